Background: an optimization exercise with open tools, aiming at small area, a short achievable clock period and few clock cycles. Do not read the settings as production practice.
At most, simulation tests tie the RTL to the original design; equivalence was not proved.
Order is by start time. A run may have started before the one above it ended, and the first run may already hold edits.
The series may have gaps, and a smaller design here may also do less where the tests do not look.
No functional check of the RTL was part of run 3.

==> flow/design.v <==
module dwmac_i2f (
    input  wire [31:0] a,
    output wire [31:0] f
);
    wire        sgn = a[31];
    wire [31:0] mag = sgn ? (~a + 32'd1) : a;
    reg  [5:0]  lz;
    integer     i;
    always @(*) begin
        lz = 6'd32;
        for (i = 0; i < 32; i = i + 1)
            if (mag[i]) lz = 6'd31 - i[5:0];
    end
    wire [31:0] norm  = mag << lz[4:0];
    wire [23:0] keep  = norm[31:8];
    wire        guard = norm[7];
    wire        stick = |norm[6:0];
    wire        rnd   = guard & (stick | keep[0]);
    wire [24:0] mant  = {1'b0, keep} + {24'd0, rnd};
    wire [7:0]  exp0  = 8'd158 - {2'b00, lz};    
    wire [7:0]  exp1  = mant[24] ? exp0 + 8'd1 : exp0;
    wire [22:0] frac  = mant[24] ? 23'd0 : mant[22:0];
    assign f = (mag == 32'd0) ? 32'd0 : {sgn, exp1, frac};
endmodule
module dwmac_fmul (
    input  wire [31:0] a,
    input  wire [31:0] b,
    output reg  [31:0] p,
    output wire        nan
);
    wire        sa = a[31], sb = b[31];
    wire [7:0]  ea = a[30:23], eb = b[30:23];
    wire [22:0] ma = a[22:0],  mb = b[22:0];
    wire a_nan  = (ea == 8'hff) && (ma != 23'd0);
    wire b_nan  = (eb == 8'hff) && (mb != 23'd0);
    wire a_inf  = (ea == 8'hff) && (ma == 23'd0);
    wire b_inf  = (eb == 8'hff) && (mb == 23'd0);
    wire a_zero = (ea == 8'h00);
    wire b_zero = (eb == 8'h00);
    assign nan = a_nan | b_nan | (a_inf & b_zero) | (b_inf & a_zero);
    wire inf   = a_inf | b_inf;
    wire zero  = a_zero | b_zero;
    wire sp    = sa ^ sb;
    wire [47:0] prod = {1'b1, ma} * {1'b1, mb};
    wire signed [10:0] esum = $signed({3'b000, ea}) + $signed({3'b000, eb}) - 11'sd127;
    wire [23:0] keep  = prod[47] ? prod[47:24] : prod[46:23];
    wire        guard = prod[47] ? prod[23]    : prod[22];
    wire        stick = prod[47] ? (|prod[22:0]) : (|prod[21:0]);
    wire        rnd   = guard & (stick | keep[0]);
    wire [24:0] mant  = {1'b0, keep} + {24'd0, rnd};
    wire signed [10:0] e1 = prod[47] ? esum + 11'sd1 : esum;
    wire signed [10:0] e2 = mant[24] ? e1 + 11'sd1 : e1;
    wire [22:0] frac = mant[24] ? 23'd0 : mant[22:0];
    always @(*) begin
        if (nan)
            p = 32'h7fc00000;
        else if (inf)
            p = {sp, 8'hff, 23'd0};
        else if (zero)
            p = {sp, 31'd0};
        else if (e2 >= 11'sd255)
            p = {sp, 8'hff, 23'd0};
        else if (e2 <= 11'sd0)
            p = {sp, 31'd0};
        else
            p = {sp, e2[7:0], frac};
    end
endmodule
module dwmac_f2u8 (
    input  wire [31:0] m,
    input  wire        nan,
    input  wire [7:0]  zp,
    output reg  [7:0]  q
);
    wire        sgn  = m[31];
    wire [7:0]  e    = m[30:23];
    wire [23:0] sig  = {1'b1, m[22:0]};
    wire [7:0]  sh8   = 8'd150 - e;
    wire [4:0]  sh    = sh8[4:0];
    wire [47:0] wide  = {sig, 24'd0} >> sh;
    wire [9:0]  ipart = wide[33:24];
    wire        guard = wide[23];
    wire        stick = |wide[22:0];
    wire        rnd   = guard & (stick | ipart[0]);
    wire [9:0]  r     = ipart + {9'd0, rnd};
    wire signed [11:0] v = (sgn ? -$signed({2'b00, r}) : $signed({2'b00, r}))
                           + $signed({4'd0, zp});
    always @(*) begin
        if (nan)
            q = 8'd0;
        else if (e >= 8'd136)              
            q = sgn ? 8'd0 : 8'd255;
        else if (e < 8'd126)               
            q = zp;
        else if (v < 12'sd0)
            q = 8'd0;
        else if (v > 12'sd255)
            q = 8'd255;
        else
            q = v[7:0];
    end
endmodule
module dwmac_req (
    input  wire [31:0] sum,
    input  wire [31:0] bias,
    input  wire [31:0] scale,
    input  wire [7:0]  zp,
    output wire [7:0]  q
);
    wire [31:0] t = sum + bias;
    wire [31:0] f;
    wire [31:0] m;
    wire        nan;
    dwmac_i2f  u_i2f  (.a(t), .f(f));
    dwmac_fmul u_fmul (.a(f), .b(scale), .p(m), .nan(nan));
    dwmac_f2u8 u_f2u8 (.m(m), .nan(nan), .zp(zp), .q(q));
endmodule
module dwmac_lanes (
    input  wire          clk,
    input  wire          rst,
    input  wire          in_valid,
    output wire          in_ready,
    input  wire          in_last,
    input  wire [31:0]   in_src,      
    input  wire [31:0]   in_wt,       
    input  wire [127:0]  in_bias,     
    input  wire [127:0]  in_scale,    
    input  wire [7:0]    in_zp,       
    output reg           out_valid,
    input  wire          out_ready,
    output reg  [31:0]   out_data     
);
    localparam W = 4;
    reg  [31:0] acc [0:W-1];
    reg         first;               
    reg         r_valid;
    reg  [31:0] r_sum   [0:W-1];
    reg  [31:0] r_bias  [0:W-1];
    reg  [31:0] r_scale [0:W-1];
    reg  [7:0]  r_zp;
    wire r_ready = !out_valid || out_ready;
    assign in_ready = !r_valid || r_ready;
    wire fire = in_valid && in_ready;
    wire [31:0] acc_next [0:W-1];
    wire [7:0]  q        [0:W-1];
    genvar g;
    generate
        for (g = 0; g < W; g = g + 1) begin : lane
            wire signed [8:0]  src_s = {1'b0, in_src[8*g +: 8]};
            wire signed [7:0]  wt_s  = in_wt[8*g +: 8];
            wire signed [16:0] prod  = src_s * wt_s;
            wire [31:0]        base  = first ? 32'd0 : acc[g];
            assign acc_next[g] = base + {{15{prod[16]}}, prod};
            dwmac_req u_req (
                .sum   (r_sum[g]),
                .bias  (r_bias[g]),
                .scale (r_scale[g]),
                .zp    (r_zp),
                .q     (q[g])
            );
        end
    endgenerate
    integer i;
    always @(posedge clk) begin
        if (rst) begin
            first <= 1'b1;
        end else if (fire) begin
            first <= in_last;
            for (i = 0; i < W; i = i + 1)
                acc[i] <= acc_next[i];
        end
    end
    always @(posedge clk) begin
        if (rst) begin
            r_valid <= 1'b0;
        end else if (fire && in_last) begin
            r_valid <= 1'b1;
        end else if (r_ready) begin
            r_valid <= 1'b0;
        end
    end
    always @(posedge clk) begin
        if (fire && in_last) begin
            for (i = 0; i < W; i = i + 1) begin
                r_sum[i]   <= acc_next[i];
                r_bias[i]  <= in_bias[32*i +: 32];
                r_scale[i] <= in_scale[32*i +: 32];
            end
            r_zp <= in_zp;
        end
    end
    always @(posedge clk) begin
        if (rst) begin
            out_valid <= 1'b0;
        end else if (r_ready) begin
            out_valid <= r_valid;
        end
    end
    always @(posedge clk) begin
        if (r_ready && r_valid) begin
            for (i = 0; i < W; i = i + 1)
                out_data[8*i +: 8] <= q[i];
        end
    end
endmodule
==> flow/run.sh <==
#!/bin/bash
# synth_recipe.tcl (not shown) runs the flow's synth.tcl, then flattens the netlist and writes it again
# the make line also repeats each setting of config.mk as NAME=value (left out here)
make -C /OpenROAD-flow-scripts/flow DESIGN_CONFIG=/design/flow/config.mk WORK_HOME=/design/flow/orfs CLKGATE_MAP_FILE= SYNTH_SCRIPT=/design/flow/synth_recipe.tcl finish
==> flow/config.mk <==
export PLATFORM = sky130hd
export DESIGN_NAME = dwmac_lanes
export DESIGN_NICKNAME = dwmac_lanes
export VERILOG_FILES = /design/flow/design.v
export SDC_FILE = /design/flow/constraint.sdc
export NUM_CORES = 4
export LEC_CHECK = 0
export CAP_MARGIN = 20
export CORE_MARGIN = 2
export CORE_UTILIZATION = 40
export SLEW_MARGIN = 20
==> flow/constraint.sdc <==
create_clock -name core_clock -period 27.0 [get_ports {clk}]
set_input_delay 5.4000 -clock core_clock [delete_from_list [all_inputs] [get_ports {clk}]]
set_output_delay 5.4000 -clock core_clock [all_outputs]
set_load 0.01 [all_outputs]
==> summary.txt, run 1 <==
* Syn_nets at 22800
* Worst skew pair latency at 0.87 ns
* Reg area at 16600 um2
* Status: no timing/DRC/antenna violations
* Period minus WS final at 25.59 ns
* Fraction of the mapped netlist area in compound gates at 16.9%
* Worst hold path class: reg2reg
* Simple-gate portion of the synthesized area at 20.6%
* Syn avg cell area at 8.34 um2
* Share of layout cells above drive strength 1 at 6.25%
* Final wirelength at 535000 um
* Die footprint at 404000 um2
* RSZ-0062 raised after global routing: false
* Xor-xnor portion of the synthesized cell area at 4.94%
* Critical path capture point type: register
* Vias in the first global route at 142000
* Drt first pass iters at 7
* Share of the yosys chip area belonging to registers at 10.4%
* Via count at 142000
* Synth cell types at 164
* Via density at 5.79
* Final nets at 22900
* Initial antenna violation count at 20
* CTS max path bufs at 4
* Standard-cell rows at 231
* Clk sinks at 555
* Largest net degree at the start of global routing at 76
* Adder-cell share of the synthesized area at 36.0%
* Ports at 367
* Initial DRC Count at 11400
* Max Cap Viol at 0
* Largest family of logic cells by synthesized area: adder cells
* Number of remaining DRC errors at 0
* CTS Hold Buffers Added at 0
* Yosys warns at 12
* Post-route ant nets at 0
* Average routed wire per standard cell at 21.8 um
* Crit Path Category: reg2reg
* Initial Utilization at 40.3%
* Post-synthesis mux area share at 2.36%
* Die H at 636 um
* DP Wirelength at 430000 um
* CTS tree: done
* Crit path max fanout at 45
* Fin. Hold Viols at 0
* GRT Overall Usage at 26.0%
* FILL cells at 39800
* Critical path arrival at 26.27 ns
* Final worst-path cycle share at 94.8%
* Worst-Margin Slew at 1.13 ns
* Syn Inst Count at 19100
* P&R area growth vs syn at 8.65%
* Final GP Congestion at 0.973
* CP required at 27.68 ns
* Port Buffers at 366
* Setup TNS Final at 0 ns
* Final number of max-transition violations at 0
* Number of synthesized flops with an enable pin at 552
* Fmax at 39.1 MHz
* Clk_skew at 0.113 ns
* CTS root buffer: clkbuf_16
* Mapped cell area at 160000 um2
* Worst path slowest cell: o32ai_1
* Max-slew headroom at 24.0%
* Core area at 397000 um2
* Synth async-reset ratio at 0%
* Post-synthesis sequential element count at 555
* Area taken by multi-input logic gates at 130000 um2
* Final setup fails at 0
* Die Wd at 636 um
* Clock-pin slew of the registers on the worst-case setup and hold paths at 0.06 ns
* First-pass GRT wire length at 836000 um
* Num CTS Buffers at 80
* H-Tree Depth at 3
* Total gr overflow at 0
* Crit start category: register
* Prevailing post-synth register cell: edfxtp_1
* Crit-path max cell delay at 0.85 ns
==> layout by cell type (no fill, tap or decap), types with 55 or more instances in the layout <==
cell type        netlist  final
xnor2_1              625    595
o22ai_1              102    102
o21ai_0              559    555
or2_2                 78     78
a211o_1               92     92
a31oi_1              156    156
a21o_1               227    226
xor2_1               257    240
o31ai_1               80     79
and3_1               176    175
edfxtp_1             552    552
nor4_1               196    190
o211ai_1             175    175
nor2_1              1077   1061
o2111ai_1             60     60
mux2i_1              245    245
nand4_1              187    187
ha_1                1248   1248
or4_1                 72     72
nor2b_1              208    207
o21a_1               122    122
o21ai_1               57     56
a221oi_1              60     59
mux2_2                74     74
clkbuf_16              0     80
o21bai_1             157    157
nand3_1              395    393
or3_1                122    122
o211a_1               55     55
clkdlybuf4s50_1        0    366
nand2_1             2244   2242
a211oi_1             208    203
and2_1               828    828
inv_1               2762   2761
nand2b_1             131    131
fa_1                2092   2092
a21oi_1              821    817
nor3_1               524    514
buf_4                 22    448
==> layout make-up <==
| type | instances | area share (%) |
|---|---|---|
| multi-input cells | 15000 | 74.9 |
| well taps | 5242 | 3.78 |
| inverters | 2781 | 6.03 |
| diodes | 51 | 0.0736 |
| clock buffers | 86 | 1.17 |
| clock inverters | 50 | 0.328 |
| repair buffers | 825 | 4.16 |
| flip-flops and latches | 555 | 9.59 |
==> metal layers <==
metal  global-route usage [%]  routed length, um  share of wire, %
met3                     3.18              33500               6.3
met2                     43.2             249000                47
met5                        0                 13            0.0024
met1                     33.7             224000                42
met4                     11.9              28300               5.3
==> sequential cells by signal (all words and copies together), names as in the netlist <==
| signal | count |
|---|---|
| r_zp | 8 |
| first | 1 |
| r_sum | 128 |
| out_valid | 1 |
| r_valid | 1 |
| r_scale | 128 |
| acc | 128 |
| out_data | 32 |
| r_bias | 128 |
==> repair_timing <==
item	in CTS	in global routing
resized for setup	0	45
endpoints found under the setup margin	0	28
setup buffers	0	4
==> metrics by stage <==
step | cells | instance area [um2] | utilization [%] | hold slack (ns) | setup slack, ns
floorplan | 19100 | 160000 | - | 0.455 | 4.23
global placement | 24300 | 170000 | 42.9 | 0.488 | 1.57
detailed placement | 24300 | 170000 | 43.0 | 0.505 | 1.31
CTS | 24500 | 173000 | 43.6 | 0.511 | 1.20
global route | 24500 | 173000 | 43.7 | 0.547 | 0.0157
finish | 24500 | 173000 | 43.7 | 0.505 | 1.41
==> Yosys cell counts (all sizes together), types with 64 or more instances <==
| library cell | n | area share, % |
|---|---|---|
| a2111oi | 64 | 0.45 |
| a211o | 93 | 0.52 |
| a211oi | 230 | 1.2 |
| a21o | 228 | 1.1 |
| a21oi | 840 | 2.7 |
| a221oi | 67 | 0.40 |
| a31oi | 157 | 0.62 |
| and2 | 840 | 3.3 |
| and3 | 177 | 0.70 |
| buf | 227 | 0.77 |
| clkbuf | 629 | 1.5 |
| edfxtp | 552 | 10 |
| fa | 2092 | 26 |
| ha | 1248 | 9.8 |
| inv | 2772 | 6.5 |
| mux2 | 77 | 0.55 |
| mux2i | 245 | 1.5 |
| nand2 | 2246 | 5.3 |
| nand2b | 132 | 0.52 |
| nand3 | 404 | 1.3 |
| nand4 | 192 | 0.77 |
| nor2 | 1090 | 2.6 |
| nor2b | 208 | 0.82 |
| nor3 | 550 | 1.8 |
| nor4 | 214 | 0.95 |
| o211ai | 185 | 0.90 |
| o21a | 122 | 0.57 |
| o21ai | 628 | 2.0 |
| o21bai | 157 | 0.74 |
| o22ai | 103 | 0.41 |
| o31ai | 85 | 0.44 |
| or2 | 105 | 0.41 |
| or3 | 125 | 0.50 |
| or4 | 75 | 0.36 |
| xnor2 | 631 | 3.5 |
| xor2 | 259 | 1.4 |
==> logic make-up after synthesis <==
logic type | count (synthesis)
AOI/OAI and AO/OA | 3801
adders and majority gates | 3340
DFF | 555
and+or+nand+nor | 6576
xor gates and xnor gates | 891
buffers and inverters | 3637
muxes | 342
==> critical path: cells and delay by family, from the launching register on <==
kind | cells | cell delay (ns)
flops | 1 | 0.48
simple gates | 21 | 4.78
mux | 2 | 0.61
buf+inv | 9 | 1.08
fa+ha+maj | 13 | 5.58
compound gates | 38 | 12.83
==> worst paths after layout <==
path	start	to	slack [ns]	cells after the start
hold / removal	r_valid	out_valid	0.50	2
setup reg to reg	r_bias[1][16]	out_data[15]	1.41	83
setup / recovery	r_bias[1][16]	out_data[15]	1.41	83
hold reg to reg	r_valid	out_valid	0.50	2
Testbench counts, summed over its fixed seeds: cycles 32,642.
Power of run 1 is left out: the tool's default activity adds up to more than one toggle a clock period on the data nets, which glitch-free logic cannot reach.
==> run 2, diff against run 1 <==
==> flow/design.v (replaced) <==
module dwmac_req (
    input  wire        clk,
    input  wire        rst,
    input  wire        in_v,
    input  wire [1:0]  in_l,
    input  wire [31:0] t,
    input  wire [31:0] scale,
    input  wire [7:0]  zp,
    output wire        out_v,
    output wire [1:0]  out_l,
    output reg  [7:0]  q
);
    wire        st  = t[31];
    wire [31:0] mag = st ? (~t + 32'd1) : t;
    reg  [5:0]  lz;
    integer     i;
    always @(*) begin
        lz = 6'd32;
        for (i = 0; i < 32; i = i + 1)
            if (mag[i]) lz = 6'd31 - i[5:0];
    end
    wire [31:0] norm  = mag << lz[4:0];
    wire [23:0] keep  = norm[31:8];
    wire        guard = norm[7];
    wire        stick = |norm[6:0];
    wire        rnd   = guard & (stick | keep[0]);
    wire [24:0] fm    = {1'b0, keep} + {24'd0, rnd};
    wire        tz    = (t == 32'd0);
    wire        ss    = scale[31];
    wire [7:0]  es    = scale[30:23];
    wire        s_max = (es == 8'hff);
    wire        s_nan = s_max && (scale[22:0] != 23'd0);
    wire        s_inf = s_max && (scale[22:0] == 23'd0);
    wire        s_zero = (es == 8'h00);
    wire [9:0]  e0 = {4'd0, fm[24] ? 6'd32 : 6'd31} - {4'd0, lz} + {2'd0, es};
    reg  [22:0] a1, b1;
    reg  [9:0]  e1;
    reg         ps1, zero1, sat1, nan1, v1;
    reg  [1:0]  l1;
    reg  [7:0]  zp1;
    always @(posedge clk) begin
        a1    <= fm[24] ? 23'd0 : fm[22:0];
        b1    <= scale[22:0];
        e1    <= e0;
        ps1   <= st ^ ss;
        nan1  <= s_nan || (s_inf && tz);
        sat1  <= s_inf;
        zero1 <= tz || s_zero;
        zp1   <= zp;
        l1    <= in_l;
        v1    <= in_v && !rst;
    end
    wire [47:0] prod = {1'b1, a1} * {1'b1, b1};
    wire [23:0] pk = prod[47] ? prod[47:24] : prod[46:23];
    wire        pg = prod[47] ? prod[23]    : prod[22];
    wire        pt = prod[47] ? (|prod[22:0]) : (|prod[21:0]);
    wire [24:0] m  = {1'b0, pk} + {24'd0, pg & (pt | pk[0])};
    wire [9:0]  e  = e1 + {9'd0, prod[47]};
    wire        huge   = (e >= 10'd135) && !e[9];
    wire        tiny = (e < 10'd126) || e[9];
    wire [4:0]  sh    = 5'd22 - e[4:0];    
    wire [48:0] wide  = {m, 24'd0} >> sh;
    wire [8:0]  ip    = wide[32:24];
    wire        hg    = wide[23];
    wire        hs    = |wide[22:0];
    wire [9:0]  r     = {1'b0, ip} + {9'd0, hg & (hs | ip[0])};
    wire signed [11:0] v = ps1 ? ($signed({4'd0, zp1}) - $signed({2'd0, r}))
                               : ($signed({4'd0, zp1}) + $signed({2'd0, r}));
    always @(*) begin
        if (nan1)
            q = 8'd0;
        else if (sat1)
            q = ps1 ? 8'd0 : 8'd255;
        else if (zero1 || tiny)
            q = zp1;
        else if (huge)
            q = ps1 ? 8'd0 : 8'd255;
        else if (v < 12'sd0)
            q = 8'd0;
        else if (v > 12'sd255)
            q = 8'd255;
        else
            q = v[7:0];
    end
    assign out_v = v1;
    assign out_l = l1;
endmodule
module dwmac_lanes (
    input  wire          clk,
    input  wire          rst,
    input  wire          in_valid,
    output wire          in_ready,
    input  wire          in_last,
    input  wire [31:0]   in_src,      
    input  wire [31:0]   in_wt,       
    input  wire [127:0]  in_bias,     
    input  wire [127:0]  in_scale,    
    input  wire [7:0]    in_zp,       
    output reg           out_valid,
    input  wire          out_ready,
    output reg  [31:0]   out_data     
);
    localparam W = 4;
    reg         busy;        
    reg         iss;         
    reg  [1:0]  lane;        
    reg         inflight;    
    wire writable = !busy || (iss && lane == 2'd3);
    assign in_ready = !in_last || writable;
    wire fire = in_valid && in_ready;
    wire cap  = fire && in_last;
    wire start = busy && !iss && !inflight && (!out_valid || out_ready);
    wire issue = start || iss;
    reg  [31:0] acc     [0:W-1];
    reg  [31:0] s_t     [0:W-1];
    reg  [31:0] s_scale [0:W-1];
    reg  [7:0]  s_zp;
    genvar g;
    generate
        for (g = 0; g < W; g = g + 1) begin : lane_g
            wire [7:0]         src  = in_src[8*g +: 8] & {8{fire}};
            wire signed [16:0] prod = $signed({1'b0, src}) * $signed(in_wt[8*g +: 8]);
            wire [31:0]        sum  = acc[g] + {{15{prod[16]}}, prod}
                                      + (in_bias[32*g +: 32] & {32{cap}});
            always @(posedge clk) begin
                if (rst || cap)
                    acc[g] <= 32'd0;
                else
                    acc[g] <= sum;
                if (cap) begin
                    s_t[g]     <= sum;
                    s_scale[g] <= in_scale[32*g +: 32];
                end
            end
        end
    endgenerate
    always @(posedge clk) begin
        if (cap)
            s_zp <= in_zp;
    end
    always @(posedge clk) begin
        if (rst) begin
            busy     <= 1'b0;
            iss      <= 1'b0;
            lane     <= 2'd0;
        end else begin
            if (cap)
                busy <= 1'b1;
            else if (iss && lane == 2'd3)
                busy <= 1'b0;
            if (issue) begin
                lane <= lane + 2'd1;
                iss  <= (lane != 2'd3);
            end
        end
    end
    wire        r1_v = issue;
    wire [1:0]  r1_l = lane;
    wire [31:0] r1_t = s_t[lane];
    wire [31:0] r1_s = s_scale[lane];
    wire [7:0]  q;
    wire        q_v;
    wire [1:0]  q_l;
    dwmac_req u_req (
        .clk   (clk),
        .rst   (rst),
        .in_v  (r1_v),
        .in_l  (r1_l),
        .t     (r1_t),
        .scale (r1_s),
        .zp    (s_zp),
        .out_v (q_v),
        .out_l (q_l),
        .q     (q)
    );
    always @(posedge clk) begin
        if (rst) begin
            inflight  <= 1'b0;
            out_valid <= 1'b0;
        end else begin
            if (start)
                inflight <= 1'b1;
            else if (q_v && q_l == 2'd3)
                inflight <= 1'b0;
            if (q_v && q_l == 2'd3)
                out_valid <= 1'b1;
            else if (out_ready)
                out_valid <= 1'b0;
        end
    end
    integer i;
    always @(posedge clk) begin
        for (i = 0; i < W; i = i + 1)
            if (q_v && q_l == i[1:0])
                out_data[8*i +: 8] <= q;
    end
endmodule
==> run 2 against run 1 <==
Clock skew decreased by 0.060 ns. Global-route usage fell by 2.7 points. Hold slack got worse by 0.16 ns. Cell count decreased by 62%. Highest routed layer is now met4. Die area down 60%. Sequential share of layout area rose by 8.8 points. Utilization rose by 1.5 points. Via count is 65% lower.
==> summary.txt, run 2 <==
* Status: no timing/DRC/antenna violations
* Critical path capture point type: register
* Share of layout cells above drive strength 1 at 3.83% (-2.4 points)
* CTS Hold Buffers Added at 0 (unchanged)
* Via density at 5.36 (-7.4%)
* Final setup fails at 0 (unchanged)
* Yosys warns at 5 (-7)
* GRT Overall Usage at 23.3% (-2.7 points)
* Period minus WS final at 16.02 ns (-9.58 ns)
* Fin. Hold Viols at 0 (unchanged)
* P&R area growth vs syn at 12.6%
* Standard-cell rows at 145 (-37%)
* Top-count cell post-synth: inv_1
* DP Wirelength at 146000 um (-66%)
* Fmax at 62.4 MHz (+60%)
* Synth cell types at 101 (-38%)
* Synth async-reset ratio at 0% (unchanged)
* Syn_nets at 8606 (-62%)
* Worst skew pair latency at 0.69 ns (-0.18 ns)
* Largest family of logic cells by synthesized area: adder cells
* Top flop regs: acc x128, s_scale x128, s_t x128
* Mapped cell area at 62700 um2 (-61%)
* CTS tree: done
* Synth area leader: fa_1
* Post-route ant nets at 0 (unchanged)
* First-pass GRT wire length at 292000 um (-65%)
* Die Wd at 400 um (-37%)
* Clock-pin slew of the registers on the worst-case setup and hold paths at 0.06 ns (about the same)
* Ports at 367 (unchanged)
* Crit Path Category: reg2reg
* Critical path arrival at 16.38 ns (-9.89 ns)
* Final GP Congestion at 0.911 (-6.3%)
* Crit start category: register
* CP required at 27.36 ns (-0.32 ns)
* Via count at 50000 (-65%)
* RSZ-0062 raised after global routing: false
* CTS root buffer: clkbuf_16
* Die footprint at 160000 um2 (-60%)
* Max Cap Viol at 0 (unchanged)
* Post-CTS setup repair buffer count at 0 (unchanged)
* Drt first pass iters at 8 (+1)
* Cts repair resizes at 0 (unchanged)
* Largest net degree at the start of global routing at 209 (+180%)
* Adder-cell share of the synthesized area at 34.5% (-1.5 points)
* Prevailing post-synth register cell: edfxtp_1
* Core area at 156000 um2 (-61%)
* Final worst-path cycle share at 59.3% (-35 points)
* Cell repeated most along the worst path: fa_1
* Share of the yosys chip area belonging to registers at 20.7% (+10 points)
* Post-synthesis sequential element count at 501 (-9.7%)
* Max-slew headroom at 20.9% (-3.1 points)
* Num CTS Buffers at 60 (-25%)
* Simple-gate portion of the synthesized area at 16.8% (-3.8 points)
* CTS max path bufs at 3 (-1)
* Most frequent cells after synthesis: 1288 x inv_1, 762 x fa_1, 643 x nand2_1
* Worst hold path class: reg2reg
* Synth top area cells: fa_1 24%, edfxtp_1 14%, ha_1 10%
* Post-synthesis mux area share at 2.00% (-0.36 points)
* Final Instance Count excl. Fillers at 9335 (-62%)
* Crit-path max cell delay at 0.77 ns (-0.08 ns)
* Setup TNS Final at 0 ns (unchanged)
* Worst-Margin Slew at 1.18 ns (+0.0558 ns)
* Average routed wire per standard cell at 19.9 um (-9.0%)
* Most frequent cells in the layout: 1287 x inv_1, 762 x fa_1, 643 x nand2_1
* Crit path max fanout at 17 (-62%)
* Initial DRC Count at 3794 (-67%)
* Most common cell after layout, fill and taps aside: inv_1
* Syn Inst Count at 7002 (-63%)
* Number of synthesized flops with an enable pin at 296 (-46%)
* H-Tree Depth at 2 (-1)
* Fraction of the mapped netlist area in compound gates at 12.2% (-4.7 points)
* Dpl cells at 9221 (-62%)
* Initial Utilization at 40.2% (-0.065 points)
* Initial antenna violation count at 4 (-80%)
* Syn avg cell area at 8.96 um2 (+7.4%)
* Final nets at 8829 (-61%)
* Worst path slowest cell: dfxtp_1
* Xor-xnor portion of the synthesized cell area at 4.25% (-0.70 points)
* Clk_skew at 0.0529 ns (-0.0600 ns)
* Clk sinks at 501 (-9.7%)
* Number of remaining DRC errors at 0 (unchanged)
* Vias in the first global route at 51000 (-64%)
* Final number of max-transition violations at 0 (unchanged)
* Port Buffers at 366 (unchanged)
* Final wirelength at 185000 um (-65%)
* Die H at 400 um (-37%)
* Total gr overflow at 0 (unchanged)
* Yosys top cell area share at 24.3% (-1.9 points)
-- run 2: layer usage --
| metal | vias to the layer above | global-route usage (%) | wire (um) |
|---|---|---|---|
| met3 | 263 | 3.14 | 11200 |
| li1 | 23600 | - | - |
| met5 | - | 0 | 0 |
| met1 | 24600 | 30.7 | 78800 |
| met4 | 0 | 6.88 | 5830 |
| met2 | 1563 | 39.7 | 89500 |
-- run 2: kinds of logic (layout without fill, tap and decap cells) --
kind of cell | after synthesis | count (layout)
compound gates | 1123 | 1123
xor+xnor | 304 | 304
fa+ha+maj | 1271 | 1271
buf+inv | 1581 | 1855
flops | 501 | 501
mux | 111 | 111
other cells | 0 | 1
simple gates | 2111 | 2111
-- run 2: layout make-up --
cell class | count | area (um2)
fill | 15200 | 85400
multi-input combinational | 4920 | 43800
clock inverter | 34 | 440
tap | 2058 | 2570
sequential | 501 | 13000
clock buffer | 79 | 1610
inverter | 1294 | 4860
timing repair buffer | 448 | 4300
antenna | 1 | 2.50
-- run 2: worst paths after layout --
kind              slack, ns            to  cells after the start         from
setup / recovery      10.98  out_data[27]                     53  u_req.b1[8]
hold / removal         0.34  u_req.zp1[6]                      0      s_zp[6]
setup reg to reg      10.98  out_data[27]                     53  u_req.b1[8]
hold reg to reg        0.34  u_req.zp1[6]                      0      s_zp[6]
-- run 2: critical path, delay by kind of cell (launching register included) --
family | cells | cell delay, ns
muxes | 3 | 0.80
AOI/OAI and AO/OA | 20 | 5.46
and+or+nand+nor | 11 | 3.16
adders and majority gates | 11 | 4.63
DFF | 1 | 0.77
buffers and inverters | 8 | 0.83
-- run 2: per-stage QoR --
| step | hold WS [ns] | utilization [%] | cell area [um2] | setup slack [ns] |
|---|---|---|---|---|
| 6_report | 0.343 | 45.3 | 70600 | 10.98 |
| 3_5_place_dp | 0.329 | 44.0 | 68600 | 11.20 |
| 4_1_cts | 0.345 | 45.3 | 70600 | 11.09 |
| 2_1_floorplan | 0.323 | - | 62700 | 8.16 |
| 3_3_place_gp | 0.327 | 43.9 | 68600 | 11.51 |
| 5_1_grt | 0.346 | 45.3 | 70600 | 9.82 |
Testbench counts for the RTL of run 2, summed over its fixed seeds: cycles 33,175.
Power of run 2 is left out for the same reason.
==> run 3, diff against run 2 <==
==> flow/design.v (replaced) <==
module dwmac_req (
    input  wire        clk,
    input  wire        rst,
    input  wire        in_v,
    input  wire [1:0]  in_l,
    input  wire [31:0] t,
    input  wire [31:0] scale,
    input  wire [7:0]  zp,
    output wire        out_v,
    output wire [1:0]  out_l,
    output reg  [7:0]  q
);
    wire        st  = t[31];
    wire [31:0] mag = st ? (~t + 32'd1) : t;
    wire        z16 = (mag[31:16] == 16'd0);
    wire [31:0] n1  = z16 ? {mag[15:0], 16'd0} : mag;
    wire        z8  = (n1[31:24] == 8'd0);
    wire [31:0] n2  = z8 ? {n1[23:0], 8'd0} : n1;
    wire        z4  = (n2[31:28] == 4'd0);
    wire [31:0] n3  = z4 ? {n2[27:0], 4'd0} : n2;
    wire        z2  = (n3[31:30] == 2'd0);
    wire [31:0] n4  = z2 ? {n3[29:0], 2'd0} : n3;
    wire        z1  = !n4[31];
    wire [31:0] nm  = z1 ? {n4[30:0], 1'b0} : n4;
    wire [4:0]  lz  = {z16, z8, z4, z2, z1};
    wire        rnd = nm[7] & ((|nm[6:0]) | nm[8]);
    wire        tz     = (t == 32'd0);
    wire        ss     = scale[31];
    wire [7:0]  es     = scale[30:23];
    wire        s_max  = (es == 8'hff);
    wire        s_nan  = s_max && (scale[22:0] != 23'd0);
    wire        s_inf  = s_max && (scale[22:0] == 23'd0);
    wire        s_zero = (es == 8'h00);
    wire [8:0]  e0 = {1'b0, es} + {4'd0, ~lz};       
    reg  [22:0] a1, b1;
    reg         r1;
    reg  [8:0]  e1;
    reg         ps1, zero1, sat1, nan1, v1;
    reg  [1:0]  l1;
    reg  [7:0]  zp1;
    always @(posedge clk) begin
        a1    <= nm[30:8];
        r1    <= rnd;
        b1    <= scale[22:0];
        e1    <= e0;
        ps1   <= st ^ ss;
        nan1  <= s_nan || (s_inf && tz);
        sat1  <= s_inf;
        zero1 <= tz || s_zero;
        zp1   <= zp;
        l1    <= in_l;
        v1    <= in_v && !rst;
    end
    wire [23:0] sa = {1'b1, a1};
    wire [23:0] sb = {1'b1, b1};
    wire [8:0]  kk = 9'd134 - e1;
    reg  [47:0] p;
    reg  [3:0]  k2;
    reg         hugeA, hugeB, tinyA, tinyB;
    reg         ps2, zero2, sat2, nan2, v2;
    reg  [1:0]  l2;
    reg  [7:0]  zp2;
    always @(posedge clk) begin
        p     <= sa * sb + (r1 ? {24'd0, sb} : 48'd0);
        k2    <= kk[3:0];
        hugeA <= (e1 >= 9'd135);
        hugeB <= (e1 == 9'd134);
        tinyA <= (e1 < 9'd125);
        tinyB <= (e1 == 9'd125);
        ps2   <= ps1;
        nan2  <= nan1;
        sat2  <= sat1;
        zero2 <= zero1;
        zp2   <= zp1;
        l2    <= l1;
        v2    <= v1 && !rst;
    end
    wire        n     = p[47];
    wire        huge  = hugeA || (hugeB && n);
    wire        tiny  = tinyA || (tinyB && !n);
    wire        lsb24 = n ? p[24] : p[23];
    wire        rb24  = n ? p[23] : p[22];
    wire        stk24 = (|p[21:0]) || (n && p[22]);
    wire        inc   = rb24 && (stk24 || lsb24);
    wire [56:0] wp    = {9'd0, p} >> k2;      
    wire [8:0]  ip    = wp[47:39];
    wire        hb    = wp[38];
    reg  [22:0] lm;                           
    integer     j;
    always @(*)
        for (j = 0; j < 23; j = j + 1)
            lm[j] = (j <= 13) || ({1'b0, k2} >= j - 13);
    wire        lnz   = (|(p[46:24] & lm)) || (!n && p[23]);
    wire        lall  = (&(p[46:24] | ~lm)) && (n || p[23]);
    wire        c     = inc && lall;
    wire        rbit  = c ? (hb || ip[0]) : (hb && (lnz || inc || ip[0]));
    wire signed [11:0] v = ps2 ? ($signed({4'd0, zp2}) - $signed({3'd0, ip}) - $signed({11'd0, rbit}))
                               : ($signed({4'd0, zp2}) + $signed({3'd0, ip}) + $signed({11'd0, rbit}));
    always @(*) begin
        if (nan2)
            q = 8'd0;
        else if (sat2)
            q = ps2 ? 8'd0 : 8'd255;
        else if (zero2 || tiny)
            q = zp2;
        else if (huge)
            q = ps2 ? 8'd0 : 8'd255;
        else if (v < 12'sd0)
            q = 8'd0;
        else if (v > 12'sd255)
            q = 8'd255;
        else
            q = v[7:0];
    end
    assign out_v = v2;
    assign out_l = l2;
endmodule
module dwmac_lanes (
    input  wire          clk,
    input  wire          rst,
    input  wire          in_valid,
    output wire          in_ready,
    input  wire          in_last,
    input  wire [31:0]   in_src,      
    input  wire [31:0]   in_wt,       
    input  wire [127:0]  in_bias,     
    input  wire [127:0]  in_scale,    
    input  wire [7:0]    in_zp,       
    output reg           out_valid,
    input  wire          out_ready,
    output reg  [31:0]   out_data     
);
    localparam W = 4;
    reg         rdy;
    assign in_ready = rdy;
    wire fire = in_valid && rdy;
    wire cap  = fire && in_last;
    reg         m_last;      
    reg         i_full;      
    reg         a_full;      
    reg         a_iss;       
    reg  [1:0]  lane;        
    reg         inflight;    
    wire a_last  = a_iss && lane == 2'd3;
    wire a_free  = !a_full || a_last;
    wire move    = i_full && a_free;
    wire start   = a_full && !a_iss && !inflight && (!out_valid || out_ready);
    wire issue   = start || a_iss;
    wire i_full_n = cap || (i_full && !move);
    wire a_full_n = move || (a_full && !a_last);
    wire a_iss_n  = issue && lane != 2'd3;
    wire [1:0] lane_n = issue ? lane + 2'd1 : lane;
    always @(posedge clk) begin
        if (rst) begin
            rdy    <= 1'b1;
            m_last <= 1'b0;
            i_full <= 1'b0;
            a_full <= 1'b0;
            a_iss  <= 1'b0;
            lane   <= 2'd0;
        end else begin
            rdy    <= !i_full_n || !a_full_n || (a_iss_n && lane_n == 2'd3);
            m_last <= cap;
            i_full <= i_full_n;
            a_full <= a_full_n;
            a_iss  <= a_iss_n;
            lane   <= lane_n;
        end
    end
    reg  [31:0] m_src;
    reg  [31:0] m_wt;
    always @(posedge clk) begin
        m_src <= in_src & {32{fire}};
        m_wt  <= in_wt;
    end
    reg  [31:0] acc   [0:W-1];
    reg  [31:0] i_tb  [0:W-1];       
    reg  [31:0] i_sc  [0:W-1];
    reg  [7:0]  i_zp;
    reg  [31:0] a_t   [0:W-1];       
    reg  [31:0] a_sc  [0:W-1];
    reg  [7:0]  a_zp;
    genvar g;
    generate
        for (g = 0; g < W; g = g + 1) begin : lane_g
            wire signed [31:0] sum = $signed(acc[g])
                                     + $signed({1'b0, m_src[8*g +: 8]}) * $signed(m_wt[8*g +: 8])
                                     + $signed(i_tb[g] & {32{m_last}});
            always @(posedge clk) begin
                if (rst || m_last)
                    acc[g] <= 32'd0;
                else
                    acc[g] <= sum;
                if (cap) begin
                    i_tb[g] <= in_bias[32*g +: 32];
                    i_sc[g] <= in_scale[32*g +: 32];
                end else if (m_last && !move) begin
                    i_tb[g] <= sum;
                end
                if (move) begin
                    a_t[g]  <= m_last ? sum : i_tb[g];
                    a_sc[g] <= i_sc[g];
                end
            end
        end
    endgenerate
    always @(posedge clk) begin
        if (cap)
            i_zp <= in_zp;
        if (move)
            a_zp <= i_zp;
    end
    wire [7:0]  q;
    wire        q_v;
    wire [1:0]  q_l;
    dwmac_req u_req (
        .clk   (clk),
        .rst   (rst),
        .in_v  (issue),
        .in_l  (lane),
        .t     (a_t[lane]),
        .scale (a_sc[lane]),
        .zp    (a_zp),
        .out_v (q_v),
        .out_l (q_l),
        .q     (q)
    );
    always @(posedge clk) begin
        if (rst) begin
            inflight  <= 1'b0;
            out_valid <= 1'b0;
        end else begin
            if (start)
                inflight <= 1'b1;
            else if (q_v && q_l == 2'd3)
                inflight <= 1'b0;
            if (q_v && q_l == 2'd3)
                out_valid <= 1'b1;
            else if (out_ready)
                out_valid <= 1'b0;
        end
    end
    integer i;
    always @(posedge clk) begin
        for (i = 0; i < W; i = i + 1)
            if (q_v && q_l == i[1:0])
                out_data[8*i +: 8] <= q;
    end
endmodule
==> run 3 against run 2 <==
Synthesized cell count is 2.1% higher. Die area rose by 15%. Hold slack worse by 0.017 ns. Count of clock-buffer cells in the layout grew 60. Register-to-register slack better by 6.9 ns. Via count increased by 1.6%. Critical path depth fell by 26.
==> summary.txt, run 3 <==
* Worst setup startpoint: lane[0]
* Critical path capture point type: register
* Standard-cell rows at 156 (+7.6%)
* GRT Overall Usage at 22.1% (-1.2 points)
* Crit start category: register
* Max-slew headroom at 20.3% (-0.62 points)
* Crit Path Category: reg2reg
* Setup TNS Final at 0 ns (unchanged)
* Worst hold path class: reg2reg
* Prevailing post-synth register cell: edfxtp_1
* Worst-Margin Slew at 1.19 ns (+0.00936 ns)
* Port Buffers at 366 (unchanged)
* Fin. Hold Viols at 0 (unchanged)
* Final number of max-transition violations at 0 (unchanged)
* Synth area leader: edfxtp_1
* Largest net degree at the start of global routing at 147 (-30%)
* CP required at 27.59 ns (+0.23 ns)
* Post-Layout Inst Area at 82100 um2 (+16%)
* Critical path arrival at 9.76 ns (-6.62 ns)
* Mapped cell area at 72300 um2 (+15%)
* Cts repair resizes at 0 (unchanged)
* Clk_skew at 0.0518 ns (-0.00108 ns)
* Num CTS Buffers at 103 (+72%)
* Pre-CTS WS at 16.90 ns (+5.70 ns)
* Number of synthesized flops with an enable pin at 560 (+89%)
* DP Wirelength at 152000 um (+4.2%)
* Placed inst area at 78500 um2 (+14%)
* Syn Inst Count at 7147 (+2.1%)
* Final GP Congestion at 0.890 (-2.3%)
* Average routed wire per standard cell at 20.3 um (+2.3%)
* CTS max path bufs at 3 (unchanged)
* Max Cap Viol at 0 (unchanged)
* Drt first pass iters at 9 (+1)
* Crit path max fanout at 56 (+39)
* Status: no timing/DRC/antenna violations
* Final nets at 9195 (+4.1%)
* Total gr overflow at 0 (unchanged)
* Final worst-path cycle share at 33.9% (-25 points)
* Post-route ant nets at 0 (unchanged)
* Synth cell types at 94 (-6.9%)
* P&R area growth vs syn at 13.6%
* Die H at 429 um (+7.3%)
* Post-CTS setup repair buffer count at 0 (unchanged)
* Synth top area cells: edfxtp_1 23%, fa_1 23%, ha_1 10%
* Core area at 180000 um2 (+15%)
* CTS Hold Buffers Added at 0 (unchanged)
* RSZ-0062 raised after global routing: false
* Period minus WS final at 9.17 ns (-6.85 ns)
* Via count at 50800 (+1.6%)
* Ports at 367 (unchanged)
* Yosys top cell area share at 23.3% (-1.1 points)
* Final wirelength at 201000 um (+8.5%)
* Syn_nets at 8907 (+3.5%)
* Most common cell after layout, fill and taps aside: inv_1
* Syn avg cell area at 10.1 um2 (+13%)
* Via density at 5.13 (-4.2%)
* Most frequent cells in the layout: 1227 x inv_1, 917 x nand2_1, 828 x fa_1
* Clk sinks at 903 (+80%)
* H-Tree Depth at 3 (+1)
* Worst skew pair latency at 0.75 ns (+0.06 ns)
* Final hold slack at 0.326 ns (-0.0174 ns)
* Critical hold path startpoint: u_req.zero1
* First-pass GRT wire length at 313000 um (+7.3%)
* Share of the yosys chip area belonging to registers at 32.8% (+12 points)
* Most frequent cells after synthesis: 1230 x inv_1, 917 x nand2_1, 828 x fa_1
* Top-count cell post-synth: inv_1
* Die footprint at 184000 um2 (+15%)
* Final setup fails at 0 (unchanged)
* Number of remaining DRC errors at 0 (unchanged)
* Post-synthesis sequential element count at 903 (+80%)
* Share of layout cells above drive strength 1 at 4.93% (+1.1 points)
* Vias in the first global route at 53100 (+4.1%)
* Clock-pin slew of the registers on the worst-case setup and hold paths at 0.06 ns (about the same)
* Initial antenna violation count at 2 (-2)
* Initial Utilization at 40.1% (-0.058 points)
* CTS root buffer: clkbuf_16
* Initial DRC Count at 3360 (-11%)
* Yosys warns at 12 (+7)
* Die Wd at 429 um (+7.3%)
* Setup ws final at 17.83 ns (+6.85 ns)
* Synth async-reset ratio at 0% (unchanged)
* Critical R2R Launch: lane[0]
* Fmax at 109 MHz (+75%)
* CTS tree: done
run 3: cell types whose count changed in the layout (fill, tap and decap cells not counted), sizes merged, moves of 88 or more:
cell | before | now
nor3 | 155 | 65
nand2 | 643 | 918
ha | 509 | 599
o21ai | 160 | 274
dfxtp | 205 | 343
nand3 | 196 | 61
and3 | 157 | 58
a21oi | 333 | 245
xnor2 | 226 | 138
edfxtp | 296 | 560
run 3: kinds of logic after synthesis:
logic type | count (synthesis) | share of synthesized area, %
simple gates | 2093 | 13.7
buf+inv | 1495 | 7.92
compound gates | 912 | 8.19
flops | 903 | 32.8
mux | 85 | 1.30
xor+xnor | 229 | 2.77
fa+ha+maj | 1430 | 33.3
run 3: cell type report:
class                   count  area (um2)
clock inverters            57         688
well taps                2370        2970
repair buffers            444        4280
inverters                1234        4640
diodes                      5        12.5
flip-flops and latches    903       23700
fillers                 16900       98000
multi-input cells        4749       43000
clock buffers             139        2900
run 3: critical path, stage by stage, from the launching register on:
cell	delay, ns
dfxtp_1	0.35
inv_1	0.13
ha_1	0.17
buf_4	0.34
clkinv_2	0.76
o21ai_1	0.69
ha_1	0.26
a21boi_1	0.53
nand4_2	0.34
or4_1	0.59
a2111o_1	0.47
a2111oi_4	0.48
and4_1	0.26
buf_4	0.25
a21oi_2	0.23
nor2b_2	0.21
buf_4	0.24
inv_2	0.23
o221a_2	0.71
nand2_1	0.14
ha_1	0.26
fa_1	0.46
a21o_1	0.19
a21oi_1	0.22
inv_1	0.06
a21oi_1	0.17
nand2b_1	0.14
xnor2_1	0.08
run 3: layer usage:
metal	part of all wire, %	routed length (um)	global-route usage [%]	up-vias
li1	-	-	-	23700
met1	42	83500	28.3	25300
met2	49	98500	37.9	1448
met3	5.5	11100	2.72	292
met4	4.0	7980	8.57	0
met5	0	0	0	-
run 3: path summary, 6_finish.rpt:
path | end | slack (ns) | cells after the start
max reg2reg | u_req.e1[6] | 17.83 | 27
max | u_req.e1[6] | 17.83 | 27
min | u_req.zero2 | 0.33 | 0
min reg2reg | u_req.zero2 | 0.33 | 0
run 3: metrics by stage:
stage | instances | util [%]
5_1_grt | 9898 | 45.6
6_report | 9901 | 45.6
3_3_place_gp | 9699 | 43.6
4_1_cts | 9895 | 45.6
2_1_floorplan | 7147 | -
3_5_place_dp | 9699 | 43.6
Power of run 3 is left out for the same reason.
==> run 4, diff against run 3 <==
--- a/flow/design.v
+++ b/flow/design.v
@@ -12,17 +12,9 @@
 );
     wire        st  = t[31];
     wire [31:0] mag = st ? (~t + 32'd1) : t;
-    wire        z16 = (mag[31:16] == 16'd0);
-    wire [31:0] n1  = z16 ? {mag[15:0], 16'd0} : mag;
-    wire        z8  = (n1[31:24] == 8'd0);
-    wire [31:0] n2  = z8 ? {n1[23:0], 8'd0} : n1;
-    wire        z4  = (n2[31:28] == 4'd0);
-    wire [31:0] n3  = z4 ? {n2[27:0], 4'd0} : n2;
-    wire        z2  = (n3[31:30] == 2'd0);
-    wire [31:0] n4  = z2 ? {n3[29:0], 2'd0} : n3;
-    wire        z1  = !n4[31];
-    wire [31:0] nm  = z1 ? {n4[30:0], 1'b0} : n4;
-    wire [4:0]  lz  = {z16, z8, z4, z2, z1};
+    wire [4:0]  lz;
+    dwmac_lzc32 u_lzc (.a(mag), .lz(lz));
+    wire [31:0] nm  = mag << lz;
     wire        rnd = nm[7] & ((|nm[6:0]) | nm[8]);
     wire        tz     = (t == 32'd0);
     wire        ss     = scale[31];
@@ -31,10 +23,10 @@
     wire        s_nan  = s_max && (scale[22:0] != 23'd0);
     wire        s_inf  = s_max && (scale[22:0] == 23'd0);
     wire        s_zero = (es == 8'h00);
-    wire [8:0]  e0 = {1'b0, es} + {4'd0, ~lz};       
     reg  [22:0] a1, b1;
     reg         r1;
-    reg  [8:0]  e1;
+    reg  [4:0]  lz1;
+    reg  [7:0]  es1;
     reg         ps1, zero1, sat1, nan1, v1;
     reg  [1:0]  l1;
     reg  [7:0]  zp1;
@@ -42,7 +34,8 @@
         a1    <= nm[30:8];
         r1    <= rnd;
         b1    <= scale[22:0];
-        e1    <= e0;
+        lz1   <= lz;
+        es1   <= es;
         ps1   <= st ^ ss;
         nan1  <= s_nan || (s_inf && tz);
         sat1  <= s_inf;
@@ -53,7 +46,19 @@
     end
     wire [23:0] sa = {1'b1, a1};
     wire [23:0] sb = {1'b1, b1};
+    wire [8:0]  e1 = {1'b0, es1} + {4'd0, ~lz1};       
     wire [8:0]  kk = 9'd134 - e1;
+    localparam N = 25;
+    wire [48*N-1:0] rows;
+    genvar gj;
+    generate
+        for (gj = 0; gj < 24; gj = gj + 1) begin : pp
+            assign rows[48*gj +: 48] = {24'd0, sa & {24{sb[gj]}}} << gj;
+        end
+    endgenerate
+    assign rows[48*24 +: 48] = {24'd0, sb & {24{r1}}};
+    wire [47:0] ps, pc;
+    dwmac_csa #(.N(N), .W(48)) u_csa (.rows(rows), .s(ps), .c(pc));
     reg  [47:0] p;
     reg  [3:0]  k2;
     reg         hugeA, hugeB, tinyA, tinyB;
@@ -61,7 +66,7 @@
     reg  [1:0]  l2;
     reg  [7:0]  zp2;
     always @(posedge clk) begin
-        p     <= sa * sb + (r1 ? {24'd0, sb} : 48'd0);
+        p     <= ps + pc;
         k2    <= kk[3:0];
         hugeA <= (e1 >= 9'd135);
         hugeB <= (e1 == 9'd134);
@@ -115,6 +120,36 @@
     assign out_v = v2;
     assign out_l = l2;
 endmodule
+module dwmac_lzc32 (
+    input  wire [31:0] a,
+    output wire [4:0]  lz
+);
+    wire [15:0] z0;
+    wire [15:0] c0;
+    genvar i;
+    generate
+        for (i = 0; i < 16; i = i + 1) begin : l0
+            assign z0[i] = !(a[2*i+1] | a[2*i]);
+            assign c0[i] = !a[2*i+1];
+        end
+        for (i = 0; i < 8; i = i + 1) begin : l1
+            wire [1:0] c;
+            assign c = z0[2*i+1] ? {1'b1, c0[2*i]} : {1'b0, c0[2*i+1]};
+        end
+        for (i = 0; i < 4; i = i + 1) begin : l2
+            wire [2:0] c;
+            wire       zh = z0[4*i+3] & z0[4*i+2];
+            assign c = zh ? {1'b1, l1[2*i].c} : {1'b0, l1[2*i+1].c};
+        end
+        for (i = 0; i < 2; i = i + 1) begin : l3
+            wire [3:0] c;
+            wire       zh = &z0[8*i+7 : 8*i+4];
+            assign c = zh ? {1'b1, l2[2*i].c} : {1'b0, l2[2*i+1].c};
+        end
+    endgenerate
+    wire zh4 = &z0[15:8];
+    assign lz = zh4 ? {1'b1, l3[0].c} : {1'b0, l3[1].c};
+endmodule
 module dwmac_lanes (
     input  wire          clk,
     input  wire          rst,
@@ -134,82 +169,87 @@
     reg         rdy;
     assign in_ready = rdy;
     wire fire = in_valid && rdy;
-    wire cap  = fire && in_last;
-    reg         m_last;      
-    reg         i_full;      
+    reg         x_lv;        
+    reg         x_wait;      
     reg         a_full;      
     reg         a_iss;       
     reg  [1:0]  lane;        
     reg         inflight;    
+    wire x_px    = x_lv || x_wait;           
     wire a_last  = a_iss && lane == 2'd3;
     wire a_free  = !a_full || a_last;
-    wire move    = i_full && a_free;
+    wire move    = x_px && a_free;
+    wire hold    = x_px && !a_free;
     wire start   = a_full && !a_iss && !inflight && (!out_valid || out_ready);
     wire issue   = start || a_iss;
-    wire i_full_n = cap || (i_full && !move);
     wire a_full_n = move || (a_full && !a_last);
     wire a_iss_n  = issue && lane != 2'd3;
     wire [1:0] lane_n = issue ? lane + 2'd1 : lane;
+    wire a_free_n = !a_full_n || (a_iss_n && lane_n == 2'd3);
+    wire x_px_n   = (fire && in_last) || hold;
     always @(posedge clk) begin
         if (rst) begin
             rdy    <= 1'b1;
-            m_last <= 1'b0;
-            i_full <= 1'b0;
+            x_lv   <= 1'b0;
+            x_wait <= 1'b0;
             a_full <= 1'b0;
             a_iss  <= 1'b0;
             lane   <= 2'd0;
         end else begin
-            rdy    <= !i_full_n || !a_full_n || (a_iss_n && lane_n == 2'd3);
-            m_last <= cap;
-            i_full <= i_full_n;
+            rdy    <= !(x_px_n && !a_free_n);
+            x_lv   <= fire && in_last;
+            x_wait <= hold;
             a_full <= a_full_n;
             a_iss  <= a_iss_n;
             lane   <= lane_n;
         end
     end
-    reg  [31:0] m_src;
-    reg  [31:0] m_wt;
+    reg  [31:0] x_src;
+    reg  [31:0] x_wt;
+    reg  [7:0]  x_zp;
+    reg  [7:0]  a_zp;
     always @(posedge clk) begin
-        m_src <= in_src & {32{fire}};
-        m_wt  <= in_wt;
+        x_src <= in_src & {32{fire}};
+        x_wt  <= in_wt;
+        if (!hold)
+            x_zp <= in_zp;
+        if (move)
+            a_zp <= x_zp;
     end
     reg  [31:0] acc   [0:W-1];
-    reg  [31:0] i_tb  [0:W-1];       
-    reg  [31:0] i_sc  [0:W-1];
-    reg  [7:0]  i_zp;
-    reg  [31:0] a_t   [0:W-1];       
+    reg  [31:0] x_b   [0:W-1];       
+    reg  [31:0] x_sc  [0:W-1];
+    reg  [31:0] a_t   [0:W-1];
     reg  [31:0] a_sc  [0:W-1];
-    reg  [7:0]  a_zp;
     genvar g;
     generate
         for (g = 0; g < W; g = g + 1) begin : lane_g
-            wire signed [31:0] sum = $signed(acc[g])
-                                     + $signed({1'b0, m_src[8*g +: 8]}) * $signed(m_wt[8*g +: 8])
-                                     + $signed(i_tb[g] & {32{m_last}});
+            wire [31:0] sum;
+            dwmac_mac u_mac (
+                .acc  (acc[g]),
+                .src  (x_src[8*g +: 8]),
+                .wt   (x_wt[8*g +: 8]),
+                .bias (x_b[g] & {32{x_lv}}),
+                .sum  (sum)
+            );
             always @(posedge clk) begin
-                if (rst || m_last)
+                if (rst || x_lv)
                     acc[g] <= 32'd0;
                 else
                     acc[g] <= sum;
-                if (cap) begin
-                    i_tb[g] <= in_bias[32*g +: 32];
-                    i_sc[g] <= in_scale[32*g +: 32];
-                end else if (m_last && !move) begin
-                    i_tb[g] <= sum;
+                if (!hold) begin
+                    x_b[g]  <= in_bias[32*g +: 32];
+                    x_sc[g] <= in_scale[32*g +: 32];
+                end else if (x_lv) begin
+                    x_b[g]  <= sum;
                 end
                 if (move) begin
-                    a_t[g]  <= m_last ? sum : i_tb[g];
-                    a_sc[g] <= i_sc[g];
+                    a_t[g]  <= x_lv ? sum : x_b[g];
+                    a_sc[g] <= x_sc[g];
                 end
             end
         end
     endgenerate
-    always @(posedge clk) begin
-        if (cap)
-            i_zp <= in_zp;
-        if (move)
-            a_zp <= i_zp;
-    end
     wire [7:0]  q;
     wire        q_v;
     wire [1:0]  q_l;
@@ -247,3 +287,81 @@
                 out_data[8*i +: 8] <= q;
     end
 endmodule
+module dwmac_mac (
+    input  wire [31:0] acc,
+    input  wire [7:0]  src,
+    input  wire [7:0]  wt,
+    input  wire [31:0] bias,
+    output wire [31:0] sum
+);
+    localparam N = 11;
+    wire [32*N-1:0] rows;
+    genvar i;
+    generate
+        for (i = 0; i < 8; i = i + 1) begin : pp
+            assign rows[32*i +: 32] = {25'd0, wt[6:0] & {7{src[i]}}} << i;
+        end
+    endgenerate
+    assign rows[32*8  +: 32] = ~({24'd0, src & {8{wt[7]}}} << 7);
+    assign rows[32*9  +: 32] = 32'd1;
+    assign rows[32*10 +: 32] = acc;
+    wire [31:0] s1, c1, s, c;
+    dwmac_csa #(.N(N), .W(32)) u_csa (.rows(rows), .s(s1), .c(c1));
+    dwmac_csa #(.N(3), .W(32)) u_csb (.rows({bias, c1, s1}), .s(s), .c(c));
+    assign sum = s + c;
+endmodule
+module dwmac_csa #(
+    parameter N = 3,
+    parameter W = 8
+) (
+    input  wire [N*W-1:0] rows,
+    output wire [W-1:0]   s,
+    output wire [W-1:0]   c
+);
+    function integer nrows(input integer n0, input integer lv);
+        integer k, n;
+        begin
+            n = n0;
+            for (k = 0; k < lv; k = k + 1)
+                n = (n <= 2) ? n : 2 * (n / 3) + (n % 3);
+            nrows = n;
+        end
+    endfunction
+    function integer nlevels(input integer n0);
+        integer k;
+        begin
+            k = 0;
+            while (nrows(n0, k) > 2)
+                k = k + 1;
+            nlevels = k;
+        end
+    endfunction
+    localparam L = nlevels(N);
+    wire [N*W-1:0] lvl [0:L];
+    assign lvl[0] = rows;
+    genvar l, k;
+    generate
+        for (l = 0; l < L; l = l + 1) begin : level
+            localparam n  = nrows(N, l);
+            localparam nn = nrows(N, l + 1);
+            localparam gq = n / 3;
+            localparam gr = n % 3;
+            for (k = 0; k < gq; k = k + 1) begin : fa
+                wire [W-1:0] a = lvl[l][(3*k)*W +: W];
+                wire [W-1:0] b = lvl[l][(3*k+1)*W +: W];
+                wire [W-1:0] d = lvl[l][(3*k+2)*W +: W];
+                wire [W-1:0] m = (a & b) | (a & d) | (b & d);
+                assign lvl[l+1][(2*k)*W +: W]   = a ^ b ^ d;
+                assign lvl[l+1][(2*k+1)*W +: W] = {m[W-2:0], 1'b0};
+            end
+            for (k = 0; k < gr; k = k + 1) begin : pass
+                assign lvl[l+1][(2*gq+k)*W +: W] = lvl[l][(3*gq+k)*W +: W];
+            end
+            if (nn < N) begin : pad
+                assign lvl[l+1][N*W-1 : nn*W] = {((N-nn)*W){1'b0}};
+            end
+        end
+    endgenerate
+    assign s = lvl[L][0 +: W];
+    assign c = (nrows(N, L) > 1) ? lvl[L][W +: W] : {W{1'b0}};
+endmodule
--- a/flow/config.mk
+++ b/flow/config.mk
@@ -5,6 +5,7 @@
 export SDC_FILE = /design/flow/constraint.sdc
 export NUM_CORES = 4
 export LEC_CHECK = 0
+export ABC_AREA = 1
 export CAP_MARGIN = 20
 export CORE_MARGIN = 2
 export CORE_UTILIZATION = 40
==> run 4 against run 3 <==
Still clean on timing, DRC and antenna. First-iteration DRC count rose by 5.5%. Flip-flop and latch count rose by 4. Via count rose by 8.4%. Critical path type unchanged. Critical endpoint is now u_req.p[44]. Largest cell class unchanged.
==> summary.txt, run 4 <==
* Worst-Margin Slew at 1.16 ns (-0.0386 ns)
* Post-route ant nets at 0 (unchanged)
* Max Cap Viol at 0 (unchanged)
* Post-Layout Inst Area at 83300 um2 (+1.4%)
* Reg area at 22500 um2 (-5.1%)
* Average routed wire per standard cell at 17.4 um (-14%)
* First-pass GRT wire length at 315000 um (+0.66%)
* Number of synthesized flops with an enable pin at 432 (-23%)
* Worst skew pair latency at 0.79 ns (+0.04 ns)
* Yosys warns at 15 (+3)
* Drt first pass iters at 7 (-2)
* Core area at 183000 um2 (+1.5%)
* Status: no timing/DRC/antenna violations
* Critical path capture point type: register
* Standard-cell rows at 157 (+0.64%)
* FILL cells at 17700 (+4.6%)
* Max-slew headroom at 22.9% (+2.6 points)
* Final nets at 10600 (+16%)
* Syn avg cell area at 8.45 um2 (-17%)
* Crit path max fanout at 24 (-57%)
* Most common cell after layout, fill and taps aside: nand2_1
* Crit Path Category: reg2reg
* Mapped cell area at 73500 um2 (+1.7%)
* Period minus WS final at 7.63 ns (-1.54 ns)
* Largest net degree at the start of global routing at 95 (-35%)
* Initial DRC Count at 3546 (+5.5%)
* Fmax at 131 MHz (+20%)
* Final wirelength at 200000 um (-0.58%)
* Prevailing post-synth register cell: dfxtp_1
* Via density at 4.80 (-6.5%)
* Via count at 55100 (+8.4%)
* CTS tree: done
* Share of layout cells above drive strength 1 at 3.84% (-1.1 points)
* Vias in the first global route at 56800 (+7.0%)
* CP required at 27.72 ns (+0.13 ns)
* Synth cell types at 63 (-33%)
* Worst hold path class: reg2reg
* Setup TNS Final at 0 ns (unchanged)
* Initial antenna violation count at 13 (+11)
* Synth async-reset ratio at 0% (unchanged)
* Die H at 433 um (+0.83%)
* Initial Utilization at 40.2% (+0.069 points)
* Number of remaining DRC errors at 0 (unchanged)
* Top-count cell post-synth: nand2_1
* Port Buffers at 366 (unchanged)
* Die footprint at 187000 um2 (+1.7%)
* Ports at 367 (unchanged)
* Syn_nets at 10400 (+17%)
* Synth top area cells: fa_1 23%, edfxtp_1 18%, dfxtp_1 13%
* GRT Overall Usage at 21.6% (-0.46 points)
* Final number of max-transition violations at 0 (unchanged)
* CTS root buffer: clkbuf_16
* Synth area leader: fa_1
* P&R area growth vs syn at 13.3%
* Share of the yosys chip area belonging to registers at 30.6% (-2.2 points)
* Clk sinks at 907 (+0.44%)
* Clk_skew at 0.0935 ns (+0.0418 ns)
* CTS max path bufs at 3 (unchanged)
* Most frequent cells in the layout: 2257 x nand2_1, 2120 x inv_1, 851 x fa_1
* RSZ-0062 raised after global routing: false
* Cts repair resizes at 0 (unchanged)
* Fin. Hold Viols at 0 (unchanged)
* Critical path arrival at 8.35 ns (-1.41 ns)
* H-Tree Depth at 3 (unchanged)
* Die Wd at 433 um (+0.83%)
* Crit start category: register
* Yosys top cell area share at 23.2% (-0.087 points)
* Final setup fails at 0 (unchanged)
* Clock-pin slew of the registers on the worst-case setup and hold paths at 0.07 ns (about the same)
* Final worst-path cycle share at 28.3% (-5.7 points)
* DP Wirelength at 154000 um (+1.9%)
* CTS Hold Buffers Added at 0 (unchanged)
* Total gr overflow at 0 (unchanged)
* Syn Inst Count at 8704 (+22%)
* Final GP Congestion at 0.898 (+0.93%)
* Placed inst area at 79500 um2 (+1.2%)
* Most frequent cells after synthesis: 2258 x nand2_1, 2120 x inv_1, 851 x fa_1
* Area taken by multi-input logic gates at 41700 um2 (-3.0%)
* Post-synthesis sequential element count at 907 (+0.44%)
* Post-CTS setup repair buffer count at 0 (unchanged)
* Num CTS Buffers at 103 (unchanged)
[run 4: cell count changes after synthesis, moves of 57 or more]
cell	before	now
a222oi_1	57	0
and2_1	449	6
and3_1	58	0
dfxtp_1	343	475
edfxtp_1	560	432
ha_1	599	517
inv_1	1230	2120
mux2_2	60	0
nand2_1	917	2258
nand3_1	61	170
nor2_1	335	431
[run 4: final cells by class]
cell class	count	area share, %
Sequential cell	907	27.0
Inverter	2139	9.66
Antenna cell	10	0.0300
Clock buffer	136	3.47
Tap cell	2464	3.70
Timing Repair Buffer	433	5.00
Clock inverter	59	1.10
Multi-Input combinational cell	5337	50.0
[run 4: metal layers]
metal | track usage, % | up-vias | share of wire, %
met2 | 38.1 | 1338 | 50
met1 | 27.0 | 27000 | 42
met5 | 0 | - | 0
li1 | - | 26500 | -
met4 | 7.46 | 0 | 3.0
met3 | 2.97 | 250 | 5.1
[run 4: logic make-up (layout without fill, tap and decap cells)]
group	after synthesis	after routing	share of synthesized area, %
buffers and inverters	2460	2767	12.8
multiplexers	1	1	0.0136
flip-flops	907	907	30.6
AO/OA/AOI/OAI	748	748	5.97
AND/OR/NAND/NOR	3019	3019	16.3
XOR/XNOR	201	201	2.40
adder cells (fa/ha/maj)	1368	1368	32.0
other	0	10	0
[run 4: worst max-delay path, cell delays in order, from the launching register on]
cell,delay [ns]
dfxtp_1,1.04
nand2_1,0.18
fa_1,0.52
fa_1,0.51
inv_1,0.06
fa_1,0.50
inv_1,0.06
fa_1,0.49
fa_1,0.50
inv_1,0.05
fa_1,0.45
ha_1,0.30
ha_1,0.36
a21oi_1,0.16
o21ai_0,0.09
a21oi_1,0.21
o21ai_0,0.27
a21boi_0,0.56
o21ai_0,0.23
a21boi_0,0.45
inv_1,0.08
nand2_1,0.07
o211ai_1,0.12
a21oi_1,0.19
xor2_1,0.15
[run 4: path summary, 6_finish.rpt]
kind	startpoint	to	slack (ns)	depth (start not counted)
worst min-delay path	u_req.zero1	u_req.zero2	0.28	0
worst max register to register	u_req.a1[3]	u_req.p[44]	19.37	24
worst max-delay path	u_req.a1[3]	u_req.p[44]	19.37	24
worst min register to register	u_req.zero1	u_req.zero2	0.28	0
[run 4: through the flow]
step,utilization [%],cells,setup slack (ns),hold slack (ns)
after floorplan,-,8704,14.08,0.310
after global placement,43.5,11300,18.97,0.311
after detailed placement,43.5,11300,18.89,0.312
after CTS,45.5,11500,19.30,0.285
after global routing,45.5,11500,18.94,0.307
final,45.5,11500,19.37,0.284
Testbench counts for the RTL of run 4, summed over its fixed seeds: cycles 33,211.
Power of run 4 is left out for the same reason.
==> run 5, diff against run 4 <==
--- a/flow/config.mk
+++ b/flow/config.mk
@@ -8,5 +8,6 @@
 export ABC_AREA = 1
 export CAP_MARGIN = 20
 export CORE_MARGIN = 2
-export CORE_UTILIZATION = 40
+export CORE_UTILIZATION = 60
+export PLACE_DENSITY = 0.72
 export SLEW_MARGIN = 20
==> run 5 against run 4 <==
Still clean. Flip-flop and latch count is the same. Worst setup slack got worse by 0.024 ns. Cell count fell by 7.4%. Global-route usage rose by 8.8 points. Register-to-register slack got worse by 0.02 ns. Area after synthesis unchanged. Die area down 33%. Critical path type unchanged. Highest routed layer unchanged.
==> summary.txt, run 5 <==
* DP Wirelength at 145000 um (-6.2%)
* H-Tree Depth at 3 (unchanged)
* Core area at 122000 um2 (-33%)
* Critical path capture point type: register
* Max-slew headroom at 24.7% (+1.8 points)
* Synth top area cells: fa_1 23%, edfxtp_1 18%, dfxtp_1 13%
* Clk sinks at 907 (unchanged)
* Most common cell after layout, fill and taps aside: nand2_1
* Prevailing post-synth register cell: dfxtp_1
* Standard-cell rows at 128 (-18%)
* CTS root buffer: clkbuf_16
* Post-CTS setup repair buffer count at 0 (unchanged)
* Initial Utilization at 60.4% (+20 points)
* Worst skew pair latency at 0.75 ns (-0.04 ns)
* Synth cell types at 63 (unchanged)
* Average routed wire per standard cell at 17.6 um (+0.85%)
* Critical R2R Launch: u_req.a1[2]
* CTS tree: done
* Synth area leader: fa_1
* Fmax at 131 MHz (-0.32%)
* Largest net degree at the start of global routing at 190 (+100%)
* Fin. Hold Viols at 0 (unchanged)
* Share of the yosys chip area belonging to registers at 30.6% (unchanged)
* Crit path max fanout at 24 (unchanged)
* Max Cap Viol at 0 (unchanged)
* Period minus WS final at 7.65 ns (+0.0244 ns)
* Syn avg cell area at 8.45 um2 (unchanged)
* GRT Overall Usage at 30.4% (+8.8 points)
* Final worst-path cycle share at 28.4% (+0.090 points)
* Critical path arrival at 8.33 ns (-0.02 ns)
* Synth async-reset ratio at 0% (unchanged)
* Number of remaining DRC errors at 0 (unchanged)
* Final nets at 10600 (-0.075%)
* Status: no timing/DRC/antenna violations
* Num CTS Buffers at 99 (-3.9%)
* Crit start category: register
* Top-count cell post-synth: nand2_1
* Worst hold path class: reg2reg
* Syn_nets at 10400 (unchanged)
* CTS Hold Buffers Added at 0 (unchanged)
* Final GP Congestion at 0.934 (+4.0%)
* P&R area growth vs syn at 11.4%
* Number of synthesized flops with an enable pin at 432 (unchanged)
* Final setup fails at 0 (unchanged)
* Clk_skew at 0.0671 ns (-0.0264 ns)
* Final number of max-transition violations at 0 (unchanged)
* Drt first pass iters at 6 (-1)
* Die H at 354 um (-18%)
* R2r setup slk at 19.35 ns (-0.02 ns)
* Worst-Margin Slew at 1.13 ns (-0.0298 ns)
* Initial antenna violation count at 5 (-8)
* Most frequent cells in the layout: 2257 x nand2_1, 2120 x inv_1, 851 x fa_1
* Post-synthesis sequential element count at 907 (unchanged)
* CTS max path bufs at 3 (unchanged)
* Yosys top cell area share at 23.2% (unchanged)
* Most frequent cells after synthesis: 2258 x nand2_1, 2120 x inv_1, 851 x fa_1
* Clock-pin slew of the registers on the worst-case setup and hold paths at 0.06 ns (about the same)
* Yosys warns at 15 (unchanged)
* Post-route ant nets at 0 (unchanged)
* Die Wd at 354 um (-18%)
* Mapped cell area at 73500 um2 (unchanged)
* Via count at 55200 (+0.27%)
* Vias in the first global route at 56800 (-0.13%)
* Hold Path Depth at 0 (unchanged)
* RSZ-0062 raised after global routing: false
* Worst setup startpoint: u_req.a1[2]
* Initial DRC Count at 4002 (+13%)
* Cts repair resizes at 0 (unchanged)
* Critical hold path startpoint: u_req.zp1[1]
* CP required at 27.68 ns (-0.04 ns)
* Via density at 5.20 (+8.3%)
* Final wirelength at 187000 um (-6.7%)
* Setup TNS Final at 0 ns (unchanged)
* Total gr overflow at 0 (unchanged)
* Share of layout cells above drive strength 1 at 3.66% (-0.18 points)
* Port Buffers at 366 (unchanged)
* FF-to-FF path depth at 24 (unchanged)
* Ports at 367 (unchanged)
* Crit Path Category: reg2reg
* First-pass GRT wire length at 301000 um (-4.7%)
* Syn Inst Count at 8704 (unchanged)
* Die footprint at 125000 um2 (-33%)
-- run 5: cell counts after synthesis --
No cell type changed its count.
-- run 5: logic make-up (layout without fill, tap and decap cells) --
group | after synthesis | in the layout | synth area share [%]
AO/OA/AOI/OAI | 748 | 748 | 5.97
XOR/XNOR | 201 | 201 | 2.40
adder cells (fa/ha/maj) | 1368 | 1368 | 32.0
buffers and inverters | 2460 | 2756 | 12.8
flip-flops | 907 | 907 | 30.6
multiplexers | 1 | 1 | 0.0136
other | 0 | 5 | 0
AND/OR/NAND/NOR | 3019 | 3019 | 16.3
-- run 5: final timing paths --
check                 end
max           u_req.p[44]
min          u_req.zp2[1]
max reg2reg   u_req.p[44]
min reg2reg  u_req.zp2[1]
-- run 5: metal layers --
metal | routed length, um | GRT usage (%) | up-vias | share of wire, %
li1 | - | - | 26500 | -
met5 | 0 | 0 | - | 0
met1 | 76500 | 39.2 | 26700 | 41
met3 | 11600 | 4.19 | 334 | 6.2
met4 | 6990 | 11.6 | 0 | 3.7
met2 | 91600 | 52.1 | 1699 | 49
-- run 5: layout make-up --
cell class	instances	area (um2)
sequential	907	22500
fill	9957	39800
inverter	2139	8040
antenna	5	12.5
multi-input combinational	5337	41700
clock buffer	128	2730
clock inverter	60	782
timing repair buffer	429	4150
tap	1625	2030
-- run 5: through the flow --
| stage | cell area [um2] | instances | setup slack [ns] | hold WS (ns) | util (%) |
|---|---|---|---|---|---|
| floorplan | 73500 | 8704 | 14.08 | 0.310 | - |
| global placement | 78400 | 10400 | 19.01 | 0.310 | 64.4 |
| detailed placement | 78400 | 10400 | 18.95 | 0.312 | 64.4 |
| CTS | 81900 | 10600 | 19.47 | 0.307 | 67.3 |
| global route | 81900 | 10600 | 18.95 | 0.321 | 67.3 |
| finish | 81900 | 10600 | 19.35 | 0.310 | 67.3 |
-- run 5: worst max-delay path, cell delays in order (launching register included) --
cell	delay, ns
dfxtp_1	1.04
nand2_1	0.19
fa_1	0.57
inv_1	0.05
fa_1	0.49
inv_1	0.06
fa_1	0.56
fa_1	0.43
fa_1	0.40
fa_1	0.51
inv_1	0.04
ha_1	0.27
ha_1	0.37
a21oi_1	0.22
o21ai_0	0.10
a21oi_1	0.20
o21ai_0	0.19
a21boi_0	0.48
o21ai_0	0.33
a21boi_0	0.51
inv_1	0.08
nand2_1	0.07
o211ai_1	0.11
a21oi_1	0.19
xor2_1	0.15
Power of run 5 is left out for the same reason.
==> run 6, diff against run 5 <==
--- a/flow/design.v
+++ b/flow/design.v
@@ -23,7 +23,21 @@
     wire        s_nan  = s_max && (scale[22:0] != 23'd0);
     wire        s_inf  = s_max && (scale[22:0] == 23'd0);
     wire        s_zero = (es == 8'h00);
+    wire [26:0] bx = {2'b01, scale[22:0], 1'b0};
+    wire [12:0] b_one, b_two, b_neg;
+    genvar gi;
+    generate
+        for (gi = 0; gi < 13; gi = gi + 1) begin : be
+            wire x2 = bx[2*gi+2];
+            wire x1 = bx[2*gi+1];
+            wire x0 = bx[2*gi];
+            assign b_one[gi] = x1 ^ x0;
+            assign b_two[gi] = (x2 & ~x1 & ~x0) | (~x2 & x1 & x0);
+            assign b_neg[gi] = x2 & ~(x1 & x0);
+        end
+    endgenerate
     reg  [22:0] a1, b1;
+    reg  [12:0] one1, two1, neg1;
     reg         r1;
     reg  [4:0]  lz1;
     reg  [7:0]  es1;
@@ -34,6 +48,9 @@
         a1    <= nm[30:8];
         r1    <= rnd;
         b1    <= scale[22:0];
+        one1  <= b_one;
+        two1  <= b_two;
+        neg1  <= b_neg;
         lz1   <= lz;
         es1   <= es;
         ps1   <= st ^ ss;
@@ -48,17 +65,17 @@
     wire [23:0] sb = {1'b1, b1};
     wire [8:0]  e1 = {1'b0, es1} + {4'd0, ~lz1};       
     wire [8:0]  kk = 9'd134 - e1;
-    localparam N = 25;
-    wire [48*N-1:0] rows;
-    genvar gj;
-    generate
-        for (gj = 0; gj < 24; gj = gj + 1) begin : pp
-            assign rows[48*gj +: 48] = {24'd0, sa & {24{sb[gj]}}} << gj;
-        end
-    endgenerate
-    assign rows[48*24 +: 48] = {24'd0, sb & {24{r1}}};
     wire [47:0] ps, pc;
-    dwmac_csa #(.N(N), .W(48)) u_csa (.rows(rows), .s(ps), .c(pc));
+    dwmac_mul_tree u_mul (
+        .sa  (sa),
+        .sb  (sb),
+        .r   (r1),
+        .one (one1),
+        .two (two1),
+        .neg (neg1),
+        .s   (ps),
+        .c   (pc)
+    );
     reg  [47:0] p;
     reg  [3:0]  k2;
     reg         hugeA, hugeB, tinyA, tinyB;
@@ -150,6 +167,692 @@
     wire zh4 = &z0[15:8];
     assign lz = zh4 ? {1'b1, l3[0].c} : {1'b0, l3[1].c};
 endmodule
+module dwmac_mul_tree (
+    input  wire [23:0] sa,
+    input  wire [23:0] sb,
+    input  wire        r,
+    input  wire [12:0] one,
+    input  wire [12:0] two,
+    input  wire [12:0] neg,
+    output wire [47:0] s,
+    output wire [47:0] c
+);
+    wire [24:0] m0 = ({1'b0, sa} & {25{one[0]}}) | ({sa, 1'b0} & {25{two[0]}});
+    wire [24:0] b0 = m0 ^ {25{neg[0]}};
+    wire [24:0] m1 = ({1'b0, sa} & {25{one[1]}}) | ({sa, 1'b0} & {25{two[1]}});
+    wire [24:0] b1 = m1 ^ {25{neg[1]}};
+    wire [24:0] m2 = ({1'b0, sa} & {25{one[2]}}) | ({sa, 1'b0} & {25{two[2]}});
+    wire [24:0] b2 = m2 ^ {25{neg[2]}};
+    wire [24:0] m3 = ({1'b0, sa} & {25{one[3]}}) | ({sa, 1'b0} & {25{two[3]}});
+    wire [24:0] b3 = m3 ^ {25{neg[3]}};
+    wire [24:0] m4 = ({1'b0, sa} & {25{one[4]}}) | ({sa, 1'b0} & {25{two[4]}});
+    wire [24:0] b4 = m4 ^ {25{neg[4]}};
+    wire [24:0] m5 = ({1'b0, sa} & {25{one[5]}}) | ({sa, 1'b0} & {25{two[5]}});
+    wire [24:0] b5 = m5 ^ {25{neg[5]}};
+    wire [24:0] m6 = ({1'b0, sa} & {25{one[6]}}) | ({sa, 1'b0} & {25{two[6]}});
+    wire [24:0] b6 = m6 ^ {25{neg[6]}};
+    wire [24:0] m7 = ({1'b0, sa} & {25{one[7]}}) | ({sa, 1'b0} & {25{two[7]}});
+    wire [24:0] b7 = m7 ^ {25{neg[7]}};
+    wire [24:0] m8 = ({1'b0, sa} & {25{one[8]}}) | ({sa, 1'b0} & {25{two[8]}});
+    wire [24:0] b8 = m8 ^ {25{neg[8]}};
+    wire [24:0] m9 = ({1'b0, sa} & {25{one[9]}}) | ({sa, 1'b0} & {25{two[9]}});
+    wire [24:0] b9 = m9 ^ {25{neg[9]}};
+    wire [24:0] m10 = ({1'b0, sa} & {25{one[10]}}) | ({sa, 1'b0} & {25{two[10]}});
+    wire [24:0] b10 = m10 ^ {25{neg[10]}};
+    wire [24:0] m11 = ({1'b0, sa} & {25{one[11]}}) | ({sa, 1'b0} & {25{two[11]}});
+    wire [24:0] b11 = m11 ^ {25{neg[11]}};
+    wire [24:0] m12 = ({1'b0, sa} & {25{one[12]}}) | ({sa, 1'b0} & {25{two[12]}});
+    wire [24:0] b12 = m12 ^ {25{neg[12]}};
+    wire t1, t2, t3, t4, t5, t6, t7, t8, t9, t10, t11, t12, t13, t14, t15, t16, t17, t18, t19, t20, t21, t22, t23, t24, t25, t26, t27, t28, t29, t30, t31, t32, t33, t34, t35, t36, t37, t38, t39, t40, t41, t42, t43, t44, t45, t46, t47, t48, t49, t50, t51, t52, t53, t54, t55, t56, t57, t58, t59, t60, t61, t62, t63, t64, t65, t66, t67, t68, t69, t70, t71, t72, t73, t74, t75, t76, t77, t78, t79, t80, t81, t82, t83, t84, t85, t86, t87, t88, t89, t90, t91, t92, t93, t94, t95, t96, t97, t98, t99, t100, t101, t102, t103, t104, t105, t106, t107, t108, t109, t110, t111, t112, t113, t114, t115, t116, t117, t118, t119, t120, t121, t122, t123, t124, t125, t126, t127, t128, t129, t130, t131, t132, t133, t134, t135, t136, t137, t138, t139, t140, t141, t142, t143, t144, t145, t146, t147, t148, t149, t150, t151, t152, t153, t154, t155, t156, t157, t158, t159, t160, t161, t162, t163, t164, t165, t166, t167, t168, t169, t170, t171, t172, t173, t174, t175, t176, t177, t178, t179, t180, t181, t182, t183, t184, t185, t186, t187, t188, t189, t190, t191, t192, t193, t194, t195, t196, t197, t198, t199, t200, t201, t202, t203, t204, t205, t206, t207, t208, t209, t210, t211, t212, t213, t214, t215, t216, t217, t218, t219, t220, t221, t222, t223, t224, t225, t226, t227, t228, t229, t230, t231, t232, t233, t234, t235, t236, t237, t238, t239, t240, t241, t242, t243, t244, t245, t246, t247, t248, t249, t250, t251, t252, t253, t254, t255, t256, t257, t258, t259, t260, t261, t262, t263, t264, t265, t266, t267, t268, t269, t270, t271, t272, t273, t274, t275, t276, t277, t278, t279, t280, t281, t282, t283, t284, t285, t286, t287, t288, t289, t290, t291, t292, t293, t294, t295, t296, t297, t298, t299, t300, t301, t302, t303, t304, t305, t306, t307, t308, t309, t310, t311, t312, t313, t314, t315, t316, t317, t318, t319, t320, t321, t322, t323, t324, t325, t326, t327, t328, t329, t330, t331, t332, t333, t334, t335, t336, t337, t338, t339, t340, t341, t342, t343, t344, t345, t346, t347, t348, t349, t350, t351, t352, t353, t354, t355, t356, t357, t358, t359, t360, t361, t362, t363, t364, t365, t366, t367, t368, t369, t370, t371, t372, t373, t374, t375, t376, t377, t378, t379, t380, t381, t382, t383, t384, t385, t386, t387, t388, t389, t390, t391, t392, t393, t394, t395, t396, t397, t398, t399, t400, t401, t402, t403, t404, t405, t406, t407, t408, t409, t410, t411, t412, t413, t414, t415, t416, t417, t418, t419, t420, t421, t422, t423, t424, t425, t426, t427, t428, t429, t430, t431, t432, t433, t434, t435, t436, t437, t438, t439, t440, t441, t442, t443, t444, t445, t446, t447, t448, t449, t450, t451, t452, t453, t454, t455, t456, t457, t458, t459, t460, t461, t462, t463, t464, t465, t466, t467, t468, t469, t470, t471, t472, t473, t474, t475, t476, t477, t478, t479, t480, t481, t482, t483, t484, t485, t486, t487, t488, t489, t490, t491, t492, t493, t494, t495, t496, t497, t498, t499, t500, t501, t502, t503, t504, t505, t506, t507, t508, t509, t510, t511, t512, t513, t514, t515, t516, t517, t518, t519, t520, t521, t522, t523, t524, t525, t526, t527, t528, t529, t530, t531, t532, t533, t534, t535, t536, t537, t538, t539, t540, t541, t542, t543, t544, t545, t546, t547, t548, t549, t550, t551, t552, t553, t554, t555, t556, t557, t558, t559, t560, t561, t562, t563, t564, t565, t566, t567, t568, t569, t570, t571, t572, t573, t574, t575, t576, t577, t578, t579, t580, t581, t582, t583, t584, t585, t586, t587, t588, t589, t590, t591, t592, t593, t594, t595, t596, t597, t598, t599, t600, t601, t602, t603, t604, t605, t606, t607, t608, t609, t610, t611, t612, t613, t614, t615, t616, t617, t618, t619, t620, t621, t622, t623, t624, t625, t626, t627, t628, t629, t630, t631, t632, t633, t634, t635, t636, t637, t638, t639, t640, t641, t642, t643, t644, t645, t646;
+    assign t1 = neg[11] ^ (sb[22] & r);
+    assign t2 = neg[11] & (sb[22] & r);
+    assign t3 = (sb[23] & r) ^ b0[23];
+    assign t4 = (sb[23] & r) & b0[23];
+    assign t5 = b0[24] ^ b1[22];
+    assign t6 = b0[24] & b1[22];
+    assign t7 = ~(~neg[0] ^ b1[23]);
+    assign t8 = ~neg[0] | b1[23];
+    assign t9 = ~b1[24];
+    assign t10 = b1[24];
+    assign t11 = neg[7] ^ (sb[14] & r);
+    assign t12 = neg[7] & (sb[14] & r);
+    assign t13 = (sb[15] & r) ^ b0[15];
+    assign t14 = (sb[15] & r) & b0[15];
+    assign t15 = neg[8] ^ (sb[16] & r) ^ b0[16];
+    assign t16 = (neg[8] & (sb[16] & r)) | (neg[8] & b0[16]) | ((sb[16] & r) & b0[16]);
+    assign t17 = b1[14] ^ b2[12];
+    assign t18 = b1[14] & b2[12];
+    assign t19 = (sb[17] & r) ^ b0[17] ^ b1[15];
+    assign t20 = ((sb[17] & r) & b0[17]) | ((sb[17] & r) & b1[15]) | (b0[17] & b1[15]);
+    assign t21 = b2[13] ^ b3[11];
+    assign t22 = b2[13] & b3[11];
+    assign t23 = neg[9] ^ (sb[18] & r) ^ b0[18];
+    assign t24 = (neg[9] & (sb[18] & r)) | (neg[9] & b0[18]) | ((sb[18] & r) & b0[18]);
+    assign t25 = b1[16] ^ b2[14] ^ b3[12];
+    assign t26 = (b1[16] & b2[14]) | (b1[16] & b3[12]) | (b2[14] & b3[12]);
+    assign t27 = b4[10] ^ b5[8];
+    assign t28 = b4[10] & b5[8];
+    assign t29 = (sb[19] & r) ^ b0[19] ^ b1[17];
+    assign t30 = ((sb[19] & r) & b0[19]) | ((sb[19] & r) & b1[17]) | (b0[19] & b1[17]);
+    assign t31 = b2[15] ^ b3[13] ^ b4[11];
+    assign t32 = (b2[15] & b3[13]) | (b2[15] & b4[11]) | (b3[13] & b4[11]);
+    assign t33 = b5[9] ^ b6[7];
+    assign t34 = b5[9] & b6[7];
+    assign t35 = neg[10] ^ (sb[20] & r) ^ b0[20];
+    assign t36 = (neg[10] & (sb[20] & r)) | (neg[10] & b0[20]) | ((sb[20] & r) & b0[20]);
+    assign t37 = b1[18] ^ b2[16] ^ b3[14];
+    assign t38 = (b1[18] & b2[16]) | (b1[18] & b3[14]) | (b2[16] & b3[14]);
+    assign t39 = b4[12] ^ b5[10] ^ b6[8];
+    assign t40 = (b4[12] & b5[10]) | (b4[12] & b6[8]) | (b5[10] & b6[8]);
+    assign t41 = b7[6] ^ b8[4];
+    assign t42 = b7[6] & b8[4];
+    assign t43 = (sb[21] & r) ^ b0[21] ^ b1[19];
+    assign t44 = ((sb[21] & r) & b0[21]) | ((sb[21] & r) & b1[19]) | (b0[21] & b1[19]);
+    assign t45 = b2[17] ^ b3[15] ^ b4[13];
+    assign t46 = (b2[17] & b3[15]) | (b2[17] & b4[13]) | (b3[15] & b4[13]);
+    assign t47 = b5[11] ^ b6[9] ^ b7[7];
+    assign t48 = (b5[11] & b6[9]) | (b5[11] & b7[7]) | (b6[9] & b7[7]);
+    assign t49 = b8[5] ^ b9[3];
+    assign t50 = b8[5] & b9[3];
+    assign t51 = t1 ^ b0[22] ^ b1[20];
+    assign t52 = (t1 & b0[22]) | (t1 & b1[20]) | (b0[22] & b1[20]);
+    assign t53 = b2[18] ^ b3[16] ^ b4[14];
+    assign t54 = (b2[18] & b3[16]) | (b2[18] & b4[14]) | (b3[16] & b4[14]);
+    assign t55 = b5[12] ^ b6[10] ^ b7[8];
+    assign t56 = (b5[12] & b6[10]) | (b5[12] & b7[8]) | (b6[10] & b7[8]);
+    assign t57 = b8[6] ^ b9[4] ^ b10[2];
+    assign t58 = (b8[6] & b9[4]) | (b8[6] & b10[2]) | (b9[4] & b10[2]);
+    assign t59 = t2 ^ b1[21] ^ b2[19];
+    assign t60 = (t2 & b1[21]) | (t2 & b2[19]) | (b1[21] & b2[19]);
+    assign t61 = b3[17] ^ b4[15] ^ b5[13];
+    assign t62 = (b3[17] & b4[15]) | (b3[17] & b5[13]) | (b4[15] & b5[13]);
+    assign t63 = b6[11] ^ b7[9] ^ b8[7];
+    assign t64 = (b6[11] & b7[9]) | (b6[11] & b8[7]) | (b7[9] & b8[7]);
+    assign t65 = b9[5] ^ b10[3] ^ b11[1];
+    assign t66 = (b9[5] & b10[3]) | (b9[5] & b11[1]) | (b10[3] & b11[1]);
+    assign t67 = b2[20] ^ b3[18] ^ b4[16];
+    assign t68 = (b2[20] & b3[18]) | (b2[20] & b4[16]) | (b3[18] & b4[16]);
+    assign t69 = b5[14] ^ b6[12] ^ b7[10];
+    assign t70 = (b5[14] & b6[12]) | (b5[14] & b7[10]) | (b6[12] & b7[10]);
+    assign t71 = b8[8] ^ b9[6] ^ b10[4];
+    assign t72 = (b8[8] & b9[6]) | (b8[8] & b10[4]) | (b9[6] & b10[4]);
+    assign t73 = b11[2] ^ b12[0] ^ t4;
+    assign t74 = (b11[2] & b12[0]) | (b11[2] & t4) | (b12[0] & t4);
+    assign t75 = b2[21] ^ b3[19] ^ b4[17];
+    assign t76 = (b2[21] & b3[19]) | (b2[21] & b4[17]) | (b3[19] & b4[17]);
+    assign t77 = b5[15] ^ b6[13] ^ b7[11];
+    assign t78 = (b5[15] & b6[13]) | (b5[15] & b7[11]) | (b6[13] & b7[11]);
+    assign t79 = b8[9] ^ b9[7] ^ b10[5];
+    assign t80 = (b8[9] & b9[7]) | (b8[9] & b10[5]) | (b9[7] & b10[5]);
+    assign t81 = b11[3] ^ b12[1] ^ t6;
+    assign t82 = (b11[3] & b12[1]) | (b11[3] & t6) | (b12[1] & t6);
+    assign t83 = b2[22] ^ b3[20] ^ b4[18];
+    assign t84 = (b2[22] & b3[20]) | (b2[22] & b4[18]) | (b3[20] & b4[18]);
+    assign t85 = b5[16] ^ b6[14] ^ b7[12];
+    assign t86 = (b5[16] & b6[14]) | (b5[16] & b7[12]) | (b6[14] & b7[12]);
+    assign t87 = b8[10] ^ b9[8] ^ b10[6];
+    assign t88 = (b8[10] & b9[8]) | (b8[10] & b10[6]) | (b9[8] & b10[6]);
+    assign t89 = b11[4] ^ b12[2] ^ t9;
+    assign t90 = (b11[4] & b12[2]) | (b11[4] & t9) | (b12[2] & t9);
+    assign t91 = ~neg[1] ^ b2[23] ^ b3[21];
+    assign t92 = (~neg[1] & b2[23]) | (~neg[1] & b3[21]) | (b2[23] & b3[21]);
+    assign t93 = b4[19] ^ b5[17] ^ b6[15];
+    assign t94 = (b4[19] & b5[17]) | (b4[19] & b6[15]) | (b5[17] & b6[15]);
+    assign t95 = b7[13] ^ b8[11] ^ b9[9];
+    assign t96 = (b7[13] & b8[11]) | (b7[13] & b9[9]) | (b8[11] & b9[9]);
+    assign t97 = b10[7] ^ b11[5] ^ b12[3];
+    assign t98 = (b10[7] & b11[5]) | (b10[7] & b12[3]) | (b11[5] & b12[3]);
+    assign t99 = ~(b2[24] ^ b3[22]);
+    assign t100 = b2[24] | b3[22];
+    assign t101 = b4[20] ^ b5[18] ^ b6[16];
+    assign t102 = (b4[20] & b5[18]) | (b4[20] & b6[16]) | (b5[18] & b6[16]);
+    assign t103 = b7[14] ^ b8[12] ^ b9[10];
+    assign t104 = (b7[14] & b8[12]) | (b7[14] & b9[10]) | (b8[12] & b9[10]);
+    assign t105 = b10[8] ^ b11[6];
+    assign t106 = b10[8] & b11[6];
+    assign t107 = ~neg[2] ^ b3[23] ^ b4[21];
+    assign t108 = (~neg[2] & b3[23]) | (~neg[2] & b4[21]) | (b3[23] & b4[21]);
+    assign t109 = b5[19] ^ b6[17] ^ b7[15];
+    assign t110 = (b5[19] & b6[17]) | (b5[19] & b7[15]) | (b6[17] & b7[15]);
+    assign t111 = b8[13] ^ b9[11] ^ b10[9];
+    assign t112 = (b8[13] & b9[11]) | (b8[13] & b10[9]) | (b9[11] & b10[9]);
+    assign t113 = ~(b3[24] ^ b4[22]);
+    assign t114 = b3[24] | b4[22];
+    assign t115 = b5[20] ^ b6[18] ^ b7[16];
+    assign t116 = (b5[20] & b6[18]) | (b5[20] & b7[16]) | (b6[18] & b7[16]);
+    assign t117 = b8[14] ^ b9[12];
+    assign t118 = b8[14] & b9[12];
+    assign t119 = ~neg[3] ^ b4[23] ^ b5[21];
+    assign t120 = (~neg[3] & b4[23]) | (~neg[3] & b5[21]) | (b4[23] & b5[21]);
+    assign t121 = b6[19] ^ b7[17] ^ b8[15];
+    assign t122 = (b6[19] & b7[17]) | (b6[19] & b8[15]) | (b7[17] & b8[15]);
+    assign t123 = ~(b4[24] ^ b5[22]);
+    assign t124 = b4[24] | b5[22];
+    assign t125 = b6[20] ^ b7[18];
+    assign t126 = b6[20] & b7[18];
+    assign t127 = ~neg[4] ^ b5[23] ^ b6[21];
+    assign t128 = (~neg[4] & b5[23]) | (~neg[4] & b6[21]) | (b5[23] & b6[21]);
+    assign t129 = ~b5[24];
+    assign t130 = b5[24];
+    assign t131 = neg[4] ^ (sb[8] & r);
+    assign t132 = neg[4] & (sb[8] & r);
+    assign t133 = (sb[9] & r) ^ b0[9];
+    assign t134 = (sb[9] & r) & b0[9];
+    assign t135 = neg[5] ^ (sb[10] & r) ^ b0[10];
+    assign t136 = (neg[5] & (sb[10] & r)) | (neg[5] & b0[10]) | ((sb[10] & r) & b0[10]);
+    assign t137 = b1[8] ^ b2[6];
+    assign t138 = b1[8] & b2[6];
+    assign t139 = (sb[11] & r) ^ b0[11] ^ b1[9];
+    assign t140 = ((sb[11] & r) & b0[11]) | ((sb[11] & r) & b1[9]) | (b0[11] & b1[9]);
+    assign t141 = b2[7] ^ b3[5];
+    assign t142 = b2[7] & b3[5];
+    assign t143 = neg[6] ^ (sb[12] & r) ^ b0[12];
+    assign t144 = (neg[6] & (sb[12] & r)) | (neg[6] & b0[12]) | ((sb[12] & r) & b0[12]);
+    assign t145 = b1[10] ^ b2[8] ^ b3[6];
+    assign t146 = (b1[10] & b2[8]) | (b1[10] & b3[6]) | (b2[8] & b3[6]);
+    assign t147 = b4[4] ^ b5[2];
+    assign t148 = b4[4] & b5[2];
+    assign t149 = (sb[13] & r) ^ b0[13] ^ b1[11];
+    assign t150 = ((sb[13] & r) & b0[13]) | ((sb[13] & r) & b1[11]) | (b0[13] & b1[11]);
+    assign t151 = b2[9] ^ b3[7] ^ b4[5];
+    assign t152 = (b2[9] & b3[7]) | (b2[9] & b4[5]) | (b3[7] & b4[5]);
+    assign t153 = b5[3] ^ b6[1];
+    assign t154 = b5[3] & b6[1];
+    assign t155 = t11 ^ b0[14] ^ b1[12];
+    assign t156 = (t11 & b0[14]) | (t11 & b1[12]) | (b0[14] & b1[12]);
+    assign t157 = b2[10] ^ b3[8] ^ b4[6];
+    assign t158 = (b2[10] & b3[8]) | (b2[10] & b4[6]) | (b3[8] & b4[6]);
+    assign t159 = b5[4] ^ b6[2] ^ b7[0];
+    assign t160 = (b5[4] & b6[2]) | (b5[4] & b7[0]) | (b6[2] & b7[0]);
+    assign t161 = t12 ^ b1[13] ^ b2[11];
+    assign t162 = (t12 & b1[13]) | (t12 & b2[11]) | (b1[13] & b2[11]);
+    assign t163 = b3[9] ^ b4[7] ^ b5[5];
+    assign t164 = (b3[9] & b4[7]) | (b3[9] & b5[5]) | (b4[7] & b5[5]);
+    assign t165 = b6[3] ^ b7[1] ^ t13;
+    assign t166 = (b6[3] & b7[1]) | (b6[3] & t13) | (b7[1] & t13);
+    assign t167 = b3[10] ^ b4[8] ^ b5[6];
+    assign t168 = (b3[10] & b4[8]) | (b3[10] & b5[6]) | (b4[8] & b5[6]);
+    assign t169 = b6[4] ^ b7[2] ^ b8[0];
+    assign t170 = (b6[4] & b7[2]) | (b6[4] & b8[0]) | (b7[2] & b8[0]);
+    assign t171 = t14 ^ t17 ^ t15;
+    assign t172 = (t14 & t17) | (t14 & t15) | (t17 & t15);
+    assign t173 = b4[9] ^ b5[7] ^ b6[5];
+    assign t174 = (b4[9] & b5[7]) | (b4[9] & b6[5]) | (b5[7] & b6[5]);
+    assign t175 = b7[3] ^ b8[1] ^ t18;
+    assign t176 = (b7[3] & b8[1]) | (b7[3] & t18) | (b8[1] & t18);
+    assign t177 = t21 ^ t16 ^ t19;
+    assign t178 = (t21 & t16) | (t21 & t19) | (t16 & t19);
+    assign t179 = b6[6] ^ b7[4] ^ b8[2];
+    assign t180 = (b6[6] & b7[4]) | (b6[6] & b8[2]) | (b7[4] & b8[2]);
+    assign t181 = b9[0] ^ t22 ^ t27;
+    assign t182 = (b9[0] & t22) | (b9[0] & t27) | (t22 & t27);
+    assign t183 = t20 ^ t23 ^ t25;
+    assign t184 = (t20 & t23) | (t20 & t25) | (t23 & t25);
+    assign t185 = b7[5] ^ b8[3] ^ b9[1];
+    assign t186 = (b7[5] & b8[3]) | (b7[5] & b9[1]) | (b8[3] & b9[1]);
+    assign t187 = t28 ^ t33 ^ t24;
+    assign t188 = (t28 & t33) | (t28 & t24) | (t33 & t24);
+    assign t189 = t26 ^ t29 ^ t31;
+    assign t190 = (t26 & t29) | (t26 & t31) | (t29 & t31);
+    assign t191 = b9[2] ^ b10[0] ^ t34;
+    assign t192 = (b9[2] & b10[0]) | (b9[2] & t34) | (b10[0] & t34);
+    assign t193 = t41 ^ t30 ^ t32;
+    assign t194 = (t41 & t30) | (t41 & t32) | (t30 & t32);
+    assign t195 = t35 ^ t37 ^ t39;
+    assign t196 = (t35 & t37) | (t35 & t39) | (t37 & t39);
+    assign t197 = b10[1] ^ t42 ^ t49;
+    assign t198 = (b10[1] & t42) | (b10[1] & t49) | (t42 & t49);
+    assign t199 = t36 ^ t38 ^ t40;
+    assign t200 = (t36 & t38) | (t36 & t40) | (t38 & t40);
+    assign t201 = t43 ^ t45 ^ t47;
+    assign t202 = (t43 & t45) | (t43 & t47) | (t45 & t47);
+    assign t203 = b11[0] ^ t50 ^ t44;
+    assign t204 = (b11[0] & t50) | (b11[0] & t44) | (t50 & t44);
+    assign t205 = t46 ^ t48 ^ t51;
+    assign t206 = (t46 & t48) | (t46 & t51) | (t48 & t51);
+    assign t207 = t53 ^ t55 ^ t57;
+    assign t208 = (t53 & t55) | (t53 & t57) | (t55 & t57);
+    assign t209 = t3 ^ t52 ^ t54;
+    assign t210 = (t3 & t52) | (t3 & t54) | (t52 & t54);
+    assign t211 = t56 ^ t58 ^ t59;
+    assign t212 = (t56 & t58) | (t56 & t59) | (t58 & t59);
+    assign t213 = t61 ^ t63 ^ t65;
+    assign t214 = (t61 & t63) | (t61 & t65) | (t63 & t65);
+    assign t215 = t5 ^ t60 ^ t62;
+    assign t216 = (t5 & t60) | (t5 & t62) | (t60 & t62);
+    assign t217 = t64 ^ t66 ^ t67;
+    assign t218 = (t64 & t66) | (t64 & t67) | (t66 & t67);
+    assign t219 = t69 ^ t71 ^ t73;
+    assign t220 = (t69 & t71) | (t69 & t73) | (t71 & t73);
+    assign t221 = t68 ^ t70 ^ t72;
+    assign t222 = (t68 & t70) | (t68 & t72) | (t70 & t72);
+    assign t223 = t75 ^ t77 ^ t79;
+    assign t224 = (t75 & t77) | (t75 & t79) | (t77 & t79);
+    assign t225 = t7 ^ t74 ^ t81;
+    assign t226 = (t7 & t74) | (t7 & t81) | (t74 & t81);
+    assign t227 = t76 ^ t78 ^ t80;
+    assign t228 = (t76 & t78) | (t76 & t80) | (t78 & t80);
+    assign t229 = t8 ^ t83 ^ t85;
+    assign t230 = (t8 & t83) | (t8 & t85) | (t83 & t85);
+    assign t231 = t87 ^ t82 ^ t89;
+    assign t232 = (t87 & t82) | (t87 & t89) | (t82 & t89);
+    assign t233 = t10 ^ t84 ^ t86;
+    assign t234 = (t10 & t84) | (t10 & t86) | (t84 & t86);
+    assign t235 = t88 ^ t91 ^ t93;
+    assign t236 = (t88 & t91) | (t88 & t93) | (t91 & t93);
+    assign t237 = t95 ^ t97 ^ t90;
+    assign t238 = (t95 & t97) | (t95 & t90) | (t97 & t90);
+    assign t239 = b12[4] ^ t105 ^ t92;
+    assign t240 = (b12[4] & t105) | (b12[4] & t92) | (t105 & t92);
+    assign t241 = t94 ^ t96 ^ t98;
+    assign t242 = (t94 & t96) | (t94 & t98) | (t96 & t98);
+    assign t243 = t99 ^ t101 ^ t103;
+    assign t244 = (t99 & t101) | (t99 & t103) | (t101 & t103);
+    assign t245 = b11[7] ^ b12[5] ^ t106;
+    assign t246 = (b11[7] & b12[5]) | (b11[7] & t106) | (b12[5] & t106);
+    assign t247 = t100 ^ t102 ^ t104;
+    assign t248 = (t100 & t102) | (t100 & t104) | (t102 & t104);
+    assign t249 = t107 ^ t109 ^ t111;
+    assign t250 = (t107 & t109) | (t107 & t111) | (t109 & t111);
+    assign t251 = b10[10] ^ b11[8] ^ b12[6];
+    assign t252 = (b10[10] & b11[8]) | (b10[10] & b12[6]) | (b11[8] & b12[6]);
+    assign t253 = t117 ^ t108 ^ t110;
+    assign t254 = (t117 & t108) | (t117 & t110) | (t108 & t110);
+    assign t255 = t112 ^ t113 ^ t115;
+    assign t256 = (t112 & t113) | (t112 & t115) | (t113 & t115);
+    assign t257 = b9[13] ^ b10[11] ^ b11[9];
+    assign t258 = (b9[13] & b10[11]) | (b9[13] & b11[9]) | (b10[11] & b11[9]);
+    assign t259 = b12[7] ^ t118 ^ t114;
+    assign t260 = (b12[7] & t118) | (b12[7] & t114) | (t118 & t114);
+    assign t261 = t116 ^ t119 ^ t121;
+    assign t262 = (t116 & t119) | (t116 & t121) | (t119 & t121);
+    assign t263 = b8[16] ^ b9[14] ^ b10[12];
+    assign t264 = (b8[16] & b9[14]) | (b8[16] & b10[12]) | (b9[14] & b10[12]);
+    assign t265 = b11[10] ^ b12[8] ^ t125;
+    assign t266 = (b11[10] & b12[8]) | (b11[10] & t125) | (b12[8] & t125);
+    assign t267 = t120 ^ t122 ^ t123;
+    assign t268 = (t120 & t122) | (t120 & t123) | (t122 & t123);
+    assign t269 = b7[19] ^ b8[17] ^ b9[15];
+    assign t270 = (b7[19] & b8[17]) | (b7[19] & b9[15]) | (b8[17] & b9[15]);
+    assign t271 = b10[13] ^ b11[11] ^ b12[9];
+    assign t272 = (b10[13] & b11[11]) | (b10[13] & b12[9]) | (b11[11] & b12[9]);
+    assign t273 = t126 ^ t124 ^ t127;
+    assign t274 = (t126 & t124) | (t126 & t127) | (t124 & t127);
+    assign t275 = b6[22] ^ b7[20] ^ b8[18];
+    assign t276 = (b6[22] & b7[20]) | (b6[22] & b8[18]) | (b7[20] & b8[18]);
+    assign t277 = b9[16] ^ b10[14] ^ b11[12];
+    assign t278 = (b9[16] & b10[14]) | (b9[16] & b11[12]) | (b10[14] & b11[12]);
+    assign t279 = b12[10] ^ t129 ^ t128;
+    assign t280 = (b12[10] & t129) | (b12[10] & t128) | (t129 & t128);
+    assign t281 = ~neg[5] ^ b6[23] ^ b7[21];
+    assign t282 = (~neg[5] & b6[23]) | (~neg[5] & b7[21]) | (b6[23] & b7[21]);
+    assign t283 = b8[19] ^ b9[17] ^ b10[15];
+    assign t284 = (b8[19] & b9[17]) | (b8[19] & b10[15]) | (b9[17] & b10[15]);
+    assign t285 = b11[13] ^ b12[11] ^ t130;
+    assign t286 = (b11[13] & b12[11]) | (b11[13] & t130) | (b12[11] & t130);
+    assign t287 = ~(b6[24] ^ b7[22]);
+    assign t288 = b6[24] | b7[22];
+    assign t289 = b8[20] ^ b9[18] ^ b10[16];
+    assign t290 = (b8[20] & b9[18]) | (b8[20] & b10[16]) | (b9[18] & b10[16]);
+    assign t291 = b11[14] ^ b12[12];
+    assign t292 = b11[14] & b12[12];
+    assign t293 = ~neg[6] ^ b7[23] ^ b8[21];
+    assign t294 = (~neg[6] & b7[23]) | (~neg[6] & b8[21]) | (b7[23] & b8[21]);
+    assign t295 = b9[19] ^ b10[17] ^ b11[15];
+    assign t296 = (b9[19] & b10[17]) | (b9[19] & b11[15]) | (b10[17] & b11[15]);
+    assign t297 = ~(b7[24] ^ b8[22]);
+    assign t298 = b7[24] | b8[22];
+    assign t299 = b9[20] ^ b10[18];
+    assign t300 = b9[20] & b10[18];
+    assign t301 = ~neg[7] ^ b8[23] ^ b9[21];
+    assign t302 = (~neg[7] & b8[23]) | (~neg[7] & b9[21]) | (b8[23] & b9[21]);
+    assign t303 = ~b8[24];
+    assign t304 = b8[24];
+    assign t305 = neg[2] ^ (sb[4] & r);
+    assign t306 = neg[2] & (sb[4] & r);
+    assign t307 = (sb[5] & r) ^ b0[5];
+    assign t308 = (sb[5] & r) & b0[5];
+    assign t309 = neg[3] ^ (sb[6] & r) ^ b0[6];
+    assign t310 = (neg[3] & (sb[6] & r)) | (neg[3] & b0[6]) | ((sb[6] & r) & b0[6]);
+    assign t311 = b1[4] ^ b2[2];
+    assign t312 = b1[4] & b2[2];
+    assign t313 = (sb[7] & r) ^ b0[7] ^ b1[5];
+    assign t314 = ((sb[7] & r) & b0[7]) | ((sb[7] & r) & b1[5]) | (b0[7] & b1[5]);
+    assign t315 = b2[3] ^ b3[1];
+    assign t316 = b2[3] & b3[1];
+    assign t317 = t131 ^ b0[8] ^ b1[6];
+    assign t318 = (t131 & b0[8]) | (t131 & b1[6]) | (b0[8] & b1[6]);
+    assign t319 = b2[4] ^ b3[2] ^ b4[0];
+    assign t320 = (b2[4] & b3[2]) | (b2[4] & b4[0]) | (b3[2] & b4[0]);
+    assign t321 = t132 ^ b1[7] ^ b2[5];
+    assign t322 = (t132 & b1[7]) | (t132 & b2[5]) | (b1[7] & b2[5]);
+    assign t323 = b3[3] ^ b4[1] ^ t133;
+    assign t324 = (b3[3] & b4[1]) | (b3[3] & t133) | (b4[1] & t133);
+    assign t325 = b3[4] ^ b4[2] ^ b5[0];
+    assign t326 = (b3[4] & b4[2]) | (b3[4] & b5[0]) | (b4[2] & b5[0]);
+    assign t327 = t134 ^ t137 ^ t135;
+    assign t328 = (t134 & t137) | (t134 & t135) | (t137 & t135);
+    assign t329 = b4[3] ^ b5[1] ^ t138;
+    assign t330 = (b4[3] & b5[1]) | (b4[3] & t138) | (b5[1] & t138);
+    assign t331 = t141 ^ t136 ^ t139;
+    assign t332 = (t141 & t136) | (t141 & t139) | (t136 & t139);
+    assign t333 = b6[0] ^ t142 ^ t147;
+    assign t334 = (b6[0] & t142) | (b6[0] & t147) | (t142 & t147);
+    assign t335 = t140 ^ t143 ^ t145;
+    assign t336 = (t140 & t143) | (t140 & t145) | (t143 & t145);
+    assign t337 = t148 ^ t153 ^ t144;
+    assign t338 = (t148 & t153) | (t148 & t144) | (t153 & t144);
+    assign t339 = t146 ^ t149 ^ t151;
+    assign t340 = (t146 & t149) | (t146 & t151) | (t149 & t151);
+    assign t341 = t154 ^ t150 ^ t152;
+    assign t342 = (t154 & t150) | (t154 & t152) | (t150 & t152);
+    assign t343 = t155 ^ t157 ^ t159;
+    assign t344 = (t155 & t157) | (t155 & t159) | (t157 & t159);
+    assign t345 = t156 ^ t158 ^ t160;
+    assign t346 = (t156 & t158) | (t156 & t160) | (t158 & t160);
+    assign t347 = t161 ^ t163 ^ t165;
+    assign t348 = (t161 & t163) | (t161 & t165) | (t163 & t165);
+    assign t349 = t162 ^ t164 ^ t167;
+    assign t350 = (t162 & t164) | (t162 & t167) | (t164 & t167);
+    assign t351 = t169 ^ t166 ^ t171;
+    assign t352 = (t169 & t166) | (t169 & t171) | (t166 & t171);
+    assign t353 = t168 ^ t170 ^ t173;
+    assign t354 = (t168 & t170) | (t168 & t173) | (t170 & t173);
+    assign t355 = t175 ^ t172 ^ t177;
+    assign t356 = (t175 & t172) | (t175 & t177) | (t172 & t177);
+    assign t357 = t174 ^ t179 ^ t176;
+    assign t358 = (t174 & t179) | (t174 & t176) | (t179 & t176);
+    assign t359 = t181 ^ t178 ^ t183;
+    assign t360 = (t181 & t178) | (t181 & t183) | (t178 & t183);
+    assign t361 = t180 ^ t185 ^ t182;
+    assign t362 = (t180 & t185) | (t180 & t182) | (t185 & t182);
+    assign t363 = t184 ^ t187 ^ t189;
+    assign t364 = (t184 & t187) | (t184 & t189) | (t187 & t189);
+    assign t365 = t186 ^ t191 ^ t188;
+    assign t366 = (t186 & t191) | (t186 & t188) | (t191 & t188);
+    assign t367 = t190 ^ t193 ^ t195;
+    assign t368 = (t190 & t193) | (t190 & t195) | (t193 & t195);
+    assign t369 = t192 ^ t197 ^ t194;
+    assign t370 = (t192 & t197) | (t192 & t194) | (t197 & t194);
+    assign t371 = t196 ^ t199 ^ t201;
+    assign t372 = (t196 & t199) | (t196 & t201) | (t199 & t201);
+    assign t373 = t198 ^ t200 ^ t202;
+    assign t374 = (t198 & t200) | (t198 & t202) | (t200 & t202);
+    assign t375 = t203 ^ t205 ^ t207;
+    assign t376 = (t203 & t205) | (t203 & t207) | (t205 & t207);
+    assign t377 = t204 ^ t206 ^ t208;
+    assign t378 = (t204 & t206) | (t204 & t208) | (t206 & t208);
+    assign t379 = t209 ^ t211 ^ t213;
+    assign t380 = (t209 & t211) | (t209 & t213) | (t211 & t213);
+    assign t381 = t210 ^ t212 ^ t214;
+    assign t382 = (t210 & t212) | (t210 & t214) | (t212 & t214);
+    assign t383 = t215 ^ t217 ^ t219;
+    assign t384 = (t215 & t217) | (t215 & t219) | (t217 & t219);
+    assign t385 = t216 ^ t218 ^ t221;
+    assign t386 = (t216 & t218) | (t216 & t221) | (t218 & t221);
+    assign t387 = t223 ^ t220 ^ t225;
+    assign t388 = (t223 & t220) | (t223 & t225) | (t220 & t225);
+    assign t389 = t222 ^ t224 ^ t227;
+    assign t390 = (t222 & t224) | (t222 & t227) | (t224 & t227);
+    assign t391 = t229 ^ t226 ^ t231;
+    assign t392 = (t229 & t226) | (t229 & t231) | (t226 & t231);
+    assign t393 = t228 ^ t230 ^ t233;
+    assign t394 = (t228 & t230) | (t228 & t233) | (t230 & t233);
+    assign t395 = t235 ^ t232 ^ t237;
+    assign t396 = (t235 & t232) | (t235 & t237) | (t232 & t237);
+    assign t397 = t234 ^ t236 ^ t239;
+    assign t398 = (t234 & t236) | (t234 & t239) | (t236 & t239);
+    assign t399 = t241 ^ t243 ^ t238;
+    assign t400 = (t241 & t243) | (t241 & t238) | (t243 & t238);
+    assign t401 = t245 ^ t240 ^ t242;
+    assign t402 = (t245 & t240) | (t245 & t242) | (t240 & t242);
+    assign t403 = t244 ^ t247 ^ t249;
+    assign t404 = (t244 & t247) | (t244 & t249) | (t247 & t249);
+    assign t405 = t251 ^ t246 ^ t248;
+    assign t406 = (t251 & t246) | (t251 & t248) | (t246 & t248);
+    assign t407 = t250 ^ t253 ^ t255;
+    assign t408 = (t250 & t253) | (t250 & t255) | (t253 & t255);
+    assign t409 = t252 ^ t257 ^ t254;
+    assign t410 = (t252 & t257) | (t252 & t254) | (t257 & t254);
+    assign t411 = t256 ^ t259 ^ t261;
+    assign t412 = (t256 & t259) | (t256 & t261) | (t259 & t261);
+    assign t413 = t258 ^ t263 ^ t265;
+    assign t414 = (t258 & t263) | (t258 & t265) | (t263 & t265);
+    assign t415 = t260 ^ t262 ^ t267;
+    assign t416 = (t260 & t262) | (t260 & t267) | (t262 & t267);
+    assign t417 = t264 ^ t269 ^ t271;
+    assign t418 = (t264 & t269) | (t264 & t271) | (t269 & t271);
+    assign t419 = t266 ^ t268 ^ t273;
+    assign t420 = (t266 & t268) | (t266 & t273) | (t268 & t273);
+    assign t421 = t270 ^ t272 ^ t275;
+    assign t422 = (t270 & t272) | (t270 & t275) | (t272 & t275);
+    assign t423 = t277 ^ t274 ^ t279;
+    assign t424 = (t277 & t274) | (t277 & t279) | (t274 & t279);
+    assign t425 = t276 ^ t278 ^ t281;
+    assign t426 = (t276 & t278) | (t276 & t281) | (t278 & t281);
+    assign t427 = t283 ^ t285 ^ t280;
+    assign t428 = (t283 & t285) | (t283 & t280) | (t285 & t280);
+    assign t429 = t291 ^ t282 ^ t284;
+    assign t430 = (t291 & t282) | (t291 & t284) | (t282 & t284);
+    assign t431 = t287 ^ t289 ^ t286;
+    assign t432 = (t287 & t289) | (t287 & t286) | (t289 & t286);
+    assign t433 = b12[13] ^ t292 ^ t288;
+    assign t434 = (b12[13] & t292) | (b12[13] & t288) | (t292 & t288);
+    assign t435 = t290 ^ t293 ^ t295;
+    assign t436 = (t290 & t293) | (t290 & t295) | (t293 & t295);
+    assign t437 = b11[16] ^ b12[14] ^ t299;
+    assign t438 = (b11[16] & b12[14]) | (b11[16] & t299) | (b12[14] & t299);
+    assign t439 = t294 ^ t296 ^ t297;
+    assign t440 = (t294 & t296) | (t294 & t297) | (t296 & t297);
+    assign t441 = b10[19] ^ b11[17] ^ b12[15];
+    assign t442 = (b10[19] & b11[17]) | (b10[19] & b12[15]) | (b11[17] & b12[15]);
+    assign t443 = t300 ^ t298 ^ t301;
+    assign t444 = (t300 & t298) | (t300 & t301) | (t298 & t301);
+    assign t445 = b9[22] ^ b10[20] ^ b11[18];
+    assign t446 = (b9[22] & b10[20]) | (b9[22] & b11[18]) | (b10[20] & b11[18]);
+    assign t447 = b12[16] ^ t303 ^ t302;
+    assign t448 = (b12[16] & t303) | (b12[16] & t302) | (t303 & t302);
+    assign t449 = ~neg[8] ^ b9[23] ^ b10[21];
+    assign t450 = (~neg[8] & b9[23]) | (~neg[8] & b10[21]) | (b9[23] & b10[21]);
+    assign t451 = b11[19] ^ b12[17] ^ t304;
+    assign t452 = (b11[19] & b12[17]) | (b11[19] & t304) | (b12[17] & t304);
+    assign t453 = ~(b9[24] ^ b10[22]);
+    assign t454 = b9[24] | b10[22];
+    assign t455 = b11[20] ^ b12[18];
+    assign t456 = b11[20] & b12[18];
+    assign t457 = ~neg[9] ^ b10[23] ^ b11[21];
+    assign t458 = (~neg[9] & b10[23]) | (~neg[9] & b11[21]) | (b10[23] & b11[21]);
+    assign t459 = ~b10[24];
+    assign t460 = b10[24];
+    assign t461 = neg[1] ^ (sb[2] & r);
+    assign t462 = neg[1] & (sb[2] & r);
+    assign t463 = (sb[3] & r) ^ b0[3];
+    assign t464 = (sb[3] & r) & b0[3];
+    assign t465 = t305 ^ b0[4] ^ b1[2];
+    assign t466 = (t305 & b0[4]) | (t305 & b1[2]) | (b0[4] & b1[2]);
+    assign t467 = t306 ^ b1[3] ^ b2[1];
+    assign t468 = (t306 & b1[3]) | (t306 & b2[1]) | (b1[3] & b2[1]);
+    assign t469 = b3[0] ^ t308 ^ t311;
+    assign t470 = (b3[0] & t308) | (b3[0] & t311) | (t308 & t311);
+    assign t471 = t312 ^ t315 ^ t310;
+    assign t472 = (t312 & t315) | (t312 & t310) | (t315 & t310);
+    assign t473 = t316 ^ t314 ^ t317;
+    assign t474 = (t316 & t314) | (t316 & t317) | (t314 & t317);
+    assign t475 = t318 ^ t320 ^ t321;
+    assign t476 = (t318 & t320) | (t318 & t321) | (t320 & t321);
+    assign t477 = t322 ^ t325 ^ t324;
+    assign t478 = (t322 & t325) | (t322 & t324) | (t325 & t324);
+    assign t479 = t326 ^ t329 ^ t328;
+    assign t480 = (t326 & t329) | (t326 & t328) | (t329 & t328);
+    assign t481 = t330 ^ t333 ^ t332;
+    assign t482 = (t330 & t333) | (t330 & t332) | (t333 & t332);
+    assign t483 = t334 ^ t336 ^ t337;
+    assign t484 = (t334 & t336) | (t334 & t337) | (t336 & t337);
+    assign t485 = t338 ^ t340 ^ t341;
+    assign t486 = (t338 & t340) | (t338 & t341) | (t340 & t341);
+    assign t487 = t342 ^ t344 ^ t345;
+    assign t488 = (t342 & t344) | (t342 & t345) | (t344 & t345);
+    assign t489 = t346 ^ t349 ^ t348;
+    assign t490 = (t346 & t349) | (t346 & t348) | (t349 & t348);
+    assign t491 = t350 ^ t353 ^ t352;
+    assign t492 = (t350 & t353) | (t350 & t352) | (t353 & t352);
+    assign t493 = t354 ^ t357 ^ t356;
+    assign t494 = (t354 & t357) | (t354 & t356) | (t357 & t356);
+    assign t495 = t358 ^ t361 ^ t360;
+    assign t496 = (t358 & t361) | (t358 & t360) | (t361 & t360);
+    assign t497 = t362 ^ t365 ^ t364;
+    assign t498 = (t362 & t365) | (t362 & t364) | (t365 & t364);
+    assign t499 = t366 ^ t369 ^ t368;
+    assign t500 = (t366 & t369) | (t366 & t368) | (t369 & t368);
+    assign t501 = t370 ^ t373 ^ t372;
+    assign t502 = (t370 & t373) | (t370 & t372) | (t373 & t372);
+    assign t503 = t374 ^ t377 ^ t376;
+    assign t504 = (t374 & t377) | (t374 & t376) | (t377 & t376);
+    assign t505 = t378 ^ t381 ^ t380;
+    assign t506 = (t378 & t381) | (t378 & t380) | (t381 & t380);
+    assign t507 = t382 ^ t385 ^ t384;
+    assign t508 = (t382 & t385) | (t382 & t384) | (t385 & t384);
+    assign t509 = t386 ^ t389 ^ t388;
+    assign t510 = (t386 & t389) | (t386 & t388) | (t389 & t388);
+    assign t511 = t390 ^ t393 ^ t392;
+    assign t512 = (t390 & t393) | (t390 & t392) | (t393 & t392);
+    assign t513 = t394 ^ t397 ^ t399;
+    assign t514 = (t394 & t397) | (t394 & t399) | (t397 & t399);
+    assign t515 = t398 ^ t401 ^ t403;
+    assign t516 = (t398 & t401) | (t398 & t403) | (t401 & t403);
+    assign t517 = t402 ^ t405 ^ t404;
+    assign t518 = (t402 & t405) | (t402 & t404) | (t405 & t404);
+    assign t519 = t406 ^ t409 ^ t408;
+    assign t520 = (t406 & t409) | (t406 & t408) | (t409 & t408);
+    assign t521 = t413 ^ t410 ^ t412;
+    assign t522 = (t413 & t410) | (t413 & t412) | (t410 & t412);
+    assign t523 = t417 ^ t414 ^ t416;
+    assign t524 = (t417 & t414) | (t417 & t416) | (t414 & t416);
+    assign t525 = t418 ^ t421 ^ t423;
+    assign t526 = (t418 & t421) | (t418 & t423) | (t421 & t423);
+    assign t527 = t422 ^ t425 ^ t424;
+    assign t528 = (t422 & t425) | (t422 & t424) | (t425 & t424);
+    assign t529 = t426 ^ t429 ^ t431;
+    assign t530 = (t426 & t429) | (t426 & t431) | (t429 & t431);
+    assign t531 = t430 ^ t433 ^ t435;
+    assign t532 = (t430 & t433) | (t430 & t435) | (t433 & t435);
+    assign t533 = t437 ^ t434 ^ t436;
+    assign t534 = (t437 & t434) | (t437 & t436) | (t434 & t436);
+    assign t535 = t441 ^ t438 ^ t440;
+    assign t536 = (t441 & t438) | (t441 & t440) | (t438 & t440);
+    assign t537 = t442 ^ t445 ^ t444;
+    assign t538 = (t442 & t445) | (t442 & t444) | (t445 & t444);
+    assign t539 = t446 ^ t449 ^ t451;
+    assign t540 = (t446 & t449) | (t446 & t451) | (t449 & t451);
+    assign t541 = t455 ^ t450 ^ t453;
+    assign t542 = (t455 & t450) | (t455 & t453) | (t450 & t453);
+    assign t543 = b12[19] ^ t456 ^ t454;
+    assign t544 = (b12[19] & t456) | (b12[19] & t454) | (t456 & t454);
+    assign t545 = b11[22] ^ b12[20] ^ t459;
+    assign t546 = (b11[22] & b12[20]) | (b11[22] & t459) | (b12[20] & t459);
+    assign t547 = ~neg[10] ^ b11[23] ^ b12[21];
+    assign t548 = (~neg[10] & b11[23]) | (~neg[10] & b12[21]) | (b11[23] & b12[21]);
+    assign t549 = ~b11[24];
+    assign t550 = b11[24];
+    assign t551 = neg[0] ^ (sb[0] & r);
+    assign t552 = neg[0] & (sb[0] & r);
+    assign t553 = (sb[1] & r) ^ b0[1];
+    assign t554 = (sb[1] & r) & b0[1];
+    assign t555 = t461 ^ b0[2] ^ b1[0];
+    assign t556 = (t461 & b0[2]) | (t461 & b1[0]) | (b0[2] & b1[0]);
+    assign t557 = t462 ^ b1[1] ^ t463;
+    assign t558 = (t462 & b1[1]) | (t462 & t463) | (b1[1] & t463);
+    assign t559 = b2[0] ^ t464 ^ t465;
+    assign t560 = (b2[0] & t464) | (b2[0] & t465) | (t464 & t465);
+    assign t561 = t307 ^ t466 ^ t467;
+    assign t562 = (t307 & t466) | (t307 & t467) | (t466 & t467);
+    assign t563 = t468 ^ t309 ^ t469;
+    assign t564 = (t468 & t309) | (t468 & t469) | (t309 & t469);
+    assign t565 = t313 ^ t470 ^ t471;
+    assign t566 = (t313 & t470) | (t313 & t471) | (t470 & t471);
+    assign t567 = t319 ^ t472 ^ t473;
+    assign t568 = (t319 & t472) | (t319 & t473) | (t472 & t473);
+    assign t569 = t323 ^ t474 ^ t475;
+    assign t570 = (t323 & t474) | (t323 & t475) | (t474 & t475);
+    assign t571 = t476 ^ t327 ^ t477;
+    assign t572 = (t476 & t327) | (t476 & t477) | (t327 & t477);
+    assign t573 = t331 ^ t478 ^ t479;
+    assign t574 = (t331 & t478) | (t331 & t479) | (t478 & t479);
+    assign t575 = t335 ^ t480 ^ t481;
+    assign t576 = (t335 & t480) | (t335 & t481) | (t480 & t481);
+    assign t577 = t339 ^ t482 ^ t483;
+    assign t578 = (t339 & t482) | (t339 & t483) | (t482 & t483);
+    assign t579 = t343 ^ t484 ^ t485;
+    assign t580 = (t343 & t484) | (t343 & t485) | (t484 & t485);
+    assign t581 = t347 ^ t486 ^ t487;
+    assign t582 = (t347 & t486) | (t347 & t487) | (t486 & t487);
+    assign t583 = t488 ^ t351 ^ t489;
+    assign t584 = (t488 & t351) | (t488 & t489) | (t351 & t489);
+    assign t585 = t355 ^ t490 ^ t491;
+    assign t586 = (t355 & t490) | (t355 & t491) | (t490 & t491);
+    assign t587 = t359 ^ t492 ^ t493;
+    assign t588 = (t359 & t492) | (t359 & t493) | (t492 & t493);
+    assign t589 = t363 ^ t494 ^ t495;
+    assign t590 = (t363 & t494) | (t363 & t495) | (t494 & t495);
+    assign t591 = t367 ^ t496 ^ t497;
+    assign t592 = (t367 & t496) | (t367 & t497) | (t496 & t497);
+    assign t593 = t371 ^ t498 ^ t499;
+    assign t594 = (t371 & t498) | (t371 & t499) | (t498 & t499);
+    assign t595 = t375 ^ t500 ^ t501;
+    assign t596 = (t375 & t500) | (t375 & t501) | (t500 & t501);
+    assign t597 = t379 ^ t502 ^ t503;
+    assign t598 = (t379 & t502) | (t379 & t503) | (t502 & t503);
+    assign t599 = t383 ^ t504 ^ t505;
+    assign t600 = (t383 & t504) | (t383 & t505) | (t504 & t505);
+    assign t601 = t387 ^ t506 ^ t507;
+    assign t602 = (t387 & t506) | (t387 & t507) | (t506 & t507);
+    assign t603 = t391 ^ t508 ^ t509;
+    assign t604 = (t391 & t508) | (t391 & t509) | (t508 & t509);
+    assign t605 = t395 ^ t510 ^ t511;
+    assign t606 = (t395 & t510) | (t395 & t511) | (t510 & t511);
+    assign t607 = t396 ^ t513 ^ t512;
+    assign t608 = (t396 & t513) | (t396 & t512) | (t513 & t512);
+    assign t609 = t400 ^ t515 ^ t514;
+    assign t610 = (t400 & t515) | (t400 & t514) | (t515 & t514);
+    assign t611 = t407 ^ t516 ^ t517;
+    assign t612 = (t407 & t516) | (t407 & t517) | (t516 & t517);
+    assign t613 = t411 ^ t518 ^ t519;
+    assign t614 = (t411 & t518) | (t411 & t519) | (t518 & t519);
+    assign t615 = t415 ^ t520 ^ t521;
+    assign t616 = (t415 & t520) | (t415 & t521) | (t520 & t521);
+    assign t617 = t419 ^ t522 ^ t523;
+    assign t618 = (t419 & t522) | (t419 & t523) | (t522 & t523);
+    assign t619 = t420 ^ t524 ^ t525;
+    assign t620 = (t420 & t524) | (t420 & t525) | (t524 & t525);
+    assign t621 = t427 ^ t526 ^ t527;
+    assign t622 = (t427 & t526) | (t427 & t527) | (t526 & t527);
+    assign t623 = t428 ^ t529 ^ t528;
+    assign t624 = (t428 & t529) | (t428 & t528) | (t529 & t528);
+    assign t625 = t432 ^ t531 ^ t530;
+    assign t626 = (t432 & t531) | (t432 & t530) | (t531 & t530);
+    assign t627 = t439 ^ t533 ^ t532;
+    assign t628 = (t439 & t533) | (t439 & t532) | (t533 & t532);
+    assign t629 = t443 ^ t534 ^ t535;
+    assign t630 = (t443 & t534) | (t443 & t535) | (t534 & t535);
+    assign t631 = t447 ^ t536 ^ t537;
+    assign t632 = (t447 & t536) | (t447 & t537) | (t536 & t537);
+    assign t633 = t448 ^ t539 ^ t538;
+    assign t634 = (t448 & t539) | (t448 & t538) | (t539 & t538);
+    assign t635 = t452 ^ t541 ^ t540;
+    assign t636 = (t452 & t541) | (t452 & t540) | (t541 & t540);
+    assign t637 = t457 ^ t542 ^ t543;
+    assign t638 = (t457 & t542) | (t457 & t543) | (t542 & t543);
+    assign t639 = t458 ^ t545 ^ t544;
+    assign t640 = (t458 & t545) | (t458 & t544) | (t545 & t544);
+    assign t641 = t460 ^ t547 ^ t546;
+    assign t642 = (t460 & t547) | (t460 & t546) | (t547 & t546);
+    assign t643 = b12[22] ^ t549 ^ t548;
+    assign t644 = (b12[22] & t549) | (b12[22] & t548) | (t549 & t548);
+    assign t645 = ~neg[11] ^ b12[23] ^ t550;
+    assign t646 = (~neg[11] & b12[23]) | (~neg[11] & t550) | (b12[23] & t550);
+    assign s = {t644, t642, t640, t638, t636, t634, t632, t630, t628, t626, t624, t622, t620, t618, t616, t614, t612, t610, t608, t606, t604, t602, t600, t598, t596, t594, t592, t590, t588, t586, t584, t582, t580, t578, t576, t574, t572, t570, t568, t566, t564, t562, t560, t558, t556, t554, t552, t551};
+    assign c = {t645, t643, t641, t639, t637, t635, t633, t631, t629, t627, t625, t623, t621, t619, t617, t615, t613, t611, t609, t607, t605, t603, t601, t599, t597, t595, t593, t591, t589, t587, t585, t583, t581, t579, t577, t575, t573, t571, t569, t567, t565, t563, t561, t559, t557, t555, t553, b0[0]};
+endmodule
 module dwmac_lanes (
     input  wire          clk,
     input  wire          rst,
@@ -168,6 +871,9 @@
     localparam W = 4;
     reg         rdy;
     assign in_ready = rdy;
+    reg         rst_q;
+    always @(posedge clk)
+        rst_q <= rst;
     wire fire = in_valid && rdy;
     reg         x_lv;        
     reg         x_wait;      
@@ -233,7 +939,7 @@
                 .sum  (sum)
             );
             always @(posedge clk) begin
-                if (rst || x_lv)
+                if (rst_q || x_lv)
                     acc[g] <= 32'd0;
                 else
                     acc[g] <= sum;
@@ -294,74 +1000,229 @@
     input  wire [31:0] bias,
     output wire [31:0] sum
 );
-    localparam N = 11;
-    wire [32*N-1:0] rows;
-    genvar i;
-    generate
-        for (i = 0; i < 8; i = i + 1) begin : pp
-            assign rows[32*i +: 32] = {25'd0, wt[6:0] & {7{src[i]}}} << i;
-        end
-    endgenerate
-    assign rows[32*8  +: 32] = ~({24'd0, src & {8{wt[7]}}} << 7);
-    assign rows[32*9  +: 32] = 32'd1;
-    assign rows[32*10 +: 32] = acc;
-    wire [31:0] s1, c1, s, c;
-    dwmac_csa #(.N(N), .W(32)) u_csa (.rows(rows), .s(s1), .c(c1));
-    dwmac_csa #(.N(3), .W(32)) u_csb (.rows({bias, c1, s1}), .s(s), .c(c));
+    wire [31:0] s, c;
+    dwmac_mac_tree u_tree (.acc(acc), .src(src), .wt(wt), .bias(bias), .s(s), .c(c));
     assign sum = s + c;
 endmodule
-module dwmac_csa #(
-    parameter N = 3,
-    parameter W = 8
-) (
-    input  wire [N*W-1:0] rows,
-    output wire [W-1:0]   s,
-    output wire [W-1:0]   c
+module dwmac_mac_tree (
+    input  wire [31:0] acc,
+    input  wire [7:0]  src,
+    input  wire [7:0]  wt,
+    input  wire [31:0] bias,
+    output wire [31:0] s,
+    output wire [31:0] c
 );
-    function integer nrows(input integer n0, input integer lv);
-        integer k, n;
-        begin
-            n = n0;
-            for (k = 0; k < lv; k = k + 1)
-                n = (n <= 2) ? n : 2 * (n / 3) + (n % 3);
-            nrows = n;
-        end
-    endfunction
-    function integer nlevels(input integer n0);
-        integer k;
-        begin
-            k = 0;
-            while (nrows(n0, k) > 2)
-                k = k + 1;
-            nlevels = k;
-        end
-    endfunction
-    localparam L = nlevels(N);
-    wire [N*W-1:0] lvl [0:L];
-    assign lvl[0] = rows;
-    genvar l, k;
-    generate
-        for (l = 0; l < L; l = l + 1) begin : level
-            localparam n  = nrows(N, l);
-            localparam nn = nrows(N, l + 1);
-            localparam gq = n / 3;
-            localparam gr = n % 3;
-            for (k = 0; k < gq; k = k + 1) begin : fa
-                wire [W-1:0] a = lvl[l][(3*k)*W +: W];
-                wire [W-1:0] b = lvl[l][(3*k+1)*W +: W];
-                wire [W-1:0] d = lvl[l][(3*k+2)*W +: W];
-                wire [W-1:0] m = (a & b) | (a & d) | (b & d);
-                assign lvl[l+1][(2*k)*W +: W]   = a ^ b ^ d;
-                assign lvl[l+1][(2*k+1)*W +: W] = {m[W-2:0], 1'b0};
-            end
-            for (k = 0; k < gr; k = k + 1) begin : pass
-                assign lvl[l+1][(2*gq+k)*W +: W] = lvl[l][(3*gq+k)*W +: W];
-            end
-            if (nn < N) begin : pad
-                assign lvl[l+1][N*W-1 : nn*W] = {((N-nn)*W){1'b0}};
-            end
-        end
-    endgenerate
-    assign s = lvl[L][0 +: W];
-    assign c = (nrows(N, L) > 1) ? lvl[L][W +: W] : {W{1'b0}};
+    wire t1, t2, t3, t4, t5, t6, t7, t8, t9, t10, t11, t12, t13, t14, t15, t16, t17, t18, t19, t20, t21, t22, t23, t24, t25, t26, t27, t28, t29, t30, t31, t32, t33, t34, t35, t36, t37, t38, t39, t40, t41, t42, t43, t44, t45, t46, t47, t48, t49, t50, t51, t52, t53, t54, t55, t56, t57, t58, t59, t60, t61, t62, t63, t64, t65, t66, t67, t68, t69, t70, t71, t72, t73, t74, t75, t76, t77, t78, t79, t80, t81, t82, t83, t84, t85, t86, t87, t88, t89, t90, t91, t92, t93, t94, t95, t96, t97, t98, t99, t100, t101, t102, t103, t104, t105, t106, t107, t108, t109, t110, t111, t112, t113, t114, t115, t116, t117, t118, t119, t120, t121, t122, t123, t124, t125, t126, t127, t128, t129, t130, t131, t132, t133, t134, t135, t136, t137, t138, t139, t140, t141, t142, t143, t144, t145, t146, t147, t148, t149, t150, t151, t152, t153, t154, t155, t156, t157, t158, t159, t160, t161, t162, t163, t164, t165, t166, t167, t168, t169, t170, t171, t172, t173, t174, t175, t176, t177, t178, t179, t180, t181, t182, t183, t184, t185, t186, t187, t188, t189, t190, t191, t192, t193, t194, t195, t196, t197, t198, t199, t200, t201, t202, t203, t204, t205, t206, t207, t208, t209, t210;
+    assign t1 = ~(acc[7] ^ (src[1] & wt[6]));
+    assign t2 = acc[7] | (src[1] & wt[6]);
+    assign t3 = acc[8] ^ (src[2] & wt[6]);
+    assign t4 = acc[8] & (src[2] & wt[6]);
+    assign t5 = acc[4] ^ (src[0] & wt[4]);
+    assign t6 = acc[4] & (src[0] & wt[4]);
+    assign t7 = acc[5] ^ (src[0] & wt[5]) ^ (src[1] & wt[4]);
+    assign t8 = (acc[5] & (src[0] & wt[5])) | (acc[5] & (src[1] & wt[4])) | ((src[0] & wt[5]) & (src[1] & wt[4]));
+    assign t9 = (src[2] & wt[3]) ^ (src[3] & wt[2]);
+    assign t10 = (src[2] & wt[3]) & (src[3] & wt[2]);
+    assign t11 = acc[6] ^ (src[0] & wt[6]) ^ (src[1] & wt[5]);
+    assign t12 = (acc[6] & (src[0] & wt[6])) | (acc[6] & (src[1] & wt[5])) | ((src[0] & wt[6]) & (src[1] & wt[5]));
+    assign t13 = (src[2] & wt[4]) ^ (src[3] & wt[3]) ^ (src[4] & wt[2]);
+    assign t14 = ((src[2] & wt[4]) & (src[3] & wt[3])) | ((src[2] & wt[4]) & (src[4] & wt[2])) | ((src[3] & wt[3]) & (src[4] & wt[2]));
+    assign t15 = (src[5] & wt[1]) ^ (src[6] & wt[0]);
+    assign t16 = (src[5] & wt[1]) & (src[6] & wt[0]);
+    assign t17 = (src[2] & wt[5]) ^ (src[3] & wt[4]) ^ (src[4] & wt[3]);
+    assign t18 = ((src[2] & wt[5]) & (src[3] & wt[4])) | ((src[2] & wt[5]) & (src[4] & wt[3])) | ((src[3] & wt[4]) & (src[4] & wt[3]));
+    assign t19 = (src[5] & wt[2]) ^ (src[6] & wt[1]) ^ (src[7] & wt[0]);
+    assign t20 = ((src[5] & wt[2]) & (src[6] & wt[1])) | ((src[5] & wt[2]) & (src[7] & wt[0])) | ((src[6] & wt[1]) & (src[7] & wt[0]));
+    assign t21 = ~(src[0] & wt[7]) ^ t1 ^ bias[7];
+    assign t22 = (~(src[0] & wt[7]) & t1) | (~(src[0] & wt[7]) & bias[7]) | (t1 & bias[7]);
+    assign t23 = (src[3] & wt[5]) ^ (src[4] & wt[4]) ^ (src[5] & wt[3]);
+    assign t24 = ((src[3] & wt[5]) & (src[4] & wt[4])) | ((src[3] & wt[5]) & (src[5] & wt[3])) | ((src[4] & wt[4]) & (src[5] & wt[3]));
+    assign t25 = (src[6] & wt[2]) ^ (src[7] & wt[1]) ^ ~(src[1] & wt[7]);
+    assign t26 = ((src[6] & wt[2]) & (src[7] & wt[1])) | ((src[6] & wt[2]) & ~(src[1] & wt[7])) | ((src[7] & wt[1]) & ~(src[1] & wt[7]));
+    assign t27 = t3 ^ t2 ^ bias[8];
+    assign t28 = (t3 & t2) | (t3 & bias[8]) | (t2 & bias[8]);
+    assign t29 = acc[9] ^ (src[3] & wt[6]) ^ (src[4] & wt[5]);
+    assign t30 = (acc[9] & (src[3] & wt[6])) | (acc[9] & (src[4] & wt[5])) | ((src[3] & wt[6]) & (src[4] & wt[5]));
+    assign t31 = (src[5] & wt[4]) ^ (src[6] & wt[3]) ^ (src[7] & wt[2]);
+    assign t32 = ((src[5] & wt[4]) & (src[6] & wt[3])) | ((src[5] & wt[4]) & (src[7] & wt[2])) | ((src[6] & wt[3]) & (src[7] & wt[2]));
+    assign t33 = ~(src[2] & wt[7]) ^ t4 ^ bias[9];
+    assign t34 = (~(src[2] & wt[7]) & t4) | (~(src[2] & wt[7]) & bias[9]) | (t4 & bias[9]);
+    assign t35 = acc[10] ^ (src[4] & wt[6]) ^ (src[5] & wt[5]);
+    assign t36 = (acc[10] & (src[4] & wt[6])) | (acc[10] & (src[5] & wt[5])) | ((src[4] & wt[6]) & (src[5] & wt[5]));
+    assign t37 = (src[6] & wt[4]) ^ (src[7] & wt[3]) ^ ~(src[3] & wt[7]);
+    assign t38 = ((src[6] & wt[4]) & (src[7] & wt[3])) | ((src[6] & wt[4]) & ~(src[3] & wt[7])) | ((src[7] & wt[3]) & ~(src[3] & wt[7]));
+    assign t39 = acc[11] ^ (src[5] & wt[6]) ^ (src[6] & wt[5]);
+    assign t40 = (acc[11] & (src[5] & wt[6])) | (acc[11] & (src[6] & wt[5])) | ((src[5] & wt[6]) & (src[6] & wt[5]));
+    assign t41 = acc[2] ^ (src[0] & wt[2]);
+    assign t42 = acc[2] & (src[0] & wt[2]);
+    assign t43 = acc[3] ^ (src[0] & wt[3]) ^ (src[1] & wt[2]);
+    assign t44 = (acc[3] & (src[0] & wt[3])) | (acc[3] & (src[1] & wt[2])) | ((src[0] & wt[3]) & (src[1] & wt[2]));
+    assign t45 = (src[2] & wt[1]) ^ (src[3] & wt[0]);
+    assign t46 = (src[2] & wt[1]) & (src[3] & wt[0]);
+    assign t47 = (src[1] & wt[3]) ^ (src[2] & wt[2]) ^ (src[3] & wt[1]);
+    assign t48 = ((src[1] & wt[3]) & (src[2] & wt[2])) | ((src[1] & wt[3]) & (src[3] & wt[1])) | ((src[2] & wt[2]) & (src[3] & wt[1]));
+    assign t49 = (src[4] & wt[0]) ^ t5 ^ bias[4];
+    assign t50 = ((src[4] & wt[0]) & t5) | ((src[4] & wt[0]) & bias[4]) | (t5 & bias[4]);
+    assign t51 = (src[4] & wt[1]) ^ (src[5] & wt[0]) ^ t6;
+    assign t52 = ((src[4] & wt[1]) & (src[5] & wt[0])) | ((src[4] & wt[1]) & t6) | ((src[5] & wt[0]) & t6);
+    assign t53 = t9 ^ t7 ^ bias[5];
+    assign t54 = (t9 & t7) | (t9 & bias[5]) | (t7 & bias[5]);
+    assign t55 = t10 ^ t15 ^ t8;
+    assign t56 = (t10 & t15) | (t10 & t8) | (t15 & t8);
+    assign t57 = t11 ^ t13 ^ bias[6];
+    assign t58 = (t11 & t13) | (t11 & bias[6]) | (t13 & bias[6]);
+    assign t59 = t16 ^ t12 ^ t14;
+    assign t60 = (t16 & t12) | (t16 & t14) | (t12 & t14);
+    assign t61 = t17 ^ t19 ^ t21;
+    assign t62 = (t17 & t19) | (t17 & t21) | (t19 & t21);
+    assign t63 = t18 ^ t20 ^ t23;
+    assign t64 = (t18 & t20) | (t18 & t23) | (t20 & t23);
+    assign t65 = t25 ^ t22 ^ t27;
+    assign t66 = (t25 & t22) | (t25 & t27) | (t22 & t27);
+    assign t67 = t24 ^ t26 ^ t29;
+    assign t68 = (t24 & t26) | (t24 & t29) | (t26 & t29);
+    assign t69 = t31 ^ t28 ^ t33;
+    assign t70 = (t31 & t28) | (t31 & t33) | (t28 & t33);
+    assign t71 = t30 ^ t32 ^ t35;
+    assign t72 = (t30 & t32) | (t30 & t35) | (t32 & t35);
+    assign t73 = t37 ^ bias[10] ^ t34;
+    assign t74 = (t37 & bias[10]) | (t37 & t34) | (bias[10] & t34);
+    assign t75 = (src[7] & wt[4]) ^ ~(src[4] & wt[7]) ^ t36;
+    assign t76 = ((src[7] & wt[4]) & ~(src[4] & wt[7])) | ((src[7] & wt[4]) & t36) | (~(src[4] & wt[7]) & t36);
+    assign t77 = t38 ^ t39 ^ bias[11];
+    assign t78 = (t38 & t39) | (t38 & bias[11]) | (t39 & bias[11]);
+    assign t79 = acc[12] ^ (src[6] & wt[6]) ^ (src[7] & wt[5]);
+    assign t80 = (acc[12] & (src[6] & wt[6])) | (acc[12] & (src[7] & wt[5])) | ((src[6] & wt[6]) & (src[7] & wt[5]));
+    assign t81 = ~(src[5] & wt[7]) ^ t40 ^ bias[12];
+    assign t82 = (~(src[5] & wt[7]) & t40) | (~(src[5] & wt[7]) & bias[12]) | (t40 & bias[12]);
+    assign t83 = acc[13] ^ (src[7] & wt[6]) ^ ~(src[6] & wt[7]);
+    assign t84 = (acc[13] & (src[7] & wt[6])) | (acc[13] & ~(src[6] & wt[7])) | ((src[7] & wt[6]) & ~(src[6] & wt[7]));
+    assign t85 = acc[1] ^ (src[0] & wt[1]);
+    assign t86 = acc[1] & (src[0] & wt[1]);
+    assign t87 = (src[1] & wt[1]) ^ (src[2] & wt[0]) ^ t41;
+    assign t88 = ((src[1] & wt[1]) & (src[2] & wt[0])) | ((src[1] & wt[1]) & t41) | ((src[2] & wt[0]) & t41);
+    assign t89 = t42 ^ t45 ^ t43;
+    assign t90 = (t42 & t45) | (t42 & t43) | (t45 & t43);
+    assign t91 = t46 ^ t44 ^ t47;
+    assign t92 = (t46 & t44) | (t46 & t47) | (t44 & t47);
+    assign t93 = t48 ^ t51 ^ t50;
+    assign t94 = (t48 & t51) | (t48 & t50) | (t51 & t50);
+    assign t95 = t52 ^ t55 ^ t54;
+    assign t96 = (t52 & t55) | (t52 & t54) | (t55 & t54);
+    assign t97 = t56 ^ t59 ^ t58;
+    assign t98 = (t56 & t59) | (t56 & t58) | (t59 & t58);
+    assign t99 = t60 ^ t63 ^ t62;
+    assign t100 = (t60 & t63) | (t60 & t62) | (t63 & t62);
+    assign t101 = t64 ^ t67 ^ t66;
+    assign t102 = (t64 & t67) | (t64 & t66) | (t67 & t66);
+    assign t103 = t68 ^ t71 ^ t70;
+    assign t104 = (t68 & t71) | (t68 & t70) | (t71 & t70);
+    assign t105 = t72 ^ t75 ^ t77;
+    assign t106 = (t72 & t75) | (t72 & t77) | (t75 & t77);
+    assign t107 = t79 ^ t76 ^ t78;
+    assign t108 = (t79 & t76) | (t79 & t78) | (t76 & t78);
+    assign t109 = t80 ^ t83 ^ bias[13];
+    assign t110 = (t80 & t83) | (t80 & bias[13]) | (t83 & bias[13]);
+    assign t111 = acc[14] ^ ~(src[7] & wt[7]) ^ t84;
+    assign t112 = (acc[14] & ~(src[7] & wt[7])) | (acc[14] & t84) | (~(src[7] & wt[7]) & t84);
+    assign t113 = ~acc[15];
+    assign t114 = acc[15];
+    assign t115 = ~acc[16];
+    assign t116 = acc[16];
+    assign t117 = ~acc[17];
+    assign t118 = acc[17];
+    assign t119 = ~acc[18];
+    assign t120 = acc[18];
+    assign t121 = ~acc[19];
+    assign t122 = acc[19];
+    assign t123 = ~acc[20];
+    assign t124 = acc[20];
+    assign t125 = ~acc[21];
+    assign t126 = acc[21];
+    assign t127 = ~acc[22];
+    assign t128 = acc[22];
+    assign t129 = ~acc[23];
+    assign t130 = acc[23];
+    assign t131 = ~acc[24];
+    assign t132 = acc[24];
+    assign t133 = ~acc[25];
+    assign t134 = acc[25];
+    assign t135 = ~acc[26];
+    assign t136 = acc[26];
+    assign t137 = ~acc[27];
+    assign t138 = acc[27];
+    assign t139 = ~acc[28];
+    assign t140 = acc[28];
+    assign t141 = ~acc[29];
+    assign t142 = acc[29];
+    assign t143 = ~acc[30];
+    assign t144 = acc[30];
+    assign t145 = ~acc[31];
+    assign t146 = acc[31];
+    assign t147 = acc[0] ^ (src[0] & wt[0]);
+    assign t148 = acc[0] & (src[0] & wt[0]);
+    assign t149 = (src[1] & wt[0]) ^ t85 ^ bias[1];
+    assign t150 = ((src[1] & wt[0]) & t85) | ((src[1] & wt[0]) & bias[1]) | (t85 & bias[1]);
+    assign t151 = t86 ^ t87 ^ bias[2];
+    assign t152 = (t86 & t87) | (t86 & bias[2]) | (t87 & bias[2]);
+    assign t153 = t88 ^ bias[3] ^ t89;
+    assign t154 = (t88 & bias[3]) | (t88 & t89) | (bias[3] & t89);
+    assign t155 = t90 ^ t91 ^ t49;
+    assign t156 = (t90 & t91) | (t90 & t49) | (t91 & t49);
+    assign t157 = t92 ^ t53 ^ t93;
+    assign t158 = (t92 & t53) | (t92 & t93) | (t53 & t93);
+    assign t159 = t57 ^ t94 ^ t95;
+    assign t160 = (t57 & t94) | (t57 & t95) | (t94 & t95);
+    assign t161 = t96 ^ t97 ^ t61;
+    assign t162 = (t96 & t97) | (t96 & t61) | (t97 & t61);
+    assign t163 = t98 ^ t65 ^ t99;
+    assign t164 = (t98 & t65) | (t98 & t99) | (t65 & t99);
+    assign t165 = t69 ^ t100 ^ t101;
+    assign t166 = (t69 & t100) | (t69 & t101) | (t100 & t101);
+    assign t167 = t73 ^ t102 ^ t103;
+    assign t168 = (t73 & t102) | (t73 & t103) | (t102 & t103);
+    assign t169 = t74 ^ t105 ^ t104;
+    assign t170 = (t74 & t105) | (t74 & t104) | (t105 & t104);
+    assign t171 = t81 ^ t106 ^ t107;
+    assign t172 = (t81 & t106) | (t81 & t107) | (t106 & t107);
+    assign t173 = t82 ^ t109 ^ t108;
+    assign t174 = (t82 & t109) | (t82 & t108) | (t109 & t108);
+    assign t175 = bias[14] ^ t111 ^ t110;
+    assign t176 = (bias[14] & t111) | (bias[14] & t110) | (t111 & t110);
+    assign t177 = t113 ^ t112 ^ bias[15];
+    assign t178 = (t113 & t112) | (t113 & bias[15]) | (t112 & bias[15]);
+    assign t179 = t114 ^ t115 ^ bias[16];
+    assign t180 = (t114 & t115) | (t114 & bias[16]) | (t115 & bias[16]);
+    assign t181 = t116 ^ t117 ^ bias[17];
+    assign t182 = (t116 & t117) | (t116 & bias[17]) | (t117 & bias[17]);
+    assign t183 = t118 ^ t119 ^ bias[18];
+    assign t184 = (t118 & t119) | (t118 & bias[18]) | (t119 & bias[18]);
+    assign t185 = t120 ^ t121 ^ bias[19];
+    assign t186 = (t120 & t121) | (t120 & bias[19]) | (t121 & bias[19]);
+    assign t187 = t122 ^ t123 ^ bias[20];
+    assign t188 = (t122 & t123) | (t122 & bias[20]) | (t123 & bias[20]);
+    assign t189 = t124 ^ t125 ^ bias[21];
+    assign t190 = (t124 & t125) | (t124 & bias[21]) | (t125 & bias[21]);
+    assign t191 = t126 ^ t127 ^ bias[22];
+    assign t192 = (t126 & t127) | (t126 & bias[22]) | (t127 & bias[22]);
+    assign t193 = t128 ^ t129 ^ bias[23];
+    assign t194 = (t128 & t129) | (t128 & bias[23]) | (t129 & bias[23]);
+    assign t195 = t130 ^ t131 ^ bias[24];
+    assign t196 = (t130 & t131) | (t130 & bias[24]) | (t131 & bias[24]);
+    assign t197 = t132 ^ t133 ^ bias[25];
+    assign t198 = (t132 & t133) | (t132 & bias[25]) | (t133 & bias[25]);
+    assign t199 = t134 ^ t135 ^ bias[26];
+    assign t200 = (t134 & t135) | (t134 & bias[26]) | (t135 & bias[26]);
+    assign t201 = t136 ^ t137 ^ bias[27];
+    assign t202 = (t136 & t137) | (t136 & bias[27]) | (t137 & bias[27]);
+    assign t203 = t138 ^ t139 ^ bias[28];
+    assign t204 = (t138 & t139) | (t138 & bias[28]) | (t139 & bias[28]);
+    assign t205 = t140 ^ t141 ^ bias[29];
+    assign t206 = (t140 & t141) | (t140 & bias[29]) | (t141 & bias[29]);
+    assign t207 = t142 ^ t143 ^ bias[30];
+    assign t208 = (t142 & t143) | (t142 & bias[30]) | (t143 & bias[30]);
+    assign t209 = t144 ^ t145 ^ bias[31];
+    assign t210 = (t144 & t145) | (t144 & bias[31]) | (t145 & bias[31]);
+    assign s = {t208, t206, t204, t202, t200, t198, t196, t194, t192, t190, t188, t186, t184, t182, t180, t178, t176, t174, t172, t170, t168, t166, t164, t162, t160, t158, t156, t154, t152, t150, t148, t147};
+    assign c = {t209, t207, t205, t203, t201, t199, t197, t195, t193, t191, t189, t187, t185, t183, t181, t179, t177, t175, t173, t171, t169, t167, t165, t163, t161, t159, t157, t155, t153, t151, t149, bias[0]};
 endmodule
--- a/flow/config.mk
+++ b/flow/config.mk
@@ -8,6 +8,5 @@
 export ABC_AREA = 1
 export CAP_MARGIN = 20
 export CORE_MARGIN = 2
-export CORE_UTILIZATION = 60
-export PLACE_DENSITY = 0.72
+export CORE_UTILIZATION = 40
 export SLEW_MARGIN = 20
==> run 6 against run 5 <==
Sequential share of layout area up 3.0 points. Count of clock-buffer cells in the layout up 1. Wire length up 10%. Clock skew up 0.0029 ns. Cell count down 3.6%.
==> summary.txt, run 6 <==
* Status: no timing/DRC/antenna violations
* Clk_skew at 0.0700 ns (+0.00287 ns)
* Num CTS Buffers at 105 (+6.1%)
* Die Wd at 414 um (+17%)
* Synth cell types at 69 (+9.5%)
* Synth top area cells: edfxtp_1 19%, fa_1 18%, dfxtp_1 15%
* Worst-Margin Slew at 1.09 ns (-0.0355 ns)
* Synth area leader: edfxtp_1
* H-Tree Depth at 3 (unchanged)
* Period minus WS final at 7.35 ns (-0.307 ns)
* CTS tree: done
* Crit start category: register
* CP Buf/Inv Count at 1 (-3)
* GRT Overall Usage at 24.1% (-6.3 points)
* CTS Hold Buffers Added at 0 (unchanged)
* Mapped cell area at 67100 um2 (-8.8%)
* Initial antenna violation count at 10 (+5)
* Syn avg cell area at 8.64 um2 (+2.3%)
* Final wirelength at 206000 um (+10%)
* Post-route ant nets at 0 (unchanged)
* Core area at 167000 um2 (+37%)
* Port Buffers at 366 (unchanged)
* Number of synthesized flops with an enable pin at 432 (unchanged)
* Die H at 414 um (+17%)
* Most frequent cells in the layout: 1698 x nand2_1, 1428 x inv_1, 599 x fa_1
* Via count at 52300 (-5.3%)
* Number of remaining DRC errors at 0 (unchanged)
* Standard-cell rows at 150 (+17%)
* Yosys top cell area share at 19.3% (-3.8 points)
* Syn_nets at 8989 (-14%)
* Simple-gate portion of the synthesized area at 15.1% (-1.1 points)
* Synth async-reset ratio at 0% (unchanged)
* DP Wirelength at 157000 um (+8.7%)
* Ports at 367 (unchanged)
* Crit-path max cell delay at 0.68 ns (-0.36 ns)
* P&R area growth vs syn at 13.5%
* Final GP Congestion at 0.961 (+2.8%)
* Crit path max-delay family: buffers and inverters
* Via density at 5.10 (-1.8%)
* Average routed wire per standard cell at 20.1 um (+15%)
* Final setup fails at 0 (unchanged)
* Post-synthesis sequential element count at 942 (+3.9%)
* Setup TNS Final at 0 ns (unchanged)
* Largest family of logic cells by synthesized area: adder cells
* Critical path capture point type: primary output
* Worst hold path class: reg2reg
* Post-synthesis mux area share at 0.0149% (+0.0013 points)
* Initial DRC Count at 4033 (+0.77%)
* First-pass GRT wire length at 314000 um (+4.4%)
* Drt first pass iters at 6 (unchanged)
* Share of layout cells above drive strength 1 at 4.50% (+0.85 points)
* Vias in the first global route at 53200 (-6.2%)
* Xor-xnor portion of the synthesized cell area at 6.65% (+4.2 points)
* Syn Inst Count at 7766 (-11%)
* RSZ-0062 raised after global routing: false
* CP Cell Sequence: clkdlybuf4s50_1
* Most common cell after layout, fill and taps aside: nand2_1
* Final nets at 9168 (-14%)
* Final worst-path cycle share at 27.2% (-1.1 points)
* Largest net degree at the start of global routing at 122 (-36%)
* Fraction of the mapped netlist area in compound gates at 9.81% (+3.8 points)
* Most frequent cells after synthesis: 1699 x nand2_1, 1428 x inv_1, 599 x fa_1
* Cts repair resizes at 0 (unchanged)
* Post-CTS setup repair buffer count at 0 (unchanged)
* Crit path max fanout at 2 (-92%)
* Critical path arrival at 1.95 ns (-6.38 ns)
* CP required at 21.60 ns (-6.08 ns)
* Worst path slowest cell: clkdlybuf4s50_1
* Total gr overflow at 0 (unchanged)
* Final number of max-transition violations at 0 (unchanged)
* Fin. Hold Viols at 0 (unchanged)
* Fmax at 136 MHz (+4.2%)
* Yosys warns at 12 (-3)
* Worst skew pair latency at 0.78 ns (+0.03 ns)
* Max Cap Viol at 0 (unchanged)
* Max-slew headroom at 27.2% (+2.6 points)
* Top-count cell post-synth: nand2_1
* Clk sinks at 942 (+3.9%)
* Initial Utilization at 40.2% (-20 points)
* Share of the yosys chip area belonging to registers at 34.6% (+4.0 points)
* Prevailing post-synth register cell: dfxtp_1
* Die footprint at 171000 um2 (+36%)
* CTS root buffer: clkbuf_16
* CTS max path bufs at 3 (unchanged)
* Clock-pin slew of the registers on the worst-case setup and hold paths at 0.07 ns (about the same)
* Adder-cell share of the synthesized area at 23.3% (-8.7 points)
* Crit Path Category: reg2out
-- run 6: changes by cell type after synthesis, moves of 35 or more --
cell | previous run | this run
buf_1 | 16 | 55
nand2_1 | 2258 | 1699
dfxtp_1 | 475 | 510
fa_1 | 851 | 599
ha_1 | 517 | 291
xor2_1 | 108 | 404
inv_1 | 2120 | 1428
o21ai_0 | 234 | 272
nor2_1 | 431 | 484
o22ai_1 | 30 | 303
-- run 6: area by class of cell --
| cell class | count | area (um2) |
|---|---|---|
| diodes | 3 | 7.51 |
| clock buffers | 129 | 2780 |
| clock inverters | 71 | 893 |
| fillers | 16000 | 90700 |
| inverters | 1463 | 5510 |
| multi-input cells | 5012 | 36900 |
| flip-flops and latches | 942 | 23200 |
| well taps | 2204 | 2760 |
| repair buffers | 421 | 4090 |
-- run 6: kinds of logic after synthesis --
kind of cell / count (synthesis)
muxes: 1
xor gates and xnor gates: 509
DFF: 942
adders and majority gates: 890
and+or+nand+nor: 2516
buffers and inverters: 1812
AOI/OAI and AO/OA: 1096
-- run 6: final timing paths --
check           endpoint           from  cells past startpoint  slack, ns
max            out_valid      out_valid                      1      19.65
min          u_req.zero2    u_req.zero1                      0       0.30
max reg2reg  u_req.p[40]  u_req.neg1[9]                     21      20.30
min reg2reg  u_req.zero2    u_req.zero1                      0       0.30
-- run 6: metal layers --
| metal | GRT usage, % | part of all wire, % |
|---|---|---|
| met1 | 31.1 | 42 |
| met2 | 40.5 | 48 |
| met3 | 4.14 | 6.8 |
| met4 | 8.56 | 3.8 |
| met5 | 0 | 0.017 |
-- run 6: worst reg2reg max path: cells and delay by family, from the launching register on --
kind            cells  cell delay [ns]
buf+inv             6             1.25
compound gates      8             1.68
fa+ha+maj           6             3.22
xor+xnor            1             0.13
flops               1             0.32
-- run 6: per-stage QoR --
| stage | setup slack [ns] | hold slack (ns) | utilization [%] | cells | instance area, um2 |
|---|---|---|---|---|---|
| CTS | 19.53 | 0.296 | 45.6 | 10200 | 76100 |
| finish | 19.65 | 0.303 | 45.6 | 10200 | 76100 |
| floorplan | 14.01 | 0.310 | - | 7766 | 67100 |
| global route | 19.60 | 0.303 | 45.6 | 10200 | 76100 |
| global placement | 19.79 | 0.311 | 43.4 | 10000 | 72400 |
| detailed placement | 19.75 | 0.312 | 43.4 | 10000 | 72400 |
Testbench counts for the RTL of run 6, summed over its fixed seeds: cycles 33,211.
Power of run 6 is left out for the same reason.
==> run 7, diff against run 6 <==
==> flow/flow/run.sh (new file) <==
#!/bin/bash
# The standard layout (standard.sh: standard synthesis, floorplan,
# placement, CTS, routing), with one change: the buffers that ORFS puts on
# every input and output port are buf_4 cells instead of the cell that
# buffer_ports picks by itself (a clkdlybuf4s50_1 delay buffer).
set -o pipefail
cp standard.sh standard.sh.log
export BUFFER_PORTS_ARGS="-buffer_cell sky130_fd_sc_hd__buf_4"
bash standard.sh 2>&1 | tee standard.log
==> flow/standard.sh (new file) <==
#!/bin/bash
# synth_recipe.tcl (not shown) runs the flow's synth.tcl, then flattens the netlist and writes it again
# the make line also repeats each setting of config.mk as NAME=value (left out here)
make -C /OpenROAD-flow-scripts/flow DESIGN_CONFIG=/design/flow/config.mk WORK_HOME=/design/flow/orfs CLKGATE_MAP_FILE= SYNTH_SCRIPT=/design/flow/synth_recipe.tcl "${@:-finish}"
removed: flow/run.sh
==> run 7 against run 6 <==
Final area down 1.3%. Non-clock buffer count did not move. Utilization fell by 0.59 points. Die area did not move. Sequential share of layout area increased by 0.40 points. Maximum frequency fell by 1.7%. Critical path depth increased by 22. Hold slack improved by 0.022 ns. Clock skew shrank 0.016 ns. Global-route usage rose by 0.084 points. Wire length increased by 0.68%. Highest routed layer unchanged.
==> summary.txt, run 7 <==
* Yosys top cell area share at 19.3% (unchanged)
* Synth top area cells: edfxtp_1 19%, fa_1 18%, dfxtp_1 15%
* Worst-Margin Slew at 1.13 ns (+0.0398 ns)
* Core area at 167000 um2 (unchanged)
* Initial antenna violation count at 6 (-4)
* Worst skew pair latency at 0.77 ns (about the same)
* DP Wirelength at 160000 um (+1.5%)
* Port Buffers at 366 (unchanged)
* CTS Hold Buffers Added at 0 (unchanged)
* Worst hold path class: reg2reg
* Top-count cell post-synth: nand2_1
* Average routed wire per standard cell at 20.2 um (+0.71%)
* Cts repair resizes at 0 (unchanged)
* Die footprint at 171000 um2 (unchanged)
* Number of remaining DRC errors at 0 (unchanged)
* Clk_skew at 0.0541 ns (-0.0159 ns)
* Critical path arrival at 8.12 ns (+6.17 ns)
* Most common cell after layout, fill and taps aside: nand2_1
* Post-CTS setup repair buffer count at 0 (unchanged)
* Max-slew headroom at 24.6% (-2.7 points)
* GRT Overall Usage at 24.1% (+0.084 points)
* Synth async-reset ratio at 0% (unchanged)
* Mapped cell area at 67100 um2 (unchanged)
* P&R area growth vs syn at 12.0%
* Share of layout cells above drive strength 1 at 9.03% (+4.5 points)
* Prevailing post-synth register cell: dfxtp_1
* Share of the yosys chip area belonging to registers at 34.6% (unchanged)
* Num CTS Buffers at 103 (-1.9%)
* Crit Path Category: reg2reg
* FILL cells at 16200 (+1.1%)
* Ports at 367 (unchanged)
* Synth cell types at 69 (unchanged)
* Fmax at 134 MHz (-1.7%)
* Clock-pin slew of the registers on the worst-case setup and hold paths at 0.06 ns (about the same)
* Most frequent cells in the layout: 1698 x nand2_1, 1428 x inv_1, 599 x fa_1
* Clk sinks at 942 (unchanged)
* Syn avg cell area at 8.64 um2 (unchanged)
* Post-synthesis sequential element count at 942 (unchanged)
* Period minus WS final at 7.48 ns (+0.129 ns)
* Largest net degree at the start of global routing at 106 (-13%)
* Status: no timing/DRC/antenna violations
* Total gr overflow at 0 (unchanged)
* Crit path max fanout at 16 (+14)
* Drt first pass iters at 6 (unchanged)
* Final wirelength at 207000 um (+0.68%)
* Final setup fails at 0 (unchanged)
* Syn Inst Count at 7766 (unchanged)
* First-pass GRT wire length at 314000 um (about the same)
* Number of synthesized flops with an enable pin at 432 (unchanged)
* Vias in the first global route at 52600 (-1.1%)
* Post-route ant nets at 0 (unchanged)
* Via density at 5.09 (-0.33%)
* Final number of max-transition violations at 0 (unchanged)
* CTS root buffer: clkbuf_16
* H-Tree Depth at 3 (unchanged)
* Final nets at 9166 (-0.022%)
* Standard-cell rows at 150 (unchanged)
* Via count at 52100 (-0.36%)
* Crit start category: register
* Critical path capture point type: register
* Setup TNS Final at 0 ns (unchanged)
* CP required at 27.64 ns (+6.04 ns)
* Most frequent cells after synthesis: 1699 x nand2_1, 1428 x inv_1, 599 x fa_1
* Initial Utilization at 40.2% (unchanged)
* Final GP Congestion at 0.956 (-0.48%)
* Final worst-path cycle share at 27.7% (+0.48 points)
* CTS max path bufs at 3 (unchanged)
* Yosys warns at 12 (unchanged)
* Fin. Hold Viols at 0 (unchanged)
* Initial DRC Count at 4087 (+1.3%)
* CTS tree: done
* Die H at 414 um (unchanged)
* Die Wd at 414 um (unchanged)
* Synth area leader: edfxtp_1
* Syn_nets at 8989 (unchanged)
* RSZ-0062 raised after global routing: false
* Max Cap Viol at 0 (unchanged)
==> run 7: path summary, 6_finish.rpt <==
check | slack [ns] | end | start | depth (start not counted)
worst min register to register | 0.32 | u_req.zp2[1] | u_req.zp1[1] | 0
worst max register to register | 19.52 | u_req.p[42] | u_req.b1[1] | 23
worst min-delay path | 0.32 | u_req.zp2[1] | u_req.zp1[1] | 0
worst max-delay path | 19.52 | u_req.p[42] | u_req.b1[1] | 23
==> run 7: metrics by stage <==
stage	hold slack (ns)	setup WS, ns	util (%)	instance area [um2]	std cells
floorplan	0.310	14.01	-	67100	7766
global placement	0.313	19.64	42.9	71500	10000
detailed placement	0.312	19.59	42.9	71500	10000
CTS	0.326	19.50	45.0	75100	10200
global route	0.329	19.11	45.0	75100	10200
finish	0.325	19.52	45.0	75100	10200
==> run 7: area by class of cell <==
class / instances / area [um2] / area share, %
sequential: 942 / 23200 / 30.9
clock inverter: 71 / 846 / 1.13
multi-input combinational: 5012 / 36900 / 49.1
timing repair buffer: 421 / 3160 / 4.21
antenna: 5 / 12.5 / 0.0167
clock buffer: 124 / 2750 / 3.66
tap: 2204 / 2760 / 3.67
inverter: 1463 / 5510 / 7.33
==> run 7: critical path: stages, from the launching register on <==
cell and delay (ns):
dfxtp_1 0.99, clkinv_1 0.95, xor2_1 0.43, ha_1 0.18
inv_1 0.06, fa_1 0.48, fa_1 0.52, fa_1 0.46
fa_1 0.51, fa_1 0.55, inv_1 0.04, ha_1 0.34
a21oi_1 0.22, o21ai_0 0.11, a21oi_1 0.11, o21ai_0 0.09
a21oi_1 0.23, inv_1 0.07, a21oi_1 0.25, inv_1 0.08
a21oi_1 0.21, o21bai_1 0.14, a21oi_1 0.17, xnor2_1 0.14
==> run 7: routing by layer <==
metal,vias up,share of wire [%],track usage [%]
li1,24700,-,-
met1,25400,42,31.5
met2,1707,48,40.6
met3,358,6.6,4.03
met4,2,3.4,8.09
met5,-,0.0063,0
==> run 7: cells by family (layout without fill, tap and decap cells) <==
| group | count (synthesis) | count (layout) | synth area share [%] |
|---|---|---|---|
| and+or+nand+nor | 2516 | 2516 | 15.1 |
| buffers and inverters | 1812 | 2079 | 10.5 |
| AOI/OAI and AO/OA | 1096 | 1096 | 9.81 |
| DFF | 942 | 942 | 34.6 |
| adders and majority gates | 890 | 890 | 23.3 |
| xor gates and xnor gates | 509 | 509 | 6.65 |
| muxes | 1 | 1 | 0.0149 |
| other | 0 | 5 | 0 |
Power of run 7 is left out for the same reason.
==> run 8, diff against run 7 <==
--- a/flow/design.v
+++ b/flow/design.v
@@ -66,6 +66,7 @@
     wire [8:0]  e1 = {1'b0, es1} + {4'd0, ~lz1};       
     wire [8:0]  kk = 9'd134 - e1;
     wire [47:0] ps, pc;
+    wire [47:0] pw = ps + pc;
     dwmac_mul_tree u_mul (
         .sa  (sa),
         .sb  (sb),
@@ -76,14 +77,16 @@
         .s   (ps),
         .c   (pc)
     );
-    reg  [47:0] p;
+    reg  [47:22] p;
+    reg         stk;                     
     reg  [3:0]  k2;
     reg         hugeA, hugeB, tinyA, tinyB;
     reg         ps2, zero2, sat2, nan2, v2;
     reg  [1:0]  l2;
     reg  [7:0]  zp2;
     always @(posedge clk) begin
-        p     <= ps + pc;
+        p     <= pw[47:22];
+        stk   <= |pw[21:0];
         k2    <= kk[3:0];
         hugeA <= (e1 >= 9'd135);
         hugeB <= (e1 == 9'd134);
@@ -102,9 +105,9 @@
     wire        tiny  = tinyA || (tinyB && !n);
     wire        lsb24 = n ? p[24] : p[23];
     wire        rb24  = n ? p[23] : p[22];
-    wire        stk24 = (|p[21:0]) || (n && p[22]);
+    wire        stk24 = stk || (n && p[22]);
     wire        inc   = rb24 && (stk24 || lsb24);
-    wire [56:0] wp    = {9'd0, p} >> k2;      
+    wire [56:0] wp    = {9'd0, p, 22'd0} >> k2;    
     wire [8:0]  ip    = wp[47:39];
     wire        hb    = wp[38];
     reg  [22:0] lm;                           
==> flow/flow/run.sh (replaced) <==
#!/bin/bash
# The standard layout (standard.sh: standard synthesis, floorplan,
# placement, CTS, routing), with one change: the buffer that ORFS puts on
# every input and output port is a buf_2 cell instead of the cell that
# buffer_ports picks by itself (a clkdlybuf4s50_1 delay buffer, which is
# larger and slower). Every port still gets its buffer.
set -o pipefail
export BUFFER_PORTS_ARGS="-buffer_cell sky130_fd_sc_hd__buf_2"
bash standard.sh 2>&1 | tee standard.log
==> run 8 against run 7 <==
Via count down 1.0%. Worst setup slack lost 0.18 ns. Die area is 1.0% lower. Clock skew up 0.032 ns. First-iteration DRC count increased by 5.0%.
==> summary.txt, run 8 <==
* Most frequent cells in the layout: 1721 x nand2_1, 1378 x inv_1, 599 x fa_1
* Critical hold path startpoint: u_req.zp1[3]
* Largest net degree at the start of global routing at 126 (+19%)
* Top-count cell post-synth: nand2_1
* Fin. Hold Viols at 0 (unchanged)
* Synth cell types at 65 (-5.8%)
* Mapped cell area at 66400 um2 (-1.0%)
* Status: no timing/DRC/antenna violations
* CTS Hold Buffers Added at 0 (unchanged)
* Die H at 411 um (-0.51%)
* Final wirelength at 200000 um (-3.4%)
* Final worst-path cycle share at 28.4% (+0.67 points)
* Post-CTS setup repair buffer count at 0 (unchanged)
* Vias in the first global route at 51900 (-1.5%)
* Setup TNS Final at 0 ns (unchanged)
* FILL cells at 16200 (-0.23%)
* Syn avg cell area at 8.61 um2 (-0.33%)
* Worst setup startpoint: u_req.b1[1]
* Worst hold path class: reg2reg
* CP required at 27.67 ns (+0.03 ns)
* Final nets at 9114 (-0.57%)
* Clk_skew at 0.0859 ns (+0.0318 ns)
* Die Wd at 411 um (-0.51%)
* Pre-CTS WS at 19.44 ns (-0.156 ns)
* Syn Inst Count at 7712 (-0.70%)
* Final setup fails at 0 (unchanged)
* Reg area at 22800 um2 (-1.8%)
* Prevailing post-synth register cell: dfxtp_1
* Area taken by multi-input logic gates at 36800 um2 (-0.18%)
* Final GP Congestion at 0.988 (+3.3%)
* First-pass GRT wire length at 307000 um (-2.2%)
* Setup ws final at 19.34 ns (-0.181 ns)
* RSZ-0062 raised after global routing: false
* Die footprint at 169000 um2 (-1.0%)
* Via density at 5.07 (-0.35%)
* Yosys warns at 12 (unchanged)
* Worst-Margin Slew at 1.01 ns (-0.123 ns)
* Final hold slack at 0.284 ns (-0.0414 ns)
* Num CTS Buffers at 102 (-0.97%)
* Post-route ant nets at 0 (unchanged)
* H-Tree Depth at 3 (unchanged)
* Placed inst area at 70000 um2 (-2.1%)
* CP Cell Sequence: clkinv_1 > xor2_1 > fa_1 > inv_1 > fa_1 > fa_1 > inv_1 > fa_1 > inv_1 > ha_1 > a21oi_1 > o21ai_0 > a21oi_1 > inv_1 > a21oi_1 > o21ai_0 > a21boi_0 > o21ai_0 > nand2_1 > nand2_1 > a21boi_0 > o21ai_0 > xor2_1
* Cts repair resizes at 0 (unchanged)
* Yosys top cell area share at 19.5% (+0.20 points)
* Final number of max-transition violations at 0 (unchanged)
* Initial antenna violation count at 4 (-2)
* Synth async-reset ratio at 0% (unchanged)
* Clock-pin slew of the registers on the worst-case setup and hold paths at 0.06 ns (about the same)
* Most frequent cells after synthesis: 1722 x nand2_1, 1378 x inv_1, 599 x fa_1
* Initial Utilization at 40.2% (about the same)
* CTS tree: done
* Share of layout cells above drive strength 1 at 9.20% (+0.17 points)
* Post-Layout Inst Area at 73500 um2 (-2.1%)
* Period minus WS final at 7.66 ns (+0.181 ns)
* Crit Path Category: reg2reg
* Port Buffers at 366 (unchanged)
* Crit path max fanout at 16 (unchanged)
* Worst skew pair latency at 0.79 ns (+0.02 ns)
* Critical path arrival at 8.33 ns (+0.21 ns)
* Drt first pass iters at 18 (+12)
* Max Cap Viol at 0 (unchanged)
* Worst path slowest cell: clkinv_1
* Core area at 165000 um2 (-1.1%)
* Standard-cell rows at 149 (-0.67%)
* Most common cell after layout, fill and taps aside: nand2_1
* Critical path capture point type: register
* Share of the yosys chip area belonging to registers at 34.3% (-0.28 points)
* Synth top area cells: edfxtp_1 20%, fa_1 18%, dfxtp_1 15%
* CTS max path bufs at 3 (unchanged)
* Fmax at 131 MHz (-2.4%)
* Clk sinks at 921 (-2.2%)
* P&R area growth vs syn at 10.7%
* Syn_nets at 8935 (-0.60%)
* Critical R2R Launch: u_req.b1[1]
* Number of remaining DRC errors at 0 (unchanged)
* Number of synthesized flops with an enable pin at 432 (unchanged)
* Crit-path max cell delay at 0.90 ns (-0.09 ns)
* Via count at 51600 (-1.0%)
* Post-synthesis sequential element count at 921 (-2.2%)
* Max-slew headroom at 32.8% (+8.2 points)
* Synth area leader: edfxtp_1
* Total gr overflow at 0 (unchanged)
* Crit start category: register
* Average routed wire per standard cell at 19.7 um (-2.7%)
* CTS root buffer: clkbuf_16
* Ports at 367 (unchanged)
* GRT Overall Usage at 23.6% (-0.56 points)
* Initial DRC Count at 4291 (+5.0%)
* DP Wirelength at 155000 um (-2.8%)
==> run 8: cell count changes after synthesis, moves of 8 or more <==
cell	before	now
nand2_1	1699	1722
dfxtp_1	510	489
nand3_1	164	172
nand2_2	27	19
buf_6	20	12
buf_2	17	26
o21ai_1	26	34
o21ai_0	272	263
inv_1	1428	1378
==> run 8: area by class of cell <==
cell class | instances | share of cell area, %
inverter | 1420 | 7.27
clock buffer | 130 | 3.87
antenna | 2 | 0.00681
timing repair buffer | 428 | 3.14
tap | 2189 | 3.73
clock inverter | 62 | 0.914
multi-input combinational | 5018 | 50.1
sequential | 921 | 31.0
==> run 8: critical path, delay by kind of cell, from the launching register on <==
family                     cells  cell delay [ns]
xor gates and xnor gates       2             0.55
DFF                            1             0.87
adders and majority gates      5             2.39
and+or+nand+nor                2             0.19
buffers and inverters          5             1.15
AOI/OAI and AO/OA              9             2.38
==> run 8: stage by stage <==
stage	cells	util, %
after CTS	10200	44.6
after detailed placement	9976	42.4
after global routing	10200	44.6
final	10200	44.6
after floorplan	7712	-
after global placement	9976	42.4
==> run 8: logic make-up (layout without fill, tap and decap cells) <==
kind of cell | after synthesis | count (layout) | synth area share (%)
simple gates | 2536 | 2536 | 15.4
buf+inv | 1773 | 2040 | 10.3
compound gates | 1084 | 1084 | 9.81
flops | 921 | 921 | 34.3
fa+ha+maj | 890 | 890 | 23.5
xor+xnor | 506 | 506 | 6.69
mux | 2 | 2 | 0.0302
other cells | 0 | 2 | 0
==> run 8: routing by layer <==
| layer | vias up | track usage (%) | wire, um |
|---|---|---|---|
| met4 | 0 | 8.37 | 6890 |
| met1 | 24800 | 31.8 | 87000 |
| li1 | 24500 | - | - |
| met5 | - | 0 | 0 |
| met2 | 1846 | 38.1 | 92100 |
| met3 | 321 | 4.05 | 14400 |
==> run 8: final timing paths <==
kind / endpoint / slack, ns / cells after the start
max: u_req.p[40] / 19.34 / 23
min: u_req.zp2[3] / 0.28 / 0
max reg2reg: u_req.p[40] / 19.34 / 23
min reg2reg: u_req.zp2[3] / 0.28 / 0
Testbench counts for the RTL of run 8, summed over its fixed seeds: cycles 33,211.
Power of run 8 is left out for the same reason.
==> run 9, diff against run 8 <==
==> flow/design.v (replaced) <==
module dwmac_req (
    input  wire        clk,
    input  wire        rst,
    input  wire        in_v,
    input  wire [1:0]  in_l,
    input  wire [31:0] t,
    input  wire [31:0] scale,
    input  wire [7:0]  zp,
    output wire        out_v,
    output wire [1:0]  out_l,
    output reg  [7:0]  q
);
    wire        st  = t[31];
    wire [31:0] mag = st ? (~t + 32'd1) : t;
    wire [4:0]  lz;
    dwmac_lzc32 u_lzc (.a(mag), .lz(lz));
    wire [31:0] nm  = mag << lz;
    wire        rnd = nm[7] & ((|nm[6:0]) | nm[8]);
    wire        tz     = (t == 32'd0);
    wire        ss     = scale[31];
    wire [7:0]  es     = scale[30:23];
    wire        s_max  = (es == 8'hff);
    wire        s_nan  = s_max && (scale[22:0] != 23'd0);
    wire        s_inf  = s_max && (scale[22:0] == 23'd0);
    wire        s_zero = (es == 8'h00);
    wire [26:0] bx = {2'b01, scale[22:0], 1'b0};
    wire [12:0] b_one, b_two, b_neg;
    genvar gi;
    generate
        for (gi = 0; gi < 13; gi = gi + 1) begin : be
            wire x2 = bx[2*gi+2];
            wire x1 = bx[2*gi+1];
            wire x0 = bx[2*gi];
            assign b_one[gi] = x1 ^ x0;
            assign b_two[gi] = (x2 & ~x1 & ~x0) | (~x2 & x1 & x0);
            assign b_neg[gi] = x2 & ~(x1 & x0);
        end
    endgenerate
    reg  [22:0] a1, b1;
    reg  [12:0] one1, two1, neg1;
    reg         r1;
    reg  [4:0]  lz1;
    reg  [7:0]  es1;
    reg         ps1, zero1, sat1, nan1, v1;
    reg  [1:0]  l1;
    reg  [7:0]  zp1;
    always @(posedge clk) begin
        a1    <= nm[30:8];
        r1    <= rnd;
        b1    <= scale[22:0];
        one1  <= b_one;
        two1  <= b_two;
        neg1  <= b_neg;
        lz1   <= lz;
        es1   <= es;
        ps1   <= st ^ ss;
        nan1  <= s_nan || (s_inf && tz);
        sat1  <= s_inf;
        zero1 <= tz || s_zero;
        zp1   <= zp;
        l1    <= in_l;
        v1    <= in_v && !rst;
    end
    wire [23:0] sa = {1'b1, a1};
    wire [23:0] sb = {1'b1, b1};
    wire [8:0]  e1 = {1'b0, es1} + {4'd0, ~lz1};       
    wire [8:0]  kk = 9'd134 - e1;
    wire [47:0] ps, pc;
    wire [47:0] pw = ps + pc;
    dwmac_mul_tree u_mul (
        .sa  (sa),
        .sb  (sb),
        .r   (r1),
        .one (one1),
        .two (two1),
        .neg (neg1),
        .s   (ps),
        .c   (pc)
    );
    reg  [47:22] p;
    reg         stk;                     
    reg  [3:0]  k2;
    reg         hugeA, hugeB, tinyA, tinyB;
    reg         ps2, zero2, sat2, nan2, v2;
    reg  [1:0]  l2;
    reg  [7:0]  zp2;
    always @(posedge clk) begin
        p     <= pw[47:22];
        stk   <= |pw[21:0];
        k2    <= kk[3:0];
        hugeA <= (e1 >= 9'd135);
        hugeB <= (e1 == 9'd134);
        tinyA <= (e1 < 9'd125);
        tinyB <= (e1 == 9'd125);
        ps2   <= ps1;
        nan2  <= nan1;
        sat2  <= sat1;
        zero2 <= zero1;
        zp2   <= zp1;
        l2    <= l1;
        v2    <= v1 && !rst;
    end
    wire        n     = p[47];
    wire        huge  = hugeA || (hugeB && n);
    wire        tiny  = tinyA || (tinyB && !n);
    wire        lsb24 = n ? p[24] : p[23];
    wire        rb24  = n ? p[23] : p[22];
    wire        stk24 = stk || (n && p[22]);
    wire        inc   = rb24 && (stk24 || lsb24);
    wire [56:0] wp    = {9'd0, p, 22'd0} >> k2;    
    wire [8:0]  ip    = wp[47:39];
    wire        hb    = wp[38];
    reg  [22:0] lm;                           
    integer     j;
    always @(*)
        for (j = 0; j < 23; j = j + 1)
            lm[j] = (j <= 13) || ({1'b0, k2} >= j - 13);
    wire        lnz   = (|(p[46:24] & lm)) || (!n && p[23]);
    wire        lall  = (&(p[46:24] | ~lm)) && (n || p[23]);
    wire        c     = inc && lall;
    wire        rbit  = c ? (hb || ip[0]) : (hb && (lnz || inc || ip[0]));
    wire signed [11:0] v = ps2 ? ($signed({4'd0, zp2}) - $signed({3'd0, ip}) - $signed({11'd0, rbit}))
                               : ($signed({4'd0, zp2}) + $signed({3'd0, ip}) + $signed({11'd0, rbit}));
    always @(*) begin
        if (nan2)
            q = 8'd0;
        else if (sat2)
            q = ps2 ? 8'd0 : 8'd255;
        else if (zero2 || tiny)
            q = zp2;
        else if (huge)
            q = ps2 ? 8'd0 : 8'd255;
        else if (v < 12'sd0)
            q = 8'd0;
        else if (v > 12'sd255)
            q = 8'd255;
        else
            q = v[7:0];
    end
    assign out_v = v2;
    assign out_l = l2;
endmodule
module dwmac_lzc32 (
    input  wire [31:0] a,
    output wire [4:0]  lz
);
    wire [15:0] z0;
    wire [15:0] c0;
    genvar i;
    generate
        for (i = 0; i < 16; i = i + 1) begin : l0
            assign z0[i] = !(a[2*i+1] | a[2*i]);
            assign c0[i] = !a[2*i+1];
        end
        for (i = 0; i < 8; i = i + 1) begin : l1
            wire [1:0] c;
            assign c = z0[2*i+1] ? {1'b1, c0[2*i]} : {1'b0, c0[2*i+1]};
        end
        for (i = 0; i < 4; i = i + 1) begin : l2
            wire [2:0] c;
            wire       zh = z0[4*i+3] & z0[4*i+2];
            assign c = zh ? {1'b1, l1[2*i].c} : {1'b0, l1[2*i+1].c};
        end
        for (i = 0; i < 2; i = i + 1) begin : l3
            wire [3:0] c;
            wire       zh = &z0[8*i+7 : 8*i+4];
            assign c = zh ? {1'b1, l2[2*i].c} : {1'b0, l2[2*i+1].c};
        end
    endgenerate
    wire zh4 = &z0[15:8];
    assign lz = zh4 ? {1'b1, l3[0].c} : {1'b0, l3[1].c};
endmodule
module dwmac_mul_tree (
    input  wire [23:0] sa,
    input  wire [23:0] sb,
    input  wire        r,
    input  wire [12:0] one,
    input  wire [12:0] two,
    input  wire [12:0] neg,
    output wire [47:0] s,
    output wire [47:0] c
);
    wire [24:0] m0 = ({1'b0, sa} & {25{one[0]}}) | ({sa, 1'b0} & {25{two[0]}});
    wire [24:0] b0 = m0 ^ {25{neg[0]}};
    wire [24:0] m1 = ({1'b0, sa} & {25{one[1]}}) | ({sa, 1'b0} & {25{two[1]}});
    wire [24:0] b1 = m1 ^ {25{neg[1]}};
    wire [24:0] m2 = ({1'b0, sa} & {25{one[2]}}) | ({sa, 1'b0} & {25{two[2]}});
    wire [24:0] b2 = m2 ^ {25{neg[2]}};
    wire [24:0] m3 = ({1'b0, sa} & {25{one[3]}}) | ({sa, 1'b0} & {25{two[3]}});
    wire [24:0] b3 = m3 ^ {25{neg[3]}};
    wire [24:0] m4 = ({1'b0, sa} & {25{one[4]}}) | ({sa, 1'b0} & {25{two[4]}});
    wire [24:0] b4 = m4 ^ {25{neg[4]}};
    wire [24:0] m5 = ({1'b0, sa} & {25{one[5]}}) | ({sa, 1'b0} & {25{two[5]}});
    wire [24:0] b5 = m5 ^ {25{neg[5]}};
    wire [24:0] m6 = ({1'b0, sa} & {25{one[6]}}) | ({sa, 1'b0} & {25{two[6]}});
    wire [24:0] b6 = m6 ^ {25{neg[6]}};
    wire [24:0] m7 = ({1'b0, sa} & {25{one[7]}}) | ({sa, 1'b0} & {25{two[7]}});
    wire [24:0] b7 = m7 ^ {25{neg[7]}};
    wire [24:0] m8 = ({1'b0, sa} & {25{one[8]}}) | ({sa, 1'b0} & {25{two[8]}});
    wire [24:0] b8 = m8 ^ {25{neg[8]}};
    wire [24:0] m9 = ({1'b0, sa} & {25{one[9]}}) | ({sa, 1'b0} & {25{two[9]}});
    wire [24:0] b9 = m9 ^ {25{neg[9]}};
    wire [24:0] m10 = ({1'b0, sa} & {25{one[10]}}) | ({sa, 1'b0} & {25{two[10]}});
    wire [24:0] b10 = m10 ^ {25{neg[10]}};
    wire [24:0] m11 = ({1'b0, sa} & {25{one[11]}}) | ({sa, 1'b0} & {25{two[11]}});
    wire [24:0] b11 = m11 ^ {25{neg[11]}};
    wire [24:0] m12 = ({1'b0, sa} & {25{one[12]}}) | ({sa, 1'b0} & {25{two[12]}});
    wire [24:0] b12 = m12 ^ {25{neg[12]}};
    wire t1, t2, t3, t4, t5, t6, t7, t8, t9, t10, t11, t12, t13, t14, t15, t16, t17, t18, t19, t20, t21, t22, t23, t24, t25, t26, t27, t28, t29, t30, t31, t32, t33, t34, t35, t36, t37, t38, t39, t40, t41, t42, t43, t44, t45, t46, t47, t48, t49, t50, t51, t52, t53, t54, t55, t56, t57, t58, t59, t60, t61, t62, t63, t64, t65, t66, t67, t68, t69, t70, t71, t72, t73, t74, t75, t76, t77, t78, t79, t80, t81, t82, t83, t84, t85, t86, t87, t88, t89, t90, t91, t92, t93, t94, t95, t96, t97, t98, t99, t100, t101, t102, t103, t104, t105, t106, t107, t108, t109, t110, t111, t112, t113, t114, t115, t116, t117, t118, t119, t120, t121, t122, t123, t124, t125, t126, t127, t128, t129, t130, t131, t132, t133, t134, t135, t136, t137, t138, t139, t140, t141, t142, t143, t144, t145, t146, t147, t148, t149, t150, t151, t152, t153, t154, t155, t156, t157, t158, t159, t160, t161, t162, t163, t164, t165, t166, t167, t168, t169, t170, t171, t172, t173, t174, t175, t176, t177, t178, t179, t180, t181, t182, t183, t184, t185, t186, t187, t188, t189, t190, t191, t192, t193, t194, t195, t196, t197, t198, t199, t200, t201, t202, t203, t204, t205, t206, t207, t208, t209, t210, t211, t212, t213, t214, t215, t216, t217, t218, t219, t220, t221, t222, t223, t224, t225, t226, t227, t228, t229, t230, t231, t232, t233, t234, t235, t236, t237, t238, t239, t240, t241, t242, t243, t244, t245, t246, t247, t248, t249, t250, t251, t252, t253, t254, t255, t256, t257, t258, t259, t260, t261, t262, t263, t264, t265, t266, t267, t268, t269, t270, t271, t272, t273, t274, t275, t276, t277, t278, t279, t280, t281, t282, t283, t284, t285, t286, t287, t288, t289, t290, t291, t292, t293, t294, t295, t296, t297, t298, t299, t300, t301, t302, t303, t304, t305, t306, t307, t308, t309, t310, t311, t312, t313, t314, t315, t316, t317, t318, t319, t320, t321, t322, t323, t324, t325, t326, t327, t328, t329, t330, t331, t332, t333, t334, t335, t336, t337, t338, t339, t340, t341, t342, t343, t344, t345, t346, t347, t348, t349, t350, t351, t352, t353, t354, t355, t356, t357, t358, t359, t360, t361, t362, t363, t364, t365, t366, t367, t368, t369, t370, t371, t372, t373, t374, t375, t376, t377, t378, t379, t380, t381, t382, t383, t384, t385, t386, t387, t388, t389, t390, t391, t392, t393, t394, t395, t396, t397, t398, t399, t400, t401, t402, t403, t404, t405, t406, t407, t408, t409, t410, t411, t412, t413, t414, t415, t416, t417, t418, t419, t420, t421, t422, t423, t424, t425, t426, t427, t428, t429, t430, t431, t432, t433, t434, t435, t436, t437, t438, t439, t440, t441, t442, t443, t444, t445, t446, t447, t448, t449, t450, t451, t452, t453, t454, t455, t456, t457, t458, t459, t460, t461, t462, t463, t464, t465, t466, t467, t468, t469, t470, t471, t472, t473, t474, t475, t476, t477, t478, t479, t480, t481, t482, t483, t484, t485, t486, t487, t488, t489, t490, t491, t492, t493, t494, t495, t496, t497, t498, t499, t500, t501, t502, t503, t504, t505, t506, t507, t508, t509, t510, t511, t512, t513, t514, t515, t516, t517, t518, t519, t520, t521, t522, t523, t524, t525, t526, t527, t528, t529, t530, t531, t532, t533, t534, t535, t536, t537, t538, t539, t540, t541, t542, t543, t544, t545, t546, t547, t548, t549, t550, t551, t552, t553, t554, t555, t556, t557, t558, t559, t560, t561, t562, t563, t564, t565, t566, t567, t568, t569, t570, t571, t572, t573, t574, t575, t576, t577, t578, t579, t580, t581, t582, t583, t584, t585, t586, t587, t588, t589, t590, t591, t592, t593, t594, t595, t596, t597, t598, t599, t600, t601, t602, t603, t604, t605, t606, t607, t608, t609, t610, t611, t612, t613, t614, t615, t616, t617, t618, t619, t620, t621, t622, t623, t624, t625, t626, t627, t628, t629, t630, t631, t632, t633, t634, t635, t636, t637, t638, t639, t640, t641, t642, t643, t644, t645, t646;
    assign t1 = neg[11] ^ (sb[22] & r);
    assign t2 = neg[11] & (sb[22] & r);
    assign t3 = (sb[23] & r) ^ b0[23];
    assign t4 = (sb[23] & r) & b0[23];
    assign t5 = b0[24] ^ b1[22];
    assign t6 = b0[24] & b1[22];
    assign t7 = ~(~neg[0] ^ b1[23]);
    assign t8 = ~neg[0] | b1[23];
    assign t9 = ~b1[24];
    assign t10 = b1[24];
    assign t11 = neg[7] ^ (sb[14] & r);
    assign t12 = neg[7] & (sb[14] & r);
    assign t13 = (sb[15] & r) ^ b0[15];
    assign t14 = (sb[15] & r) & b0[15];
    assign {t16, t15} = {1'b0, neg[8]} + {1'b0, (sb[16] & r)} + {1'b0, b0[16]};
    assign t17 = b1[14] ^ b2[12];
    assign t18 = b1[14] & b2[12];
    assign {t20, t19} = {1'b0, (sb[17] & r)} + {1'b0, b0[17]} + {1'b0, b1[15]};
    assign t21 = b2[13] ^ b3[11];
    assign t22 = b2[13] & b3[11];
    assign {t24, t23} = {1'b0, neg[9]} + {1'b0, (sb[18] & r)} + {1'b0, b0[18]};
    assign {t26, t25} = {1'b0, b1[16]} + {1'b0, b2[14]} + {1'b0, b3[12]};
    assign t27 = b4[10] ^ b5[8];
    assign t28 = b4[10] & b5[8];
    assign {t30, t29} = {1'b0, (sb[19] & r)} + {1'b0, b0[19]} + {1'b0, b1[17]};
    assign {t32, t31} = {1'b0, b2[15]} + {1'b0, b3[13]} + {1'b0, b4[11]};
    assign t33 = b5[9] ^ b6[7];
    assign t34 = b5[9] & b6[7];
    assign {t36, t35} = {1'b0, neg[10]} + {1'b0, (sb[20] & r)} + {1'b0, b0[20]};
    assign {t38, t37} = {1'b0, b1[18]} + {1'b0, b2[16]} + {1'b0, b3[14]};
    assign {t40, t39} = {1'b0, b4[12]} + {1'b0, b5[10]} + {1'b0, b6[8]};
    assign t41 = b7[6] ^ b8[4];
    assign t42 = b7[6] & b8[4];
    assign {t44, t43} = {1'b0, (sb[21] & r)} + {1'b0, b0[21]} + {1'b0, b1[19]};
    assign {t46, t45} = {1'b0, b2[17]} + {1'b0, b3[15]} + {1'b0, b4[13]};
    assign {t48, t47} = {1'b0, b5[11]} + {1'b0, b6[9]} + {1'b0, b7[7]};
    assign t49 = b8[5] ^ b9[3];
    assign t50 = b8[5] & b9[3];
    assign {t52, t51} = {1'b0, t1} + {1'b0, b0[22]} + {1'b0, b1[20]};
    assign {t54, t53} = {1'b0, b2[18]} + {1'b0, b3[16]} + {1'b0, b4[14]};
    assign {t56, t55} = {1'b0, b5[12]} + {1'b0, b6[10]} + {1'b0, b7[8]};
    assign {t58, t57} = {1'b0, b8[6]} + {1'b0, b9[4]} + {1'b0, b10[2]};
    assign {t60, t59} = {1'b0, t2} + {1'b0, b1[21]} + {1'b0, b2[19]};
    assign {t62, t61} = {1'b0, b3[17]} + {1'b0, b4[15]} + {1'b0, b5[13]};
    assign {t64, t63} = {1'b0, b6[11]} + {1'b0, b7[9]} + {1'b0, b8[7]};
    assign {t66, t65} = {1'b0, b9[5]} + {1'b0, b10[3]} + {1'b0, b11[1]};
    assign {t68, t67} = {1'b0, b2[20]} + {1'b0, b3[18]} + {1'b0, b4[16]};
    assign {t70, t69} = {1'b0, b5[14]} + {1'b0, b6[12]} + {1'b0, b7[10]};
    assign {t72, t71} = {1'b0, b8[8]} + {1'b0, b9[6]} + {1'b0, b10[4]};
    assign {t74, t73} = {1'b0, b11[2]} + {1'b0, b12[0]} + {1'b0, t4};
    assign {t76, t75} = {1'b0, b2[21]} + {1'b0, b3[19]} + {1'b0, b4[17]};
    assign {t78, t77} = {1'b0, b5[15]} + {1'b0, b6[13]} + {1'b0, b7[11]};
    assign {t80, t79} = {1'b0, b8[9]} + {1'b0, b9[7]} + {1'b0, b10[5]};
    assign {t82, t81} = {1'b0, b11[3]} + {1'b0, b12[1]} + {1'b0, t6};
    assign {t84, t83} = {1'b0, b2[22]} + {1'b0, b3[20]} + {1'b0, b4[18]};
    assign {t86, t85} = {1'b0, b5[16]} + {1'b0, b6[14]} + {1'b0, b7[12]};
    assign {t88, t87} = {1'b0, b8[10]} + {1'b0, b9[8]} + {1'b0, b10[6]};
    assign {t90, t89} = {1'b0, b11[4]} + {1'b0, b12[2]} + {1'b0, t9};
    assign {t92, t91} = {1'b0, ~neg[1]} + {1'b0, b2[23]} + {1'b0, b3[21]};
    assign {t94, t93} = {1'b0, b4[19]} + {1'b0, b5[17]} + {1'b0, b6[15]};
    assign {t96, t95} = {1'b0, b7[13]} + {1'b0, b8[11]} + {1'b0, b9[9]};
    assign {t98, t97} = {1'b0, b10[7]} + {1'b0, b11[5]} + {1'b0, b12[3]};
    assign t99 = ~(b2[24] ^ b3[22]);
    assign t100 = b2[24] | b3[22];
    assign {t102, t101} = {1'b0, b4[20]} + {1'b0, b5[18]} + {1'b0, b6[16]};
    assign {t104, t103} = {1'b0, b7[14]} + {1'b0, b8[12]} + {1'b0, b9[10]};
    assign t105 = b10[8] ^ b11[6];
    assign t106 = b10[8] & b11[6];
    assign {t108, t107} = {1'b0, ~neg[2]} + {1'b0, b3[23]} + {1'b0, b4[21]};
    assign {t110, t109} = {1'b0, b5[19]} + {1'b0, b6[17]} + {1'b0, b7[15]};
    assign {t112, t111} = {1'b0, b8[13]} + {1'b0, b9[11]} + {1'b0, b10[9]};
    assign t113 = ~(b3[24] ^ b4[22]);
    assign t114 = b3[24] | b4[22];
    assign {t116, t115} = {1'b0, b5[20]} + {1'b0, b6[18]} + {1'b0, b7[16]};
    assign t117 = b8[14] ^ b9[12];
    assign t118 = b8[14] & b9[12];
    assign {t120, t119} = {1'b0, ~neg[3]} + {1'b0, b4[23]} + {1'b0, b5[21]};
    assign {t122, t121} = {1'b0, b6[19]} + {1'b0, b7[17]} + {1'b0, b8[15]};
    assign t123 = ~(b4[24] ^ b5[22]);
    assign t124 = b4[24] | b5[22];
    assign t125 = b6[20] ^ b7[18];
    assign t126 = b6[20] & b7[18];
    assign {t128, t127} = {1'b0, ~neg[4]} + {1'b0, b5[23]} + {1'b0, b6[21]};
    assign t129 = ~b5[24];
    assign t130 = b5[24];
    assign t131 = neg[4] ^ (sb[8] & r);
    assign t132 = neg[4] & (sb[8] & r);
    assign t133 = (sb[9] & r) ^ b0[9];
    assign t134 = (sb[9] & r) & b0[9];
    assign {t136, t135} = {1'b0, neg[5]} + {1'b0, (sb[10] & r)} + {1'b0, b0[10]};
    assign t137 = b1[8] ^ b2[6];
    assign t138 = b1[8] & b2[6];
    assign {t140, t139} = {1'b0, (sb[11] & r)} + {1'b0, b0[11]} + {1'b0, b1[9]};
    assign t141 = b2[7] ^ b3[5];
    assign t142 = b2[7] & b3[5];
    assign {t144, t143} = {1'b0, neg[6]} + {1'b0, (sb[12] & r)} + {1'b0, b0[12]};
    assign {t146, t145} = {1'b0, b1[10]} + {1'b0, b2[8]} + {1'b0, b3[6]};
    assign t147 = b4[4] ^ b5[2];
    assign t148 = b4[4] & b5[2];
    assign {t150, t149} = {1'b0, (sb[13] & r)} + {1'b0, b0[13]} + {1'b0, b1[11]};
    assign {t152, t151} = {1'b0, b2[9]} + {1'b0, b3[7]} + {1'b0, b4[5]};
    assign t153 = b5[3] ^ b6[1];
    assign t154 = b5[3] & b6[1];
    assign {t156, t155} = {1'b0, t11} + {1'b0, b0[14]} + {1'b0, b1[12]};
    assign {t158, t157} = {1'b0, b2[10]} + {1'b0, b3[8]} + {1'b0, b4[6]};
    assign {t160, t159} = {1'b0, b5[4]} + {1'b0, b6[2]} + {1'b0, b7[0]};
    assign {t162, t161} = {1'b0, t12} + {1'b0, b1[13]} + {1'b0, b2[11]};
    assign {t164, t163} = {1'b0, b3[9]} + {1'b0, b4[7]} + {1'b0, b5[5]};
    assign {t166, t165} = {1'b0, b6[3]} + {1'b0, b7[1]} + {1'b0, t13};
    assign {t168, t167} = {1'b0, b3[10]} + {1'b0, b4[8]} + {1'b0, b5[6]};
    assign {t170, t169} = {1'b0, b6[4]} + {1'b0, b7[2]} + {1'b0, b8[0]};
    assign {t172, t171} = {1'b0, t14} + {1'b0, t17} + {1'b0, t15};
    assign {t174, t173} = {1'b0, b4[9]} + {1'b0, b5[7]} + {1'b0, b6[5]};
    assign {t176, t175} = {1'b0, b7[3]} + {1'b0, b8[1]} + {1'b0, t18};
    assign {t178, t177} = {1'b0, t21} + {1'b0, t16} + {1'b0, t19};
    assign {t180, t179} = {1'b0, b6[6]} + {1'b0, b7[4]} + {1'b0, b8[2]};
    assign {t182, t181} = {1'b0, b9[0]} + {1'b0, t22} + {1'b0, t27};
    assign {t184, t183} = {1'b0, t20} + {1'b0, t23} + {1'b0, t25};
    assign {t186, t185} = {1'b0, b7[5]} + {1'b0, b8[3]} + {1'b0, b9[1]};
    assign {t188, t187} = {1'b0, t28} + {1'b0, t33} + {1'b0, t24};
    assign {t190, t189} = {1'b0, t26} + {1'b0, t29} + {1'b0, t31};
    assign {t192, t191} = {1'b0, b9[2]} + {1'b0, b10[0]} + {1'b0, t34};
    assign {t194, t193} = {1'b0, t41} + {1'b0, t30} + {1'b0, t32};
    assign {t196, t195} = {1'b0, t35} + {1'b0, t37} + {1'b0, t39};
    assign {t198, t197} = {1'b0, b10[1]} + {1'b0, t42} + {1'b0, t49};
    assign {t200, t199} = {1'b0, t36} + {1'b0, t38} + {1'b0, t40};
    assign {t202, t201} = {1'b0, t43} + {1'b0, t45} + {1'b0, t47};
    assign {t204, t203} = {1'b0, b11[0]} + {1'b0, t50} + {1'b0, t44};
    assign {t206, t205} = {1'b0, t46} + {1'b0, t48} + {1'b0, t51};
    assign {t208, t207} = {1'b0, t53} + {1'b0, t55} + {1'b0, t57};
    assign {t210, t209} = {1'b0, t3} + {1'b0, t52} + {1'b0, t54};
    assign {t212, t211} = {1'b0, t56} + {1'b0, t58} + {1'b0, t59};
    assign {t214, t213} = {1'b0, t61} + {1'b0, t63} + {1'b0, t65};
    assign {t216, t215} = {1'b0, t5} + {1'b0, t60} + {1'b0, t62};
    assign {t218, t217} = {1'b0, t64} + {1'b0, t66} + {1'b0, t67};
    assign {t220, t219} = {1'b0, t69} + {1'b0, t71} + {1'b0, t73};
    assign {t222, t221} = {1'b0, t68} + {1'b0, t70} + {1'b0, t72};
    assign {t224, t223} = {1'b0, t75} + {1'b0, t77} + {1'b0, t79};
    assign {t226, t225} = {1'b0, t7} + {1'b0, t74} + {1'b0, t81};
    assign {t228, t227} = {1'b0, t76} + {1'b0, t78} + {1'b0, t80};
    assign {t230, t229} = {1'b0, t8} + {1'b0, t83} + {1'b0, t85};
    assign {t232, t231} = {1'b0, t87} + {1'b0, t82} + {1'b0, t89};
    assign {t234, t233} = {1'b0, t10} + {1'b0, t84} + {1'b0, t86};
    assign {t236, t235} = {1'b0, t88} + {1'b0, t91} + {1'b0, t93};
    assign {t238, t237} = {1'b0, t95} + {1'b0, t97} + {1'b0, t90};
    assign {t240, t239} = {1'b0, b12[4]} + {1'b0, t105} + {1'b0, t92};
    assign {t242, t241} = {1'b0, t94} + {1'b0, t96} + {1'b0, t98};
    assign {t244, t243} = {1'b0, t99} + {1'b0, t101} + {1'b0, t103};
    assign {t246, t245} = {1'b0, b11[7]} + {1'b0, b12[5]} + {1'b0, t106};
    assign {t248, t247} = {1'b0, t100} + {1'b0, t102} + {1'b0, t104};
    assign {t250, t249} = {1'b0, t107} + {1'b0, t109} + {1'b0, t111};
    assign {t252, t251} = {1'b0, b10[10]} + {1'b0, b11[8]} + {1'b0, b12[6]};
    assign {t254, t253} = {1'b0, t117} + {1'b0, t108} + {1'b0, t110};
    assign {t256, t255} = {1'b0, t112} + {1'b0, t113} + {1'b0, t115};
    assign {t258, t257} = {1'b0, b9[13]} + {1'b0, b10[11]} + {1'b0, b11[9]};
    assign {t260, t259} = {1'b0, b12[7]} + {1'b0, t118} + {1'b0, t114};
    assign {t262, t261} = {1'b0, t116} + {1'b0, t119} + {1'b0, t121};
    assign {t264, t263} = {1'b0, b8[16]} + {1'b0, b9[14]} + {1'b0, b10[12]};
    assign {t266, t265} = {1'b0, b11[10]} + {1'b0, b12[8]} + {1'b0, t125};
    assign {t268, t267} = {1'b0, t120} + {1'b0, t122} + {1'b0, t123};
    assign {t270, t269} = {1'b0, b7[19]} + {1'b0, b8[17]} + {1'b0, b9[15]};
    assign {t272, t271} = {1'b0, b10[13]} + {1'b0, b11[11]} + {1'b0, b12[9]};
    assign {t274, t273} = {1'b0, t126} + {1'b0, t124} + {1'b0, t127};
    assign {t276, t275} = {1'b0, b6[22]} + {1'b0, b7[20]} + {1'b0, b8[18]};
    assign {t278, t277} = {1'b0, b9[16]} + {1'b0, b10[14]} + {1'b0, b11[12]};
    assign {t280, t279} = {1'b0, b12[10]} + {1'b0, t129} + {1'b0, t128};
    assign {t282, t281} = {1'b0, ~neg[5]} + {1'b0, b6[23]} + {1'b0, b7[21]};
    assign {t284, t283} = {1'b0, b8[19]} + {1'b0, b9[17]} + {1'b0, b10[15]};
    assign {t286, t285} = {1'b0, b11[13]} + {1'b0, b12[11]} + {1'b0, t130};
    assign t287 = ~(b6[24] ^ b7[22]);
    assign t288 = b6[24] | b7[22];
    assign {t290, t289} = {1'b0, b8[20]} + {1'b0, b9[18]} + {1'b0, b10[16]};
    assign t291 = b11[14] ^ b12[12];
    assign t292 = b11[14] & b12[12];
    assign {t294, t293} = {1'b0, ~neg[6]} + {1'b0, b7[23]} + {1'b0, b8[21]};
    assign {t296, t295} = {1'b0, b9[19]} + {1'b0, b10[17]} + {1'b0, b11[15]};
    assign t297 = ~(b7[24] ^ b8[22]);
    assign t298 = b7[24] | b8[22];
    assign t299 = b9[20] ^ b10[18];
    assign t300 = b9[20] & b10[18];
    assign {t302, t301} = {1'b0, ~neg[7]} + {1'b0, b8[23]} + {1'b0, b9[21]};
    assign t303 = ~b8[24];
    assign t304 = b8[24];
    assign t305 = neg[2] ^ (sb[4] & r);
    assign t306 = neg[2] & (sb[4] & r);
    assign t307 = (sb[5] & r) ^ b0[5];
    assign t308 = (sb[5] & r) & b0[5];
    assign {t310, t309} = {1'b0, neg[3]} + {1'b0, (sb[6] & r)} + {1'b0, b0[6]};
    assign t311 = b1[4] ^ b2[2];
    assign t312 = b1[4] & b2[2];
    assign {t314, t313} = {1'b0, (sb[7] & r)} + {1'b0, b0[7]} + {1'b0, b1[5]};
    assign t315 = b2[3] ^ b3[1];
    assign t316 = b2[3] & b3[1];
    assign {t318, t317} = {1'b0, t131} + {1'b0, b0[8]} + {1'b0, b1[6]};
    assign {t320, t319} = {1'b0, b2[4]} + {1'b0, b3[2]} + {1'b0, b4[0]};
    assign {t322, t321} = {1'b0, t132} + {1'b0, b1[7]} + {1'b0, b2[5]};
    assign {t324, t323} = {1'b0, b3[3]} + {1'b0, b4[1]} + {1'b0, t133};
    assign {t326, t325} = {1'b0, b3[4]} + {1'b0, b4[2]} + {1'b0, b5[0]};
    assign {t328, t327} = {1'b0, t134} + {1'b0, t137} + {1'b0, t135};
    assign {t330, t329} = {1'b0, b4[3]} + {1'b0, b5[1]} + {1'b0, t138};
    assign {t332, t331} = {1'b0, t141} + {1'b0, t136} + {1'b0, t139};
    assign {t334, t333} = {1'b0, b6[0]} + {1'b0, t142} + {1'b0, t147};
    assign {t336, t335} = {1'b0, t140} + {1'b0, t143} + {1'b0, t145};
    assign {t338, t337} = {1'b0, t148} + {1'b0, t153} + {1'b0, t144};
    assign {t340, t339} = {1'b0, t146} + {1'b0, t149} + {1'b0, t151};
    assign {t342, t341} = {1'b0, t154} + {1'b0, t150} + {1'b0, t152};
    assign {t344, t343} = {1'b0, t155} + {1'b0, t157} + {1'b0, t159};
    assign {t346, t345} = {1'b0, t156} + {1'b0, t158} + {1'b0, t160};
    assign {t348, t347} = {1'b0, t161} + {1'b0, t163} + {1'b0, t165};
    assign {t350, t349} = {1'b0, t162} + {1'b0, t164} + {1'b0, t167};
    assign {t352, t351} = {1'b0, t169} + {1'b0, t166} + {1'b0, t171};
    assign {t354, t353} = {1'b0, t168} + {1'b0, t170} + {1'b0, t173};
    assign {t356, t355} = {1'b0, t175} + {1'b0, t172} + {1'b0, t177};
    assign {t358, t357} = {1'b0, t174} + {1'b0, t179} + {1'b0, t176};
    assign {t360, t359} = {1'b0, t181} + {1'b0, t178} + {1'b0, t183};
    assign {t362, t361} = {1'b0, t180} + {1'b0, t185} + {1'b0, t182};
    assign {t364, t363} = {1'b0, t184} + {1'b0, t187} + {1'b0, t189};
    assign {t366, t365} = {1'b0, t186} + {1'b0, t191} + {1'b0, t188};
    assign {t368, t367} = {1'b0, t190} + {1'b0, t193} + {1'b0, t195};
    assign {t370, t369} = {1'b0, t192} + {1'b0, t197} + {1'b0, t194};
    assign {t372, t371} = {1'b0, t196} + {1'b0, t199} + {1'b0, t201};
    assign {t374, t373} = {1'b0, t198} + {1'b0, t200} + {1'b0, t202};
    assign {t376, t375} = {1'b0, t203} + {1'b0, t205} + {1'b0, t207};
    assign {t378, t377} = {1'b0, t204} + {1'b0, t206} + {1'b0, t208};
    assign {t380, t379} = {1'b0, t209} + {1'b0, t211} + {1'b0, t213};
    assign {t382, t381} = {1'b0, t210} + {1'b0, t212} + {1'b0, t214};
    assign {t384, t383} = {1'b0, t215} + {1'b0, t217} + {1'b0, t219};
    assign {t386, t385} = {1'b0, t216} + {1'b0, t218} + {1'b0, t221};
    assign {t388, t387} = {1'b0, t223} + {1'b0, t220} + {1'b0, t225};
    assign {t390, t389} = {1'b0, t222} + {1'b0, t224} + {1'b0, t227};
    assign {t392, t391} = {1'b0, t229} + {1'b0, t226} + {1'b0, t231};
    assign {t394, t393} = {1'b0, t228} + {1'b0, t230} + {1'b0, t233};
    assign {t396, t395} = {1'b0, t235} + {1'b0, t232} + {1'b0, t237};
    assign {t398, t397} = {1'b0, t234} + {1'b0, t236} + {1'b0, t239};
    assign {t400, t399} = {1'b0, t241} + {1'b0, t243} + {1'b0, t238};
    assign {t402, t401} = {1'b0, t245} + {1'b0, t240} + {1'b0, t242};
    assign {t404, t403} = {1'b0, t244} + {1'b0, t247} + {1'b0, t249};
    assign {t406, t405} = {1'b0, t251} + {1'b0, t246} + {1'b0, t248};
    assign {t408, t407} = {1'b0, t250} + {1'b0, t253} + {1'b0, t255};
    assign {t410, t409} = {1'b0, t252} + {1'b0, t257} + {1'b0, t254};
    assign {t412, t411} = {1'b0, t256} + {1'b0, t259} + {1'b0, t261};
    assign {t414, t413} = {1'b0, t258} + {1'b0, t263} + {1'b0, t265};
    assign {t416, t415} = {1'b0, t260} + {1'b0, t262} + {1'b0, t267};
    assign {t418, t417} = {1'b0, t264} + {1'b0, t269} + {1'b0, t271};
    assign {t420, t419} = {1'b0, t266} + {1'b0, t268} + {1'b0, t273};
    assign {t422, t421} = {1'b0, t270} + {1'b0, t272} + {1'b0, t275};
    assign {t424, t423} = {1'b0, t277} + {1'b0, t274} + {1'b0, t279};
    assign {t426, t425} = {1'b0, t276} + {1'b0, t278} + {1'b0, t281};
    assign {t428, t427} = {1'b0, t283} + {1'b0, t285} + {1'b0, t280};
    assign {t430, t429} = {1'b0, t291} + {1'b0, t282} + {1'b0, t284};
    assign {t432, t431} = {1'b0, t287} + {1'b0, t289} + {1'b0, t286};
    assign {t434, t433} = {1'b0, b12[13]} + {1'b0, t292} + {1'b0, t288};
    assign {t436, t435} = {1'b0, t290} + {1'b0, t293} + {1'b0, t295};
    assign {t438, t437} = {1'b0, b11[16]} + {1'b0, b12[14]} + {1'b0, t299};
    assign {t440, t439} = {1'b0, t294} + {1'b0, t296} + {1'b0, t297};
    assign {t442, t441} = {1'b0, b10[19]} + {1'b0, b11[17]} + {1'b0, b12[15]};
    assign {t444, t443} = {1'b0, t300} + {1'b0, t298} + {1'b0, t301};
    assign {t446, t445} = {1'b0, b9[22]} + {1'b0, b10[20]} + {1'b0, b11[18]};
    assign {t448, t447} = {1'b0, b12[16]} + {1'b0, t303} + {1'b0, t302};
    assign {t450, t449} = {1'b0, ~neg[8]} + {1'b0, b9[23]} + {1'b0, b10[21]};
    assign {t452, t451} = {1'b0, b11[19]} + {1'b0, b12[17]} + {1'b0, t304};
    assign t453 = ~(b9[24] ^ b10[22]);
    assign t454 = b9[24] | b10[22];
    assign t455 = b11[20] ^ b12[18];
    assign t456 = b11[20] & b12[18];
    assign {t458, t457} = {1'b0, ~neg[9]} + {1'b0, b10[23]} + {1'b0, b11[21]};
    assign t459 = ~b10[24];
    assign t460 = b10[24];
    assign t461 = neg[1] ^ (sb[2] & r);
    assign t462 = neg[1] & (sb[2] & r);
    assign t463 = (sb[3] & r) ^ b0[3];
    assign t464 = (sb[3] & r) & b0[3];
    assign {t466, t465} = {1'b0, t305} + {1'b0, b0[4]} + {1'b0, b1[2]};
    assign {t468, t467} = {1'b0, t306} + {1'b0, b1[3]} + {1'b0, b2[1]};
    assign {t470, t469} = {1'b0, b3[0]} + {1'b0, t308} + {1'b0, t311};
    assign {t472, t471} = {1'b0, t312} + {1'b0, t315} + {1'b0, t310};
    assign {t474, t473} = {1'b0, t316} + {1'b0, t314} + {1'b0, t317};
    assign {t476, t475} = {1'b0, t318} + {1'b0, t320} + {1'b0, t321};
    assign {t478, t477} = {1'b0, t322} + {1'b0, t325} + {1'b0, t324};
    assign {t480, t479} = {1'b0, t326} + {1'b0, t329} + {1'b0, t328};
    assign {t482, t481} = {1'b0, t330} + {1'b0, t333} + {1'b0, t332};
    assign {t484, t483} = {1'b0, t334} + {1'b0, t336} + {1'b0, t337};
    assign {t486, t485} = {1'b0, t338} + {1'b0, t340} + {1'b0, t341};
    assign {t488, t487} = {1'b0, t342} + {1'b0, t344} + {1'b0, t345};
    assign {t490, t489} = {1'b0, t346} + {1'b0, t349} + {1'b0, t348};
    assign {t492, t491} = {1'b0, t350} + {1'b0, t353} + {1'b0, t352};
    assign {t494, t493} = {1'b0, t354} + {1'b0, t357} + {1'b0, t356};
    assign {t496, t495} = {1'b0, t358} + {1'b0, t361} + {1'b0, t360};
    assign {t498, t497} = {1'b0, t362} + {1'b0, t365} + {1'b0, t364};
    assign {t500, t499} = {1'b0, t366} + {1'b0, t369} + {1'b0, t368};
    assign {t502, t501} = {1'b0, t370} + {1'b0, t373} + {1'b0, t372};
    assign {t504, t503} = {1'b0, t374} + {1'b0, t377} + {1'b0, t376};
    assign {t506, t505} = {1'b0, t378} + {1'b0, t381} + {1'b0, t380};
    assign {t508, t507} = {1'b0, t382} + {1'b0, t385} + {1'b0, t384};
    assign {t510, t509} = {1'b0, t386} + {1'b0, t389} + {1'b0, t388};
    assign {t512, t511} = {1'b0, t390} + {1'b0, t393} + {1'b0, t392};
    assign {t514, t513} = {1'b0, t394} + {1'b0, t397} + {1'b0, t399};
    assign {t516, t515} = {1'b0, t398} + {1'b0, t401} + {1'b0, t403};
    assign {t518, t517} = {1'b0, t402} + {1'b0, t405} + {1'b0, t404};
    assign {t520, t519} = {1'b0, t406} + {1'b0, t409} + {1'b0, t408};
    assign {t522, t521} = {1'b0, t413} + {1'b0, t410} + {1'b0, t412};
    assign {t524, t523} = {1'b0, t417} + {1'b0, t414} + {1'b0, t416};
    assign {t526, t525} = {1'b0, t418} + {1'b0, t421} + {1'b0, t423};
    assign {t528, t527} = {1'b0, t422} + {1'b0, t425} + {1'b0, t424};
    assign {t530, t529} = {1'b0, t426} + {1'b0, t429} + {1'b0, t431};
    assign {t532, t531} = {1'b0, t430} + {1'b0, t433} + {1'b0, t435};
    assign {t534, t533} = {1'b0, t437} + {1'b0, t434} + {1'b0, t436};
    assign {t536, t535} = {1'b0, t441} + {1'b0, t438} + {1'b0, t440};
    assign {t538, t537} = {1'b0, t442} + {1'b0, t445} + {1'b0, t444};
    assign {t540, t539} = {1'b0, t446} + {1'b0, t449} + {1'b0, t451};
    assign {t542, t541} = {1'b0, t455} + {1'b0, t450} + {1'b0, t453};
    assign {t544, t543} = {1'b0, b12[19]} + {1'b0, t456} + {1'b0, t454};
    assign {t546, t545} = {1'b0, b11[22]} + {1'b0, b12[20]} + {1'b0, t459};
    assign {t548, t547} = {1'b0, ~neg[10]} + {1'b0, b11[23]} + {1'b0, b12[21]};
    assign t549 = ~b11[24];
    assign t550 = b11[24];
    assign t551 = neg[0] ^ (sb[0] & r);
    assign t552 = neg[0] & (sb[0] & r);
    assign t553 = (sb[1] & r) ^ b0[1];
    assign t554 = (sb[1] & r) & b0[1];
    assign {t556, t555} = {1'b0, t461} + {1'b0, b0[2]} + {1'b0, b1[0]};
    assign {t558, t557} = {1'b0, t462} + {1'b0, b1[1]} + {1'b0, t463};
    assign {t560, t559} = {1'b0, b2[0]} + {1'b0, t464} + {1'b0, t465};
    assign {t562, t561} = {1'b0, t307} + {1'b0, t466} + {1'b0, t467};
    assign {t564, t563} = {1'b0, t468} + {1'b0, t309} + {1'b0, t469};
    assign {t566, t565} = {1'b0, t313} + {1'b0, t470} + {1'b0, t471};
    assign {t568, t567} = {1'b0, t319} + {1'b0, t472} + {1'b0, t473};
    assign {t570, t569} = {1'b0, t323} + {1'b0, t474} + {1'b0, t475};
    assign {t572, t571} = {1'b0, t476} + {1'b0, t327} + {1'b0, t477};
    assign {t574, t573} = {1'b0, t331} + {1'b0, t478} + {1'b0, t479};
    assign {t576, t575} = {1'b0, t335} + {1'b0, t480} + {1'b0, t481};
    assign {t578, t577} = {1'b0, t339} + {1'b0, t482} + {1'b0, t483};
    assign {t580, t579} = {1'b0, t343} + {1'b0, t484} + {1'b0, t485};
    assign {t582, t581} = {1'b0, t347} + {1'b0, t486} + {1'b0, t487};
    assign {t584, t583} = {1'b0, t488} + {1'b0, t351} + {1'b0, t489};
    assign {t586, t585} = {1'b0, t355} + {1'b0, t490} + {1'b0, t491};
    assign {t588, t587} = {1'b0, t359} + {1'b0, t492} + {1'b0, t493};
    assign {t590, t589} = {1'b0, t363} + {1'b0, t494} + {1'b0, t495};
    assign {t592, t591} = {1'b0, t367} + {1'b0, t496} + {1'b0, t497};
    assign {t594, t593} = {1'b0, t371} + {1'b0, t498} + {1'b0, t499};
    assign {t596, t595} = {1'b0, t375} + {1'b0, t500} + {1'b0, t501};
    assign {t598, t597} = {1'b0, t379} + {1'b0, t502} + {1'b0, t503};
    assign {t600, t599} = {1'b0, t383} + {1'b0, t504} + {1'b0, t505};
    assign {t602, t601} = {1'b0, t387} + {1'b0, t506} + {1'b0, t507};
    assign {t604, t603} = {1'b0, t391} + {1'b0, t508} + {1'b0, t509};
    assign {t606, t605} = {1'b0, t395} + {1'b0, t510} + {1'b0, t511};
    assign {t608, t607} = {1'b0, t396} + {1'b0, t513} + {1'b0, t512};
    assign {t610, t609} = {1'b0, t400} + {1'b0, t515} + {1'b0, t514};
    assign {t612, t611} = {1'b0, t407} + {1'b0, t516} + {1'b0, t517};
    assign {t614, t613} = {1'b0, t411} + {1'b0, t518} + {1'b0, t519};
    assign {t616, t615} = {1'b0, t415} + {1'b0, t520} + {1'b0, t521};
    assign {t618, t617} = {1'b0, t419} + {1'b0, t522} + {1'b0, t523};
    assign {t620, t619} = {1'b0, t420} + {1'b0, t524} + {1'b0, t525};
    assign {t622, t621} = {1'b0, t427} + {1'b0, t526} + {1'b0, t527};
    assign {t624, t623} = {1'b0, t428} + {1'b0, t529} + {1'b0, t528};
    assign {t626, t625} = {1'b0, t432} + {1'b0, t531} + {1'b0, t530};
    assign {t628, t627} = {1'b0, t439} + {1'b0, t533} + {1'b0, t532};
    assign {t630, t629} = {1'b0, t443} + {1'b0, t534} + {1'b0, t535};
    assign {t632, t631} = {1'b0, t447} + {1'b0, t536} + {1'b0, t537};
    assign {t634, t633} = {1'b0, t448} + {1'b0, t539} + {1'b0, t538};
    assign {t636, t635} = {1'b0, t452} + {1'b0, t541} + {1'b0, t540};
    assign {t638, t637} = {1'b0, t457} + {1'b0, t542} + {1'b0, t543};
    assign {t640, t639} = {1'b0, t458} + {1'b0, t545} + {1'b0, t544};
    assign {t642, t641} = {1'b0, t460} + {1'b0, t547} + {1'b0, t546};
    assign {t644, t643} = {1'b0, b12[22]} + {1'b0, t549} + {1'b0, t548};
    assign {t646, t645} = {1'b0, ~neg[11]} + {1'b0, b12[23]} + {1'b0, t550};
    assign s = {t644, t642, t640, t638, t636, t634, t632, t630, t628, t626, t624, t622, t620, t618, t616, t614, t612, t610, t608, t606, t604, t602, t600, t598, t596, t594, t592, t590, t588, t586, t584, t582, t580, t578, t576, t574, t572, t570, t568, t566, t564, t562, t560, t558, t556, t554, t552, t551};
    assign c = {t645, t643, t641, t639, t637, t635, t633, t631, t629, t627, t625, t623, t621, t619, t617, t615, t613, t611, t609, t607, t605, t603, t601, t599, t597, t595, t593, t591, t589, t587, t585, t583, t581, t579, t577, t575, t573, t571, t569, t567, t565, t563, t561, t559, t557, t555, t553, b0[0]};
endmodule
module dwmac_lanes (
    input  wire          clk,
    input  wire          rst,
    input  wire          in_valid,
    output wire          in_ready,
    input  wire          in_last,
    input  wire [31:0]   in_src,      
    input  wire [31:0]   in_wt,       
    input  wire [127:0]  in_bias,     
    input  wire [127:0]  in_scale,    
    input  wire [7:0]    in_zp,       
    output reg           out_valid,
    input  wire          out_ready,
    output reg  [31:0]   out_data     
);
    localparam W = 4;
    reg         rdy;
    assign in_ready = rdy;
    reg         rst_q;
    always @(posedge clk)
        rst_q <= rst;
    wire fire = in_valid && rdy;
    reg         x_lv;        
    reg         x_wait;      
    reg         a_full;      
    reg         a_iss;       
    reg  [1:0]  lane;        
    reg         inflight;    
    wire x_px    = x_lv || x_wait;           
    wire a_last  = a_iss && lane == 2'd3;
    wire a_free  = !a_full || a_last;
    wire move    = x_px && a_free;
    wire hold    = x_px && !a_free;
    wire start   = a_full && !a_iss && !inflight && (!out_valid || out_ready);
    wire issue   = start || a_iss;
    wire a_full_n = move || (a_full && !a_last);
    wire a_iss_n  = issue && lane != 2'd3;
    wire [1:0] lane_n = issue ? lane + 2'd1 : lane;
    wire a_free_n = !a_full_n || (a_iss_n && lane_n == 2'd3);
    wire x_px_n   = (fire && in_last) || hold;
    always @(posedge clk) begin
        if (rst) begin
            rdy    <= 1'b1;
            x_lv   <= 1'b0;
            x_wait <= 1'b0;
            a_full <= 1'b0;
            a_iss  <= 1'b0;
            lane   <= 2'd0;
        end else begin
            rdy    <= !(x_px_n && !a_free_n);
            x_lv   <= fire && in_last;
            x_wait <= hold;
            a_full <= a_full_n;
            a_iss  <= a_iss_n;
            lane   <= lane_n;
        end
    end
    reg  [31:0] x_src;
    reg  [31:0] x_wt;
    reg  [7:0]  x_zp;
    reg  [7:0]  a_zp;
    always @(posedge clk) begin
        x_src <= in_src & {32{fire}};
        x_wt  <= in_wt;
        if (!hold)
            x_zp <= in_zp;
        if (move)
            a_zp <= x_zp;
    end
    reg  [31:0] acc   [0:W-1];
    reg  [31:0] x_b   [0:W-1];       
    reg  [31:0] x_sc  [0:W-1];
    reg  [31:0] a_t   [0:W-1];
    reg  [31:0] a_sc  [0:W-1];
    genvar g;
    generate
        for (g = 0; g < W; g = g + 1) begin : lane_g
            wire [31:0] sum;
            dwmac_mac u_mac (
                .acc  (acc[g]),
                .src  (x_src[8*g +: 8]),
                .wt   (x_wt[8*g +: 8]),
                .bias (x_b[g] & {32{x_lv}}),
                .sum  (sum)
            );
            always @(posedge clk) begin
                if (rst_q || x_lv)
                    acc[g] <= 32'd0;
                else
                    acc[g] <= sum;
                if (!hold) begin
                    x_b[g]  <= in_bias[32*g +: 32];
                    x_sc[g] <= in_scale[32*g +: 32];
                end else if (x_lv) begin
                    x_b[g]  <= sum;
                end
                if (move) begin
                    a_t[g]  <= x_lv ? sum : x_b[g];
                    a_sc[g] <= x_sc[g];
                end
            end
        end
    endgenerate
    wire [7:0]  q;
    wire        q_v;
    wire [1:0]  q_l;
    dwmac_req u_req (
        .clk   (clk),
        .rst   (rst),
        .in_v  (issue),
        .in_l  (lane),
        .t     (a_t[lane]),
        .scale (a_sc[lane]),
        .zp    (a_zp),
        .out_v (q_v),
        .out_l (q_l),
        .q     (q)
    );
    always @(posedge clk) begin
        if (rst) begin
            inflight  <= 1'b0;
            out_valid <= 1'b0;
        end else begin
            if (start)
                inflight <= 1'b1;
            else if (q_v && q_l == 2'd3)
                inflight <= 1'b0;
            if (q_v && q_l == 2'd3)
                out_valid <= 1'b1;
            else if (out_ready)
                out_valid <= 1'b0;
        end
    end
    integer i;
    always @(posedge clk) begin
        for (i = 0; i < W; i = i + 1)
            if (q_v && q_l == i[1:0])
                out_data[8*i +: 8] <= q;
    end
endmodule
module dwmac_mac (
    input  wire [31:0] acc,
    input  wire [7:0]  src,
    input  wire [7:0]  wt,
    input  wire [31:0] bias,
    output wire [31:0] sum
);
    wire [31:0] s, c;
    dwmac_mac_tree u_tree (.acc(acc), .src(src), .wt(wt), .bias(bias), .s(s), .c(c));
    assign sum = s + c;
endmodule
module dwmac_mac_tree (
    input  wire [31:0] acc,
    input  wire [7:0]  src,
    input  wire [7:0]  wt,
    input  wire [31:0] bias,
    output wire [31:0] s,
    output wire [31:0] c
);
    wire t1, t2, t3, t4, t5, t6, t7, t8, t9, t10, t11, t12, t13, t14, t15, t16, t17, t18, t19, t20, t21, t22, t23, t24, t25, t26, t27, t28, t29, t30, t31, t32, t33, t34, t35, t36, t37, t38, t39, t40, t41, t42, t43, t44, t45, t46, t47, t48, t49, t50, t51, t52, t53, t54, t55, t56, t57, t58, t59, t60, t61, t62, t63, t64, t65, t66, t67, t68, t69, t70, t71, t72, t73, t74, t75, t76, t77, t78, t79, t80, t81, t82, t83, t84, t85, t86, t87, t88, t89, t90, t91, t92, t93, t94, t95, t96, t97, t98, t99, t100, t101, t102, t103, t104, t105, t106, t107, t108, t109, t110, t111, t112, t113, t114, t115, t116, t117, t118, t119, t120, t121, t122, t123, t124, t125, t126, t127, t128, t129, t130, t131, t132, t133, t134, t135, t136, t137, t138, t139, t140, t141, t142, t143, t144, t145, t146, t147, t148, t149, t150, t151, t152, t153, t154, t155, t156, t157, t158, t159, t160, t161, t162, t163, t164, t165, t166, t167, t168, t169, t170, t171, t172, t173, t174, t175, t176, t177, t178, t179, t180, t181, t182, t183, t184, t185, t186, t187, t188, t189, t190, t191, t192, t193, t194, t195, t196, t197, t198, t199, t200, t201, t202, t203, t204, t205, t206, t207, t208, t209, t210;
    assign t1 = ~(acc[7] ^ (src[1] & wt[6]));
    assign t2 = acc[7] | (src[1] & wt[6]);
    assign t3 = acc[8] ^ (src[2] & wt[6]);
    assign t4 = acc[8] & (src[2] & wt[6]);
    assign t5 = acc[4] ^ (src[0] & wt[4]);
    assign t6 = acc[4] & (src[0] & wt[4]);
    assign {t8, t7} = {1'b0, acc[5]} + {1'b0, (src[0] & wt[5])} + {1'b0, (src[1] & wt[4])};
    assign t9 = (src[2] & wt[3]) ^ (src[3] & wt[2]);
    assign t10 = (src[2] & wt[3]) & (src[3] & wt[2]);
    assign {t12, t11} = {1'b0, acc[6]} + {1'b0, (src[0] & wt[6])} + {1'b0, (src[1] & wt[5])};
    assign {t14, t13} = {1'b0, (src[2] & wt[4])} + {1'b0, (src[3] & wt[3])} + {1'b0, (src[4] & wt[2])};
    assign t15 = (src[5] & wt[1]) ^ (src[6] & wt[0]);
    assign t16 = (src[5] & wt[1]) & (src[6] & wt[0]);
    assign {t18, t17} = {1'b0, (src[2] & wt[5])} + {1'b0, (src[3] & wt[4])} + {1'b0, (src[4] & wt[3])};
    assign {t20, t19} = {1'b0, (src[5] & wt[2])} + {1'b0, (src[6] & wt[1])} + {1'b0, (src[7] & wt[0])};
    assign {t22, t21} = {1'b0, ~(src[0] & wt[7])} + {1'b0, t1} + {1'b0, bias[7]};
    assign {t24, t23} = {1'b0, (src[3] & wt[5])} + {1'b0, (src[4] & wt[4])} + {1'b0, (src[5] & wt[3])};
    assign {t26, t25} = {1'b0, (src[6] & wt[2])} + {1'b0, (src[7] & wt[1])} + {1'b0, ~(src[1] & wt[7])};
    assign {t28, t27} = {1'b0, t3} + {1'b0, t2} + {1'b0, bias[8]};
    assign {t30, t29} = {1'b0, acc[9]} + {1'b0, (src[3] & wt[6])} + {1'b0, (src[4] & wt[5])};
    assign {t32, t31} = {1'b0, (src[5] & wt[4])} + {1'b0, (src[6] & wt[3])} + {1'b0, (src[7] & wt[2])};
    assign {t34, t33} = {1'b0, ~(src[2] & wt[7])} + {1'b0, t4} + {1'b0, bias[9]};
    assign {t36, t35} = {1'b0, acc[10]} + {1'b0, (src[4] & wt[6])} + {1'b0, (src[5] & wt[5])};
    assign {t38, t37} = {1'b0, (src[6] & wt[4])} + {1'b0, (src[7] & wt[3])} + {1'b0, ~(src[3] & wt[7])};
    assign {t40, t39} = {1'b0, acc[11]} + {1'b0, (src[5] & wt[6])} + {1'b0, (src[6] & wt[5])};
    assign t41 = acc[2] ^ (src[0] & wt[2]);
    assign t42 = acc[2] & (src[0] & wt[2]);
    assign {t44, t43} = {1'b0, acc[3]} + {1'b0, (src[0] & wt[3])} + {1'b0, (src[1] & wt[2])};
    assign t45 = (src[2] & wt[1]) ^ (src[3] & wt[0]);
    assign t46 = (src[2] & wt[1]) & (src[3] & wt[0]);
    assign {t48, t47} = {1'b0, (src[1] & wt[3])} + {1'b0, (src[2] & wt[2])} + {1'b0, (src[3] & wt[1])};
    assign {t50, t49} = {1'b0, (src[4] & wt[0])} + {1'b0, t5} + {1'b0, bias[4]};
    assign {t52, t51} = {1'b0, (src[4] & wt[1])} + {1'b0, (src[5] & wt[0])} + {1'b0, t6};
    assign {t54, t53} = {1'b0, t9} + {1'b0, t7} + {1'b0, bias[5]};
    assign {t56, t55} = {1'b0, t10} + {1'b0, t15} + {1'b0, t8};
    assign {t58, t57} = {1'b0, t11} + {1'b0, t13} + {1'b0, bias[6]};
    assign {t60, t59} = {1'b0, t16} + {1'b0, t12} + {1'b0, t14};
    assign {t62, t61} = {1'b0, t17} + {1'b0, t19} + {1'b0, t21};
    assign {t64, t63} = {1'b0, t18} + {1'b0, t20} + {1'b0, t23};
    assign {t66, t65} = {1'b0, t25} + {1'b0, t22} + {1'b0, t27};
    assign {t68, t67} = {1'b0, t24} + {1'b0, t26} + {1'b0, t29};
    assign {t70, t69} = {1'b0, t31} + {1'b0, t28} + {1'b0, t33};
    assign {t72, t71} = {1'b0, t30} + {1'b0, t32} + {1'b0, t35};
    assign {t74, t73} = {1'b0, t37} + {1'b0, bias[10]} + {1'b0, t34};
    assign {t76, t75} = {1'b0, (src[7] & wt[4])} + {1'b0, ~(src[4] & wt[7])} + {1'b0, t36};
    assign {t78, t77} = {1'b0, t38} + {1'b0, t39} + {1'b0, bias[11]};
    assign {t80, t79} = {1'b0, acc[12]} + {1'b0, (src[6] & wt[6])} + {1'b0, (src[7] & wt[5])};
    assign {t82, t81} = {1'b0, ~(src[5] & wt[7])} + {1'b0, t40} + {1'b0, bias[12]};
    assign {t84, t83} = {1'b0, acc[13]} + {1'b0, (src[7] & wt[6])} + {1'b0, ~(src[6] & wt[7])};
    assign t85 = acc[1] ^ (src[0] & wt[1]);
    assign t86 = acc[1] & (src[0] & wt[1]);
    assign {t88, t87} = {1'b0, (src[1] & wt[1])} + {1'b0, (src[2] & wt[0])} + {1'b0, t41};
    assign {t90, t89} = {1'b0, t42} + {1'b0, t45} + {1'b0, t43};
    assign {t92, t91} = {1'b0, t46} + {1'b0, t44} + {1'b0, t47};
    assign {t94, t93} = {1'b0, t48} + {1'b0, t51} + {1'b0, t50};
    assign {t96, t95} = {1'b0, t52} + {1'b0, t55} + {1'b0, t54};
    assign {t98, t97} = {1'b0, t56} + {1'b0, t59} + {1'b0, t58};
    assign {t100, t99} = {1'b0, t60} + {1'b0, t63} + {1'b0, t62};
    assign {t102, t101} = {1'b0, t64} + {1'b0, t67} + {1'b0, t66};
    assign {t104, t103} = {1'b0, t68} + {1'b0, t71} + {1'b0, t70};
    assign {t106, t105} = {1'b0, t72} + {1'b0, t75} + {1'b0, t77};
    assign {t108, t107} = {1'b0, t79} + {1'b0, t76} + {1'b0, t78};
    assign {t110, t109} = {1'b0, t80} + {1'b0, t83} + {1'b0, bias[13]};
    assign {t112, t111} = {1'b0, acc[14]} + {1'b0, ~(src[7] & wt[7])} + {1'b0, t84};
    assign t113 = ~acc[15];
    assign t114 = acc[15];
    assign t115 = ~acc[16];
    assign t116 = acc[16];
    assign t117 = ~acc[17];
    assign t118 = acc[17];
    assign t119 = ~acc[18];
    assign t120 = acc[18];
    assign t121 = ~acc[19];
    assign t122 = acc[19];
    assign t123 = ~acc[20];
    assign t124 = acc[20];
    assign t125 = ~acc[21];
    assign t126 = acc[21];
    assign t127 = ~acc[22];
    assign t128 = acc[22];
    assign t129 = ~acc[23];
    assign t130 = acc[23];
    assign t131 = ~acc[24];
    assign t132 = acc[24];
    assign t133 = ~acc[25];
    assign t134 = acc[25];
    assign t135 = ~acc[26];
    assign t136 = acc[26];
    assign t137 = ~acc[27];
    assign t138 = acc[27];
    assign t139 = ~acc[28];
    assign t140 = acc[28];
    assign t141 = ~acc[29];
    assign t142 = acc[29];
    assign t143 = ~acc[30];
    assign t144 = acc[30];
    assign t145 = ~acc[31];
    assign t146 = acc[31];
    assign t147 = acc[0] ^ (src[0] & wt[0]);
    assign t148 = acc[0] & (src[0] & wt[0]);
    assign {t150, t149} = {1'b0, (src[1] & wt[0])} + {1'b0, t85} + {1'b0, bias[1]};
    assign {t152, t151} = {1'b0, t86} + {1'b0, t87} + {1'b0, bias[2]};
    assign {t154, t153} = {1'b0, t88} + {1'b0, bias[3]} + {1'b0, t89};
    assign {t156, t155} = {1'b0, t90} + {1'b0, t91} + {1'b0, t49};
    assign {t158, t157} = {1'b0, t92} + {1'b0, t53} + {1'b0, t93};
    assign {t160, t159} = {1'b0, t57} + {1'b0, t94} + {1'b0, t95};
    assign {t162, t161} = {1'b0, t96} + {1'b0, t97} + {1'b0, t61};
    assign {t164, t163} = {1'b0, t98} + {1'b0, t65} + {1'b0, t99};
    assign {t166, t165} = {1'b0, t69} + {1'b0, t100} + {1'b0, t101};
    assign {t168, t167} = {1'b0, t73} + {1'b0, t102} + {1'b0, t103};
    assign {t170, t169} = {1'b0, t74} + {1'b0, t105} + {1'b0, t104};
    assign {t172, t171} = {1'b0, t81} + {1'b0, t106} + {1'b0, t107};
    assign {t174, t173} = {1'b0, t82} + {1'b0, t109} + {1'b0, t108};
    assign {t176, t175} = {1'b0, bias[14]} + {1'b0, t111} + {1'b0, t110};
    assign {t178, t177} = {1'b0, t113} + {1'b0, t112} + {1'b0, bias[15]};
    assign {t180, t179} = {1'b0, t114} + {1'b0, t115} + {1'b0, bias[16]};
    assign {t182, t181} = {1'b0, t116} + {1'b0, t117} + {1'b0, bias[17]};
    assign {t184, t183} = {1'b0, t118} + {1'b0, t119} + {1'b0, bias[18]};
    assign {t186, t185} = {1'b0, t120} + {1'b0, t121} + {1'b0, bias[19]};
    assign {t188, t187} = {1'b0, t122} + {1'b0, t123} + {1'b0, bias[20]};
    assign {t190, t189} = {1'b0, t124} + {1'b0, t125} + {1'b0, bias[21]};
    assign {t192, t191} = {1'b0, t126} + {1'b0, t127} + {1'b0, bias[22]};
    assign {t194, t193} = {1'b0, t128} + {1'b0, t129} + {1'b0, bias[23]};
    assign {t196, t195} = {1'b0, t130} + {1'b0, t131} + {1'b0, bias[24]};
    assign {t198, t197} = {1'b0, t132} + {1'b0, t133} + {1'b0, bias[25]};
    assign {t200, t199} = {1'b0, t134} + {1'b0, t135} + {1'b0, bias[26]};
    assign {t202, t201} = {1'b0, t136} + {1'b0, t137} + {1'b0, bias[27]};
    assign {t204, t203} = {1'b0, t138} + {1'b0, t139} + {1'b0, bias[28]};
    assign {t206, t205} = {1'b0, t140} + {1'b0, t141} + {1'b0, bias[29]};
    assign {t208, t207} = {1'b0, t142} + {1'b0, t143} + {1'b0, bias[30]};
    assign {t210, t209} = {1'b0, t144} + {1'b0, t145} + {1'b0, bias[31]};
    assign s = {t208, t206, t204, t202, t200, t198, t196, t194, t192, t190, t188, t186, t184, t182, t180, t178, t176, t174, t172, t170, t168, t166, t164, t162, t160, t158, t156, t154, t152, t150, t148, t147};
    assign c = {t209, t207, t205, t203, t201, t199, t197, t195, t193, t191, t189, t187, t185, t183, t181, t179, t177, t175, t173, t171, t169, t167, t165, t163, t161, t159, t157, t155, t153, t151, t149, bias[0]};
endmodule
==> run 9 against run 8 <==
Maximum frequency rose by 14%. Highest routed layer is now met5. Critical path type unchanged. Still clean on timing, DRC and antenna. Sequential share of layout area is 0.26 points higher. Hold slack improved by 0.014 ns.
==> summary.txt, run 9 <==
* Reg area at 22800 um2 (unchanged)
* CTS max path bufs at 3 (unchanged)
* Met1 Use GR at 30.7% (-1.1 points)
* Ports at 367 (unchanged)
* Die H at 410 um (-0.45%)
* Max Cap Viol at 0 (unchanged)
* Synth top area cells: edfxtp_1 20%, fa_1 18%, dfxtp_1 15%
* Max-slew headroom at 20.3% (-12 points)
* Placed inst area at 69300 um2 (-0.98%)
* Via density at 5.09 (+0.46%)
* Syn_nets at 8811 (-1.4%)
* Critical path capture point type: register
* Post-synthesis sequential element count at 921 (unchanged)
* Total gr overflow at 0 (unchanged)
* CTS root buffer: clkbuf_16
* Initial Utilization at 40.3% (+0.088 points)
* Clk sinks at 921 (unchanged)
* GRT Overall Usage at 23.3% (-0.32 points)
* Yosys warns at 12 (unchanged)
* Average routed wire per standard cell at 19.6 um (-0.39%)
* Setup TNS Final at 0 ns (unchanged)
* Final nets at 8977 (-1.5%)
* Hold Path Depth at 0 (unchanged)
* CP required at 27.64 ns (-0.03 ns)
* Synth area leader: edfxtp_1
* Post-Layout Inst Area at 72900 um2 (-0.84%)
* Via count at 51000 (-1.0%)
* Pre-CTS WS at 20.10 ns (+0.659 ns)
* Most common cell after layout, fill and taps aside: nand2_1
* Most frequent cells in the layout: 1759 x nand2_1, 1281 x inv_1, 599 x fa_1
* Share of layout cells above drive strength 1 at 8.85% (-0.35 points)
* Clock-pin slew of the registers on the worst-case setup and hold paths at 0.07 ns (about the same)
* Share of the yosys chip area belonging to registers at 34.6% (+0.31 points)
* Final hold slack at 0.298 ns (+0.0140 ns)
* P&R area growth vs syn at 10.8% (about the same)
* Syn avg cell area at 8.67 um2 (+0.72%)
* Die Wd at 410 um (-0.45%)
* Worst skew pair latency at 0.75 ns (-0.04 ns)
* FF-to-FF path depth at 19 (-17%)
* GR peak layer: met2
* First-pass GRT wire length at 302000 um (-1.6%)
* Fmax at 149 MHz (+14%)
* Cts repair resizes at 0 (unchanged)
* Vias in the first global route at 51500 (-0.61%)
* H-Tree Depth at 3 (unchanged)
* Final setup fails at 0 (unchanged)
* Crit start category: register
* CTS Hold Buffers Added at 0 (unchanged)
* Most frequent cells after synthesis: 1760 x nand2_1, 1282 x inv_1, 599 x fa_1
* Post-CTS setup repair buffer count at 0 (unchanged)
* Critical path arrival at 7.36 ns (-0.97 ns)
* Yosys top cell area share at 19.7% (+0.18 points)
* Post-route ant nets at 0 (unchanged)
* Top-count cell post-synth: nand2_1
* Status: no timing/DRC/antenna violations
* Final GP Congestion at 0.947 (-4.1%)
* Port Buffers at 366 (unchanged)
* Largest net degree at the start of global routing at 102 (-19%)
* Fin. Hold Viols at 0 (unchanged)
* CTS tree: done
* Initial antenna violation count at 13 (+9)
* Core area at 163000 um2 (-1.1%)
* Synth cell types at 64 (-1.5%)
* FILL cells at 16000 (-1.3%)
* Number of synthesized flops with an enable pin at 432 (unchanged)
* Mapped cell area at 65800 um2 (-0.90%)
* Area taken by multi-input logic gates at 36700 um2 (-0.41%)
* Synth async-reset ratio at 0% (unchanged)
* Final wirelength at 197000 um (-1.9%)
* Crit path max fanout at 13 (-3)
* Clk_skew at 0.0591 ns (-0.0267 ns)
* Final number of max-transition violations at 0 (unchanged)
* Final worst-path cycle share at 24.9% (-3.5 points)
* Met2 global-route usage at 38.3% (+0.25 points)
* Number of remaining DRC errors at 0 (unchanged)
* Period minus WS final at 6.72 ns (-0.938 ns)
* Crit Path Category: reg2reg
* DP Wirelength at 150000 um (-3.7%)
* Initial DRC Count at 4095 (-4.6%)
* Die footprint at 168000 um2 (-0.89%)
* Prevailing post-synth register cell: dfxtp_1
* Setup ws final at 20.28 ns (+0.938 ns)
* Drt first pass iters at 7 (-11)
* RSZ-0062 raised after global routing: false
* Worst hold path class: reg2reg
* Standard-cell rows at 148 (-0.67%)
* Worst-Margin Slew at 1.19 ns (+0.183 ns)
* GR Layer Usage met3 at 3.94% (-0.11 points)
* Syn Inst Count at 7588 (-1.6%)
* Num CTS Buffers at 100 (-2.0%)
-- run 9: cell types whose count changed in the layout (fill, tap and decap cells not counted), moves of 13 or more --
cell and delta:
inv_1 -97, nand2_1 +38, o21ai_0 -18, nand3_1 -16
xor2_1 -15, a21boi_0 -13, nor3_1 -13, xnor2_1 +13
-- run 9: cell families after synthesis --
family / share of synthesized area (%)
compound gates: 9.63
fa+ha+maj: 23.8
flops: 34.6
mux: 0.0609
buf+inv: 9.74
simple gates: 15.5
xor+xnor: 6.70
-- run 9: final cells by class --
| class | instances | area share [%] |
|---|---|---|
| diodes | 2 | 0.00687 |
| clock buffers | 129 | 3.76 |
| clock inverters | 61 | 1.15 |
| inverters | 1308 | 6.76 |
| multi-input cells | 5007 | 50.3 |
| flip-flops and latches | 921 | 31.2 |
| well taps | 2175 | 3.73 |
| repair buffers | 416 | 3.05 |
-- run 9: worst paths after layout --
path | from | to | slack, ns
max | u_req.a1[22] | u_req.p[45] | 20.28
min | u_req.zero1 | u_req.zero2 | 0.30
max reg2reg | u_req.a1[22] | u_req.p[45] | 20.28
min reg2reg | u_req.zero1 | u_req.zero2 | 0.30
-- run 9: per-stage QoR --
stage / instances / utilization, %
after CTS: 10000 / 44.7
after floorplan: 7588 / -
after global routing: 10000 / 44.7
final: 10000 / 44.7
after detailed placement: 9827 / 42.5
after global placement: 9827 / 42.5
-- run 9: routing by layer --
layer / vias to the layer above / wire (um)
li1: 24200 / -
met3: 392 / 12600
met4: 4 / 7670
met1: 24700 / 84500
met2: 1732 / 91800
met5: - / 32
-- run 9: worst max-delay path, cell delays in order (launching register included) --
cell	delay (ns)
dfxtp_1	0.80
inv_1	0.53
o22ai_1	0.29
xor2_1	0.20
fa_1	0.49
fa_1	0.49
fa_1	0.40
fa_1	0.49
fa_1	0.51
inv_1	0.04
ha_1	0.37
nand2_1	0.10
nor2_1	0.17
nand4_1	0.13
o221ai_1	0.20
a21oi_1	0.12
o31ai_1	0.63
a21oi_1	0.23
o211ai_1	0.25
xor2_1	0.16
Testbench counts for the RTL of run 9, summed over its fixed seeds: cycles 33,211.
Power of run 9 is left out for the same reason.
==> run 10, diff against run 9 <==
--- a/flow/design.v
+++ b/flow/design.v
@@ -5,7 +5,7 @@
     input  wire [1:0]  in_l,
     input  wire [31:0] t,
     input  wire [31:0] scale,
-    input  wire [7:0]  zp,
+    input  wire [7:0]  zp,       
     output wire        out_v,
     output wire [1:0]  out_l,
     output reg  [7:0]  q
@@ -36,18 +36,16 @@
             assign b_neg[gi] = x2 & ~(x1 & x0);
         end
     endgenerate
-    reg  [22:0] a1, b1;
+    reg  [22:0] a1;
+    reg  [23:0] rs1;                     
     reg  [12:0] one1, two1, neg1;
-    reg         r1;
     reg  [4:0]  lz1;
     reg  [7:0]  es1;
     reg         ps1, zero1, sat1, nan1, v1;
     reg  [1:0]  l1;
-    reg  [7:0]  zp1;
     always @(posedge clk) begin
         a1    <= nm[30:8];
-        r1    <= rnd;
-        b1    <= scale[22:0];
+        rs1   <= {1'b1, scale[22:0]} & {24{rnd}};
         one1  <= b_one;
         two1  <= b_two;
         neg1  <= b_neg;
@@ -57,20 +55,17 @@
         nan1  <= s_nan || (s_inf && tz);
         sat1  <= s_inf;
         zero1 <= tz || s_zero;
-        zp1   <= zp;
         l1    <= in_l;
         v1    <= in_v && !rst;
     end
     wire [23:0] sa = {1'b1, a1};
-    wire [23:0] sb = {1'b1, b1};
     wire [8:0]  e1 = {1'b0, es1} + {4'd0, ~lz1};       
     wire [8:0]  kk = 9'd134 - e1;
     wire [47:0] ps, pc;
     wire [47:0] pw = ps + pc;
     dwmac_mul_tree u_mul (
         .sa  (sa),
-        .sb  (sb),
-        .r   (r1),
+        .rs  (rs1),
         .one (one1),
         .two (two1),
         .neg (neg1),
@@ -83,7 +78,6 @@
     reg         hugeA, hugeB, tinyA, tinyB;
     reg         ps2, zero2, sat2, nan2, v2;
     reg  [1:0]  l2;
-    reg  [7:0]  zp2;
     always @(posedge clk) begin
         p     <= pw[47:22];
         stk   <= |pw[21:0];
@@ -96,7 +90,6 @@
         nan2  <= nan1;
         sat2  <= sat1;
         zero2 <= zero1;
-        zp2   <= zp1;
         l2    <= l1;
         v2    <= v1 && !rst;
     end
@@ -119,15 +112,15 @@
     wire        lall  = (&(p[46:24] | ~lm)) && (n || p[23]);
     wire        c     = inc && lall;
     wire        rbit  = c ? (hb || ip[0]) : (hb && (lnz || inc || ip[0]));
-    wire signed [11:0] v = ps2 ? ($signed({4'd0, zp2}) - $signed({3'd0, ip}) - $signed({11'd0, rbit}))
-                               : ($signed({4'd0, zp2}) + $signed({3'd0, ip}) + $signed({11'd0, rbit}));
+    wire signed [11:0] v = ps2 ? ($signed({4'd0, zp}) - $signed({3'd0, ip}) - $signed({11'd0, rbit}))
+                               : ($signed({4'd0, zp}) + $signed({3'd0, ip}) + $signed({11'd0, rbit}));
     always @(*) begin
         if (nan2)
             q = 8'd0;
         else if (sat2)
             q = ps2 ? 8'd0 : 8'd255;
         else if (zero2 || tiny)
-            q = zp2;
+            q = zp;
         else if (huge)
             q = ps2 ? 8'd0 : 8'd255;
         else if (v < 12'sd0)
@@ -172,8 +165,7 @@
 endmodule
 module dwmac_mul_tree (
     input  wire [23:0] sa,
-    input  wire [23:0] sb,
-    input  wire        r,
+    input  wire [23:0] rs,
     input  wire [12:0] one,
     input  wire [12:0] two,
     input  wire [12:0] neg,
@@ -207,40 +199,40 @@
     wire [24:0] m12 = ({1'b0, sa} & {25{one[12]}}) | ({sa, 1'b0} & {25{two[12]}});
     wire [24:0] b12 = m12 ^ {25{neg[12]}};
     wire t1, t2, t3, t4, t5, t6, t7, t8, t9, t10, t11, t12, t13, t14, t15, t16, t17, t18, t19, t20, t21, t22, t23, t24, t25, t26, t27, t28, t29, t30, t31, t32, t33, t34, t35, t36, t37, t38, t39, t40, t41, t42, t43, t44, t45, t46, t47, t48, t49, t50, t51, t52, t53, t54, t55, t56, t57, t58, t59, t60, t61, t62, t63, t64, t65, t66, t67, t68, t69, t70, t71, t72, t73, t74, t75, t76, t77, t78, t79, t80, t81, t82, t83, t84, t85, t86, t87, t88, t89, t90, t91, t92, t93, t94, t95, t96, t97, t98, t99, t100, t101, t102, t103, t104, t105, t106, t107, t108, t109, t110, t111, t112, t113, t114, t115, t116, t117, t118, t119, t120, t121, t122, t123, t124, t125, t126, t127, t128, t129, t130, t131, t132, t133, t134, t135, t136, t137, t138, t139, t140, t141, t142, t143, t144, t145, t146, t147, t148, t149, t150, t151, t152, t153, t154, t155, t156, t157, t158, t159, t160, t161, t162, t163, t164, t165, t166, t167, t168, t169, t170, t171, t172, t173, t174, t175, t176, t177, t178, t179, t180, t181, t182, t183, t184, t185, t186, t187, t188, t189, t190, t191, t192, t193, t194, t195, t196, t197, t198, t199, t200, t201, t202, t203, t204, t205, t206, t207, t208, t209, t210, t211, t212, t213, t214, t215, t216, t217, t218, t219, t220, t221, t222, t223, t224, t225, t226, t227, t228, t229, t230, t231, t232, t233, t234, t235, t236, t237, t238, t239, t240, t241, t242, t243, t244, t245, t246, t247, t248, t249, t250, t251, t252, t253, t254, t255, t256, t257, t258, t259, t260, t261, t262, t263, t264, t265, t266, t267, t268, t269, t270, t271, t272, t273, t274, t275, t276, t277, t278, t279, t280, t281, t282, t283, t284, t285, t286, t287, t288, t289, t290, t291, t292, t293, t294, t295, t296, t297, t298, t299, t300, t301, t302, t303, t304, t305, t306, t307, t308, t309, t310, t311, t312, t313, t314, t315, t316, t317, t318, t319, t320, t321, t322, t323, t324, t325, t326, t327, t328, t329, t330, t331, t332, t333, t334, t335, t336, t337, t338, t339, t340, t341, t342, t343, t344, t345, t346, t347, t348, t349, t350, t351, t352, t353, t354, t355, t356, t357, t358, t359, t360, t361, t362, t363, t364, t365, t366, t367, t368, t369, t370, t371, t372, t373, t374, t375, t376, t377, t378, t379, t380, t381, t382, t383, t384, t385, t386, t387, t388, t389, t390, t391, t392, t393, t394, t395, t396, t397, t398, t399, t400, t401, t402, t403, t404, t405, t406, t407, t408, t409, t410, t411, t412, t413, t414, t415, t416, t417, t418, t419, t420, t421, t422, t423, t424, t425, t426, t427, t428, t429, t430, t431, t432, t433, t434, t435, t436, t437, t438, t439, t440, t441, t442, t443, t444, t445, t446, t447, t448, t449, t450, t451, t452, t453, t454, t455, t456, t457, t458, t459, t460, t461, t462, t463, t464, t465, t466, t467, t468, t469, t470, t471, t472, t473, t474, t475, t476, t477, t478, t479, t480, t481, t482, t483, t484, t485, t486, t487, t488, t489, t490, t491, t492, t493, t494, t495, t496, t497, t498, t499, t500, t501, t502, t503, t504, t505, t506, t507, t508, t509, t510, t511, t512, t513, t514, t515, t516, t517, t518, t519, t520, t521, t522, t523, t524, t525, t526, t527, t528, t529, t530, t531, t532, t533, t534, t535, t536, t537, t538, t539, t540, t541, t542, t543, t544, t545, t546, t547, t548, t549, t550, t551, t552, t553, t554, t555, t556, t557, t558, t559, t560, t561, t562, t563, t564, t565, t566, t567, t568, t569, t570, t571, t572, t573, t574, t575, t576, t577, t578, t579, t580, t581, t582, t583, t584, t585, t586, t587, t588, t589, t590, t591, t592, t593, t594, t595, t596, t597, t598, t599, t600, t601, t602, t603, t604, t605, t606, t607, t608, t609, t610, t611, t612, t613, t614, t615, t616, t617, t618, t619, t620, t621, t622, t623, t624, t625, t626, t627, t628, t629, t630, t631, t632, t633, t634, t635, t636, t637, t638, t639, t640, t641, t642, t643, t644, t645, t646;
-    assign t1 = neg[11] ^ (sb[22] & r);
-    assign t2 = neg[11] & (sb[22] & r);
-    assign t3 = (sb[23] & r) ^ b0[23];
-    assign t4 = (sb[23] & r) & b0[23];
+    assign t1 = neg[11] ^ rs[22];
+    assign t2 = neg[11] & rs[22];
+    assign t3 = rs[23] ^ b0[23];
+    assign t4 = rs[23] & b0[23];
     assign t5 = b0[24] ^ b1[22];
     assign t6 = b0[24] & b1[22];
     assign t7 = ~(~neg[0] ^ b1[23]);
     assign t8 = ~neg[0] | b1[23];
     assign t9 = ~b1[24];
     assign t10 = b1[24];
-    assign t11 = neg[7] ^ (sb[14] & r);
-    assign t12 = neg[7] & (sb[14] & r);
-    assign t13 = (sb[15] & r) ^ b0[15];
-    assign t14 = (sb[15] & r) & b0[15];
-    assign {t16, t15} = {1'b0, neg[8]} + {1'b0, (sb[16] & r)} + {1'b0, b0[16]};
+    assign t11 = neg[7] ^ rs[14];
+    assign t12 = neg[7] & rs[14];
+    assign t13 = rs[15] ^ b0[15];
+    assign t14 = rs[15] & b0[15];
+    assign {t16, t15} = {1'b0, neg[8]} + {1'b0, rs[16]} + {1'b0, b0[16]};
     assign t17 = b1[14] ^ b2[12];
     assign t18 = b1[14] & b2[12];
-    assign {t20, t19} = {1'b0, (sb[17] & r)} + {1'b0, b0[17]} + {1'b0, b1[15]};
+    assign {t20, t19} = {1'b0, rs[17]} + {1'b0, b0[17]} + {1'b0, b1[15]};
     assign t21 = b2[13] ^ b3[11];
     assign t22 = b2[13] & b3[11];
-    assign {t24, t23} = {1'b0, neg[9]} + {1'b0, (sb[18] & r)} + {1'b0, b0[18]};
+    assign {t24, t23} = {1'b0, neg[9]} + {1'b0, rs[18]} + {1'b0, b0[18]};
     assign {t26, t25} = {1'b0, b1[16]} + {1'b0, b2[14]} + {1'b0, b3[12]};
     assign t27 = b4[10] ^ b5[8];
     assign t28 = b4[10] & b5[8];
-    assign {t30, t29} = {1'b0, (sb[19] & r)} + {1'b0, b0[19]} + {1'b0, b1[17]};
+    assign {t30, t29} = {1'b0, rs[19]} + {1'b0, b0[19]} + {1'b0, b1[17]};
     assign {t32, t31} = {1'b0, b2[15]} + {1'b0, b3[13]} + {1'b0, b4[11]};
     assign t33 = b5[9] ^ b6[7];
     assign t34 = b5[9] & b6[7];
-    assign {t36, t35} = {1'b0, neg[10]} + {1'b0, (sb[20] & r)} + {1'b0, b0[20]};
+    assign {t36, t35} = {1'b0, neg[10]} + {1'b0, rs[20]} + {1'b0, b0[20]};
     assign {t38, t37} = {1'b0, b1[18]} + {1'b0, b2[16]} + {1'b0, b3[14]};
     assign {t40, t39} = {1'b0, b4[12]} + {1'b0, b5[10]} + {1'b0, b6[8]};
     assign t41 = b7[6] ^ b8[4];
     assign t42 = b7[6] & b8[4];
-    assign {t44, t43} = {1'b0, (sb[21] & r)} + {1'b0, b0[21]} + {1'b0, b1[19]};
+    assign {t44, t43} = {1'b0, rs[21]} + {1'b0, b0[21]} + {1'b0, b1[19]};
     assign {t46, t45} = {1'b0, b2[17]} + {1'b0, b3[15]} + {1'b0, b4[13]};
     assign {t48, t47} = {1'b0, b5[11]} + {1'b0, b6[9]} + {1'b0, b7[7]};
     assign t49 = b8[5] ^ b9[3];
@@ -292,21 +284,21 @@
     assign {t128, t127} = {1'b0, ~neg[4]} + {1'b0, b5[23]} + {1'b0, b6[21]};
     assign t129 = ~b5[24];
     assign t130 = b5[24];
-    assign t131 = neg[4] ^ (sb[8] & r);
-    assign t132 = neg[4] & (sb[8] & r);
-    assign t133 = (sb[9] & r) ^ b0[9];
-    assign t134 = (sb[9] & r) & b0[9];
-    assign {t136, t135} = {1'b0, neg[5]} + {1'b0, (sb[10] & r)} + {1'b0, b0[10]};
+    assign t131 = neg[4] ^ rs[8];
+    assign t132 = neg[4] & rs[8];
+    assign t133 = rs[9] ^ b0[9];
+    assign t134 = rs[9] & b0[9];
+    assign {t136, t135} = {1'b0, neg[5]} + {1'b0, rs[10]} + {1'b0, b0[10]};
     assign t137 = b1[8] ^ b2[6];
     assign t138 = b1[8] & b2[6];
-    assign {t140, t139} = {1'b0, (sb[11] & r)} + {1'b0, b0[11]} + {1'b0, b1[9]};
+    assign {t140, t139} = {1'b0, rs[11]} + {1'b0, b0[11]} + {1'b0, b1[9]};
     assign t141 = b2[7] ^ b3[5];
     assign t142 = b2[7] & b3[5];
-    assign {t144, t143} = {1'b0, neg[6]} + {1'b0, (sb[12] & r)} + {1'b0, b0[12]};
+    assign {t144, t143} = {1'b0, neg[6]} + {1'b0, rs[12]} + {1'b0, b0[12]};
     assign {t146, t145} = {1'b0, b1[10]} + {1'b0, b2[8]} + {1'b0, b3[6]};
     assign t147 = b4[4] ^ b5[2];
     assign t148 = b4[4] & b5[2];
-    assign {t150, t149} = {1'b0, (sb[13] & r)} + {1'b0, b0[13]} + {1'b0, b1[11]};
+    assign {t150, t149} = {1'b0, rs[13]} + {1'b0, b0[13]} + {1'b0, b1[11]};
     assign {t152, t151} = {1'b0, b2[9]} + {1'b0, b3[7]} + {1'b0, b4[5]};
     assign t153 = b5[3] ^ b6[1];
     assign t154 = b5[3] & b6[1];
@@ -390,14 +382,14 @@
     assign {t302, t301} = {1'b0, ~neg[7]} + {1'b0, b8[23]} + {1'b0, b9[21]};
     assign t303 = ~b8[24];
     assign t304 = b8[24];
-    assign t305 = neg[2] ^ (sb[4] & r);
-    assign t306 = neg[2] & (sb[4] & r);
-    assign t307 = (sb[5] & r) ^ b0[5];
-    assign t308 = (sb[5] & r) & b0[5];
-    assign {t310, t309} = {1'b0, neg[3]} + {1'b0, (sb[6] & r)} + {1'b0, b0[6]};
+    assign t305 = neg[2] ^ rs[4];
+    assign t306 = neg[2] & rs[4];
+    assign t307 = rs[5] ^ b0[5];
+    assign t308 = rs[5] & b0[5];
+    assign {t310, t309} = {1'b0, neg[3]} + {1'b0, rs[6]} + {1'b0, b0[6]};
     assign t311 = b1[4] ^ b2[2];
     assign t312 = b1[4] & b2[2];
-    assign {t314, t313} = {1'b0, (sb[7] & r)} + {1'b0, b0[7]} + {1'b0, b1[5]};
+    assign {t314, t313} = {1'b0, rs[7]} + {1'b0, b0[7]} + {1'b0, b1[5]};
     assign t315 = b2[3] ^ b3[1];
     assign t316 = b2[3] & b3[1];
     assign {t318, t317} = {1'b0, t131} + {1'b0, b0[8]} + {1'b0, b1[6]};
@@ -475,10 +467,10 @@
     assign {t458, t457} = {1'b0, ~neg[9]} + {1'b0, b10[23]} + {1'b0, b11[21]};
     assign t459 = ~b10[24];
     assign t460 = b10[24];
-    assign t461 = neg[1] ^ (sb[2] & r);
-    assign t462 = neg[1] & (sb[2] & r);
-    assign t463 = (sb[3] & r) ^ b0[3];
-    assign t464 = (sb[3] & r) & b0[3];
+    assign t461 = neg[1] ^ rs[2];
+    assign t462 = neg[1] & rs[2];
+    assign t463 = rs[3] ^ b0[3];
+    assign t464 = rs[3] & b0[3];
     assign {t466, t465} = {1'b0, t305} + {1'b0, b0[4]} + {1'b0, b1[2]};
     assign {t468, t467} = {1'b0, t306} + {1'b0, b1[3]} + {1'b0, b2[1]};
     assign {t470, t469} = {1'b0, b3[0]} + {1'b0, t308} + {1'b0, t311};
@@ -523,10 +515,10 @@
     assign {t548, t547} = {1'b0, ~neg[10]} + {1'b0, b11[23]} + {1'b0, b12[21]};
     assign t549 = ~b11[24];
     assign t550 = b11[24];
-    assign t551 = neg[0] ^ (sb[0] & r);
-    assign t552 = neg[0] & (sb[0] & r);
-    assign t553 = (sb[1] & r) ^ b0[1];
-    assign t554 = (sb[1] & r) & b0[1];
+    assign t551 = neg[0] ^ rs[0];
+    assign t552 = neg[0] & rs[0];
+    assign t553 = rs[1] ^ b0[1];
+    assign t554 = rs[1] & b0[1];
     assign {t556, t555} = {1'b0, t461} + {1'b0, b0[2]} + {1'b0, b1[0]};
     assign {t558, t557} = {1'b0, t462} + {1'b0, b1[1]} + {1'b0, t463};
     assign {t560, t559} = {1'b0, b2[0]} + {1'b0, t464} + {1'b0, t465};
@@ -637,6 +629,7 @@
     reg  [31:0] x_wt;
     reg  [7:0]  x_zp;
     reg  [7:0]  a_zp;
+    reg  [7:0]  q_zp;        
     always @(posedge clk) begin
         x_src <= in_src & {32{fire}};
         x_wt  <= in_wt;
@@ -644,6 +637,8 @@
             x_zp <= in_zp;
         if (move)
             a_zp <= x_zp;
+        if (start)
+            q_zp <= a_zp;
     end
     reg  [31:0] acc   [0:W-1];
     reg  [31:0] x_b   [0:W-1];       
@@ -689,7 +684,7 @@
         .in_l  (lane),
         .t     (a_t[lane]),
         .scale (a_sc[lane]),
-        .zp    (a_zp),
+        .zp    (q_zp),
         .out_v (q_v),
         .out_l (q_l),
         .q     (q)
==> run 10 against run 9 <==
Still clean on timing, DRC and antenna. Global-route usage down 0.31 points. Maximum frequency decreased by 6.3%. Via count shrank 0.23%. Die area grew 0.17%. First-iteration DRC count down 14%. Hold slack improved by 0.028 ns. Non-clock buffer count rose by 14. Highest routed layer is now met4.
==> summary.txt, run 10 <==
* Syn avg cell area at 8.68 um2 (+0.12%)
* Synth top area cells: edfxtp_1 20%, fa_1 18%, dfxtp_1 14%
* Die Wd at 410 um (about the same)
* Synth cell types at 64 (unchanged)
* Clock-pin slew of the registers on the worst-case setup and hold paths at 0.06 ns (about the same)
* Post-Layout Inst Area at 73100 um2 (+0.32%)
* Cts repair resizes at 0 (unchanged)
* Die footprint at 168000 um2 (+0.17%)
* Number of remaining DRC errors at 0 (unchanged)
* Average routed wire per standard cell at 19.3 um (-1.7%)
* Vias in the first global route at 51200 (-0.60%)
* Critical path capture point type: register
* Most frequent cells in the layout: 1724 x nand2_1, 1286 x inv_1, 599 x fa_1
* Clk_skew at 0.0769 ns (+0.0177 ns)
* Placed inst area at 69500 um2 (+0.29%)
* Core area at 163000 um2 (unchanged)
* Max Cap Viol at 0 (unchanged)
* Mapped cell area at 65900 um2 (+0.17%)
* Via density at 5.07 (-0.53%)
* Most frequent cells after synthesis: 1725 x nand2_1, 1288 x inv_1, 599 x fa_1
* Initial DRC Count at 3525 (-14%)
* Prevailing post-synth register cell: dfxtp_1
* Final setup fails at 0 (unchanged)
* Final number of max-transition violations at 0 (unchanged)
* Final GP Congestion at 0.943 (-0.45%)
* First-pass GRT wire length at 299000 um (-0.98%)
* Share of the yosys chip area belonging to registers at 34.5% (-0.12 points)
* Post-CTS setup repair buffer count at 0 (unchanged)
* CTS max path bufs at 3 (unchanged)
* Fin. Hold Viols at 0 (unchanged)
* Largest net degree at the start of global routing at 130 (+27%)
* CP required at 27.58 ns (-0.06 ns)
* Crit start category: register
* CTS root buffer: clkbuf_16
* Syn Inst Count at 7592 (+0.053%)
* Standard-cell rows at 148 (unchanged)
* Crit Path Category: reg2reg
* Post-synthesis sequential element count at 915 (-0.65%)
* Die H at 410 um (about the same)
* Synth async-reset ratio at 0% (unchanged)
* Initial Utilization at 40.4% (+0.068 points)
* Final nets at 9001 (+0.27%)
* Critical path arrival at 7.74 ns (+0.38 ns)
* RSZ-0062 raised after global routing: false
* Worst-Margin Slew at 1.07 ns (-0.125 ns)
* Clk sinks at 915 (-0.65%)
* Drt first pass iters at 6 (-1)
* P&R area growth vs syn at 11.0%
* Share of layout cells above drive strength 1 at 9.37% (+0.52 points)
* Period minus WS final at 7.17 ns (+0.450 ns)
* Status: no timing/DRC/antenna violations
* DP Wirelength at 148000 um (-1.0%)
* Ports at 367 (unchanged)
* Worst skew pair latency at 0.75 ns (about the same)
* Yosys top cell area share at 20.0% (+0.33 points)
* Total gr overflow at 0 (unchanged)
* CTS Hold Buffers Added at 0 (unchanged)
* Crit path max fanout at 16 (+3)
* Post-route ant nets at 0 (unchanged)
* Fmax at 139 MHz (-6.3%)
* Max-slew headroom at 29.0% (+8.7 points)
* Initial antenna violation count at 27 (+14)
* GRT Overall Usage at 23.0% (-0.31 points)
* Synth area leader: edfxtp_1
* Syn_nets at 8815 (+0.045%)
* H-Tree Depth at 3 (unchanged)
* Setup TNS Final at 0 ns (unchanged)
* Port Buffers at 366 (unchanged)
* Most common cell after layout, fill and taps aside: nand2_1
* Number of synthesized flops with an enable pin at 440 (+1.9%)
* Yosys warns at 12 (unchanged)
* Via count at 50900 (-0.23%)
* Num CTS Buffers at 102 (+2.0%)
* Final wirelength at 194000 um (-1.4%)
* CTS tree: done
* Final worst-path cycle share at 26.6% (+1.7 points)
* Top-count cell post-synth: nand2_1
* Worst hold path class: reg2reg
==> run 10: changes by cell type in the layout (fill, tap and decap cells not counted), sizes merged, moves of 9 or more <==
cell,delta
o21ai,+17
a21oi,-20
nor2,+20
nand2,-34
buf,+14
dfxtp,-14
xnor2,-15
o211ai,-9
inv,+12
nor3,+16
==> run 10: layout make-up <==
class	count	area, um2
diodes	6	15.0
flip-flops and latches	915	22700
clock buffers	124	2720
multi-input cells	5014	36800
repair buffers	430	2330
fillers	15900	90000
well taps	2175	2720
inverters	1315	4950
clock inverters	70	887
==> run 10: layer usage <==
layer / share of wire (%) / routed length [um] / GRT usage [%]
met5: 0 / 0 / 0
met1: 44 / 84500 / 30.8
met3: 6.0 / 11500 / 3.01
met2: 48 / 92100 / 38.5
met4: 3.0 / 5730 / 7.02
==> run 10: cell families after synthesis <==
family | Yosys count | synth area share, %
XOR/XNOR | 494 | 6.58
multiplexers | 9 | 0.137
AND/OR/NAND/NOR | 2550 | 15.6
buffers and inverters | 1663 | 9.77
adder cells (fa/ha/maj) | 890 | 23.7
flip-flops | 915 | 34.5
AO/OA/AOI/OAI | 1071 | 9.70
==> run 10: through the flow <==
step | cells | utilization [%] | hold slack [ns] | setup WS [ns]
after global placement | 9849 | 42.6 | 0.312 | 19.92
after floorplan | 7592 | - | 0.310 | 13.81
after global routing | 10000 | 44.8 | 0.335 | 19.34
final | 10000 | 44.8 | 0.326 | 19.83
after CTS | 10000 | 44.8 | 0.328 | 19.86
after detailed placement | 9849 | 42.6 | 0.314 | 19.89
==> run 10: worst paths after layout <==
check | from | endpoint | slack [ns] | cells past startpoint
min | u_req.ps1 | u_req.ps2 | 0.33 | 0
max | u_req.neg1[0] | u_req.p[47] | 19.83 | 20
min reg2reg | u_req.ps1 | u_req.ps2 | 0.33 | 0
max reg2reg | u_req.neg1[0] | u_req.p[47] | 19.83 | 20
==> run 10: worst max-delay path: stages, from the launching register on <==
cell and delay, ns:
dfxtp_1 0.87, inv_1 0.59, xor2_1 0.36, fa_1 0.49
fa_1 0.52, fa_1 0.43, fa_1 0.50, fa_1 0.52
inv_1 0.04, ha_1 0.35, nand2_1 0.15, nor2_1 0.08
a211oi_1 0.26, o21ai_0 0.13, a21oi_1 0.32, inv_1 0.08
a21oi_1 0.53, inv_1 0.09, a21oi_1 0.34, o311ai_0 0.19
xor2_1 0.18
Testbench counts for the RTL of run 10, summed over its fixed seeds: cycles 33,211.
Power of run 10 is left out for the same reason.
==> run 11, diff against run 10 <==
==> flow/design.v (replaced) <==
module dwmac_req (
    input  wire        clk,
    input  wire        rst,
    input  wire        in_v,
    input  wire        in_ph,    
    input  wire [1:0]  in_l,
    input  wire [31:0] t,
    input  wire [31:0] scale,
    input  wire [7:0]  zp,
    output wire        out_v,
    output wire [1:0]  out_l,
    output reg  [7:0]  q
);
    wire        st  = t[31];
    wire [31:0] mag = st ? (~t + 32'd1) : t;
    wire [4:0]  lz;
    dwmac_lzc32 u_lzc (.a(mag), .lz(lz));
    wire [31:0] nm  = mag << lz;
    wire        rnd = nm[7] & ((|nm[6:0]) | nm[8]);
    wire        tz     = (t == 32'd0);
    wire        ss     = scale[31];
    wire [7:0]  es     = scale[30:23];
    wire        s_max  = (es == 8'hff);
    wire        s_nan  = s_max && (scale[22:0] != 23'd0);
    wire        s_inf  = s_max && (scale[22:0] == 23'd0);
    wire        s_zero = (es == 8'h00);
    wire [26:0] bx = {2'b01, scale[22:0], 1'b0};
    wire [12:0] b_one, b_two, b_neg;
    genvar gi;
    generate
        for (gi = 0; gi < 13; gi = gi + 1) begin : be
            wire x2 = bx[2*gi+2];
            wire x1 = bx[2*gi+1];
            wire x0 = bx[2*gi];
            assign b_one[gi] = x1 ^ x0;
            assign b_two[gi] = (x2 & ~x1 & ~x0) | (~x2 & x1 & x0);
            assign b_neg[gi] = x2 & ~(x1 & x0);
        end
    endgenerate
    reg  [22:0] a1;
    reg  [23:0] rs1;                     
    reg  [6:0]  one1, two1, neg1;        
    reg         ph1;
    reg  [4:0]  lz1;
    reg  [7:0]  es1;
    reg         ps1, zero1, sat1, nan1, v1;
    reg  [1:0]  l1;
    reg  [7:0]  zp1;
    always @(posedge clk) begin
        a1    <= nm[30:8];
        rs1   <= {1'b1, scale[22:0]} & {24{rnd}};
        one1  <= in_ph ? b_one[12:6] : {1'b0, b_one[5:0]};
        two1  <= in_ph ? b_two[12:6] : {1'b0, b_two[5:0]};
        neg1  <= in_ph ? b_neg[12:6] : {1'b0, b_neg[5:0]};
        ph1   <= in_ph;
        lz1   <= lz;
        es1   <= es;
        ps1   <= st ^ ss;
        nan1  <= s_nan || (s_inf && tz);
        sat1  <= s_inf;
        zero1 <= tz || s_zero;
        l1    <= in_l;
        zp1   <= zp;
        v1    <= in_v && !rst;
    end
    wire [23:0] sa = {1'b1, a1};
    wire [8:0]  e1 = {1'b0, es1} + {4'd0, ~lz1};       
    wire [8:0]  kk = 9'd134 - e1;
    reg  [36:0] q0;
    wire [24:0] xrow = ph1 ? {~q0[36], q0[35:12]} : {1'b1, rs1};
    wire [36:0] ts, tc;
    wire [36:0] tw = ts + tc;
    dwmac_mul_tree u_mul (
        .sa  (sa),
        .x   (xrow),
        .one (one1),
        .two (two1),
        .neg (neg1),
        .s   (ts),
        .c   (tc)
    );
    reg  [47:22] p;
    reg         stk;                     
    reg  [3:0]  k2;
    reg         hugeA, hugeB, tinyA, tinyB;
    reg         ps2, zero2, sat2, nan2, v2;
    reg  [1:0]  l2;
    reg  [7:0]  zp2;
    always @(posedge clk) begin
        q0    <= tw;
        p     <= tw[35:10];
        stk   <= (|tw[9:0]) || (|q0[11:0]);
        k2    <= kk[3:0];
        hugeA <= (e1 >= 9'd135);
        hugeB <= (e1 == 9'd134);
        tinyA <= (e1 < 9'd125);
        tinyB <= (e1 == 9'd125);
        ps2   <= ps1;
        nan2  <= nan1;
        sat2  <= sat1;
        zero2 <= zero1;
        l2    <= l1;
        zp2   <= zp1;
        v2    <= v1 && ph1 && !rst;
    end
    wire        n     = p[47];
    wire        huge  = hugeA || (hugeB && n);
    wire        tiny  = tinyA || (tinyB && !n);
    wire        lsb24 = n ? p[24] : p[23];
    wire        rb24  = n ? p[23] : p[22];
    wire        stk24 = stk || (n && p[22]);
    wire        inc   = rb24 && (stk24 || lsb24);
    wire [56:0] wp    = {9'd0, p, 22'd0} >> k2;    
    wire [8:0]  ip    = wp[47:39];
    wire        hb    = wp[38];
    reg  [22:0] lm;                           
    integer     j;
    always @(*)
        for (j = 0; j < 23; j = j + 1)
            lm[j] = (j <= 13) || ({1'b0, k2} >= j - 13);
    wire        lnz   = (|(p[46:24] & lm)) || (!n && p[23]);
    wire        lall  = (&(p[46:24] | ~lm)) && (n || p[23]);
    wire        c     = inc && lall;
    wire        rbit  = c ? (hb || ip[0]) : (hb && (lnz || inc || ip[0]));
    wire signed [11:0] v = ps2 ? ($signed({4'd0, zp2}) - $signed({3'd0, ip}) - $signed({11'd0, rbit}))
                               : ($signed({4'd0, zp2}) + $signed({3'd0, ip}) + $signed({11'd0, rbit}));
    always @(*) begin
        if (nan2)
            q = 8'd0;
        else if (sat2)
            q = ps2 ? 8'd0 : 8'd255;
        else if (zero2 || tiny)
            q = zp2;
        else if (huge)
            q = ps2 ? 8'd0 : 8'd255;
        else if (v < 12'sd0)
            q = 8'd0;
        else if (v > 12'sd255)
            q = 8'd255;
        else
            q = v[7:0];
    end
    assign out_v = v2;
    assign out_l = l2;
endmodule
module dwmac_lzc32 (
    input  wire [31:0] a,
    output wire [4:0]  lz
);
    wire [15:0] z0;
    wire [15:0] c0;
    genvar i;
    generate
        for (i = 0; i < 16; i = i + 1) begin : l0
            assign z0[i] = !(a[2*i+1] | a[2*i]);
            assign c0[i] = !a[2*i+1];
        end
        for (i = 0; i < 8; i = i + 1) begin : l1
            wire [1:0] c;
            assign c = z0[2*i+1] ? {1'b1, c0[2*i]} : {1'b0, c0[2*i+1]};
        end
        for (i = 0; i < 4; i = i + 1) begin : l2
            wire [2:0] c;
            wire       zh = z0[4*i+3] & z0[4*i+2];
            assign c = zh ? {1'b1, l1[2*i].c} : {1'b0, l1[2*i+1].c};
        end
        for (i = 0; i < 2; i = i + 1) begin : l3
            wire [3:0] c;
            wire       zh = &z0[8*i+7 : 8*i+4];
            assign c = zh ? {1'b1, l2[2*i].c} : {1'b0, l2[2*i+1].c};
        end
    endgenerate
    wire zh4 = &z0[15:8];
    assign lz = zh4 ? {1'b1, l3[0].c} : {1'b0, l3[1].c};
endmodule
module dwmac_mul_tree (
    input  wire [23:0] sa,
    input  wire [24:0] x,
    input  wire [6:0]  one,
    input  wire [6:0]  two,
    input  wire [6:0]  neg,
    output wire [36:0] s,
    output wire [36:0] c
);
    wire [24:0] m0 = ({1'b0, sa} & {25{one[0]}}) | ({sa, 1'b0} & {25{two[0]}});
    wire [24:0] b0 = m0 ^ {25{neg[0]}};
    wire [24:0] m1 = ({1'b0, sa} & {25{one[1]}}) | ({sa, 1'b0} & {25{two[1]}});
    wire [24:0] b1 = m1 ^ {25{neg[1]}};
    wire [24:0] m2 = ({1'b0, sa} & {25{one[2]}}) | ({sa, 1'b0} & {25{two[2]}});
    wire [24:0] b2 = m2 ^ {25{neg[2]}};
    wire [24:0] m3 = ({1'b0, sa} & {25{one[3]}}) | ({sa, 1'b0} & {25{two[3]}});
    wire [24:0] b3 = m3 ^ {25{neg[3]}};
    wire [24:0] m4 = ({1'b0, sa} & {25{one[4]}}) | ({sa, 1'b0} & {25{two[4]}});
    wire [24:0] b4 = m4 ^ {25{neg[4]}};
    wire [24:0] m5 = ({1'b0, sa} & {25{one[5]}}) | ({sa, 1'b0} & {25{two[5]}});
    wire [24:0] b5 = m5 ^ {25{neg[5]}};
    wire [24:0] m6 = ({1'b0, sa} & {25{one[6]}}) | ({sa, 1'b0} & {25{two[6]}});
    wire [24:0] b6 = m6 ^ {25{neg[6]}};
    wire t1, t2, t3, t4, t5, t6, t7, t8, t9, t10, t11, t12, t13, t14, t15, t16, t17, t18, t19, t20, t21, t22, t23, t24, t25, t26, t27, t28, t29, t30, t31, t32, t33, t34, t35, t36, t37, t38, t39, t40, t41, t42, t43, t44, t45, t46, t47, t48, t49, t50, t51, t52, t53, t54, t55, t56, t57, t58, t59, t60, t61, t62, t63, t64, t65, t66, t67, t68, t69, t70, t71, t72, t73, t74, t75, t76, t77, t78, t79, t80, t81, t82, t83, t84, t85, t86, t87, t88, t89, t90, t91, t92, t93, t94, t95, t96, t97, t98, t99, t100, t101, t102, t103, t104, t105, t106, t107, t108, t109, t110, t111, t112, t113, t114, t115, t116, t117, t118, t119, t120, t121, t122, t123, t124, t125, t126, t127, t128, t129, t130, t131, t132, t133, t134, t135, t136, t137, t138, t139, t140, t141, t142, t143, t144, t145, t146, t147, t148, t149, t150, t151, t152, t153, t154, t155, t156, t157, t158, t159, t160, t161, t162, t163, t164, t165, t166, t167, t168, t169, t170, t171, t172, t173, t174, t175, t176, t177, t178, t179, t180, t181, t182, t183, t184, t185, t186, t187, t188, t189, t190, t191, t192, t193, t194, t195, t196, t197, t198, t199, t200, t201, t202, t203, t204, t205, t206, t207, t208, t209, t210, t211, t212, t213, t214, t215, t216, t217, t218, t219, t220, t221, t222, t223, t224, t225, t226, t227, t228, t229, t230, t231, t232, t233, t234, t235, t236, t237, t238, t239, t240, t241, t242, t243, t244, t245, t246, t247, t248, t249, t250, t251, t252, t253, t254, t255, t256, t257, t258, t259, t260, t261, t262, t263, t264, t265, t266, t267, t268, t269, t270, t271, t272, t273, t274, t275, t276, t277, t278, t279, t280, t281, t282, t283, t284, t285, t286, t287, t288, t289, t290, t291, t292, t293, t294, t295, t296, t297, t298, t299, t300, t301, t302, t303, t304, t305, t306, t307, t308, t309, t310, t311, t312, t313, t314, t315, t316, t317, t318, t319, t320, t321, t322, t323, t324, t325, t326;
    assign t1 = neg[4] ^ x[8];
    assign t2 = neg[4] & x[8];
    assign t3 = x[9] ^ b0[9];
    assign t4 = x[9] & b0[9];
    assign {t6, t5} = {1'b0, neg[5]} + {1'b0, x[10]} + {1'b0, b0[10]};
    assign t7 = b1[8] ^ b2[6];
    assign t8 = b1[8] & b2[6];
    assign {t10, t9} = {1'b0, x[11]} + {1'b0, b0[11]} + {1'b0, b1[9]};
    assign t11 = b2[7] ^ b3[5];
    assign t12 = b2[7] & b3[5];
    assign {t14, t13} = {1'b0, x[12]} + {1'b0, b0[12]} + {1'b0, b1[10]};
    assign {t16, t15} = {1'b0, b2[8]} + {1'b0, b3[6]} + {1'b0, b4[4]};
    assign {t18, t17} = {1'b0, x[13]} + {1'b0, b0[13]} + {1'b0, b1[11]};
    assign {t20, t19} = {1'b0, b2[9]} + {1'b0, b3[7]} + {1'b0, b4[5]};
    assign {t22, t21} = {1'b0, x[14]} + {1'b0, b0[14]} + {1'b0, b1[12]};
    assign {t24, t23} = {1'b0, b2[10]} + {1'b0, b3[8]} + {1'b0, b4[6]};
    assign {t26, t25} = {1'b0, x[15]} + {1'b0, b0[15]} + {1'b0, b1[13]};
    assign {t28, t27} = {1'b0, b2[11]} + {1'b0, b3[9]} + {1'b0, b4[7]};
    assign {t30, t29} = {1'b0, x[16]} + {1'b0, b0[16]} + {1'b0, b1[14]};
    assign {t32, t31} = {1'b0, b2[12]} + {1'b0, b3[10]} + {1'b0, b4[8]};
    assign {t34, t33} = {1'b0, x[17]} + {1'b0, b0[17]} + {1'b0, b1[15]};
    assign {t36, t35} = {1'b0, b2[13]} + {1'b0, b3[11]} + {1'b0, b4[9]};
    assign {t38, t37} = {1'b0, x[18]} + {1'b0, b0[18]} + {1'b0, b1[16]};
    assign {t40, t39} = {1'b0, b2[14]} + {1'b0, b3[12]} + {1'b0, b4[10]};
    assign {t42, t41} = {1'b0, x[19]} + {1'b0, b0[19]} + {1'b0, b1[17]};
    assign {t44, t43} = {1'b0, b2[15]} + {1'b0, b3[13]} + {1'b0, b4[11]};
    assign {t46, t45} = {1'b0, x[20]} + {1'b0, b0[20]} + {1'b0, b1[18]};
    assign {t48, t47} = {1'b0, b2[16]} + {1'b0, b3[14]} + {1'b0, b4[12]};
    assign {t50, t49} = {1'b0, x[21]} + {1'b0, b0[21]} + {1'b0, b1[19]};
    assign {t52, t51} = {1'b0, b2[17]} + {1'b0, b3[15]} + {1'b0, b4[13]};
    assign {t54, t53} = {1'b0, x[22]} + {1'b0, b0[22]} + {1'b0, b1[20]};
    assign {t56, t55} = {1'b0, b2[18]} + {1'b0, b3[16]} + {1'b0, b4[14]};
    assign {t58, t57} = {1'b0, x[23]} + {1'b0, b0[23]} + {1'b0, b1[21]};
    assign {t60, t59} = {1'b0, b2[19]} + {1'b0, b3[17]} + {1'b0, b4[15]};
    assign t61 = ~(x[24] ^ b0[24]);
    assign t62 = x[24] | b0[24];
    assign {t64, t63} = {1'b0, b1[22]} + {1'b0, b2[20]} + {1'b0, b3[18]};
    assign t65 = b4[16] ^ b5[14];
    assign t66 = b4[16] & b5[14];
    assign {t68, t67} = {1'b0, ~neg[0]} + {1'b0, b1[23]} + {1'b0, b2[21]};
    assign {t70, t69} = {1'b0, b3[19]} + {1'b0, b4[17]} + {1'b0, b5[15]};
    assign t71 = ~(b1[24] ^ b2[22]);
    assign t72 = b1[24] | b2[22];
    assign t73 = b3[20] ^ b4[18];
    assign t74 = b3[20] & b4[18];
    assign {t76, t75} = {1'b0, ~neg[1]} + {1'b0, b2[23]} + {1'b0, b3[21]};
    assign t77 = ~b2[24];
    assign t78 = b2[24];
    assign t79 = neg[2] ^ x[4];
    assign t80 = neg[2] & x[4];
    assign t81 = x[5] ^ b0[5];
    assign t82 = x[5] & b0[5];
    assign {t84, t83} = {1'b0, neg[3]} + {1'b0, x[6]} + {1'b0, b0[6]};
    assign t85 = b1[4] ^ b2[2];
    assign t86 = b1[4] & b2[2];
    assign {t88, t87} = {1'b0, x[7]} + {1'b0, b0[7]} + {1'b0, b1[5]};
    assign t89 = b2[3] ^ b3[1];
    assign t90 = b2[3] & b3[1];
    assign {t92, t91} = {1'b0, t1} + {1'b0, b0[8]} + {1'b0, b1[6]};
    assign {t94, t93} = {1'b0, b2[4]} + {1'b0, b3[2]} + {1'b0, b4[0]};
    assign {t96, t95} = {1'b0, t2} + {1'b0, b1[7]} + {1'b0, b2[5]};
    assign {t98, t97} = {1'b0, b3[3]} + {1'b0, b4[1]} + {1'b0, t3};
    assign {t100, t99} = {1'b0, b3[4]} + {1'b0, b4[2]} + {1'b0, b5[0]};
    assign {t102, t101} = {1'b0, t4} + {1'b0, t7} + {1'b0, t5};
    assign {t104, t103} = {1'b0, b4[3]} + {1'b0, b5[1]} + {1'b0, t8};
    assign {t106, t105} = {1'b0, t11} + {1'b0, t6} + {1'b0, t9};
    assign {t108, t107} = {1'b0, b5[2]} + {1'b0, b6[0]} + {1'b0, t12};
    assign {t110, t109} = {1'b0, t10} + {1'b0, t13} + {1'b0, t15};
    assign {t112, t111} = {1'b0, b5[3]} + {1'b0, b6[1]} + {1'b0, t14};
    assign {t114, t113} = {1'b0, t16} + {1'b0, t17} + {1'b0, t19};
    assign {t116, t115} = {1'b0, b5[4]} + {1'b0, b6[2]} + {1'b0, t18};
    assign {t118, t117} = {1'b0, t20} + {1'b0, t21} + {1'b0, t23};
    assign {t120, t119} = {1'b0, b5[5]} + {1'b0, b6[3]} + {1'b0, t22};
    assign {t122, t121} = {1'b0, t24} + {1'b0, t25} + {1'b0, t27};
    assign {t124, t123} = {1'b0, b5[6]} + {1'b0, b6[4]} + {1'b0, t26};
    assign {t126, t125} = {1'b0, t28} + {1'b0, t29} + {1'b0, t31};
    assign {t128, t127} = {1'b0, b5[7]} + {1'b0, b6[5]} + {1'b0, t30};
    assign {t130, t129} = {1'b0, t32} + {1'b0, t33} + {1'b0, t35};
    assign {t132, t131} = {1'b0, b5[8]} + {1'b0, b6[6]} + {1'b0, t34};
    assign {t134, t133} = {1'b0, t36} + {1'b0, t37} + {1'b0, t39};
    assign {t136, t135} = {1'b0, b5[9]} + {1'b0, b6[7]} + {1'b0, t38};
    assign {t138, t137} = {1'b0, t40} + {1'b0, t41} + {1'b0, t43};
    assign {t140, t139} = {1'b0, b5[10]} + {1'b0, b6[8]} + {1'b0, t42};
    assign {t142, t141} = {1'b0, t44} + {1'b0, t45} + {1'b0, t47};
    assign {t144, t143} = {1'b0, b5[11]} + {1'b0, b6[9]} + {1'b0, t46};
    assign {t146, t145} = {1'b0, t48} + {1'b0, t49} + {1'b0, t51};
    assign {t148, t147} = {1'b0, b5[12]} + {1'b0, b6[10]} + {1'b0, t50};
    assign {t150, t149} = {1'b0, t52} + {1'b0, t53} + {1'b0, t55};
    assign {t152, t151} = {1'b0, b5[13]} + {1'b0, b6[11]} + {1'b0, t54};
    assign {t154, t153} = {1'b0, t56} + {1'b0, t57} + {1'b0, t59};
    assign {t156, t155} = {1'b0, b6[12]} + {1'b0, t65} + {1'b0, t58};
    assign {t158, t157} = {1'b0, t60} + {1'b0, t61} + {1'b0, t63};
    assign {t160, t159} = {1'b0, b6[13]} + {1'b0, t66} + {1'b0, t62};
    assign {t162, t161} = {1'b0, t64} + {1'b0, t67} + {1'b0, t69};
    assign {t164, t163} = {1'b0, b5[16]} + {1'b0, b6[14]} + {1'b0, t73};
    assign {t166, t165} = {1'b0, t68} + {1'b0, t70} + {1'b0, t71};
    assign {t168, t167} = {1'b0, b4[19]} + {1'b0, b5[17]} + {1'b0, b6[15]};
    assign {t170, t169} = {1'b0, t74} + {1'b0, t72} + {1'b0, t75};
    assign {t172, t171} = {1'b0, b3[22]} + {1'b0, b4[20]} + {1'b0, b5[18]};
    assign {t174, t173} = {1'b0, b6[16]} + {1'b0, t77} + {1'b0, t76};
    assign {t176, t175} = {1'b0, ~neg[2]} + {1'b0, b3[23]} + {1'b0, b4[21]};
    assign {t178, t177} = {1'b0, b5[19]} + {1'b0, b6[17]} + {1'b0, t78};
    assign t179 = ~(b3[24] ^ b4[22]);
    assign t180 = b3[24] | b4[22];
    assign t181 = b5[20] ^ b6[18];
    assign t182 = b5[20] & b6[18];
    assign {t184, t183} = {1'b0, ~neg[3]} + {1'b0, b4[23]} + {1'b0, b5[21]};
    assign t185 = ~b4[24];
    assign t186 = b4[24];
    assign t187 = neg[1] ^ x[2];
    assign t188 = neg[1] & x[2];
    assign t189 = x[3] ^ b0[3];
    assign t190 = x[3] & b0[3];
    assign {t192, t191} = {1'b0, t79} + {1'b0, b0[4]} + {1'b0, b1[2]};
    assign {t194, t193} = {1'b0, t80} + {1'b0, b1[3]} + {1'b0, b2[1]};
    assign {t196, t195} = {1'b0, b3[0]} + {1'b0, t82} + {1'b0, t85};
    assign {t198, t197} = {1'b0, t86} + {1'b0, t89} + {1'b0, t84};
    assign {t200, t199} = {1'b0, t90} + {1'b0, t88} + {1'b0, t91};
    assign {t202, t201} = {1'b0, t92} + {1'b0, t94} + {1'b0, t95};
    assign {t204, t203} = {1'b0, t96} + {1'b0, t99} + {1'b0, t98};
    assign {t206, t205} = {1'b0, t100} + {1'b0, t103} + {1'b0, t102};
    assign {t208, t207} = {1'b0, t104} + {1'b0, t107} + {1'b0, t106};
    assign {t210, t209} = {1'b0, t108} + {1'b0, t110} + {1'b0, t111};
    assign {t212, t211} = {1'b0, t112} + {1'b0, t114} + {1'b0, t115};
    assign {t214, t213} = {1'b0, t116} + {1'b0, t118} + {1'b0, t119};
    assign {t216, t215} = {1'b0, t120} + {1'b0, t122} + {1'b0, t123};
    assign {t218, t217} = {1'b0, t124} + {1'b0, t126} + {1'b0, t127};
    assign {t220, t219} = {1'b0, t128} + {1'b0, t130} + {1'b0, t131};
    assign {t222, t221} = {1'b0, t132} + {1'b0, t134} + {1'b0, t135};
    assign {t224, t223} = {1'b0, t136} + {1'b0, t138} + {1'b0, t139};
    assign {t226, t225} = {1'b0, t140} + {1'b0, t142} + {1'b0, t143};
    assign {t228, t227} = {1'b0, t144} + {1'b0, t146} + {1'b0, t147};
    assign {t230, t229} = {1'b0, t148} + {1'b0, t150} + {1'b0, t151};
    assign {t232, t231} = {1'b0, t152} + {1'b0, t154} + {1'b0, t155};
    assign {t234, t233} = {1'b0, t156} + {1'b0, t158} + {1'b0, t159};
    assign {t236, t235} = {1'b0, t163} + {1'b0, t160} + {1'b0, t162};
    assign {t238, t237} = {1'b0, t167} + {1'b0, t164} + {1'b0, t166};
    assign {t240, t239} = {1'b0, t168} + {1'b0, t171} + {1'b0, t170};
    assign {t242, t241} = {1'b0, t172} + {1'b0, t175} + {1'b0, t177};
    assign {t244, t243} = {1'b0, t181} + {1'b0, t176} + {1'b0, t179};
    assign {t246, t245} = {1'b0, b6[19]} + {1'b0, t182} + {1'b0, t180};
    assign {t248, t247} = {1'b0, b5[22]} + {1'b0, b6[20]} + {1'b0, t185};
    assign {t250, t249} = {1'b0, ~neg[4]} + {1'b0, b5[23]} + {1'b0, b6[21]};
    assign t251 = ~b5[24];
    assign t252 = b5[24];
    assign t253 = neg[0] ^ x[0];
    assign t254 = neg[0] & x[0];
    assign t255 = x[1] ^ b0[1];
    assign t256 = x[1] & b0[1];
    assign {t258, t257} = {1'b0, t187} + {1'b0, b0[2]} + {1'b0, b1[0]};
    assign {t260, t259} = {1'b0, t188} + {1'b0, b1[1]} + {1'b0, t189};
    assign {t262, t261} = {1'b0, b2[0]} + {1'b0, t190} + {1'b0, t191};
    assign {t264, t263} = {1'b0, t81} + {1'b0, t192} + {1'b0, t193};
    assign {t266, t265} = {1'b0, t194} + {1'b0, t83} + {1'b0, t195};
    assign {t268, t267} = {1'b0, t87} + {1'b0, t196} + {1'b0, t197};
    assign {t270, t269} = {1'b0, t93} + {1'b0, t198} + {1'b0, t199};
    assign {t272, t271} = {1'b0, t97} + {1'b0, t200} + {1'b0, t201};
    assign {t274, t273} = {1'b0, t202} + {1'b0, t101} + {1'b0, t203};
    assign {t276, t275} = {1'b0, t105} + {1'b0, t204} + {1'b0, t205};
    assign {t278, t277} = {1'b0, t109} + {1'b0, t206} + {1'b0, t207};
    assign {t280, t279} = {1'b0, t113} + {1'b0, t208} + {1'b0, t209};
    assign {t282, t281} = {1'b0, t117} + {1'b0, t210} + {1'b0, t211};
    assign {t284, t283} = {1'b0, t121} + {1'b0, t212} + {1'b0, t213};
    assign {t286, t285} = {1'b0, t125} + {1'b0, t214} + {1'b0, t215};
    assign {t288, t287} = {1'b0, t129} + {1'b0, t216} + {1'b0, t217};
    assign {t290, t289} = {1'b0, t133} + {1'b0, t218} + {1'b0, t219};
    assign {t292, t291} = {1'b0, t137} + {1'b0, t220} + {1'b0, t221};
    assign {t294, t293} = {1'b0, t141} + {1'b0, t222} + {1'b0, t223};
    assign {t296, t295} = {1'b0, t145} + {1'b0, t224} + {1'b0, t225};
    assign {t298, t297} = {1'b0, t149} + {1'b0, t226} + {1'b0, t227};
    assign {t300, t299} = {1'b0, t153} + {1'b0, t228} + {1'b0, t229};
    assign {t302, t301} = {1'b0, t157} + {1'b0, t230} + {1'b0, t231};
    assign {t304, t303} = {1'b0, t161} + {1'b0, t232} + {1'b0, t233};
    assign {t306, t305} = {1'b0, t165} + {1'b0, t234} + {1'b0, t235};
    assign {t308, t307} = {1'b0, t169} + {1'b0, t236} + {1'b0, t237};
    assign {t310, t309} = {1'b0, t173} + {1'b0, t238} + {1'b0, t239};
    assign {t312, t311} = {1'b0, t174} + {1'b0, t241} + {1'b0, t240};
    assign {t314, t313} = {1'b0, t178} + {1'b0, t243} + {1'b0, t242};
    assign {t316, t315} = {1'b0, t183} + {1'b0, t244} + {1'b0, t245};
    assign {t318, t317} = {1'b0, t184} + {1'b0, t247} + {1'b0, t246};
    assign {t320, t319} = {1'b0, t186} + {1'b0, t249} + {1'b0, t248};
    assign {t322, t321} = {1'b0, b6[22]} + {1'b0, t251} + {1'b0, t250};
    assign {t324, t323} = {1'b0, ~neg[5]} + {1'b0, b6[23]} + {1'b0, t252};
    assign t325 = ~b6[24];
    assign t326 = b6[24];
    assign s = {t324, t322, t320, t318, t316, t314, t312, t310, t308, t306, t304, t302, t300, t298, t296, t294, t292, t290, t288, t286, t284, t282, t280, t278, t276, t274, t272, t270, t268, t266, t264, t262, t260, t258, t256, t254, t253};
    assign c = {t325, t323, t321, t319, t317, t315, t313, t311, t309, t307, t305, t303, t301, t299, t297, t295, t293, t291, t289, t287, t285, t283, t281, t279, t277, t275, t273, t271, t269, t267, t265, t263, t261, t259, t257, t255, b0[0]};
endmodule
module dwmac_lanes (
    input  wire          clk,
    input  wire          rst,
    input  wire          in_valid,
    output wire          in_ready,
    input  wire          in_last,
    input  wire [31:0]   in_src,      
    input  wire [31:0]   in_wt,       
    input  wire [127:0]  in_bias,     
    input  wire [127:0]  in_scale,    
    input  wire [7:0]    in_zp,       
    output reg           out_valid,
    input  wire          out_ready,
    output reg  [31:0]   out_data     
);
    localparam W = 4;
    reg         rdy;
    assign in_ready = rdy;
    reg         rst_q;
    always @(posedge clk)
        rst_q <= rst;
    wire fire = in_valid && rdy;
    reg         x_lv;        
    reg         x_wait;      
    reg         a_full;      
    reg         a_iss;       
    reg  [1:0]  lane;        
    reg         ph;          
    reg  [1:0]  npx;         
    wire x_px    = x_lv || x_wait;           
    wire a_last  = a_iss && lane == 2'd3 && ph;
    wire a_free  = !a_full || a_last;
    wire move    = x_px && a_free;
    wire hold    = x_px && !a_free;
    wire deliver = out_valid && out_ready;
    wire start   = a_full && !a_iss && (npx - {1'b0, deliver} < 2'd2);
    wire issue   = start || a_iss;
    wire a_full_n = move || (a_full && !a_last);
    wire a_iss_n  = issue && !(lane == 2'd3 && ph);
    wire [1:0] lane_n = (issue && ph) ? lane + 2'd1 : lane;
    wire ph_n     = issue ? !ph : ph;
    wire a_free_n = !a_full_n || (a_iss_n && lane_n == 2'd3 && ph_n);
    wire x_px_n   = (fire && in_last) || hold;
    always @(posedge clk) begin
        if (rst) begin
            rdy    <= 1'b1;
            x_lv   <= 1'b0;
            x_wait <= 1'b0;
            a_full <= 1'b0;
            a_iss  <= 1'b0;
            lane   <= 2'd0;
            ph     <= 1'b0;
        end else begin
            rdy    <= !(x_px_n && !a_free_n);
            x_lv   <= fire && in_last;
            x_wait <= hold;
            a_full <= a_full_n;
            a_iss  <= a_iss_n;
            lane   <= lane_n;
            ph     <= ph_n;
        end
    end
    reg  [31:0] x_src;
    reg  [31:0] x_wt;
    reg  [7:0]  x_zp;
    reg  [7:0]  a_zp;
    always @(posedge clk) begin
        x_src <= in_src & {32{fire}};
        x_wt  <= in_wt;
        if (!hold)
            x_zp <= in_zp;
        if (move)
            a_zp <= x_zp;
    end
    reg  [31:0] acc   [0:W-1];
    reg  [31:0] x_b   [0:W-1];       
    reg  [31:0] x_sc  [0:W-1];
    reg  [31:0] a_t   [0:W-1];
    reg  [31:0] a_sc  [0:W-1];
    genvar g;
    generate
        for (g = 0; g < W; g = g + 1) begin : lane_g
            wire [31:0] sum;
            dwmac_mac u_mac (
                .acc  (acc[g]),
                .src  (x_src[8*g +: 8]),
                .wt   (x_wt[8*g +: 8]),
                .bias (x_b[g] & {32{x_lv}}),
                .sum  (sum)
            );
            always @(posedge clk) begin
                if (rst_q || x_lv)
                    acc[g] <= 32'd0;
                else
                    acc[g] <= sum;
                if (!hold) begin
                    x_b[g]  <= in_bias[32*g +: 32];
                    x_sc[g] <= in_scale[32*g +: 32];
                end else if (x_lv) begin
                    x_b[g]  <= sum;
                end
                if (move) begin
                    a_t[g]  <= x_lv ? sum : x_b[g];
                    a_sc[g] <= x_sc[g];
                end
            end
        end
    endgenerate
    wire [7:0]  q;
    wire        q_v;
    wire [1:0]  q_l;
    dwmac_req u_req (
        .clk   (clk),
        .rst   (rst),
        .in_v  (issue),
        .in_ph (ph),
        .in_l  (lane),
        .t     (a_t[lane]),
        .scale (a_sc[lane]),
        .zp    (a_zp),
        .out_v (q_v),
        .out_l (q_l),
        .q     (q)
    );
    reg  [31:0] stg;
    reg         stg_full;
    wire        xfer = stg_full && (!out_valid || out_ready);
    always @(posedge clk) begin
        if (rst) begin
            npx       <= 2'd0;
            stg_full  <= 1'b0;
            out_valid <= 1'b0;
        end else begin
            npx <= npx + {1'b0, start} - {1'b0, deliver};
            if (q_v && q_l == 2'd3)
                stg_full <= 1'b1;
            else if (xfer)
                stg_full <= 1'b0;
            if (xfer)
                out_valid <= 1'b1;
            else if (out_ready)
                out_valid <= 1'b0;
        end
    end
    integer i;
    always @(posedge clk) begin
        for (i = 0; i < W; i = i + 1)
            if (q_v && q_l == i[1:0])
                stg[8*i +: 8] <= q;
        if (xfer)
            out_data <= stg;
    end
endmodule
module dwmac_mac (
    input  wire [31:0] acc,
    input  wire [7:0]  src,
    input  wire [7:0]  wt,
    input  wire [31:0] bias,
    output wire [31:0] sum
);
    wire [31:0] s, c;
    dwmac_mac_tree u_tree (.acc(acc), .src(src), .wt(wt), .bias(bias), .s(s), .c(c));
    assign sum = s + c;
endmodule
module dwmac_mac_tree (
    input  wire [31:0] acc,
    input  wire [7:0]  src,
    input  wire [7:0]  wt,
    input  wire [31:0] bias,
    output wire [31:0] s,
    output wire [31:0] c
);
    wire t1, t2, t3, t4, t5, t6, t7, t8, t9, t10, t11, t12, t13, t14, t15, t16, t17, t18, t19, t20, t21, t22, t23, t24, t25, t26, t27, t28, t29, t30, t31, t32, t33, t34, t35, t36, t37, t38, t39, t40, t41, t42, t43, t44, t45, t46, t47, t48, t49, t50, t51, t52, t53, t54, t55, t56, t57, t58, t59, t60, t61, t62, t63, t64, t65, t66, t67, t68, t69, t70, t71, t72, t73, t74, t75, t76, t77, t78, t79, t80, t81, t82, t83, t84, t85, t86, t87, t88, t89, t90, t91, t92, t93, t94, t95, t96, t97, t98, t99, t100, t101, t102, t103, t104, t105, t106, t107, t108, t109, t110, t111, t112, t113, t114, t115, t116, t117, t118, t119, t120, t121, t122, t123, t124, t125, t126, t127, t128, t129, t130, t131, t132, t133, t134, t135, t136, t137, t138, t139, t140, t141, t142, t143, t144, t145, t146, t147, t148, t149, t150, t151, t152, t153, t154, t155, t156, t157, t158, t159, t160, t161, t162, t163, t164, t165, t166, t167, t168, t169, t170, t171, t172, t173, t174, t175, t176, t177, t178, t179, t180, t181, t182, t183, t184, t185, t186, t187, t188, t189, t190, t191, t192, t193, t194, t195, t196, t197, t198, t199, t200, t201, t202, t203, t204, t205, t206, t207, t208, t209, t210;
    assign t1 = ~(acc[7] ^ (src[1] & wt[6]));
    assign t2 = acc[7] | (src[1] & wt[6]);
    assign t3 = acc[8] ^ (src[2] & wt[6]);
    assign t4 = acc[8] & (src[2] & wt[6]);
    assign t5 = acc[4] ^ (src[0] & wt[4]);
    assign t6 = acc[4] & (src[0] & wt[4]);
    assign {t8, t7} = {1'b0, acc[5]} + {1'b0, (src[0] & wt[5])} + {1'b0, (src[1] & wt[4])};
    assign t9 = (src[2] & wt[3]) ^ (src[3] & wt[2]);
    assign t10 = (src[2] & wt[3]) & (src[3] & wt[2]);
    assign {t12, t11} = {1'b0, acc[6]} + {1'b0, (src[0] & wt[6])} + {1'b0, (src[1] & wt[5])};
    assign {t14, t13} = {1'b0, (src[2] & wt[4])} + {1'b0, (src[3] & wt[3])} + {1'b0, (src[4] & wt[2])};
    assign t15 = (src[5] & wt[1]) ^ (src[6] & wt[0]);
    assign t16 = (src[5] & wt[1]) & (src[6] & wt[0]);
    assign {t18, t17} = {1'b0, (src[2] & wt[5])} + {1'b0, (src[3] & wt[4])} + {1'b0, (src[4] & wt[3])};
    assign {t20, t19} = {1'b0, (src[5] & wt[2])} + {1'b0, (src[6] & wt[1])} + {1'b0, (src[7] & wt[0])};
    assign {t22, t21} = {1'b0, ~(src[0] & wt[7])} + {1'b0, t1} + {1'b0, bias[7]};
    assign {t24, t23} = {1'b0, (src[3] & wt[5])} + {1'b0, (src[4] & wt[4])} + {1'b0, (src[5] & wt[3])};
    assign {t26, t25} = {1'b0, (src[6] & wt[2])} + {1'b0, (src[7] & wt[1])} + {1'b0, ~(src[1] & wt[7])};
    assign {t28, t27} = {1'b0, t3} + {1'b0, t2} + {1'b0, bias[8]};
    assign {t30, t29} = {1'b0, acc[9]} + {1'b0, (src[3] & wt[6])} + {1'b0, (src[4] & wt[5])};
    assign {t32, t31} = {1'b0, (src[5] & wt[4])} + {1'b0, (src[6] & wt[3])} + {1'b0, (src[7] & wt[2])};
    assign {t34, t33} = {1'b0, ~(src[2] & wt[7])} + {1'b0, t4} + {1'b0, bias[9]};
    assign {t36, t35} = {1'b0, acc[10]} + {1'b0, (src[4] & wt[6])} + {1'b0, (src[5] & wt[5])};
    assign {t38, t37} = {1'b0, (src[6] & wt[4])} + {1'b0, (src[7] & wt[3])} + {1'b0, ~(src[3] & wt[7])};
    assign {t40, t39} = {1'b0, acc[11]} + {1'b0, (src[5] & wt[6])} + {1'b0, (src[6] & wt[5])};
    assign t41 = acc[2] ^ (src[0] & wt[2]);
    assign t42 = acc[2] & (src[0] & wt[2]);
    assign {t44, t43} = {1'b0, acc[3]} + {1'b0, (src[0] & wt[3])} + {1'b0, (src[1] & wt[2])};
    assign t45 = (src[2] & wt[1]) ^ (src[3] & wt[0]);
    assign t46 = (src[2] & wt[1]) & (src[3] & wt[0]);
    assign {t48, t47} = {1'b0, (src[1] & wt[3])} + {1'b0, (src[2] & wt[2])} + {1'b0, (src[3] & wt[1])};
    assign {t50, t49} = {1'b0, (src[4] & wt[0])} + {1'b0, t5} + {1'b0, bias[4]};
    assign {t52, t51} = {1'b0, (src[4] & wt[1])} + {1'b0, (src[5] & wt[0])} + {1'b0, t6};
    assign {t54, t53} = {1'b0, t9} + {1'b0, t7} + {1'b0, bias[5]};
    assign {t56, t55} = {1'b0, t10} + {1'b0, t15} + {1'b0, t8};
    assign {t58, t57} = {1'b0, t11} + {1'b0, t13} + {1'b0, bias[6]};
    assign {t60, t59} = {1'b0, t16} + {1'b0, t12} + {1'b0, t14};
    assign {t62, t61} = {1'b0, t17} + {1'b0, t19} + {1'b0, t21};
    assign {t64, t63} = {1'b0, t18} + {1'b0, t20} + {1'b0, t23};
    assign {t66, t65} = {1'b0, t25} + {1'b0, t22} + {1'b0, t27};
    assign {t68, t67} = {1'b0, t24} + {1'b0, t26} + {1'b0, t29};
    assign {t70, t69} = {1'b0, t31} + {1'b0, t28} + {1'b0, t33};
    assign {t72, t71} = {1'b0, t30} + {1'b0, t32} + {1'b0, t35};
    assign {t74, t73} = {1'b0, t37} + {1'b0, bias[10]} + {1'b0, t34};
    assign {t76, t75} = {1'b0, (src[7] & wt[4])} + {1'b0, ~(src[4] & wt[7])} + {1'b0, t36};
    assign {t78, t77} = {1'b0, t38} + {1'b0, t39} + {1'b0, bias[11]};
    assign {t80, t79} = {1'b0, acc[12]} + {1'b0, (src[6] & wt[6])} + {1'b0, (src[7] & wt[5])};
    assign {t82, t81} = {1'b0, ~(src[5] & wt[7])} + {1'b0, t40} + {1'b0, bias[12]};
    assign {t84, t83} = {1'b0, acc[13]} + {1'b0, (src[7] & wt[6])} + {1'b0, ~(src[6] & wt[7])};
    assign t85 = acc[1] ^ (src[0] & wt[1]);
    assign t86 = acc[1] & (src[0] & wt[1]);
    assign {t88, t87} = {1'b0, (src[1] & wt[1])} + {1'b0, (src[2] & wt[0])} + {1'b0, t41};
    assign {t90, t89} = {1'b0, t42} + {1'b0, t45} + {1'b0, t43};
    assign {t92, t91} = {1'b0, t46} + {1'b0, t44} + {1'b0, t47};
    assign {t94, t93} = {1'b0, t48} + {1'b0, t51} + {1'b0, t50};
    assign {t96, t95} = {1'b0, t52} + {1'b0, t55} + {1'b0, t54};
    assign {t98, t97} = {1'b0, t56} + {1'b0, t59} + {1'b0, t58};
    assign {t100, t99} = {1'b0, t60} + {1'b0, t63} + {1'b0, t62};
    assign {t102, t101} = {1'b0, t64} + {1'b0, t67} + {1'b0, t66};
    assign {t104, t103} = {1'b0, t68} + {1'b0, t71} + {1'b0, t70};
    assign {t106, t105} = {1'b0, t72} + {1'b0, t75} + {1'b0, t77};
    assign {t108, t107} = {1'b0, t79} + {1'b0, t76} + {1'b0, t78};
    assign {t110, t109} = {1'b0, t80} + {1'b0, t83} + {1'b0, bias[13]};
    assign {t112, t111} = {1'b0, acc[14]} + {1'b0, ~(src[7] & wt[7])} + {1'b0, t84};
    assign t113 = ~acc[15];
    assign t114 = acc[15];
    assign t115 = ~acc[16];
    assign t116 = acc[16];
    assign t117 = ~acc[17];
    assign t118 = acc[17];
    assign t119 = ~acc[18];
    assign t120 = acc[18];
    assign t121 = ~acc[19];
    assign t122 = acc[19];
    assign t123 = ~acc[20];
    assign t124 = acc[20];
    assign t125 = ~acc[21];
    assign t126 = acc[21];
    assign t127 = ~acc[22];
    assign t128 = acc[22];
    assign t129 = ~acc[23];
    assign t130 = acc[23];
    assign t131 = ~acc[24];
    assign t132 = acc[24];
    assign t133 = ~acc[25];
    assign t134 = acc[25];
    assign t135 = ~acc[26];
    assign t136 = acc[26];
    assign t137 = ~acc[27];
    assign t138 = acc[27];
    assign t139 = ~acc[28];
    assign t140 = acc[28];
    assign t141 = ~acc[29];
    assign t142 = acc[29];
    assign t143 = ~acc[30];
    assign t144 = acc[30];
    assign t145 = ~acc[31];
    assign t146 = acc[31];
    assign t147 = acc[0] ^ (src[0] & wt[0]);
    assign t148 = acc[0] & (src[0] & wt[0]);
    assign {t150, t149} = {1'b0, (src[1] & wt[0])} + {1'b0, t85} + {1'b0, bias[1]};
    assign {t152, t151} = {1'b0, t86} + {1'b0, t87} + {1'b0, bias[2]};
    assign {t154, t153} = {1'b0, t88} + {1'b0, bias[3]} + {1'b0, t89};
    assign {t156, t155} = {1'b0, t90} + {1'b0, t91} + {1'b0, t49};
    assign {t158, t157} = {1'b0, t92} + {1'b0, t53} + {1'b0, t93};
    assign {t160, t159} = {1'b0, t57} + {1'b0, t94} + {1'b0, t95};
    assign {t162, t161} = {1'b0, t96} + {1'b0, t97} + {1'b0, t61};
    assign {t164, t163} = {1'b0, t98} + {1'b0, t65} + {1'b0, t99};
    assign {t166, t165} = {1'b0, t69} + {1'b0, t100} + {1'b0, t101};
    assign {t168, t167} = {1'b0, t73} + {1'b0, t102} + {1'b0, t103};
    assign {t170, t169} = {1'b0, t74} + {1'b0, t105} + {1'b0, t104};
    assign {t172, t171} = {1'b0, t81} + {1'b0, t106} + {1'b0, t107};
    assign {t174, t173} = {1'b0, t82} + {1'b0, t109} + {1'b0, t108};
    assign {t176, t175} = {1'b0, bias[14]} + {1'b0, t111} + {1'b0, t110};
    assign {t178, t177} = {1'b0, t113} + {1'b0, t112} + {1'b0, bias[15]};
    assign {t180, t179} = {1'b0, t114} + {1'b0, t115} + {1'b0, bias[16]};
    assign {t182, t181} = {1'b0, t116} + {1'b0, t117} + {1'b0, bias[17]};
    assign {t184, t183} = {1'b0, t118} + {1'b0, t119} + {1'b0, bias[18]};
    assign {t186, t185} = {1'b0, t120} + {1'b0, t121} + {1'b0, bias[19]};
    assign {t188, t187} = {1'b0, t122} + {1'b0, t123} + {1'b0, bias[20]};
    assign {t190, t189} = {1'b0, t124} + {1'b0, t125} + {1'b0, bias[21]};
    assign {t192, t191} = {1'b0, t126} + {1'b0, t127} + {1'b0, bias[22]};
    assign {t194, t193} = {1'b0, t128} + {1'b0, t129} + {1'b0, bias[23]};
    assign {t196, t195} = {1'b0, t130} + {1'b0, t131} + {1'b0, bias[24]};
    assign {t198, t197} = {1'b0, t132} + {1'b0, t133} + {1'b0, bias[25]};
    assign {t200, t199} = {1'b0, t134} + {1'b0, t135} + {1'b0, bias[26]};
    assign {t202, t201} = {1'b0, t136} + {1'b0, t137} + {1'b0, bias[27]};
    assign {t204, t203} = {1'b0, t138} + {1'b0, t139} + {1'b0, bias[28]};
    assign {t206, t205} = {1'b0, t140} + {1'b0, t141} + {1'b0, bias[29]};
    assign {t208, t207} = {1'b0, t142} + {1'b0, t143} + {1'b0, bias[30]};
    assign {t210, t209} = {1'b0, t144} + {1'b0, t145} + {1'b0, bias[31]};
    assign s = {t208, t206, t204, t202, t200, t198, t196, t194, t192, t190, t188, t186, t184, t182, t180, t178, t176, t174, t172, t170, t168, t166, t164, t162, t160, t158, t156, t154, t152, t150, t148, t147};
    assign c = {t209, t207, t205, t203, t201, t199, t197, t195, t193, t191, t189, t187, t185, t183, t181, t179, t177, t175, t173, t171, t169, t167, t165, t163, t161, t159, t157, t155, t153, t151, t149, bias[0]};
endmodule
==> run 11 against run 10 <==
Via count down 9.3%. Maximum frequency rose by 3.4%. Global-route usage decreased by 1.2 points. Non-clock buffer count is 28 lower. Clock skew decreased by 0.017 ns. Still clean on timing, DRC and antenna. Area after synthesis is 7.9% lower. Final area decreased by 7.1%. Synthesized cell count is 7.8% lower. Wire length shrank 13%. First-iteration DRC count decreased by 6.0%.
==> summary.txt, run 11 <==
* RSZ-0062 raised after global routing: false
* CTS tree: done
* CP Cell Sequence: buf_2
* Critical path arrival at 1.53 ns (-6.21 ns)
* H-Tree Depth at 3 (unchanged)
* Period minus WS final at 6.93 ns (-0.234 ns)
* CTS root buffer: clkbuf_16
* Final GP Congestion at 0.937 (-0.62%)
* Synth area leader: edfxtp_1
* Initial DRC Count at 3313 (-6.0%)
* Fmax at 144 MHz (+3.4%)
* Worst skew pair latency at 0.77 ns (+0.02 ns)
* Die footprint at 155000 um2 (-7.8%)
* Drt first pass iters at 6 (unchanged)
* Post-synthesis sequential element count at 952 (+4.0%)
* Vias in the first global route at 46100 (-10%)
* Synth top area cells: edfxtp_1 23%, dfxtp_1 16%, fa_1 15%
* Crit Path Category: reg2out
* Final number of max-transition violations at 0 (unchanged)
* Final worst-path cycle share at 25.7% (-0.87 points)
* CTS max path bufs at 3 (unchanged)
* Post-CTS setup repair buffer count at 0 (unchanged)
* CTS Hold Buffers Added at 0 (unchanged)
* Most frequent cells after synthesis: 1813 x nand2_1, 1174 x inv_1, 488 x dfxtp_1
* Post-route ant nets at 0 (unchanged)
* Number of synthesized flops with an enable pin at 464 (+5.5%)
* GRT Overall Usage at 21.8% (-1.2 points)
* Crit path max fanout at 2 (-14)
* Num CTS Buffers at 106 (+3.9%)
* Critical path capture point type: primary output
* Top-count cell post-synth: nand2_1
* Die H at 394 um (-4.0%)
* Ports at 367 (unchanged)
* Crit path max-delay family: flip-flops
* Clock-pin slew of the registers on the worst-case setup and hold paths at 0.06 ns (about the same)
* Crit start category: register
* FF-to-FF path depth at 26 (+30%)
* Max Cap Viol at 0 (unchanged)
* Worst path slowest cell: dfxtp_1
* Share of layout cells above drive strength 1 at 9.67% (+0.30 points)
* Final wirelength at 169000 um (-13%)
* Syn_nets at 8054 (-8.6%)
* Crit. path cell count at 1 (-95%)
* Final setup fails at 0 (unchanged)
* Largest net degree at the start of global routing at 180 (+38%)
* Core area at 150000 um2 (-7.9%)
* Prevailing post-synth register cell: dfxtp_1
* Hold Path Depth at 0 (unchanged)
* Mapped cell area at 60700 um2 (-7.9%)
* Yosys top cell area share at 22.9% (+2.9 points)
* Initial antenna violation count at 6 (-78%)
* CP required at 21.60 ns (-5.98 ns)
* Share of the yosys chip area belonging to registers at 39.0% (+4.6 points)
* Fin. Hold Viols at 0 (unchanged)
* CP Buf/Inv Count at 1 (-3)
* Most common cell after layout, fill and taps aside: nand2_1
* Crit-path max cell delay at 0.56 ns (-0.31 ns)
* Status: no timing/DRC/antenna violations
* Number of remaining DRC errors at 0 (unchanged)
* Most frequent cells in the layout: 1812 x nand2_1, 1173 x inv_1, 487 x dfxtp_1
* Initial Utilization at 40.4% (about the same)
* DP Wirelength at 129000 um (-13%)
* Via count at 46100 (-9.3%)
* Yosys warns at 12 (unchanged)
* Standard-cell rows at 142 (-4.1%)
* Via density at 4.95 (-2.4%)
* P&R area growth vs syn at 11.8%
* Synth async-reset ratio at 0% (unchanged)
* Max-slew headroom at 29.7% (+0.72 points)
* Syn avg cell area at 8.68 um2 (about the same)
* Average routed wire per standard cell at 18.2 um (-5.8%)
* Worst-Margin Slew at 1.05 ns (-0.0131 ns)
* Syn Inst Count at 6998 (-7.8%)
* Die Wd at 394 um (-4.0%)
* Worst hold path class: reg2reg
* Clk_skew at 0.0598 ns (-0.0171 ns)
* First-pass GRT wire length at 264000 um (-12%)
* Total gr overflow at 0 (unchanged)
* Clk sinks at 952 (+4.0%)
* Port Buffers at 366 (unchanged)
* Cts repair resizes at 0 (unchanged)
* Setup TNS Final at 0 ns (unchanged)
* Final nets at 8275 (-8.1%)
* Synth cell types at 64 (unchanged)
[run 11: cell count changes in the layout (fill, tap and decap cells not counted), sizes merged, moves of 25 or more]
cell,previous run,this run
xor2,393,239
fa,599,460
o22ai,302,172
inv,1322,1201
nand2,1746,1833
o21ai,306,335
buf,430,402
ha,291,263
a21oi,247,222
nor2,512,487
[run 11: per-stage QoR]
stage	instance area [um2]	setup slack, ns	cells	utilization (%)	hold slack [ns]
global route	67900	19.72	9330	45.2	0.330
floorplan	60700	13.89	6998	-	0.310
detailed placement	64200	19.99	9127	42.7	0.312
finish	67900	20.07	9330	45.2	0.326
CTS	67900	20.03	9328	45.2	0.327
global placement	64200	19.94	9127	42.7	0.311
[run 11: path summary, 6_finish.rpt]
check / endpoint / slack [ns] / start
min: u_req.zp2[4] / 0.33 / u_req.zp1[4]
max reg2reg: u_req.rs1[0] / 20.40 / lane[0]
max: in_ready / 20.07 / rdy
min reg2reg: u_req.zp2[4] / 0.33 / u_req.zp1[4]
[run 11: logic make-up (layout without fill, tap and decap cells)]
group / count (synthesis) / after routing / share of synthesized area [%]
adder cells (fa/ha/maj): 723 / 723 / 20.6
XOR/XNOR: 348 / 348 / 5.03
multiplexers: 12 / 12 / 0.198
other: 0 / 2 / 0
flip-flops: 952 / 952 / 39.0
AO/OA/AOI/OAI: 912 / 912 / 8.81
buffers and inverters: 1486 / 1800 / 9.41
AND/OR/NAND/NOR: 2565 / 2565 / 16.9
[run 11: area by class of cell]
type | instances | area [um2]
clock inverter | 75 | 880
tap | 2016 | 2520
sequential | 952 | 23700
clock buffer | 126 | 2810
antenna | 2 | 5.00
inverter | 1197 | 4510
multi-input combinational | 4560 | 31300
fill | 14700 | 82400
timing repair buffer | 402 | 2130
[run 11: layer usage]
metal | share of wire [%] | wire length (um) | vias to the layer above | global-route usage [%]
met5 | 0.0065 | 11 | - | 0
met4 | 3.5 | 5980 | 2 | 7.66
met3 | 5.0 | 8460 | 290 | 2.64
met2 | 49 | 82200 | 1243 | 37.3
met1 | 43 | 72800 | 22200 | 28.3
li1 | - | - | 22400 | -
Testbench counts for the RTL of run 11, summed over its fixed seeds: cycles 34,079.
Power of run 11 is left out for the same reason.
==> run 12, diff against run 11 <==
--- a/flow/design.v
+++ b/flow/design.v
@@ -476,18 +476,16 @@
                 .sum  (sum)
             );
             always @(posedge clk) begin
-                if (rst_q || x_lv)
+                if (rst_q || move)
                     acc[g] <= 32'd0;
                 else
                     acc[g] <= sum;
                 if (!hold) begin
                     x_b[g]  <= in_bias[32*g +: 32];
                     x_sc[g] <= in_scale[32*g +: 32];
-                end else if (x_lv) begin
-                    x_b[g]  <= sum;
                 end
                 if (move) begin
-                    a_t[g]  <= x_lv ? sum : x_b[g];
+                    a_t[g]  <= sum;
                     a_sc[g] <= x_sc[g];
                 end
             end
==> run 12 against run 11 <==
Via count fell by 9.0%. Synthesized cell count fell by 9.7%. Critical path depth did not move. Count of clock-buffer cells in the layout rose by 15. First-iteration DRC count fell by 11%. Cell count fell by 7.8%. Hold slack got worse by 0.00055 ns. Flip-flop and latch count did not move. Largest cell class unchanged. Highest routed layer unchanged.
==> summary.txt, run 12 <==
* Die footprint at 152000 um2 (-1.9%)
* GRT Overall Usage at 20.3% (-1.4 points)
* Critical path arrival at 1.47 ns (-0.06 ns)
* Most common cell after layout, fill and taps aside: inv_1
* Worst-Margin Slew at 1.07 ns (+0.0156 ns)
* CTS tree: done
* CP Buf/Inv Count at 1 (unchanged)
* Synth async-reset ratio at 0% (unchanged)
* Synth top area cells: edfxtp_1 30%, fa_1 15%, dfxtp_1 12%
* Via count at 42000 (-9.0%)
* Pre-CTS WS at 20.01 ns (+0.0117 ns)
* Via density at 4.88 (-1.3%)
* Synth cell types at 70 (+9.4%)
* CP Cell Sequence: buf_2
* Worst hold path class: reg2reg
* Setup TNS Final at 0 ns (unchanged)
* Max Cap Viol at 0 (unchanged)
* Syn avg cell area at 9.43 um2 (+8.7%)
* Crit-path max cell delay at 0.55 ns (about the same)
* CTS root buffer: clkbuf_16
* H-Tree Depth at 3 (unchanged)
* FILL cells at 14200 (-3.4%)
* Status: no timing/DRC/antenna violations
* Fmax at 146 MHz (+0.91%)
* Final worst-path cycle share at 25.5% (-0.23 points)
* Clk_skew at 0.0257 ns (-0.0341 ns)
* Die H at 390 um (-0.94%)
* Share of layout cells above drive strength 1 at 10.5% (+0.85 points)
* Vias in the first global route at 43100 (-6.6%)
* Final wirelength at 154000 um (-9.0%)
* Top-count cell post-synth: inv_1
* Crit start category: register
* Worst skew pair latency at 0.71 ns (-0.06 ns)
* Post-synthesis sequential element count at 952 (unchanged)
* Clock-pin slew of the registers on the worst-case setup and hold paths at 0.06 ns (about the same)
* Post-route ant nets at 0 (unchanged)
* Fin. Hold Viols at 0 (unchanged)
* DP Wirelength at 119000 um (-7.5%)
* Num CTS Buffers at 101 (-4.7%)
* Share of the yosys chip area belonging to registers at 41.9% (+2.9 points)
* Most frequent cells in the layout: 1295 x inv_1, 1232 x nand2_1, 592 x edfxtp_1
* Max-slew headroom at 28.8% (-0.88 points)
* Clk sinks at 952 (unchanged)
* Final nets at 7643 (-7.6%)
* FF-to-FF path depth at 34 (+31%)
* Standard-cell rows at 141 (-0.70%)
* First-pass GRT wire length at 242000 um (-8.5%)
* Die Wd at 390 um (-0.94%)
* Drt first pass iters at 6 (unchanged)
* Critical path capture point type: primary output
* Number of synthesized flops with an enable pin at 592 (+28%)
* Final GP Congestion at 0.926 (-1.2%)
* Most frequent cells after synthesis: 1295 x inv_1, 1233 x nand2_1, 592 x edfxtp_1
* Average routed wire per standard cell at 17.9 um (-1.4%)
* CTS max path bufs at 3 (unchanged)
* Prevailing post-synth register cell: edfxtp_1
* Crit Path Category: reg2out
* Post-CTS setup repair buffer count at 0 (unchanged)
* Cts repair resizes at 0 (unchanged)
* Number of remaining DRC errors at 0 (unchanged)
* CP required at 21.60 ns (about the same)
* Total gr overflow at 0 (unchanged)
* Crit. path cell count at 1 (unchanged)
* Worst path slowest cell: dfxtp_1
* Crit path max-delay family: flip-flops
* Initial DRC Count at 2960 (-11%)
* RSZ-0062 raised after global routing: false
* Yosys warns at 12 (unchanged)
* Synth area leader: edfxtp_1
* Port Buffers at 366 (unchanged)
* Crit path max fanout at 2 (unchanged)
* P&R area growth vs syn at 11.6%
* Syn Inst Count at 6316 (-9.7%)
* Initial antenna violation count at 5 (-1)
* Initial Utilization at 40.3% (-0.10 points)
* Syn_nets at 7372 (-8.5%)
* Final setup fails at 0 (unchanged)
* CTS Hold Buffers Added at 0 (unchanged)
* Hold Path Depth at 0 (unchanged)
* Yosys top cell area share at 29.8% (+6.9 points)
* Period minus WS final at 6.87 ns (-0.0623 ns)
* Final Instance Count excl. Fillers at 8604 (-7.8%)
* Core area at 148000 um2 (-1.6%)
* Dpl cells at 8411 (-7.8%)
* Ports at 367 (unchanged)
* Final number of max-transition violations at 0 (unchanged)
* Mapped cell area at 59600 um2 (-1.9%)
* Largest net degree at the start of global routing at 85 (-53%)
* Setup ws final at 20.13 ns (+0.0623 ns)
run 12: worst paths after layout:
check | from | end | slack, ns
max | rdy | in_ready | 20.13
min | u_req.zp1[6] | u_req.zp2[6] | 0.33
max reg2reg | lane[0] | u_req.rs1[1] | 20.22
min reg2reg | u_req.zp1[6] | u_req.zp2[6] | 0.33
run 12: cell families (layout without fill, tap and decap cells):
group | Yosys count | in the layout | synth area share (%)
adders and majority gates | 723 | 723 | 21.0
other | 0 | 2 | 0
xor gates and xnor gates | 345 | 345 | 5.07
buffers and inverters | 1558 | 1914 | 10.1
AOI/OAI and AO/OA | 817 | 817 | 8.36
DFF | 952 | 952 | 41.9
muxes | 7 | 7 | 0.118
and+or+nand+nor | 1914 | 1914 | 13.4
run 12: area by class of cell:
class | instances | area (um2) | share of cell area, %
Sequential cell | 952 | 25000 | 37.6
Inverter | 1319 | 4950 | 7.45
Clock buffer | 141 | 2780 | 4.19
Tap cell | 1930 | 2410 | 3.63
Clock inverter | 47 | 526 | 0.790
Multi-Input combinational cell | 3806 | 28600 | 43.0
Timing Repair Buffer | 407 | 2200 | 3.31
Antenna cell | 2 | 5.00 | 0.00753
run 12: per-stage QoR:
stage	util, %	area, um2	hold WS (ns)
final	45.0	66500	0.325
after global routing	45.0	66500	0.334
after CTS	44.9	66400	0.326
after detailed placement	42.7	63100	0.312
after global placement	42.7	63100	0.311
after floorplan	-	59600	0.310
run 12: per-layer routing:
layer | GRT usage [%] | part of all wire (%)
met2 | 34.5 | 48
met4 | 5.57 | 2.5
met1 | 27.5 | 45
met5 | 0 | 0.0065
met3 | 2.45 | 4.6
run 12: worst register-to-register path: cells and delay by family (launching register included):
kind	cells	cell delay, ns
fa+ha+maj	2	0.48
buf+inv	8	2.03
simple gates	24	3.70
flops	1	0.42
Testbench counts for the RTL of run 12, summed over its fixed seeds: cycles 34,079.
Power of run 12 is left out for the same reason.
==> run 13, diff against run 12 <==
--- a/flow/design.v
+++ b/flow/design.v
@@ -472,7 +472,7 @@
                 .acc  (acc[g]),
                 .src  (x_src[8*g +: 8]),
                 .wt   (x_wt[8*g +: 8]),
-                .bias (x_b[g] & {32{x_lv}}),
+                .bias (x_b[g]),
                 .sum  (sum)
             );
             always @(posedge clk) begin
@@ -480,10 +480,9 @@
                     acc[g] <= 32'd0;
                 else
                     acc[g] <= sum;
-                if (!hold) begin
-                    x_b[g]  <= in_bias[32*g +: 32];
+                x_b[g] <= in_bias[32*g +: 32] & {32{fire && in_last}};
+                if (!hold)
                     x_sc[g] <= in_scale[32*g +: 32];
-                end
                 if (move) begin
                     a_t[g]  <= sum;
                     a_sc[g] <= x_sc[g];
==> run 13 against run 12 <==
Via count is 0.45% lower. Worst setup slack worse by 0.26 ns. Hold slack is essentially flat. Critical path depth increased by 27. Area after synthesis is 1.5% lower. Global-route usage shrank 0.21 points. Sequential share of layout area fell by 1.5 points. Register-to-register slack worse by 0.35 ns. First-iteration DRC count is 8.8% lower.
==> summary.txt, run 13 <==
* Syn_nets at 7480 (+1.5%)
* Via count at 41800 (-0.45%)
* Final nets at 7742 (+1.3%)
* CP required at 27.65 ns (+6.05 ns)
* CTS max path bufs at 3 (unchanged)
* First-pass GRT wire length at 237000 um (-1.7%)
* Initial Utilization at 40.3% (about the same)
* Fin. Hold Viols at 0 (unchanged)
* Initial antenna violation count at 5 (unchanged)
* Critical path capture point type: register
* Top-count cell post-synth: inv_1
* Most common cell after layout, fill and taps aside: inv_1
* Syn avg cell area at 9.13 um2 (-3.2%)
* Max Cap Viol at 0 (unchanged)
* Final setup fails at 0 (unchanged)
* Area taken by multi-input logic gates at 28700 um2 (+0.41%)
* Core area at 146000 um2 (-1.5%)
* Clock-pin slew of the registers on the worst-case setup and hold paths at 0.06 ns (about the same)
* Die Wd at 387 um (-0.75%)
* Crit Path Category: reg2reg
* RSZ-0062 raised after global routing: false
* Final number of max-transition violations at 0 (unchanged)
* Largest net degree at the start of global routing at 187 (+120%)
* Die footprint at 150000 um2 (-1.5%)
* Final GP Congestion at 0.932 (+0.66%)
* Crit start category: register
* Yosys warns at 12 (unchanged)
* Post-synthesis sequential element count at 952 (unchanged)
* Worst hold path class: reg2reg
* GRT Overall Usage at 20.1% (-0.21 points)
* Share of the yosys chip area belonging to registers at 40.4% (-1.5 points)
* Prevailing post-synth register cell: dfxtp_1
* Die H at 387 um (-0.75%)
* CTS Hold Buffers Added at 0 (unchanged)
* Synth top area cells: edfxtp_1 24%, dfxtp_1 17%, fa_1 16%
* Cell repeated most along the worst path: nand2_1
* Most frequent cells after synthesis: 1362 x inv_1, 1139 x nand2_1, 526 x nor2_1
* Vias in the first global route at 42500 (-1.4%)
* DP Wirelength at 116000 um (-2.7%)
* Port Buffers at 366 (unchanged)
* Drt first pass iters at 5 (-1)
* CTS tree: done
* Yosys top cell area share at 23.7% (-6.1 points)
* Synth area leader: edfxtp_1
* Standard-cell rows at 140 (-0.71%)
* Share of layout cells above drive strength 1 at 10.3% (-0.18 points)
* Number of remaining DRC errors at 0 (unchanged)
* Status: no timing/DRC/antenna violations
* Initial DRC Count at 2701 (-8.8%)
* Max-slew headroom at 28.8% (+0.034 points)
* Number of synthesized flops with an enable pin at 464 (-22%)
* Crit path max fanout at 14 (+12)
* H-Tree Depth at 3 (unchanged)
* Worst-Margin Slew at 1.07 ns (-0.000509 ns)
* Synth cell types at 69 (-1.4%)
* Crit-path max cell delay at 0.92 ns (+0.37 ns)
* FILL cells at 14000 (-1.7%)
* Most frequent cells in the layout: 1362 x inv_1, 1138 x nand2_1, 525 x nor2_1
* Period minus WS final at 7.13 ns (+0.260 ns)
* Critical path arrival at 7.78 ns (+6.31 ns)
* Mapped cell area at 58700 um2 (-1.5%)
* Final worst-path cycle share at 26.4% (+0.96 points)
* Final core occ at 45.1% (+0.15 points)
* Average routed wire per standard cell at 17.3 um (-3.6%)
* Clk sinks at 952 (unchanged)
* Synth async-reset ratio at 0% (unchanged)
* Worst path slowest cell: clkinv_1
* Post-route ant nets at 0 (unchanged)
* Num CTS Buffers at 103 (+2.0%)
* Setup TNS Final at 0 ns (unchanged)
* Syn Inst Count at 6424 (+1.7%)
* Ports at 367 (unchanged)
* Reg area at 23700 um2 (-5.1%)
* CTS root buffer: clkbuf_16
* Fmax at 140 MHz (-3.6%)
* Cts repair resizes at 0 (unchanged)
* Total gr overflow at 0 (unchanged)
* Post-CTS setup repair buffer count at 0 (unchanged)
* P&R area growth vs syn at 12.0%
* Clk_skew at 0.0807 ns (+0.0550 ns)
* Via density at 4.81 (-1.5%)
* Final wirelength at 150000 um (-2.5%)
* Worst skew pair latency at 0.77 ns (+0.06 ns)
-- run 13: changes by cell type after synthesis, moves of 11 or more --
| cell | previous run | this run |
|---|---|---|
| nor2_1 | 380 | 526 |
| dfxtp_1 | 360 | 488 |
| edfxtp_1 | 592 | 464 |
| nand2_1 | 1233 | 1139 |
| inv_1 | 1295 | 1362 |
| nand3_1 | 119 | 146 |
| o211ai_1 | 34 | 16 |
| o21ai_1 | 40 | 23 |
| and2_1 | 1 | 12 |
-- run 13: worst max-delay path, delay by kind of cell (launching register included) --
family | cells | cell delay (ns)
compound gates | 6 | 1.25
xor+xnor | 2 | 0.52
fa+ha+maj | 5 | 2.11
buf+inv | 4 | 1.13
flops | 1 | 0.85
simple gates | 11 | 1.13
-- run 13: per-layer routing --
metal	part of all wire, %	wire [um]	track usage, %	up-vias
met5	0.013	20	0	-
met4	2.5	3740	5.93	2
met3	4.9	7310	2.64	183
met2	48	72800	34.3	1003
met1	44	66400	26.7	20100
li1	-	-	-	20500
-- run 13: cells by family (layout without fill, tap and decap cells) --
group	count (synthesis)	after routing	synth area share [%]
mux	9	9	0.154
compound gates	774	774	8.00
buf+inv	1620	1973	10.7
fa+ha+maj	723	723	21.3
other cells	0	2	0
simple gates	1999	1999	14.2
xor+xnor	347	347	5.18
flops	952	952	40.4
-- run 13: through the flow --
| stage | instance area (um2) | setup WS [ns] | hold WS, ns | instances |
|---|---|---|---|---|
| 3_3_place_gp | 62100 | 19.80 | 0.310 | 8497 |
| 3_5_place_dp | 62100 | 19.75 | 0.312 | 8497 |
| 6_report | 65700 | 19.87 | 0.325 | 8696 |
| 4_1_cts | 65700 | 19.92 | 0.326 | 8693 |
| 5_1_grt | 65700 | 19.38 | 0.329 | 8695 |
| 2_1_floorplan | 58700 | 12.73 | 0.310 | 6424 |
-- run 13: layout make-up --
cell class	count	area share, %
flip-flops and latches	952	36.1
repair buffers	396	3.18
well taps	1917	3.65
clock buffers	128	4.21
multi-input cells	3852	43.7
diodes	2	0.00762
inverters	1381	7.90
clock inverters	68	1.22
-- run 13: path summary, 6_finish.rpt --
| check | start | end | slack, ns | cells past startpoint |
|---|---|---|---|---|
| worst max-delay path | u_req.neg1[0] | u_req.q0[36] | 19.87 | 28 |
| worst min-delay path | u_req.zp1[3] | u_req.zp2[3] | 0.32 | 0 |
| worst max register to register | u_req.neg1[0] | u_req.q0[36] | 19.87 | 28 |
| worst min register to register | u_req.zp1[3] | u_req.zp2[3] | 0.32 | 0 |
Testbench counts for the RTL of run 13, summed over its fixed seeds: cycles 34,079.
Power of run 13 is left out for the same reason.

## separate check: timing with driven ports
The flow's constraints put no driver on any port. The routed layouts listed below were extracted and timed again, unchanged, in two steps.
Step 1 sets driving cells, clkbuf_16 on the clock port and buf_2 on the other inputs (assumed; they add their load-dependent delay and slew).
Step 2 also shifts input and output timing later by t, the mid clock arrival at the registers, as if the neighbouring blocks saw the same clock.
Three values: ideal ports, drivers, drivers and shift; two values: the first two.
| run | shift t [ns] | setup slack, ns | slew at the worst register clock pin (ns) |
|---|---|---|---|
| run 1 | 0.929 | 1.405 / 1.405 / 1.405 | 0.08 / 0.08 |
| run 2 | 0.750 | 10.984 / 10.984 / 10.984 | 0.07 / 0.07 |
| run 3 | 0.808 | 17.834 / 17.834 / 17.260 | 0.07 / 0.07 |
| run 4 | 0.832 | 19.370 / 19.370 / 18.684 | 0.08 / 0.08 |
| run 5 | 0.801 | 19.345 / 19.345 / 18.803 | 0.07 / 0.07 |
| run 6 | 0.822 | 19.653 / 19.572 / 19.830 | 0.08 / 0.08 |
| run 7 | 0.820 | 19.524 / 19.524 / 19.524 | 0.07 / 0.07 |
| run 8 | 0.844 | 19.344 / 19.344 / 19.344 | 0.07 / 0.07 |
| run 9 | 0.802 | 20.281 / 20.230 / 20.039 | 0.07 / 0.07 |
| run 10 | 0.797 | 19.831 / 19.831 / 19.831 | 0.07 / 0.07 |
| run 11 | 0.821 | 20.065 / 19.981 / 19.914 | 0.07 / 0.07 |
| run 12 | 0.775 | 20.128 / 20.047 / 19.944 | 0.07 / 0.07 |
| run 13 | 0.807 | 19.868 / 19.868 / 19.718 | 0.07 / 0.07 |
After both steps setup and hold are still met in every run listed. For run 4, which loses most, drivers alone change the setup slack by 0.000 ns; drivers and shift together by -0.686 ns.
